Context: an optimization exercise on an open-source flow, tuned for small area, a short achievable clock period and few clock cycles per item. The choices shown serve that exercise and are no tape-out recipe.
Where RTL was checked, it was by simulation tests only, not by an equivalence proof against the original.
Runs are listed by start time; runs that overlapped did not see each other's results, and the first one shown may already differ from the original design.
Not every run is shown, and edits may drop behaviour that the tests do not exercise.
For runs 6 to 15, 20, 21, 25, 26, 28, 30 to 42, 47 to 50, 53, 58 and 62, only the layout was checked, not whether the RTL still works.
No activity file was given, so power comes from the tool's default toggle rates.

**flow/design.v**
```verilog
module uecp_frame_dec (
    input  wire       clk,
    input  wire       rst,
    input  wire       in_valid,
    output wire       in_ready,
    input  wire [7:0] in_data,
    input  wire       in_last,
    output reg        res_valid,
    input  wire       res_ready,
    output reg  [2:0] res_status,
    output reg  [9:0] res_site,
    output reg  [5:0] res_enc,
    output reg  [7:0] res_seq,
    output reg  [7:0] res_mel,
    output reg  [7:0] res_nelem
);
    localparam [2:0] ST_OK      = 3'd0;
    localparam [2:0] ST_UNKNOWN = 3'd1;
    localparam [2:0] ST_CRC     = 3'd2;
    localparam [2:0] ST_SHORT   = 3'd4;
    localparam [1:0] W_CODE = 2'd0;    
    localparam [1:0] W_SUB  = 2'd1;    
    localparam [1:0] W_LEN  = 2'd2;    
    localparam [1:0] W_PAY  = 2'd3;    
    function [11:0] lut;
        input [7:0] code;
        begin
            case (code)
                8'h01: lut = 12'hC02;
                8'h02: lut = 12'hC08;
                8'h03: lut = 12'hC01;
                8'h07: lut = 12'hC01;
                8'h0A: lut = 12'hD00;
                8'h13: lut = 12'hD00;
                8'h1A: lut = 12'hA02;
                8'h16: lut = 12'hB00;
                8'h0D: lut = 12'h808;
                8'h19: lut = 12'h801;
                8'h1C: lut = 12'h801;
                8'h2D: lut = 12'h900;
                8'h17: lut = 12'h900;
                default: lut = 12'h000;
            endcase
        end
    endfunction
    function [15:0] crc_step;
        input [15:0] a_in;
        input [7:0]  c;
        reg   [15:0] a;
        begin
            a = {a_in[7:0], a_in[15:8]};
            a = a ^ {8'h00, c};
            a = a ^ {12'h000, a[7:4]};
            a = a ^ {a[3:0], 12'h000};
            a = a ^ {3'b000, a[7:0], 5'b00000};
            crc_step = a;
        end
    endfunction
    reg        first;         
    reg        esc;           
    reg  [1:0] ucnt;          
    reg  [7:0] hold0, hold1;  
    reg [15:0] crc;           
    reg  [8:0] dcnt;          
    reg  [7:0] addr_hi, addr_lo, seq, mel;
    reg  [7:0] body_rem;      
    reg  [1:0] wstate;
    reg        werr;          
    reg  [1:0] sub_rem;
    reg        cur_lp;
    reg  [7:0] cur_n;
    reg  [7:0] pay_rem;
    reg  [7:0] nelem;
    wire accept  = in_valid && in_ready;
    wire is_end  = accept && in_last;
    wire is_mid  = accept && !in_last && !first;    
    assign in_ready = !res_valid || res_ready;
    wire       u_valid = is_mid && (esc || in_data != 8'hFD);
    wire [7:0] u_byte  = esc ? (8'hFD + in_data) : in_data;
    wire       d_valid = u_valid && (ucnt == 2'd2);
    wire [7:0] d_byte  = hold0;
    wire        in_body  = (dcnt >= 9'd4) && (body_rem != 8'd0);
    wire        b_valid  = d_valid && in_body && !werr;
    wire [11:0] lw       = lut(d_byte);
    wire        lw_valid = lw[11];
    wire [1:0]  lw_ds    = lw[10:9];
    wire        lw_lp    = lw[8];
    wire [7:0]  lw_n     = lw[7:0];
    reg [2:0] verdict;
    always @(*) begin
        if (first)
            verdict = ST_SHORT;
        else if (esc)
            verdict = ST_SHORT;
        else if (ucnt != 2'd2)
            verdict = ST_SHORT;
        else if ((crc ^ 16'hFFFF) != {hold0, hold1})
            verdict = ST_CRC;
        else if (dcnt < 9'd4)
            verdict = ST_SHORT;
        else if (body_rem != 8'd0)
            verdict = ST_SHORT;
        else if (werr)
            verdict = ST_UNKNOWN;
        else if (wstate != W_CODE)
            verdict = ST_SHORT;
        else
            verdict = ST_OK;
    end
    always @(posedge clk) begin
        if (rst) begin
            res_valid  <= 1'b0;
            res_status <= 3'd0;
            res_site   <= 10'd0;
            res_enc    <= 6'd0;
            res_seq    <= 8'd0;
            res_mel    <= 8'd0;
            res_nelem  <= 8'd0;
        end else begin
            if (res_valid && res_ready)
                res_valid <= 1'b0;
            if (is_end) begin
                res_valid  <= 1'b1;
                res_status <= verdict;
                if (verdict == ST_OK) begin
                    res_site  <= {addr_hi, addr_lo[7:6]};
                    res_enc   <= addr_lo[5:0];
                    res_seq   <= seq;
                    res_mel   <= mel;
                    res_nelem <= nelem;
                end else begin
                    res_site  <= 10'd0;
                    res_enc   <= 6'd0;
                    res_seq   <= 8'd0;
                    res_mel   <= 8'd0;
                    res_nelem <= 8'd0;
                end
            end
        end
    end
    always @(posedge clk) begin
        if (rst || is_end) begin
            first <= 1'b1;
            esc   <= 1'b0;
            ucnt  <= 2'd0;
        end else if (accept) begin
            first <= 1'b0;
            if (is_mid) begin
                if (esc)
                    esc <= 1'b0;
                else if (in_data == 8'hFD)
                    esc <= 1'b1;
            end
            if (u_valid && ucnt != 2'd2)
                ucnt <= ucnt + 2'd1;
        end
    end
    always @(posedge clk) begin
        if (u_valid) begin
            if (ucnt == 2'd0) begin
                hold0 <= u_byte;
            end else if (ucnt == 2'd1) begin
                hold1 <= u_byte;
            end else begin
                hold0 <= hold1;
                hold1 <= u_byte;
            end
        end
    end
    always @(posedge clk) begin
        if (rst || is_end) begin
            crc      <= 16'hFFFF;
            dcnt     <= 9'd0;
            body_rem <= 8'd0;
        end else if (d_valid) begin
            crc <= crc_step(crc, d_byte);
            if (dcnt != 9'h1FF)
                dcnt <= dcnt + 9'd1;
            if (dcnt == 9'd3)
                body_rem <= d_byte;
            else if (in_body)
                body_rem <= body_rem - 8'd1;
        end
    end
    always @(posedge clk) begin
        if (d_valid) begin
            case (dcnt)
                9'd0: addr_hi <= d_byte;
                9'd1: addr_lo <= d_byte;
                9'd2: seq     <= d_byte;
                9'd3: mel     <= d_byte;
                default: ;
            endcase
        end
    end
    always @(posedge clk) begin
        if (rst || is_end) begin
            wstate  <= W_CODE;
            werr    <= 1'b0;
            nelem   <= 8'd0;
            sub_rem <= 2'd0;
            cur_lp  <= 1'b0;
            cur_n   <= 8'd0;
            pay_rem <= 8'd0;
        end else if (b_valid) begin
            case (wstate)
                W_CODE: begin
                    if (!lw_valid) begin
                        werr <= 1'b1;
                    end else begin
                        cur_lp <= lw_lp;
                        cur_n  <= lw_n;
                        if (lw_ds != 2'd0) begin
                            wstate  <= W_SUB;
                            sub_rem <= lw_ds;
                        end else if (lw_lp) begin
                            wstate <= W_LEN;
                        end else if (lw_n != 8'd0) begin
                            wstate  <= W_PAY;
                            pay_rem <= lw_n;
                        end else begin
                            nelem <= nelem + 8'd1;
                        end
                    end
                end
                W_SUB: begin
                    sub_rem <= sub_rem - 2'd1;
                    if (sub_rem == 2'd1) begin
                        if (cur_lp) begin
                            wstate <= W_LEN;
                        end else if (cur_n != 8'd0) begin
                            wstate  <= W_PAY;
                            pay_rem <= cur_n;
                        end else begin
                            wstate <= W_CODE;
                            nelem  <= nelem + 8'd1;
                        end
                    end
                end
                W_LEN: begin
                    if (d_byte != 8'd0) begin
                        wstate  <= W_PAY;
                        pay_rem <= d_byte;
                    end else begin
                        wstate <= W_CODE;
                        nelem  <= nelem + 8'd1;
                    end
                end
                W_PAY: begin
                    pay_rem <= pay_rem - 8'd1;
                    if (pay_rem == 8'd1) begin
                        wstate <= W_CODE;
                        nelem  <= nelem + 8'd1;
                    end
                end
            endcase
        end
    end
endmodule
```
**flow/run.sh**
```bash
#!/bin/bash
# synth_recipe.tcl (not shown) runs the flow's synth.tcl, then flattens the netlist and writes it again
# the make line also repeats each setting of config.mk as NAME=value (left out here)
make -C /OpenROAD-flow-scripts/flow DESIGN_CONFIG=/design/flow/config.mk WORK_HOME=/design/flow/orfs CLKGATE_MAP_FILE= SYNTH_SCRIPT=/design/flow/synth_recipe.tcl finish
```
**flow/config.mk**
```make
export PLATFORM = sky130hd
export DESIGN_NAME = uecp_frame_dec
export DESIGN_NICKNAME = uecp_frame_dec
export VERILOG_FILES = /design/flow/design.v
export SDC_FILE = /design/flow/constraint.sdc
export NUM_CORES = 4
export LEC_CHECK = 0
export CAP_MARGIN = 20
export CORE_MARGIN = 2
export CORE_UTILIZATION = 40
export SLEW_MARGIN = 20
```
**flow/constraint.sdc**
```tcl
create_clock -name core_clock -period 3.5 [get_ports {clk}]
set_input_delay 0.7000 -clock core_clock [delete_from_list [all_inputs] [get_ports {clk}]]
set_output_delay 0.7000 -clock core_clock [all_outputs]
set_load 0.01 [all_outputs]
```
==> summary.md, run 1 <==
| Metric | Value |
|---|---|
| CTS H-Tree Depth | 4 |
| Routability Congestion | 0.919 |
| Starting Density | 0.408 |
| Rel. slew slack | 0.552 |
| Clock latency (worst-skew pair) | 0.43 ns |
| Port-buffer cells | 57 |
| Initial DRC Count | 517 |
| Hold Path Class | register to register |
| Die Wd | 139 um |
| Share of layout cells above drive strength 1 | 0.101 |
| Max cap viols | 0 |
| Pins over their slew limit | 0 |
| Vias in the first global route | 5216 |
| Largest Register | crc |
| Total Routing Usage GR | 0.176 |
| Synth Instances | 715 |
| Largest net degree at the start of global routing | 41 |
| Dpl hpwl | 12200 um |
| Sequential fraction of the synthesis area | 0.505 |
| Critical Path End Type | register |
| Drt total wl | 16900 um |
| Synth Register Bits | 161 |
| Yosys warnings | 1 |
| Hold Vio Cnt, Final | 0 |
| Worst slew pin tran | 0.669 ns |
| Via density | 5.43 |
| Crit Path Class | input pin to register |
| Crit path max fanout | 17 |
| Top_reg_cell synth | dfxtp_1 |
| Hold Buf Count CTS | 0 |
| P&R area growth vs syn | 20.1% |
| Syn_nets | 750 |
| Routed vias | 5537 |
| Mapped Area | 7330 sq um |
| EDFF count, synth | 48 |
| DR WL/cell | 16.5 um |
| Global-route wire length before repair | 27300 um |
| CTS buffer count | 17 |
| Final setup fails | 0 |
| Syn_area_per_cell | 10.3 sq um |
| Post-layout util | 0.490 |
| Commonest non-fill, non-tap cells in the layout | 113 x dfxtp_1, 64 x nand2_1, 64 x nor2_1, 57 x clkdlybuf4s50_1, 48 x edfxtp_1 |
| DIE AREA | 19400 sq um |
| Antenna violations before repair | 0 |
| RSZ-0062 raised after global routing | no |
| Critical path required time | 3.87 ns |
| PwrDens | 447 nW/um^2 |
| Grt total ovfl | 0 |
| Reg clk slew, reported paths | 0.06 ns |
| Largest register FFs | 16 |
| Post-CTS Repair Setup Buffers | 0 |
| Regs by FF count | crc (16), res_site (10), dcnt (9) |
| Final Critical Period | 3.08 ns |
| Antenna cells | 0 |
| Clk_skew | 0.00964 ns |
| CTS tree | done |
| Clk buf depth | 2 |
| IO Pins | 58 |
| Row cnt | 49 |
| Final setup TNS | 0 ns |
| Total core area | 18000 sq um |
| Worst setup SP type | input pin |
| Part of the cycle the worst path needs | 0.879 |
| CTS resizes | 0 |
| Final nets | 813 |
| Asr flop ratio synth | 0 |
| Peak supply drop | 315 uV |
| Peak Freq | 0.325 GHz |
| Status | finished clean |
| Post-DRT Antenna Nets | 0 |
| Clock sink count | 161 |
| First drt pass iteration count | 6 |
| Root buffer cell | clkbuf_16 |
| Commonest non-fill, non-tap cell in the layout | dfxtp_1 |
| Synth cell types | 64 |
| Drt drc | 0 |
| WP data arrival | 3.45 ns |
| Leakage | 3.19 nW |
| Die Span Y | 139 um |
## cell families (layout without fill, tap and decap cells)
kind of cell / Yosys count / after routing / synth area share
AO/OA/AOI/OAI: 159 / 159 / 0.155
XOR/XNOR: 53 / 53 / 0.0633
adder cells (fa/ha/maj): 22 / 22 / 0.0375
buffers and inverters: 59 / 135 / 0.0326
flip-flops: 161 / 161 / 0.505
multiplexers: 26 / 26 / 0.0370
AND/OR/NAND/NOR: 235 / 235 / 0.169
## routing by layer
| layer | global-route usage | vias to the layer above | wire (um) | part of all wire |
|---|---|---|---|---|
| li1 | - | 2725 | - | - |
| met3 | 0.0361 | 24 | 790 | 0.047 |
| met4 | 0.0627 | 0 | 290 | 0.017 |
| met1 | 0.233 | 2618 | 7870 | 0.47 |
| met2 | 0.286 | 170 | 7920 | 0.47 |
| met5 | 0 | - | 0 | 0 |
## Yosys cell counts (2+ instances only)
cell type / n / area share
a21oi_1: 32 / 0.022
ha_1: 22 / 0.038
o21ai_0: 22 / 0.015
nor4_4: 4 / 0.012
buf_4: 2 / 0.0020
and2_1: 4 / 0.0034
nor3_1: 13 / 0.0089
a221oi_1: 2 / 0.0024
xnor2_1: 33 / 0.039
xor2_1: 20 / 0.024
a2111oi_0: 2 / 0.0024
nand2_1: 64 / 0.033
nor3b_1: 4 / 0.0041
mux2_2: 9 / 0.014
inv_1: 25 / 0.013
a211oi_1: 6 / 0.0061
nand2b_1: 6 / 0.0051
or3_1: 6 / 0.0051
o22ai_1: 7 / 0.0060
nand3_1: 19 / 0.013
clkbuf_1: 23 / 0.012
buf_2: 8 / 0.0055
or4_1: 5 / 0.0051
nor4_1: 7 / 0.0060
a31oi_1: 7 / 0.0060
a22o_1: 42 / 0.050
a21o_1: 4 / 0.0041
or2_2: 3 / 0.0026
nor2b_1: 2 / 0.0017
nor4b_2: 3 / 0.0061
mux2i_1: 17 / 0.023
and3_1: 12 / 0.010
o211ai_1: 17 / 0.017
nand4_1: 9 / 0.0077
dfxtp_1: 113 / 0.31
edfxtp_1: 48 / 0.20
nor2_1: 65 / 0.033
a211o_1: 2 / 0.0024
## critical path: stages
cell,delay [ns]
clkdlybuf4s50_1,0.50
inv_1,0.07
ha_1,0.17
inv_1,0.11
nor4_4,0.07
nor3_2,0.32
buf_4,0.30
mux2_2,0.43
a2111oi_0,0.57
or3_1,0.20
## path summary, 6_finish.rpt
path / cells after the start / start / endpoint / slack, ns
worst max-delay path: 10 / in_data[1] / register / 0.42
worst min-delay path: 1 / addr_lo[5] / res_enc[5] / 0.46
worst max register to register: 9 / ucnt[0] / register / 0.67
worst min register to register: 1 / addr_lo[5] / res_enc[5] / 0.46
## power breakdown
group          total (mW)  switching, mW  internal [mW]
combinational       0.153         0.0923         0.0603
sequential           1.94         0.0131           1.92
clock                1.85          0.786           1.06
## through the flow
| step | area, sq um | instances | power (mW) | setup WS [ns] | hold slack (ns) |
|---|---|---|---|---|---|
| 2_1_floorplan | 7330 | 715 | 2.06 | 0.633 | 0.436 |
| 3_3_place_gp | 8220 | 988 | 2.13 | 0.133 | 0.442 |
| 3_5_place_dp | 8220 | 988 | 2.13 | 0.0124 | 0.440 |
| 4_1_cts | 8800 | 1020 | 3.97 | 0.444 | 0.455 |
| 5_1_grt | 8800 | 1020 | 4.06 | 0.307 | 0.468 |
| 6_report | 8800 | 1020 | 3.94 | 0.423 | 0.456 |
## area by class of cell
type                    instances  area (sq um)
fillers                      1636          9160
flip-flops and latches        161          3700
multi-input cells             495          3400
repair buffers                 77           733
clock buffers                  18           429
well taps                     229           287
clock inverters                14           158
inverters                      26          97.6
Testbench counts, summed over its fixed seeds: cycles 39,225, frames 384.
==> run 2, diff against run 1 <==
==> flow/design.v (replaced) <==
module uecp_frame_dec (
    input  wire       clk,
    input  wire       rst,
    input  wire       in_valid,
    output wire       in_ready,
    input  wire [7:0] in_data,
    input  wire       in_last,
    output reg        res_valid,
    input  wire       res_ready,
    output reg  [2:0] res_status,
    output wire [9:0] res_site,
    output wire [5:0] res_enc,
    output wire [7:0] res_seq,
    output wire [7:0] res_mel,
    output wire [7:0] res_nelem
);
    localparam [2:0] ST_OK      = 3'd0;
    localparam [2:0] ST_UNKNOWN = 3'd1;
    localparam [2:0] ST_CRC     = 3'd2;
    localparam [2:0] ST_SHORT   = 3'd4;
    localparam [1:0] W_CODE  = 2'd0;   
    localparam [1:0] W_SKIPC = 2'd1;   
    localparam [1:0] W_SKIPL = 2'd2;   
    localparam [1:0] W_LEN   = 2'd3;   
    reg        rdy;           
    reg        first;         
    reg        esc;           
    reg  [7:0] u_r;           
    reg        uv_r;          
    reg        end_r;         
    reg        endesc_r;      
    assign in_ready = rdy;
    wire accept = in_valid && rdy;
    wire mid    = !first && !in_last;
    always @(posedge clk) begin
        if (rst) begin
            first <= 1'b1;
            esc   <= 1'b0;
        end else if (accept) begin
            first <= in_last;
            esc   <= mid && !esc && (in_data == 8'hFD);
        end
    end
    always @(posedge clk) begin
        if (rst) begin
            uv_r  <= 1'b0;
            end_r <= 1'b0;
        end else if (rdy) begin
            uv_r  <= in_valid && mid && (esc || in_data != 8'hFD);
            end_r <= in_valid && in_last;
        end
    end
    always @(posedge clk) begin
        if (rdy) begin
            u_r      <= esc ? (in_data + 8'hFD) : in_data;
            endesc_r <= esc;
        end
    end
    reg [15:0] crc;
    reg  [2:0] ph;            
    reg  [7:0] addr_hi, addr_lo, seq, mel, nelem;
    reg  [7:0] body_rem;
    reg  [1:0] wstate;
    reg        werr;
    reg  [7:0] skip;
    assign res_site  = {addr_hi, addr_lo[7:6]};
    assign res_enc   = addr_lo[5:0];
    assign res_seq   = seq;
    assign res_mel   = mel;
    assign res_nelem = nelem;
    wire go    = rdy;                  
    wire u_go  = go && uv_r;
    wire e_go  = go && end_r;
    reg       lv;
    reg [3:0] lskip;
    reg       llp;
    always @(*) begin
        lv = 1'b1; lskip = 4'd0; llp = 1'b0;
        case (u_r)
            8'h01: lskip = 4'd4;
            8'h02: lskip = 4'd10;
            8'h03: lskip = 4'd3;
            8'h07: lskip = 4'd3;
            8'h0A: begin lskip = 4'd2; llp = 1'b1; end
            8'h13: begin lskip = 4'd2; llp = 1'b1; end
            8'h1A: lskip = 4'd3;
            8'h16: begin lskip = 4'd1; llp = 1'b1; end
            8'h0D: lskip = 4'd8;
            8'h19: lskip = 4'd1;
            8'h1C: lskip = 4'd1;
            8'h2D: llp = 1'b1;
            8'h17: llp = 1'b1;
            default: lv = 1'b0;
        endcase
    end
    function [15:0] crc_step;
        input [15:0] a_in;
        input [7:0]  c;
        reg   [15:0] a;
        begin
            a = {a_in[7:0], a_in[15:8]};
            a = a ^ {8'h00, c};
            a = a ^ {12'h000, a[7:4]};
            a = a ^ {a[3:0], 12'h000};
            a = a ^ {3'b000, a[7:0], 5'b00000};
            crc_step = a;
        end
    endfunction
    wire in_body = (ph == 3'd4) && (body_rem != 8'd0);
    reg [2:0] verdict;
    always @(*) begin
        if (endesc_r || ph < 3'd2)
            verdict = ST_SHORT;
        else if (crc != 16'h1D0F)
            verdict = ST_CRC;
        else if (ph != 3'd6)
            verdict = ST_SHORT;
        else if (werr)
            verdict = ST_UNKNOWN;
        else if (wstate != W_CODE)
            verdict = ST_SHORT;
        else
            verdict = ST_OK;
    end
    wire clr = e_go && (verdict != ST_OK);
    wire res_valid_nx = (res_valid && !res_ready) || e_go;
    wire item_nx      = rdy ? (in_valid && (!first || in_last)) : 1'b1;
    always @(posedge clk) begin
        if (rst) begin
            res_valid  <= 1'b0;
            res_status <= 3'd0;
            rdy        <= 1'b1;
        end else begin
            res_valid <= res_valid_nx;
            rdy       <= !(item_nx && res_valid_nx);
            if (e_go)
                res_status <= verdict;
        end
    end
    always @(posedge clk) begin
        if (rst || e_go) begin
            crc <= 16'hFFFF;
            ph  <= 3'd0;
        end else if (u_go) begin
            crc <= crc_step(crc, u_r);
            if (ph < 3'd4 || (ph == 3'd4 && body_rem == 8'd0) || ph == 3'd5)
                ph <= ph + 3'd1;
        end
    end
    always @(posedge clk) begin
        if (u_go) begin
            if (ph == 3'd3)
                body_rem <= u_r;
            else if (in_body)
                body_rem <= body_rem - 8'd1;
        end
    end
    always @(posedge clk) begin
        if (clr) begin
            addr_hi <= 8'd0;
            addr_lo <= 8'd0;
            seq     <= 8'd0;
            mel     <= 8'd0;
        end else if (u_go) begin
            case (ph)
                3'd0: addr_hi <= u_r;
                3'd1: addr_lo <= u_r;
                3'd2: seq     <= u_r;
                3'd3: mel     <= u_r;
                default: ;
            endcase
        end
    end
    wire b_go = u_go && in_body && !werr;
    always @(posedge clk) begin
        if (clr || (u_go && ph == 3'd3))
            nelem <= 8'd0;
        else if (b_go && wstate == W_CODE && lv)
            nelem <= nelem + 8'd1;
    end
    always @(posedge clk) begin
        if (rst || e_go) begin
            wstate <= W_CODE;
            werr   <= 1'b0;
        end else if (b_go) begin
            case (wstate)
                W_CODE: begin
                    if (!lv)
                        werr <= 1'b1;
                    else if (lskip == 4'd0)
                        wstate <= W_LEN;
                    else
                        wstate <= llp ? W_SKIPL : W_SKIPC;
                end
                W_SKIPC, W_SKIPL: begin
                    if (skip == 8'd1)
                        wstate <= (wstate == W_SKIPL) ? W_LEN : W_CODE;
                end
                W_LEN: begin
                    if (u_r != 8'd0)
                        wstate <= W_SKIPC;
                    else
                        wstate <= W_CODE;
                end
            endcase
        end
    end
    always @(posedge clk) begin
        if (b_go) begin
            case (wstate)
                W_CODE:  skip <= {4'd0, lskip};
                W_LEN:   skip <= u_r;
                default: skip <= skip - 8'd1;
            endcase
        end
    end
endmodule
==> run 2 against run 1 <==
Effect of this change: via count decreased by 26%; still clean; combinational power grew 28%; fmax grew 9.7%; final cell count shrank 23%; worst hold slack got worse by 0.0037 ns; sequential power down 35%; setup slack improved by 0.27 ns; die area shrank 28%; clock skew shrank 0.0012 ns.
==> summary.md, run 2 <==
| Metric | Value |
|---|---|
| Status | finished clean |
| Largest register FFs | 16 |
| Max cap viols | 0 |
| Commonest cells post-synth | 126 x nand2_1, 77 x dfxtp_1, 48 x a21oi_1 |
| CP delay by family, top | buffers and inverters |
| Sequential power | 1.27 mW |
| Reg2Reg Setup Slack | 1.13 ns |
| Asr flop ratio synth | 0 |
| Pins over their slew limit | 0 |
| Routability Congestion | 0.828 |
| Final setup TNS | 0 ns |
| Sequential fraction of the synthesis area | 0.442 |
| Synth Register Bits | 102 |
| Flop pwr share | 0.536 |
| Dpl hpwl | 8550 um |
| DR WL/cell | 15.5 um |
| Crit path buf inv count | 3 |
| Hold Path Class | register to register |
| Cell Chain, Critical Path | clkdlybuf4s50_1, inv_1, ha_1, a21oi_1, mux2i_1, inv_1, ha_1, nand2_1, mux2i_1, a31oi_1, o221ai_1 |
| Critical Path End Type | register |
| Simple-gate share of the synthesized area | 0.230 |
| Port-buffer cells | 57 |
| Comb pwr share | 0.083 |
| CTS tree | done |
| Placed cell area | 5840 sq um |
| Non-filler instance count after layout | 787 |
| Vias in the first global route | 3841 |
| Largest family of logic cells by synthesized area | simple AND/OR/NAND/NOR gates |
| Clk pwr | 0.902 mW |
| Critical path required time | 3.72 ns |
| IO Pins | 58 |
| Commonest non-fill, non-tap cell in the layout | nand2_1 |
| Root buffer cell | clkbuf_16 |
| Rel. slew slack | 0.381 |
| Starting Density | 0.411 |
| Row cnt | 41 |
| Final Critical Period | 2.81 ns |
| Worst hold stages | 2 |
| Share of layout cells above drive strength 1 | 0.0748 |
| Post-DRT Antenna Nets | 0 |
| Clock latency (worst-skew pair) | 0.35 ns |
| Final setup fails | 0 |
| Yosys warnings | 1 |
| Drt total wl | 12200 um |
| Syn_nets | 601 |
| CTS resizes | 0 |
| Post-synthesis mux area share | 0.0263 |
| First drt pass iteration count | 5 |
| Synth cell types | 67 |
| Synth top area share | 0.297 |
| Crit path max fanout | 6 |
| Hold Buf Count CTS | 0 |
| Depth of the worst register-to-register path | 8 |
| Switching Fraction | 0.241 |
| Total Routing Usage GR | 0.176 |
| CTS H-Tree Depth | 3 |
| Clk_skew | 0.00840 ns |
| Pint | 1.80 mW |
| Global-route wire length before repair | 19500 um |
| Mapped Area | 5190 sq um |
| CP max-delay cell | clkdlybuf4s50_1 |
| Die Wd | 118 um |
| Power Combinational | 0.196 mW |
| Crit Path Class | input pin to register |
| Top_reg_cell synth | dfxtp_1 |
| Post-CTS Repair Setup Buffers | 0 |
| CP peak stage delay | 0.51 ns |
| Reg clk slew, reported paths | 0.07 ns |
| Final nets | 643 |
| Total Power | 2.37 mW |
| Hold Path Origin | addr_lo[3] |
## run 2: cell types whose count changed after synthesis, moves of 16 or more
cell	change
nand2_1	+62
a22o_1	-42
dfxtp_1	-36
nor2_1	-33
edfxtp_1	-23
a21oi_1	+16
## run 2: per-stage QoR
step / worst slack [ns] / hold WS, ns
global route: 0.450 / 0.476
CTS: 0.752 / 0.456
detailed placement: 0.387 / 0.446
global placement: 0.513 / 0.445
floorplan: 1.25 / 0.409
finish: 0.693 / 0.452
## run 2: cell families after synthesis
family / count (synthesis)
buf+inv: 51
simple gates: 234
mux: 13
flops: 102
fa+ha+maj: 20
xor+xnor: 49
compound gates: 99
## run 2: area by class of cell
| class | instances | area (sq um) | share of cell area |
|---|---|---|---|
| inverters | 20 | 75.1 | 0.0123 |
| repair buffers | 62 | 608 | 0.0997 |
| clock inverters | 5 | 25.0 | 0.00410 |
| clock buffers | 11 | 233 | 0.0382 |
| multi-input cells | 415 | 2650 | 0.435 |
| well taps | 172 | 215 | 0.0353 |
| flip-flops and latches | 102 | 2290 | 0.376 |
## run 2: metal layers
layer  wire [um]  track usage  vias up
li1            -            -     2041
met1        5410        0.215     1909
met2        5860        0.291      108
met3         568       0.0455       29
met4         359       0.0776        0
met5           0            0        -
## run 2: worst max path at each step
stage,startpoint,to,cells past startpoint
after floorplan,in_data[1],register,10
after global placement,in_data[1],register,11
after detailed placement,in_data[1],register,11
after CTS,in_data[1],register,11
after global routing,in_data[1],register,11
final,in_data[1],register,11
## run 2: worst reg2reg max path: cells and delay by family (launching register included)
kind,cells,cell delay [ns]
compound gates,2,0.31
mux,2,0.63
fa+ha+maj,1,0.27
simple gates,1,0.10
buf+inv,2,0.53
flops,1,0.41
Testbench counts for the RTL of run 2, summed over its fixed seeds: cycles 39,233, frames 384.
==> run 3, diff against run 2 <==
--- a/flow/config.mk
+++ b/flow/config.mk
@@ -8,4 +8,5 @@
 export CAP_MARGIN = 20
 export CORE_MARGIN = 2
 export CORE_UTILIZATION = 40
+export SETUP_SLACK_MARGIN = 1.2
 export SLEW_MARGIN = 20
==> run 3 against run 2 <==
Effect of this change: largest cell class unchanged; worst hold slack about the same; area after synthesis unchanged; highest routed layer unchanged; largest power group unchanged; first-iteration DRC count increased by 2.6%; utilization increased by 1.6 points; clock power about the same.
==> summary.md, run 3 <==
| Metric | Value |
|---|---|
| Multi-input combinational area share | 0.436 |
| Routability Congestion | 0.828 |
| Pins over their slew limit | 0 |
| Global-route wire length before repair | 19900 um |
| RSZ-0062 raised after global routing | yes |
| Vias in the first global route | 3912 |
| Total Routing Usage GR | 0.180 |
| Clock sink count | 102 |
| Clk buf depth | 2 |
| Crit Path Class | input pin to register |
| Comb pwr share | 0.093 |
| GR met1 Demand/Resource | 0.216 |
| Top Consumer | sequential cells |
| Sequential power | 1.27 mW |
| Status | finished clean |
| Hold Vio Cnt, Final | 0 |
| Asr flop ratio synth | 0 |
| Hold Crit Endpoint | addr_lo[3] |
| Tap cells | 172 |
| DR WL/cell | 15.8 um |
| Fraction of area in registers | 0.364 |
| FFs & Latches | 102 |
| Clock buffers | 11 |
| Final Critical Period | 2.26 ns |
| Drt drc | 0 |
| Top_reg_cell synth | dfxtp_1 |
| Flop pwr share | 0.531 |
| Final setup TNS | 0 ns |
| Area occupied by multi-input gates | 2750 sq um |
| Hold Path Origin | addr_lo[3] |
| Antenna violations before repair | 0 |
| Commonest cells post-synth | 126 x nand2_1, 77 x dfxtp_1, 48 x a21oi_1 |
| Wl on met1 | 5550 um |
| Grt total ovfl | 0 |
| Top cell category | multi-input combinational cells |
| Reg area | 2290 sq um |
| Depth of the worst register-to-register path | 8 |
| Antenna cells | 0 |
| Peak supply drop | 318 uV |
| Largest net degree at the start of global routing | 41 |
| Part of the cycle the worst path needs | 0.646 |
| Port-buffer cells | 57 |
| Cell mode on critical path | nor2_1 |
| Critical Path End Type | register |
| P&R area growth vs syn | 21.5% |
| Fill cells | 1221 |
| Yosys warnings | 1 |
| Dpl hpwl | 8550 um |
| CTS H-Tree Depth | 3 |
| Synth Instances | 568 |
| Critical path required time | 3.73 ns |
| CP max-delay cell | ha_1 |
| Largest register FFs | 16 |
| Commonest non-fill, non-tap cells in the layout | 126 x nand2_1, 75 x dfxtp_1, 52 x clkdlybuf4s50_1, 47 x a21oi_1 |
| Top cells by area, synth | dfxtp_1 30%, edfxtp_1 14%, nand2_1 9.1% |
| M2 GR Usage | 0.310 |
| Synth top area share | 0.297 |
| Initial DRC Count | 240 |
| Bufs w/o clock | 75 |
| Worst hold stages | 2 |
| Final setup fails | 0 |
| Cell Chain, Critical Path | dlygate4sd2_1, xor2_1, nor2_1, nor2_4, inv_1, ha_1, mux2i_2, nor2_1, o21ai_1, a21oi_1 |
| Commonest non-fill, non-tap cell in the layout | nand2_1 |
| Clock-cell share | 0.0409 |
| CP peak stage delay | 0.31 ns |
| Drt total wl | 12700 um |
| Final nets | 656 |
| Routed vias | 4190 |
| Total Power | 2.39 mW |
| Worst slew pin tran | 0.927 ns |
| EDFF count, synth | 25 |
==> run 3: repair_timing <==
item / 4_1_cts / 5_1_grt
gates resized for setup: 20 / 15
hold buffers: 0 / 0
pin swaps: 6 / 6
setup endpoints to repair: 19 / 22
setup buffers: 9 / 4
==> run 3: metrics by stage <==
| step | setup WS [ns] | hold slack (ns) | utilization | cell area [sq um] |
|---|---|---|---|---|
| finish | 1.24 | 0.452 | 0.500 | 6300 |
| CTS | 1.24 | 0.456 | 0.493 | 6220 |
| global placement | 0.513 | 0.445 | 0.463 | 5840 |
| floorplan | 1.25 | 0.409 | - | 5190 |
| detailed placement | 0.387 | 0.446 | 0.463 | 5840 |
| global route | 1.14 | 0.476 | 0.500 | 6300 |
==> run 3: cells by family (layout without fill, tap and decap cells) <==
kind of cell / count (synthesis) / in the layout / synth area share
flip-flops: 102 / 102 / 0.442
AND/OR/NAND/NOR: 234 / 234 / 0.230
multiplexers: 13 / 13 / 0.0263
buffers and inverters: 51 / 111 / 0.0477
adder cells (fa/ha/maj): 20 / 20 / 0.0482
XOR/XNOR: 49 / 49 / 0.0841
AO/OA/AOI/OAI: 99 / 99 / 0.122
==> run 3: worst max path at each step <==
stage | cells after the start | end
after floorplan | 10 | register
after global placement | 11 | register
after detailed placement | 11 | register
after CTS | 7 | register
after global routing | 10 | register
final | 10 | register
==> run 3: worst max-delay path, delay by kind of cell <==
family                     cells  cell delay, ns
and+or+nand+nor                3            0.37
buffers and inverters          2            0.41
xor gates and xnor gates       1            0.22
muxes                          1            0.20
AOI/OAI and AO/OA              2            0.27
adders and majority gates      1            0.31
==> run 4, diff against run 3 <==
--- a/flow/config.mk
+++ b/flow/config.mk
@@ -8,5 +8,5 @@
 export CAP_MARGIN = 20
 export CORE_MARGIN = 2
 export CORE_UTILIZATION = 40
-export SETUP_SLACK_MARGIN = 1.2
+export SETUP_SLACK_MARGIN = 1.8
 export SLEW_MARGIN = 20
==> run 4 against run 3 <==
Effect of this change: flip-flop and latch count did not move; fmax up 18%; non-clock buffer count increased by 45; worst hold slack about the same; final cell count is 5.6% higher; global-route usage grew 2.0 points; setup slack better by 0.34 ns; critical path depth fell by 3; critical path type unchanged; utilization is 5.4 points higher; sequential share of layout area shrank 3.3 points; final area rose by 11%; area after synthesis unchanged; still clean on timing, DRC and antenna.
==> summary.md, run 4 <==
| Metric | Value |
|---|---|
| Drt drc | 0 |
| Synth cell types | 67 |
| Top cell category | multi-input combinational cells |
| Reg area | 2310 sq um |
| Antenna violations before repair | 0 |
| Syn_nets | 601 |
| Commonest non-fill, non-tap cell in the layout | nand2_1 |
| Starting Density | 0.411 |
| Part of the cycle the worst path needs | 0.549 |
| Non-clock buffer share | 0.153 |
| Top_reg_cell synth | dfxtp_1 |
| Clk buf depth | 2 |
| CTS buffer count | 9 |
| Asr flop ratio synth | 0 |
| Post-synthesis compound-gate area fraction | 0.122 |
| Vias in the first global route | 4365 |
| Synth area leader | dfxtp_1 |
| Drt total wl | 13700 um |
| Crit path buf inv count | 1 |
| RSZ-0062 raised after global routing | yes |
| First drt pass iteration count | 5 |
| Worst slew pin tran | 0.480 ns |
| Peak Freq | 0.520 GHz |
| Root buffer cell | clkbuf_16 |
| PwrDens | 359 nW/um^2 |
| Multi-input combinational area share | 0.432 |
| Final nets | 701 |
| Via density | 5.17 |
| Pins over their slew limit | 0 |
| Bufs w/o clock | 120 |
| Yosys warnings | 1 |
| Largest net degree at the start of global routing | 32 |
| Syn_area_per_cell | 9.14 sq um |
| Largest register FFs | 16 |
| CP delay by family, top | simple AND/OR/NAND/NOR gates |
| EDFF count, synth | 25 |
| Largest Register | crc |
| P&R area growth vs syn | 34.6% |
| Cell Chain, Critical Path | clkdlybuf4s15_2, or2_1, or4_4, a31oi_4, nor3_2, o21bai_2, o221ai_1 |
| WP data arrival | 2.16 ns |
| IO Pins | 58 |
| Commonest cells post-synth | 126 x nand2_1, 77 x dfxtp_1, 48 x a21oi_1 |
| Leakage | 2.78 nW |
| Port-buffer cells | 57 |
| Final setup TNS | 0 ns |
| Inverters | 20 |
| Worst setup SP type | input pin |
| DR WL/cell | 16.2 um |
| Grt total ovfl | 0 |
| Crit path max fanout | 5 |
| DIE AREA | 13900 sq um |
| Status | finished clean |
| Post-synthesis mux area share | 0.0263 |
| Total Routing Usage GR | 0.200 |
| Reg clk slew, reported paths | 0.08 ns |
| Clock buffers | 9 |
| Non-filler instance count after layout | 845 |
| Fill cells | 1140 |
| CP max-delay cell | or4_4 |
| Critical path required time | 3.74 ns |
| Global-route wire length before repair | 22200 um |
| Rel. slew slack | 0.680 |
| Initial DRC Count | 282 |
| Final Critical Period | 1.92 ns |
| CTS H-Tree Depth | 3 |
| Share of layout cells above drive strength 1 | 0.270 |
| Tap cells | 172 |
| Placed insts | 769 |
| Clock-cell share | 0.0401 |
| Top cells by area, synth | dfxtp_1 30%, edfxtp_1 14%, nand2_1 9.1% |
| Count leader, synth | nand2_1 |
==> run 4: cell counts after synthesis <==
No cell type changed its count.
==> run 4: where the power goes <==
part	switching, mW	internal [mW]	total (mW)
logic	0.153	0.137	0.290
registers	0.0247	1.23	1.25
clock network	0.478	0.490	0.969
total	0.656	1.85	2.51
==> run 4: metrics by stage <==
step	worst slack, ns	hold WS [ns]	total power, mW	utilization	area (sq um)
floorplan	1.37	0.409	1.42	-	5320
global placement	0.519	0.445	1.50	0.471	5950
detailed placement	0.460	0.449	1.50	0.471	5950
CTS	1.59	0.456	2.51	0.539	6800
global route	1.49	0.469	2.60	0.554	6990
finish	1.58	0.452	2.51	0.554	6990
==> run 4: kinds of logic (layout without fill, tap and decap cells) <==
group / count (synthesis) / after routing
mux: 13 / 13
xor+xnor: 49 / 49
compound gates: 99 / 99
buf+inv: 51 / 156
fa+ha+maj: 20 / 20
simple gates: 234 / 234
flops: 102 / 102
==> run 4: per-layer routing <==
layer / vias up / wire length, um / global-route usage
li1: 2155 / - / -
met1: 2095 / 5920 / 0.249
met2: 98 / 6960 / 0.346
met3: 17 / 594 / 0.0446
met4: 0 / 214 / 0.0602
met5: - / 0 / 0
==> run 4: worst paths after layout <==
check	end	start	slack, ns	cells past startpoint
max	register	in_data[4]	1.58	7
max reg2reg	wstate[0]	skip[5]	1.62	5
min reg2reg	mel[6]	mel[6]	0.45	2
min	mel[6]	mel[6]	0.45	2
==> run 4: repair_timing <==
| action | in CTS | in global routing |
|---|---|---|
| setup endpoints to repair | 141 | 100 |
| pin swaps | 32 | 9 |
| setup buffers | 42 | 17 |
| hold buffers | 0 | 0 |
| resized for setup | 143 | 47 |
| gates cloned | 1 | 0 |
==> run 5, diff against run 4 <==
--- a/flow/config.mk
+++ b/flow/config.mk
@@ -8,5 +8,6 @@
 export CAP_MARGIN = 20
 export CORE_MARGIN = 2
 export CORE_UTILIZATION = 40
+export CTS_BUF_LIST = sky130_fd_sc_hd__clkbuf_8
 export SETUP_SLACK_MARGIN = 1.8
 export SLEW_MARGIN = 20
==> run 5 against run 4 <==
Effect of this change: die area unchanged; critical path type unchanged; utilization is 1.6 points higher; setup slack worse by 0.030 ns; clock-buffer cell count unchanged; still clean on timing, DRC and antenna; clock skew up 0.0088 ns; global-route usage up 0.60 points; highest routed layer unchanged; first-iteration DRC count fell by 12%; non-clock buffer count is 19 higher; critical path depth increased by 4.
==> summary.md, run 5 <==
| Metric | Value |
|---|---|
| Antenna violations before repair | 0 |
| First drt pass iteration count | 5 |
| Met2 wire len | 7360 um |
| Syn_nets | 601 |
| Row cnt | 41 |
| Count leader, synth | nand2_1 |
| Reg2Reg Setup Slack | 1.58 ns |
| DIE AREA | 13900 sq um |
| Post-synthesis mux area share | 0.0263 |
| CTS H-Tree Depth | 3 |
| Rel. slew slack | 0.661 |
| Synth top area share | 0.297 |
| Crit Path Class | input pin to register |
| Hold Path Origin | seq[0] |
| Status | finished clean |
| Reg clk slew, reported paths | 0.11 ns |
| DR WL/cell | 17.0 um |
| Vias in the first global route | 4417 |
| Largest register FFs | 16 |
| Largest family of logic cells by synthesized area | simple AND/OR/NAND/NOR gates |
| Hold Vio Cnt, Final | 0 |
| Total Routing Usage GR | 0.206 |
| Met3 Usage GRT | 0.0528 |
| Initial DRC Count | 248 |
| Final setup TNS | 0 ns |
| CP max-delay cell | ha_4 |
| Total core area | 12600 sq um |
| Largest net degree at the start of global routing | 32 |
| Final Critical Period | 1.95 ns |
| Synth area leader | dfxtp_1 |
| Simple-gate share of the synthesized area | 0.230 |
| Drt drc | 0 |
| Routed wl met3 | 823 um |
| Total Power | 2.29 mW |
| Crit path max fanout | 4 |
| Global-route wire length before repair | 22600 um |
| Final setup fails | 0 |
| Leakage | 2.80 nW |
| Clock latency (worst-skew pair) | 0.40 ns |
| Clk_skew | 0.0201 ns |
| Yosys warnings | 1 |
| Synth Instances | 568 |
| Starting Density | 0.411 |
| Top Layer Used | met4 |
| XOR/XNOR share of the synthesized area | 0.0841 |
| Global routing's busiest layer | met2 |
| Commonest cells post-synth | 126 x nand2_1, 77 x dfxtp_1, 48 x a21oi_1 |
| Final nets | 720 |
| Setup ws final | 1.55 ns |
| Share of layout cells above drive strength 1 | 0.403 |
| Via density | 5.26 |
| RSZ-0062 raised after global routing | yes |
| Worst r2r src | rdy |
| CP delay by family, top | adder cells |
| Worst slew pin tran | 0.509 ns |
| Asr flop ratio synth | 0 |
| P&R area growth vs syn | 38.4% |
| Clock sink count | 102 |
| Routability Congestion | 0.866 |
| Cell Chain, Critical Path | buf_12, inv_12, ha_4, a21oi_4, mux2i_4, buf_6, ha_4, mux2i_4, nor2_2, o21ai_2, a21oi_1 |
| Mapped Area | 5190 sq um |
| Top cells by area, synth | dfxtp_1 30%, edfxtp_1 14%, nand2_1 9.1% |
| Peak Freq | 0.512 GHz |
| WP data arrival | 2.24 ns |
| Part of the cycle the worst path needs | 0.558 |
| Critical path required time | 3.79 ns |
| Root buffer cell | clkbuf_8 |
| CTS buffer count | 9 |
| Synth Register Bits | 102 |
| IO Pins | 58 |
| Drt total wl | 14600 um |
## run 5: changes by cell type in the layout (fill, tap and decap cells not counted), sizes merged
cell / previous run / this run
buf: 68 / 95
clkbuf: 17 / 24
clkdlybuf4s15: 19 / 22
clkdlybuf4s50: 5 / 6
dlygate4sd2: 19 / 1
dlymetal6s2s: 1 / 0
## run 5: final cells by class
cell class / instances / area [sq um]
Clock buffer: 9 / 124
Inverter: 20 / 91.3
Tap cell: 172 / 215
Clock inverter: 7 / 55.1
Multi-Input combinational cell: 415 / 3110
Sequential cell: 102 / 2360
Fill cell: 1119 / 5440
Timing Repair Buffer: 139 / 1230
## run 5: stage by stage
stage	instance area, sq um	instances	hold WS, ns	utilization
after floorplan	5320	568	0.409	-
after global placement	5950	769	0.445	0.471
after detailed placement	5950	769	0.449	0.471
after CTS	6890	839	0.463	0.546
after global routing	7180	864	0.478	0.569
final	7180	864	0.456	0.569
## run 5: what timing repair did
item / CTS / global route
hold buffers: 0 / 0
endpoints found under the setup margin: 140 / 126
gates resized for setup: 228 / 81
endpoints found under the hold margin: 0 / 0
cloned: 1 / 1
pin swaps: 28 / 25
setup buffers: 53 / 24
## run 5: logic make-up (layout without fill, tap and decap cells)
kind of cell / Yosys count / count (layout)
simple gates: 234 / 234
compound gates: 99 / 99
xor+xnor: 49 / 49
flops: 102 / 102
fa+ha+maj: 20 / 20
buf+inv: 51 / 175
mux: 13 / 13
## run 5: power breakdown
group,switching [mW],leakage (nW),internal (mW)
registers,0.0248,0.901,1.22
logic,0.165,1.82,0.151
clock network,0.457,0.0818,0.266
## run 5: worst paths after layout
check / endpoint / cells past startpoint
max reg2reg: register / 9
max: register / 11
min: seq[0] / 2
min reg2reg: seq[0] / 2
==> run 6, diff against run 5 <==
--- a/flow/design.v
+++ b/flow/design.v
@@ -58,6 +58,7 @@
     end
     reg [15:0] crc;
     reg  [2:0] ph;            
+    reg        inb;           
     reg  [7:0] addr_hi, addr_lo, seq, mel, nelem;
     reg  [7:0] body_rem;
     reg  [1:0] wstate;
@@ -71,28 +72,18 @@
     wire go    = rdy;                  
     wire u_go  = go && uv_r;
     wire e_go  = go && end_r;
-    reg       lv;
-    reg [3:0] lskip;
-    reg       llp;
-    always @(*) begin
-        lv = 1'b1; lskip = 4'd0; llp = 1'b0;
-        case (u_r)
-            8'h01: lskip = 4'd4;
-            8'h02: lskip = 4'd10;
-            8'h03: lskip = 4'd3;
-            8'h07: lskip = 4'd3;
-            8'h0A: begin lskip = 4'd2; llp = 1'b1; end
-            8'h13: begin lskip = 4'd2; llp = 1'b1; end
-            8'h1A: lskip = 4'd3;
-            8'h16: begin lskip = 4'd1; llp = 1'b1; end
-            8'h0D: lskip = 4'd8;
-            8'h19: lskip = 4'd1;
-            8'h1C: lskip = 4'd1;
-            8'h2D: llp = 1'b1;
-            8'h17: llp = 1'b1;
-            default: lv = 1'b0;
-        endcase
-    end
+    wire c01 = (u_r == 8'h01), c02 = (u_r == 8'h02), c03 = (u_r == 8'h03);
+    wire c07 = (u_r == 8'h07), c0A = (u_r == 8'h0A), c13 = (u_r == 8'h13);
+    wire c1A = (u_r == 8'h1A), c16 = (u_r == 8'h16), c0D = (u_r == 8'h0D);
+    wire c19 = (u_r == 8'h19), c1C = (u_r == 8'h1C), c2D = (u_r == 8'h2D);
+    wire c17 = (u_r == 8'h17);
+    wire       llp   = c0A | c13 | c16 | c2D | c17;
+    wire       lv    = llp | c01 | c02 | c03 | c07 | c1A | c0D | c19 | c1C;
+    wire [3:0] lskip = {c02 | c0D,
+                        c01,
+                        c02 | c03 | c07 | c1A | c0A | c13,
+                        c03 | c07 | c1A | c16 | c19 | c1C};
+    wire       lskip0 = c2D | c17;
     function [15:0] crc_step;
         input [15:0] a_in;
         input [7:0]  c;
@@ -106,7 +97,6 @@
             crc_step = a;
         end
     endfunction
-    wire in_body = (ph == 3'd4) && (body_rem != 8'd0);
     reg [2:0] verdict;
     always @(*) begin
         if (endesc_r || ph < 3'd2)
@@ -141,17 +131,22 @@
         if (rst || e_go) begin
             crc <= 16'hFFFF;
             ph  <= 3'd0;
+            inb <= 1'b0;
         end else if (u_go) begin
             crc <= crc_step(crc, u_r);
-            if (ph < 3'd4 || (ph == 3'd4 && body_rem == 8'd0) || ph == 3'd5)
+            if (!ph[2] || (ph == 3'd4 && !inb) || ph == 3'd5)
                 ph <= ph + 3'd1;
+            if (ph == 3'd3)
+                inb <= (u_r != 8'd0);
+            else if (inb && body_rem == 8'd1)
+                inb <= 1'b0;
         end
     end
     always @(posedge clk) begin
         if (u_go) begin
             if (ph == 3'd3)
                 body_rem <= u_r;
-            else if (in_body)
+            else
                 body_rem <= body_rem - 8'd1;
         end
     end
@@ -161,17 +156,14 @@
             addr_lo <= 8'd0;
             seq     <= 8'd0;
             mel     <= 8'd0;
-        end else if (u_go) begin
-            case (ph)
-                3'd0: addr_hi <= u_r;
-                3'd1: addr_lo <= u_r;
-                3'd2: seq     <= u_r;
-                3'd3: mel     <= u_r;
-                default: ;
-            endcase
-        end
-    end
-    wire b_go = u_go && in_body && !werr;
+        end else if (u_go && !ph[2]) begin
+            addr_hi <= addr_lo;
+            addr_lo <= seq;
+            seq     <= mel;
+            mel     <= u_r;
+        end
+    end
+    wire b_go = u_go && inb && !werr;
     always @(posedge clk) begin
         if (clr || (u_go && ph == 3'd3))
             nelem <= 8'd0;
@@ -187,7 +179,7 @@
                 W_CODE: begin
                     if (!lv)
                         werr <= 1'b1;
-                    else if (lskip == 4'd0)
+                    else if (lskip0)
                         wstate <= W_LEN;
                     else
                         wstate <= llp ? W_SKIPL : W_SKIPC;
--- a/flow/config.mk
+++ b/flow/config.mk
@@ -8,6 +8,5 @@
 export CAP_MARGIN = 20
 export CORE_MARGIN = 2
 export CORE_UTILIZATION = 40
-export CTS_BUF_LIST = sky130_fd_sc_hd__clkbuf_8
 export SETUP_SLACK_MARGIN = 1.8
 export SLEW_MARGIN = 20
==> run 6 against run 5 <==
Effect of this change: still clean; area after synthesis down 5.6%; sequential share of layout area up 0.13 points; total power rose by 8.9%; wire length fell by 9.7%; utilization down 0.72 points; flip-flop and latch count decreased by 5; synthesized cell count down 3.0%; first-iteration DRC count shrank 17%; via count decreased by 4.7%; final cell count shrank 8.0%; setup slack lost 0.080 ns; critical path type is now register to register; largest power group unchanged.
==> summary.md, run 6 <==
| Metric | Value |
|---|---|
| P&R area growth vs syn | 37.2% |
| Status | finished clean |
| Wl on met1 | 5820 um |
| Drt total wl | 13200 um |
| Adder-Cell Fraction of Synth Area | 0.0383 |
| PwrDens | 371 nW/um^2 |
| CP delay by family, top | simple AND/OR/NAND/NOR gates |
| Via density | 5.44 |
| Hold Buf Count CTS | 0 |
| Row cnt | 40 |
| First drt pass iteration count | 4 |
| Die Span Y | 115 um |
| Leakage | 2.58 nW |
| Commonest non-fill, non-tap cells in the layout | 114 x nand2_1, 54 x dfxtp_1, 42 x buf_4, 36 x a21oi_2, 25 x edfxtp_1 |
| RSZ-0062 raised after global routing | yes |
| Worst slew pin tran | 0.562 ns |
| Post-synthesis mux area share | 0.0102 |
| Crit path to | nelem[6] |
| Sequential fraction of the synthesis area | 0.447 |
| Crit path max fanout | 7 |
| Fill cells | 1088 |
| Peak Freq | 0.492 GHz |
| Routed wl met3 | 549 um |
| Root buffer cell | clkbuf_16 |
| Worst setup SP type | register |
| Clock latency (worst-skew pair) | 0.35 ns |
| Synth top area share | 0.294 |
| Starting Density | 0.410 |
| Dpl hpwl | 7820 um |
| Global routing's busiest layer | met2 |
| CP max-delay cell | edfxtp_1 |
| Synth cell types | 65 |
| Area occupied by multi-input gates | 2980 sq um |
| Worst r2r src | u_r[6] |
| Antenna cells | 0 |
| Commonest cells post-synth | 116 x nand2_1, 72 x dfxtp_1, 52 x a21oi_1 |
| Mapped Area | 4900 sq um |
| Largest register FFs | 16 |
| M2 GR Usage | 0.342 |
| Commonest non-fill, non-tap cell in the layout | nand2_1 |
| Critical Path End Type | register |
| Crit path launch | u_r[6] |
| Top Layer Used | met4 |
| Depth of the worst register-to-register path | 5 |
| CTS tree | done |
| Synth Register Bits | 97 |
| DIE AREA | 13200 sq um |
| DR WL/cell | 16.6 um |
| Total Routing Usage GR | 0.202 |
| Antenna violations before repair | 0 |
| Count leader, synth | nand2_1 |
| Critical path required time | 3.79 ns |
| Reg area | 2220 sq um |
| Grt total ovfl | 0 |
| Reg2Reg Setup Slack | 1.47 ns |
| Crit Path Class | register to register |
| Global-route wire length before repair | 20800 um |
| Asr flop ratio synth | 0 |
| Final nets | 671 |
| R2R Path End | nelem[6] |
| Total core area | 12000 sq um |
| Hold Path Class | register to register |
| Synth Instances | 551 |
| Part of the cycle the worst path needs | 0.581 |
| Post-layout util | 0.562 |
| IO Pins | 58 |
| CTS buffer count | 9 |
| Peak supply drop | 177 uV |
| Reg clk slew, reported paths | 0.07 ns |
| CP peak stage delay | 0.53 ns |
| Met2 wire len | 6470 um |
[run 6: cell types whose count changed after synthesis, moves of 5 or more]
| cell | change |
|---|---|
| clkbuf_1 | +6 |
| dfxtp_1 | -5 |
| o31ai_1 | +6 |
| mux2i_1 | -5 |
| nand2_1 | -10 |
| ha_1 | -5 |
| nor3_2 | -8 |
| nor2_1 | -10 |
[run 6: area by class of cell]
type | instances | area share
multi-input cells | 405 | 0.443
flip-flops and latches | 97 | 0.330
repair buffers | 110 | 0.144
clock buffers | 12 | 0.0413
well taps | 147 | 0.0274
inverters | 20 | 0.0114
clock inverters | 4 | 0.00354
[run 6: worst min path at each step]
stage | from | end | slack, ns | cells after the start
after floorplan | esc | endesc_r | 0.41 | 0
after global placement | addr_hi[4] | addr_hi[4] | 0.44 | 2
after detailed placement | res_status[2] | res_status[2] | 0.45 | 2
after CTS | addr_hi[5] | addr_hi[5] | 0.46 | 2
after global routing | res_status[2] | res_status[2] | 0.49 | 2
final | addr_hi[5] | addr_hi[5] | 0.45 | 2
[run 6: logic make-up after synthesis]
kind of cell,Yosys count
mux,5
fa+ha+maj,15
compound gates,120
buf+inv,53
xor+xnor,45
flops,97
simple gates,216
[run 6: report_power, final]
group	total, mW	internal (mW)	switching (mW)	leakage, nW
logic	0.290	0.142	0.149	1.58
clock network	0.998	0.562	0.436	0.153
registers	1.20	1.17	0.0313	0.844
total	2.49	1.88	0.616	2.58
[run 6: metrics by stage]
stage	cell area, sq um	std cells	power (mW)	hold WS (ns)	setup slack [ns]
after global placement	5700	726	1.43	0.444	1.01
after floorplan	5130	551	1.37	0.407	1.52
after CTS	6500	784	2.47	0.456	1.48
after global routing	6720	795	2.58	0.487	1.39
final	6720	795	2.49	0.453	1.47
after detailed placement	5700	726	1.44	0.448	0.983
==> run 7, diff against run 6 <==
==> flow/flow/run.sh (new file) <==
#!/bin/bash
# Standard layout, with the I/O port buffers built from a small buffer cell
# instead of the delay cell buffer_ports picks on its own. Synthesis is the
# standard one (standard.sh synth), so the registers keep their names.
set -euo pipefail
bash standard.sh synth > synth.log 2>&1
bash standard.sh BUFFER_PORTS_ARGS="-buffer_cell sky130_fd_sc_hd__buf_2" finish > layout.log 2>&1
==> flow/standard.sh (new file) <==
#!/bin/bash
# synth_recipe.tcl (not shown) runs the flow's synth.tcl, then flattens the netlist and writes it again
# the make line also repeats each setting of config.mk as NAME=value (left out here)
make -C /OpenROAD-flow-scripts/flow DESIGN_CONFIG=/design/flow/config.mk WORK_HOME=/design/flow/orfs CLKGATE_MAP_FILE= SYNTH_SCRIPT=/design/flow/synth_recipe.tcl "${@:-finish}"
removed: flow/run.sh
==> run 7 against run 6 <==
Effect of this change: sequential power hardly changed; global-route usage is 0.85 points lower; wire length is 1.7% lower; critical path depth is 1 higher; setup slack better by 0.036 ns; fmax is 1.8% higher; utilization is 1.9 points lower; worst hold slack better by 0.0065 ns; largest cell class unchanged.
==> summary.md, run 7 <==
| Metric | Value |
|---|---|
| Post-layout util | 0.544 |
| Clock buffers | 10 |
| Port-buffer cells | 57 |
| Sequential fraction of the synthesis area | 0.447 |
| Non-clock buffer share | 0.113 |
| Top cells by area, synth | dfxtp_1 29%, edfxtp_1 15%, nand2_1 8.9% |
| Grt total ovfl | 0 |
| Largest Register | crc |
| Critical path required time | 3.78 ns |
| Clock latency (worst-skew pair) | 0.35 ns |
| Drt drc | 0 |
| Top_reg_cell synth | dfxtp_1 |
| Synth Instances | 551 |
| Reg area | 2200 sq um |
| Area occupied by multi-input gates | 3010 sq um |
| Syn_area_per_cell | 8.89 sq um |
| Final Critical Period | 2.00 ns |
| Total Power | 2.43 mW |
| WP data arrival | 2.28 ns |
| Syn_nets | 579 |
| DR WL/cell | 16.4 um |
| Status | finished clean |
| Rel. slew slack | 0.408 |
| Worst setup SP type | register |
| Clk_skew | 0.00938 ns |
| Largest register FFs | 16 |
| Total Routing Usage GR | 0.194 |
| Peak supply drop | 252 uV |
| Die Wd | 115 um |
| IO Pins | 58 |
| Synth top area share | 0.294 |
| Crit path buf inv count | 1 |
| Commonest non-fill, non-tap cell in the layout | nand2_1 |
| P&R area growth vs syn | 32.7% |
| Fill cells | 1077 |
| CTS buffer count | 9 |
| Crit path max fanout | 7 |
| Largest net degree at the start of global routing | 34 |
| Mapped Area | 4900 sq um |
| Die Span Y | 115 um |
| Final hold slack | 0.460 ns |
| Clock-cell share | 0.0441 |
| Global-route wire length before repair | 20200 um |
| Row cnt | 40 |
| Multi-input gates | 405 |
| CP max-delay cell | edfxtp_1 |
| RSZ-0062 raised after global routing | yes |
| CP peak stage delay | 0.47 ns |
| Peak Freq | 0.501 GHz |
| Crit Path Class | register to register |
| Asr flop ratio synth | 0 |
| Multi-input combinational area share | 0.463 |
| Share of layout cells above drive strength 1 | 0.350 |
| DIE AREA | 13200 sq um |
| CTS tree | done |
| Pins over their slew limit | 0 |
| First drt pass iteration count | 5 |
| Yosys warnings | 1 |
| Synth Register Bits | 97 |
| Initial DRC Count | 324 |
| Hold Path Origin | res_status[2] |
| Reg clk slew, reported paths | 0.07 ns |
| Drt total wl | 13000 um |
| Tap cells | 147 |
| Vias in the first global route | 4150 |
| Antenna violations before repair | 0 |
| Cell Chain, Critical Path | buf_4, nor3_2, o311a_4, a32oi_4, or4_4, a21oi_2 |
| Clk buf depth | 2 |
| Root buffer cell | clkbuf_16 |
| Antenna cells | 0 |
| Max cap viols | 0 |
## run 7: worst reg2reg max path, cell delays in order (launching register included)
cell	delay, ns
edfxtp_1	0.47
buf_4	0.19
nor3_2	0.23
o311a_4	0.28
a32oi_4	0.17
or4_4	0.46
a21oi_2	0.13
## run 7: report_power, final
group          total (mW)  internal [mW]  leakage [nW]  switching (mW)
Clock               0.953          0.510         0.144           0.443
Combinational       0.282          0.129          1.57           0.153
Sequential           1.20           1.17         0.839          0.0272
## run 7: per-stage QoR
step	setup WS (ns)	instances
after floorplan	1.52	551
after global placement	1.35	725
after detailed placement	1.27	725
after CTS	1.51	777
after global routing	1.43	793
final	1.50	793
## run 7: repair_timing
item / 4_1_cts / 5_1_grt
gates resized for setup: 42 / 39
setup buffers: 33 / 15
hold buffers: 0 / 0
setup endpoints to repair: 68 / 62
pin swaps: 14 / 23
gates cloned: 3 / 1
## run 7: cell families (layout without fill, tap and decap cells)
logic type | count (synthesis) | in the layout | share of synthesized area
AND/OR/NAND/NOR | 216 | 219 | 0.215
XOR/XNOR | 45 | 45 | 0.0804
adder cells (fa/ha/maj) | 15 | 15 | 0.0383
flip-flops | 97 | 97 | 0.447
AO/OA/AOI/OAI | 120 | 121 | 0.157
multiplexers | 5 | 5 | 0.0102
buffers and inverters | 53 | 144 | 0.0521
## run 7: metal layers
metal  wire, um  up-vias  global-route usage
met4        190        0              0.0514
li1           -     2113                   -
met3        539       20              0.0376
met5          0        -                   0
met1       5760     2052               0.244
met2       6510      117               0.339
## run 7: final timing paths
path	end	slack [ns]	cells after the start
min reg2reg	res_status[2]	0.46	2
max reg2reg	nelem[2]	1.50	6
min	res_status[2]	0.46	2
max	nelem[2]	1.50	6
==> run 8, diff against run 7 <==
--- a/flow/design.v
+++ b/flow/design.v
@@ -22,10 +22,52 @@
     localparam [1:0] W_SKIPC = 2'd1;   
     localparam [1:0] W_SKIPL = 2'd2;   
     localparam [1:0] W_LEN   = 2'd3;   
+    function [6:0] lut;
+        input [7:0] b;
+        input       off;
+        reg c01, c02, c03, c07, c0A, c13, c1A, c16, c0D, c19, c1C, c2D, c17;
+        begin
+            c01 = off ? (b == 8'h04) : (b == 8'h01);
+            c02 = off ? (b == 8'h05) : (b == 8'h02);
+            c03 = off ? (b == 8'h06) : (b == 8'h03);
+            c07 = off ? (b == 8'h0A) : (b == 8'h07);
+            c0A = off ? (b == 8'h0D) : (b == 8'h0A);
+            c13 = off ? (b == 8'h16) : (b == 8'h13);
+            c1A = off ? (b == 8'h1D) : (b == 8'h1A);
+            c16 = off ? (b == 8'h19) : (b == 8'h16);
+            c0D = off ? (b == 8'h10) : (b == 8'h0D);
+            c19 = off ? (b == 8'h1C) : (b == 8'h19);
+            c1C = off ? (b == 8'h1F) : (b == 8'h1C);
+            c2D = off ? (b == 8'h30) : (b == 8'h2D);
+            c17 = off ? (b == 8'h1A) : (b == 8'h17);
+            lut[6] = c01 | c02 | c03 | c07 | c0A | c13 | c1A | c16 | c0D |
+                     c19 | c1C | c2D | c17;
+            lut[5] = c2D | c17;
+            lut[4] = c0A | c13 | c16;
+            lut[3] = c02 | c0D;
+            lut[2] = c01;
+            lut[1] = c02 | c03 | c07 | c1A | c0A | c13;
+            lut[0] = c03 | c07 | c1A | c16 | c19 | c1C;
+        end
+    endfunction
+    function [15:0] crc_step;
+        input [15:0] a_in;
+        input [7:0]  c;
+        reg   [15:0] a;
+        begin
+            a = {a_in[7:0], a_in[15:8]};
+            a = a ^ {8'h00, c};
+            a = a ^ {12'h000, a[7:4]};
+            a = a ^ {a[3:0], 12'h000};
+            a = a ^ {3'b000, a[7:0], 5'b00000};
+            crc_step = a;
+        end
+    endfunction
     reg        rdy;           
     reg        first;         
     reg        esc;           
     reg  [7:0] u_r;           
+    reg  [6:0] l_r;           
     reg        uv_r;          
     reg        end_r;         
     reg        endesc_r;      
@@ -53,10 +95,16 @@
     always @(posedge clk) begin
         if (rdy) begin
             u_r      <= esc ? (in_data + 8'hFD) : in_data;
+            l_r      <= lut(in_data, esc);
             endesc_r <= esc;
         end
     end
+    wire       lv     = l_r[6];
+    wire       llen   = l_r[5];
+    wire       lskipl = l_r[4];
+    wire [3:0] lskip  = l_r[3:0];
     reg [15:0] crc;
+    reg        crc_ok;        
     reg  [2:0] ph;            
     reg        inb;           
     reg  [7:0] addr_hi, addr_lo, seq, mel, nelem;
@@ -72,36 +120,11 @@
     wire go    = rdy;                  
     wire u_go  = go && uv_r;
     wire e_go  = go && end_r;
-    wire c01 = (u_r == 8'h01), c02 = (u_r == 8'h02), c03 = (u_r == 8'h03);
-    wire c07 = (u_r == 8'h07), c0A = (u_r == 8'h0A), c13 = (u_r == 8'h13);
-    wire c1A = (u_r == 8'h1A), c16 = (u_r == 8'h16), c0D = (u_r == 8'h0D);
-    wire c19 = (u_r == 8'h19), c1C = (u_r == 8'h1C), c2D = (u_r == 8'h2D);
-    wire c17 = (u_r == 8'h17);
-    wire       llp   = c0A | c13 | c16 | c2D | c17;
-    wire       lv    = llp | c01 | c02 | c03 | c07 | c1A | c0D | c19 | c1C;
-    wire [3:0] lskip = {c02 | c0D,
-                        c01,
-                        c02 | c03 | c07 | c1A | c0A | c13,
-                        c03 | c07 | c1A | c16 | c19 | c1C};
-    wire       lskip0 = c2D | c17;
-    function [15:0] crc_step;
-        input [15:0] a_in;
-        input [7:0]  c;
-        reg   [15:0] a;
-        begin
-            a = {a_in[7:0], a_in[15:8]};
-            a = a ^ {8'h00, c};
-            a = a ^ {12'h000, a[7:4]};
-            a = a ^ {a[3:0], 12'h000};
-            a = a ^ {3'b000, a[7:0], 5'b00000};
-            crc_step = a;
-        end
-    endfunction
     reg [2:0] verdict;
     always @(*) begin
         if (endesc_r || ph < 3'd2)
             verdict = ST_SHORT;
-        else if (crc != 16'h1D0F)
+        else if (!crc_ok)
             verdict = ST_CRC;
         else if (ph != 3'd6)
             verdict = ST_SHORT;
@@ -112,28 +135,32 @@
         else
             verdict = ST_OK;
     end
-    wire clr = e_go && (verdict != ST_OK);
+    wire ok  = !endesc_r && crc_ok && ph == 3'd6 && !werr && wstate == W_CODE;
+    wire clr = e_go && !ok;
     wire res_valid_nx = (res_valid && !res_ready) || e_go;
     wire item_nx      = rdy ? (in_valid && (!first || in_last)) : 1'b1;
     always @(posedge clk) begin
         if (rst) begin
-            res_valid  <= 1'b0;
-            res_status <= 3'd0;
-            rdy        <= 1'b1;
+            res_valid <= 1'b0;
+            rdy       <= 1'b1;
         end else begin
             res_valid <= res_valid_nx;
             rdy       <= !(item_nx && res_valid_nx);
-            if (e_go)
-                res_status <= verdict;
-        end
-    end
+        end
+    end
+    always @(posedge clk)
+        if (e_go)
+            res_status <= verdict;
+    wire [15:0] crc_nx = crc_step(crc, u_r);
     always @(posedge clk) begin
         if (rst || e_go) begin
-            crc <= 16'hFFFF;
-            ph  <= 3'd0;
-            inb <= 1'b0;
+            crc    <= 16'hFFFF;
+            crc_ok <= 1'b0;
+            ph     <= 3'd0;
+            inb    <= 1'b0;
         end else if (u_go) begin
-            crc <= crc_step(crc, u_r);
+            crc    <= crc_nx;
+            crc_ok <= (crc_nx == 16'h1D0F);
             if (!ph[2] || (ph == 3'd4 && !inb) || ph == 3'd5)
                 ph <= ph + 3'd1;
             if (ph == 3'd3)
@@ -179,10 +206,10 @@
                 W_CODE: begin
                     if (!lv)
                         werr <= 1'b1;
-                    else if (lskip0)
+                    else if (llen)
                         wstate <= W_LEN;
                     else
-                        wstate <= llp ? W_SKIPL : W_SKIPC;
+                        wstate <= lskipl ? W_SKIPL : W_SKIPC;
                 end
                 W_SKIPC, W_SKIPL: begin
                     if (skip == 8'd1)
==> flow/run.sh (new file) <==
#!/bin/bash
# synth_recipe.tcl (not shown) runs the flow's synth.tcl, then flattens the netlist and writes it again
# the make line also repeats each setting of config.mk as NAME=value (left out here)
make -C /OpenROAD-flow-scripts/flow DESIGN_CONFIG=/design/flow/config.mk WORK_HOME=/design/flow/orfs CLKGATE_MAP_FILE= SYNTH_SCRIPT=/design/flow/synth_recipe.tcl finish
removed: flow/flow/run.sh
removed: flow/standard.sh
==> run 8 against run 7 <==
Effect of this change: final area is 0.44% higher; first-iteration DRC count is 47% lower; sequential power increased by 9%; sequential share of layout area is 4.0 points higher.
==> summary.md, run 8 <==
| Metric | Value |
|---|---|
| Post-DRT Antenna Nets | 0 |
| Asr flop ratio synth | 0 |
| Top_reg_cell synth | dfxtp_1 |
| DR WL/cell | 14.4 um |
| Dpl hpwl | 7560 um |
| Clock sink count | 105 |
| Antenna violations before repair | 0 |
| Count leader, synth | nand2_1 |
| Hold Path Class | register to register |
| Clock group share of total power | 0.387 |
| Simple-gate share of the synthesized area | 0.195 |
| Final Critical Period | 1.86 ns |
| Crit Path Class | input pin to register |
| PwrDens | 387 nW/um^2 |
| Syn_area_per_cell | 9.18 sq um |
| Global routing's busiest layer | met2 |
| Synth Register Bits | 105 |
| M2 GR Usage | 0.289 |
| Flop pwr share | 0.519 |
| Sequential fraction of the synthesis area | 0.481 |
| Leakage | 2.52 nW |
| Design area | 6530 sq um |
| Commonest non-fill, non-tap cells in the layout | 119 x nand2_1, 58 x dfxtp_1, 51 x a21oi_1, 35 x edfxtp_1, 35 x buf_4 |
| Clk_skew | 0.00954 ns |
| Placed cell area | 5820 sq um |
| Critical Path End Type | register |
| Comb pwr share | 0.095 |
| Die Wd | 117 um |
| Total Routing Usage GR | 0.171 |
| P&R area growth vs syn | 28.0% |
| Synth cell types | 56 |
| CTS tree | done |
| Worst r2r src | skip[5] |
| First drt pass iteration count | 6 |
| Grt total ovfl | 0 |
| Die Span Y | 117 um |
| Final hold slack | 0.449 ns |
| Routability Congestion | 0.806 |
| Depth of the worst register-to-register path | 5 |
| Non-filler instance count after layout | 806 |
| GR met1 Demand/Resource | 0.216 |
| Synth top area share | 0.275 |
| Post-synthesis compound-gate area fraction | 0.135 |
| Initial DRC Count | 171 |
| Clk buf depth | 2 |
| Crit path max fanout | 9 |
| Largest family of logic cells by synthesized area | simple AND/OR/NAND/NOR gates |
| Hold Buf Count CTS | 0 |
| WP data arrival | 1.96 ns |
| Placed insts | 759 |
| Routed vias | 4077 |
| Worst hold stages | 2 |
| Total Power | 2.52 mW |
| Status | finished clean |
| CP delay by family, top | simple AND/OR/NAND/NOR gates |
| Row cnt | 41 |
| Met3 Usage GRT | 0.0345 |
| Switching Fraction | 0.252 |
| Largest Register | crc |
| Mapped Area | 5100 sq um |
| Rel. slew slack | 0.733 |
| Post-synthesis mux area share | 0.00613 |
| Reg clk slew, reported paths | 0.07 ns |
| Via density | 5.06 |
| Syn_nets | 586 |
| Final setup TNS | 0 ns |
| IO Pins | 58 |
| Largest net degree at the start of global routing | 35 |
| Commonest non-fill, non-tap cell in the layout | nand2_1 |
| Root buffer cell | clkbuf_16 |
| Drt drc | 0 |
run 8: cell types whose count changed after synthesis, sizes merged, moves of 4 or more:
cell    change
nand2       +4
xor2        +7
o31ai       -7
nor2        +7
or4         -5
buf         -5
o21ai       +4
nor4        +5
edfxtp     +10
run 8: cell type report:
cell class / count / area share
sequential: 105 / 0.379
clock inverter: 7 / 0.00958
clock buffer: 9 / 0.0345
tap: 172 / 0.0330
timing repair buffer: 91 / 0.116
multi-input combinational: 402 / 0.415
inverter: 20 / 0.0126
run 8: repair_timing:
action / 4_1_cts / 5_1_grt
resized for setup: 170 / 58
setup buffers: 15 / 15
endpoints found under the setup margin: 130 / 60
gates cloned: 0 / 1
pin swaps: 10 / 12
run 8: worst max-delay path by stage:
stage,from,end,slack (ns),cells past startpoint
after floorplan,in_data[0],l_r[1],1.36,8
after global placement,in_data[1],l_r[1],0.51,8
after detailed placement,in_data[1],l_r[1],0.48,8
after CTS,in_data[1],l_r[1],1.58,8
after global routing,in_data[0],l_r[1],1.59,8
final,in_data[0],l_r[1],1.64,8
run 8: power by group through the flow:
stage | registers, mW | clock network, mW | logic (mW)
3_5_place_dp | 1.35 | 0 | 0.197
4_1_cts | 1.32 | 1.01 | 0.212
3_3_place_gp | 1.35 | 0 | 0.194
2_1_floorplan | 1.34 | 0 | 0.126
5_1_grt | 1.31 | 1.06 | 0.263
6_report | 1.31 | 0.976 | 0.239
run 8: cell families after synthesis:
| kind of cell | Yosys count |
|---|---|
| fa+ha+maj | 17 |
| simple gates | 217 |
| mux | 3 |
| compound gates | 111 |
| flops | 105 |
| buf+inv | 49 |
| xor+xnor | 54 |
run 8: per-layer routing:
layer,up-vias,share of wire
met3,14,0.031
met1,1946,0.46
met5,-,0
met2,58,0.49
li1,2059,-
met4,0,0.019
==> run 9, diff against run 8 <==
--- a/flow/design.v
+++ b/flow/design.v
@@ -71,6 +71,7 @@
     reg        uv_r;          
     reg        end_r;         
     reg        endesc_r;      
+    reg        rst_r;         
     assign in_ready = rdy;
     wire accept = in_valid && rdy;
     wire mid    = !first && !in_last;
@@ -83,6 +84,8 @@
             esc   <= mid && !esc && (in_data == 8'hFD);
         end
     end
+    always @(posedge clk)
+        rst_r <= rst;
     always @(posedge clk) begin
         if (rst) begin
             uv_r  <= 1'b0;
@@ -153,7 +156,7 @@
             res_status <= verdict;
     wire [15:0] crc_nx = crc_step(crc, u_r);
     always @(posedge clk) begin
-        if (rst || e_go) begin
+        if (rst_r || e_go) begin
             crc    <= 16'hFFFF;
             crc_ok <= 1'b0;
             ph     <= 3'd0;
@@ -198,7 +201,7 @@
             nelem <= nelem + 8'd1;
     end
     always @(posedge clk) begin
-        if (rst || e_go) begin
+        if (rst_r || e_go) begin
             wstate <= W_CODE;
             werr   <= 1'b0;
         end else if (b_go) begin
==> flow/flow/run.sh (new file) <==
#!/bin/bash
# Standard layout, with the I/O port buffers built from a small buffer cell
# instead of the delay cell buffer_ports picks on its own. Synthesis is the
# standard one (standard.sh synth), so the registers keep their names.
set -euo pipefail
bash standard.sh synth > synth.log 2>&1
bash standard.sh BUFFER_PORTS_ARGS="-buffer_cell sky130_fd_sc_hd__buf_2" finish > layout.log 2>&1
==> flow/standard.sh (new file) <==
#!/bin/bash
# synth_recipe.tcl (not shown) runs the flow's synth.tcl, then flattens the netlist and writes it again
# the make line also repeats each setting of config.mk as NAME=value (left out here)
make -C /OpenROAD-flow-scripts/flow DESIGN_CONFIG=/design/flow/config.mk WORK_HOME=/design/flow/orfs CLKGATE_MAP_FILE= SYNTH_SCRIPT=/design/flow/synth_recipe.tcl "${@:-finish}"
removed: flow/run.sh
==> run 9 against run 8 <==
Effect of this change: still clean; final area is 2.6% higher; clock skew down 0.0015 ns; via count rose by 2.9%; die area grew 0.67%; sequential power barely moved; clock power barely moved; flip-flop and latch count grew 1; area after synthesis increased by 0.69%; synthesized cell count down 0.54%; critical path type is now register to register; critical endpoint is now wstate[0]; highest routed layer unchanged.
==> summary.md, run 9 <==
| Metric | Value |
|---|---|
| Hold Path Class | register to register |
| Inverters | 24 |
| Reg area | 2490 sq um |
| Via density | 5.22 |
| Final setup TNS | 0 ns |
| Placed insts | 755 |
| Pint | 1.91 mW |
| Hold Vio Cnt, Final | 0 |
| Fill cells | 1108 |
| First drt pass iteration count | 5 |
| CTS buffer count | 9 |
| Die Wd | 117 um |
| Switching Fraction | 0.246 |
| WP data arrival | 2.26 ns |
| Sw power | 0.625 mW |
| CTS H-Tree Depth | 3 |
| Commonest cells post-synth | 112 x nand2_1, 71 x dfxtp_1, 48 x a21oi_1 |
| Dpl hpwl | 8150 um |
| Routability Congestion | 0.852 |
| Clk buf depth | 2 |
| Worst setup SP type | register |
| Rel. slew slack | 0.701 |
| Status | finished clean |
| Design area | 6700 sq um |
| Drt total wl | 12600 um |
| Crit path max fanout | 3 |
| Initial DRC Count | 223 |
| Fraction of area in registers | 0.371 |
| Synth Register Bits | 106 |
| Root buffer cell | clkbuf_16 |
| Clock-cell share | 0.0428 |
| Global routing's busiest layer | met2 |
| Flop pwr share | 0.524 |
| Reg clk slew, reported paths | 0.07 ns |
| Critical path required time | 3.72 ns |
| Routed wl met3 | 517 um |
| Total core area | 12600 sq um |
| Crit Path Class | register to register |
| Met3 Usage GRT | 0.0384 |
| Starting Density | 0.409 |
| Commonest non-fill, non-tap cell in the layout | nand2_1 |
| Final Critical Period | 2.04 ns |
| Power Combinational | 0.233 mW |
| Sequential fraction of the synthesis area | 0.481 |
| Final setup fails | 0 |
| EDFF count, synth | 35 |
| Critical Path End Type | register |
| Routed vias | 4194 |
| Global-route wire length before repair | 19800 um |
| RSZ-0062 raised after global routing | yes |
| Depth of the worst register-to-register path | 4 |
| Top Layer Used | met4 |
| Grt total ovfl | 0 |
| Asr flop ratio synth | 0 |
| Count leader, synth | nand2_1 |
| Clock group share of total power | 0.384 |
| DIE AREA | 13800 sq um |
| Tap cells | 172 |
| Synth top area share | 0.277 |
| Max cap viols | 0 |
| Pins over their slew limit | 0 |
| Synth area leader | dfxtp_1 |
| Commonest non-fill, non-tap cells in the layout | 108 x nand2_1, 65 x dfxtp_1, 50 x buf_2, 46 x a21oi_1, 35 x edfxtp_1 |
| Drt drc | 0 |
| CTS tree | done |
| Top_reg_cell synth | dfxtp_1 |
| Largest net degree at the start of global routing | 38 |
| Post-layout util | 0.533 |
| Placed cell area | 5710 sq um |
| Part of the cycle the worst path needs | 0.582 |
| Syn_nets | 583 |
==> run 9: cell types whose count changed after synthesis, moves of 5 or more <==
cell	delta
clkbuf_1	+10
inv_1	+5
mux2i_1	+6
nand2_1	-8
nand3_1	-9
nor2_1	-6
o21ai_0	-7
==> run 9: path summary, 6_finish.rpt <==
kind	startpoint	endpoint	slack, ns
hold / removal	addr_hi[7]	addr_hi[7]	0.45
setup / recovery	skip[4]	wstate[0]	1.46
hold reg to reg	addr_hi[7]	addr_hi[7]	0.45
setup reg to reg	skip[4]	wstate[0]	1.46
==> run 9: timing repair <==
item                                    in CTS  in global routing
hold buffers                                 0                  0
cloned                                       1                  1
endpoints found under the setup margin      69                 47
pin swaps                                    5                 25
setup buffers                               11                 20
gates resized for setup                     38                 61
==> run 9: kinds of logic (layout without fill, tap and decap cells) <==
family / count (synthesis) / in the layout / share of synthesized area
adder cells (fa/ha/maj): 17 / 17 / 0.0414
flip-flops: 106 / 106 / 0.481
AO/OA/AOI/OAI: 108 / 108 / 0.135
multiplexers: 9 / 9 / 0.0178
XOR/XNOR: 51 / 51 / 0.0869
buffers and inverters: 56 / 135 / 0.0409
AND/OR/NAND/NOR: 206 / 206 / 0.197
==> run 9: metrics by stage <==
| step | hold WS [ns] | power (mW) |
|---|---|---|
| 2_1_floorplan | 0.439 | 1.48 |
| 3_3_place_gp | 0.438 | 1.54 |
| 3_5_place_dp | 0.448 | 1.54 |
| 4_1_cts | 0.458 | 2.53 |
| 5_1_grt | 0.479 | 2.64 |
| 6_report | 0.453 | 2.54 |
==> run 9: critical path, cell delays in order (launching register included) <==
cell	delay [ns]
edfxtp_1	0.43
or4_4	0.54
or4b_1	0.49
a211o_1	0.32
mux2i_1	0.13
==> run 10, diff against run 9 <==
--- a/flow/config.mk
+++ b/flow/config.mk
@@ -5,6 +5,7 @@
 export SDC_FILE = /design/flow/constraint.sdc
 export NUM_CORES = 4
 export LEC_CHECK = 0
+export ABC_CLOCK_PERIOD_IN_PS = 1500
 export CAP_MARGIN = 20
 export CORE_MARGIN = 2
 export CORE_UTILIZATION = 40
==> run 10 against run 9 <==
Effect of this change: sequential power barely moved; largest power group unchanged; register-to-register slack barely moved; first-iteration DRC count did not move; synthesized cell count did not move; non-clock buffer count did not move; critical path type unchanged; critical path depth did not move; sequential share of layout area did not move; global-route usage did not move; critical endpoint unchanged.
==> summary.md, run 10 <==
| Metric | Value |
|---|---|
| Status | finished clean |
| Simple-gate share of the synthesized area | 0.197 |
| XOR/XNOR share of the synthesized area | 0.0869 |
| Placed cell area | 5710 sq um |
| Syn_area_per_cell | 9.29 sq um |
| Synth Instances | 553 |
| Post-synthesis compound-gate area fraction | 0.135 |
| Rel. slew slack | 0.701 |
| Final setup fails | 0 |
| Vias in the first global route | 3905 |
| Routability Congestion | 0.852 |
| Commonest non-fill, non-tap cells in the layout | 108 x nand2_1, 65 x dfxtp_1, 50 x buf_2, 46 x a21oi_1, 35 x edfxtp_1 |
| Clk_skew | 0.00807 ns |
| Fill cells | 1108 |
| Max cap viols | 0 |
| Syn_nets | 583 |
| Final hold slack | 0.453 ns |
| Commonest non-fill, non-tap cell in the layout | nand2_1 |
| Die Span Y | 117 um |
| Adder-Cell Fraction of Synth Area | 0.0414 |
| IO Pins | 58 |
| Routed wl met3 | 517 um |
| Starting Density | 0.409 |
| Largest family of logic cells by synthesized area | simple AND/OR/NAND/NOR gates |
| Final nets | 657 |
| Pins over their slew limit | 0 |
| Asr flop ratio synth | 0 |
| Top cells by area, synth | dfxtp_1 28%, edfxtp_1 20%, nand2_1 8.2% |
| Dpl ws | 1.03 ns |
| WP data arrival | 2.26 ns |
| CTS tree | done |
| Total Routing Usage GR | 0.178 |
| Crit path buf inv count | 0 |
| Port-buffer cells | 57 |
| Die Wd | 117 um |
| Clock latency (worst-skew pair) | 0.35 ns |
| Clk buf depth | 2 |
| Top_reg_cell synth | dfxtp_1 |
| Hold Path Class | register to register |
| Crit path max fanout | 3 |
| CTS H-Tree Depth | 3 |
| Peak Freq | 0.491 GHz |
| Hold Vio Cnt, Final | 0 |
| Reg clk slew, reported paths | 0.07 ns |
| Root buffer cell | clkbuf_16 |
| Peak supply drop | 276 uV |
| P&R area growth vs syn | 30.4% |
| Via density | 5.22 |
| Top Layer Used | met4 |
| Final Critical Period | 2.04 ns |
| Yosys warnings | 1 |
| RSZ-0062 raised after global routing | yes |
| Initial DRC Count | 223 |
| Worst slew pin tran | 0.448 ns |
| Synth top area share | 0.277 |
| Setup ws final | 1.46 ns |
| Dpl hpwl | 8150 um |
| Share of layout cells above drive strength 1 | 0.290 |
| Row cnt | 41 |
| Largest net degree at the start of global routing | 38 |
| Drt drc | 0 |
| Critical path required time | 3.72 ns |
| CP delay by family, top | simple AND/OR/NAND/NOR gates |
| Count leader, synth | nand2_1 |
| DIE AREA | 13800 sq um |
| Critical Path End Type | register |
| EDFF count, synth | 35 |
| Largest register FFs | 16 |
| DR WL/cell | 15.7 um |
| Total core area | 12600 sq um |
| Largest Register | crc |
## run 10: cell counts after synthesis
Identical to the previous run, type by type.
## run 10: kinds of logic after synthesis
logic type | count (synthesis)
DFF | 106
buffers and inverters | 56
xor gates and xnor gates | 51
and+or+nand+nor | 206
muxes | 9
AOI/OAI and AO/OA | 108
adders and majority gates | 17
## run 10: final timing paths
path	endpoint	slack (ns)	cells past startpoint	from
setup / recovery	wstate[0]	1.46	4	skip[4]
hold / removal	addr_hi[7]	0.45	2	addr_hi[7]
hold reg to reg	addr_hi[7]	0.45	2	addr_hi[7]
setup reg to reg	wstate[0]	1.46	4	skip[4]
## run 10: report_power, final
group	total, mW	leakage [nW]	internal, mW	switching, mW
registers	1.33	0.935	1.29	0.0341
logic	0.233	1.57	0.107	0.126
clock network	0.976	0.145	0.511	0.464
## run 10: layout make-up
class	instances	area [sq um]	area share
clock buffer	10	239	0.0357
multi-input combinational	391	2870	0.429
clock inverter	6	47.5	0.00710
timing repair buffer	95	737	0.110
sequential	106	2490	0.371
inverter	24	98.8	0.0148
tap	172	215	0.0321
## run 10: stage by stage
step                       util  std cells  power (mW)
after detailed placement  0.455        755        1.54
after CTS                 0.499        783        2.53
final                     0.533        804        2.54
after global routing      0.533        804        2.64
after floorplan               -        553        1.48
after global placement    0.455        755        1.54
## run 10: timing repair
action | CTS | global route
gates cloned | 1 | 1
setup buffers | 11 | 20
gates resized for setup | 38 | 61
endpoints found under the setup margin | 69 | 47
pin swaps | 5 | 25
## run 10: worst reg2reg max path: cells and delay by family (launching register included)
kind,cells,cell delay [ns]
and+or+nand+nor,2,1.03
DFF,1,0.43
AOI/OAI and AO/OA,1,0.32
muxes,1,0.13
==> run 11, diff against run 10 <==
--- a/flow/design.v
+++ b/flow/design.v
@@ -71,7 +71,6 @@
     reg        uv_r;          
     reg        end_r;         
     reg        endesc_r;      
-    reg        rst_r;         
     assign in_ready = rdy;
     wire accept = in_valid && rdy;
     wire mid    = !first && !in_last;
@@ -84,8 +83,6 @@
             esc   <= mid && !esc && (in_data == 8'hFD);
         end
     end
-    always @(posedge clk)
-        rst_r <= rst;
     always @(posedge clk) begin
         if (rst) begin
             uv_r  <= 1'b0;
@@ -156,7 +153,7 @@
             res_status <= verdict;
     wire [15:0] crc_nx = crc_step(crc, u_r);
     always @(posedge clk) begin
-        if (rst_r || e_go) begin
+        if (rst || e_go) begin
             crc    <= 16'hFFFF;
             crc_ok <= 1'b0;
             ph     <= 3'd0;
@@ -201,7 +198,7 @@
             nelem <= nelem + 8'd1;
     end
     always @(posedge clk) begin
-        if (rst_r || e_go) begin
+        if (rst || e_go) begin
             wstate <= W_CODE;
             werr   <= 1'b0;
         end else if (b_go) begin
==> flow/run.sh (new file) <==
#!/bin/bash
# synth_recipe.tcl (not shown) runs the flow's synth.tcl, then flattens the netlist and writes it again
# the make line also repeats each setting of config.mk as NAME=value (left out here)
make -C /OpenROAD-flow-scripts/flow DESIGN_CONFIG=/design/flow/config.mk WORK_HOME=/design/flow/orfs CLKGATE_MAP_FILE= SYNTH_SCRIPT=/design/flow/synth_recipe.tcl finish
removed: flow/flow/run.sh
removed: flow/standard.sh
==> run 11 against run 10 <==
Effect of this change: via count shrank 2.8%; sequential power hardly changed; area after synthesis down 0.68%; register-to-register slack gained 0.27 ns; fmax is 9.5% higher; largest power group unchanged.
==> summary.md, run 11 <==
| Metric | Value |
|---|---|
| Status | finished clean |
| Routed vias | 4077 |
| Synth Register Bits | 105 |
| Post-CTS Repair Setup Buffers | 15 |
| P&R area growth vs syn | 28.0% |
| Die Wd | 117 um |
| Initial DRC Count | 171 |
| Dpl hpwl | 7560 um |
| Crit Path Class | input pin to register |
| Final nets | 659 |
| Max cap viols | 0 |
| Crit path buf inv count | 2 |
| Commonest cells post-synth | 120 x nand2_1, 70 x dfxtp_1, 52 x a21oi_1 |
| Worst setup SP type | input pin |
| CTS tree | done |
| Worst slew pin tran | 0.397 ns |
| IO Pins | 58 |
| CP max-delay cell | or3b_1 |
| Flop pwr share | 0.519 |
| Crit path max fanout | 9 |
| Global-route wire length before repair | 18200 um |
| Die Span Y | 117 um |
| Area occupied by multi-input gates | 2710 sq um |
| Rel. slew slack | 0.733 |
| Routed wl met3 | 366 um |
| Part of the cycle the worst path needs | 0.532 |
| Critical Path End Type | register |
| CTS resizes | 170 |
| Antenna violations before repair | 0 |
| Post-layout util | 0.522 |
| Yosys warnings | 1 |
| Final Critical Period | 1.86 ns |
| Commonest non-fill, non-tap cells in the layout | 119 x nand2_1, 58 x dfxtp_1, 51 x a21oi_1, 35 x edfxtp_1, 35 x buf_4 |
| First drt pass iteration count | 6 |
| Leakage | 2.52 nW |
| Clock latency (worst-skew pair) | 0.36 ns |
| Hold Path Class | register to register |
| Peak supply drop | 203 uV |
| Routability Congestion | 0.806 |
| Drt total wl | 11600 um |
| Reg clk slew, reported paths | 0.07 ns |
| WP data arrival | 1.96 ns |
| Antenna cells | 0 |
| Cell Chain, Critical Path | buf_12, inv_8, ha_4, nand3b_1, o22ai_2, o21a_1, a21o_1, or3b_1 |
| Final hold slack | 0.449 ns |
| Synth cell types | 56 |
| Syn_nets | 586 |
| Sequential fraction of the synthesis area | 0.481 |
| M2 GR Usage | 0.289 |
| Via density | 5.06 |
| DIE AREA | 13700 sq um |
| Final setup fails | 0 |
| GR met1 Demand/Resource | 0.216 |
| PwrDens | 387 nW/um^2 |
| Met2 wire len | 5720 um |
| RSZ-0062 raised after global routing | yes |
| Top_reg_cell synth | dfxtp_1 |
| Commonest non-fill, non-tap cell in the layout | nand2_1 |
| Met3 Usage GRT | 0.0345 |
| EDFF count, synth | 35 |
| Starting Density | 0.408 |
| Row cnt | 41 |
| Share of layout cells above drive strength 1 | 0.229 |
| Vias in the first global route | 3748 |
| Grt total ovfl | 0 |
| Sw power | 0.636 mW |
| Comb pwr share | 0.095 |
| Clock sink count | 105 |
| Top cells by area, synth | dfxtp_1 27%, edfxtp_1 21%, nand2_1 8.8% |
| Clk_skew | 0.00954 ns |
| CTS H-Tree Depth | 3 |
-- run 11: cell count changes in the layout (fill, tap and decap cells not counted), sizes merged, moves of 5 or more --
cell / delta
buf: -52
clkbuf: +22
clkdlybuf4s15: +17
dlygate4sd2: +5
mux2i: -6
nand2: +8
nand3: +9
nor2: +7
o21ai: +9
-- run 11: through the flow --
| stage | std cells | instance area, sq um | worst slack (ns) |
|---|---|---|---|
| after floorplan | 556 | 5160 | 1.36 |
| after global placement | 759 | 5820 | 0.511 |
| after detailed placement | 759 | 5820 | 0.480 |
| after CTS | 790 | 6370 | 1.58 |
| after global routing | 806 | 6530 | 1.59 |
| final | 806 | 6530 | 1.64 |
-- run 11: power groups by stage --
stage	clock (mW)	sequential [mW]	combinational, mW
final	0.976	1.31	0.239
after detailed placement	0	1.35	0.197
after CTS	1.01	1.32	0.212
after global routing	1.06	1.31	0.263
after floorplan	0	1.34	0.126
after global placement	0	1.35	0.194
-- run 11: final cells by class --
cell class,instances,area share
multi-input combinational,402,0.415
inverter,20,0.0126
tap,172,0.0330
timing repair buffer,91,0.116
sequential,105,0.379
clock inverter,7,0.00958
clock buffer,9,0.0345
-- run 11: final timing paths --
check                                start          to  slack (ns)  cells after the start
worst min-delay path            addr_hi[4]  addr_hi[4]        0.45                      2
worst min register to register  addr_hi[4]  addr_hi[4]        0.45                      2
worst max register to register     skip[5]   wstate[1]        1.73                      5
worst max-delay path            in_data[0]      l_r[1]        1.64                      8
-- run 11: cell families after synthesis --
family | share of synthesized area
flip-flops | 0.481
buffers and inverters | 0.0400
adder cells (fa/ha/maj) | 0.0417
multiplexers | 0.00613
XOR/XNOR | 0.102
AO/OA/AOI/OAI | 0.135
AND/OR/NAND/NOR | 0.195
==> run 12, diff against run 11 <==
--- a/flow/config.mk
+++ b/flow/config.mk
@@ -5,7 +5,7 @@
 export SDC_FILE = /design/flow/constraint.sdc
 export NUM_CORES = 4
 export LEC_CHECK = 0
-export ABC_CLOCK_PERIOD_IN_PS = 1500
+export ABC_AREA = 1
 export CAP_MARGIN = 20
 export CORE_MARGIN = 2
 export CORE_UTILIZATION = 40
==> run 12 against run 11 <==
Effect of this change: final cell count rose by 28%; global-route usage grew 2.1 points; setup slack improved by 0.19 ns; total power increased by 7.2%; non-clock buffer count grew 13; critical path type is now register to output pin; highest routed layer unchanged.
==> summary.md, run 12 <==
| Metric | Value |
|---|---|
| Placed insts | 962 |
| Design area | 7330 sq um |
| Clock latency (worst-skew pair) | 0.36 ns |
| Post-DRT Antenna Nets | 0 |
| Port-buffer cells | 57 |
| Worst slew pin tran | 0.390 ns |
| Final Critical Period | 1.67 ns |
| Fill cells | 1306 |
| Drt drc | 0 |
| Routed vias | 5066 |
| Share of layout cells above drive strength 1 | 0.265 |
| Critical Path End Type | output pin |
| Largest Register | crc |
| Inverters | 117 |
| Synth top area share | 0.245 |
| Part of the cycle the worst path needs | 0.476 |
| Status | finished clean |
| Multi-input gates | 507 |
| Yosys warnings | 1 |
| EDFF count, synth | 35 |
| Crit path max fanout | 2 |
| Syn_nets | 774 |
| Drt total wl | 14700 um |
| Initial DRC Count | 329 |
| Hold Vio Cnt, Final | 0 |
| Rel. slew slack | 0.739 |
| Non-clock buffer share | 0.113 |
| CTS H-Tree Depth | 3 |
| Top_reg_cell synth | dfxtp_1 |
| Dpl hpwl | 9780 um |
| Synth Instances | 744 |
| DIE AREA | 15300 sq um |
| First drt pass iteration count | 5 |
| XOR/XNOR share of the synthesized area | 0.0261 |
| Count leader, synth | nand2_1 |
| Die Wd | 123 um |
| Synth Register Bits | 105 |
| Switching Fraction | 0.244 |
| Commonest non-fill, non-tap cells in the layout | 202 x nand2_1, 91 x inv_1, 56 x dfxtp_1, 51 x nor2_1, 47 x o21ai_0 |
| Placed cell area | 6430 sq um |
| Largest net degree at the start of global routing | 41 |
| Adder-Cell Fraction of Synth Area | 0.0372 |
| Synth cell types | 37 |
| Clock group share of total power | 0.408 |
| Antenna violations before repair | 0 |
| Clock buffers | 11 |
| Bufs w/o clock | 104 |
| Flop pwr share | 0.485 |
| Max cap viols | 0 |
| Hold Buf Count CTS | 0 |
| Final setup fails | 0 |
| Row cnt | 43 |
| Sequential fraction of the synthesis area | 0.429 |
| Multi-input combinational area share | 0.410 |
| Dpl ws | 0.928 ns |
| Crit path buf inv count | 1 |
| Cell Chain, Critical Path | dlygate4sd2_1 |
| Clk buf depth | 2 |
| Global-route wire length before repair | 22700 um |
| Largest family of logic cells by synthesized area | simple AND/OR/NAND/NOR gates |
| P&R area growth vs syn | 28.3% |
| Total Routing Usage GR | 0.192 |
| Syn_area_per_cell | 7.68 sq um |
| CP delay by family, top | flip-flops |
| Leakage | 3.60 nW |
| Worst setup SP type | register |
| Final hold slack | 0.466 ns |
| Largest register FFs | 16 |
| Vias in the first global route | 4693 |
| Die Span Y | 123 um |
| PwrDens | 369 nW/um^2 |
run 12: cell count changes after synthesis, moves of 21 or more:
| cell | previous run | this run |
|---|---|---|
| mux2_4 | 0 | 24 |
| xnor2_1 | 28 | 7 |
| nand2_1 | 120 | 227 |
| nor2_1 | 29 | 61 |
| inv_1 | 19 | 109 |
| o21ai_0 | 18 | 47 |
run 12: timing repair:
item / 4_1_cts / 5_1_grt
pin swaps: 8 / 20
setup buffers: 22 / 25
endpoints found under the setup margin: 128 / 93
gates resized for setup: 140 / 104
cloned: 1 / 3
run 12: worst reg2reg max path, stage by stage, from the launching register on:
cell	delay (ns)
dfxtp_4	0.37
inv_1	0.06
ha_1	0.20
nand2_2	0.08
nor3_2	0.05
a31oi_4	0.24
buf_12	0.15
clkinvlp_4	0.07
buf_6	0.15
nand2_1	0.08
inv_1	0.05
run 12: worst paths after layout:
check / from / to / slack (ns) / cells past startpoint
min: ph[0] / ph[0] / 0.47 / 1
min reg2reg: ph[0] / ph[0] / 0.47 / 1
max: res_valid / res_valid / 1.83 / 1
max reg2reg: ph[0] / seq[1] / 1.91 / 10
run 12: metal layers:
| layer | part of all wire | GRT usage |
|---|---|---|
| met5 | 0 | 0 |
| met4 | 0.020 | 0.0803 |
| met3 | 0.029 | 0.0244 |
| met2 | 0.48 | 0.317 |
| met1 | 0.47 | 0.253 |
run 12: power groups by stage:
| stage | clock, mW | sequential (mW) | combinational [mW] |
|---|---|---|---|
| final | 1.10 | 1.31 | 0.290 |
| after global routing | 1.18 | 1.32 | 0.321 |
| after CTS | 1.12 | 1.31 | 0.253 |
| after detailed placement | 0 | 1.34 | 0.232 |
| after global placement | 0 | 1.34 | 0.229 |
| after floorplan | 0 | 1.34 | 0.142 |
==> run 13, diff against run 12 <==
--- a/flow/design.v
+++ b/flow/design.v
@@ -71,6 +71,7 @@
     reg        uv_r;          
     reg        end_r;         
     reg        endesc_r;      
+    reg        rst_r;         
     assign in_ready = rdy;
     wire accept = in_valid && rdy;
     wire mid    = !first && !in_last;
@@ -83,6 +84,8 @@
             esc   <= mid && !esc && (in_data == 8'hFD);
         end
     end
+    always @(posedge clk)
+        rst_r <= rst;
     always @(posedge clk) begin
         if (rst) begin
             uv_r  <= 1'b0;
@@ -153,7 +156,7 @@
             res_status <= verdict;
     wire [15:0] crc_nx = crc_step(crc, u_r);
     always @(posedge clk) begin
-        if (rst || e_go) begin
+        if (rst_r || e_go) begin
             crc    <= 16'hFFFF;
             crc_ok <= 1'b0;
             ph     <= 3'd0;
@@ -198,7 +201,7 @@
             nelem <= nelem + 8'd1;
     end
     always @(posedge clk) begin
-        if (rst || e_go) begin
+        if (rst_r || e_go) begin
             wstate <= W_CODE;
             werr   <= 1'b0;
         end else if (b_go) begin
--- a/flow/config.mk
+++ b/flow/config.mk
@@ -5,7 +5,6 @@
 export SDC_FILE = /design/flow/constraint.sdc
 export NUM_CORES = 4
 export LEC_CHECK = 0
-export ABC_AREA = 1
 export CAP_MARGIN = 20
 export CORE_MARGIN = 2
 export CORE_UTILIZATION = 40
==> run 13 against run 12 <==
Effect of this change: first-iteration DRC count shrank 28%; final cell count is 22% lower; setup slack worse by 0.33 ns; sequential power barely moved; die area fell by 9.7%; sequential share of layout area increased by 2.6 points; via count is 18% lower; critical path type is now register to register; flip-flop and latch count increased by 1.
==> summary.md, run 13 <==
| Metric | Value |
|---|---|
| Max cap viols | 0 |
| Part of the cycle the worst path needs | 0.571 |
| Synth top area share | 0.277 |
| Peak Freq | 0.501 GHz |
| Simple-gate share of the synthesized area | 0.197 |
| Hold Path Class | register to register |
| Routability Congestion | 0.845 |
| Syn_nets | 583 |
| Synth area leader | dfxtp_1 |
| Commonest non-fill, non-tap cells in the layout | 109 x nand2_1, 59 x dfxtp_1, 46 x a21oi_1, 35 x edfxtp_1, 33 x buf_4 |
| Die Wd | 117 um |
| Port-buffer cells | 57 |
| Sequential fraction of the synthesis area | 0.481 |
| Hold Buf Count CTS | 0 |
| Crit path launch | skip[4] |
| R2R Path End | wstate[0] |
| First drt pass iteration count | 4 |
| Synth Register Bits | 106 |
| Worst setup SP type | register |
| Via density | 5.16 |
| Grt total ovfl | 0 |
| M2 GR Usage | 0.311 |
| Top cells by area, synth | dfxtp_1 28%, edfxtp_1 20%, nand2_1 8.2% |
| EDFF count, synth | 35 |
| Peak supply drop | 227 uV |
| WP data arrival | 2.22 ns |
| Reg2Reg Setup Slack | 1.50 ns |
| Crit Path Class | register to register |
| Clk buf depth | 2 |
| Synth cell types | 50 |
| Worst slew pin tran | 0.488 ns |
| Design area | 6870 sq um |
| Post-synthesis compound-gate area fraction | 0.135 |
| Clock latency (worst-skew pair) | 0.35 ns |
| Fill cells | 1138 |
| Antenna violations before repair | 0 |
| Die Span Y | 117 um |
| Drt total wl | 12500 um |
| CP peak stage delay | 0.54 ns |
| Reg clk slew, reported paths | 0.07 ns |
| P&R area growth vs syn | 33.6% |
| Status | finished clean |
| CTS H-Tree Depth | 3 |
| Post-DRT Antenna Nets | 0 |
| Largest family of logic cells by synthesized area | simple AND/OR/NAND/NOR gates |
| Final setup fails | 0 |
| Largest net degree at the start of global routing | 38 |
| Worst r2r src | skip[4] |
| Vias in the first global route | 4036 |
| XOR/XNOR share of the synthesized area | 0.0869 |
| Yosys warnings | 1 |
| Post-layout util | 0.546 |
| Post-synthesis mux area share | 0.0178 |
| Crit path to | wstate[0] |
| Final hold slack | 0.450 ns |
| Largest register FFs | 16 |
| Starting Density | 0.409 |
| Largest Register | crc |
| DR WL/cell | 15.5 um |
| DIE AREA | 13800 sq um |
| Pins over their slew limit | 0 |
| Synth Instances | 553 |
| Critical path required time | 3.72 ns |
| Placed cell area | 6010 sq um |
| Hold Path Origin | addr_hi[1] |
| Placed insts | 756 |
| CP max-delay cell | or4_4 |
| CTS tree | done |
| Routed vias | 4152 |
| Met3 Usage GRT | 0.0321 |
| Final nets | 658 |
## run 13: critical path, delay by kind of cell (launching register included)
kind               cells  cell delay (ns)
and+or+nand+nor        2             1.02
DFF                    1             0.42
AOI/OAI and AO/OA      1             0.31
muxes                  1             0.12
## run 13: power breakdown
group	switching [mW]	internal (mW)	total, mW
sequential	0.0349	1.29	1.33
combinational	0.127	0.107	0.233
clock	0.458	0.525	0.982
## run 13: cell families after synthesis
kind of cell,after synthesis
muxes,9
adders and majority gates,17
and+or+nand+nor,206
DFF,106
buffers and inverters,56
xor gates and xnor gates,51
AOI/OAI and AO/OA,108
## run 13: per-stage QoR
step / power (mW) / worst slack (ns)
3_3_place_gp: 1.56 / 0.612
2_1_floorplan: 1.48 / 1.47
6_report: 2.55 / 1.50
3_5_place_dp: 1.56 / 0.598
4_1_cts: 2.54 / 1.51
5_1_grt: 2.65 / 1.44
## run 13: layout make-up
| cell class | instances | area [sq um] | area share |
|---|---|---|---|
| Tap cell | 172 | 215 | 0.0313 |
| Inverter | 24 | 96.3 | 0.0140 |
| Multi-Input combinational cell | 391 | 2890 | 0.421 |
| Sequential cell | 106 | 2500 | 0.364 |
| Timing Repair Buffer | 96 | 880 | 0.128 |
| Clock inverter | 5 | 36.3 | 0.00529 |
| Clock buffer | 11 | 253 | 0.0368 |
## run 13: timing repair
item / in CTS / in global routing
endpoints found under the hold margin: 0 / 0
gates resized for setup: 152 / 76
setup buffers: 21 / 11
pin swaps: 12 / 15
cloned: 1 / 0
setup endpoints to repair: 115 / 93
## run 13: per-layer routing
layer	wire length [um]	vias up
met3	421	15
li1	-	2081
met2	6240	82
met4	207	0
met5	0	-
met1	5600	1974
==> run 14, diff against run 13 <==
--- a/flow/design.v
+++ b/flow/design.v
@@ -22,7 +22,7 @@
     localparam [1:0] W_SKIPC = 2'd1;   
     localparam [1:0] W_SKIPL = 2'd2;   
     localparam [1:0] W_LEN   = 2'd3;   
-    function [6:0] lut;
+    function [7:0] lut;
         input [7:0] b;
         input       off;
         reg c01, c02, c03, c07, c0A, c13, c1A, c16, c0D, c19, c1C, c2D, c17;
@@ -40,6 +40,7 @@
             c1C = off ? (b == 8'h1F) : (b == 8'h1C);
             c2D = off ? (b == 8'h30) : (b == 8'h2D);
             c17 = off ? (b == 8'h1A) : (b == 8'h17);
+            lut[7] = c16 | c19 | c1C;
             lut[6] = c01 | c02 | c03 | c07 | c0A | c13 | c1A | c16 | c0D |
                      c19 | c1C | c2D | c17;
             lut[5] = c2D | c17;
@@ -67,7 +68,8 @@
     reg        first;         
     reg        esc;           
     reg  [7:0] u_r;           
-    reg  [6:0] l_r;           
+    reg  [7:0] l_r;           
+    reg        uz_r, u1_r;    
     reg        uv_r;          
     reg        end_r;         
     reg        endesc_r;      
@@ -99,9 +101,12 @@
         if (rdy) begin
             u_r      <= esc ? (in_data + 8'hFD) : in_data;
             l_r      <= lut(in_data, esc);
+            uz_r     <= esc ? (in_data == 8'h03) : (in_data == 8'h00);
+            u1_r     <= esc ? (in_data == 8'h04) : (in_data == 8'h01);
             endesc_r <= esc;
         end
     end
+    wire       lskip1 = l_r[7];
     wire       lv     = l_r[6];
     wire       llen   = l_r[5];
     wire       lskipl = l_r[4];
@@ -115,6 +120,7 @@
     reg  [1:0] wstate;
     reg        werr;
     reg  [7:0] skip;
+    reg        skip1;         
     assign res_site  = {addr_hi, addr_lo[7:6]};
     assign res_enc   = addr_lo[5:0];
     assign res_seq   = seq;
@@ -167,7 +173,7 @@
             if (!ph[2] || (ph == 3'd4 && !inb) || ph == 3'd5)
                 ph <= ph + 3'd1;
             if (ph == 3'd3)
-                inb <= (u_r != 8'd0);
+                inb <= !uz_r;
             else if (inb && body_rem == 8'd1)
                 inb <= 1'b0;
         end
@@ -215,11 +221,11 @@
                         wstate <= lskipl ? W_SKIPL : W_SKIPC;
                 end
                 W_SKIPC, W_SKIPL: begin
-                    if (skip == 8'd1)
+                    if (skip1)
                         wstate <= (wstate == W_SKIPL) ? W_LEN : W_CODE;
                 end
                 W_LEN: begin
-                    if (u_r != 8'd0)
+                    if (!uz_r)
                         wstate <= W_SKIPC;
                     else
                         wstate <= W_CODE;
@@ -230,9 +236,9 @@
     always @(posedge clk) begin
         if (b_go) begin
             case (wstate)
-                W_CODE:  skip <= {4'd0, lskip};
-                W_LEN:   skip <= u_r;
-                default: skip <= skip - 8'd1;
+                W_CODE:  begin skip <= {4'd0, lskip}; skip1 <= lskip1;         end
+                W_LEN:   begin skip <= u_r;           skip1 <= u1_r;           end
+                default: begin skip <= skip - 8'd1;   skip1 <= (skip == 8'd2); end
             endcase
         end
     end
==> run 14 against run 13 <==
Effect of this change: register-to-register slack improved by 0.40 ns; critical path depth rose by 4; setup slack better by 0.33 ns; flip-flop and latch count up 3.
==> summary.md, run 14 <==
| Metric | Value |
|---|---|
| Die Wd | 119 um |
| Clk_skew | 0.0109 ns |
| Fraction of area in registers | 0.397 |
| Clock latency (worst-skew pair) | 0.35 ns |
| Share of layout cells above drive strength 1 | 0.181 |
| Leakage | 2.51 nW |
| Placed cell area | 6090 sq um |
| Synth Register Bits | 109 |
| CP delay by family, top | compound AO/OA/AOI/OAI gates |
| Final Critical Period | 1.66 ns |
| Crit path max fanout | 8 |
| Synth area leader | dfxtp_1 |
| Critical path required time | 3.58 ns |
| Top cell category | multi-input combinational cells |
| Die Span Y | 119 um |
| Final nets | 645 |
| Initial DRC Count | 371 |
| CTS tree | done |
| Tap cells | 176 |
| Syn_nets | 593 |
| P&R area growth vs syn | 22.4% |
| CTS buffer count | 9 |
| Global-route wire length before repair | 19500 um |
| Area occupied by multi-input gates | 2700 sq um |
| Root buffer cell | clkbuf_16 |
| Clk buf depth | 2 |
| Placed insts | 775 |
| Syn_area_per_cell | 9.42 sq um |
| Hold Path Class | register to register |
| Multi-input combinational area share | 0.415 |
| Sequential fraction of the synthesis area | 0.483 |
| Dpl ws | 0.741 ns |
| CTS H-Tree Depth | 3 |
| Starting Density | 0.405 |
| Max cap viols | 0 |
| Total Routing Usage GR | 0.173 |
| Reg clk slew, reported paths | 0.07 ns |
| Synth top area share | 0.268 |
| Setup ws final | 1.84 ns |
| Port-buffer cells | 57 |
| Mapped Area | 5300 sq um |
| Row cnt | 42 |
| Reg area | 2580 sq um |
| Non-clock buffer share | 0.0915 |
| CP max-delay cell | ha_1 |
| Top_reg_cell synth | dfxtp_1 |
| IO Pins | 58 |
| Synth Instances | 563 |
| Status | finished clean |
| Grt total ovfl | 0 |
| Crit Path Class | input pin to register |
| Cell Chain, Critical Path | buf_4, inv_2, ha_1, a21oi_1, a21oi_1, o21a_1, nor2_1, nand4_1 |
| Peak supply drop | 235 uV |
| Commonest cells post-synth | 125 x nand2_1, 71 x dfxtp_1, 52 x a21oi_1 |
| Post-DRT Antenna Nets | 0 |
| Antenna cells | 0 |
| DIE AREA | 14200 sq um |
| First drt pass iteration count | 5 |
| Vias in the first global route | 3907 |
| Largest Register | crc |
| Clock-cell share | 0.0466 |
| Post-layout util | 0.496 |
| Top cells by area, synth | dfxtp_1 27%, edfxtp_1 22%, nand2_1 8.8% |
| Multi-input gates | 406 |
| Hold Vio Cnt, Final | 0 |
| Clock buffers | 11 |
| RSZ-0062 raised after global routing | yes |
| Largest net degree at the start of global routing | 36 |
| Via density | 5.19 |
| Crit path buf inv count | 2 |
| Non-filler instance count after layout | 796 |
==> run 14: cell count changes after synthesis, sizes merged, moves of 5 or more <==
| cell | before | now |
|---|---|---|
| nor2 | 23 | 29 |
| nand2 | 112 | 126 |
| clkbuf | 30 | 5 |
| buf | 2 | 21 |
| or4b | 5 | 0 |
| o221ai | 5 | 0 |
| nand3b | 7 | 1 |
| nand3 | 4 | 11 |
| a21oi | 48 | 53 |
| nand2b | 4 | 9 |
==> run 14: path summary, 6_finish.rpt <==
path	start	slack [ns]	to
worst min-delay path	addr_hi[4]	0.45	addr_hi[4]
worst max-delay path	in_data[0]	1.84	l_r[6]
worst min register to register	addr_hi[4]	0.45	addr_hi[4]
worst max register to register	u_r[6]	1.90	crc[14]
==> run 14: cell families after synthesis <==
logic type,count (synthesis),share of synthesized area
multiplexers,6,0.0116
XOR/XNOR,52,0.100
AND/OR/NAND/NOR,224,0.201
flip-flops,109,0.483
adder cells (fa/ha/maj),17,0.0401
buffers and inverters,48,0.0387
AO/OA/AOI/OAI,107,0.125
==> run 14: repair_timing <==
action	4_1_cts	5_1_grt
setup endpoints to repair	107	83
endpoints found under the hold margin	0	0
gates resized for setup	119	63
hold buffers	0	0
setup buffers	2	2
pin swaps	2	2
cloned	1	0
==> run 14: routing by layer <==
layer	vias up	GRT usage	wire (um)
met3	28	0.0283	516
met5	-	0	0
met4	0	0.0811	365
li1	2044	-	-
met2	131	0.273	5590
met1	1927	0.232	5420
==> run 14: power breakdown <==
part           internal, mW  total (mW)  switching, mW
sequential             1.33        1.37         0.0342
clock                 0.552        1.02          0.470
combinational        0.0956       0.219          0.123
==> run 14: worst min-delay path, stage by stage (launching register included) <==
cell and delay [ns]:
dfxtp_1 0.31, nand2_1 0.05, a21oi_1 0.05
==> run 15, diff against run 14 <==
--- a/flow/config.mk
+++ b/flow/config.mk
@@ -5,6 +5,7 @@
 export SDC_FILE = /design/flow/constraint.sdc
 export NUM_CORES = 4
 export LEC_CHECK = 0
+export ABC_AREA = 1
 export CAP_MARGIN = 20
 export CORE_MARGIN = 2
 export CORE_UTILIZATION = 40
==> run 15 against run 14 <==
Effect of this change: still clean; worst hold slack gained 0.032 ns; sequential share of layout area shrank 3.9 points; fmax shrank 4.1%; die area grew 7.2%; area after synthesis grew 7.4%; combinational power grew 12%; first-iteration DRC count shrank 23%; non-clock buffer count grew 26; clock skew shrank 0.0012 ns; global-route usage grew 0.48 points; critical path type is now register to register.
==> summary.md, run 15 <==
| Metric | Value |
|---|---|
| CP delay by family, top | simple AND/OR/NAND/NOR gates |
| Dpl hpwl | 8870 um |
| Cell Chain, Critical Path | buf_6, nand2_8, buf_12, nor2_4, nand2_4, nor3_4, buf_6, nand2_4, nor2_4, nand2_2, o21ai_2, a21oi_2 |
| Total core area | 13900 sq um |
| Post-layout util | 0.520 |
| CP peak stage delay | 0.37 ns |
| Commonest cells post-synth | 190 x nand2_1, 110 x inv_1, 71 x dfxtp_1 |
| Drt total wl | 13500 um |
| Critical path required time | 3.75 ns |
| Asr flop ratio synth | 0 |
| Leakage | 3.54 nW |
| Port-buffer cells | 57 |
| Final Critical Period | 1.74 ns |
| CTS tree | done |
| Global-route wire length before repair | 21000 um |
| EDFF count, synth | 38 |
| Commonest non-fill, non-tap cell in the layout | nand2_1 |
| Reg2Reg Setup Slack | 1.76 ns |
| Design area | 7210 sq um |
| Count leader, synth | nand2_1 |
| Peak Freq | 0.576 GHz |
| Crit path buf inv count | 3 |
| Share of layout cells above drive strength 1 | 0.230 |
| Clk buf depth | 2 |
| First drt pass iteration count | 6 |
| Part of the cycle the worst path needs | 0.496 |
| Largest net degree at the start of global routing | 40 |
| Drt drc | 0 |
| Synth cell types | 39 |
| Die Wd | 123 um |
| Reg clk slew, reported paths | 0.07 ns |
| Syn_area_per_cell | 7.80 sq um |
| Post-CTS Repair Setup Buffers | 7 |
| Critical Path End Type | register |
| Hold Path Class | register to register |
| Syn_nets | 760 |
| Top_reg_cell synth | dfxtp_1 |
| Non-filler instance count after layout | 1001 |
| Clock sink count | 109 |
| Synth Register Bits | 109 |
| Via density | 4.87 |
| Status | finished clean |
| CTS buffer count | 9 |
| Final setup TNS | 0 ns |
| Final nets | 846 |
| DR WL/cell | 13.5 um |
| Final setup fails | 0 |
| Die Span Y | 123 um |
| Fill cells | 1309 |
| Top cells by area, synth | dfxtp_1 25%, edfxtp_1 20%, nand2_1 13% |
| Crit path launch | rdy |
| Max cap viols | 0 |
| Worst slew pin tran | 0.421 ns |
| Largest register FFs | 16 |
| RSZ-0062 raised after global routing | yes |
| Mapped Area | 5700 sq um |
| Root buffer cell | clkbuf_16 |
| Rel. slew slack | 0.718 |
| Crit path to | nelem[6] |
| Commonest non-fill, non-tap cells in the layout | 170 x nand2_1, 102 x inv_1, 58 x dfxtp_1 |
| CTS H-Tree Depth | 3 |
| WP data arrival | 1.99 ns |
| Placed cell area | 6400 sq um |
| PwrDens | 381 nW/um^2 |
| Synth area leader | dfxtp_1 |
| Clock latency (worst-skew pair) | 0.36 ns |
| Worst path depth | 12 |
| Synth top area share | 0.250 |
| Hold Buf Count CTS | 0 |
| Starting Density | 0.410 |
| Routability Congestion | 0.894 |
-- run 15: worst min-delay path by stage --
| stage | startpoint | to | slack (ns) | depth (start not counted) |
|---|---|---|---|---|
| global route | nelem[6] | nelem[6] | 0.51 | 2 |
| finish | end_r | end_r | 0.48 | 2 |
| CTS | nelem[7] | nelem[7] | 0.47 | 2 |
| detailed placement | nelem[7] | nelem[7] | 0.46 | 2 |
| floorplan | esc | endesc_r | 0.40 | 0 |
| global placement | nelem[7] | nelem[7] | 0.46 | 2 |
-- run 15: power breakdown --
| part | internal [mW] | switching, mW | total (mW) |
|---|---|---|---|
| combinational | 0.0978 | 0.149 | 0.246 |
| clock | 0.628 | 0.509 | 1.14 |
| sequential | 1.33 | 0.0289 | 1.36 |
| total | 2.06 | 0.686 | 2.75 |
-- run 15: cell families after synthesis --
family / Yosys count / share of synthesized area
buf+inv: 147 / 0.105
compound gates: 109 / 0.105
xor+xnor: 15 / 0.0244
simple gates: 308 / 0.229
fa+ha+maj: 17 / 0.0373
mux: 25 / 0.0494
flops: 109 / 0.450
-- run 15: cell type report --
class	count	area (sq um)	share of cell area
Clock buffer	12	300	0.0416
Clock inverter	4	40.0	0.00555
Inverter	128	503	0.0697
Multi-Input combinational cell	475	2790	0.387
Sequential cell	109	2590	0.359
Tap cell	180	225	0.0312
Timing Repair Buffer	93	768	0.107
-- run 15: metal layers --
metal,vias up,share of wire,wire length (um),GRT usage
met4,0,0.012,162,0.0575
met3,11,0.046,622,0.0346
met1,2242,0.47,6350,0.237
met5,-,0,0,0
met2,102,0.47,6340,0.289
li1,2520,-,-,-
==> run 16, diff against run 15 <==
--- a/flow/design.v
+++ b/flow/design.v
@@ -74,6 +74,7 @@
     reg        end_r;         
     reg        endesc_r;      
     reg        rst_r;         
+    reg        u_go, e_go;    
     assign in_ready = rdy;
     wire accept = in_valid && rdy;
     wire mid    = !first && !in_last;
@@ -88,13 +89,20 @@
     end
     always @(posedge clk)
         rst_r <= rst;
+    wire uv_nx  = rdy ? (in_valid && mid && (esc || in_data != 8'hFD)) : uv_r;
+    wire end_nx = rdy ? (in_valid && in_last) : end_r;
+    wire rdy_nx;
     always @(posedge clk) begin
         if (rst) begin
             uv_r  <= 1'b0;
             end_r <= 1'b0;
-        end else if (rdy) begin
-            uv_r  <= in_valid && mid && (esc || in_data != 8'hFD);
-            end_r <= in_valid && in_last;
+            u_go  <= 1'b0;
+            e_go  <= 1'b0;
+        end else begin
+            uv_r  <= uv_nx;
+            end_r <= end_nx;
+            u_go  <= rdy_nx && uv_nx;
+            e_go  <= rdy_nx && end_nx;
         end
     end
     always @(posedge clk) begin
@@ -126,9 +134,6 @@
     assign res_seq   = seq;
     assign res_mel   = mel;
     assign res_nelem = nelem;
-    wire go    = rdy;                  
-    wire u_go  = go && uv_r;
-    wire e_go  = go && end_r;
     reg [2:0] verdict;
     always @(*) begin
         if (endesc_r || ph < 3'd2)
@@ -148,13 +153,14 @@
     wire clr = e_go && !ok;
     wire res_valid_nx = (res_valid && !res_ready) || e_go;
     wire item_nx      = rdy ? (in_valid && (!first || in_last)) : 1'b1;
+    assign rdy_nx     = !(item_nx && res_valid_nx);
     always @(posedge clk) begin
         if (rst) begin
             res_valid <= 1'b0;
             rdy       <= 1'b1;
         end else begin
             res_valid <= res_valid_nx;
-            rdy       <= !(item_nx && res_valid_nx);
+            rdy       <= rdy_nx;
         end
     end
     always @(posedge clk)
--- a/flow/config.mk
+++ b/flow/config.mk
@@ -5,7 +5,6 @@
 export SDC_FILE = /design/flow/constraint.sdc
 export NUM_CORES = 4
 export LEC_CHECK = 0
-export ABC_AREA = 1
 export CAP_MARGIN = 20
 export CORE_MARGIN = 2
 export CORE_UTILIZATION = 40
==> run 16 against run 15 <==
Effect of this change: final area decreased by 7.7%; setup slack improved by 0.052 ns; critical path type is now register to output pin; combinational power decreased by 6%; via count decreased by 13%; die area decreased by 5.8%.
==> summary.md, run 16 <==
| Metric | Value |
|---|---|
| Total core area | 13100 sq um |
| Hold Crit Endpoint | addr_hi[1] |
| CTS tree | done |
| Synth top area share | 0.273 |
| Clk_skew | 0.0153 ns |
| Non-filler instance count after layout | 820 |
| Post-DRT Antenna Nets | 0 |
| Pins over their slew limit | 0 |
| Rel. slew slack | 0.721 |
| Flop pwr share | 0.522 |
| Clock sink count | 111 |
| Yosys warnings | 1 |
| Port-buffer cells | 57 |
| Top cells by area, synth | dfxtp_1 27%, edfxtp_1 21%, nand2_1 8.6% |
| Crit path buf inv count | 1 |
| First drt pass iteration count | 4 |
| Sw power | 0.634 mW |
| Commonest cells post-synth | 122 x nand2_1, 73 x dfxtp_1, 49 x a21oi_1 |
| Row cnt | 42 |
| Commonest non-fill, non-tap cells in the layout | 118 x nand2_1, 63 x dfxtp_1, 46 x a21oi_1, 38 x edfxtp_1, 36 x nor2_1 |
| Synth Register Bits | 111 |
| Pint | 2.03 mW |
| Crit path launch | addr_lo[5] |
| Antenna cells | 0 |
| Met3 Usage GRT | 0.0314 |
| IO Pins | 58 |
| Sequential fraction of the synthesis area | 0.486 |
| Hold Vio Cnt, Final | 0 |
| Part of the cycle the worst path needs | 0.481 |
| Syn_area_per_cell | 9.17 sq um |
| Die Wd | 120 um |
| Top Layer Used | met4 |
| Top_reg_cell synth | dfxtp_1 |
| Worst path depth | 1 |
| Wl on met1 | 5510 um |
| Crit Path Class | register to output pin |
| Clock group share of total power | 0.391 |
| Initial DRC Count | 233 |
| Via density | 5.17 |
| Cell Chain, Critical Path | clkdlybuf4s15_1 |
| DIE AREA | 14300 sq um |
| Synth area leader | dfxtp_1 |
| Worst setup SP type | register |
| CP peak stage delay | 0.36 ns |
| Starting Density | 0.407 |
| Status | finished clean |
| Final setup fails | 0 |
| Largest Register | crc |
| Drt drc | 0 |
| Crit path max fanout | 3 |
| Final Critical Period | 1.68 ns |
| Leakage | 2.52 nW |
| Largest net degree at the start of global routing | 33 |
| WP data arrival | 0.98 ns |
| CP delay by family, top | flip-flops |
| Vias in the first global route | 4012 |
| Crit path to | res_enc[5] |
| Hold Buf Count CTS | 0 |
| Hold Path Origin | addr_hi[1] |
| Placed insts | 795 |
| Hold Path Class | register to register |
| Mapped Area | 5350 sq um |
| Drt total wl | 12400 um |
| Critical path required time | 2.80 ns |
| M2 GR Usage | 0.298 |
| Asr flop ratio synth | 0 |
| Routability Congestion | 0.903 |
| CP max-delay cell | dfxtp_1 |
| Clk buf depth | 2 |
| Root buffer cell | clkbuf_16 |
| Routed vias | 4239 |
## run 16: power groups by stage
stage               Clock (mW)  Sequential [mW]  Combinational [mW]
floorplan                    0             1.41               0.136
global route              1.11             1.39               0.254
detailed placement           0             1.42               0.216
global placement             0             1.42               0.213
finish                    1.04             1.39               0.232
CTS                       1.07             1.39               0.212
## run 16: timing repair
action                                  4_1_cts  5_1_grt
gates resized for setup                     126       67
gates cloned                                  1        0
pin swaps                                     0        8
endpoints found under the setup margin      118       84
endpoints found under the hold margin         0        0
setup buffers                                 1        7
## run 16: through the flow
| stage | utilization | instance area [sq um] | setup slack, ns | power, mW |
|---|---|---|---|---|
| after global routing | 0.506 | 6650 | 1.79 | 2.76 |
| after floorplan | - | 5430 | 1.62 | 1.55 |
| final | 0.506 | 6650 | 1.82 | 2.66 |
| after CTS | 0.493 | 6470 | 1.79 | 2.67 |
| after global placement | 0.467 | 6140 | 0.749 | 1.63 |
| after detailed placement | 0.467 | 6140 | 0.724 | 1.64 |
## run 16: final cells by class
class                      count  area (sq um)
clock inverter                 3          22.5
inverter                      23          88.8
tap                          176           220
multi-input combinational    424          2830
timing repair buffer          70           594
fill                        1260          6480
sequential                   111          2620
clock buffer                  13           282
## run 16: kinds of logic after synthesis
family          Yosys count  share of synthesized area
flops                   111                      0.486
xor+xnor                 52                     0.0935
fa+ha+maj                17                     0.0397
compound gates          111                      0.124
mux                       8                     0.0152
buf+inv                  50                     0.0367
simple gates            235                      0.205
## run 16: worst register-to-register path, cell delays in order, from the launching register on
cell      delay, ns
edfxtp_1       0.54
xor2_4         0.34
xnor2_4        0.19
xnor2_1        0.15
nor2_1         0.05
a211o_1        0.24
Testbench counts for the RTL of run 16, summed over its fixed seeds: cycles 39,233, frames 384.
==> run 17, diff against run 16 <==
==> flow/flow/run.sh (new file) <==
#!/bin/bash
# Standard layout, with the I/O port buffers built from a small buffer cell
# instead of the delay cell buffer_ports picks on its own. Synthesis is the
# standard one (standard.sh synth), so the registers keep their names.
set -euo pipefail
bash standard.sh synth > synth.log 2>&1
bash standard.sh BUFFER_PORTS_ARGS="-buffer_cell sky130_fd_sc_hd__buf_2" finish > layout.log 2>&1
==> flow/standard.sh (new file) <==
#!/bin/bash
# synth_recipe.tcl (not shown) runs the flow's synth.tcl, then flattens the netlist and writes it again
# the make line also repeats each setting of config.mk as NAME=value (left out here)
make -C /OpenROAD-flow-scripts/flow DESIGN_CONFIG=/design/flow/config.mk WORK_HOME=/design/flow/orfs CLKGATE_MAP_FILE= SYNTH_SCRIPT=/design/flow/synth_recipe.tcl "${@:-finish}"
removed: flow/run.sh
==> run 17 against run 16 <==
Effect of this change: still clean on timing, DRC and antenna; global-route usage decreased by 1.7 points; sequential power about the same; utilization decreased by 1.7 points; worst hold slack got worse by 0.0026 ns; critical path depth increased by 1; synthesized cell count unchanged; register-to-register slack about the same; critical endpoint is now in_ready; largest cell class unchanged.
==> summary.md, run 17 <==
| Metric | Value |
|---|---|
| Largest family of logic cells by synthesized area | simple AND/OR/NAND/NOR gates |
| CP peak stage delay | 0.36 ns |
| CTS H-Tree Depth | 3 |
| Met2 wire len | 5700 um |
| Status | finished clean |
| Post-synthesis compound-gate area fraction | 0.124 |
| Depth of the worst register-to-register path | 5 |
| Hold Path Class | register to register |
| Part of the cycle the worst path needs | 0.476 |
| Total Power | 2.64 mW |
| Pins over their slew limit | 0 |
| Final nets | 668 |
| Top_reg_cell synth | dfxtp_1 |
| Met3 Usage GRT | 0.0285 |
| Antenna violations before repair | 0 |
| Cell Chain, Critical Path | buf_12, buf_2 |
| XOR/XNOR share of the synthesized area | 0.0935 |
| Hold Vio Cnt, Final | 0 |
| Initial DRC Count | 193 |
| Post-synthesis mux area share | 0.0152 |
| Reg clk slew, reported paths | 0.08 ns |
| Post-DRT Antenna Nets | 0 |
| Crit Path Class | register to output pin |
| Global routing's busiest layer | met2 |
| Worst setup SP type | register |
| Top cells by area, synth | dfxtp_1 27%, edfxtp_1 21%, nand2_1 8.6% |
| Max cap viols | 0 |
| RSZ-0062 raised after global routing | yes |
| Commonest non-fill, non-tap cell in the layout | nand2_1 |
| Root buffer cell | clkbuf_16 |
| CTS buffer count | 9 |
| Asr flop ratio synth | 0 |
| Critical Path End Type | output pin |
| Routed vias | 4146 |
| Clock sink count | 111 |
| WP data arrival | 0.97 ns |
| Routability Congestion | 0.843 |
| Dpl hpwl | 8000 um |
| PwrDens | 410 nW/um^2 |
| Top Layer Used | met4 |
| Worst r2r src | u_r[1] |
| Peak Freq | 0.601 GHz |
| Synth top area share | 0.273 |
| Row cnt | 42 |
| CTS resizes | 22 |
| Routed wl met3 | 355 um |
| M2 GR Usage | 0.260 |
| Final Critical Period | 1.67 ns |
| DR WL/cell | 14.1 um |
| Fill cells | 1263 |
| Rel. slew slack | 0.609 |
| Setup ws final | 1.83 ns |
| Die Wd | 120 um |
| Hold Path Origin | addr_hi[4] |
| Dpl ws | 1.30 ns |
| IO Pins | 58 |
| Synth Instances | 584 |
| EDFF count, synth | 38 |
| Largest net degree at the start of global routing | 34 |
| Post-CTS Repair Setup Buffers | 1 |
| Placed insts | 795 |
| Global-route wire length before repair | 18100 um |
| Antenna cells | 0 |
| R2R Path End | crc_ok |
| CTS tree | done |
| Syn_nets | 614 |
| Clock latency (worst-skew pair) | 0.36 ns |
| Peak supply drop | 249 uV |
| Starting Density | 0.407 |
| Clk buf depth | 2 |
| DIE AREA | 14300 sq um |
run 17: cell counts after synthesis:
Identical to the previous run, type by type.
run 17: how the worst max path moves through the flow:
stage / from / to / slack, ns / cells past startpoint
after floorplan: in_data[2] / u_r[7] / 1.62 / 6
final: rdy / in_ready / 1.83 / 2
after global routing: wstate[0] / nelem[7] / 1.76 / 7
after CTS: wstate[0] / nelem[7] / 1.77 / 7
after global placement: in_data[0] / l_r[6] / 1.32 / 8
after detailed placement: in_data[0] / l_r[6] / 1.30 / 8
run 17: power breakdown:
group          leakage (nW)  switching, mW  internal (mW)
clock                 0.148          0.493          0.541
sequential            0.971         0.0312           1.36
combinational          1.39          0.120         0.0946
total                  2.51          0.645           1.99
run 17: logic make-up after synthesis:
family                     Yosys count
and+or+nand+nor                    235
muxes                                8
xor gates and xnor gates            52
adders and majority gates           17
AOI/OAI and AO/OA                  111
buffers and inverters               50
DFF                                111
run 17: final cells by class:
| type | instances | area (sq um) | area share |
|---|---|---|---|
| repair buffers | 70 | 460 | 0.0716 |
| clock inverters | 6 | 56.3 | 0.00876 |
| multi-input cells | 423 | 2740 | 0.427 |
| clock buffers | 10 | 250 | 0.0389 |
| flip-flops and latches | 111 | 2610 | 0.406 |
| well taps | 176 | 220 | 0.0343 |
| inverters | 23 | 88.8 | 0.0138 |
run 17: per-stage QoR:
step,cell area (sq um),hold slack [ns]
2_1_floorplan,5430,0.441
3_3_place_gp,5850,0.438
3_5_place_dp,5850,0.445
4_1_cts,6240,0.456
5_1_grt,6430,0.471
6_report,6430,0.450
run 17: critical path, delay by kind of cell (launching register included):
family	cells	cell delay (ns)
buf+inv	2	0.25
flops	1	0.36
==> run 18, diff against run 17 <==
--- a/flow/config.mk
+++ b/flow/config.mk
@@ -8,5 +8,7 @@
 export CAP_MARGIN = 20
 export CORE_MARGIN = 2
 export CORE_UTILIZATION = 40
+export CTS_CLUSTER_DIAMETER = 80
+export CTS_CLUSTER_SIZE = 30
 export SETUP_SLACK_MARGIN = 1.8
 export SLEW_MARGIN = 20
==> run 18 against run 17 <==
Effect of this change: still clean on timing, DRC and antenna; critical path depth did not move; sequential share of layout area unchanged; non-clock buffer count unchanged; flip-flop and latch count unchanged; clock power hardly changed; synthesized cell count is the same; total power stayed put; clock-buffer cell count is the same; clock skew unchanged; die area did not move; combinational power hardly changed; critical endpoint unchanged.
==> summary.md, run 18 <==
| Metric | Value |
|---|---|
| Total Routing Usage GR | 0.159 |
| Drt drc | 0 |
| Via density | 5.06 |
| Antenna cells | 0 |
| Final hold slack | 0.450 ns |
| Row cnt | 42 |
| Dpl hpwl | 8000 um |
| Starting Density | 0.407 |
| DIE AREA | 14300 sq um |
| Part of the cycle the worst path needs | 0.476 |
| Comb pwr share | 0.082 |
| Largest net degree at the start of global routing | 34 |
| Final setup fails | 0 |
| Switching Fraction | 0.245 |
| Leakage | 2.51 nW |
| Global routing's busiest layer | met2 |
| Crit Path Class | register to output pin |
| Design area | 6430 sq um |
| Peak supply drop | 249 uV |
| Global-route wire length before repair | 18100 um |
| Largest register FFs | 16 |
| Initial DRC Count | 193 |
| Top Consumer | sequential cells |
| RSZ-0062 raised after global routing | yes |
| Sequential power | 1.39 mW |
| Final nets | 668 |
| Clock group share of total power | 0.392 |
| CTS tree | done |
| CTS H-Tree Depth | 3 |
| Reg area | 2610 sq um |
| Port-buffer cells | 57 |
| Rel. slew slack | 0.609 |
| Status | finished clean |
| Root buffer cell | clkbuf_16 |
| Post-DRT Antenna Nets | 0 |
| CTS buffer count | 9 |
| Antenna violations before repair | 0 |
| EDFF count, synth | 38 |
| Clock latency (worst-skew pair) | 0.36 ns |
| DR WL/cell | 14.1 um |
| Setup ws final | 1.83 ns |
| Clock sink count | 111 |
| Met3 Usage GRT | 0.0285 |
| Syn_nets | 614 |
| Critical path required time | 2.80 ns |
| P&R area growth vs syn | 20.1% |
| Final setup TNS | 0 ns |
| Largest Register | crc |
| Total core area | 13100 sq um |
| GR met1 Demand/Resource | 0.211 |
| Crit path max fanout | 3 |
| Worst slew pin tran | 0.585 ns |
| Synth Register Bits | 111 |
| Hold Path Class | register to register |
| Reg clk slew, reported paths | 0.08 ns |
| Sw power | 0.645 mW |
| Synth cell types | 55 |
| Dpl ws | 1.30 ns |
| Drt total wl | 11500 um |
| Synth Instances | 584 |
| Share of layout cells above drive strength 1 | 0.201 |
| M2 GR Usage | 0.260 |
| Count leader, synth | nand2_1 |
| Hold Buf Count CTS | 0 |
| Synth top area share | 0.273 |
| WP data arrival | 0.97 ns |
| Critical Path End Type | output pin |
| Pins over their slew limit | 0 |
| Area occupied by multi-input gates | 2740 sq um |
| Placed cell area | 5850 sq um |
| Clk pwr | 1.03 mW |
==> run 18: cell counts in the layout (fill, tap and decap cells not counted) <==
Identical to the previous run, type by type.
==> run 18: layout make-up <==
cell class,instances,share of cell area
timing repair buffer,70,0.0716
clock inverter,6,0.00876
multi-input combinational,423,0.427
tap,176,0.0343
inverter,23,0.0138
clock buffer,10,0.0389
sequential,111,0.406
==> run 18: routing by layer <==
layer | vias to the layer above | share of wire
met5 | - | 0
met4 | 0 | 0.015
met3 | 11 | 0.031
met2 | 76 | 0.49
met1 | 1939 | 0.46
li1 | 2120 | -
==> run 18: critical path, stage by stage (launching register included) <==
cell and delay (ns):
dfxtp_4 0.36, buf_12 0.12, buf_2 0.13
==> run 18: cells by family (layout without fill, tap and decap cells) <==
logic type      Yosys count  count (layout)  share of synthesized area
xor+xnor                 52              52                     0.0935
mux                       8               8                     0.0152
fa+ha+maj                17              17                     0.0397
buf+inv                  50             109                     0.0367
compound gates          111             111                      0.124
flops                   111             111                      0.486
simple gates            235             235                      0.205
==> run 18: metrics by stage <==
| stage | std cells | power (mW) |
|---|---|---|
| floorplan | 584 | 1.55 |
| global placement | 795 | 1.61 |
| detailed placement | 795 | 1.61 |
| CTS | 812 | 2.65 |
| global route | 819 | 2.75 |
| finish | 819 | 2.64 |
==> run 18: worst paths after layout <==
path              start         end  slack [ns]  cells after the start
max                 rdy    in_ready        1.83                      2
min          addr_hi[4]  addr_hi[4]        0.45                      2
max reg2reg      u_r[1]      crc_ok        1.88                      5
min reg2reg  addr_hi[4]  addr_hi[4]        0.45                      2
==> run 18: timing repair <==
item | 4_1_cts | 5_1_grt
gates resized for setup | 22 | 25
gates cloned | 0 | 1
pin swaps | 0 | 4
endpoints found under the setup margin | 51 | 30
setup buffers | 1 | 6
==> run 19, diff against run 18 <==
--- a/flow/config.mk
+++ b/flow/config.mk
@@ -7,8 +7,6 @@
 export LEC_CHECK = 0
 export CAP_MARGIN = 20
 export CORE_MARGIN = 2
-export CORE_UTILIZATION = 40
-export CTS_CLUSTER_DIAMETER = 80
-export CTS_CLUSTER_SIZE = 30
+export CORE_UTILIZATION = 55
 export SETUP_SLACK_MARGIN = 1.8
 export SLEW_MARGIN = 20
==> run 19 against run 18 <==
Effect of this change: register-to-register slack lost 0.06 ns; sequential power barely moved; largest power group unchanged; synthesized cell count unchanged; still clean on timing, DRC and antenna; fmax fell by 0.64%; clock power shrank 24%.
==> summary.md, run 19 <==
| Metric | Value |
|---|---|
| RSZ-0062 raised after global routing | yes |
| Dpl hpwl | 8360 um |
| Final setup fails | 0 |
| Syn_area_per_cell | 9.17 sq um |
| Largest net degree at the start of global routing | 33 |
| Status | finished clean |
| Crit path buf inv count | 0 |
| Cell Chain, Critical Path | xor2_2, xnor2_1, xnor2_1, nor2_1, a211o_1 |
| Cell mode on critical path | xnor2_1 |
| Total Routing Usage GR | 0.232 |
| GR met1 Demand/Resource | 0.330 |
| Routed wl met3 | 615 um |
| Met3 Usage GRT | 0.0495 |
| Worst setup SP type | register |
| Critical path required time | 3.77 ns |
| Hold Path Class | register to register |
| Antenna cells | 0 |
| Synth top area share | 0.273 |
| Port-buffer cells | 57 |
| EDFF count, synth | 38 |
| Via density | 5.38 |
| Count leader, synth | nand2_1 |
| Part of the cycle the worst path needs | 0.479 |
| IO Pins | 58 |
| DIE AREA | 10500 sq um |
| Routability Congestion | 0.914 |
| Syn_nets | 614 |
| Placed insts | 752 |
| Synth Instances | 584 |
| Clock latency (worst-skew pair) | 0.37 ns |
| Top cells by area, synth | dfxtp_1 27%, edfxtp_1 21%, nand2_1 8.6% |
| Design area | 6350 sq um |
| PwrDens | 378 nW/um^2 |
| Reg clk slew, reported paths | 0.11 ns |
| Peak Freq | 0.597 GHz |
| Synth cell types | 55 |
| Root buffer cell | clkbuf_8 |
| Top_reg_cell synth | dfxtp_1 |
| P&R area growth vs syn | 18.7% |
| First drt pass iteration count | 6 |
| Post-layout util | 0.662 |
| Asr flop ratio synth | 0 |
| Dpl ws | 1.29 ns |
| Routed vias | 4182 |
| Crit Path Class | register to register |
| Simple-gate share of the synthesized area | 0.205 |
| CP delay by family, top | XOR/XNOR gates |
| Post-synthesis mux area share | 0.0152 |
| Total core area | 9590 sq um |
| Antenna violations before repair | 0 |
| CTS buffer count | 9 |
| Final Critical Period | 1.68 ns |
| Post-synthesis compound-gate area fraction | 0.124 |
| Clock sink count | 111 |
| Grt total ovfl | 0 |
| Setup ws final | 1.82 ns |
| Final nets | 669 |
| Hold Buf Count CTS | 0 |
| Max cap viols | 0 |
| Depth of the worst register-to-register path | 5 |
| Share of layout cells above drive strength 1 | 0.214 |
| Sequential fraction of the synthesis area | 0.486 |
| Synth area leader | dfxtp_1 |
| Largest register FFs | 16 |
| Worst slew pin tran | 0.608 ns |
| XOR/XNOR share of the synthesized area | 0.0935 |
| Drt drc | 0 |
| Crit path max fanout | 4 |
| CTS resizes | 23 |
| CP max-delay cell | edfxtp_1 |
| Clk buf depth | 2 |
## run 19: cell count changes in the layout (fill, tap and decap cells not counted), moves of 2 or more
cell | previous run | this run
buf_8 | 2 | 0
clkbuf_16 | 11 | 0
xnor2_4 | 0 | 2
a21oi_1 | 47 | 44
a21oi_2 | 2 | 5
dfxtp_1 | 71 | 67
bufbuf_16 | 0 | 2
buf_6 | 2 | 4
dfxtp_2 | 0 | 4
nor4_2 | 2 | 0
clkbuf_8 | 0 | 9
clkinv_4 | 0 | 2
inv_6 | 3 | 0
## run 19: area by class of cell
cell class | instances | area (sq um) | share of cell area
Timing Repair Buffer | 71 | 508 | 0.0800
Sequential cell | 111 | 2620 | 0.412
Inverter | 23 | 86.3 | 0.0136
Multi-Input combinational cell | 423 | 2780 | 0.437
Tap cell | 133 | 166 | 0.0262
Clock inverter | 7 | 78.8 | 0.0124
Clock buffer | 9 | 124 | 0.0195
## run 19: worst min-delay path: stages, from the launching register on
cell     delay, ns
dfxtp_1       0.32
nand2_1       0.05
a21oi_1       0.05
## run 19: final timing paths
path | startpoint | to | slack, ns
hold reg to reg | addr_hi[1] | addr_hi[1] | 0.46
hold / removal | addr_hi[1] | addr_hi[1] | 0.46
setup / recovery | u_r[7] | crc[12] | 1.82
setup reg to reg | u_r[7] | crc[12] | 1.82
## run 19: where the power goes
part / internal, mW / switching (mW) / total (mW) / leakage, nW
clock: 0.339 / 0.443 / 0.782 / 0.102
combinational: 0.104 / 0.125 / 0.228 / 1.39
sequential: 1.36 / 0.0344 / 1.39 / 0.973
## run 19: cells by family after synthesis
kind of cell,count (synthesis)
flops,111
fa+ha+maj,17
buf+inv,50
simple gates,235
mux,8
xor+xnor,52
compound gates,111
==> run 20, diff against run 19 <==
--- a/flow/design.v
+++ b/flow/design.v
@@ -65,6 +65,8 @@
         end
     endfunction
     reg        rdy;           
+    reg        stall;         
+    reg        rv_n;          
     reg        first;         
     reg        esc;           
     reg  [7:0] u_r;           
@@ -76,7 +78,8 @@
     reg        rst_r;         
     reg        u_go, e_go;    
     assign in_ready = rdy;
-    wire accept = in_valid && rdy;
+    wire go     = !stall;
+    wire accept = in_valid && go;
     wire mid    = !first && !in_last;
     always @(posedge clk) begin
         if (rst) begin
@@ -89,8 +92,8 @@
     end
     always @(posedge clk)
         rst_r <= rst;
-    wire uv_nx  = rdy ? (in_valid && mid && (esc || in_data != 8'hFD)) : uv_r;
-    wire end_nx = rdy ? (in_valid && in_last) : end_r;
+    wire uv_nx  = go ? (in_valid && mid && (esc || in_data != 8'hFD)) : uv_r;
+    wire end_nx = go ? (in_valid && in_last) : end_r;
     wire rdy_nx;
     always @(posedge clk) begin
         if (rst) begin
@@ -106,7 +109,7 @@
         end
     end
     always @(posedge clk) begin
-        if (rdy) begin
+        if (go) begin
             u_r      <= esc ? (in_data + 8'hFD) : in_data;
             l_r      <= lut(in_data, esc);
             uz_r     <= esc ? (in_data == 8'h03) : (in_data == 8'h00);
@@ -151,16 +154,20 @@
     end
     wire ok  = !endesc_r && crc_ok && ph == 3'd6 && !werr && wstate == W_CODE;
     wire clr = e_go && !ok;
-    wire res_valid_nx = (res_valid && !res_ready) || e_go;
-    wire item_nx      = rdy ? (in_valid && (!first || in_last)) : 1'b1;
+    wire res_valid_nx = (!rv_n && !res_ready) || e_go;
+    wire item_nx      = go ? (in_valid && (!first || in_last)) : 1'b1;
     assign rdy_nx     = !(item_nx && res_valid_nx);
     always @(posedge clk) begin
         if (rst) begin
             res_valid <= 1'b0;
+            rv_n      <= 1'b1;
             rdy       <= 1'b1;
+            stall     <= 1'b0;
         end else begin
             res_valid <= res_valid_nx;
+            rv_n      <= !res_valid_nx;
             rdy       <= rdy_nx;
+            stall     <= !rdy_nx;
         end
     end
     always @(posedge clk)
--- a/flow/config.mk
+++ b/flow/config.mk
@@ -7,6 +7,6 @@
 export LEC_CHECK = 0
 export CAP_MARGIN = 20
 export CORE_MARGIN = 2
-export CORE_UTILIZATION = 55
+export CORE_UTILIZATION = 40
 export SETUP_SLACK_MARGIN = 1.8
 export SLEW_MARGIN = 20
==> run 20 against run 19 <==
Effect of this change: register-to-register slack better by 0.02 ns; final cell count up 6.0%; clock-buffer cell count up 13; largest power group is now the clock network; first-iteration DRC count down 6.5%; wire length up 0.36%; final area up 6.8%; die area up 36%; non-clock buffer count down 1; fmax down 1.4%.
==> summary.md, run 20 <==
| Metric | Value |
|---|---|
| Status | finished clean |
| Reg2Reg Setup Slack | 1.84 ns |
| Crit Path Class | input pin to register |
| Final hold slack | 0.447 ns |
| Reg clk slew, reported paths | 0.05 ns |
| Root buffer cell | clkbuf_16 |
| Clk_skew | 0.00825 ns |
| Final nets | 665 |
| Largest net degree at the start of global routing | 35 |
| Via density | 5.10 |
| Peak supply drop | 326 uV |
| Commonest non-fill, non-tap cell in the layout | nand2_1 |
| Largest Register | crc |
| Total Routing Usage GR | 0.167 |
| Count leader, synth | nand2_1 |
| Leakage | 2.63 nW |
| Hold Vio Cnt, Final | 0 |
| Routed vias | 4199 |
| Pins over their slew limit | 0 |
| Worst hold stages | 2 |
| Final setup TNS | 0 ns |
| Mapped Area | 5370 sq um |
| Top_reg_cell synth | dfxtp_1 |
| Critical path required time | 3.65 ns |
| Die Span Y | 120 um |
| First drt pass iteration count | 4 |
| P&R area growth vs syn | 26.3% |
| Vias in the first global route | 3844 |
| WP data arrival | 1.85 ns |
| Drt drc | 0 |
| Global-route wire length before repair | 18900 um |
| Final setup fails | 0 |
| Die Wd | 120 um |
| Synth top area share | 0.280 |
| Worst setup SP type | input pin |
| DIE AREA | 14400 sq um |
| CTS tree | done |
| Clk buf depth | 2 |
| Crit path max fanout | 7 |
| Syn_nets | 606 |
| Clock latency (worst-skew pair) | 0.41 ns |
| XOR/XNOR share of the synthesized area | 0.0948 |
| Grt total ovfl | 0 |
| Worst slew pin tran | 0.978 ns |
| Rel. slew slack | 0.346 |
| Top cells by area, synth | dfxtp_1 28%, edfxtp_1 21%, nand2_1 8.2% |
| Post-synthesis compound-gate area fraction | 0.114 |
| Starting Density | 0.407 |
| Final Critical Period | 1.70 ns |
| DR WL/cell | 14.6 um |
| Sequential fraction of the synthesis area | 0.492 |
| Antenna cells | 0 |
| Share of layout cells above drive strength 1 | 0.239 |
| Synth Register Bits | 113 |
| Depth of the worst register-to-register path | 5 |
| RSZ-0062 raised after global routing | yes |
| Hold Crit Endpoint | addr_hi[2] |
| Total core area | 13200 sq um |
| Yosys warnings | 1 |
| R2R Path End | crc_ok |
| Largest register FFs | 16 |
| Routability Congestion | 0.860 |
| Crit path to | l_r[6] |
| Synth cell types | 57 |
| EDFF count, synth | 38 |
| Crit path launch | in_data[1] |
| Drt total wl | 12000 um |
| Max cap viols | 0 |
| Post-synthesis mux area share | 0.00955 |
| Largest family of logic cells by synthesized area | simple AND/OR/NAND/NOR gates |
| Simple-gate share of the synthesized area | 0.214 |
## run 20: cell type report
| cell class | instances | area [sq um] |
|---|---|---|
| flip-flops and latches | 113 | 2650 |
| clock inverters | 10 | 95.1 |
| fillers | 1168 | 6400 |
| multi-input cells | 415 | 2770 |
| inverters | 18 | 70.1 |
| well taps | 176 | 220 |
| clock buffers | 22 | 507 |
| repair buffers | 70 | 467 |
## run 20: where the power goes
part	leakage (nW)	internal [mW]	switching (mW)	total, mW
logic	1.35	0.0935	0.121	0.214
registers	0.988	1.38	0.0331	1.42
clock network	0.298	1.10	0.604	1.70
## run 20: layer usage
metal / vias to the layer above / wire, um / track usage
li1: 2100 / - / -
met2: 99 / 5950 / 0.268
met5: - / 0 / 0
met4: 0 / 259 / 0.0721
met3: 20 / 445 / 0.0380
met1: 1980 / 5340 / 0.216
## run 20: stage by stage
step | worst slack (ns) | instance area (sq um) | cells | total power [mW] | utilization
after floorplan | 1.53 | 5420 | 576 | 1.57 | -
after global routing | 1.70 | 6790 | 824 | 3.45 | 0.515
final | 1.80 | 6790 | 824 | 3.34 | 0.515
after global placement | 1.18 | 5790 | 782 | 1.62 | 0.439
after detailed placement | 1.14 | 5790 | 782 | 1.62 | 0.439
after CTS | 1.76 | 6500 | 814 | 3.33 | 0.493
## run 20: what timing repair did
item | in CTS | in global routing
hold buffers | 0 | 0
resized for setup | 27 | 39
setup buffers | 0 | 8
endpoints found under the setup margin | 58 | 59
pin swaps | 6 | 8
cloned | 0 | 2
## run 20: critical path: stages
cell and delay, ns:
buf_6 0.11, inv_2 0.06, ha_4 0.16, and4b_1 0.18
o21ai_1 0.18, o21ai_2 0.10, nor4_2 0.25, nand3b_1 0.10
==> run 21, diff against run 20 <==
--- a/flow/config.mk
+++ b/flow/config.mk
@@ -8,5 +8,5 @@
 export CAP_MARGIN = 20
 export CORE_MARGIN = 2
 export CORE_UTILIZATION = 40
-export SETUP_SLACK_MARGIN = 1.8
+export SETUP_SLACK_MARGIN = 1.9
 export SLEW_MARGIN = 20
==> run 21 against run 20 <==
Effect of this change: global-route usage up 2.2 points; highest routed layer unchanged; non-clock buffer count up 48; final cell count grew 5.9%; die area unchanged; via count is 6.3% higher; utilization up 5.2 points; critical endpoint unchanged; clock power shrank 5%.
==> summary.md, run 21 <==
| Metric | Value |
|---|---|
| IO Pins | 58 |
| Critical Path End Type | register |
| Final Critical Period | 1.64 ns |
| DIE AREA | 14400 sq um |
| Hold Path Class | register to register |
| Final setup fails | 0 |
| Clk_skew | 0.00621 ns |
| FFs & Latches | 113 |
| CP max-delay cell | nor4_2 |
| Met3 Usage GRT | 0.0418 |
| DR WL/cell | 15.5 um |
| Part of the cycle the worst path needs | 0.470 |
| Clock latency (worst-skew pair) | 0.41 ns |
| Largest net degree at the start of global routing | 33 |
| CTS buffer count | 17 |
| Status | finished clean |
| Commonest cells post-synth | 117 x nand2_1, 75 x dfxtp_1, 47 x nor2_1 |
| Grt total ovfl | 0 |
| EDFF count, synth | 38 |
| Top_reg_cell synth | dfxtp_1 |
| Worst setup SP type | input pin |
| Multi-input combinational area share | 0.390 |
| Fraction of area in registers | 0.362 |
| Pins over their slew limit | 0 |
| Port-buffer cells | 57 |
| Max cap viols | 0 |
| M2 GR Usage | 0.308 |
| Final setup TNS | 0 ns |
| Cell Chain, Critical Path | buf_12, ha_4, a21o_1, a22oi_2, o21ai_2, nor4_2, nand3b_1 |
| RSZ-0062 raised after global routing | yes |
| P&R area growth vs syn | 39.2% |
| Synth Instances | 576 |
| GR met1 Demand/Resource | 0.246 |
| Routed vias | 4465 |
| Fill cells | 1123 |
| Crit path max fanout | 7 |
| Clk buf depth | 2 |
| Drt total wl | 13500 um |
| Total Routing Usage GR | 0.189 |
| Reg clk slew, reported paths | 0.05 ns |
| Asr flop ratio synth | 0 |
| Reg area | 2710 sq um |
| Clock-cell share | 0.0753 |
| Clock sink count | 113 |
| Top cell category | multi-input combinational cells |
| Multi-input gates | 416 |
| Syn_nets | 606 |
| Sequential fraction of the synthesis area | 0.492 |
| Dpl hpwl | 8110 um |
| Via density | 5.11 |
| Mapped Area | 5370 sq um |
| Non-clock buffer share | 0.132 |
| Root buffer cell | clkbuf_16 |
| Share of layout cells above drive strength 1 | 0.376 |
| Die Wd | 120 um |
| CP delay by family, top | compound AO/OA/AOI/OAI gates |
| Inverters | 18 |
| Peak supply drop | 330 uV |
| Count leader, synth | nand2_1 |
| Clock buffers | 19 |
| PwrDens | 442 nW/um^2 |
| Tap cells | 176 |
| Starting Density | 0.407 |
| Synth Register Bits | 113 |
| Largest register FFs | 16 |
| First drt pass iteration count | 4 |
| Global-route wire length before repair | 21200 um |
| Routability Congestion | 0.789 |
| CP peak stage delay | 0.26 ns |
| Synth cell types | 57 |
| Rel. slew slack | 0.587 |
[run 21: cell counts after synthesis]
No cell type changed its count.
[run 21: kinds of logic after synthesis]
logic type | after synthesis | share of synthesized area
AND/OR/NAND/NOR | 237 | 0.214
flip-flops | 113 | 0.492
AO/OA/AOI/OAI | 103 | 0.114
XOR/XNOR | 53 | 0.0948
buffers and inverters | 48 | 0.0368
adder cells (fa/ha/maj) | 17 | 0.0396
multiplexers | 5 | 0.00955
[run 21: routing by layer]
metal,share of wire,up-vias
li1,-,2207
met2,0.49,98
met1,0.45,2140
met4,0.023,0
met3,0.040,20
met5,0,-
[run 21: final timing paths]
path	startpoint	end	slack (ns)	cells past startpoint
min	addr_hi[6]	addr_hi[6]	0.45	2
max reg2reg	esc	l_r[6]	1.89	6
min reg2reg	addr_hi[6]	addr_hi[6]	0.45	2
max	in_data[0]	l_r[6]	1.86	7
[run 21: report_power, final]
| part | total [mW] | switching, mW | internal [mW] |
|---|---|---|---|
| sequential | 1.42 | 0.0326 | 1.38 |
| clock | 1.62 | 0.644 | 0.974 |
| combinational | 0.271 | 0.137 | 0.133 |
[run 21: metrics by stage]
stage,instances,total power [mW],utilization,instance area (sq um),worst slack (ns)
global route,873,3.42,0.567,7480,1.76
CTS,839,3.29,0.521,6880,1.82
detailed placement,780,1.62,0.440,5800,1.07
floorplan,576,1.57,-,5440,1.53
global placement,780,1.62,0.440,5800,1.16
finish,873,3.30,0.567,7480,1.86
[run 21: repair_timing]
action                                 in CTS  in global routing
pin swaps                                  14                 26
cloned                                      1                  0
endpoints found under the hold margin       0                  0
setup endpoints to repair                 119                 89
gates resized for setup                    96                 72
setup buffers                              26                 34
hold buffers                                0                  0
==> run 22, diff against run 21 <==
--- a/flow/design.v
+++ b/flow/design.v
@@ -65,8 +65,6 @@
         end
     endfunction
     reg        rdy;           
-    reg        stall;         
-    reg        rv_n;          
     reg        first;         
     reg        esc;           
     reg  [7:0] u_r;           
@@ -78,8 +76,7 @@
     reg        rst_r;         
     reg        u_go, e_go;    
     assign in_ready = rdy;
-    wire go     = !stall;
-    wire accept = in_valid && go;
+    wire accept = in_valid && rdy;
     wire mid    = !first && !in_last;
     always @(posedge clk) begin
         if (rst) begin
@@ -92,8 +89,8 @@
     end
     always @(posedge clk)
         rst_r <= rst;
-    wire uv_nx  = go ? (in_valid && mid && (esc || in_data != 8'hFD)) : uv_r;
-    wire end_nx = go ? (in_valid && in_last) : end_r;
+    wire uv_nx  = rdy ? (in_valid && mid && (esc || in_data != 8'hFD)) : uv_r;
+    wire end_nx = rdy ? (in_valid && in_last) : end_r;
     wire rdy_nx;
     always @(posedge clk) begin
         if (rst) begin
@@ -109,7 +106,7 @@
         end
     end
     always @(posedge clk) begin
-        if (go) begin
+        if (rdy) begin
             u_r      <= esc ? (in_data + 8'hFD) : in_data;
             l_r      <= lut(in_data, esc);
             uz_r     <= esc ? (in_data == 8'h03) : (in_data == 8'h00);
@@ -154,20 +151,16 @@
     end
     wire ok  = !endesc_r && crc_ok && ph == 3'd6 && !werr && wstate == W_CODE;
     wire clr = e_go && !ok;
-    wire res_valid_nx = (!rv_n && !res_ready) || e_go;
-    wire item_nx      = go ? (in_valid && (!first || in_last)) : 1'b1;
+    wire res_valid_nx = (res_valid && !res_ready) || e_go;
+    wire item_nx      = rdy ? (in_valid && (!first || in_last)) : 1'b1;
     assign rdy_nx     = !(item_nx && res_valid_nx);
     always @(posedge clk) begin
         if (rst) begin
             res_valid <= 1'b0;
-            rv_n      <= 1'b1;
             rdy       <= 1'b1;
-            stall     <= 1'b0;
         end else begin
             res_valid <= res_valid_nx;
-            rv_n      <= !res_valid_nx;
             rdy       <= rdy_nx;
-            stall     <= !rdy_nx;
         end
     end
     always @(posedge clk)
--- a/flow/config.mk
+++ b/flow/config.mk
@@ -8,5 +8,5 @@
 export CAP_MARGIN = 20
 export CORE_MARGIN = 2
 export CORE_UTILIZATION = 40
-export SETUP_SLACK_MARGIN = 1.9
+export SETUP_SLACK_MARGIN = 1.7
 export SLEW_MARGIN = 20
==> run 22 against run 21 <==
Effect of this change: still clean on timing, DRC and antenna; synthesized cell count is 1.4% higher; non-clock buffer count shrank 54; wire length shrank 15%; clock power shrank 38%; clock-buffer cell count decreased by 9; clock skew increased by 0.0028 ns; largest cell class unchanged.
==> summary.md, run 22 <==
| Metric | Value |
|---|---|
| Largest register FFs | 16 |
| Post-CTS Repair Setup Buffers | 0 |
| Wl on met1 | 5320 um |
| Reg area | 2610 sq um |
| PwrDens | 416 nW/um^2 |
| Dpl ws | 1.26 ns |
| Grt total ovfl | 0 |
| Drt drc | 0 |
| Hold Path Class | register to register |
| Crit path max fanout | 19 |
| Total Power | 2.59 mW |
| Final setup TNS | 0 ns |
| Count leader, synth | nand2_1 |
| Sequential fraction of the synthesis area | 0.486 |
| Commonest non-fill, non-tap cell in the layout | nand2_1 |
| Die Wd | 120 um |
| Worst slew pin tran | 0.522 ns |
| Largest Register | crc |
| Root buffer cell | clkbuf_16 |
| Commonest non-fill, non-tap cells in the layout | 121 x nand2_1, 71 x dfxtp_1, 54 x buf_2, 48 x a21oi_1 |
| Total core area | 13100 sq um |
| Clk buf depth | 2 |
| Clock sink count | 111 |
| Die Span Y | 120 um |
| Top Layer Used | met4 |
| Crit Path Class | register to output pin |
| Routed wl met3 | 398 um |
| Reg clk slew, reported paths | 0.07 ns |
| Peak Freq | 0.572 GHz |
| Commonest cells post-synth | 122 x nand2_1, 73 x dfxtp_1, 49 x a21oi_1 |
| Area occupied by multi-input gates | 2640 sq um |
| First drt pass iteration count | 5 |
| Routability Congestion | 0.858 |
| Met2 wire len | 5610 um |
| DR WL/cell | 14.2 um |
| Status | finished clean |
| CTS H-Tree Depth | 3 |
| Peak supply drop | 277 uV |
| Max cap viols | 0 |
| Post-layout util | 0.474 |
| CTS resizes | 11 |
| Critical path required time | 2.80 ns |
| CP peak stage delay | 0.39 ns |
| P&R area growth vs syn | 16.3% |
| CTS buffer count | 9 |
| Final nets | 662 |
| Largest net degree at the start of global routing | 34 |
| Clock latency (worst-skew pair) | 0.35 ns |
| Top_reg_cell synth | dfxtp_1 |
| Antenna violations before repair | 0 |
| Fill cells | 1273 |
| DIE AREA | 14300 sq um |
| Leakage | 2.37 nW |
| Hold Buf Count CTS | 0 |
| Via density | 5.11 |
| WP data arrival | 1.05 ns |
| CTS tree | done |
| Final Critical Period | 1.75 ns |
| Placed insts | 796 |
| Mapped Area | 5350 sq um |
| Worst r2r src | wstate[0] |
| Final setup fails | 0 |
| Asr flop ratio synth | 0 |
| Placed cell area | 5820 sq um |
| Share of layout cells above drive strength 1 | 0.176 |
| EDFF count, synth | 38 |
| Port-buffer cells | 57 |
| Row cnt | 42 |
| Synth cell types | 55 |
| IO Pins | 58 |
| Design area | 6220 sq um |
[run 22: changes by cell type in the layout (fill, tap and decap cells not counted), moves of 10 or more]
cell     change
dfxtp_1     +37
buf_2       +32
buf_4       -56
inv_1       +10
xnor2_1     +10
dfxtp_2     -36
nor3_1      +10
buf_6       -29
[run 22: final cells by class]
cell class                 count  share of cell area
timing repair buffer          64              0.0613
clock buffer                  10              0.0384
inverter                      23              0.0139
tap                          176              0.0354
multi-input combinational    423               0.424
sequential                   111               0.419
clock inverter                 6             0.00784
[run 22: kinds of logic (layout without fill, tap and decap cells)]
kind of cell / Yosys count / count (layout) / synth area share
and+or+nand+nor: 235 / 235 / 0.205
AOI/OAI and AO/OA: 111 / 111 / 0.124
DFF: 111 / 111 / 0.486
xor gates and xnor gates: 52 / 52 / 0.0935
buffers and inverters: 50 / 103 / 0.0367
adders and majority gates: 17 / 17 / 0.0397
muxes: 8 / 8 / 0.0152
[run 22: layer usage]
layer / track usage / vias up
li1: - / 2095
met1: 0.216 / 1948
met2: 0.281 / 98
met3: 0.0271 / 16
met4: 0.0640 / 0
met5: 0 / -
[run 22: how the worst max path moves through the flow]
stage                     cells after the start  startpoint        to
final                                         2         rdy  in_ready
after global routing                          7   wstate[0]  nelem[7]
after CTS                                     7   wstate[0]  nelem[7]
after detailed placement                      8  in_data[1]    l_r[6]
after global placement                        8  in_data[0]    l_r[6]
after floorplan                               6  in_data[2]    u_r[7]
[run 22: where the power goes]
| group | switching, mW | total, mW | internal [mW] |
|---|---|---|---|
| sequential | 0.0304 | 1.39 | 1.36 |
| clock | 0.484 | 0.999 | 0.515 |
| combinational | 0.117 | 0.201 | 0.0843 |
| total | 0.631 | 2.59 | 1.96 |
Testbench counts for the RTL of run 22, summed over its fixed seeds: cycles 39,233, frames 384.
==> run 23, diff against run 22 <==
--- a/flow/config.mk
+++ b/flow/config.mk
@@ -8,5 +8,5 @@
 export CAP_MARGIN = 20
 export CORE_MARGIN = 2
 export CORE_UTILIZATION = 40
-export SETUP_SLACK_MARGIN = 1.7
+export SETUP_SLACK_MARGIN = 1.85
 export SLEW_MARGIN = 20
==> run 23 against run 22 <==
Effect of this change: largest power group unchanged; via count is 2.4% higher; clock skew is 0.00060 ns lower; largest cell class unchanged; utilization is 3.3 points higher.
==> summary.md, run 23 <==
| Metric | Value |
|---|---|
| Synth top area share | 0.273 |
| CTS buffer count | 9 |
| Placed insts | 795 |
| Worst r2r src | skip[2] |
| Antenna cells | 0 |
| Initial DRC Count | 337 |
| WP data arrival | 1.74 ns |
| Status | finished clean |
| Routed vias | 4258 |
| Critical Path End Type | register |
| Setup ws final | 1.85 ns |
| Routability Congestion | 0.851 |
| P&R area growth vs syn | 24.4% |
| Final Critical Period | 1.65 ns |
| Final hold slack | 0.451 ns |
| Vias in the first global route | 3837 |
| Root buffer cell | clkbuf_16 |
| Clock group share of total power | 0.384 |
| CP max-delay cell | edfxtp_1 |
| Met3 Usage GRT | 0.0356 |
| Hold Buf Count CTS | 0 |
| Global-route wire length before repair | 19200 um |
| Final nets | 684 |
| Dpl hpwl | 8160 um |
| Synth area leader | dfxtp_1 |
| Crit Path Class | register to register |
| Commonest non-fill, non-tap cells in the layout | 118 x nand2_1, 66 x dfxtp_1, 52 x buf_2, 45 x a21oi_1 |
| Die Span Y | 120 um |
| Met2 wire len | 6030 um |
| Clk_skew | 0.00839 ns |
| M2 GR Usage | 0.284 |
| Cell Chain, Critical Path | buf_4, nor2_1, nor4b_1, xor2_1, nand2_1, o21ai_0 |
| Global routing's busiest layer | met2 |
| Syn_nets | 614 |
| Clock latency (worst-skew pair) | 0.35 ns |
| Design area | 6660 sq um |
| Drt total wl | 12400 um |
| Port-buffer cells | 57 |
| Final setup fails | 0 |
| Via density | 5.10 |
| First drt pass iteration count | 5 |
| Die Wd | 120 um |
| Row cnt | 42 |
| Count leader, synth | nand2_1 |
| Crit path buf inv count | 1 |
| Drt drc | 0 |
| GR met1 Demand/Resource | 0.219 |
| CP delay by family, top | simple AND/OR/NAND/NOR gates |
| Hold Vio Cnt, Final | 0 |
| Post-layout util | 0.507 |
| Pins over their slew limit | 0 |
| Synth cell types | 55 |
| Routed wl met3 | 508 um |
| Clk buf depth | 2 |
| Peak supply drop | 250 uV |
| Total core area | 13100 sq um |
| Asr flop ratio synth | 0 |
| DIE AREA | 14300 sq um |
| RSZ-0062 raised after global routing | yes |
| Worst setup SP type | register |
| Pint | 2.00 mW |
| Dpl ws | 1.29 ns |
| Hold Path Class | register to register |
| Top_reg_cell synth | dfxtp_1 |
| Wl on met1 | 5600 um |
| Total Power | 2.64 mW |
| Synth Register Bits | 111 |
| Largest net degree at the start of global routing | 33 |
| Sequential fraction of the synthesis area | 0.486 |
| Sw power | 0.646 mW |
| Post-DRT Antenna Nets | 0 |
-- run 23: area by class of cell --
| type | count | area, sq um |
|---|---|---|
| fillers | 1204 | 6480 |
| multi-input cells | 423 | 2840 |
| flip-flops and latches | 111 | 2620 |
| repair buffers | 86 | 598 |
| clock buffers | 11 | 253 |
| well taps | 176 | 220 |
| inverters | 23 | 91.3 |
| clock inverters | 5 | 37.5 |
-- run 23: worst paths after layout --
path | endpoint | slack [ns] | cells after the start
max reg2reg | skip[5] | 1.85 | 6
max | skip[5] | 1.85 | 6
min reg2reg | addr_hi[2] | 0.45 | 2
min | addr_hi[2] | 0.45 | 2
-- run 23: worst register-to-register path, stage by stage (launching register included) --
cell	delay, ns
edfxtp_1	0.47
buf_4	0.18
nor2_1	0.11
nor4b_1	0.31
xor2_1	0.12
nand2_1	0.09
o21ai_0	0.12
-- run 23: power groups by stage --
stage	clock network, mW	logic, mW	registers (mW)
global route	1.09	0.261	1.39
detailed placement	0	0.196	1.42
finish	1.02	0.239	1.39
floorplan	0	0.136	1.41
global placement	0	0.193	1.42
CTS	1.03	0.210	1.39
-- run 23: what timing repair did --
item | CTS | global route
setup buffers | 2 | 21
pin swaps | 2 | 9
setup endpoints to repair | 60 | 61
gates cloned | 1 | 0
resized for setup | 30 | 38
-- run 23: cell families (layout without fill, tap and decap cells) --
family / count (synthesis) / count (layout) / synth area share
buffers and inverters: 50 / 125 / 0.0367
multiplexers: 8 / 8 / 0.0152
AO/OA/AOI/OAI: 111 / 111 / 0.124
XOR/XNOR: 52 / 52 / 0.0935
adder cells (fa/ha/maj): 17 / 17 / 0.0397
AND/OR/NAND/NOR: 235 / 235 / 0.205
flip-flops: 111 / 111 / 0.486
==> run 24, diff against run 23 <==
--- a/flow/config.mk
+++ b/flow/config.mk
@@ -7,6 +7,6 @@
 export LEC_CHECK = 0
 export CAP_MARGIN = 20
 export CORE_MARGIN = 2
-export CORE_UTILIZATION = 40
-export SETUP_SLACK_MARGIN = 1.85
+export CORE_UTILIZATION = 35
+export SETUP_SLACK_MARGIN = 1.8
 export SLEW_MARGIN = 20
==> run 24 against run 23 <==
Effect of this change: clock power hardly changed; non-clock buffer count is 11 lower; area after synthesis stayed put; sequential power hardly changed; critical path depth is 4 lower; die area is 14% higher; clock skew is 0.0013 ns higher; utilization is 7.7 points lower; final area is 2.6% lower; via count is 1.6% lower; largest power group unchanged.
==> summary.md, run 24 <==
| Metric | Value |
|---|---|
| Status | finished clean |
| Dpl ws | 1.27 ns |
| Antenna violations before repair | 0 |
| Synth Instances | 584 |
| Crit path max fanout | 3 |
| Commonest non-fill, non-tap cells in the layout | 120 x nand2_1, 70 x dfxtp_1, 52 x buf_2, 47 x a21oi_1, 38 x edfxtp_1 |
| Sequential fraction of the synthesis area | 0.486 |
| Largest register FFs | 16 |
| Critical path required time | 2.80 ns |
| Routability Congestion | 0.865 |
| Asr flop ratio synth | 0 |
| Antenna cells | 0 |
| Final nets | 673 |
| Critical Path End Type | output pin |
| Syn_area_per_cell | 9.17 sq um |
| Vias in the first global route | 3889 |
| RSZ-0062 raised after global routing | yes |
| Crit Path Class | register to output pin |
| Worst slew pin tran | 0.408 ns |
| Final Critical Period | 1.67 ns |
| Clock sink count | 111 |
| First drt pass iteration count | 5 |
| Hold Vio Cnt, Final | 0 |
| Top cells by area, synth | dfxtp_1 27%, edfxtp_1 21%, nand2_1 8.6% |
| Top_reg_cell synth | dfxtp_1 |
| Via density | 5.02 |
| Drt total wl | 11900 um |
| Count leader, synth | nand2_1 |
| Final hold slack | 0.451 ns |
| Syn_nets | 614 |
| Drt drc | 0 |
| Dpl hpwl | 8230 um |
| WP data arrival | 0.97 ns |
| Placed insts | 808 |
| CTS buffer count | 9 |
| Grt total ovfl | 0 |
| Peak supply drop | 267 uV |
| Port-buffer cells | 57 |
| Total core area | 15100 sq um |
| Worst r2r src | skip[2] |
| P&R area growth vs syn | 21.2% |
| Clk buf depth | 2 |
| Design area | 6480 sq um |
| Row cnt | 45 |
| Rel. slew slack | 0.724 |
| DR WL/cell | 14.3 um |
| Peak Freq | 0.600 GHz |
| Hold Buf Count CTS | 0 |
| Hold Path Origin | addr_hi[0] |
| Largest Register | crc |
| Part of the cycle the worst path needs | 0.476 |
| Reg clk slew, reported paths | 0.08 ns |
| Starting Density | 0.355 |
| Post-DRT Antenna Nets | 0 |
| Die Wd | 128 um |
| Share of layout cells above drive strength 1 | 0.206 |
| Root buffer cell | clkbuf_16 |
| CTS H-Tree Depth | 3 |
| Synth area leader | dfxtp_1 |
| Commonest non-fill, non-tap cell in the layout | nand2_1 |
| Setup ws final | 1.83 ns |
| Yosys warnings | 1 |
| Leakage | 2.53 nW |
| Non-filler instance count after layout | 835 |
| Synth cell types | 55 |
| Synth top area share | 0.273 |
| Worst setup SP type | register |
| PwrDens | 406 nW/um^2 |
| EDFF count, synth | 38 |
| Clock latency (worst-skew pair) | 0.36 ns |
| Hold Path Class | register to register |
[run 24: cell counts after synthesis]
Identical to the previous run, type by type.
[run 24: cells by family after synthesis]
| kind of cell | after synthesis | share of synthesized area |
|---|---|---|
| mux | 8 | 0.0152 |
| simple gates | 235 | 0.205 |
| fa+ha+maj | 17 | 0.0397 |
| xor+xnor | 52 | 0.0935 |
| buf+inv | 50 | 0.0367 |
| compound gates | 111 | 0.124 |
| flops | 111 | 0.486 |
[run 24: path summary, 6_finish.rpt]
path                     end  cells past startpoint  slack [ns]
setup / recovery    in_ready                      2        1.83
hold / removal    addr_hi[0]                      2        0.45
setup reg to reg     skip[7]                      5        1.88
hold reg to reg   addr_hi[0]                      2        0.45
[run 24: layout make-up]
type,count,area (sq um),share of cell area
multi-input cells,423,2730,0.422
flip-flops and latches,111,2610,0.403
repair buffers,75,515,0.0795
clock buffers,10,250,0.0386
well taps,188,235,0.0363
inverters,23,88.8,0.0137
clock inverters,5,50.0,0.00772
[run 24: routing by layer]
metal | vias up | wire [um] | global-route usage
met5 | - | 0 | 0
met4 | 0 | 214 | 0.0601
met3 | 13 | 497 | 0.0250
met2 | 68 | 5760 | 0.243
met1 | 1989 | 5460 | 0.190
li1 | 2122 | - | -
[run 24: what timing repair did]
item	in CTS	in global routing
cloned	0	1
setup endpoints to repair	20	48
setup buffers	1	10
pin swaps	0	4
resized for setup	22	28
[run 24: power breakdown]
part	total, mW	switching (mW)	internal, mW
Clock	1.02	0.486	0.536
Combinational	0.220	0.122	0.0973
Sequential	1.39	0.0314	1.36
[run 24: worst max-delay path, cell delays in order (launching register included)]
cell     delay, ns
dfxtp_4       0.36
buf_12        0.12
buf_2         0.13
==> run 25, diff against run 24 <==
--- a/flow/design.v
+++ b/flow/design.v
@@ -65,6 +65,8 @@
         end
     endfunction
     reg        rdy;           
+    reg        stall;         
+    reg        rv_n;          
     reg        first;         
     reg        esc;           
     reg  [7:0] u_r;           
@@ -76,7 +78,8 @@
     reg        rst_r;         
     reg        u_go, e_go;    
     assign in_ready = rdy;
-    wire accept = in_valid && rdy;
+    wire go     = !stall;
+    wire accept = in_valid && go;
     wire mid    = !first && !in_last;
     always @(posedge clk) begin
         if (rst) begin
@@ -89,8 +92,8 @@
     end
     always @(posedge clk)
         rst_r <= rst;
-    wire uv_nx  = rdy ? (in_valid && mid && (esc || in_data != 8'hFD)) : uv_r;
-    wire end_nx = rdy ? (in_valid && in_last) : end_r;
+    wire uv_nx  = go ? (in_valid && mid && (esc || in_data != 8'hFD)) : uv_r;
+    wire end_nx = go ? (in_valid && in_last) : end_r;
     wire rdy_nx;
     always @(posedge clk) begin
         if (rst) begin
@@ -106,7 +109,7 @@
         end
     end
     always @(posedge clk) begin
-        if (rdy) begin
+        if (go) begin
             u_r      <= esc ? (in_data + 8'hFD) : in_data;
             l_r      <= lut(in_data, esc);
             uz_r     <= esc ? (in_data == 8'h03) : (in_data == 8'h00);
@@ -151,16 +154,20 @@
     end
     wire ok  = !endesc_r && crc_ok && ph == 3'd6 && !werr && wstate == W_CODE;
     wire clr = e_go && !ok;
-    wire res_valid_nx = (res_valid && !res_ready) || e_go;
-    wire item_nx      = rdy ? (in_valid && (!first || in_last)) : 1'b1;
+    wire res_valid_nx = (!rv_n && !res_ready) || e_go;
+    wire item_nx      = go ? (in_valid && (!first || in_last)) : 1'b1;
     assign rdy_nx     = !(item_nx && res_valid_nx);
     always @(posedge clk) begin
         if (rst) begin
             res_valid <= 1'b0;
+            rv_n      <= 1'b1;
             rdy       <= 1'b1;
+            stall     <= 1'b0;
         end else begin
             res_valid <= res_valid_nx;
+            rv_n      <= !res_valid_nx;
             rdy       <= rdy_nx;
+            stall     <= !rdy_nx;
         end
     end
     always @(posedge clk)
==> run 25 against run 24 <==
Effect of this change: utilization rose by 2.7 points; total power rose by 28%; wire length is 2.8% higher; clock-buffer cell count grew 13; register-to-register slack worse by 0.03 ns; non-clock buffer count up 10; via count up 2.3%; clock power grew 69%; sequential share of layout area fell by 1.8 points; largest cell class unchanged; largest power group is now the clock network.
==> summary.md, run 25 <==
| Metric | Value |
|---|---|
| Worst r2r src | esc |
| Post-layout util | 0.457 |
| Final nets | 681 |
| Sw power | 0.747 mW |
| Placed insts | 793 |
| Worst path depth | 8 |
| Clock sink count | 113 |
| P&R area growth vs syn | 28.4% |
| Area occupied by multi-input gates | 2780 sq um |
| Leakage | 2.69 nW |
| Worst slew pin tran | 0.675 ns |
| R2R Path End | l_r[6] |
| Synth area leader | dfxtp_1 |
| Hold Crit Endpoint | addr_hi[2] |
| Total Power | 3.36 mW |
| Peak Freq | 0.596 GHz |
| CP peak stage delay | 0.22 ns |
| Hold Buf Count CTS | 0 |
| CP delay by family, top | buffers and inverters |
| Largest net degree at the start of global routing | 33 |
| Antenna violations before repair | 0 |
| EDFF count, synth | 38 |
| Global-route wire length before repair | 19700 um |
| Status | finished clean |
| Largest Register | crc |
| Reg clk slew, reported paths | 0.05 ns |
| Pint | 2.61 mW |
| CP max-delay cell | nor4_2 |
| Crit Path Class | input pin to register |
| Crit path launch | in_data[4] |
| Critical Path End Type | register |
| Port-buffer cells | 57 |
| Pins over their slew limit | 0 |
| Vias in the first global route | 3925 |
| Initial DRC Count | 273 |
| Peak supply drop | 353 uV |
| Part of the cycle the worst path needs | 0.480 |
| Via density | 5.04 |
| Final setup fails | 0 |
| Depth of the worst register-to-register path | 6 |
| Post-DRT Antenna Nets | 0 |
| Routability Congestion | 0.830 |
| Synth Instances | 576 |
| Dpl hpwl | 8020 um |
| Sequential fraction of the synthesis area | 0.492 |
| IO Pins | 58 |
| Drt drc | 0 |
| Setup ws final | 1.82 ns |
| Crit path max fanout | 9 |
| Flop pwr share | 0.421 |
| Largest register FFs | 16 |
| Clk buf depth | 2 |
| Dpl ws | 1.07 ns |
| Final hold slack | 0.450 ns |
| Routed vias | 4288 |
| Non-filler instance count after layout | 851 |
| Total Routing Usage GR | 0.154 |
| Reg area | 2650 sq um |
| Final setup TNS | 0 ns |
| Asr flop ratio synth | 0 |
| Drt total wl | 12300 um |
| DR WL/cell | 14.4 um |
| Clk_skew | 0.00741 ns |
| CTS H-Tree Depth | 4 |
| Hold Vio Cnt, Final | 0 |
| Top cells by area, synth | dfxtp_1 28%, edfxtp_1 21%, nand2_1 8.2% |
| Starting Density | 0.356 |
| Rel. slew slack | 0.550 |
| DIE AREA | 16400 sq um |
| Cell Chain, Critical Path | buf_2, nor4b_4, buf_4, buf_4, o21ai_2, o31ai_2, nor4_2, nand3b_1 |
| Critical path required time | 3.65 ns |
[run 25: logic make-up after synthesis]
logic type / Yosys count / synth area share
flops: 113 / 0.492
buf+inv: 48 / 0.0368
mux: 5 / 0.00955
fa+ha+maj: 17 / 0.0396
simple gates: 237 / 0.214
compound gates: 103 / 0.114
xor+xnor: 53 / 0.0948
[run 25: worst max-delay path by stage]
| stage | to | slack, ns |
|---|---|---|
| finish | l_r[6] | 1.82 |
| global route | l_r[6] | 1.78 |
| CTS | l_r[1] | 1.80 |
| detailed placement | nelem[0] | 1.07 |
| global placement | nelem[0] | 1.16 |
| floorplan | l_r[1] | 1.53 |
[run 25: repair_timing]
| item | in CTS | in global routing |
|---|---|---|
| setup buffers | 4 | 22 |
| setup endpoints to repair | 60 | 29 |
| resized for setup | 38 | 29 |
| hold endpoints to repair | 0 | 0 |
| pin swaps | 5 | 13 |
| gates cloned | 1 | 0 |
[run 25: cell type report]
| type | count | area share |
|---|---|---|
| Clock buffer | 23 | 0.0771 |
| Clock inverter | 8 | 0.0102 |
| Inverter | 18 | 0.0109 |
| Multi-Input combinational cell | 416 | 0.402 |
| Sequential cell | 113 | 0.385 |
| Tap cell | 188 | 0.0341 |
| Timing Repair Buffer | 85 | 0.0807 |
[run 25: power groups by stage]
stage               Sequential (mW)  Combinational [mW]  Clock (mW)
floorplan                      1.44               0.127           0
CTS                            1.42               0.197        1.76
global placement               1.44               0.175           0
global route                   1.42               0.244        1.82
detailed placement             1.45               0.177           0
finish                         1.42               0.223        1.72
[run 25: layer usage]
metal,GRT usage,vias to the layer above,wire [um]
met1,0.199,2044,5610
met3,0.0451,20,674
met5,0,-,0
li1,-,2133,-
met4,0.0633,0,216
met2,0.242,91,5770
==> run 26, diff against run 25 <==
--- a/flow/config.mk
+++ b/flow/config.mk
@@ -7,6 +7,6 @@
 export LEC_CHECK = 0
 export CAP_MARGIN = 20
 export CORE_MARGIN = 2
-export CORE_UTILIZATION = 35
-export SETUP_SLACK_MARGIN = 1.8
+export CORE_UTILIZATION = 40
+export SETUP_SLACK_MARGIN = 1.7
 export SLEW_MARGIN = 20
==> run 26 against run 25 <==
Effect of this change: register-to-register slack got worse by 0.09 ns; first-iteration DRC count decreased by 14%; critical path type unchanged; total power decreased by 5.4%; fmax decreased by 5.9%; largest power group unchanged; still clean.
==> summary.md, run 26 <==
| Metric | Value |
|---|---|
| IO Pins | 58 |
| R2R Path End | inb |
| Synth top area share | 0.280 |
| Mapped Area | 5370 sq um |
| Via density | 5.07 |
| Top_reg_cell synth | dfxtp_1 |
| Sequential fraction of the synthesis area | 0.492 |
| Initial DRC Count | 234 |
| Antenna cells | 0 |
| DIE AREA | 14400 sq um |
| Worst slew pin tran | 0.680 ns |
| Top cell category | multi-input combinational cells |
| Commonest non-fill, non-tap cells in the layout | 116 x nand2_1, 74 x dfxtp_1, 53 x buf_2, 46 x a21oi_1, 44 x nor2_1 |
| Dpl hpwl | 7900 um |
| FFs & Latches | 113 |
| Bufs w/o clock | 61 |
| Crit Path Class | input pin to register |
| Reg2Reg Setup Slack | 1.76 ns |
| GR met1 Demand/Resource | 0.215 |
| Syn_area_per_cell | 9.33 sq um |
| EDFF count, synth | 38 |
| Rel. slew slack | 0.546 |
| Vias in the first global route | 3932 |
| Largest net degree at the start of global routing | 35 |
| Global-route wire length before repair | 19100 um |
| First drt pass iteration count | 5 |
| Hold Buf Count CTS | 0 |
| Worst hold stages | 2 |
| Synth Instances | 576 |
| Fill cells | 1220 |
| Drt total wl | 11600 um |
| Die Span Y | 120 um |
| Global routing's busiest layer | met2 |
| M2 GR Usage | 0.276 |
| Hold Vio Cnt, Final | 0 |
| Count leader, synth | nand2_1 |
| PwrDens | 487 nW/um^2 |
| Commonest non-fill, non-tap cell in the layout | nand2_1 |
| Antenna violations before repair | 0 |
| Part of the cycle the worst path needs | 0.510 |
| Depth of the worst register-to-register path | 5 |
| Hold Path Origin | addr_hi[2] |
| Root buffer cell | clkbuf_16 |
| Critical path required time | 3.64 ns |
| Critical Path End Type | register |
| Clk buf depth | 2 |
| Final Critical Period | 1.78 ns |
| Routed vias | 4135 |
| WP data arrival | 1.92 ns |
| Yosys warnings | 1 |
| Worst setup SP type | input pin |
| Met3 Usage GRT | 0.0394 |
| Post-layout util | 0.494 |
| XOR/XNOR share of the synthesized area | 0.0948 |
| Grt total ovfl | 0 |
| Synth area leader | dfxtp_1 |
| Max cap viols | 0 |
| Largest Register | crc |
| Routability Congestion | 0.868 |
| Clock-cell share | 0.0840 |
| Die Wd | 120 um |
| Syn_nets | 606 |
| Final nets | 656 |
| Final setup TNS | 0 ns |
| CTS H-Tree Depth | 4 |
| Starting Density | 0.407 |
| Peak supply drop | 311 uV |
| Reg clk slew, reported paths | 0.05 ns |
| Status | finished clean |
| Port-buffer cells | 57 |
| Tap cells | 176 |
-- run 26: cell counts after synthesis --
Identical to the previous run, type by type.
-- run 26: critical path, cell delays in order --
cell and delay [ns]:
buf_6 0.11, inv_2 0.06, ha_4 0.17, and4b_1 0.21
o21ai_2 0.18, o21ai_2 0.09, nor4_1 0.29, nand3b_1 0.11
-- run 26: logic make-up (layout without fill, tap and decap cells) --
| group | count (synthesis) | count (layout) |
|---|---|---|
| AND/OR/NAND/NOR | 237 | 237 |
| flip-flops | 113 | 113 |
| AO/OA/AOI/OAI | 103 | 103 |
| XOR/XNOR | 53 | 53 |
| buffers and inverters | 48 | 111 |
| adder cells (fa/ha/maj) | 17 | 17 |
| multiplexers | 5 | 5 |
-- run 26: routing by layer --
metal,vias up,wire (um)
met2,104,5700
met5,-,0
met1,1940,5300
met4,0,128
met3,10,505
li1,2081,-
-- run 26: what timing repair did --
action	4_1_cts	5_1_grt
setup buffers	0	1
pin swaps	1	4
gates resized for setup	13	29
endpoints found under the setup margin	49	19
-- run 26: metrics by stage --
stage / total power, mW / std cells / hold slack [ns] / setup WS (ns) / cell area, sq um
after floorplan: 1.56 / 576 / 0.430 / 1.53 / 5400
after detailed placement: 1.62 / 782 / 0.446 / 1.12 / 5790
final: 3.18 / 815 / 0.450 / 1.72 / 6520
after global routing: 3.30 / 815 / 0.471 / 1.67 / 6520
after CTS: 3.20 / 814 / 0.454 / 1.67 / 6380
after global placement: 1.62 / 782 / 0.438 / 1.17 / 5790
-- run 26: report_power, final --
group | leakage (nW) | internal [mW] | switching, mW
Sequential | 0.985 | 1.38 | 0.0311
Clock | 0.274 | 0.965 | 0.603
Combinational | 1.25 | 0.0799 | 0.116
==> run 27, diff against run 26 <==
--- a/flow/design.v
+++ b/flow/design.v
@@ -65,8 +65,6 @@
         end
     endfunction
     reg        rdy;           
-    reg        stall;         
-    reg        rv_n;          
     reg        first;         
     reg        esc;           
     reg  [7:0] u_r;           
@@ -78,8 +76,7 @@
     reg        rst_r;         
     reg        u_go, e_go;    
     assign in_ready = rdy;
-    wire go     = !stall;
-    wire accept = in_valid && go;
+    wire accept = in_valid && rdy;
     wire mid    = !first && !in_last;
     always @(posedge clk) begin
         if (rst) begin
@@ -92,8 +89,8 @@
     end
     always @(posedge clk)
         rst_r <= rst;
-    wire uv_nx  = go ? (in_valid && mid && (esc || in_data != 8'hFD)) : uv_r;
-    wire end_nx = go ? (in_valid && in_last) : end_r;
+    wire uv_nx  = rdy ? (in_valid && mid && (esc || in_data != 8'hFD)) : uv_r;
+    wire end_nx = rdy ? (in_valid && in_last) : end_r;
     wire rdy_nx;
     always @(posedge clk) begin
         if (rst) begin
@@ -109,7 +106,7 @@
         end
     end
     always @(posedge clk) begin
-        if (go) begin
+        if (rdy) begin
             u_r      <= esc ? (in_data + 8'hFD) : in_data;
             l_r      <= lut(in_data, esc);
             uz_r     <= esc ? (in_data == 8'h03) : (in_data == 8'h00);
@@ -154,20 +151,16 @@
     end
     wire ok  = !endesc_r && crc_ok && ph == 3'd6 && !werr && wstate == W_CODE;
     wire clr = e_go && !ok;
-    wire res_valid_nx = (!rv_n && !res_ready) || e_go;
-    wire item_nx      = go ? (in_valid && (!first || in_last)) : 1'b1;
+    wire res_valid_nx = (res_valid && !res_ready) || e_go;
+    wire item_nx      = rdy ? (in_valid && (!first || in_last)) : 1'b1;
     assign rdy_nx     = !(item_nx && res_valid_nx);
     always @(posedge clk) begin
         if (rst) begin
             res_valid <= 1'b0;
-            rv_n      <= 1'b1;
             rdy       <= 1'b1;
-            stall     <= 1'b0;
         end else begin
             res_valid <= res_valid_nx;
-            rv_n      <= !res_valid_nx;
             rdy       <= rdy_nx;
-            stall     <= !rdy_nx;
         end
     end
     always @(posedge clk)
==> flow/flow/run.sh (replaced) <==
#!/bin/bash
# Standard layout with two changes: the I/O port buffers are built from a
# small buffer cell (instead of the delay cell buffer_ports picks on its own),
# and clock tree synthesis inserts no dummy loads. Synthesis is the standard
# one (standard.sh synth), so the registers keep their names.
set -euo pipefail
bash standard.sh synth > synth.log 2>&1
bash standard.sh \
  BUFFER_PORTS_ARGS="-buffer_cell sky130_fd_sc_hd__buf_2" \
  CTS_ARGS="-sink_clustering_enable -repair_clock_nets -dont_use_dummy_load" \
  finish > layout.log 2>&1
--- a/flow/config.mk
+++ b/flow/config.mk
@@ -8,5 +8,5 @@
 export CAP_MARGIN = 20
 export CORE_MARGIN = 2
 export CORE_UTILIZATION = 40
-export SETUP_SLACK_MARGIN = 1.7
+export SETUP_SLACK_MARGIN = 1.8
 export SLEW_MARGIN = 20
==> run 27 against run 26 <==
Effect of this change: die area is 0.33% lower; sequential share of layout area is 0.48 points higher; wire length is 0.59% lower; total power is 22% lower.
==> summary.md, run 27 <==
| Metric | Value |
|---|---|
| Status | finished clean |
| Commonest cells post-synth | 122 x nand2_1, 73 x dfxtp_1, 49 x a21oi_1 |
| Top Consumer | sequential cells |
| Vias in the first global route | 3688 |
| Sw power | 0.562 mW |
| DR WL/cell | 14.2 um |
| Non-filler instance count after layout | 813 |
| Clock latency (worst-skew pair) | 0.36 ns |
| Max cap viols | 0 |
| Syn_nets | 614 |
| Design area | 6360 sq um |
| Hold Path Class | register to register |
| Clock sink count | 111 |
| Initial DRC Count | 253 |
| Hold Buf Count CTS | 0 |
| Synth Instances | 584 |
| Asr flop ratio synth | 0 |
| IO Pins | 58 |
| Synth area leader | dfxtp_1 |
| Flop pwr share | 0.563 |
| Fill cells | 1266 |
| Post-layout util | 0.484 |
| Hold Path Origin | addr_hi[4] |
| Synth cell types | 55 |
| Root buffer cell | clkbuf_16 |
| Antenna cells | 0 |
| Pins over their slew limit | 0 |
| Largest net degree at the start of global routing | 34 |
| Final hold slack | 0.451 ns |
| Antenna violations before repair | 0 |
| Synth Register Bits | 111 |
| Worst slew pin tran | 0.619 ns |
| Yosys warnings | 1 |
| Port-buffer cells | 57 |
| Mapped Area | 5350 sq um |
| Clock group share of total power | 0.350 |
| Top_reg_cell synth | dfxtp_1 |
| Setup ws final | 1.84 ns |
| Final setup TNS | 0 ns |
| Largest Register | crc |
| Syn_area_per_cell | 9.17 sq um |
| Peak Freq | 0.602 GHz |
| Die Wd | 120 um |
| Post-DRT Antenna Nets | 0 |
| CTS H-Tree Depth | 3 |
| CP delay by family, top | simple AND/OR/NAND/NOR gates |
| Grt total ovfl | 0 |
| CTS tree | done |
| Drt drc | 0 |
| First drt pass iteration count | 4 |
| Top cells by area, synth | dfxtp_1 27%, edfxtp_1 21%, nand2_1 8.6% |
| Routability Congestion | 0.843 |
| CP peak stage delay | 0.33 ns |
| Sequential fraction of the synthesis area | 0.486 |
| Row cnt | 42 |
| Power Combinational | 0.215 mW |
| Routed vias | 4177 |
| Worst r2r src | ph[1] |
| Part of the cycle the worst path needs | 0.474 |
| Critical path required time | 3.61 ns |
| Crit path launch | in_data[2] |
| Rel. slew slack | 0.586 |
| Starting Density | 0.407 |
| Count leader, synth | nand2_1 |
| Largest register FFs | 16 |
| EDFF count, synth | 38 |
| CP max-delay cell | or3_1 |
| Total Routing Usage GR | 0.159 |
| Cell Chain, Critical Path | buf_4, nand2b_4, a21oi_4, nand2_2, or3_1, xnor2_1 |
| Clk pwr | 0.865 mW |
| Total core area | 13100 sq um |
==> run 27: changes by cell type after synthesis, moves of 3 or more <==
| cell | before | now |
|---|---|---|
| a21oi_1 | 46 | 49 |
| and4b_1 | 5 | 2 |
| clkbuf_1 | 23 | 20 |
| inv_1 | 17 | 22 |
| mux2i_1 | 4 | 7 |
| nand2_1 | 117 | 122 |
| nand3_1 | 7 | 11 |
| nor2_1 | 47 | 39 |
| nor3_1 | 9 | 13 |
| nor4_1 | 7 | 4 |
| nor4bb_1 | 3 | 0 |
| o22ai_1 | 0 | 5 |
| xnor2_1 | 28 | 33 |
| xor2_1 | 19 | 13 |
==> run 27: cells by family after synthesis <==
logic type	after synthesis	share of synthesized area
compound gates	111	0.124
xor+xnor	52	0.0935
fa+ha+maj	17	0.0397
buf+inv	50	0.0367
flops	111	0.486
mux	8	0.0152
simple gates	235	0.205
==> run 27: per-layer routing <==
metal  GRT usage  part of all wire
met2       0.259              0.49
met5           0                 0
met3      0.0285             0.031
met1       0.211              0.47
met4      0.0610             0.017
==> run 27: final cells by class <==
cell class	instances	share of cell area
Clock buffer	9	0.0354
Inverter	23	0.0136
Sequential cell	111	0.410
Tap cell	176	0.0346
Timing Repair Buffer	71	0.0744
Multi-Input combinational cell	423	0.432
==> run 27: final timing paths <==
path                endpoint  slack (ns)  cells after the start
setup / recovery      u_r[7]        1.84                      6
hold / removal    addr_hi[4]        0.45                      2
setup reg to reg       ph[2]        1.89                      6
hold reg to reg   addr_hi[4]        0.45                      2
==> run 27: what timing repair did <==
item                       4_1_cts  5_1_grt
setup buffers                    1        7
pin swaps                        0        4
gates cloned                     0        1
setup endpoints to repair       50       24
resized for setup               22       27
Testbench counts for the RTL of run 27, summed over its fixed seeds: cycles 39,233, frames 384.
==> run 28, diff against run 27 <==
--- a/flow/design.v
+++ b/flow/design.v
@@ -22,7 +22,7 @@
     localparam [1:0] W_SKIPC = 2'd1;   
     localparam [1:0] W_SKIPL = 2'd2;   
     localparam [1:0] W_LEN   = 2'd3;   
-    function [7:0] lut;
+    function [2:0] lut;
         input [7:0] b;
         input       off;
         reg c01, c02, c03, c07, c0A, c13, c1A, c16, c0D, c19, c1C, c2D, c17;
@@ -40,15 +40,21 @@
             c1C = off ? (b == 8'h1F) : (b == 8'h1C);
             c2D = off ? (b == 8'h30) : (b == 8'h2D);
             c17 = off ? (b == 8'h1A) : (b == 8'h17);
-            lut[7] = c16 | c19 | c1C;
-            lut[6] = c01 | c02 | c03 | c07 | c0A | c13 | c1A | c16 | c0D |
+            lut[2] = c01 | c02 | c03 | c07 | c0A | c13 | c1A | c16 | c0D |
                      c19 | c1C | c2D | c17;
-            lut[5] = c2D | c17;
-            lut[4] = c0A | c13 | c16;
-            lut[3] = c02 | c0D;
-            lut[2] = c01;
-            lut[1] = c02 | c03 | c07 | c1A | c0A | c13;
-            lut[0] = c03 | c07 | c1A | c16 | c19 | c1C;
+            lut[1] = c2D | c17;
+            lut[0] = c0A | c13 | c16;
+        end
+    endfunction
+    function [3:0] lskip_of;
+        input [7:0] b;
+        begin
+            lskip_of = {b == 8'h02 || b == 8'h0D,
+                        b == 8'h01,
+                        b == 8'h02 || b == 8'h03 || b == 8'h07 || b == 8'h1A ||
+                        b == 8'h0A || b == 8'h13,
+                        b == 8'h03 || b == 8'h07 || b == 8'h1A || b == 8'h16 ||
+                        b == 8'h19 || b == 8'h1C};
         end
     endfunction
     function [15:0] crc_step;
@@ -68,11 +74,10 @@
     reg        first;         
     reg        esc;           
     reg  [7:0] u_r;           
-    reg  [7:0] l_r;           
-    reg        uz_r, u1_r;    
+    reg  [2:0] l_r;           
+    reg        uz_r;          
     reg        uv_r;          
     reg        end_r;         
-    reg        endesc_r;      
     reg        rst_r;         
     reg        u_go, e_go;    
     assign in_ready = rdy;
@@ -84,7 +89,8 @@
             esc   <= 1'b0;
         end else if (accept) begin
             first <= in_last;
-            esc   <= mid && !esc && (in_data == 8'hFD);
+            if (!in_last)
+                esc <= !first && !esc && (in_data == 8'hFD);
         end
     end
     always @(posedge clk)
@@ -110,15 +116,12 @@
             u_r      <= esc ? (in_data + 8'hFD) : in_data;
             l_r      <= lut(in_data, esc);
             uz_r     <= esc ? (in_data == 8'h03) : (in_data == 8'h00);
-            u1_r     <= esc ? (in_data == 8'h04) : (in_data == 8'h01);
-            endesc_r <= esc;
-        end
-    end
-    wire       lskip1 = l_r[7];
-    wire       lv     = l_r[6];
-    wire       llen   = l_r[5];
-    wire       lskipl = l_r[4];
-    wire [3:0] lskip  = l_r[3:0];
+        end
+    end
+    wire       lv     = l_r[2];
+    wire       llen   = l_r[1];
+    wire       lskipl = l_r[0];
+    wire [3:0] lskip  = lskip_of(u_r);
     reg [15:0] crc;
     reg        crc_ok;        
     reg  [2:0] ph;            
@@ -136,7 +139,7 @@
     assign res_nelem = nelem;
     reg [2:0] verdict;
     always @(*) begin
-        if (endesc_r || ph < 3'd2)
+        if (esc || ph < 3'd2)
             verdict = ST_SHORT;
         else if (!crc_ok)
             verdict = ST_CRC;
@@ -149,7 +152,7 @@
         else
             verdict = ST_OK;
     end
-    wire ok  = !endesc_r && crc_ok && ph == 3'd6 && !werr && wstate == W_CODE;
+    wire ok  = !esc && crc_ok && ph == 3'd6 && !werr && wstate == W_CODE;
     wire clr = e_go && !ok;
     wire res_valid_nx = (res_valid && !res_ready) || e_go;
     wire item_nx      = rdy ? (in_valid && (!first || in_last)) : 1'b1;
@@ -242,8 +245,8 @@
     always @(posedge clk) begin
         if (b_go) begin
             case (wstate)
-                W_CODE:  begin skip <= {4'd0, lskip}; skip1 <= lskip1;         end
-                W_LEN:   begin skip <= u_r;           skip1 <= u1_r;           end
+                W_CODE:  begin skip <= {4'd0, lskip}; skip1 <= (lskip == 4'd1);       end
+                W_LEN:   begin skip <= u_r;           skip1 <= (u_r == 8'd1);       end
                 default: begin skip <= skip - 8'd1;   skip1 <= (skip == 8'd2); end
             endcase
         end
==> flow/flow/run.sh (replaced) <==
#!/bin/bash
# Standard layout, with the I/O port buffers built from a small buffer cell
# instead of the delay cell buffer_ports picks on its own. Synthesis is the
# standard one (standard.sh synth), so the registers keep their names.
set -euo pipefail
bash standard.sh synth > synth.log 2>&1
bash standard.sh BUFFER_PORTS_ARGS="-buffer_cell sky130_fd_sc_hd__buf_2" finish > layout.log 2>&1
==> run 28 against run 27 <==
Effect of this change: fmax is 6.8% lower; via count is 1.9% higher; critical path depth is 3 higher; final cell count is 3.1% higher; still clean on timing, DRC and antenna; utilization is 2.2 points higher; synthesized cell count is 2.1% higher; critical path type unchanged; worst hold slack better by 0.0088 ns; highest routed layer unchanged; total power is 3.9% higher; die area is 2.8% lower.
==> summary.md, run 28 <==
| Metric | Value |
|---|---|
| GR met1 Demand/Resource | 0.238 |
| Worst slew pin tran | 0.689 ns |
| Syn_nets | 626 |
| CTS buffer count | 9 |
| Worst setup SP type | input pin |
| Row cnt | 41 |
| Synth Instances | 596 |
| Synth top area share | 0.281 |
| CP delay by family, top | simple AND/OR/NAND/NOR gates |
| Clk_skew | 0.0112 ns |
| Worst path depth | 9 |
| DR WL/cell | 14.6 um |
| Synth cell types | 52 |
| Port-buffer cells | 57 |
| Final hold slack | 0.460 ns |
| Crit Path Class | input pin to register |
| Total core area | 12700 sq um |
| Peak supply drop | 261 uV |
| Status | finished clean |
| Post-synthesis compound-gate area fraction | 0.123 |
| Global routing's busiest layer | met2 |
| Max cap viols | 0 |
| First drt pass iteration count | 4 |
| Drt drc | 0 |
| Via density | 5.08 |
| Placed insts | 791 |
| Routability Congestion | 0.865 |
| Largest Register | crc |
| Vias in the first global route | 3921 |
| Pint | 1.93 mW |
| Flop pwr share | 0.507 |
| Count leader, synth | nand2_1 |
| IO Pins | 58 |
| Part of the cycle the worst path needs | 0.509 |
| Commonest non-fill, non-tap cell in the layout | nand2_1 |
| Largest register FFs | 16 |
| Die Span Y | 118 um |
| Dpl ws | 1.21 ns |
| Peak Freq | 0.561 GHz |
| WP data arrival | 1.87 ns |
| Critical Path End Type | register |
| Mapped Area | 5200 sq um |
| Non-filler instance count after layout | 838 |
| Global-route wire length before repair | 19900 um |
| CP peak stage delay | 0.38 ns |
| Commonest cells post-synth | 126 x nand2_1, 73 x dfxtp_1, 58 x a21oi_1 |
| Final Critical Period | 1.78 ns |
| PwrDens | 400 nW/um^2 |
| XOR/XNOR share of the synthesized area | 0.0901 |
| Asr flop ratio synth | 0 |
| Hold Path Class | register to register |
| Reg clk slew, reported paths | 0.07 ns |
| Critical path required time | 3.58 ns |
| Crit path buf inv count | 3 |
| Drt total wl | 12200 um |
| Post-layout util | 0.506 |
| Pins over their slew limit | 0 |
| Starting Density | 0.410 |
| Placed cell area | 5610 sq um |
| DIE AREA | 13900 sq um |
| Final nets | 691 |
| Initial DRC Count | 191 |
| P&R area growth vs syn | 23.3% |
| Antenna cells | 0 |
| Rel. slew slack | 0.540 |
| Simple-gate share of the synthesized area | 0.222 |
| Comb pwr share | 0.104 |
| Leakage | 2.48 nW |
| Total Routing Usage GR | 0.176 |
| Crit path max fanout | 5 |
| Sw power | 0.636 mW |
[run 28: cell types whose count changed after synthesis, sizes merged, moves of 3 or more]
cell | before | now
nand4 | 1 | 8
a21oi | 50 | 58
xnor2 | 37 | 30
inv | 23 | 19
o311ai | 4 | 1
nor2b | 7 | 10
a211o | 4 | 0
or2 | 1 | 6
edfxtp | 38 | 32
nor2 | 39 | 36
clkbuf | 20 | 30
nor4b | 4 | 0
nand2 | 122 | 126
xor2 | 15 | 20
[run 28: worst reg2reg max path, delay by kind of cell, from the launching register on]
| kind | cells | cell delay, ns |
|---|---|---|
| and+or+nand+nor | 2 | 0.25 |
| DFF | 1 | 0.47 |
| xor gates and xnor gates | 2 | 0.46 |
| AOI/OAI and AO/OA | 2 | 0.47 |
[run 28: path summary, 6_finish.rpt]
kind / startpoint / to
worst max-delay path: in_data[0] / l_r[2]
worst min-delay path: addr_hi[4] / addr_hi[4]
worst max register to register: u_r[7] / crc_ok
worst min register to register: addr_hi[4] / addr_hi[4]
[run 28: what timing repair did]
item | CTS | global route
resized for setup | 34 | 24
gates cloned | 0 | 0
pin swaps | 9 | 5
hold buffers | 0 | 0
setup buffers | 26 | 5
endpoints found under the setup margin | 62 | 59
[run 28: layout make-up]
type                    count  area [sq um]  share of cell area
well taps                 172           215              0.0336
multi-input cells         435          2780               0.434
flip-flops and latches    105          2430               0.380
repair buffers             91           602              0.0939
inverters                  19          78.8              0.0123
clock buffers              11           253              0.0394
clock inverters             5          43.8             0.00683
[run 28: power by group through the flow]
stage	sequential, mW	combinational, mW	clock, mW
finish	1.30	0.266	0.998
global placement	1.35	0.183	0
detailed placement	1.35	0.188	0
CTS	1.30	0.246	1.02
global route	1.30	0.290	1.06
floorplan	1.33	0.140	0
==> run 29, diff against run 28 <==
==> flow/design.v: back to that of run 16 <==
==> flow/flow/run.sh (replaced) <==
#!/bin/bash
# Standard layout with two changes: the I/O port buffers are built from a
# small buffer cell (instead of the delay cell buffer_ports picks on its own),
# and clock tree synthesis inserts no dummy loads. Synthesis is the standard
# one (standard.sh synth), so the registers keep their names.
set -euo pipefail
bash standard.sh synth > synth.log 2>&1
bash standard.sh \
  BUFFER_PORTS_ARGS="-buffer_cell sky130_fd_sc_hd__buf_2" \
  CTS_ARGS="-sink_clustering_enable -repair_clock_nets -dont_use_dummy_load -sink_clustering_size 30 -sink_clustering_max_diameter 100" \
  finish > layout.log 2>&1
==> run 29 against run 28 <==
Effect of this change: utilization down 2.2 points; flip-flop and latch count up 6; total power down 3.8%; sequential share of layout area rose by 3.1 points; largest cell class unchanged.
==> summary.md, run 29 <==
| Metric | Value |
|---|---|
| Status | finished clean |
| Starting Density | 0.407 |
| Synth Register Bits | 111 |
| Vias in the first global route | 3688 |
| Non-clock buffer share | 0.0744 |
| Routability Congestion | 0.843 |
| Drt drc | 0 |
| Worst path depth | 6 |
| Initial DRC Count | 253 |
| CTS buffer count | 9 |
| Mapped Area | 5350 sq um |
| Critical Path End Type | register |
| Final setup fails | 0 |
| Post-synthesis mux area share | 0.0152 |
| Simple-gate share of the synthesized area | 0.205 |
| Routed vias | 4177 |
| Antenna violations before repair | 0 |
| Largest net degree at the start of global routing | 34 |
| Antenna cells | 0 |
| Fill cells | 1266 |
| Die Span Y | 120 um |
| Part of the cycle the worst path needs | 0.474 |
| Final hold slack | 0.451 ns |
| CP max-delay cell | or3_1 |
| Grt total ovfl | 0 |
| Die Wd | 120 um |
| Syn_nets | 614 |
| Multi-input combinational area share | 0.432 |
| Root buffer cell | clkbuf_16 |
| Leakage | 2.47 nW |
| Synth cell types | 55 |
| Fraction of area in registers | 0.410 |
| Dpl ws | 1.30 ns |
| Area occupied by multi-input gates | 2740 sq um |
| Dpl hpwl | 8000 um |
| Count leader, synth | nand2_1 |
| Hold Path Class | register to register |
| Reg area | 2610 sq um |
| CTS H-Tree Depth | 3 |
| Total Power | 2.47 mW |
| Synth Instances | 584 |
| Peak Freq | 0.602 GHz |
| Clock latency (worst-skew pair) | 0.36 ns |
| Rel. slew slack | 0.586 |
| Largest family of logic cells by synthesized area | simple AND/OR/NAND/NOR gates |
| Total core area | 13100 sq um |
| Yosys warnings | 1 |
| Row cnt | 42 |
| Clk buf depth | 2 |
| Hold Vio Cnt, Final | 0 |
| CP peak stage delay | 0.33 ns |
| Worst setup SP type | input pin |
| Share of layout cells above drive strength 1 | 0.198 |
| Reg clk slew, reported paths | 0.08 ns |
| FFs & Latches | 111 |
| DIE AREA | 14300 sq um |
| Commonest non-fill, non-tap cells in the layout | 118 x nand2_1, 71 x dfxtp_1, 52 x buf_2, 46 x a21oi_1 |
| Largest Register | crc |
| Peak supply drop | 248 uV |
| Global-route wire length before repair | 18100 um |
| Placed insts | 795 |
| Clk_skew | 0.0258 ns |
| Final Critical Period | 1.66 ns |
| Largest register FFs | 16 |
| First drt pass iteration count | 4 |
| Depth of the worst register-to-register path | 6 |
| Top_reg_cell synth | dfxtp_1 |
| Post-synthesis compound-gate area fraction | 0.124 |
| IO Pins | 58 |
| Total Routing Usage GR | 0.159 |
| Synth area leader | dfxtp_1 |
[run 29: through the flow]
step | cell area [sq um] | util
after global placement | 5850 | 0.445
after detailed placement | 5850 | 0.445
final | 6360 | 0.484
after floorplan | 5430 | -
after CTS | 6160 | 0.469
after global routing | 6360 | 0.484
[run 29: power by group]
| part | internal [mW] | leakage [nW] | total [mW] | switching (mW) |
|---|---|---|---|---|
| Clock | 0.455 | 0.111 | 0.865 | 0.410 |
| Combinational | 0.0937 | 1.39 | 0.215 | 0.121 |
| Sequential | 1.36 | 0.971 | 1.39 | 0.0314 |
| Total | 1.91 | 2.47 | 2.47 | 0.562 |
[run 29: cell families (layout without fill, tap and decap cells)]
kind of cell,count (synthesis),after routing
AOI/OAI and AO/OA,111,111
muxes,8,8
xor gates and xnor gates,52,52
and+or+nand+nor,235,235
buffers and inverters,50,103
DFF,111,111
adders and majority gates,17,17
[run 29: final timing paths]
check,to,slack (ns),start
max,u_r[7],1.84,in_data[2]
min,addr_hi[4],0.45,addr_hi[4]
max reg2reg,ph[2],1.89,ph[1]
min reg2reg,addr_hi[4],0.45,addr_hi[4]
[run 29: timing repair]
action / CTS / global route
setup buffers: 1 / 7
gates cloned: 0 / 1
pin swaps: 0 / 4
endpoints found under the setup margin: 50 / 24
gates resized for setup: 22 / 27
hold buffers: 0 / 0
[run 29: layer usage]
layer,routed length (um),up-vias,GRT usage
met1,5380,1980,0.211
met4,202,0,0.0610
met3,359,13,0.0285
met2,5620,77,0.259
li1,-,2107,-
met5,0,-,0
[run 29: tightest hold or removal path: stages, from the launching register on]
cell and delay, ns:
dfxtp_1 0.31, nand2_1 0.05, a21oi_1 0.05
Testbench counts for the RTL of run 29, summed over its fixed seeds: cycles 39,233, frames 384.
==> run 30, diff against run 29 <==
--- a/flow/design.v
+++ b/flow/design.v
@@ -22,7 +22,7 @@
     localparam [1:0] W_SKIPC = 2'd1;   
     localparam [1:0] W_SKIPL = 2'd2;   
     localparam [1:0] W_LEN   = 2'd3;   
-    function [7:0] lut;
+    function [6:0] lut;
         input [7:0] b;
         input       off;
         reg c01, c02, c03, c07, c0A, c13, c1A, c16, c0D, c19, c1C, c2D, c17;
@@ -40,7 +40,6 @@
             c1C = off ? (b == 8'h1F) : (b == 8'h1C);
             c2D = off ? (b == 8'h30) : (b == 8'h2D);
             c17 = off ? (b == 8'h1A) : (b == 8'h17);
-            lut[7] = c16 | c19 | c1C;
             lut[6] = c01 | c02 | c03 | c07 | c0A | c13 | c1A | c16 | c0D |
                      c19 | c1C | c2D | c17;
             lut[5] = c2D | c17;
@@ -68,11 +67,10 @@
     reg        first;         
     reg        esc;           
     reg  [7:0] u_r;           
-    reg  [7:0] l_r;           
-    reg        uz_r, u1_r;    
+    reg  [6:0] l_r;           
+    reg        uz_r;          
     reg        uv_r;          
     reg        end_r;         
-    reg        endesc_r;      
     reg        rst_r;         
     reg        u_go, e_go;    
     assign in_ready = rdy;
@@ -84,7 +82,8 @@
             esc   <= 1'b0;
         end else if (accept) begin
             first <= in_last;
-            esc   <= mid && !esc && (in_data == 8'hFD);
+            if (!in_last)
+                esc <= !first && !esc && (in_data == 8'hFD);
         end
     end
     always @(posedge clk)
@@ -110,11 +109,8 @@
             u_r      <= esc ? (in_data + 8'hFD) : in_data;
             l_r      <= lut(in_data, esc);
             uz_r     <= esc ? (in_data == 8'h03) : (in_data == 8'h00);
-            u1_r     <= esc ? (in_data == 8'h04) : (in_data == 8'h01);
-            endesc_r <= esc;
-        end
-    end
-    wire       lskip1 = l_r[7];
+        end
+    end
     wire       lv     = l_r[6];
     wire       llen   = l_r[5];
     wire       lskipl = l_r[4];
@@ -136,7 +132,7 @@
     assign res_nelem = nelem;
     reg [2:0] verdict;
     always @(*) begin
-        if (endesc_r || ph < 3'd2)
+        if (esc || ph < 3'd2)
             verdict = ST_SHORT;
         else if (!crc_ok)
             verdict = ST_CRC;
@@ -149,7 +145,7 @@
         else
             verdict = ST_OK;
     end
-    wire ok  = !endesc_r && crc_ok && ph == 3'd6 && !werr && wstate == W_CODE;
+    wire ok  = !esc && crc_ok && ph == 3'd6 && !werr && wstate == W_CODE;
     wire clr = e_go && !ok;
     wire res_valid_nx = (res_valid && !res_ready) || e_go;
     wire item_nx      = rdy ? (in_valid && (!first || in_last)) : 1'b1;
@@ -242,8 +238,8 @@
     always @(posedge clk) begin
         if (b_go) begin
             case (wstate)
-                W_CODE:  begin skip <= {4'd0, lskip}; skip1 <= lskip1;         end
-                W_LEN:   begin skip <= u_r;           skip1 <= u1_r;           end
+                W_CODE:  begin skip <= {4'd0, lskip}; skip1 <= (lskip == 4'd1);       end
+                W_LEN:   begin skip <= u_r;           skip1 <= (u_r == 8'd1);       end
                 default: begin skip <= skip - 8'd1;   skip1 <= (skip == 8'd2); end
             endcase
         end
==> flow/flow/run.sh (replaced) <==
#!/bin/bash
# Standard layout, with the I/O port buffers built from a small buffer cell
# instead of the delay cell buffer_ports picks on its own. Synthesis is the
# standard one (standard.sh synth), so the registers keep their names.
set -euo pipefail
bash standard.sh synth > synth.log 2>&1
bash standard.sh BUFFER_PORTS_ARGS="-buffer_cell sky130_fd_sc_hd__buf_2" finish > layout.log 2>&1
==> run 30 against run 29 <==
Effect of this change: final area increased by 1.2%; sequential share of layout area decreased by 1.4 points; total power increased by 3.4%; die area decreased by 1.7%; wire length increased by 2.8%; critical path depth increased by 1; combinational power increased by 7%; clock power increased by 11%; non-clock buffer count increased by 6; register-to-register slack got worse by 0.22 ns; flip-flop and latch count decreased by 2; area after synthesis decreased by 1.7%; largest cell class unchanged; largest power group unchanged; highest routed layer unchanged.
==> summary.md, run 30 <==
| Metric | Value |
|---|---|
| Synth Register Bits | 109 |
| Critical path required time | 3.59 ns |
| Worst r2r src | esc |
| Synth top area share | 0.278 |
| CTS H-Tree Depth | 3 |
| Grt total ovfl | 0 |
| Post-layout util | 0.506 |
| CTS resizes | 31 |
| Post-CTS Repair Setup Buffers | 5 |
| Largest family of logic cells by synthesized area | simple AND/OR/NAND/NOR gates |
| Worst setup SP type | input pin |
| P&R area growth vs syn | 22.3% |
| Hold Path Class | register to register |
| Clk_skew | 0.00571 ns |
| Final Critical Period | 1.94 ns |
| Routability Congestion | 0.913 |
| Part of the cycle the worst path needs | 0.555 |
| Dpl ws | 1.01 ns |
| DR WL/cell | 14.3 um |
| Hold Crit Endpoint | addr_hi[1] |
| Setup ws final | 1.56 ns |
| Port-buffer cells | 57 |
| Commonest cells post-synth | 131 x nand2_1, 73 x dfxtp_1, 52 x a21oi_1 |
| Placed insts | 797 |
| Sequential fraction of the synthesis area | 0.483 |
| Vias in the first global route | 3831 |
| Status | finished clean |
| Synth cell types | 45 |
| Final hold slack | 0.449 ns |
| Syn_area_per_cell | 8.81 sq um |
| Antenna cells | 0 |
| Rel. slew slack | 0.594 |
| Max cap viols | 0 |
| Drt total wl | 11900 um |
| Hold Path Origin | addr_hi[1] |
| Post-synthesis mux area share | 0.0155 |
| Dpl hpwl | 7620 um |
| Total core area | 12700 sq um |
| CTS tree | done |
| Starting Density | 0.414 |
| Largest Register | crc |
| XOR/XNOR share of the synthesized area | 0.0863 |
| Drt drc | 0 |
| Post-DRT Antenna Nets | 0 |
| Syn_nets | 627 |
| Yosys warnings | 1 |
| Largest net degree at the start of global routing | 48 |
| Row cnt | 41 |
| Reg clk slew, reported paths | 0.07 ns |
| DIE AREA | 14100 sq um |
| Crit path max fanout | 9 |
| Non-filler instance count after layout | 828 |
| Initial DRC Count | 258 |
| Crit Path Class | input pin to register |
| Count leader, synth | nand2_1 |
| Adder-Cell Fraction of Synth Area | 0.0404 |
| R2R Path End | l_r[6] |
| Simple-gate share of the synthesized area | 0.224 |
| Mapped Area | 5260 sq um |
| Peak Freq | 0.514 GHz |
| Global-route wire length before repair | 18800 um |
| Worst slew pin tran | 0.607 ns |
| Top_reg_cell synth | dfxtp_1 |
| Die Span Y | 119 um |
| Clock sink count | 109 |
| Hold Buf Count CTS | 0 |
| Largest register FFs | 16 |
| Die Wd | 119 um |
| Hold Vio Cnt, Final | 0 |
| Worst hold stages | 2 |
| RSZ-0062 raised after global routing | yes |
## run 30: logic make-up (layout without fill, tap and decap cells)
kind of cell / Yosys count / after routing
buf+inv: 51 / 110
simple gates: 252 / 252
flops: 109 / 109
mux: 8 / 8
xor+xnor: 51 / 51
compound gates: 109 / 109
fa+ha+maj: 17 / 17
## run 30: worst max-delay path, stage by stage
cell and delay, ns:
buf_6 0.12, ha_2 0.21, nand2b_1 0.12, o22ai_1 0.09, o21ai_1 0.20, a21oi_1 0.10, or4_1 0.50
## run 30: area by class of cell
type	count	area [sq um]	area share
Inverter	17	66.3	0.0103
Clock inverter	7	48.8	0.00758
Clock buffer	9	225	0.0350
Timing Repair Buffer	77	544	0.0846
Multi-Input combinational cell	437	2790	0.433
Sequential cell	109	2550	0.396
Tap cell	172	215	0.0334
## run 30: stage by stage
stage / power (mW) / instance area [sq um]
global route: 2.65 / 6430
finish: 2.55 / 6430
CTS: 2.55 / 6200
detailed placement: 1.57 / 5700
global placement: 1.57 / 5700
floorplan: 1.52 / 5330
## run 30: report_power, final
group	leakage (nW)	internal, mW	total, mW	switching [mW]
logic	1.36	0.103	0.231	0.127
clock network	0.139	0.488	0.960	0.472
registers	0.948	1.33	1.36	0.0308
total	2.45	1.92	2.55	0.630
## run 30: routing by layer
layer | part of all wire | vias up | GRT usage | wire (um)
li1 | - | 2142 | - | -
met2 | 0.48 | 101 | 0.256 | 5670
met5 | 0 | - | 0 | 0
met3 | 0.038 | 18 | 0.0265 | 452
met4 | 0.018 | 0 | 0.0722 | 209
met1 | 0.47 | 1976 | 0.223 | 5550
==> run 31, diff against run 30 <==
--- a/flow/design.v
+++ b/flow/design.v
@@ -22,7 +22,7 @@
     localparam [1:0] W_SKIPC = 2'd1;   
     localparam [1:0] W_SKIPL = 2'd2;   
     localparam [1:0] W_LEN   = 2'd3;   
-    function [6:0] lut;
+    function [2:0] lut;
         input [7:0] b;
         input       off;
         reg c01, c02, c03, c07, c0A, c13, c1A, c16, c0D, c19, c1C, c2D, c17;
@@ -40,14 +40,21 @@
             c1C = off ? (b == 8'h1F) : (b == 8'h1C);
             c2D = off ? (b == 8'h30) : (b == 8'h2D);
             c17 = off ? (b == 8'h1A) : (b == 8'h17);
-            lut[6] = c01 | c02 | c03 | c07 | c0A | c13 | c1A | c16 | c0D |
+            lut[2] = c01 | c02 | c03 | c07 | c0A | c13 | c1A | c16 | c0D |
                      c19 | c1C | c2D | c17;
-            lut[5] = c2D | c17;
-            lut[4] = c0A | c13 | c16;
-            lut[3] = c02 | c0D;
-            lut[2] = c01;
-            lut[1] = c02 | c03 | c07 | c1A | c0A | c13;
-            lut[0] = c03 | c07 | c1A | c16 | c19 | c1C;
+            lut[1] = c2D | c17;
+            lut[0] = c0A | c13 | c16;
+        end
+    endfunction
+    function [3:0] lskip_of;
+        input [7:0] b;
+        begin
+            lskip_of = {b == 8'h02 || b == 8'h0D,
+                        b == 8'h01,
+                        b == 8'h02 || b == 8'h03 || b == 8'h07 || b == 8'h1A ||
+                        b == 8'h0A || b == 8'h13,
+                        b == 8'h03 || b == 8'h07 || b == 8'h1A || b == 8'h16 ||
+                        b == 8'h19 || b == 8'h1C};
         end
     endfunction
     function [15:0] crc_step;
@@ -67,7 +74,7 @@
     reg        first;         
     reg        esc;           
     reg  [7:0] u_r;           
-    reg  [6:0] l_r;           
+    reg  [2:0] l_r;           
     reg        uz_r;          
     reg        uv_r;          
     reg        end_r;         
@@ -111,10 +118,10 @@
             uz_r     <= esc ? (in_data == 8'h03) : (in_data == 8'h00);
         end
     end
-    wire       lv     = l_r[6];
-    wire       llen   = l_r[5];
-    wire       lskipl = l_r[4];
-    wire [3:0] lskip  = l_r[3:0];
+    wire       lv     = l_r[2];
+    wire       llen   = l_r[1];
+    wire       lskipl = l_r[0];
+    wire [3:0] lskip  = lskip_of(u_r);
     reg [15:0] crc;
     reg        crc_ok;        
     reg  [2:0] ph;            
==> flow/flow/run.sh (replaced) <==
#!/bin/bash
# Standard layout with two changes: the I/O port buffers are built from a
# small buffer cell (instead of the delay cell buffer_ports picks on its own),
# and clock tree synthesis inserts no dummy loads. Synthesis is the standard
# one (standard.sh synth), so the registers keep their names.
set -euo pipefail
bash standard.sh synth > synth.log 2>&1
bash standard.sh \
  BUFFER_PORTS_ARGS="-buffer_cell sky130_fd_sc_hd__buf_2" \
  CTS_ARGS="-sink_clustering_enable -repair_clock_nets -dont_use_dummy_load" \
  finish > layout.log 2>&1
==> run 31 against run 30 <==
Effect of this change: wire length up 4.0%; worst hold slack improved by 0.0094 ns; highest routed layer unchanged; synthesized cell count is 0.17% lower; critical path type unchanged; sequential power is 4% lower; register-to-register slack better by 0.12 ns; utilization about the same; clock skew up 0.018 ns; fmax rose by 8.3%; largest cell class unchanged; first-iteration DRC count down 24%; clock power is 12% lower; setup slack gained 0.15 ns; flip-flop and latch count shrank 4.
==> summary.md, run 31 <==
| Metric | Value |
|---|---|
| Synth cell types | 52 |
| Asr flop ratio synth | 0 |
| DR WL/cell | 14.8 um |
| Worst slew pin tran | 0.694 ns |
| Mapped Area | 5200 sq um |
| P&R area growth vs syn | 23.4% |
| Commonest non-fill, non-tap cells in the layout | 125 x nand2_1, 69 x dfxtp_1, 55 x a21oi_1, 52 x buf_2 |
| Placed insts | 791 |
| Pins over their slew limit | 0 |
| Clock sink count | 105 |
| CP peak stage delay | 0.38 ns |
| Hold Vio Cnt, Final | 0 |
| Crit path max fanout | 5 |
| RSZ-0062 raised after global routing | yes |
| Die Span Y | 118 um |
| Largest net degree at the start of global routing | 48 |
| Final setup TNS | 0 ns |
| CTS buffer count | 9 |
| Yosys warnings | 1 |
| EDFF count, synth | 32 |
| Final Critical Period | 1.79 ns |
| Global-route wire length before repair | 19800 um |
| Top Layer Used | met4 |
| Routability Congestion | 0.865 |
| Largest Register | crc |
| Total core area | 12700 sq um |
| Synth top area share | 0.281 |
| Worst setup SP type | input pin |
| Vias in the first global route | 3893 |
| GR met1 Demand/Resource | 0.238 |
| Antenna violations before repair | 0 |
| Comb pwr share | 0.115 |
| Global routing's busiest layer | met2 |
| PwrDens | 378 nW/um^2 |
| Met2 wire len | 5910 um |
| Max cap viols | 0 |
| Clock latency (worst-skew pair) | 0.34 ns |
| IO Pins | 58 |
| Placed cell area | 5610 sq um |
| Dpl ws | 1.21 ns |
| Final setup fails | 0 |
| Clk_skew | 0.0242 ns |
| Peak Freq | 0.557 GHz |
| Leakage | 2.48 nW |
| Routed vias | 4237 |
| Share of layout cells above drive strength 1 | 0.229 |
| Via density | 5.06 |
| Drt drc | 0 |
| Starting Density | 0.410 |
| Wl on met1 | 5750 um |
| Initial DRC Count | 196 |
| Drt total wl | 12400 um |
| M2 GR Usage | 0.281 |
| Die Wd | 118 um |
| Flop pwr share | 0.537 |
| Sequential fraction of the synthesis area | 0.466 |
| Hold Path Class | register to register |
| Critical Path End Type | register |
| Top cells by area, synth | dfxtp_1 28%, edfxtp_1 18%, nand2_1 9.1% |
| Crit Path Class | input pin to register |
| Row cnt | 41 |
| CTS tree | done |
| Met3 Usage GRT | 0.0334 |
| DIE AREA | 13900 sq um |
| Clk buf depth | 2 |
| WP data arrival | 1.87 ns |
| Status | finished clean |
| Synth area leader | dfxtp_1 |
| Syn_area_per_cell | 8.72 sq um |
| Peak supply drop | 258 uV |
| Syn_nets | 626 |
run 31: logic make-up after synthesis:
group	share of synthesized area
AND/OR/NAND/NOR	0.222
AO/OA/AOI/OAI	0.123
flip-flops	0.466
buffers and inverters	0.0421
XOR/XNOR	0.0901
adder cells (fa/ha/maj)	0.0409
multiplexers	0.0154
run 31: final cells by class:
type,count,area (sq um)
clock buffer,9,225
fill,1174,6260
inverter,19,78.8
multi-input combinational,435,2810
sequential,105,2430
tap,172,215
timing repair buffer,97,657
run 31: final timing paths:
path	slack (ns)	cells after the start	start	to
setup reg to reg	1.79	8	u_r[6]	crc_ok
setup / recovery	1.71	9	in_data[0]	l_r[2]
hold reg to reg	0.46	2	addr_hi[2]	addr_hi[2]
hold / removal	0.46	2	addr_hi[2]	addr_hi[2]
run 31: power groups by stage:
stage                     Combinational, mW  Clock [mW]  Sequential [mW]
after floorplan                       0.140           0             1.33
after global placement                0.183           0             1.35
after detailed placement              0.188           0             1.35
after CTS                             0.248       0.868             1.30
after global routing                  0.302       0.912             1.31
final                                 0.279       0.844             1.30
run 31: metrics by stage:
step | power [mW] | utilization | hold WS (ns)
final | 2.43 | 0.506 | 0.459
after global routing | 2.52 | 0.506 | 0.482
after CTS | 2.42 | 0.489 | 0.463
after detailed placement | 1.53 | 0.443 | 0.451
after global placement | 1.53 | 0.443 | 0.442
after floorplan | 1.47 | - | 0.441
run 31: what timing repair did:
item | CTS | global route
resized for setup | 32 | 32
hold buffers | 0 | 0
setup buffers | 27 | 10
setup endpoints to repair | 62 | 58
pin swaps | 9 | 14
run 31: tightest hold or removal path: cells and delay by family (launching register included):
kind            cells  cell delay [ns]
flops               1             0.31
simple gates        1             0.05
compound gates      1             0.05
==> run 32, diff against run 31 <==
--- a/flow/design.v
+++ b/flow/design.v
@@ -126,7 +126,8 @@
     reg        crc_ok;        
     reg  [2:0] ph;            
     reg        inb;           
-    reg  [7:0] addr_hi, addr_lo, seq, mel, nelem;
+    reg  [7:0] addr_hi, addr_lo, seq, mel;
+    reg  [6:0] nelem;         
     reg  [7:0] body_rem;
     reg  [1:0] wstate;
     reg        werr;
@@ -136,7 +137,7 @@
     assign res_enc   = addr_lo[5:0];
     assign res_seq   = seq;
     assign res_mel   = mel;
-    assign res_nelem = nelem;
+    assign res_nelem = {1'b0, nelem};
     reg [2:0] verdict;
     always @(*) begin
         if (esc || ph < 3'd2)
@@ -211,9 +212,9 @@
     wire b_go = u_go && inb && !werr;
     always @(posedge clk) begin
         if (clr || (u_go && ph == 3'd3))
-            nelem <= 8'd0;
+            nelem <= 7'd0;
         else if (b_go && wstate == W_CODE && lv)
-            nelem <= nelem + 8'd1;
+            nelem <= nelem + 7'd1;
     end
     always @(posedge clk) begin
         if (rst_r || e_go) begin
==> flow/flow/run.sh (replaced) <==
#!/bin/bash
# Standard layout, with the I/O port buffers built from a small buffer cell
# instead of the delay cell buffer_ports picks on its own. Synthesis is the
# standard one (standard.sh synth), so the registers keep their names.
set -euo pipefail
bash standard.sh synth > synth.log 2>&1
bash standard.sh BUFFER_PORTS_ARGS="-buffer_cell sky130_fd_sc_hd__buf_2" finish > layout.log 2>&1
==> run 32 against run 31 <==
Effect of this change: still clean; wire length down 2.9%; sequential power about the same; first-iteration DRC count up 56%; worst hold slack lost 0.0010 ns; clock-buffer cell count grew 1; flip-flop and latch count shrank 1; non-clock buffer count is 5 higher; die area increased by 1.5%; utilization grew 0.13 points; sequential share of layout area is 0.75 points lower; global-route usage down 0.92 points; fmax increased by 6.5%; critical endpoint unchanged; largest power group unchanged.
==> summary.md, run 32 <==
| Metric | Value |
|---|---|
| Status | finished clean |
| EDFF count, synth | 32 |
| Synth area leader | dfxtp_1 |
| Sequential fraction of the synthesis area | 0.455 |
| Largest net degree at the start of global routing | 33 |
| Hold Vio Cnt, Final | 0 |
| Syn_area_per_cell | 9.02 sq um |
| Total Power | 2.60 mW |
| Fraction of area in registers | 0.372 |
| Post-layout util | 0.507 |
| Crit path buf inv count | 2 |
| Peak supply drop | 236 uV |
| Part of the cycle the worst path needs | 0.482 |
| Share of layout cells above drive strength 1 | 0.246 |
| Total core area | 12800 sq um |
| Root buffer cell | clkbuf_16 |
| Bufs w/o clock | 102 |
| Mapped Area | 5280 sq um |
| Starting Density | 0.413 |
| Hold Path Origin | addr_hi[4] |
| Total Routing Usage GR | 0.166 |
| Yosys warnings | 1 |
| Drt total wl | 12000 um |
| Crit Path Class | input pin to register |
| Final nets | 693 |
| Top cell category | multi-input combinational cells |
| Die Wd | 119 um |
| CTS H-Tree Depth | 3 |
| Commonest non-fill, non-tap cell in the layout | nand2_1 |
| Depth of the worst register-to-register path | 5 |
| Placed insts | 783 |
| Leakage | 2.61 nW |
| Final Critical Period | 1.69 ns |
| Reg2Reg Setup Slack | 1.86 ns |
| Synth Register Bits | 104 |
| Final setup fails | 0 |
| Vias in the first global route | 3922 |
| WP data arrival | 1.77 ns |
| CTS buffer count | 9 |
| Initial DRC Count | 306 |
| CP delay by family, top | compound AO/OA/AOI/OAI gates |
| Commonest non-fill, non-tap cells in the layout | 117 x nand2_1, 70 x dfxtp_1, 54 x buf_2, 50 x a21oi_1, 41 x buf_4 |
| Port-buffer cells | 56 |
| Syn_nets | 615 |
| Routed vias | 4250 |
| Design area | 6480 sq um |
| Antenna cells | 0 |
| Setup ws final | 1.81 ns |
| PwrDens | 401 nW/um^2 |
| CP peak stage delay | 0.28 ns |
| Reg area | 2410 sq um |
| DIE AREA | 14100 sq um |
| Largest Register | crc |
| CP max-delay cell | o311ai_1 |
| Non-clock buffer share | 0.0998 |
| Max cap viols | 0 |
| Dpl ws | 1.09 ns |
| Clk_skew | 0.0122 ns |
| Hold Buf Count CTS | 0 |
| Reg clk slew, reported paths | 0.08 ns |
| RSZ-0062 raised after global routing | yes |
| Commonest cells post-synth | 119 x nand2_1, 72 x dfxtp_1, 50 x a21oi_1 |
| Worst slew pin tran | 0.588 ns |
| Hold Crit Endpoint | addr_hi[4] |
| Hold Path Class | register to register |
| Rel. slew slack | 0.607 |
| Antenna violations before repair | 0 |
| Cell Chain, Critical Path | clkbuf_4, inv_2, ha_2, o21ai_0, nor3_1, o311ai_1, nand4_1 |
| Count leader, synth | nand2_1 |
| R2R Path End | crc_ok |
| Synth cell types | 58 |
[run 32: cell count changes in the layout (fill, tap and decap cells not counted), sizes merged, moves of 4 or more]
| cell | change |
|---|---|
| a21oi | -8 |
| inv | +4 |
| mux2i | +4 |
| nand2 | -7 |
| nand2b | -6 |
| nor2 | +4 |
| or2 | -4 |
| xnor2 | +8 |
| xor2 | -7 |
[run 32: how the worst max path moves through the flow]
stage,slack [ns],start,to,cells after the start
after floorplan,1.71,in_data[1],l_r[2],6
after global placement,1.14,esc,nelem[5],5
after detailed placement,1.09,esc,nelem[4],5
after CTS,1.81,in_data[1],l_r[2],7
after global routing,1.72,in_data[1],l_r[2],7
final,1.81,in_data[1],l_r[2],7
[run 32: cell families (layout without fill, tap and decap cells)]
logic type	Yosys count	after routing	synth area share
other cells	1	1	0.000711
flops	104	104	0.455
buf+inv	53	136	0.0427
fa+ha+maj	17	17	0.0403
simple gates	238	238	0.212
xor+xnor	51	51	0.101
mux	13	13	0.0249
compound gates	108	108	0.123
[run 32: metal layers]
layer | vias to the layer above | wire length [um] | GRT usage
li1 | 2155 | - | -
met1 | 1993 | 5520 | 0.217
met2 | 88 | 5870 | 0.274
met3 | 14 | 434 | 0.0359
met4 | 0 | 162 | 0.0558
met5 | - | 0 | 0
[run 32: what timing repair did]
action / CTS / global route
setup buffers: 18 / 23
pin swaps: 3 / 4
cloned: 0 / 0
gates resized for setup: 23 / 18
setup endpoints to repair: 72 / 39
[run 32: where the power goes]
part / switching, mW / internal [mW] / total, mW
logic: 0.146 / 0.123 / 0.269
registers: 0.0246 / 1.26 / 1.29
clock network: 0.498 / 0.543 / 1.04
==> run 33, diff against run 32 <==
==> flow/design.v: back to that of run 30 <==
--- a/flow/config.mk
+++ b/flow/config.mk
@@ -8,5 +8,5 @@
 export CAP_MARGIN = 20
 export CORE_MARGIN = 2
 export CORE_UTILIZATION = 40
-export SETUP_SLACK_MARGIN = 1.8
+export SETUP_SLACK_MARGIN = 1.75
 export SLEW_MARGIN = 20
==> run 33 against run 32 <==
Effect of this change: sequential share of layout area increased by 2.0 points; utilization increased by 0.49 points; sequential power increased by 5%; flip-flop and latch count increased by 5; largest power group unchanged; clock power about the same; final cell count decreased by 0.60%; area after synthesis decreased by 0.28%; first-iteration DRC count decreased by 18%; worst hold slack got worse by 0.0060 ns; still clean on timing, DRC and antenna; via count decreased by 0.49%.
==> summary.md, run 33 <==
| Metric | Value |
|---|---|
| Status | finished clean |
| Antenna cells | 0 |
| Sw power | 0.629 mW |
| Share of layout cells above drive strength 1 | 0.213 |
| Syn_area_per_cell | 8.81 sq um |
| Largest Register | crc |
| Bufs w/o clock | 84 |
| Count leader, synth | nand2_1 |
| Met3 Usage GRT | 0.0265 |
| Reg2Reg Setup Slack | 1.74 ns |
| Root buffer cell | clkbuf_16 |
| Placed insts | 797 |
| CP max-delay cell | or4_1 |
| Fraction of area in registers | 0.392 |
| Hold Vio Cnt, Final | 0 |
| WP data arrival | 1.96 ns |
| P&R area growth vs syn | 23.9% |
| Multi-input combinational area share | 0.426 |
| CTS tree | done |
| Multi-input gates | 437 |
| Worst r2r src | esc |
| RSZ-0062 raised after global routing | yes |
| Synth cell types | 45 |
| GR met1 Demand/Resource | 0.210 |
| PwrDens | 404 nW/um^2 |
| Global routing's busiest layer | met2 |
| Crit path to | l_r[6] |
| Comb pwr share | 0.089 |
| Leakage | 2.49 nW |
| Worst setup SP type | input pin |
| Row cnt | 41 |
| Die Span Y | 119 um |
| Fill cells | 1215 |
| Crit path buf inv count | 1 |
| FFs & Latches | 109 |
| Clk buf depth | 2 |
| Peak Freq | 0.537 GHz |
| Asr flop ratio synth | 0 |
| Reg area | 2550 sq um |
| CTS H-Tree Depth | 3 |
| Port-buffer cells | 57 |
| Via density | 5.06 |
| Setup ws final | 1.64 ns |
| Area occupied by multi-input gates | 2770 sq um |
| Reg clk slew, reported paths | 0.07 ns |
| Final nets | 688 |
| Synth Register Bits | 109 |
| Simple-gate share of the synthesized area | 0.224 |
| Global-route wire length before repair | 18700 um |
| Adder-Cell Fraction of Synth Area | 0.0404 |
| Routability Congestion | 0.905 |
| Wl on met1 | 5490 um |
| Drt total wl | 11600 um |
| Hold Path Class | register to register |
| Synth top area share | 0.278 |
| Met2 wire len | 5560 um |
| Routed wl met3 | 393 um |
| Total core area | 12700 sq um |
| Flop pwr share | 0.515 |
| Antenna violations before repair | 0 |
| Tap cells | 172 |
| Rel. slew slack | 0.593 |
| Total Routing Usage GR | 0.162 |
| Top_reg_cell synth | dfxtp_1 |
| Commonest non-fill, non-tap cell in the layout | nand2_1 |
| Commonest cells post-synth | 131 x nand2_1, 73 x dfxtp_1, 52 x a21oi_1 |
| M2 GR Usage | 0.268 |
| Crit path max fanout | 20 |
| DIE AREA | 14100 sq um |
| Critical path required time | 3.59 ns |
| Post-synthesis mux area share | 0.0155 |
[run 33: changes by cell type after synthesis, moves of 4 or more]
cell      change
mux2i_1       -5
nand2_1      +12
xnor2_2       -7
clkbuf_1     +11
nor2_1        -8
xor2_1       +11
a221oi_1      +4
edfxtp_1      +4
buf_2        -10
nand2b_1      +9
o21ai_0      +10
[run 33: worst min path at each step]
stage / start / to / slack (ns) / cells past startpoint
floorplan: end_r / end_r / 0.44 / 2
global placement: addr_hi[3] / addr_hi[3] / 0.44 / 2
detailed placement: addr_hi[4] / addr_hi[4] / 0.45 / 2
CTS: addr_hi[4] / addr_hi[4] / 0.46 / 2
global route: addr_hi[7] / addr_hi[7] / 0.48 / 2
finish: addr_hi[5] / addr_hi[5] / 0.45 / 2
[run 33: worst register-to-register path, cell delays in order, from the launching register on]
cell      delay [ns]
dfxtp_4         0.49
nand2b_2        0.23
nor3_1          0.06
o21ai_1         0.16
a21oi_2         0.08
or4_1           0.49
[run 33: through the flow]
step / util / area, sq um / hold WS, ns
5_1_grt: 0.512 / 6520 / 0.480
2_1_floorplan: - / 5310 / 0.436
6_report: 0.512 / 6520 / 0.452
4_1_cts: 0.491 / 6250 / 0.457
3_5_place_dp: 0.447 / 5690 / 0.447
3_3_place_gp: 0.447 / 5690 / 0.438
[run 33: power groups by stage]
stage	clock, mW	combinational [mW]	sequential [mW]
6_report	1.05	0.234	1.36
5_1_grt	1.13	0.256	1.36
4_1_cts	1.07	0.208	1.36
3_5_place_dp	0	0.179	1.39
3_3_place_gp	0	0.176	1.39
2_1_floorplan	0	0.126	1.39
[run 33: timing repair]
item	in CTS	in global routing
resized for setup	41	25
pin swaps	8	8
setup endpoints to repair	26	52
cloned	0	2
setup buffers	7	13
==> run 34, diff against run 33 <==
==> flow/flow/run.sh (replaced) <==
#!/bin/bash
# Standard layout with two changes: the I/O port buffers are built from a
# small buffer cell (instead of the delay cell buffer_ports picks on its own),
# and clock tree synthesis inserts no dummy loads. Synthesis is the standard
# one (standard.sh synth), so the registers keep their names.
set -euo pipefail
bash standard.sh synth > synth.log 2>&1
bash standard.sh \
  BUFFER_PORTS_ARGS="-buffer_cell sky130_fd_sc_hd__buf_2" \
  CTS_ARGS="-sink_clustering_enable -repair_clock_nets -dont_use_dummy_load" \
  finish > layout.log 2>&1
--- a/flow/config.mk
+++ b/flow/config.mk
@@ -8,5 +8,5 @@
 export CAP_MARGIN = 20
 export CORE_MARGIN = 2
 export CORE_UTILIZATION = 40
-export SETUP_SLACK_MARGIN = 1.75
+export SETUP_SLACK_MARGIN = 1.8
 export SLEW_MARGIN = 20
==> run 34 against run 33 <==
Effect of this change: still clean; worst hold slack worse by 0.0015 ns; synthesized cell count stayed put; register-to-register slack worse by 0.09 ns; final cell count is 1.7% lower; utilization is 1.0 points lower; via count is 0.14% higher; first-iteration DRC count is 13% higher; global-route usage hardly changed; critical path depth is 2 higher.
==> summary.md, run 34 <==
| Metric | Value |
|---|---|
| Status | finished clean |
| Reg2Reg Setup Slack | 1.65 ns |
| Pins over their slew limit | 0 |
| Design area | 6390 sq um |
| Dpl ws | 1.01 ns |
| Crit path max fanout | 9 |
| Crit Path Class | input pin to register |
| Mapped Area | 5260 sq um |
| Total Routing Usage GR | 0.162 |
| CTS buffer count | 9 |
| Yosys warnings | 1 |
| Hold Vio Cnt, Final | 0 |
| Final setup fails | 0 |
| Synth Register Bits | 109 |
| Routed vias | 4235 |
| Rel. slew slack | 0.594 |
| Post-layout util | 0.502 |
| Depth of the worst register-to-register path | 5 |
| CTS tree | done |
| Total Power | 2.45 mW |
| PwrDens | 384 nW/um^2 |
| R2R Path End | l_r[6] |
| Antenna cells | 0 |
| Final Critical Period | 1.93 ns |
| Fill cells | 1263 |
| Hold Crit Endpoint | addr_hi[1] |
| Top_reg_cell synth | dfxtp_1 |
| Clock latency (worst-skew pair) | 0.36 ns |
| Global-route wire length before repair | 18600 um |
| Synth Instances | 597 |
| Clock sink count | 109 |
| Worst setup SP type | input pin |
| Via density | 5.16 |
| Starting Density | 0.414 |
| Leakage | 2.42 nW |
| CP peak stage delay | 0.49 ns |
| Placed insts | 797 |
| Commonest non-fill, non-tap cell in the layout | nand2_1 |
| Count leader, synth | nand2_1 |
| Port-buffer cells | 57 |
| Antenna violations before repair | 0 |
| CP max-delay cell | or4_1 |
| Commonest non-fill, non-tap cells in the layout | 129 x nand2_1, 70 x dfxtp_1, 53 x buf_2, 52 x a21oi_1, 36 x edfxtp_1 |
| Synth cell types | 45 |
| Largest Register | crc |
| DR WL/cell | 14.1 um |
| Dpl hpwl | 7620 um |
| Syn_nets | 627 |
| Peak supply drop | 230 uV |
| Largest net degree at the start of global routing | 48 |
| Final hold slack | 0.450 ns |
| Setup ws final | 1.57 ns |
| Synth top area share | 0.278 |
| Clk_skew | 0.0293 ns |
| Die Wd | 119 um |
| Initial DRC Count | 285 |
| Placed cell area | 5700 sq um |
| Final nets | 681 |
| CTS H-Tree Depth | 3 |
| WP data arrival | 2.01 ns |
| Total core area | 12700 sq um |
| Hold Path Origin | addr_hi[1] |
| Critical path required time | 3.58 ns |
| Synth area leader | dfxtp_1 |
| DIE AREA | 14100 sq um |
| RSZ-0062 raised after global routing | yes |
| Root buffer cell | clkbuf_16 |
| Commonest cells post-synth | 131 x nand2_1, 73 x dfxtp_1, 52 x a21oi_1 |
| Worst slew pin tran | 0.606 ns |
| EDFF count, synth | 36 |
| Peak Freq | 0.517 GHz |
run 34: how the worst max path moves through the flow:
stage,from,to,slack (ns),depth (start not counted)
after CTS,in_data[0],l_r[6],1.52,8
final,in_data[0],l_r[6],1.57,8
after global routing,in_data[1],l_r[6],1.47,9
after floorplan,in_data[0],l_r[6],1.33,9
after detailed placement,in_data[1],l_r[6],1.01,9
after global placement,in_data[1],l_r[6],1.07,9
run 34: final cells by class:
| cell class | instances | area (sq um) | share of cell area |
|---|---|---|---|
| Clock buffer | 9 | 225 | 0.0353 |
| Inverter | 17 | 66.3 | 0.0104 |
| Multi-Input combinational cell | 437 | 2790 | 0.437 |
| Sequential cell | 109 | 2550 | 0.399 |
| Tap cell | 172 | 215 | 0.0337 |
| Timing Repair Buffer | 77 | 541 | 0.0846 |
run 34: per-layer routing:
layer  vias to the layer above  global-route usage  share of wire
met5                         -                   0              0
met1                      1989               0.218           0.47
met4                         0              0.0670         0.0099
li1                       2134                   -              -
met2                       101               0.255           0.48
met3                        11              0.0294          0.039
run 34: timing repair:
action	CTS	global route
setup endpoints to repair	58	28
pin swaps	8	11
resized for setup	33	33
gates cloned	1	1
setup buffers	5	8
run 34: cell families after synthesis:
logic type	share of synthesized area
simple gates	0.224
compound gates	0.114
flops	0.483
xor+xnor	0.0863
buf+inv	0.0369
fa+ha+maj	0.0404
mux	0.0155
run 34: report_power, final:
part	switching (mW)	leakage [nW]	internal [mW]
clock	0.405	0.111	0.454
combinational	0.129	1.36	0.103
sequential	0.0292	0.948	1.33
run 34: critical path: cells and delay by family:
family          cells  cell delay (ns)
compound gates      4             0.44
fa+ha+maj           1             0.22
buf+inv             2             0.16
simple gates        1             0.49
==> run 35, diff against run 34 <==
--- a/flow/design.v
+++ b/flow/design.v
@@ -119,7 +119,8 @@
     reg        crc_ok;        
     reg  [2:0] ph;            
     reg        inb;           
-    reg  [7:0] addr_hi, addr_lo, seq, mel, nelem;
+    reg  [7:0] addr_hi, addr_lo, seq, mel;
+    reg  [6:0] nelem;         
     reg  [7:0] body_rem;
     reg  [1:0] wstate;
     reg        werr;
@@ -129,7 +130,7 @@
     assign res_enc   = addr_lo[5:0];
     assign res_seq   = seq;
     assign res_mel   = mel;
-    assign res_nelem = nelem;
+    assign res_nelem = {1'b0, nelem};
     reg [2:0] verdict;
     always @(*) begin
         if (esc || ph < 3'd2)
@@ -204,9 +205,9 @@
     wire b_go = u_go && inb && !werr;
     always @(posedge clk) begin
         if (clr || (u_go && ph == 3'd3))
-            nelem <= 8'd0;
+            nelem <= 7'd0;
         else if (b_go && wstate == W_CODE && lv)
-            nelem <= nelem + 8'd1;
+            nelem <= nelem + 7'd1;
     end
     always @(posedge clk) begin
         if (rst_r || e_go) begin
==> flow/flow/run.sh (replaced) <==
#!/bin/bash
# Standard layout, with the I/O port buffers built from a small buffer cell
# instead of the delay cell buffer_ports picks on its own. Synthesis is the
# standard one (standard.sh synth), so the registers keep their names.
set -euo pipefail
bash standard.sh synth > synth.log 2>&1
bash standard.sh BUFFER_PORTS_ARGS="-buffer_cell sky130_fd_sc_hd__buf_2" finish > layout.log 2>&1
==> run 35 against run 34 <==
Effect of this change: non-clock buffer count rose by 16; first-iteration DRC count rose by 15%; total power rose by 9.0%; sequential share of layout area fell by 2.0 points; final area rose by 4.8%; utilization rose by 0.94 points; worst hold slack improved by 0.0016 ns; via count rose by 0.24%; critical path type unchanged; critical endpoint unchanged; largest cell class unchanged; largest power group unchanged.
==> summary.md, run 35 <==
| Metric | Value |
|---|---|
| Vias in the first global route | 3911 |
| Flop pwr share | 0.503 |
| Root buffer cell | clkbuf_16 |
| Port-buffer cells | 56 |
| Peak Freq | 0.577 GHz |
| Design area | 6690 sq um |
| Post-layout util | 0.511 |
| Commonest non-fill, non-tap cell in the layout | nand2_1 |
| Reg clk slew, reported paths | 0.07 ns |
| Hold Path Class | register to register |
| EDFF count, synth | 36 |
| Synth Instances | 583 |
| Initial DRC Count | 329 |
| Via density | 5.07 |
| Row cnt | 42 |
| GR met1 Demand/Resource | 0.232 |
| Dpl hpwl | 7840 um |
| CTS tree | done |
| CP peak stage delay | 0.61 ns |
| Yosys warnings | 1 |
| Commonest cells post-synth | 131 x nand2_1, 72 x dfxtp_1, 53 x a21oi_1 |
| Antenna cells | 0 |
| Status | finished clean |
| Non-filler instance count after layout | 837 |
| PwrDens | 399 nW/um^2 |
| Grt total ovfl | 0 |
| Switching Fraction | 0.249 |
| Leakage | 2.54 nW |
| CP delay by family, top | simple AND/OR/NAND/NOR gates |
| Global-route wire length before repair | 19800 um |
| Synth area leader | dfxtp_1 |
| Post-DRT Antenna Nets | 0 |
| Routability Congestion | 0.866 |
| Worst setup SP type | input pin |
| Die Span Y | 119 um |
| Count leader, synth | nand2_1 |
| Synth Register Bits | 108 |
| M2 GR Usage | 0.288 |
| Die Wd | 119 um |
| Share of layout cells above drive strength 1 | 0.271 |
| Pint | 2.01 mW |
| Placed insts | 788 |
| Worst slew pin tran | 0.581 ns |
| Largest register FFs | 16 |
| Critical path required time | 3.71 ns |
| Routed vias | 4245 |
| WP data arrival | 1.95 ns |
| Global routing's busiest layer | met2 |
| Power Combinational | 0.252 mW |
| Syn_area_per_cell | 9.07 sq um |
| Clock latency (worst-skew pair) | 0.35 ns |
| IO Pins | 58 |
| Top_reg_cell synth | dfxtp_1 |
| DR WL/cell | 15.0 um |
| Sequential power | 1.34 mW |
| Sw power | 0.666 mW |
| Setup ws final | 1.77 ns |
| Cell Chain, Critical Path | buf_8, or4_4, o21ai_2, a21oi_2, o22ai_2, nand3b_1 |
| Hold Vio Cnt, Final | 0 |
| Hold Buf Count CTS | 0 |
| Critical Path End Type | register |
| Rel. slew slack | 0.611 |
| Crit path max fanout | 7 |
| CTS buffer count | 9 |
| Total Routing Usage GR | 0.176 |
| Synth top area share | 0.273 |
| Pins over their slew limit | 0 |
| Top cells by area, synth | dfxtp_1 27%, edfxtp_1 20%, nand2_1 9.3% |
| Crit path buf inv count | 1 |
| First drt pass iteration count | 4 |
| Routed wl met3 | 384 um |
==> run 35: cell types whose count changed in the layout (fill, tap and decap cells not counted), sizes merged, moves of 4 or more <==
cell	before	now
buf	75	91
xor2	23	19
xnor2	28	33
nand4	7	2
o21ai	36	30
nand2b	16	10
inv	17	22
==> run 35: metrics by stage <==
stage | power [mW] | hold WS, ns
finish | 2.67 | 0.452
global route | 2.78 | 0.477
CTS | 2.66 | 0.455
detailed placement | 1.56 | 0.444
global placement | 1.56 | 0.438
floorplan | 1.50 | 0.441
==> run 35: final timing paths <==
kind / start / endpoint / slack (ns) / depth (start not counted)
max: in_data[6] / l_r[6] / 1.77 / 6
min: addr_hi[0] / addr_hi[0] / 0.45 / 2
max reg2reg: u_r[4] / crc_ok / 1.81 / 6
min reg2reg: addr_hi[0] / addr_hi[0] / 0.45 / 2
==> run 35: final cells by class <==
type                            instances  area [sq um]
Clock buffer                            9           225
Clock inverter                          7          91.3
Fill cell                            1185          6390
Inverter                               18          83.8
Multi-Input combinational cell        426          2840
Sequential cell                       108          2530
Tap cell                              176           220
Timing Repair Buffer                   93           697
==> run 35: worst reg2reg max path: stages (launching register included) <==
cell and delay, ns:
edfxtp_1 0.51, xnor2_4 0.28, xor2_2 0.21, nand2_1 0.18, o221ai_4 0.21, o2111ai_2 0.15
nand2_1 0.09
==> run 35: logic make-up after synthesis <==
kind of cell    synth area share
mux                      0.00970
simple gates               0.215
fa+ha+maj                 0.0402
compound gates             0.119
xor+xnor                  0.0933
other cells             0.000709
buf+inv                   0.0450
flops                      0.477
==> run 35: repair_timing <==
item                                   in CTS  in global routing
endpoints found under the hold margin       0                  0
gates cloned                                1                  1
gates resized for setup                    42                 35
setup endpoints to repair                  56                 52
pin swaps                                   9                 21
setup buffers                              14                 17
==> run 36, diff against run 35 <==
--- a/flow/design.v
+++ b/flow/design.v
@@ -206,8 +206,8 @@
     always @(posedge clk) begin
         if (clr || (u_go && ph == 3'd3))
             nelem <= 7'd0;
-        else if (b_go && wstate == W_CODE && lv)
-            nelem <= nelem + 7'd1;
+        else if (b_go && ((wstate == W_SKIPC && skip1) || (wstate == W_LEN && uz_r)))
+            nelem <= nelem + 7'd1;        
     end
     always @(posedge clk) begin
         if (rst_r || e_go) begin
==> run 36 against run 35 <==
Effect of this change: still clean; sequential power about the same; register-to-register slack got worse by 0.02 ns; flip-flop and latch count unchanged; die area decreased by 0.98%; combinational power decreased by 3%; critical endpoint is now crc_ok.
==> summary.md, run 36 <==
| Metric | Value |
|---|---|
| First drt pass iteration count | 4 |
| Depth of the worst register-to-register path | 5 |
| Part of the cycle the worst path needs | 0.488 |
| Total Routing Usage GR | 0.168 |
| Commonest cells post-synth | 117 x nand2_1, 72 x dfxtp_1, 55 x a21oi_1 |
| IO Pins | 58 |
| Synth area leader | dfxtp_1 |
| Commonest non-fill, non-tap cell in the layout | nand2_1 |
| Die Span Y | 118 um |
| Post-synthesis mux area share | 0.0234 |
| Clock sink count | 108 |
| EDFF count, synth | 36 |
| Leakage | 2.55 nW |
| Largest net degree at the start of global routing | 46 |
| Simple-gate share of the synthesized area | 0.215 |
| Dpl hpwl | 7960 um |
| CTS resizes | 38 |
| Global routing's busiest layer | met2 |
| Top_reg_cell synth | dfxtp_1 |
| Clock latency (worst-skew pair) | 0.35 ns |
| Status | finished clean |
| CTS H-Tree Depth | 3 |
| Synth cell types | 48 |
| Peak Freq | 0.586 GHz |
| Crit Path Class | register to register |
| CTS tree | done |
| Max cap viols | 0 |
| Final setup TNS | 0 ns |
| Hold Vio Cnt, Final | 0 |
| Starting Density | 0.413 |
| CTS buffer count | 9 |
| Clk_skew | 0.0119 ns |
| Worst hold stages | 2 |
| Asr flop ratio synth | 0 |
| Final nets | 675 |
| Top Layer Used | met4 |
| Sequential fraction of the synthesis area | 0.482 |
| Grt total ovfl | 0 |
| Global-route wire length before repair | 19100 um |
| CP peak stage delay | 0.52 ns |
| Routed wl met3 | 324 um |
| Drt total wl | 12000 um |
| Met3 Usage GRT | 0.0232 |
| Peak supply drop | 248 uV |
| Initial DRC Count | 237 |
| Dpl ws | 1.29 ns |
| Pins over their slew limit | 0 |
| Setup ws final | 1.79 ns |
| Crit path max fanout | 5 |
| DR WL/cell | 14.6 um |
| Largest family of logic cells by synthesized area | simple AND/OR/NAND/NOR gates |
| Post-DRT Antenna Nets | 0 |
| Crit path buf inv count | 0 |
| Antenna violations before repair | 0 |
| Wl on met1 | 5540 um |
| Synth top area share | 0.275 |
| M2 GR Usage | 0.286 |
| WP data arrival | 1.95 ns |
| Yosys warnings | 1 |
| Syn_area_per_cell | 9.04 sq um |
| Hold Path Class | register to register |
| Critical path required time | 3.74 ns |
| Critical Path End Type | register |
| Worst path depth | 5 |
| Largest Register | crc |
| P&R area growth vs syn | 26.3% |
| Count leader, synth | nand2_1 |
| Row cnt | 41 |
| PwrDens | 395 nW/um^2 |
| Synth Instances | 579 |
| Post-synthesis compound-gate area fraction | 0.113 |
-- run 36: changes by cell type after synthesis, moves of 3 or more --
cell      delta
buf_2        -5
clkbuf_1     +7
inv_1        +3
mux2i_1      +6
nand2_1     -14
nand2b_1     +4
nand3_1      -3
nor2_1       +5
nor2b_1      +4
nor4_1       +4
o21ai_0      +5
o21ai_1     -11
-- run 36: area by class of cell --
class                           count  area (sq um)
Fill cell                        1199          6060
Inverter                           20          77.6
Multi-Input combinational cell    422          2880
Tap cell                          172           215
Clock buffer                       10           229
Clock inverter                      6          72.6
Timing Repair Buffer               83           602
Sequential cell                   108          2530
-- run 36: worst paths after layout --
| path | slack, ns | from | endpoint |
|---|---|---|---|
| hold / removal | 0.45 | addr_hi[4] | addr_hi[4] |
| setup / recovery | 1.79 | u_r[2] | crc_ok |
| hold reg to reg | 0.45 | addr_hi[4] | addr_hi[4] |
| setup reg to reg | 1.79 | u_r[2] | crc_ok |
-- run 36: through the flow --
| step | power, mW | util | instances | hold slack, ns | area [sq um] |
|---|---|---|---|---|---|
| finish | 2.61 | 0.522 | 821 | 0.451 | 6610 |
| global route | 2.71 | 0.522 | 821 | 0.474 | 6610 |
| floorplan | 1.50 | - | 579 | 0.441 | 5310 |
| detailed placement | 1.56 | 0.451 | 784 | 0.444 | 5710 |
| CTS | 2.60 | 0.495 | 805 | 0.455 | 6270 |
| global placement | 1.55 | 0.451 | 784 | 0.438 | 5710 |
-- run 36: where the power goes --
part	leakage, nW	total (mW)	internal, mW	switching [mW]
Clock	0.149	1.02	0.563	0.459
Combinational	1.46	0.244	0.114	0.130
Sequential	0.940	1.35	1.32	0.0291
-- run 36: tightest hold or removal path, stage by stage (launching register included) --
cell and delay, ns:
dfxtp_1 0.31, nand2_1 0.05, a21oi_1 0.05
==> run 37, diff against run 36 <==
--- a/flow/design.v
+++ b/flow/design.v
@@ -22,7 +22,7 @@
     localparam [1:0] W_SKIPC = 2'd1;   
     localparam [1:0] W_SKIPL = 2'd2;   
     localparam [1:0] W_LEN   = 2'd3;   
-    function [6:0] lut;
+    function [7:0] lut;
         input [7:0] b;
         input       off;
         reg c01, c02, c03, c07, c0A, c13, c1A, c16, c0D, c19, c1C, c2D, c17;
@@ -40,6 +40,7 @@
             c1C = off ? (b == 8'h1F) : (b == 8'h1C);
             c2D = off ? (b == 8'h30) : (b == 8'h2D);
             c17 = off ? (b == 8'h1A) : (b == 8'h17);
+            lut[7] = c16 | c19 | c1C;
             lut[6] = c01 | c02 | c03 | c07 | c0A | c13 | c1A | c16 | c0D |
                      c19 | c1C | c2D | c17;
             lut[5] = c2D | c17;
@@ -67,12 +68,13 @@
     reg        first;         
     reg        esc;           
     reg  [7:0] u_r;           
-    reg  [6:0] l_r;           
-    reg        uz_r;          
+    reg  [7:0] l_r;           
+    reg        uz_r, u1_r;    
     reg        uv_r;          
     reg        end_r;         
+    reg        endesc_r;      
     reg        rst_r;         
-    reg        u_go, e_go;    
+    reg        pend;          
     assign in_ready = rdy;
     wire accept = in_valid && rdy;
     wire mid    = !first && !in_last;
@@ -82,35 +84,31 @@
             esc   <= 1'b0;
         end else if (accept) begin
             first <= in_last;
-            if (!in_last)
-                esc <= !first && !esc && (in_data == 8'hFD);
+            esc   <= mid && !esc && (in_data == 8'hFD);
         end
     end
     always @(posedge clk)
         rst_r <= rst;
-    wire uv_nx  = rdy ? (in_valid && mid && (esc || in_data != 8'hFD)) : uv_r;
-    wire end_nx = rdy ? (in_valid && in_last) : end_r;
-    wire rdy_nx;
+    wire end_nx = accept && in_last;
     always @(posedge clk) begin
         if (rst) begin
             uv_r  <= 1'b0;
             end_r <= 1'b0;
-            u_go  <= 1'b0;
-            e_go  <= 1'b0;
         end else begin
-            uv_r  <= uv_nx;
+            uv_r  <= accept && mid && (esc || in_data != 8'hFD);
             end_r <= end_nx;
-            u_go  <= rdy_nx && uv_nx;
-            e_go  <= rdy_nx && end_nx;
-        end
-    end
-    always @(posedge clk) begin
-        if (rdy) begin
-            u_r      <= esc ? (in_data + 8'hFD) : in_data;
-            l_r      <= lut(in_data, esc);
-            uz_r     <= esc ? (in_data == 8'h03) : (in_data == 8'h00);
-        end
-    end
+        end
+    end
+    always @(posedge clk) begin
+        u_r      <= esc ? (in_data + 8'hFD) : in_data;
+        l_r      <= lut(in_data, esc);
+        uz_r     <= esc ? (in_data == 8'h03) : (in_data == 8'h00);
+        u1_r     <= esc ? (in_data == 8'h04) : (in_data == 8'h01);
+        endesc_r <= esc;
+    end
+    wire u_go = uv_r;
+    wire e_go = end_r;
+    wire       lskip1 = l_r[7];
     wire       lv     = l_r[6];
     wire       llen   = l_r[5];
     wire       lskipl = l_r[4];
@@ -133,7 +131,7 @@
     assign res_nelem = {1'b0, nelem};
     reg [2:0] verdict;
     always @(*) begin
-        if (esc || ph < 3'd2)
+        if (endesc_r || ph < 3'd2)
             verdict = ST_SHORT;
         else if (!crc_ok)
             verdict = ST_CRC;
@@ -146,23 +144,30 @@
         else
             verdict = ST_OK;
     end
-    wire ok  = !esc && crc_ok && ph == 3'd6 && !werr && wstate == W_CODE;
-    wire clr = e_go && !ok;
-    wire res_valid_nx = (res_valid && !res_ready) || e_go;
-    wire item_nx      = rdy ? (in_valid && (!first || in_last)) : 1'b1;
-    assign rdy_nx     = !(item_nx && res_valid_nx);
+    wire ok  = !endesc_r && crc_ok && ph == 3'd6 && !werr && wstate == W_CODE;
+    wire busy  = res_valid && !res_ready;
+    wire put_e = e_go && !busy;            
+    wire put_p = pend && !busy;            
+    wire clr   = (put_e && !ok) || put_p;
+    wire res_valid_nx = busy || put_e || put_p;
+    wire pend_nx      = busy && (pend || e_go);
+    wire first_nx     = accept ? in_last : first;
+    wire rdy_nx       = first_nx ? !(pend_nx || (end_nx && res_valid_nx))
+                                 : !(res_valid_nx || end_nx || pend_nx);
     always @(posedge clk) begin
         if (rst) begin
             res_valid <= 1'b0;
+            pend      <= 1'b0;
             rdy       <= 1'b1;
         end else begin
             res_valid <= res_valid_nx;
+            pend      <= pend_nx;
             rdy       <= rdy_nx;
         end
     end
     always @(posedge clk)
-        if (e_go)
-            res_status <= verdict;
+        if (put_e || put_p)
+            res_status <= put_e ? verdict : ST_SHORT;
     wire [15:0] crc_nx = crc_step(crc, u_r);
     always @(posedge clk) begin
         if (rst_r || e_go) begin
@@ -239,8 +244,8 @@
     always @(posedge clk) begin
         if (b_go) begin
             case (wstate)
-                W_CODE:  begin skip <= {4'd0, lskip}; skip1 <= (lskip == 4'd1);       end
-                W_LEN:   begin skip <= u_r;           skip1 <= (u_r == 8'd1);       end
+                W_CODE:  begin skip <= {4'd0, lskip}; skip1 <= lskip1;         end
+                W_LEN:   begin skip <= u_r;           skip1 <= u1_r;           end
                 default: begin skip <= skip - 8'd1;   skip1 <= (skip == 8'd2); end
             endcase
         end
==> run 37 against run 36 <==
Effect of this change: flip-flop and latch count grew 1; sequential share of layout area fell by 0.88 points; setup slack got worse by 0.098 ns; register-to-register slack gained 0.02 ns; total power is 3.4% lower; worst hold slack hardly changed; final area decreased by 2.2%; first-iteration DRC count decreased by 8.4%; synthesized cell count up 0.69%; critical path depth grew 3; largest power group unchanged; highest routed layer unchanged.
==> summary.md, run 37 <==
| Metric | Value |
|---|---|
| Worst hold stages | 2 |
| Via density | 5.03 |
| Fill cells | 1184 |
| Final Critical Period | 1.81 ns |
| Multi-input gates | 426 |
| Hold Path Class | register to register |
| Largest Register | crc |
| CTS tree | done |
| Synth top area share | 0.347 |
| Top Consumer | sequential cells |
| Comb pwr share | 0.090 |
| RSZ-0062 raised after global routing | yes |
| Port-buffer cells | 56 |
| Top cells by area, synth | dfxtp_1 35%, edfxtp_1 12%, nand2_1 8.9% |
| Syn_area_per_cell | 8.82 sq um |
| Top_reg_cell synth | dfxtp_1 |
| Dpl ws | 1.07 ns |
| Status | finished clean |
| Clk buf depth | 2 |
| Syn_nets | 614 |
| Pins over their slew limit | 0 |
| Leakage | 2.54 nW |
| Crit path max fanout | 10 |
| Critical path required time | 3.72 ns |
| Initial DRC Count | 217 |
| Crit path buf inv count | 2 |
| Bufs w/o clock | 85 |
| Flop pwr share | 0.525 |
| Setup ws final | 1.69 ns |
| R2R Path End | crc_ok |
| Yosys warnings | 1 |
| Routed vias | 4157 |
| DIE AREA | 13800 sq um |
| Hold Vio Cnt, Final | 0 |
| Top cell category | multi-input combinational cells |
| Clk pwr | 0.969 mW |
| DR WL/cell | 14.2 um |
| PwrDens | 390 nW/um^2 |
| Dpl hpwl | 7860 um |
| Power Combinational | 0.228 mW |
| WP data arrival | 2.02 ns |
| CP peak stage delay | 0.39 ns |
| Largest net degree at the start of global routing | 33 |
| Root buffer cell | clkbuf_16 |
| Part of the cycle the worst path needs | 0.516 |
| Total Power | 2.52 mW |
| Die Wd | 117 um |
| Max cap viols | 0 |
| Grt total ovfl | 0 |
| Peak Freq | 0.554 GHz |
| Commonest non-fill, non-tap cell in the layout | nand2_1 |
| Reg2Reg Setup Slack | 1.81 ns |
| Crit Path Class | input pin to register |
| Fraction of area in registers | 0.374 |
| FFs & Latches | 109 |
| CTS buffer count | 9 |
| Antenna violations before repair | 0 |
| Antenna cells | 0 |
| P&R area growth vs syn | 25.8% |
| Hold Path Origin | addr_hi[6] |
| EDFF count, synth | 20 |
| Placed insts | 785 |
| Synth area leader | dfxtp_1 |
| Row cnt | 41 |
| Clock sink count | 109 |
| Reg area | 2420 sq um |
| Area occupied by multi-input gates | 2880 sq um |
| Worst r2r src | u_r[5] |
| Hold Crit Endpoint | addr_hi[6] |
| Share of layout cells above drive strength 1 | 0.239 |
| Sw power | 0.624 mW |
run 37: cell types whose count changed after synthesis, sizes merged, moves of 4 or more:
| cell | previous run | this run |
|---|---|---|
| a32oi | 5 | 0 |
| o21ai | 23 | 29 |
| nor2b | 13 | 9 |
| nand2b | 13 | 9 |
| xor2 | 20 | 15 |
| nor4 | 12 | 8 |
| a22oi | 1 | 5 |
| dfxtp | 72 | 89 |
| nor2 | 34 | 42 |
| nand2 | 117 | 122 |
| mux2i | 10 | 4 |
| a211o | 0 | 5 |
| edfxtp | 36 | 20 |
| a21oi | 55 | 47 |
run 37: repair_timing:
item / 4_1_cts / 5_1_grt
setup buffers: 18 / 6
endpoints found under the setup margin: 56 / 19
resized for setup: 70 / 16
pin swaps: 12 / 7
hold buffers: 0 / 0
gates cloned: 1 / 0
run 37: routing by layer:
layer  routed length (um)  track usage  up-vias
li1                     -            -     2115
met1                 5650        0.239     1947
met2                 5580        0.280       84
met3                  401       0.0272       11
met4                  123       0.0520        0
met5                    0            0        -
run 37: worst max-delay path by stage:
stage	cells after the start	end	slack, ns
final	8	l_r[6]	1.69
after global routing	8	l_r[6]	1.62
after CTS	7	l_r[6]	1.72
after detailed placement	7	l_r[6]	1.07
after global placement	7	l_r[6]	1.13
after floorplan	8	l_r[6]	1.45
run 37: cells by family after synthesis:
group	after synthesis	share of synthesized area
DFF	109	0.463
buffers and inverters	48	0.0363
AOI/OAI and AO/OA	113	0.130
muxes	5	0.00998
adders and majority gates	18	0.0438
other	1	0.000730
and+or+nand+nor	237	0.211
xor gates and xnor gates	52	0.104
run 37: worst min-delay path, stage by stage (launching register included):
cell and delay, ns:
dfxtp_1 0.31, nand2_1 0.05, a21oi_1 0.05
==> run 38, diff against run 37 <==
--- a/flow/design.v
+++ b/flow/design.v
@@ -74,7 +74,7 @@
     reg        end_r;         
     reg        endesc_r;      
     reg        rst_r;         
-    reg        pend;          
+    reg        u_go, e_go;    
     assign in_ready = rdy;
     wire accept = in_valid && rdy;
     wire mid    = !first && !in_last;
@@ -89,25 +89,31 @@
     end
     always @(posedge clk)
         rst_r <= rst;
-    wire end_nx = accept && in_last;
+    wire uv_nx  = rdy ? (in_valid && mid && (esc || in_data != 8'hFD)) : uv_r;
+    wire end_nx = rdy ? (in_valid && in_last) : end_r;
+    wire rdy_nx;
     always @(posedge clk) begin
         if (rst) begin
             uv_r  <= 1'b0;
             end_r <= 1'b0;
+            u_go  <= 1'b0;
+            e_go  <= 1'b0;
         end else begin
-            uv_r  <= accept && mid && (esc || in_data != 8'hFD);
+            uv_r  <= uv_nx;
             end_r <= end_nx;
-        end
-    end
-    always @(posedge clk) begin
-        u_r      <= esc ? (in_data + 8'hFD) : in_data;
-        l_r      <= lut(in_data, esc);
-        uz_r     <= esc ? (in_data == 8'h03) : (in_data == 8'h00);
-        u1_r     <= esc ? (in_data == 8'h04) : (in_data == 8'h01);
-        endesc_r <= esc;
-    end
-    wire u_go = uv_r;
-    wire e_go = end_r;
+            u_go  <= rdy_nx && uv_nx;
+            e_go  <= rdy_nx && end_nx;
+        end
+    end
+    always @(posedge clk) begin
+        if (rdy) begin
+            u_r      <= esc ? (in_data + 8'hFD) : in_data;
+            l_r      <= lut(in_data, esc);
+            uz_r     <= esc ? (in_data == 8'h03) : (in_data == 8'h00);
+            u1_r     <= esc ? (in_data == 8'h04) : (in_data == 8'h01);
+            endesc_r <= esc;
+        end
+    end
     wire       lskip1 = l_r[7];
     wire       lv     = l_r[6];
     wire       llen   = l_r[5];
@@ -145,29 +151,22 @@
             verdict = ST_OK;
     end
     wire ok  = !endesc_r && crc_ok && ph == 3'd6 && !werr && wstate == W_CODE;
-    wire busy  = res_valid && !res_ready;
-    wire put_e = e_go && !busy;            
-    wire put_p = pend && !busy;            
-    wire clr   = (put_e && !ok) || put_p;
-    wire res_valid_nx = busy || put_e || put_p;
-    wire pend_nx      = busy && (pend || e_go);
-    wire first_nx     = accept ? in_last : first;
-    wire rdy_nx       = first_nx ? !(pend_nx || (end_nx && res_valid_nx))
-                                 : !(res_valid_nx || end_nx || pend_nx);
+    wire clr = e_go && !ok;
+    wire res_valid_nx = (res_valid && !res_ready) || e_go;
+    wire item_nx      = rdy ? (in_valid && (!first || in_last)) : 1'b1;
+    assign rdy_nx     = !(item_nx && res_valid_nx);
     always @(posedge clk) begin
         if (rst) begin
             res_valid <= 1'b0;
-            pend      <= 1'b0;
             rdy       <= 1'b1;
         end else begin
             res_valid <= res_valid_nx;
-            pend      <= pend_nx;
             rdy       <= rdy_nx;
         end
     end
     always @(posedge clk)
-        if (put_e || put_p)
-            res_status <= put_e ? verdict : ST_SHORT;
+        if (e_go)
+            res_status <= verdict;
     wire [15:0] crc_nx = crc_step(crc, u_r);
     always @(posedge clk) begin
         if (rst_r || e_go) begin
==> run 38 against run 37 <==
Effect of this change: synthesized cell count fell by 1.0%; final area fell by 0.23%; via count fell by 1.4%; total power rose by 2.2%; final cell count fell by 1.6%; area after synthesis rose by 2.3%; critical endpoint is now l_r[6]; sequential share of layout area rose by 2.8 points; worst hold slack barely moved; setup slack got worse by 0.13 ns; highest routed layer unchanged.
==> summary.md, run 38 <==
| Metric | Value |
|---|---|
| Post-synthesis compound-gate area fraction | 0.114 |
| Commonest non-fill, non-tap cells in the layout | 124 x nand2_1, 67 x dfxtp_1, 51 x a21oi_1, 50 x buf_2, 38 x edfxtp_1 |
| XOR/XNOR share of the synthesized area | 0.0890 |
| Crit path launch | in_data[5] |
| Worst r2r src | esc |
| Clock sink count | 110 |
| Die Wd | 119 um |
| Reg2Reg Setup Slack | 1.80 ns |
| Crit path max fanout | 7 |
| Root buffer cell | clkbuf_16 |
| GR met1 Demand/Resource | 0.226 |
| Syn_area_per_cell | 9.11 sq um |
| Dpl hpwl | 7800 um |
| First drt pass iteration count | 4 |
| Clk_skew | 0.0105 ns |
| Clock latency (worst-skew pair) | 0.35 ns |
| CTS tree | done |
| Final setup fails | 0 |
| Fill cells | 1206 |
| Critical path required time | 3.58 ns |
| Wl on met1 | 5460 um |
| Top Layer Used | met4 |
| CTS H-Tree Depth | 3 |
| Hold Vio Cnt, Final | 0 |
| Post-layout util | 0.507 |
| Max cap viols | 0 |
| Initial DRC Count | 281 |
| Commonest cells post-synth | 125 x nand2_1, 72 x dfxtp_1, 52 x a21oi_1 |
| Starting Density | 0.413 |
| Synth Instances | 577 |
| Total Routing Usage GR | 0.168 |
| Post-synthesis mux area share | 0.0212 |
| Yosys warnings | 1 |
| Largest net degree at the start of global routing | 44 |
| Grt total ovfl | 0 |
| Row cnt | 41 |
| Part of the cycle the worst path needs | 0.554 |
| Peak supply drop | 236 uV |
| Placed insts | 781 |
| Simple-gate share of the synthesized area | 0.203 |
| Status | finished clean |
| Top_reg_cell synth | dfxtp_1 |
| Final Critical Period | 1.94 ns |
| Pint | 1.94 mW |
| Total core area | 12700 sq um |
| RSZ-0062 raised after global routing | yes |
| Drt total wl | 11700 um |
| Share of layout cells above drive strength 1 | 0.217 |
| Dpl ws | 1.05 ns |
| Port-buffer cells | 56 |
| Top cells by area, synth | dfxtp_1 27%, edfxtp_1 22%, nand2_1 8.9% |
| Comb pwr share | 0.085 |
| Largest Register | crc |
| Adder-Cell Fraction of Synth Area | 0.0428 |
| Hold Path Class | register to register |
| PwrDens | 400 nW/um^2 |
| Global-route wire length before repair | 19300 um |
| WP data arrival | 2.02 ns |
| Pins over their slew limit | 0 |
| Design area | 6450 sq um |
| Antenna violations before repair | 0 |
| P&R area growth vs syn | 22.7% |
| Largest register FFs | 16 |
| Sequential fraction of the synthesis area | 0.491 |
| Post-DRT Antenna Nets | 0 |
| Reg clk slew, reported paths | 0.07 ns |
| Clock group share of total power | 0.380 |
| Drt drc | 0 |
| Clk buf depth | 2 |
| R2R Path End | l_r[6] |
| Critical Path End Type | register |
-- run 38: layout make-up --
cell class	instances	area [sq um]	share of cell area
clock buffer	10	229	0.0355
clock inverter	6	51.3	0.00795
inverter	19	71.3	0.0111
multi-input combinational	419	2730	0.424
sequential	110	2590	0.402
tap	172	215	0.0334
timing repair buffer	77	556	0.0861
-- run 38: per-stage QoR --
step	power (mW)	hold WS, ns
after detailed placement	1.59	0.445
after global placement	1.59	0.439
after global routing	2.68	0.472
final	2.58	0.451
after floorplan	1.53	0.403
after CTS	2.58	0.456
-- run 38: worst max-delay path, stage by stage --
cell and delay, ns:
buf_2 0.15, or3_1 0.27, o22ai_1 0.13, a22o_1 0.27
or4_1 0.50
-- run 38: worst min-delay path by stage --
stage          slack, ns        from          to  cells past startpoint
6_report            0.45  addr_hi[6]  addr_hi[6]                      2
2_1_floorplan       0.40         esc    endesc_r                      0
4_1_cts             0.46  addr_hi[6]  addr_hi[6]                      2
3_3_place_gp        0.44  addr_hi[1]  addr_hi[1]                      2
3_5_place_dp        0.45  addr_hi[6]  addr_hi[6]                      2
5_1_grt             0.47  addr_hi[4]  addr_hi[4]                      2
-- run 38: power by group through the flow --
stage / combinational [mW] / sequential [mW] / clock (mW)
after floorplan: 0.119 / 1.41 / 0
after global placement: 0.181 / 1.41 / 0
after detailed placement: 0.182 / 1.41 / 0
after CTS: 0.197 / 1.38 / 1.00
after global routing: 0.242 / 1.38 / 1.05
final: 0.220 / 1.38 / 0.980
-- run 38: what timing repair did --
| item | 4_1_cts | 5_1_grt |
|---|---|---|
| cloned | 1 | 1 |
| gates resized for setup | 32 | 31 |
| pin swaps | 2 | 4 |
| setup buffers | 4 | 10 |
| endpoints found under the setup margin | 52 | 58 |
==> run 39, diff against run 38 <==
==> flow/design.v: back to that of run 37 <==
--- a/flow/config.mk
+++ b/flow/config.mk
@@ -8,5 +8,5 @@
 export CAP_MARGIN = 20
 export CORE_MARGIN = 2
 export CORE_UTILIZATION = 40
-export SETUP_SLACK_MARGIN = 1.8
+export SETUP_SLACK_MARGIN = 1.85
 export SLEW_MARGIN = 20
==> run 39 against run 38 <==
Effect of this change: utilization up 0.50 points; flip-flop and latch count decreased by 1; clock power up 5%; die area decreased by 2.1%; clock skew fell by 0.0015 ns; final cell count grew 0.98%; global-route usage is 1.0 points higher; wire length increased by 3.4%; synthesized cell count is 1.0% higher; first-iteration DRC count shrank 17%; fmax rose by 6.3%; non-clock buffer count rose by 3; critical path type unchanged; largest cell class unchanged.
==> summary.md, run 39 <==
| Metric | Value |
|---|---|
| Post-synthesis mux area share | 0.00998 |
| Die Span Y | 117 um |
| Drt total wl | 12100 um |
| Sequential power | 1.33 mW |
| Adder-Cell Fraction of Synth Area | 0.0438 |
| Post-DRT Antenna Nets | 0 |
| CTS buffer count | 9 |
| Worst setup SP type | input pin |
| Final setup fails | 0 |
| Synth cell types | 56 |
| Worst slew pin tran | 0.875 ns |
| CTS tree | done |
| Status | finished clean |
| Global routing's busiest layer | met2 |
| Antenna violations before repair | 0 |
| Commonest cells post-synth | 122 x nand2_1, 89 x dfxtp_1, 47 x a21oi_1 |
| Crit path max fanout | 7 |
| Total Routing Usage GR | 0.178 |
| Comb pwr share | 0.086 |
| Yosys warnings | 1 |
| Crit path buf inv count | 2 |
| Worst hold stages | 2 |
| Synth area leader | dfxtp_1 |
| Largest net degree at the start of global routing | 33 |
| Dpl hpwl | 7760 um |
| Largest Register | crc |
| Routed vias | 4226 |
| Final setup TNS | 0 ns |
| RSZ-0062 raised after global routing | yes |
| Peak Freq | 0.548 GHz |
| Starting Density | 0.409 |
| Top Consumer | sequential cells |
| Part of the cycle the worst path needs | 0.521 |
| Flop pwr share | 0.516 |
| Met3 Usage GRT | 0.0340 |
| Crit path launch | in_data[1] |
| Top Layer Used | met4 |
| R2R Path End | l_r[6] |
| P&R area growth vs syn | 25.2% |
| Setup ws final | 1.68 ns |
| M2 GR Usage | 0.268 |
| Pint | 1.94 mW |
| EDFF count, synth | 20 |
| Total core area | 12600 sq um |
| Rel. slew slack | 0.414 |
| CP peak stage delay | 0.48 ns |
| Die Wd | 117 um |
| Top_reg_cell synth | dfxtp_1 |
| Initial DRC Count | 234 |
| DR WL/cell | 14.8 um |
| Sequential fraction of the synthesis area | 0.463 |
| Clk pwr | 1.03 mW |
| First drt pass iteration count | 5 |
| Worst r2r src | esc |
| Hold Buf Count CTS | 0 |
| Commonest non-fill, non-tap cells in the layout | 121 x nand2_1, 77 x dfxtp_1, 52 x buf_2, 47 x a21oi_1, 40 x nor2_1 |
| Hold Path Origin | addr_hi[2] |
| Largest register FFs | 16 |
| Critical path required time | 3.73 ns |
| Reg2Reg Setup Slack | 1.71 ns |
| XOR/XNOR share of the synthesized area | 0.104 |
| Root buffer cell | clkbuf_16 |
| DIE AREA | 13800 sq um |
| Pins over their slew limit | 0 |
| GR met1 Demand/Resource | 0.240 |
| Port-buffer cells | 56 |
| Routability Congestion | 0.856 |
| Hold Crit Endpoint | addr_hi[2] |
| Syn_nets | 614 |
| Wl on met1 | 5600 um |
| Synth top area share | 0.347 |
[run 39: changes by cell type in the layout (fill, tap and decap cells not counted), sizes merged, moves of 4 or more]
cell    previous run  this run
nand2b            13         9
nor2              32        42
dfxtp             72        89
mux2i             10         4
a211o              0         5
nand3b             6         2
buf               72        80
edfxtp            38        20
a21oi             52        47
clkbuf            14        10
nor4b              1         5
[run 39: final cells by class]
class | count | area (sq um)
inverter | 18 | 80.1
fill | 1173 | 6130
sequential | 109 | 2410
clock inverter | 6 | 52.6
clock buffer | 10 | 250
multi-input combinational | 426 | 2880
tap | 172 | 215
timing repair buffer | 80 | 548
[run 39: timing repair]
item / 4_1_cts / 5_1_grt
pin swaps: 13 / 2
gates resized for setup: 64 / 13
setup buffers: 20 / 1
cloned: 1 / 0
setup endpoints to repair: 61 / 14
[run 39: how the worst max path moves through the flow]
stage | cells after the start | slack, ns | endpoint
after floorplan | 8 | 1.45 | l_r[6]
after global placement | 7 | 1.13 | l_r[6]
after detailed placement | 7 | 1.11 | l_r[6]
after CTS | 8 | 1.73 | l_r[6]
after global routing | 8 | 1.61 | l_r[6]
final | 7 | 1.68 | l_r[6]
[run 39: stage by stage]
stage | instances | instance area [sq um] | power [mW] | hold WS (ns) | util
after global placement | 783 | 5590 | 1.53 | 0.438 | 0.445
after detailed placement | 783 | 5590 | 1.53 | 0.445 | 0.445
after floorplan | 583 | 5240 | 1.48 | 0.341 | -
final | 821 | 6430 | 2.57 | 0.455 | 0.512
after CTS | 820 | 6340 | 2.59 | 0.455 | 0.504
after global routing | 821 | 6430 | 2.67 | 0.471 | 0.512
==> run 40, diff against run 39 <==
--- a/flow/config.mk
+++ b/flow/config.mk
@@ -8,5 +8,5 @@
 export CAP_MARGIN = 20
 export CORE_MARGIN = 2
 export CORE_UTILIZATION = 40
-export SETUP_SLACK_MARGIN = 1.85
+export SETUP_SLACK_MARGIN = 1.75
 export SLEW_MARGIN = 20
==> run 40 against run 39 <==
Effect of this change: via count decreased by 1.3%; highest routed layer unchanged; still clean on timing, DRC and antenna; clock power increased by 5%; largest power group unchanged; fmax decreased by 2.5%.
==> summary.md, run 40 <==
| Metric | Value |
|---|---|
| Yosys warnings | 1 |
| Post-synthesis compound-gate area fraction | 0.130 |
| Clock buffers | 10 |
| Hold Vio Cnt, Final | 0 |
| Reg clk slew, reported paths | 0.07 ns |
| Non-clock buffer share | 0.0811 |
| CP max-delay cell | or4_1 |
| Row cnt | 41 |
| Share of layout cells above drive strength 1 | 0.210 |
| Routability Congestion | 0.873 |
| Clock latency (worst-skew pair) | 0.36 ns |
| Post-synthesis mux area share | 0.00998 |
| Placed cell area | 5590 sq um |
| Status | finished clean |
| Drt drc | 0 |
| Worst setup SP type | input pin |
| Grt total ovfl | 0 |
| Die Wd | 117 um |
| Tap cells | 172 |
| CTS tree | done |
| Max cap viols | 0 |
| Mapped Area | 5140 sq um |
| Final setup fails | 0 |
| Worst hold stages | 2 |
| FFs & Latches | 109 |
| Via density | 5.11 |
| Dpl hpwl | 7860 um |
| Port-buffer cells | 56 |
| Multi-input combinational area share | 0.442 |
| PwrDens | 415 nW/um^2 |
| Final nets | 670 |
| WP data arrival | 2.09 ns |
| Flop pwr share | 0.507 |
| Antenna cells | 0 |
| Inverters | 18 |
| Multi-input gates | 426 |
| EDFF count, synth | 20 |
| Largest net degree at the start of global routing | 33 |
| Die Span Y | 117 um |
| Synth Register Bits | 109 |
| Design area | 6330 sq um |
| IO Pins | 58 |
| Routed vias | 4173 |
| Area occupied by multi-input gates | 2800 sq um |
| CTS H-Tree Depth | 3 |
| R2R Path End | l_r[6] |
| Commonest non-fill, non-tap cell in the layout | nand2_1 |
| Bufs w/o clock | 75 |
| Pins over their slew limit | 0 |
| Critical path required time | 3.72 ns |
| Worst slew pin tran | 0.814 ns |
| Worst r2r src | esc |
| Final setup TNS | 0 ns |
| Depth of the worst register-to-register path | 5 |
| Clk buf depth | 2 |
| Top cells by area, synth | dfxtp_1 35%, edfxtp_1 12%, nand2_1 8.9% |
| Synth top area share | 0.347 |
| Root buffer cell | clkbuf_16 |
| Pint | 2.01 mW |
| Total Routing Usage GR | 0.171 |
| Antenna violations before repair | 0 |
| DIE AREA | 13800 sq um |
| Commonest non-fill, non-tap cells in the layout | 122 x nand2_1, 78 x dfxtp_1, 51 x buf_2, 47 x a21oi_1, 41 x nor2_1 |
| Sw power | 0.617 mW |
| Comb pwr share | 0.081 |
| Reg area | 2400 sq um |
| Crit path buf inv count | 2 |
| Part of the cycle the worst path needs | 0.534 |
| Post-CTS Repair Setup Buffers | 11 |
| Switching Fraction | 0.235 |
| Rel. slew slack | 0.455 |
==> run 40: power by group through the flow <==
| stage | registers, mW | clock network, mW | logic (mW) |
|---|---|---|---|
| 5_1_grt | 1.33 | 1.17 | 0.231 |
| 4_1_cts | 1.33 | 1.11 | 0.209 |
| 6_report | 1.33 | 1.08 | 0.212 |
| 2_1_floorplan | 1.35 | 0 | 0.129 |
| 3_5_place_dp | 1.36 | 0 | 0.180 |
| 3_3_place_gp | 1.36 | 0 | 0.178 |
==> run 40: worst register-to-register path, cell delays in order, from the launching register on <==
cell and delay, ns:
dfxtp_2 0.56, nand2b_1 0.24, nor2_1 0.06, o21ai_1 0.27
nand2_1 0.12, or4_1 0.41
==> run 40: worst max path at each step <==
stage                          start     end  slack [ns]  depth (start not counted)
after floorplan           in_data[0]  l_r[6]        1.45                          8
after global placement    in_data[1]  l_r[6]        1.15                          7
after detailed placement  in_data[1]  l_r[6]        1.10                          7
after CTS                 in_data[1]  l_r[6]        1.75                          7
after global routing      in_data[0]  l_r[6]        1.62                          8
final                     in_data[0]  l_r[6]        1.63                          8
==> run 40: metrics by stage <==
step           hold slack (ns)  total power, mW   util  instances  setup WS [ns]
2_1_floorplan            0.341             1.48      -        583           1.45
3_3_place_gp             0.439             1.53  0.445        785           1.15
3_5_place_dp             0.452             1.54  0.445        785           1.10
4_1_cts                  0.460             2.65  0.497        813           1.75
5_1_grt                  0.480             2.73  0.503        816           1.62
6_report                 0.456             2.62  0.503        816           1.63
==> run 40: routing by layer <==
layer  vias to the layer above  share of wire  GRT usage
li1                       2104              -          -
met1                      1950           0.47      0.226
met2                        97           0.47      0.277
met3                        22          0.041     0.0452
met4                         0          0.019     0.0482
met5                         -              0          0
==> run 41, diff against run 40 <==
--- a/flow/design.v
+++ b/flow/design.v
@@ -22,7 +22,7 @@
     localparam [1:0] W_SKIPC = 2'd1;   
     localparam [1:0] W_SKIPL = 2'd2;   
     localparam [1:0] W_LEN   = 2'd3;   
-    function [7:0] lut;
+    function [6:0] lut;
         input [7:0] b;
         input       off;
         reg c01, c02, c03, c07, c0A, c13, c1A, c16, c0D, c19, c1C, c2D, c17;
@@ -40,9 +40,7 @@
             c1C = off ? (b == 8'h1F) : (b == 8'h1C);
             c2D = off ? (b == 8'h30) : (b == 8'h2D);
             c17 = off ? (b == 8'h1A) : (b == 8'h17);
-            lut[7] = c16 | c19 | c1C;
-            lut[6] = c01 | c02 | c03 | c07 | c0A | c13 | c1A | c16 | c0D |
-                     c19 | c1C | c2D | c17;
+            lut[6] = c16 | c19 | c1C;
             lut[5] = c2D | c17;
             lut[4] = c0A | c13 | c16;
             lut[3] = c02 | c0D;
@@ -68,13 +66,13 @@
     reg        first;         
     reg        esc;           
     reg  [7:0] u_r;           
-    reg  [7:0] l_r;           
+    reg  [6:0] l_r;           
     reg        uz_r, u1_r;    
     reg        uv_r;          
     reg        end_r;         
     reg        endesc_r;      
     reg        rst_r;         
-    reg        pend;          
+    reg        u_go, e_go;    
     assign in_ready = rdy;
     wire accept = in_valid && rdy;
     wire mid    = !first && !in_last;
@@ -89,27 +87,33 @@
     end
     always @(posedge clk)
         rst_r <= rst;
-    wire end_nx = accept && in_last;
+    wire uv_nx  = rdy ? (in_valid && mid && (esc || in_data != 8'hFD)) : uv_r;
+    wire end_nx = rdy ? (in_valid && in_last) : end_r;
+    wire rdy_nx;
     always @(posedge clk) begin
         if (rst) begin
             uv_r  <= 1'b0;
             end_r <= 1'b0;
+            u_go  <= 1'b0;
+            e_go  <= 1'b0;
         end else begin
-            uv_r  <= accept && mid && (esc || in_data != 8'hFD);
+            uv_r  <= uv_nx;
             end_r <= end_nx;
-        end
-    end
-    always @(posedge clk) begin
-        u_r      <= esc ? (in_data + 8'hFD) : in_data;
-        l_r      <= lut(in_data, esc);
-        uz_r     <= esc ? (in_data == 8'h03) : (in_data == 8'h00);
-        u1_r     <= esc ? (in_data == 8'h04) : (in_data == 8'h01);
-        endesc_r <= esc;
-    end
-    wire u_go = uv_r;
-    wire e_go = end_r;
-    wire       lskip1 = l_r[7];
-    wire       lv     = l_r[6];
+            u_go  <= rdy_nx && uv_nx;
+            e_go  <= rdy_nx && end_nx;
+        end
+    end
+    always @(posedge clk) begin
+        if (rdy) begin
+            u_r      <= esc ? (in_data + 8'hFD) : in_data;
+            l_r      <= lut(in_data, esc);
+            uz_r     <= esc ? (in_data == 8'h03) : (in_data == 8'h00);
+            u1_r     <= esc ? (in_data == 8'h04) : (in_data == 8'h01);
+            endesc_r <= esc;
+        end
+    end
+    wire       lskip1 = l_r[6];
+    wire       lv     = l_r[5] || l_r[3:0] != 4'd0;    
     wire       llen   = l_r[5];
     wire       lskipl = l_r[4];
     wire [3:0] lskip  = l_r[3:0];
@@ -117,8 +121,7 @@
     reg        crc_ok;        
     reg  [2:0] ph;            
     reg        inb;           
-    reg  [7:0] addr_hi, addr_lo, seq, mel;
-    reg  [6:0] nelem;         
+    reg  [7:0] addr_hi, addr_lo, seq, mel, nelem;
     reg  [7:0] body_rem;
     reg  [1:0] wstate;
     reg        werr;
@@ -128,7 +131,7 @@
     assign res_enc   = addr_lo[5:0];
     assign res_seq   = seq;
     assign res_mel   = mel;
-    assign res_nelem = {1'b0, nelem};
+    assign res_nelem = nelem;
     reg [2:0] verdict;
     always @(*) begin
         if (endesc_r || ph < 3'd2)
@@ -145,29 +148,22 @@
             verdict = ST_OK;
     end
     wire ok  = !endesc_r && crc_ok && ph == 3'd6 && !werr && wstate == W_CODE;
-    wire busy  = res_valid && !res_ready;
-    wire put_e = e_go && !busy;            
-    wire put_p = pend && !busy;            
-    wire clr   = (put_e && !ok) || put_p;
-    wire res_valid_nx = busy || put_e || put_p;
-    wire pend_nx      = busy && (pend || e_go);
-    wire first_nx     = accept ? in_last : first;
-    wire rdy_nx       = first_nx ? !(pend_nx || (end_nx && res_valid_nx))
-                                 : !(res_valid_nx || end_nx || pend_nx);
+    wire clr = e_go && !ok;
+    wire res_valid_nx = (res_valid && !res_ready) || e_go;
+    wire item_nx      = rdy ? (in_valid && (!first || in_last)) : 1'b1;
+    assign rdy_nx     = !(item_nx && res_valid_nx);
     always @(posedge clk) begin
         if (rst) begin
             res_valid <= 1'b0;
-            pend      <= 1'b0;
             rdy       <= 1'b1;
         end else begin
             res_valid <= res_valid_nx;
-            pend      <= pend_nx;
             rdy       <= rdy_nx;
         end
     end
     always @(posedge clk)
-        if (put_e || put_p)
-            res_status <= put_e ? verdict : ST_SHORT;
+        if (e_go)
+            res_status <= verdict;
     wire [15:0] crc_nx = crc_step(crc, u_r);
     always @(posedge clk) begin
         if (rst_r || e_go) begin
@@ -210,9 +206,9 @@
     wire b_go = u_go && inb && !werr;
     always @(posedge clk) begin
         if (clr || (u_go && ph == 3'd3))
-            nelem <= 7'd0;
-        else if (b_go && ((wstate == W_SKIPC && skip1) || (wstate == W_LEN && uz_r)))
-            nelem <= nelem + 7'd1;        
+            nelem <= 8'd0;
+        else if (b_go && wstate == W_CODE && lv)
+            nelem <= nelem + 8'd1;
     end
     always @(posedge clk) begin
         if (rst_r || e_go) begin
--- a/flow/config.mk
+++ b/flow/config.mk
@@ -8,5 +8,5 @@
 export CAP_MARGIN = 20
 export CORE_MARGIN = 2
 export CORE_UTILIZATION = 40
-export SETUP_SLACK_MARGIN = 1.75
+export SETUP_SLACK_MARGIN = 1.8
 export SLEW_MARGIN = 20
==> run 41 against run 40 <==
Effect of this change: still clean; total power grew 0.19%; wire length rose by 2.8%; flip-flop and latch count up 1; first-iteration DRC count increased by 43%; via count up 2.3%; synthesized cell count decreased by 3.4%; fmax grew 6.4%; worst hold slack got worse by 0.00086 ns; utilization is 0.28 points higher; clock-buffer cell count down 1; critical path type is now register to register; critical endpoint is now skip1.
==> summary.md, run 41 <==
| Metric | Value |
|---|---|
| RSZ-0062 raised after global routing | yes |
| Worst slew pin tran | 0.739 ns |
| FFs & Latches | 110 |
| Multi-input gates | 402 |
| Syn_nets | 593 |
| Clock-cell share | 0.0484 |
| Initial DRC Count | 285 |
| Final setup fails | 0 |
| Grt total ovfl | 0 |
| Commonest cells post-synth | 92 x nand2_1, 73 x dfxtp_1, 56 x a21oi_1 |
| Fill cells | 1206 |
| Reg area | 2580 sq um |
| Peak Freq | 0.569 GHz |
| Non-clock buffer share | 0.0819 |
| Tap cells | 172 |
| Via density | 5.25 |
| Drt total wl | 12000 um |
| Critical Path End Type | register |
| Reg clk slew, reported paths | 0.09 ns |
| Crit path max fanout | 3 |
| Pins over their slew limit | 0 |
| Status | finished clean |
| Critical path required time | 3.73 ns |
| Vias in the first global route | 3877 |
| Row cnt | 41 |
| Placed cell area | 5640 sq um |
| Routed vias | 4267 |
| Comb pwr share | 0.078 |
| Switching Fraction | 0.260 |
| Largest Register | crc |
| Inverters | 25 |
| Yosys warnings | 1 |
| Clk buf depth | 2 |
| CTS buffer count | 9 |
| Leakage | 2.41 nW |
| P&R area growth vs syn | 23.4% |
| Top cells by area, synth | dfxtp_1 28%, edfxtp_1 21%, nand2_1 6.6% |
| Hold Path Class | register to register |
| Largest register FFs | 16 |
| Dpl hpwl | 7880 um |
| Clock buffers | 9 |
| Synth Register Bits | 110 |
| Synth cell types | 47 |
| Syn_area_per_cell | 9.23 sq um |
| Commonest non-fill, non-tap cell in the layout | nand2_1 |
| Die Span Y | 118 um |
| DIE AREA | 13900 sq um |
| Post-CTS Repair Setup Buffers | 10 |
| Largest net degree at the start of global routing | 34 |
| Reg2Reg Setup Slack | 1.74 ns |
| Clock sink count | 110 |
| Clock group share of total power | 0.397 |
| Final hold slack | 0.455 ns |
| Post-DRT Antenna Nets | 0 |
| CTS resizes | 24 |
| Clock latency (worst-skew pair) | 0.37 ns |
| Max cap viols | 0 |
| Port-buffer cells | 57 |
| Post-layout util | 0.506 |
| Top cell category | multi-input combinational cells |
| Final Critical Period | 1.76 ns |
| Clk_skew | 0.0122 ns |
| Root buffer cell | clkbuf_16 |
| CTS H-Tree Depth | 3 |
| Pint | 1.95 mW |
| Global-route wire length before repair | 19200 um |
| Total Power | 2.63 mW |
| Peak supply drop | 211 uV |
| CTS tree | done |
| Synth Instances | 563 |
| Total core area | 12700 sq um |
==> run 41: changes by cell type after synthesis, moves of 9 or more <==
cell      delta
a21oi_1      +9
dfxtp_1     -16
edfxtp_1    +17
inv_1       +10
nand2_1     -30
o21ai_0     +23
o21ai_1     -24
==> run 41: worst paths after layout <==
path / start / to / depth (start not counted)
min: addr_hi[7] / addr_hi[7] / 2
max: skip[3] / skip1 / 3
max reg2reg: skip[3] / skip1 / 3
min reg2reg: addr_hi[7] / addr_hi[7] / 2
==> run 41: cells by family (layout without fill, tap and decap cells) <==
logic type / count (synthesis) / after routing / synth area share
buffers and inverters: 51 / 129 / 0.0371
flip-flops: 110 / 110 / 0.495
AND/OR/NAND/NOR: 206 / 206 / 0.191
adder cells (fa/ha/maj): 17 / 17 / 0.0409
XOR/XNOR: 50 / 50 / 0.0842
AO/OA/AOI/OAI: 119 / 119 / 0.132
multiplexers: 10 / 10 / 0.0195
==> run 41: power groups by stage <==
stage | Combinational, mW | Clock (mW) | Sequential, mW
after floorplan | 0.119 | 0 | 1.41
after global placement | 0.175 | 0 | 1.41
after detailed placement | 0.176 | 0 | 1.41
after CTS | 0.189 | 1.07 | 1.38
after global routing | 0.227 | 1.11 | 1.38
final | 0.206 | 1.04 | 1.38
==> run 41: worst max-delay path: stages, from the launching register on <==
cell      delay (ns)
edfxtp_1        0.41
or4_4           0.58
or4b_4          0.51
a21oi_2         0.12
==> run 41: routing by layer <==
metal,GRT usage,up-vias,part of all wire
met5,0,-,0
met4,0.0565,0,0.014
met3,0.0388,14,0.046
met2,0.273,103,0.48
met1,0.226,2038,0.46
li1,-,2112,-
==> run 42, diff against run 41 <==
--- a/flow/config.mk
+++ b/flow/config.mk
@@ -8,5 +8,5 @@
 export CAP_MARGIN = 20
 export CORE_MARGIN = 2
 export CORE_UTILIZATION = 40
-export SETUP_SLACK_MARGIN = 1.8
+export SETUP_SLACK_MARGIN = 1.85
 export SLEW_MARGIN = 20
==> run 42 against run 41 <==
Effect of this change: worst hold slack got worse by 0.0045 ns; fmax fell by 0.72%; non-clock buffer count increased by 19; sequential share of layout area fell by 2.3 points; area after synthesis unchanged; clock power about the same; synthesized cell count unchanged.
==> summary.md, run 42 <==
| Metric | Value |
|---|---|
| Drt total wl | 12900 um |
| Largest Register | crc |
| Flop pwr share | 0.512 |
| P&R area growth vs syn | 31.3% |
| Clk buf depth | 2 |
| Peak Freq | 0.565 GHz |
| Commonest cells post-synth | 92 x nand2_1, 73 x dfxtp_1, 56 x a21oi_1 |
| DIE AREA | 13900 sq um |
| Syn_area_per_cell | 9.23 sq um |
| WP data arrival | 2.01 ns |
| Comb pwr share | 0.091 |
| Vias in the first global route | 3927 |
| IO Pins | 58 |
| Final nets | 685 |
| Hold Buf Count CTS | 0 |
| Hold Path Class | register to register |
| Post-layout util | 0.539 |
| Total Routing Usage GR | 0.176 |
| Max cap viols | 0 |
| Initial DRC Count | 346 |
| Synth Instances | 563 |
| Rel. slew slack | 0.547 |
| Part of the cycle the worst path needs | 0.506 |
| Dpl hpwl | 7900 um |
| Routed wl met3 | 585 um |
| Final setup fails | 0 |
| Sw power | 0.651 mW |
| Cell Chain, Critical Path | or4_4, or4_4, a31oi_1, nor2_1 |
| Antenna violations before repair | 0 |
| Row cnt | 41 |
| Total core area | 12700 sq um |
| Status | finished clean |
| Post-synthesis mux area share | 0.0195 |
| Largest net degree at the start of global routing | 34 |
| Leakage | 2.58 nW |
| Clock latency (worst-skew pair) | 0.35 ns |
| Worst slew pin tran | 0.678 ns |
| Fill cells | 1155 |
| Final Critical Period | 1.77 ns |
| Top Consumer | sequential cells |
| Peak supply drop | 272 uV |
| Routability Congestion | 0.915 |
| Count leader, synth | nand2_1 |
| Largest register FFs | 16 |
| Adder-Cell Fraction of Synth Area | 0.0409 |
| Clock sink count | 110 |
| Clk_skew | 0.00887 ns |
| Drt drc | 0 |
| Via density | 5.28 |
| XOR/XNOR share of the synthesized area | 0.0842 |
| Crit path max fanout | 3 |
| PwrDens | 395 nW/um^2 |
| CTS tree | done |
| Post-CTS Repair Setup Buffers | 16 |
| Synth cell types | 47 |
| Starting Density | 0.410 |
| Top_reg_cell synth | dfxtp_1 |
| Clk pwr | 1.07 mW |
| GR met1 Demand/Resource | 0.235 |
| Port-buffer cells | 57 |
| CP peak stage delay | 0.58 ns |
| Wl on met1 | 5660 um |
| Simple-gate share of the synthesized area | 0.191 |
| RSZ-0062 raised after global routing | yes |
| Clock group share of total power | 0.397 |
| Top Layer Used | met4 |
| Pint | 2.05 mW |
| Power Combinational | 0.246 mW |
| Reg clk slew, reported paths | 0.07 ns |
| Commonest non-fill, non-tap cell in the layout | nand2_1 |
| Sequential power | 1.38 mW |
==> run 42: cell counts after synthesis <==
Identical to the previous run, type by type.
==> run 42: cells by family (layout without fill, tap and decap cells) <==
| logic type | count (synthesis) | in the layout |
|---|---|---|
| AOI/OAI and AO/OA | 119 | 119 |
| xor gates and xnor gates | 50 | 50 |
| adders and majority gates | 17 | 17 |
| buffers and inverters | 51 | 148 |
| DFF | 110 | 110 |
| muxes | 10 | 10 |
| and+or+nand+nor | 206 | 206 |
==> run 42: worst max-delay path: cells and delay by family (launching register included) <==
kind / cells / cell delay, ns
DFF: 1 / 0.39
and+or+nand+nor: 3 / 1.08
AOI/OAI and AO/OA: 1 / 0.19
==> run 42: per-stage QoR <==
step	cell area [sq um]	power, mW	hold slack (ns)	setup slack (ns)
3_3_place_gp	5690	1.59	0.440	1.44
2_1_floorplan	5330	1.54	0.441	1.65
3_5_place_dp	5690	1.59	0.444	1.34
4_1_cts	6360	2.67	0.455	1.78
6_report	6820	2.70	0.451	1.73
5_1_grt	6820	2.79	0.470	1.71
==> run 42: cell type report <==
type | instances | area, sq um | share of cell area
Multi-Input combinational cell | 402 | 2810 | 0.412
Sequential cell | 110 | 2590 | 0.380
Clock inverter | 6 | 76.3 | 0.0112
Clock buffer | 10 | 239 | 0.0350
Timing Repair inverter | 1 | 5.00 | 0.000733
Inverter | 24 | 100 | 0.0147
Timing Repair Buffer | 107 | 783 | 0.115
Tap cell | 172 | 215 | 0.0315
==> run 42: worst paths after layout <==
path / slack (ns) / end / start / cells after the start
max: 1.73 / inb / body_rem[4] / 4
min: 0.45 / addr_hi[2] / addr_hi[2] / 2
max reg2reg: 1.73 / inb / body_rem[4] / 4
min reg2reg: 0.45 / addr_hi[2] / addr_hi[2] / 2
==> run 43, diff against run 42 <==
--- a/flow/design.v
+++ b/flow/design.v
@@ -72,7 +72,7 @@
     reg        end_r;         
     reg        endesc_r;      
     reg        rst_r;         
-    reg        u_go, e_go;    
+    reg        pend;          
     assign in_ready = rdy;
     wire accept = in_valid && rdy;
     wire mid    = !first && !in_last;
@@ -87,31 +87,25 @@
     end
     always @(posedge clk)
         rst_r <= rst;
-    wire uv_nx  = rdy ? (in_valid && mid && (esc || in_data != 8'hFD)) : uv_r;
-    wire end_nx = rdy ? (in_valid && in_last) : end_r;
-    wire rdy_nx;
+    wire end_nx = accept && in_last;
     always @(posedge clk) begin
         if (rst) begin
             uv_r  <= 1'b0;
             end_r <= 1'b0;
-            u_go  <= 1'b0;
-            e_go  <= 1'b0;
         end else begin
-            uv_r  <= uv_nx;
+            uv_r  <= accept && mid && (esc || in_data != 8'hFD);
             end_r <= end_nx;
-            u_go  <= rdy_nx && uv_nx;
-            e_go  <= rdy_nx && end_nx;
-        end
-    end
-    always @(posedge clk) begin
-        if (rdy) begin
-            u_r      <= esc ? (in_data + 8'hFD) : in_data;
-            l_r      <= lut(in_data, esc);
-            uz_r     <= esc ? (in_data == 8'h03) : (in_data == 8'h00);
-            u1_r     <= esc ? (in_data == 8'h04) : (in_data == 8'h01);
-            endesc_r <= esc;
-        end
-    end
+        end
+    end
+    always @(posedge clk) begin
+        u_r      <= esc ? (in_data + 8'hFD) : in_data;
+        l_r      <= lut(in_data, esc);
+        uz_r     <= esc ? (in_data == 8'h03) : (in_data == 8'h00);
+        u1_r     <= esc ? (in_data == 8'h04) : (in_data == 8'h01);
+        endesc_r <= esc;
+    end
+    wire u_go = uv_r;
+    wire e_go = end_r;
     wire       lskip1 = l_r[6];
     wire       lv     = l_r[5] || l_r[3:0] != 4'd0;    
     wire       llen   = l_r[5];
@@ -121,7 +115,8 @@
     reg        crc_ok;        
     reg  [2:0] ph;            
     reg        inb;           
-    reg  [7:0] addr_hi, addr_lo, seq, mel, nelem;
+    reg  [7:0] addr_hi, addr_lo, seq, mel;
+    reg  [6:0] nelem;         
     reg  [7:0] body_rem;
     reg  [1:0] wstate;
     reg        werr;
@@ -131,7 +126,7 @@
     assign res_enc   = addr_lo[5:0];
     assign res_seq   = seq;
     assign res_mel   = mel;
-    assign res_nelem = nelem;
+    assign res_nelem = {1'b0, nelem};
     reg [2:0] verdict;
     always @(*) begin
         if (endesc_r || ph < 3'd2)
@@ -148,22 +143,29 @@
             verdict = ST_OK;
     end
     wire ok  = !endesc_r && crc_ok && ph == 3'd6 && !werr && wstate == W_CODE;
-    wire clr = e_go && !ok;
-    wire res_valid_nx = (res_valid && !res_ready) || e_go;
-    wire item_nx      = rdy ? (in_valid && (!first || in_last)) : 1'b1;
-    assign rdy_nx     = !(item_nx && res_valid_nx);
+    wire busy  = res_valid && !res_ready;
+    wire put_e = e_go && !busy;            
+    wire put_p = pend && !busy;            
+    wire clr   = (put_e && !ok) || put_p;
+    wire res_valid_nx = busy || put_e || put_p;
+    wire pend_nx      = busy && (pend || e_go);
+    wire first_nx     = accept ? in_last : first;
+    wire rdy_nx       = first_nx ? !(pend_nx || (end_nx && res_valid_nx))
+                                 : !(res_valid_nx || end_nx || pend_nx);
     always @(posedge clk) begin
         if (rst) begin
             res_valid <= 1'b0;
+            pend      <= 1'b0;
             rdy       <= 1'b1;
         end else begin
             res_valid <= res_valid_nx;
+            pend      <= pend_nx;
             rdy       <= rdy_nx;
         end
     end
     always @(posedge clk)
-        if (e_go)
-            res_status <= verdict;
+        if (put_e || put_p)
+            res_status <= put_e ? verdict : ST_SHORT;
     wire [15:0] crc_nx = crc_step(crc, u_r);
     always @(posedge clk) begin
         if (rst_r || e_go) begin
@@ -206,9 +208,9 @@
     wire b_go = u_go && inb && !werr;
     always @(posedge clk) begin
         if (clr || (u_go && ph == 3'd3))
-            nelem <= 8'd0;
-        else if (b_go && wstate == W_CODE && lv)
-            nelem <= nelem + 8'd1;
+            nelem <= 7'd0;
+        else if (b_go && ((wstate == W_SKIPC && skip1) || (wstate == W_LEN && uz_r)))
+            nelem <= nelem + 7'd1;        
     end
     always @(posedge clk) begin
         if (rst_r || e_go) begin
==> run 43 against run 42 <==
Effect of this change: still clean; sequential power fell by 5%; first-iteration DRC count fell by 4.3%; die area fell by 1.7%; combinational power fell by 24%; final cell count fell by 4.0%; total power fell by 5.3%; critical path type unchanged; critical endpoint is now nelem[5]; highest routed layer unchanged.
==> summary.md, run 43 <==
| Metric | Value |
|---|---|
| Sw power | 0.595 mW |
| Pint | 1.96 mW |
| Crit path max fanout | 7 |
| Largest net degree at the start of global routing | 33 |
| Via density | 5.13 |
| Worst setup SP type | register |
| Fill cells | 1202 |
| Worst slew pin tran | 0.794 ns |
| Final setup fails | 0 |
| Rel. slew slack | 0.468 |
| Status | finished clean |
| Starting Density | 0.408 |
| IO Pins | 58 |
| Root buffer cell | clkbuf_16 |
| Clock latency (worst-skew pair) | 0.35 ns |
| Mapped Area | 5100 sq um |
| Hold Buf Count CTS | 0 |
| Setup ws final | 1.90 ns |
| Global-route wire length before repair | 18300 um |
| Initial DRC Count | 331 |
| Count leader, synth | nand2_1 |
| Synth Register Bits | 108 |
| Commonest non-fill, non-tap cell in the layout | nand2_1 |
| CP peak stage delay | 0.38 ns |
| Dpl hpwl | 7490 um |
| Clk_skew | 0.00820 ns |
| Dpl ws | 1.29 ns |
| Pins over their slew limit | 0 |
| Total Routing Usage GR | 0.173 |
| Worst r2r src | wstate[0] |
| Depth of the worst register-to-register path | 8 |
| Yosys warnings | 1 |
| Final nets | 653 |
| CP delay by family, top | simple AND/OR/NAND/NOR gates |
| R2R Path End | nelem[5] |
| Top cells by area, synth | dfxtp_1 35%, edfxtp_1 12%, nand2_1 7.1% |
| P&R area growth vs syn | 21.1% |
| Antenna cells | 0 |
| Clk buf depth | 2 |
| Area occupied by multi-input gates | 2690 sq um |
| Peak supply drop | 236 uV |
| Final Critical Period | 1.60 ns |
| Vias in the first global route | 3682 |
| Top_reg_cell synth | dfxtp_1 |
| Hold Vio Cnt, Final | 0 |
| Crit path launch | wstate[0] |
| Largest register FFs | 16 |
| Critical Path End Type | register |
| Routability Congestion | 0.844 |
| Final setup TNS | 0 ns |
| Synth top area share | 0.345 |
| Post-CTS Repair Setup Buffers | 8 |
| Grt total ovfl | 0 |
| DR WL/cell | 14.7 um |
| Synth Instances | 560 |
| Clk pwr | 1.06 mW |
| Flop pwr share | 0.514 |
| Total core area | 12500 sq um |
| Hold Crit Endpoint | addr_hi[1] |
| Switching Fraction | 0.233 |
| Antenna violations before repair | 0 |
| CTS tree | done |
| CTS resizes | 21 |
| Clock sink count | 108 |
| Leakage | 2.37 nW |
| First drt pass iteration count | 4 |
| PwrDens | 413 nW/um^2 |
| Commonest cells post-synth | 97 x nand2_1, 88 x dfxtp_1, 51 x a21oi_1 |
| Largest Register | crc |
| Drt total wl | 11700 um |
| Routed vias | 4098 |
## run 43: how the worst max path moves through the flow
| stage | end | cells after the start |
|---|---|---|
| 2_1_floorplan | u_r[7] | 5 |
| 3_3_place_gp | nelem[3] | 7 |
| 3_5_place_dp | nelem[6] | 7 |
| 4_1_cts | nelem[1] | 8 |
| 5_1_grt | skip[7] | 4 |
| 6_report | nelem[5] | 8 |
## run 43: cell type report
| class | instances | share of cell area |
|---|---|---|
| tap | 172 | 0.0348 |
| timing repair inverter | 1 | 0.000810 |
| sequential | 108 | 0.386 |
| clock inverter | 6 | 0.00972 |
| clock buffer | 10 | 0.0405 |
| multi-input combinational | 406 | 0.436 |
| timing repair buffer | 79 | 0.0812 |
| inverter | 17 | 0.0117 |
## run 43: per-layer routing
| metal | wire [um] | track usage | up-vias |
|---|---|---|---|
| li1 | - | - | 2047 |
| met1 | 5470 | 0.231 | 1935 |
| met2 | 5530 | 0.277 | 97 |
| met3 | 477 | 0.0314 | 19 |
| met4 | 238 | 0.0729 | 0 |
| met5 | 0 | 0 | - |
## run 43: kinds of logic after synthesis
kind of cell / after synthesis / synth area share
xor gates and xnor gates: 52 / 0.101
AOI/OAI and AO/OA: 108 / 0.126
adders and majority gates: 18 / 0.0441
and+or+nand+nor: 218 / 0.209
DFF: 108 / 0.463
other: 1 / 0.000735
muxes: 9 / 0.0179
buffers and inverters: 46 / 0.0387
## run 43: through the flow
step | hold slack (ns) | util | total power [mW] | area (sq um)
floorplan | 0.332 | - | 1.46 | 5140
global placement | 0.439 | 0.441 | 1.51 | 5520
detailed placement | 0.446 | 0.441 | 1.51 | 5520
CTS | 0.455 | 0.479 | 2.57 | 6000
global route | 0.477 | 0.494 | 2.64 | 6180
finish | 0.455 | 0.494 | 2.55 | 6180
Testbench counts for the RTL of run 43, summed over its fixed seeds: cycles 39,609, frames 384.
==> run 44, diff against run 43 <==
--- a/flow/config.mk
+++ b/flow/config.mk
@@ -8,5 +8,5 @@
 export CAP_MARGIN = 20
 export CORE_MARGIN = 2
 export CORE_UTILIZATION = 40
-export SETUP_SLACK_MARGIN = 1.85
+export SETUP_SLACK_MARGIN = 1.8
 export SLEW_MARGIN = 20
==> run 44 against run 43 <==
Effect of this change: sequential power is essentially flat; clock skew rose by 0.00081 ns; critical path depth is 7 lower; clock-buffer cell count is the same; first-iteration DRC count decreased by 21%; largest power group unchanged; die area unchanged; still clean on timing, DRC and antenna; critical path type is now register to output pin; setup slack worse by 0.023 ns; via count fell by 2.0%; clock power about the same.
==> summary.md, run 44 <==
| Metric | Value |
|---|---|
| Tap cells | 172 |
| Reg clk slew, reported paths | 0.07 ns |
| Grt total ovfl | 0 |
| Crit path max fanout | 5 |
| Antenna violations before repair | 0 |
| Via density | 5.07 |
| Final Critical Period | 1.62 ns |
| Sequential fraction of the synthesis area | 0.463 |
| CTS buffer count | 9 |
| Switching Fraction | 0.232 |
| Peak Freq | 0.616 GHz |
| Design area | 6110 sq um |
| Hold Vio Cnt, Final | 0 |
| Antenna cells | 0 |
| Top_reg_cell synth | dfxtp_1 |
| Fraction of area in registers | 0.388 |
| Global-route wire length before repair | 18100 um |
| Routed vias | 4016 |
| WP data arrival | 0.92 ns |
| RSZ-0062 raised after global routing | yes |
| Root buffer cell | clkbuf_16 |
| Non-clock buffer share | 0.0770 |
| CP delay by family, top | flip-flops |
| Worst slew pin tran | 0.688 ns |
| FFs & Latches | 108 |
| Synth cell types | 58 |
| Multi-input combinational area share | 0.437 |
| Synth Register Bits | 108 |
| Vias in the first global route | 3798 |
| Top cells by area, synth | dfxtp_1 35%, edfxtp_1 12%, nand2_1 7.1% |
| Synth area leader | dfxtp_1 |
| Status | finished clean |
| Initial DRC Count | 263 |
| Post-layout util | 0.488 |
| CTS H-Tree Depth | 3 |
| Port-buffer cells | 56 |
| Placed insts | 762 |
| Row cnt | 41 |
| Starting Density | 0.408 |
| Pins over their slew limit | 0 |
| Worst setup SP type | register |
| Hold Path Class | register to register |
| Mapped Area | 5100 sq um |
| Rel. slew slack | 0.540 |
| Dpl ws | 1.37 ns |
| Routability Congestion | 0.865 |
| Asr flop ratio synth | 0 |
| Total core area | 12500 sq um |
| Critical Path End Type | output pin |
| Cell Chain, Critical Path | buf_2 |
| Count leader, synth | nand2_1 |
| Multi-input gates | 406 |
| Die Wd | 117 um |
| Max cap viols | 0 |
| Pint | 1.95 mW |
| Final setup fails | 0 |
| Clock latency (worst-skew pair) | 0.34 ns |
| Drt drc | 0 |
| Non-filler instance count after layout | 792 |
| Clock sink count | 108 |
| Worst hold stages | 2 |
| Commonest non-fill, non-tap cells in the layout | 96 x nand2_1, 83 x dfxtp_1, 56 x buf_2, 51 x a21oi_1, 47 x nor2_1 |
| Setup ws final | 1.88 ns |
| Total Power | 2.54 mW |
| Clock-cell share | 0.0504 |
| Drt total wl | 11300 um |
| Synth top area share | 0.345 |
| DIE AREA | 13700 sq um |
| Largest register FFs | 16 |
| CP max-delay cell | dfxtp_1 |
| Area occupied by multi-input gates | 2670 sq um |
==> run 44: kinds of logic after synthesis <==
family	after synthesis	synth area share
other	1	0.000735
multiplexers	9	0.0179
AO/OA/AOI/OAI	108	0.126
XOR/XNOR	52	0.101
buffers and inverters	46	0.0387
flip-flops	108	0.463
adder cells (fa/ha/maj)	18	0.0441
AND/OR/NAND/NOR	218	0.209
==> run 44: power groups by stage <==
stage / Combinational [mW] / Clock (mW) / Sequential [mW]
6_report: 0.185 / 1.04 / 1.31
5_1_grt: 0.205 / 1.12 / 1.32
4_1_cts: 0.180 / 1.07 / 1.32
3_5_place_dp: 0.167 / 0 / 1.35
3_3_place_gp: 0.164 / 0 / 1.35
2_1_floorplan: 0.118 / 0 / 1.34
==> run 44: what timing repair did <==
item	4_1_cts	5_1_grt
hold buffers	0	0
endpoints found under the setup margin	53	50
setup buffers	6	6
resized for setup	14	26
pin swaps	0	3
cloned	2	0
endpoints found under the hold margin	0	0
==> run 44: worst reg2reg max path: stages (launching register included) <==
cell and delay (ns):
dfxtp_2 0.35, inv_2 0.06, ha_2 0.18, and3_4 0.19, a211oi_4 0.26, buf_4 0.16
buf_12 0.10, nand2b_4 0.15, a21oi_1 0.06
==> run 44: path summary, 6_finish.rpt <==
path | startpoint | endpoint | slack [ns]
worst min-delay path | addr_hi[5] | addr_hi[5] | 0.45
worst max register to register | ph[0] | nelem[1] | 1.88
worst min register to register | addr_hi[5] | addr_hi[5] | 0.45
worst max-delay path | nelem[0] | res_nelem[0] | 1.88
==> run 44: metal layers <==
metal  track usage  part of all wire  vias up
li1              -                 -     2036
met1         0.211              0.44     1868
met2         0.290              0.49       95
met3        0.0386             0.055       17
met4        0.0698             0.017        0
met5             0                 0        -
==> run 45, diff against run 44 <==
==> flow/flow/run.sh (replaced) <==
#!/bin/bash
# Standard layout with two changes: the I/O port buffers are built from a
# small buffer cell (instead of the delay cell buffer_ports picks on its own),
# and clock tree synthesis inserts no dummy loads. Synthesis is the standard
# one (standard.sh synth), so the registers keep their names.
set -euo pipefail
bash standard.sh synth > synth.log 2>&1
bash standard.sh \
  BUFFER_PORTS_ARGS="-buffer_cell sky130_fd_sc_hd__buf_2" \
  CTS_ARGS="-sink_clustering_enable -repair_clock_nets -dont_use_dummy_load" \
  finish > layout.log 2>&1
==> run 45 against run 44 <==
Effect of this change: clock skew increased by 0.0077 ns; setup slack worse by 0.059 ns; non-clock buffer count is 2 lower; critical path depth is 6 higher; sequential share of layout area up 0.70 points; clock-buffer cell count decreased by 1; synthesized cell count did not move; via count decreased by 0.35%; utilization decreased by 0.91 points; critical endpoint is now mel[6]; largest cell class unchanged; largest power group unchanged.
==> summary.md, run 45 <==
| Metric | Value |
|---|---|
| Synth cell types | 58 |
| Critical Path End Type | register |
| PwrDens | 393 nW/um^2 |
| Crit Path Class | register to register |
| Port-buffer cells | 56 |
| Largest Register | crc |
| Synth Instances | 560 |
| IO Pins | 58 |
| Die Wd | 117 um |
| Top Layer Used | met4 |
| Synth area leader | dfxtp_1 |
| Top_reg_cell synth | dfxtp_1 |
| Clock latency (worst-skew pair) | 0.35 ns |
| Row cnt | 41 |
| Global-route wire length before repair | 18000 um |
| Leakage | 2.27 nW |
| Cell Chain, Critical Path | inv_1, ha_4, nor4b_4, a211oi_4, buf_6, bufbuf_16, a21oi_1 |
| Total Routing Usage GR | 0.170 |
| Die Span Y | 117 um |
| Root buffer cell | clkbuf_16 |
| Count leader, synth | nand2_1 |
| Clock sink count | 108 |
| Final Critical Period | 1.68 ns |
| Post-DRT Antenna Nets | 0 |
| RSZ-0062 raised after global routing | yes |
| Final nets | 644 |
| Synth top area share | 0.345 |
| Mapped Area | 5100 sq um |
| CTS buffer count | 9 |
| Asr flop ratio synth | 0 |
| EDFF count, synth | 20 |
| Placed cell area | 5510 sq um |
| CP peak stage delay | 0.38 ns |
| WP data arrival | 1.91 ns |
| Crit path max fanout | 16 |
| Top cells by area, synth | dfxtp_1 35%, edfxtp_1 12%, nand2_1 7.1% |
| Max cap viols | 0 |
| Final hold slack | 0.452 ns |
| CTS tree | done |
| Yosys warnings | 1 |
| Drt drc | 0 |
| Commonest cells post-synth | 97 x nand2_1, 88 x dfxtp_1, 51 x a21oi_1 |
| Grt total ovfl | 0 |
| CP delay by family, top | buffers and inverters |
| Wl on met1 | 5080 um |
| Part of the cycle the worst path needs | 0.480 |
| Final setup fails | 0 |
| Non-filler instance count after layout | 783 |
| Synth Register Bits | 108 |
| CP max-delay cell | dfxtp_1 |
| Peak Freq | 0.595 GHz |
| Commonest non-fill, non-tap cells in the layout | 96 x nand2_1, 85 x dfxtp_1, 56 x buf_2, 51 x a21oi_1, 47 x nor2_1 |
| DIE AREA | 13700 sq um |
| Initial DRC Count | 307 |
| Pins over their slew limit | 0 |
| Rel. slew slack | 0.544 |
| P&R area growth vs syn | 17.5% |
| Drt total wl | 11400 um |
| Status | finished clean |
| Routability Congestion | 0.865 |
| Via density | 5.11 |
| Clk_skew | 0.0168 ns |
| Design area | 6000 sq um |
| Largest register FFs | 16 |
| Starting Density | 0.408 |
| Largest net degree at the start of global routing | 33 |
| Worst slew pin tran | 0.681 ns |
| Post-layout util | 0.479 |
| Commonest non-fill, non-tap cell in the layout | nand2_1 |
| Syn_nets | 591 |
| Clk buf depth | 2 |
## run 45: cell types whose count changed in the layout (fill, tap and decap cells not counted), moves of 2 or more
cell	before	now
dfxtp_1	83	85
inv_1	12	14
inv_2	4	2
inv_6	3	0
dfxtp_2	3	1
## run 45: report_power, final
group	switching [mW]	internal [mW]
sequential	0.0300	1.29
combinational	0.105	0.0790
clock	0.401	0.455
total	0.537	1.82
## run 45: routing by layer
layer | GRT usage | vias up
li1 | - | 2023
met1 | 0.215 | 1879
met2 | 0.291 | 83
met3 | 0.0227 | 17
met4 | 0.0722 | 0
met5 | 0 | -
## run 45: worst paths after layout
kind,from,depth (start not counted),slack [ns],endpoint
setup / recovery,wstate[0],7,1.82,mel[6]
setup reg to reg,wstate[0],7,1.82,mel[6]
hold reg to reg,addr_hi[5],2,0.45,addr_hi[5]
hold / removal,addr_hi[5],2,0.45,addr_hi[5]
## run 45: layout make-up
class / count / area (sq um)
Multi-Input combinational cell: 406 / 2670
Inverter: 17 / 67.6
Sequential cell: 108 / 2370
Timing Repair inverter: 1 / 5.00
Fill cell: 1225 / 6520
Clock buffer: 9 / 225
Tap cell: 172 / 215
Timing Repair Buffer: 70 / 443
## run 45: cells by family after synthesis
| family | synth area share |
|---|---|
| buf+inv | 0.0387 |
| simple gates | 0.209 |
| fa+ha+maj | 0.0441 |
| compound gates | 0.126 |
| mux | 0.0179 |
| xor+xnor | 0.101 |
| flops | 0.463 |
| other cells | 0.000735 |
## run 45: repair_timing
action                                  4_1_cts  5_1_grt
endpoints found under the setup margin       54       36
hold buffers                                  0        0
pin swaps                                     0        3
cloned                                        2        0
setup buffers                                 3        7
resized for setup                            16       21
hold endpoints to repair                      0        0
==> run 46, diff against run 45 <==
==> flow/flow/run.sh (replaced) <==
#!/bin/bash
# Standard layout, with the I/O port buffers built from a small buffer cell
# instead of the delay cell buffer_ports picks on its own. Synthesis is the
# standard one (standard.sh synth), so the registers keep their names.
set -euo pipefail
bash standard.sh synth > synth.log 2>&1
bash standard.sh BUFFER_PORTS_ARGS="-buffer_cell sky130_fd_sc_hd__buf_2" finish > layout.log 2>&1
--- a/flow/config.mk
+++ b/flow/config.mk
@@ -8,5 +8,5 @@
 export CAP_MARGIN = 20
 export CORE_MARGIN = 2
 export CORE_UTILIZATION = 40
-export SETUP_SLACK_MARGIN = 1.8
+export SETUP_SLACK_MARGIN = 1.75
 export SLEW_MARGIN = 20
==> run 46 against run 45 <==
Effect of this change: still clean; setup slack worse by 0.020 ns; wire length is 0.71% lower; critical path depth unchanged; synthesized cell count is the same; register-to-register slack lost 0.02 ns; final cell count fell by 0.13%; non-clock buffer count is 8 lower; global-route usage rose by 0.23 points; worst hold slack about the same; combinational power is 4% lower; clock power up 25%; largest power group unchanged.
==> summary.md, run 46 <==
| Metric | Value |
|---|---|
| Peak supply drop | 233 uV |
| Total core area | 12500 sq um |
| Reg area | 2370 sq um |
| Port-buffer cells | 56 |
| Status | finished clean |
| Clock sink count | 108 |
| Crit path buf inv count | 3 |
| Row cnt | 41 |
| Yosys warnings | 1 |
| Hold Buf Count CTS | 0 |
| Final setup fails | 0 |
| Routed vias | 4044 |
| Crit path max fanout | 16 |
| P&R area growth vs syn | 17.3% |
| Die Wd | 117 um |
| Part of the cycle the worst path needs | 0.486 |
| Via density | 5.17 |
| Hold Path Origin | addr_hi[5] |
| Final Critical Period | 1.70 ns |
| Hold Path Class | register to register |
| Clk_skew | 0.00477 ns |
| Clock latency (worst-skew pair) | 0.34 ns |
| Die Span Y | 117 um |
| Total Routing Usage GR | 0.172 |
| Fill cells | 1235 |
| Worst path depth | 7 |
| Peak Freq | 0.588 GHz |
| CTS H-Tree Depth | 3 |
| Drt drc | 0 |
| Met2 wire len | 5250 um |
| DIE AREA | 13700 sq um |
| PwrDens | 428 nW/um^2 |
| Top cells by area, synth | dfxtp_1 35%, edfxtp_1 12%, nand2_1 7.1% |
| Largest register FFs | 16 |
| Cell Chain, Critical Path | inv_1, ha_4, nor4b_4, a211oi_4, buf_6, bufbuf_16, a21oi_1 |
| Hold Vio Cnt, Final | 0 |
| Leakage | 2.26 nW |
| Crit Path Class | register to register |
| Final nets | 636 |
| Initial DRC Count | 363 |
| Pins over their slew limit | 0 |
| Largest net degree at the start of global routing | 33 |
| Asr flop ratio synth | 0 |
| Synth Instances | 560 |
| Root buffer cell | clkbuf_16 |
| Antenna cells | 0 |
| Antenna violations before repair | 0 |
| EDFF count, synth | 20 |
| Drt total wl | 11300 um |
| GR met1 Demand/Resource | 0.229 |
| Crit path launch | wstate[0] |
| Vias in the first global route | 3731 |
| CTS buffer count | 9 |
| Mapped Area | 5100 sq um |
| Commonest cells post-synth | 97 x nand2_1, 88 x dfxtp_1, 51 x a21oi_1 |
| Grt total ovfl | 0 |
| Syn_area_per_cell | 9.12 sq um |
| Reg2Reg Setup Slack | 1.80 ns |
| M2 GR Usage | 0.279 |
| Commonest non-fill, non-tap cell in the layout | nand2_1 |
| Commonest non-fill, non-tap cells in the layout | 96 x nand2_1, 83 x dfxtp_1, 56 x buf_2, 51 x a21oi_1, 47 x nor2_1 |
| Area occupied by multi-input gates | 2630 sq um |
| WP data arrival | 1.94 ns |
| Total Power | 2.56 mW |
| Critical path required time | 3.73 ns |
| Synth top area share | 0.345 |
| Worst setup SP type | register |
| Sequential fraction of the synthesis area | 0.463 |
| Critical Path End Type | register |
| CP peak stage delay | 0.37 ns |
| Synth area leader | dfxtp_1 |
==> run 46: final cells by class <==
type,instances,area share
Tap cell,172,0.0359
Clock buffer,15,0.0535
Timing Repair inverter,1,0.000836
Clock inverter,1,0.00146
Multi-Input combinational cell,406,0.439
Inverter,17,0.0113
Sequential cell,108,0.396
Timing Repair Buffer,62,0.0619
==> run 46: repair_timing <==
item | 4_1_cts | 5_1_grt
pin swaps | 1 | 1
gates resized for setup | 15 | 13
setup buffers | 1 | 1
endpoints found under the setup margin | 52 | 56
gates cloned | 1 | 1
==> run 46: stage by stage <==
step           cell area, sq um  hold WS, ns  setup slack, ns  cells  utilization
6_report                   5990        0.452             1.80    782        0.478
5_1_grt                    5990        0.470             1.74    782        0.478
4_1_cts                    5930        0.455             1.77    780        0.474
3_5_place_dp               5500        0.446             1.34    762        0.439
3_3_place_gp               5500        0.441             1.44    762        0.439
2_1_floorplan              5100        0.332             1.77    560            -
==> run 46: worst min-delay path: stages, from the launching register on <==
cell,delay (ns)
dfxtp_1,0.31
nand2_1,0.05
a21oi_1,0.05
==> run 46: logic make-up after synthesis <==
logic type      after synthesis  share of synthesized area
xor+xnor                     52                      0.101
compound gates              108                      0.126
simple gates                218                      0.209
mux                           9                     0.0179
other cells                   1                   0.000735
buf+inv                      46                     0.0387
fa+ha+maj                    18                     0.0441
flops                       108                      0.463
==> run 46: power by group <==
part	internal [mW]	switching, mW	total (mW)
clock network	0.630	0.441	1.07
logic	0.0746	0.101	0.176
registers	1.29	0.0303	1.32
total	1.99	0.572	2.56
==> run 47, diff against run 46 <==
--- a/flow/design.v
+++ b/flow/design.v
@@ -70,6 +70,7 @@
     reg        uz_r, u1_r;    
     reg        uv_r;          
     reg        end_r;         
+    reg        one_r;         
     reg        endesc_r;      
     reg        rst_r;         
     reg        pend;          
@@ -92,9 +93,11 @@
         if (rst) begin
             uv_r  <= 1'b0;
             end_r <= 1'b0;
+            one_r <= 1'b0;
         end else begin
             uv_r  <= accept && mid && (esc || in_data != 8'hFD);
             end_r <= end_nx;
+            one_r <= end_nx && first;
         end
     end
     always @(posedge clk) begin
@@ -143,14 +146,13 @@
             verdict = ST_OK;
     end
     wire ok  = !endesc_r && crc_ok && ph == 3'd6 && !werr && wstate == W_CODE;
-    wire busy  = res_valid && !res_ready;
-    wire put_e = e_go && !busy;            
-    wire put_p = pend && !busy;            
+    wire put_e = e_go && !one_r;           
+    wire put_p = pend && !res_valid;       
     wire clr   = (put_e && !ok) || put_p;
-    wire res_valid_nx = busy || put_e || put_p;
-    wire pend_nx      = busy && (pend || e_go);
+    wire res_valid_nx = (res_valid && !res_ready) || put_e || put_p;
+    wire pend_nx      = (pend && res_valid) || (e_go && one_r);
     wire first_nx     = accept ? in_last : first;
-    wire rdy_nx       = first_nx ? !(pend_nx || (end_nx && res_valid_nx))
+    wire rdy_nx       = first_nx ? !((pend_nx && res_valid_nx) || (end_nx && first))
                                  : !(res_valid_nx || end_nx || pend_nx);
     always @(posedge clk) begin
         if (rst) begin
--- a/flow/config.mk
+++ b/flow/config.mk
@@ -8,5 +8,5 @@
 export CAP_MARGIN = 20
 export CORE_MARGIN = 2
 export CORE_UTILIZATION = 40
-export SETUP_SLACK_MARGIN = 1.75
+export SETUP_SLACK_MARGIN = 1.8
 export SLEW_MARGIN = 20
==> run 47 against run 46 <==
Effect of this change: critical path depth fell by 3; clock-buffer cell count fell by 4; clock power fell by 7%; total power fell by 3.4%; sequential share of layout area fell by 0.17 points; worst hold slack got worse by 0.00074 ns; register-to-register slack got worse by 0.02 ns; first-iteration DRC count fell by 27%; combinational power fell by 9%.
==> summary.md, run 47 <==
| Metric | Value |
|---|---|
| Peak supply drop | 215 uV |
| Top Layer Used | met4 |
| Dpl ws | 1.30 ns |
| Crit path max fanout | 4 |
| Routed wl met3 | 511 um |
| Port-buffer cells | 56 |
| DIE AREA | 13600 sq um |
| Root buffer cell | clkbuf_16 |
| P&R area growth vs syn | 20.1% |
| Synth Register Bits | 109 |
| Critical Path End Type | register |
| Final setup fails | 0 |
| Part of the cycle the worst path needs | 0.493 |
| First drt pass iteration count | 4 |
| Clock sink count | 109 |
| Met2 wire len | 5460 um |
| Final Critical Period | 1.72 ns |
| Synth top area share | 0.352 |
| Post-synthesis mux area share | 0.0161 |
| RSZ-0062 raised after global routing | yes |
| Met3 Usage GRT | 0.0457 |
| Mapped Area | 5060 sq um |
| Crit path buf inv count | 0 |
| Count leader, synth | nand2_1 |
| Hold Path Class | register to register |
| Reg clk slew, reported paths | 0.07 ns |
| CP peak stage delay | 0.53 ns |
| Synth Instances | 574 |
| Largest family of logic cells by synthesized area | simple AND/OR/NAND/NOR gates |
| Die Span Y | 116 um |
| Total Routing Usage GR | 0.172 |
| Simple-gate share of the synthesized area | 0.209 |
| Row cnt | 41 |
| Starting Density | 0.406 |
| Status | finished clean |
| Leakage | 2.28 nW |
| Dpl hpwl | 7900 um |
| Clk buf depth | 2 |
| Synth area leader | dfxtp_1 |
| Synth cell types | 55 |
| M2 GR Usage | 0.285 |
| Worst slew pin tran | 0.583 ns |
| Sequential fraction of the synthesis area | 0.471 |
| Asr flop ratio synth | 0 |
| Largest Register | crc |
| Largest register FFs | 16 |
| CP max-delay cell | or4_4 |
| Hold Buf Count CTS | 0 |
| Vias in the first global route | 3784 |
| Total core area | 12500 sq um |
| Final setup TNS | 0 ns |
| Wl on met1 | 5380 um |
| DR WL/cell | 14.3 um |
| Crit Path Class | register to register |
| Top_reg_cell synth | dfxtp_1 |
| WP data arrival | 1.96 ns |
| Critical path required time | 3.73 ns |
| CP delay by family, top | simple AND/OR/NAND/NOR gates |
| CTS H-Tree Depth | 3 |
| Routed vias | 4106 |
| Share of layout cells above drive strength 1 | 0.208 |
| Reg area | 2390 sq um |
| Cell Chain, Critical Path | or4_4, or4_4, a31oi_1, nor2_1 |
| PwrDens | 408 nW/um^2 |
| Drt drc | 0 |
| Pins over their slew limit | 0 |
| Final nets | 658 |
| Post-DRT Antenna Nets | 0 |
| CTS tree | done |
| Global routing's busiest layer | met2 |
| Hold Vio Cnt, Final | 0 |
==> run 47: cell types whose count changed in the layout (fill, tap and decap cells not counted), sizes merged, moves of 3 or more <==
cell,delta
nand3b,-3
clkbuf,-4
xnor2,-4
buf,+10
nand2b,+3
inv,+8
nor2,-3
nand2,+3
nand3,+4
==> run 47: where the power goes <==
part	leakage, nW	internal (mW)	switching [mW]	total [mW]
registers	0.894	1.29	0.0272	1.32
clock network	0.147	0.545	0.450	0.994
logic	1.24	0.0642	0.0965	0.161
==> run 47: stage by stage <==
step                hold slack, ns  power (mW)  area (sq um)  std cells
global placement             0.440        1.50          5490        774
finish                       0.451        2.48          6070        803
global route                 0.470        2.56          6070        803
floorplan                    0.326        1.45          5150        574
CTS                          0.454        2.50          5940        796
detailed placement           0.444        1.50          5490        774
==> run 47: worst paths after layout <==
path | startpoint | end | slack, ns | depth (start not counted)
setup / recovery | body_rem[2] | inb | 1.78 | 4
hold / removal | addr_hi[7] | addr_hi[7] | 0.45 | 2
setup reg to reg | body_rem[2] | inb | 1.78 | 4
hold reg to reg | addr_hi[7] | addr_hi[7] | 0.45 | 2
==> run 47: worst reg2reg max path, cell delays in order (launching register included) <==
cell and delay, ns:
edfxtp_1 0.44, or4_4 0.53, or4_4 0.43, a31oi_1 0.15, nor2_1 0.06
==> run 47: final cells by class <==
| type | instances | share of cell area |
|---|---|---|
| inverters | 23 | 0.0152 |
| clock buffers | 11 | 0.0435 |
| clock inverters | 4 | 0.00474 |
| repair inverters | 1 | 0.000824 |
| multi-input cells | 412 | 0.440 |
| repair buffers | 71 | 0.0655 |
| well taps | 172 | 0.0354 |
| flip-flops and latches | 109 | 0.394 |
==> run 48, diff against run 47 <==
--- a/flow/config.mk
+++ b/flow/config.mk
@@ -8,5 +8,5 @@
 export CAP_MARGIN = 20
 export CORE_MARGIN = 2
 export CORE_UTILIZATION = 40
-export SETUP_SLACK_MARGIN = 1.8
+export SETUP_SLACK_MARGIN = 1.85
 export SLEW_MARGIN = 20
==> run 48 against run 47 <==
Effect of this change: still clean; non-clock buffer count increased by 8; clock power decreased by 0.7%; final area is 3.1% higher; total power grew 0.29%; first-iteration DRC count decreased by 23%; register-to-register slack hardly changed; critical path depth unchanged; worst hold slack worse by 0.024 ns; combinational power increased by 8%; sequential share of layout area down 1.2 points; die area unchanged; area after synthesis is the same; critical path type unchanged; largest cell class unchanged.
==> summary.md, run 48 <==
| Metric | Value |
|---|---|
| Row cnt | 41 |
| Worst r2r src | body_rem[4] |
| Leakage | 2.38 nW |
| Inverters | 24 |
| Drt drc | 0 |
| Max cap viols | 0 |
| Synth cell types | 55 |
| Final hold slack | 0.427 ns |
| Clk_skew | 0.00928 ns |
| M2 GR Usage | 0.285 |
| Synth Instances | 574 |
| Total core area | 12500 sq um |
| Worst setup SP type | register |
| Clock sink count | 109 |
| Met3 Usage GRT | 0.0265 |
| Largest register FFs | 16 |
| Commonest non-fill, non-tap cells in the layout | 98 x nand2_1, 82 x dfxtp_1, 53 x a21oi_1, 52 x buf_2, 44 x nor2_1 |
| Multi-input combinational area share | 0.444 |
| Non-clock buffer share | 0.0765 |
| EDFF count, synth | 20 |
| CTS buffer count | 9 |
| Critical Path End Type | register |
| Synth area leader | dfxtp_1 |
| CTS H-Tree Depth | 3 |
| Sequential fraction of the synthesis area | 0.471 |
| Tap cells | 172 |
| DIE AREA | 13600 sq um |
| Hold Path Class | register to register |
| CTS tree | done |
| Die Span Y | 116 um |
| Total Routing Usage GR | 0.176 |
| WP data arrival | 1.97 ns |
| FFs & Latches | 109 |
| Via density | 5.24 |
| Fraction of area in registers | 0.383 |
| CP max-delay cell | or4_4 |
| CP delay by family, top | simple AND/OR/NAND/NOR gates |
| Routability Congestion | 0.872 |
| Top_reg_cell synth | dfxtp_1 |
| Clock-cell share | 0.0465 |
| Status | finished clean |
| CP peak stage delay | 0.56 ns |
| Peak supply drop | 229 uV |
| Asr flop ratio synth | 0 |
| Count leader, synth | nand2_1 |
| Grt total ovfl | 0 |
| Antenna violations before repair | 0 |
| Critical path required time | 3.74 ns |
| Fill cells | 1166 |
| Yosys warnings | 1 |
| Root buffer cell | clkbuf_16 |
| Reg area | 2400 sq um |
| Global routing's busiest layer | met2 |
| Final setup fails | 0 |
| Global-route wire length before repair | 18800 um |
| Final nets | 667 |
| P&R area growth vs syn | 23.8% |
| Commonest cells post-synth | 100 x nand2_1, 89 x dfxtp_1, 53 x a21oi_1 |
| Vias in the first global route | 3849 |
| Synth top area share | 0.352 |
| Hold Vio Cnt, Final | 0 |
| Final setup TNS | 0 ns |
| Port-buffer cells | 56 |
| Syn_nets | 605 |
| RSZ-0062 raised after global routing | yes |
| Pins over their slew limit | 0 |
| Top cell category | multi-input combinational cells |
| Reg clk slew, reported paths | 0.08 ns |
| Clk buf depth | 2 |
| IO Pins | 58 |
| PwrDens | 396 nW/um^2 |
==> run 48: worst register-to-register path, cell delays in order, from the launching register on <==
cell,delay (ns)
edfxtp_1,0.42
or4_4,0.56
or4_4,0.45
a31oi_4,0.14
nor2_1,0.05
==> run 48: per-layer routing <==
layer | part of all wire | wire length (um)
met1 | 0.44 | 5320
met2 | 0.48 | 5800
met3 | 0.050 | 601
met4 | 0.026 | 311
met5 | 0 | 0
==> run 48: through the flow <==
| step | setup slack, ns | area (sq um) | cells | power, mW |
|---|---|---|---|---|
| after floorplan | 1.65 | 5160 | 574 | 1.46 |
| after global placement | 1.42 | 5510 | 776 | 1.50 |
| after detailed placement | 1.35 | 5510 | 776 | 1.50 |
| after CTS | 1.77 | 6010 | 799 | 2.49 |
| after global routing | 1.74 | 6260 | 813 | 2.57 |
| final | 1.77 | 6260 | 813 | 2.48 |
==> run 48: worst paths after layout <==
check	endpoint	slack, ns	cells past startpoint
worst max-delay path	inb	1.77	4
worst min-delay path	endesc_r	0.43	0
worst max register to register	inb	1.77	4
worst min register to register	endesc_r	0.43	0
==> run 48: cells by family after synthesis <==
group / after synthesis / share of synthesized area
fa+ha+maj: 18 / 0.0445
buf+inv: 53 / 0.0408
compound gates: 113 / 0.131
flops: 109 / 0.471
other cells: 1 / 0.000741
xor+xnor: 50 / 0.0866
simple gates: 222 / 0.209
mux: 8 / 0.0161
==> run 48: power by group <==
part	internal, mW	switching [mW]
clock network	0.498	0.489
registers	1.29	0.0280
logic	0.0731	0.101
total	1.86	0.618
==> run 48: repair_timing <==
action                                  4_1_cts  5_1_grt
cloned                                        0        2
pin swaps                                     0        6
setup buffers                                 7       12
gates resized for setup                      30       31
endpoints found under the setup margin       70       64
==> run 49, diff against run 48 <==
--- a/flow/design.v
+++ b/flow/design.v
@@ -22,7 +22,7 @@
     localparam [1:0] W_SKIPC = 2'd1;   
     localparam [1:0] W_SKIPL = 2'd2;   
     localparam [1:0] W_LEN   = 2'd3;   
-    function [6:0] lut;
+    function [5:0] lut;
         input [7:0] b;
         input       off;
         reg c01, c02, c03, c07, c0A, c13, c1A, c16, c0D, c19, c1C, c2D, c17;
@@ -40,7 +40,6 @@
             c1C = off ? (b == 8'h1F) : (b == 8'h1C);
             c2D = off ? (b == 8'h30) : (b == 8'h2D);
             c17 = off ? (b == 8'h1A) : (b == 8'h17);
-            lut[6] = c16 | c19 | c1C;
             lut[5] = c2D | c17;
             lut[4] = c0A | c13 | c16;
             lut[3] = c02 | c0D;
@@ -66,8 +65,8 @@
     reg        first;         
     reg        esc;           
     reg  [7:0] u_r;           
-    reg  [6:0] l_r;           
-    reg        uz_r, u1_r;    
+    reg  [5:0] l_r;           
+    reg        uz_r;          
     reg        uv_r;          
     reg        end_r;         
     reg        one_r;         
@@ -104,12 +103,10 @@
         u_r      <= esc ? (in_data + 8'hFD) : in_data;
         l_r      <= lut(in_data, esc);
         uz_r     <= esc ? (in_data == 8'h03) : (in_data == 8'h00);
-        u1_r     <= esc ? (in_data == 8'h04) : (in_data == 8'h01);
         endesc_r <= esc;
     end
     wire u_go = uv_r;
     wire e_go = end_r;
-    wire       lskip1 = l_r[6];
     wire       lv     = l_r[5] || l_r[3:0] != 4'd0;    
     wire       llen   = l_r[5];
     wire       lskipl = l_r[4];
@@ -244,8 +241,8 @@
     always @(posedge clk) begin
         if (b_go) begin
             case (wstate)
-                W_CODE:  begin skip <= {4'd0, lskip}; skip1 <= lskip1;         end
-                W_LEN:   begin skip <= u_r;           skip1 <= u1_r;           end
+                W_CODE:  begin skip <= {4'd0, lskip}; skip1 <= (lskip == 4'd1);       end
+                W_LEN:   begin skip <= u_r;           skip1 <= (u_r == 8'd1);       end
                 default: begin skip <= skip - 8'd1;   skip1 <= (skip == 8'd2); end
             endcase
         end
--- a/flow/config.mk
+++ b/flow/config.mk
@@ -8,5 +8,5 @@
 export CAP_MARGIN = 20
 export CORE_MARGIN = 2
 export CORE_UTILIZATION = 40
-export SETUP_SLACK_MARGIN = 1.85
+export SETUP_SLACK_MARGIN = 1.8
 export SLEW_MARGIN = 20
==> run 49 against run 48 <==
Effect of this change: critical path depth grew 1; sequential share of layout area grew 0.92 points; sequential power is essentially flat; setup slack gained 0.082 ns; area after synthesis grew 1.3%; register-to-register slack gained 0.12 ns; critical endpoint is now u_r[7]; first-iteration DRC count grew 11%.
==> summary.md, run 49 <==
| Metric | Value |
|---|---|
| Status | finished clean |
| Met2 wire len | 5560 um |
| Clk_skew | 0.0112 ns |
| Die Span Y | 117 um |
| Reg clk slew, reported paths | 0.07 ns |
| Wl on met1 | 5180 um |
| DR WL/cell | 14.2 um |
| Clock sink count | 108 |
| Hold Path Class | register to register |
| Routed wl met3 | 434 um |
| Placed cell area | 5560 sq um |
| Share of layout cells above drive strength 1 | 0.192 |
| DIE AREA | 13700 sq um |
| Total Power | 2.42 mW |
| RSZ-0062 raised after global routing | yes |
| Hold Crit Endpoint | addr_hi[5] |
| Leakage | 2.27 nW |
| Worst slew pin tran | 0.574 ns |
| Worst r2r src | wstate[1] |
| Hold Buf Count CTS | 0 |
| Final nets | 657 |
| Met3 Usage GRT | 0.0324 |
| R2R Path End | wstate[1] |
| Drt total wl | 11400 um |
| Vias in the first global route | 3864 |
| M2 GR Usage | 0.292 |
| Largest net degree at the start of global routing | 33 |
| Post-layout util | 0.482 |
| Reg2Reg Setup Slack | 1.89 ns |
| Antenna cells | 0 |
| Grt total ovfl | 0 |
| Peak supply drop | 237 uV |
| Top cells by area, synth | dfxtp_1 34%, edfxtp_1 12%, nand2_1 7.3% |
| WP data arrival | 1.93 ns |
| Clk buf depth | 2 |
| Rel. slew slack | 0.616 |
| EDFF count, synth | 20 |
| Synth area leader | dfxtp_1 |
| PwrDens | 399 nW/um^2 |
| Hold Vio Cnt, Final | 0 |
| Crit Path Class | input pin to register |
| Placed insts | 777 |
| Fill cells | 1195 |
| Initial DRC Count | 226 |
| Count leader, synth | nand2_1 |
| Port-buffer cells | 56 |
| Critical Path End Type | register |
| GR met1 Demand/Resource | 0.215 |
| Worst setup SP type | input pin |
| Yosys warnings | 1 |
| Syn_area_per_cell | 8.88 sq um |
| Synth Instances | 577 |
| Reg area | 2370 sq um |
| Synth cell types | 55 |
| Top Layer Used | met4 |
| Final setup fails | 0 |
| Commonest non-fill, non-tap cell in the layout | nand2_1 |
| CTS buffer count | 9 |
| Final setup TNS | 0 ns |
| Mapped Area | 5120 sq um |
| First drt pass iteration count | 5 |
| Clock latency (worst-skew pair) | 0.35 ns |
| Setup ws final | 1.86 ns |
| Area occupied by multi-input gates | 2730 sq um |
| Syn_nets | 608 |
| Critical path required time | 3.78 ns |
| Via density | 5.19 |
| Worst hold stages | 2 |
| Design area | 6060 sq um |
| Global-route wire length before repair | 18500 um |
| Largest register FFs | 16 |
run 49: worst max-delay path, cell delays in order:
cell,delay (ns)
buf_2,0.19
or3b_4,0.47
a211o_1,0.29
nor3_2,0.14
xor2_1,0.15
run 49: worst max-delay path by stage:
stage	depth (start not counted)	slack [ns]	start	end
floorplan	5	1.75	in_data[5]	l_r[1]
global placement	6	1.17	in_data[1]	uv_r
detailed placement	6	1.18	in_data[1]	uv_r
CTS	6	1.81	wstate[0]	wstate[0]
global route	4	1.79	skip[2]	skip[7]
finish	5	1.86	in_data[3]	u_r[7]
run 49: logic make-up (layout without fill, tap and decap cells):
group           count (synthesis)  count (layout)  share of synthesized area
compound gates                113             113                      0.132
xor+xnor                       53              53                     0.0950
fa+ha+maj                      18              18                     0.0440
buf+inv                        51             105                     0.0403
flops                         108             108                      0.461
mux                            10              10                     0.0198
other cells                     1               1                   0.000732
simple gates                  223             223                      0.207
run 49: final cells by class:
class | count | share of cell area
sequential | 108 | 0.392
multi-input combinational | 418 | 0.451
clock buffer | 9 | 0.0372
clock inverter | 7 | 0.00785
timing repair inverter | 1 | 0.000826
timing repair buffer | 68 | 0.0620
inverter | 20 | 0.0138
tap | 172 | 0.0355
run 49: power by group:
| group | switching, mW | internal, mW |
|---|---|---|
| registers | 0.0291 | 1.28 |
| clock network | 0.456 | 0.487 |
| logic | 0.0981 | 0.0650 |
run 49: what timing repair did:
| action | in CTS | in global routing |
|---|---|---|
| setup endpoints to repair | 53 | 51 |
| gates cloned | 1 | 0 |
| resized for setup | 22 | 12 |
| pin swaps | 3 | 3 |
| setup buffers | 3 | 6 |
==> run 50, diff against run 49 <==
--- a/flow/config.mk
+++ b/flow/config.mk
@@ -8,5 +8,5 @@
 export CAP_MARGIN = 20
 export CORE_MARGIN = 2
 export CORE_UTILIZATION = 40
-export SETUP_SLACK_MARGIN = 1.8
+export SETUP_SLACK_MARGIN = 1.85
 export SLEW_MARGIN = 20
==> run 50 against run 49 <==
Effect of this change: area after synthesis is the same; utilization grew 1.2 points; sequential power is essentially flat; non-clock buffer count grew 5; critical endpoint is now l_r[4]; largest cell class unchanged; largest power group unchanged.
==> summary.md, run 50 <==
| Metric | Value |
|---|---|
| Comb pwr share | 0.068 |
| Share of layout cells above drive strength 1 | 0.223 |
| Crit Path Class | input pin to register |
| Grt total ovfl | 0 |
| Hold Buf Count CTS | 0 |
| Pint | 1.92 mW |
| Top Layer Used | met4 |
| Leakage | 2.34 nW |
| Final setup fails | 0 |
| CP max-delay cell | nor4_4 |
| CTS buffer count | 9 |
| CP peak stage delay | 0.44 ns |
| Routed vias | 4173 |
| Status | finished clean |
| Vias in the first global route | 3840 |
| Final Critical Period | 1.61 ns |
| Peak supply drop | 225 uV |
| Power Combinational | 0.171 mW |
| Starting Density | 0.408 |
| Cell Chain, Critical Path | buf_2, nor4_4, a32oi_1, buf_4, o31ai_1 |
| First drt pass iteration count | 4 |
| Global-route wire length before repair | 18600 um |
| Dpl hpwl | 7970 um |
| DR WL/cell | 14.7 um |
| Design area | 6210 sq um |
| Met2 wire len | 5910 um |
| Sequential fraction of the synthesis area | 0.461 |
| CP delay by family, top | simple AND/OR/NAND/NOR gates |
| EDFF count, synth | 20 |
| Synth Register Bits | 108 |
| Clk_skew | 0.0114 ns |
| Largest net degree at the start of global routing | 33 |
| Final nets | 663 |
| Reg clk slew, reported paths | 0.08 ns |
| Antenna cells | 0 |
| DIE AREA | 13700 sq um |
| Sw power | 0.603 mW |
| GR met1 Demand/Resource | 0.218 |
| Switching Fraction | 0.239 |
| Global routing's busiest layer | met2 |
| Drt drc | 0 |
| Commonest cells post-synth | 99 x nand2_1, 88 x dfxtp_1, 52 x a21oi_1 |
| Via density | 5.16 |
| Initial DRC Count | 242 |
| Worst r2r src | wstate[1] |
| Die Span Y | 117 um |
| WP data arrival | 1.86 ns |
| Commonest non-fill, non-tap cells in the layout | 97 x nand2_1, 77 x dfxtp_1, 53 x buf_2, 51 x a21oi_1, 44 x nor2_1 |
| Largest register FFs | 16 |
| Worst setup SP type | input pin |
| Wl on met1 | 5320 um |
| Critical Path End Type | register |
| Worst hold stages | 2 |
| Routed wl met3 | 417 um |
| Count leader, synth | nand2_1 |
| Max cap viols | 0 |
| Flop pwr share | 0.521 |
| Synth area leader | dfxtp_1 |
| Final setup TNS | 0 ns |
| Crit path max fanout | 9 |
| Post-layout util | 0.494 |
| Clk pwr | 1.04 mW |
| Synth top area share | 0.344 |
| Port-buffer cells | 56 |
| Asr flop ratio synth | 0 |
| Die Wd | 117 um |
| Top_reg_cell synth | dfxtp_1 |
| Depth of the worst register-to-register path | 6 |
| Top cells by area, synth | dfxtp_1 34%, edfxtp_1 12%, nand2_1 7.3% |
| M2 GR Usage | 0.290 |
| Antenna violations before repair | 0 |
## run 50: cell count changes in the layout (fill, tap and decap cells not counted), sizes merged
| cell | change |
|---|---|
| bufinv | +1 |
| clkinv | -1 |
| nand2 | +1 |
| buf | +5 |
| clkinvlp | +1 |
| inv | -1 |
## run 50: worst max path at each step
stage	start	end	slack (ns)	cells after the start
after floorplan	in_data[5]	l_r[1]	1.75	5
after global placement	in_data[1]	uv_r	1.33	6
after detailed placement	wstate[0]	mel[6]	1.32	5
after CTS	uv_r	nelem[6]	1.77	5
after global routing	skip[4]	skip[7]	1.81	4
final	in_data[4]	l_r[4]	1.89	5
## run 50: final cells by class
type | instances | area, sq um
Clock buffer | 9 | 225
Clock inverter | 7 | 80.1
Fill cell | 1196 | 6360
Inverter | 20 | 83.8
Multi-Input combinational cell | 419 | 2790
Sequential cell | 108 | 2380
Tap cell | 172 | 215
Timing Repair Buffer | 73 | 435
Timing Repair inverter | 1 | 5.00
## run 50: logic make-up after synthesis
group | after synthesis | share of synthesized area
adders and majority gates | 18 | 0.0440
buffers and inverters | 51 | 0.0403
other | 1 | 0.000732
xor gates and xnor gates | 53 | 0.0950
AOI/OAI and AO/OA | 113 | 0.132
and+or+nand+nor | 223 | 0.207
muxes | 10 | 0.0198
DFF | 108 | 0.461
## run 50: repair_timing
item	CTS	global route
hold endpoints to repair	0	0
gates cloned	1	1
pin swaps	4	9
setup buffers	2	12
setup endpoints to repair	75	62
gates resized for setup	20	31
## run 50: through the flow
step,instances,hold WS (ns)
after floorplan,577,0.332
after detailed placement,777,0.446
after global placement,777,0.439
final,809,0.452
after global routing,809,0.469
after CTS,796,0.456
## run 50: worst min-delay path, stage by stage (launching register included)
cell     delay, ns
dfxtp_1       0.31
nand2_1       0.05
a21oi_1       0.05
==> run 51, diff against run 50 <==
==> flow/design.v: back to that of run 43 <==
--- a/flow/config.mk
+++ b/flow/config.mk
@@ -8,5 +8,5 @@
 export CAP_MARGIN = 20
 export CORE_MARGIN = 2
 export CORE_UTILIZATION = 40
-export SETUP_SLACK_MARGIN = 1.85
+export SETUP_SLACK_MARGIN = 1.9
 export SLEW_MARGIN = 20
==> run 51 against run 50 <==
Effect of this change: still clean on timing, DRC and antenna; register-to-register slack better by 0.04 ns; critical path depth down 4; sequential power about the same; non-clock buffer count grew 6; die area fell by 0.33%; clock-buffer cell count is 1 higher; final area grew 0.62%; total power is 1.2% lower; combinational power grew 11%; area after synthesis is 0.34% lower; critical endpoint is now res_nelem[0].
==> summary.md, run 51 <==
| Metric | Value |
|---|---|
| Worst setup SP type | register |
| CP peak stage delay | 0.38 ns |
| Crit Path Class | register to output pin |
| Depth of the worst register-to-register path | 7 |
| Sequential fraction of the synthesis area | 0.463 |
| Status | finished clean |
| Post-synthesis compound-gate area fraction | 0.126 |
| CTS tree | done |
| Fill cells | 1182 |
| First drt pass iteration count | 4 |
| Synth Instances | 560 |
| CTS H-Tree Depth | 3 |
| Adder-Cell Fraction of Synth Area | 0.0441 |
| Antenna violations before repair | 0 |
| Crit path to | res_nelem[0] |
| Part of the cycle the worst path needs | 0.446 |
| Pins over their slew limit | 0 |
| Row cnt | 41 |
| Dpl hpwl | 7590 um |
| Count leader, synth | nand2_1 |
| Reg2Reg Setup Slack | 1.95 ns |
| Worst slew pin tran | 0.769 ns |
| Post-synthesis mux area share | 0.0179 |
| Top cells by area, synth | dfxtp_1 35%, edfxtp_1 12%, nand2_1 7.1% |
| DIE AREA | 13700 sq um |
| Root buffer cell | clkbuf_16 |
| Vias in the first global route | 3722 |
| CP delay by family, top | flip-flops |
| Clock latency (worst-skew pair) | 0.34 ns |
| Peak Freq | 0.640 GHz |
| Yosys warnings | 1 |
| Worst path depth | 1 |
| Routability Congestion | 0.848 |
| Hold Path Origin | addr_hi[4] |
| Hold Crit Endpoint | addr_hi[4] |
| Crit path max fanout | 5 |
| Port-buffer cells | 56 |
| Final nets | 653 |
| Synth area leader | dfxtp_1 |
| Leakage | 2.38 nW |
| Peak supply drop | 234 uV |
| Hold Buf Count CTS | 0 |
| Commonest non-fill, non-tap cells in the layout | 96 x nand2_1, 75 x dfxtp_1, 55 x buf_2, 50 x a21oi_1, 45 x nor2_1 |
| Synth Register Bits | 108 |
| Share of layout cells above drive strength 1 | 0.254 |
| Crit path launch | nelem[0] |
| IO Pins | 58 |
| R2R Path End | nelem[5] |
| Die Span Y | 117 um |
| Via density | 5.11 |
| Drt drc | 0 |
| Routed vias | 4079 |
| Antenna cells | 0 |
| Asr flop ratio synth | 0 |
| Largest register FFs | 16 |
| Crit path buf inv count | 1 |
| Worst r2r src | wstate[1] |
| Clk buf depth | 2 |
| Synth cell types | 58 |
| Setup ws final | 1.94 ns |
| Commonest cells post-synth | 97 x nand2_1, 88 x dfxtp_1, 51 x a21oi_1 |
| Worst hold stages | 2 |
| Final setup fails | 0 |
| Initial DRC Count | 213 |
| Top_reg_cell synth | dfxtp_1 |
| Rel. slew slack | 0.486 |
| Post-DRT Antenna Nets | 0 |
| Critical Path End Type | output pin |
| Grt total ovfl | 0 |
| Total core area | 12500 sq um |
| CTS buffer count | 9 |
run 51: cell types whose count changed in the layout (fill, tap and decap cells not counted), sizes merged, moves of 3 or more:
cell	previous run	this run
buf	72	77
o211ai	4	1
xor2	19	14
nor4	11	8
nor2b	4	7
xnor2	34	38
nand3	10	6
o21ai	23	26
nand2	100	97
a21o	3	0
run 51: cell type report:
type,instances,share of cell area
tap,172,0.0344
inverter,17,0.0116
multi-input combinational,406,0.441
clock buffer,10,0.0382
clock inverter,6,0.00901
sequential,108,0.382
timing repair inverter,1,0.000801
timing repair buffer,79,0.0827
run 51: power by group:
group,internal [mW],total (mW),switching (mW)
logic,0.0821,0.189,0.107
registers,1.28,1.31,0.0293
clock network,0.518,0.986,0.469
total,1.88,2.49,0.605
run 51: routing by layer:
metal,vias up,routed length [um],track usage
li1,2050,-,-
met1,1916,5100,0.219
met2,100,5470,0.278
met3,13,483,0.0273
met4,0,206,0.0588
met5,-,0,0
run 51: what timing repair did:
action	in CTS	in global routing
gates cloned	2	1
hold endpoints to repair	0	0
setup endpoints to repair	63	70
pin swaps	2	11
setup buffers	7	10
gates resized for setup	29	35
run 51: through the flow:
step	hold WS, ns	std cells	power (mW)	area, sq um	utilization
global placement	0.440	763	1.51	5530	0.442
CTS	0.455	788	2.51	6010	0.480
detailed placement	0.446	763	1.51	5530	0.442
global route	0.469	799	2.58	6250	0.499
floorplan	0.332	560	1.46	5150	-
finish	0.449	799	2.49	6250	0.499
Testbench counts for the RTL of run 51, summed over its fixed seeds: cycles 39,609, frames 384.
==> run 52, diff against run 51 <==
--- a/flow/config.mk
+++ b/flow/config.mk
@@ -7,6 +7,6 @@
 export LEC_CHECK = 0
 export CAP_MARGIN = 20
 export CORE_MARGIN = 2
-export CORE_UTILIZATION = 40
-export SETUP_SLACK_MARGIN = 1.9
+export CORE_UTILIZATION = 35
+export SETUP_SLACK_MARGIN = 1.85
 export SLEW_MARGIN = 20
==> run 52 against run 51 <==
Effect of this change: synthesized cell count unchanged; sequential share of layout area increased by 0.51 points; global-route usage decreased by 1.5 points; clock skew increased by 0.0022 ns; wire length increased by 5.9%; combinational power about the same; utilization decreased by 7.1 points; total power increased by 0.43%; flip-flop and latch count unchanged; largest cell class unchanged; largest power group unchanged; highest routed layer unchanged.
==> summary.md, run 52 <==
| Metric | Value |
|---|---|
| Max cap viols | 0 |
| Top_reg_cell synth | dfxtp_1 |
| Commonest cells post-synth | 97 x nand2_1, 88 x dfxtp_1, 51 x a21oi_1 |
| CP peak stage delay | 0.30 ns |
| Critical path required time | 3.78 ns |
| CTS tree | done |
| Area occupied by multi-input gates | 2710 sq um |
| Row cnt | 44 |
| XOR/XNOR share of the synthesized area | 0.101 |
| Vias in the first global route | 3888 |
| CP delay by family, top | simple AND/OR/NAND/NOR gates |
| Reg area | 2380 sq um |
| Die Wd | 125 um |
| Final Critical Period | 1.59 ns |
| Dpl ws | 1.37 ns |
| Synth area leader | dfxtp_1 |
| Drt drc | 0 |
| Adder-Cell Fraction of Synth Area | 0.0441 |
| Grt total ovfl | 0 |
| Starting Density | 0.355 |
| Syn_nets | 591 |
| Part of the cycle the worst path needs | 0.454 |
| Count leader, synth | nand2_1 |
| Largest register FFs | 16 |
| DR WL/cell | 14.8 um |
| Design area | 6160 sq um |
| Pins over their slew limit | 0 |
| Total core area | 14400 sq um |
| Clk buf depth | 2 |
| Final setup fails | 0 |
| Dpl hpwl | 7770 um |
| Placed insts | 774 |
| Post-DRT Antenna Nets | 0 |
| Worst slew pin tran | 0.730 ns |
| GR met1 Demand/Resource | 0.193 |
| Status | finished clean |
| Rel. slew slack | 0.512 |
| Peak supply drop | 234 uV |
| Clock latency (worst-skew pair) | 0.35 ns |
| P&R area growth vs syn | 20.7% |
| Routability Congestion | 0.856 |
| Asr flop ratio synth | 0 |
| Worst setup SP type | input pin |
| Global-route wire length before repair | 19300 um |
| Share of layout cells above drive strength 1 | 0.230 |
| Commonest non-fill, non-tap cell in the layout | nand2_1 |
| Antenna violations before repair | 0 |
| Critical Path End Type | register |
| Mapped Area | 5100 sq um |
| WP data arrival | 1.87 ns |
| Via density | 5.06 |
| Clock sink count | 108 |
| Commonest non-fill, non-tap cells in the layout | 96 x nand2_1, 77 x dfxtp_1, 56 x buf_2, 50 x a21oi_1, 45 x nor2_1 |
| Initial DRC Count | 280 |
| IO Pins | 58 |
| Post-synthesis compound-gate area fraction | 0.126 |
| Peak Freq | 0.630 GHz |
| RSZ-0062 raised after global routing | yes |
| Die Span Y | 125 um |
| Placed cell area | 5530 sq um |
| Final nets | 648 |
| Crit Path Class | input pin to register |
| Root buffer cell | clkbuf_16 |
| Cell Chain, Critical Path | buf_2, inv_1, ha_1, nand3_1, nor3_1, a22oi_1, nor2_1 |
| Antenna cells | 0 |
| Largest family of logic cells by synthesized area | simple AND/OR/NAND/NOR gates |
| CP max-delay cell | nor3_1 |
| Synth Instances | 560 |
| Top cells by area, synth | dfxtp_1 35%, edfxtp_1 12%, nand2_1 7.1% |
| DIE AREA | 15600 sq um |
| Largest net degree at the start of global routing | 33 |
run 52: cell types whose count changed in the layout (fill, tap and decap cells not counted), moves of 2 or more:
cell      change
inv_1         +2
inv_6         -2
nor4_1        +2
dfxtp_2       -2
buf_4         -5
ha_1          +2
dfxtp_1       +2
ha_4          -2
clkbuf_1      +2
run 52: cells by family after synthesis:
| kind of cell | Yosys count |
|---|---|
| and+or+nand+nor | 218 |
| AOI/OAI and AO/OA | 108 |
| DFF | 108 |
| xor gates and xnor gates | 52 |
| buffers and inverters | 46 |
| adders and majority gates | 18 |
| muxes | 9 |
| other | 1 |
run 52: power by group:
group | internal (mW) | switching, mW | total (mW)
Combinational | 0.0791 | 0.107 | 0.186
Clock | 0.546 | 0.453 | 0.999
Sequential | 1.29 | 0.0303 | 1.32
Total | 1.91 | 0.590 | 2.50
run 52: final timing paths:
check / from / to / slack (ns) / cells past startpoint
setup / recovery: in_data[1] / esc / 1.91 / 7
hold / removal: addr_hi[5] / addr_hi[5] / 0.45 / 2
setup reg to reg: ph[0] / nelem[3] / 1.92 / 8
hold reg to reg: addr_hi[5] / addr_hi[5] / 0.45 / 2
run 52: repair_timing:
item	in CTS	in global routing
endpoints found under the setup margin	63	37
resized for setup	23	31
hold buffers	0	0
pin swaps	2	5
setup buffers	5	9
gates cloned	2	0
run 52: layout make-up:
type	instances	share of cell area
multi-input combinational	406	0.439
sequential	108	0.387
timing repair buffer	74	0.0772
clock buffer	13	0.0441
tap	184	0.0374
inverter	17	0.0114
clock inverter	3	0.00305
timing repair inverter	1	0.000812
run 52: metal layers:
| metal | share of wire | wire length, um |
|---|---|---|
| met5 | 0 | 0 |
| met4 | 0.016 | 189 |
| met3 | 0.051 | 603 |
| met2 | 0.48 | 5690 |
| met1 | 0.46 | 5430 |
==> run 53, diff against run 52 <==
==> flow/design.v: back to that of run 49 <==
==> run 53 against run 52 <==
Effect of this change: largest power group unchanged; first-iteration DRC count rose by 0.71%; combinational power shrank 11%; final cell count grew 0.37%; wire length fell by 1.3%; clock-buffer cell count is 4 lower; critical endpoint is now wstate[1]; sequential share of layout area is 0.44 points higher; critical path depth is 1 lower; total power is 2.1% lower; synthesized cell count rose by 3.0%; critical path type is now register to register.
==> summary.md, run 53 <==
| Metric | Value |
|---|---|
| Status | finished clean |
| Synth top area share | 0.344 |
| Max cap viols | 0 |
| Yosys warnings | 1 |
| Dpl ws | 1.34 ns |
| DIE AREA | 15600 sq um |
| Root buffer cell | clkbuf_16 |
| Grt total ovfl | 0 |
| Syn_area_per_cell | 8.88 sq um |
| Commonest non-fill, non-tap cell in the layout | nand2_1 |
| Critical Path End Type | register |
| Final setup TNS | 0 ns |
| Total Power | 2.45 mW |
| Top cells by area, synth | dfxtp_1 34%, edfxtp_1 12%, nand2_1 7.3% |
| Asr flop ratio synth | 0 |
| Final Critical Period | 1.63 ns |
| Dpl hpwl | 8020 um |
| Synth Instances | 577 |
| Placed cell area | 5570 sq um |
| Syn_nets | 608 |
| RSZ-0062 raised after global routing | yes |
| IO Pins | 58 |
| Crit Path Class | register to register |
| PwrDens | 403 nW/um^2 |
| Critical path required time | 3.72 ns |
| Sequential fraction of the synthesis area | 0.461 |
| Clock latency (worst-skew pair) | 0.35 ns |
| Initial DRC Count | 282 |
| Routed vias | 4122 |
| WP data arrival | 1.86 ns |
| Hold Buf Count CTS | 0 |
| Commonest non-fill, non-tap cells in the layout | 97 x nand2_1, 79 x dfxtp_1, 54 x buf_2, 51 x a21oi_1, 44 x nor2_1 |
| Rel. slew slack | 0.623 |
| Drt total wl | 11800 um |
| Clk buf depth | 2 |
| Total Routing Usage GR | 0.149 |
| Crit path buf inv count | 1 |
| Synth cell types | 55 |
| Via density | 5.10 |
| CP max-delay cell | dfxtp_2 |
| Post-layout util | 0.421 |
| Total core area | 14400 sq um |
| CTS tree | done |
| Antenna cells | 0 |
| Mapped Area | 5120 sq um |
| Final nets | 651 |
| Hold Vio Cnt, Final | 0 |
| Depth of the worst register-to-register path | 6 |
| Worst path depth | 6 |
| Starting Density | 0.355 |
| EDFF count, synth | 20 |
| Post-DRT Antenna Nets | 0 |
| Non-filler instance count after layout | 809 |
| Vias in the first global route | 3887 |
| Pins over their slew limit | 0 |
| Setup ws final | 1.87 ns |
| Reg area | 2380 sq um |
| Crit path launch | wstate[0] |
| Area occupied by multi-input gates | 2750 sq um |
| Global-route wire length before repair | 19300 um |
| R2R Path End | wstate[1] |
| CTS H-Tree Depth | 3 |
| Reg clk slew, reported paths | 0.08 ns |
| Final setup fails | 0 |
| Antenna violations before repair | 0 |
| Top_reg_cell synth | dfxtp_1 |
| Synth Register Bits | 108 |
| Part of the cycle the worst path needs | 0.467 |
| CP delay by family, top | flip-flops |
| Fill cells | 1432 |
| Final hold slack | 0.453 ns |
-- run 53: worst min path at each step --
stage | endpoint | cells past startpoint
2_1_floorplan | endesc_r | 0
3_3_place_gp | addr_hi[2] | 2
3_5_place_dp | addr_hi[7] | 2
4_1_cts | addr_hi[7] | 2
5_1_grt | addr_hi[4] | 2
6_report | addr_hi[7] | 2
-- run 53: where the power goes --
part	total [mW]	internal (mW)	switching (mW)
Clock	0.972	0.495	0.477
Combinational	0.165	0.0650	0.0999
Sequential	1.31	1.28	0.0287
Total	2.45	1.84	0.605
-- run 53: worst reg2reg max path: cells and delay by family (launching register included) --
kind                       cells  cell delay [ns]
adders and majority gates      1             0.32
and+or+nand+nor                2             0.23
AOI/OAI and AO/OA              1             0.28
buffers and inverters          1             0.09
muxes                          1             0.23
DFF                            1             0.36
-- run 53: layout make-up --
type | count | share of cell area
multi-input combinational | 418 | 0.453
sequential | 108 | 0.391
timing repair buffer | 62 | 0.0565
tap | 184 | 0.0379
clock buffer | 9 | 0.0371
inverter | 20 | 0.0138
clock inverter | 7 | 0.00948
timing repair inverter | 1 | 0.000824
-- run 53: cell families after synthesis --
kind of cell,synth area share
DFF,0.461
AOI/OAI and AO/OA,0.132
buffers and inverters,0.0403
other,0.000732
xor gates and xnor gates,0.0950
adders and majority gates,0.0440
muxes,0.0198
and+or+nand+nor,0.207
-- run 53: layer usage --
metal / global-route usage / share of wire
met1: 0.197 / 0.47
met3: 0.0329 / 0.056
met4: 0.0386 / 0.0079
met5: 0 / 0
met2: 0.248 / 0.46
-- run 53: what timing repair did --
item | in CTS | in global routing
endpoints found under the setup margin | 65 | 55
pin swaps | 2 | 2
hold endpoints to repair | 0 | 0
resized for setup | 24 | 19
gates cloned | 1 | 0
setup buffers | 3 | 1
==> run 54, diff against run 53 <==
==> flow/design.v: back to that of run 43 <==
--- a/flow/config.mk
+++ b/flow/config.mk
@@ -7,6 +7,6 @@
 export LEC_CHECK = 0
 export CAP_MARGIN = 20
 export CORE_MARGIN = 2
-export CORE_UTILIZATION = 35
+export CORE_UTILIZATION = 30
 export SETUP_SLACK_MARGIN = 1.85
 export SLEW_MARGIN = 20
==> run 54 against run 53 <==
Effect of this change: synthesized cell count decreased by 2.9%; still clean on timing, DRC and antenna; clock-buffer cell count increased by 2; non-clock buffer count increased by 8; sequential share of layout area decreased by 0.76 points; setup slack improved by 0.024 ns; critical endpoint is now nelem[6]; sequential power about the same; die area increased by 16%; flip-flop and latch count unchanged.
==> summary.md, run 54 <==
| Metric | Value |
|---|---|
| Status | finished clean |
| Routability Congestion | 0.827 |
| Fill cells | 1678 |
| Final setup TNS | 0 ns |
| Reg clk slew, reported paths | 0.08 ns |
| Hold Path Origin | addr_hi[1] |
| Final Critical Period | 1.61 ns |
| Initial DRC Count | 192 |
| Routed vias | 4014 |
| Routed wl met3 | 559 um |
| Die Span Y | 134 um |
| Drt total wl | 11700 um |
| RSZ-0062 raised after global routing | yes |
| DIE AREA | 18100 sq um |
| Largest register FFs | 16 |
| Synth area leader | dfxtp_1 |
| Total Power | 2.55 mW |
| Mapped Area | 5100 sq um |
| Hold Buf Count CTS | 0 |
| CTS buffer count | 9 |
| Largest net degree at the start of global routing | 33 |
| Dpl hpwl | 7710 um |
| CP max-delay cell | dfxtp_2 |
| GR met1 Demand/Resource | 0.174 |
| WP data arrival | 1.85 ns |
| Critical path required time | 3.75 ns |
| Crit Path Class | register to register |
| Top Layer Used | met4 |
| First drt pass iteration count | 4 |
| Dpl ws | 1.34 ns |
| Commonest cells post-synth | 97 x nand2_1, 88 x dfxtp_1, 51 x a21oi_1 |
| Setup ws final | 1.89 ns |
| Total core area | 16600 sq um |
| Wl on met1 | 5460 um |
| Critical Path End Type | register |
| Clk_skew | 0.0106 ns |
| Largest Register | crc |
| Hold Vio Cnt, Final | 0 |
| Row cnt | 47 |
| CTS tree | done |
| Global routing's busiest layer | met2 |
| P&R area growth vs syn | 21.9% |
| Design area | 6220 sq um |
| Worst setup SP type | register |
| Post-DRT Antenna Nets | 0 |
| Top cells by area, synth | dfxtp_1 35%, edfxtp_1 12%, nand2_1 7.1% |
| Synth cell types | 58 |
| Grt total ovfl | 0 |
| Yosys warnings | 1 |
| Starting Density | 0.308 |
| Hold Path Class | register to register |
| Peak Freq | 0.621 GHz |
| PwrDens | 409 nW/um^2 |
| Worst slew pin tran | 0.763 ns |
| R2R Path End | nelem[6] |
| Cell Chain, Critical Path | inv_2, ha_2, and3_4, a211oi_4, buf_4, buf_12, nand2b_4, nor2_1 |
| CP peak stage delay | 0.35 ns |
| Max cap viols | 0 |
| Total Routing Usage GR | 0.131 |
| Root buffer cell | clkbuf_16 |
| Synth Register Bits | 108 |
| EDFF count, synth | 20 |
| Global-route wire length before repair | 18900 um |
| Synth top area share | 0.345 |
| Crit path buf inv count | 3 |
| Commonest non-fill, non-tap cells in the layout | 96 x nand2_1, 76 x dfxtp_1, 56 x buf_2, 50 x a21oi_1, 42 x nor2_1 |
| Sequential fraction of the synthesis area | 0.463 |
| Reg2Reg Setup Slack | 1.89 ns |
| Port-buffer cells | 56 |
| Share of layout cells above drive strength 1 | 0.235 |
| Peak supply drop | 275 uV |
[run 54: report_power, final]
part | total, mW | switching, mW | internal, mW
combinational | 0.186 | 0.107 | 0.0791
sequential | 1.31 | 0.0293 | 1.28
clock | 1.05 | 0.486 | 0.562
[run 54: worst register-to-register path, delay by kind of cell (launching register included)]
kind	cells	cell delay, ns
flops	1	0.35
simple gates	3	0.44
compound gates	1	0.22
fa+ha+maj	1	0.19
buf+inv	3	0.32
[run 54: how the worst max path moves through the flow]
stage / slack [ns] / cells past startpoint / from / end
3_3_place_gp: 1.38 / 7 / wstate[0] / nelem[3]
3_5_place_dp: 1.34 / 7 / wstate[0] / nelem[0]
2_1_floorplan: 1.78 / 5 / in_data[2] / u_r[7]
4_1_cts: 1.84 / 8 / ph[0] / nelem[0]
6_report: 1.89 / 8 / ph[0] / nelem[6]
5_1_grt: 1.82 / 3 / ph[2] / body_rem[0]
[run 54: cells by family after synthesis]
| family | share of synthesized area |
|---|---|
| other | 0.000735 |
| adder cells (fa/ha/maj) | 0.0441 |
| flip-flops | 0.463 |
| AO/OA/AOI/OAI | 0.126 |
| AND/OR/NAND/NOR | 0.209 |
| XOR/XNOR | 0.101 |
| buffers and inverters | 0.0387 |
| multiplexers | 0.0179 |
[run 54: timing repair]
action,in CTS,in global routing
gates resized for setup,22,38
gates cloned,2,0
endpoints found under the setup margin,60,63
setup buffers,5,5
pin swaps,2,8
[run 54: layout make-up]
type / count / area share
inverters: 17 / 0.0117
multi-input cells: 406 / 0.438
well taps: 220 / 0.0442
clock buffers: 11 / 0.0424
flip-flops and latches: 108 / 0.384
clock inverters: 5 / 0.00744
repair inverters: 1 / 0.000805
repair buffers: 70 / 0.0712
Testbench counts for the RTL of run 54, summed over its fixed seeds: cycles 39,609, frames 384.
==> run 55, diff against run 54 <==
--- a/flow/config.mk
+++ b/flow/config.mk
@@ -7,6 +7,7 @@
 export LEC_CHECK = 0
 export CAP_MARGIN = 20
 export CORE_MARGIN = 2
-export CORE_UTILIZATION = 30
+export CORE_UTILIZATION = 40
+export GPL_ROUTABILITY_DRIVEN = 0
 export SETUP_SLACK_MARGIN = 1.85
 export SLEW_MARGIN = 20
==> run 55 against run 54 <==
Effect of this change: still clean on timing, DRC and antenna; global-route usage increased by 3.7 points; clock-buffer cell count decreased by 1; area after synthesis unchanged; critical path depth unchanged; fmax increased by 0.38%; register-to-register slack about the same; synthesized cell count unchanged; clock skew decreased by 0.0048 ns; die area decreased by 24%; worst hold slack got worse by 0.0023 ns; critical path type unchanged; highest routed layer unchanged.
==> summary.md, run 55 <==
| Metric | Value |
|---|---|
| Status | finished clean |
| Syn_nets | 591 |
| Port-buffer cells | 56 |
| Drt total wl | 11300 um |
| DIE AREA | 13700 sq um |
| Bufs w/o clock | 66 |
| Total Routing Usage GR | 0.169 |
| Global-route wire length before repair | 18000 um |
| Share of layout cells above drive strength 1 | 0.217 |
| Drt drc | 0 |
| Mapped Area | 5100 sq um |
| Final setup TNS | 0 ns |
| M2 GR Usage | 0.275 |
| Reg clk slew, reported paths | 0.07 ns |
| Commonest cells post-synth | 97 x nand2_1, 88 x dfxtp_1, 51 x a21oi_1 |
| Top cells by area, synth | dfxtp_1 35%, edfxtp_1 12%, nand2_1 7.1% |
| Hold Path Class | register to register |
| Peak supply drop | 205 uV |
| Top_reg_cell synth | dfxtp_1 |
| Sequential fraction of the synthesis area | 0.463 |
| Inverters | 18 |
| Critical path required time | 3.74 ns |
| IO Pins | 58 |
| First drt pass iteration count | 5 |
| Worst setup SP type | register |
| Die Span Y | 117 um |
| Sequential power | 1.32 mW |
| Clk pwr | 0.927 mW |
| Syn_area_per_cell | 9.12 sq um |
| Top cell category | multi-input combinational cells |
| Initial DRC Count | 282 |
| Sw power | 0.568 mW |
| Root buffer cell | clkbuf_16 |
| Fraction of area in registers | 0.393 |
| Final Critical Period | 1.60 ns |
| Via density | 5.12 |
| Multi-input combinational area share | 0.449 |
| Worst slew pin tran | 0.730 ns |
| FFs & Latches | 108 |
| Final setup fails | 0 |
| Multi-input gates | 406 |
| Top Consumer | sequential cells |
| Pins over their slew limit | 0 |
| Clock group share of total power | 0.382 |
| Row cnt | 41 |
| Placed cell area | 5520 sq um |
| Asr flop ratio synth | 0 |
| Final nets | 640 |
| Flop pwr share | 0.543 |
| Power Combinational | 0.182 mW |
| Global routing's busiest layer | met2 |
| Tap cells | 172 |
| Yosys warnings | 1 |
| Hold Vio Cnt, Final | 0 |
| Synth cell types | 58 |
| Non-clock buffer share | 0.0668 |
| Total Power | 2.42 mW |
| EDFF count, synth | 20 |
| Leakage | 2.29 nW |
| Pint | 1.86 mW |
| Clock sink count | 108 |
| Synth Register Bits | 108 |
| Die Wd | 117 um |
| Commonest non-fill, non-tap cells in the layout | 96 x nand2_1, 80 x dfxtp_1, 56 x buf_2, 48 x a21oi_1, 43 x nor2_1 |
| Clock latency (worst-skew pair) | 0.34 ns |
| Starting Density | 0.408 |
| Total core area | 12500 sq um |
| Commonest non-fill, non-tap cell in the layout | nand2_1 |
| Antenna violations before repair | 0 |
| Comb pwr share | 0.075 |
| Peak Freq | 0.624 GHz |
-- run 55: cell types whose count changed in the layout (fill, tap and decap cells not counted), sizes merged --
cell and delta:
buf -4, clkbuf -1, clkinv +4, clkinvlp +1
inv -5
-- run 55: final timing paths --
path               from  cells after the start  slack [ns]    endpoint
min          addr_hi[2]                      2        0.45  addr_hi[2]
min reg2reg  addr_hi[2]                      2        0.45  addr_hi[2]
max           wstate[1]                      8        1.90    nelem[4]
max reg2reg   wstate[1]                      8        1.90    nelem[4]
-- run 55: critical path: stages, from the launching register on --
cell	delay, ns
dfxtp_2	0.39
inv_2	0.07
ha_4	0.18
nor4b_4	0.14
a211oi_4	0.21
buf_6	0.15
buf_12	0.11
nand2b_4	0.18
nor2_1	0.06
-- run 55: timing repair --
item,in CTS,in global routing
gates resized for setup,22,28
hold buffers,0,0
cloned,2,0
setup buffers,5,1
hold endpoints to repair,0,0
pin swaps,2,2
setup endpoints to repair,61,61
-- run 55: stage by stage --
stage	hold slack, ns	cells	utilization	setup WS (ns)
after CTS	0.452	784	0.474	1.86
after global placement	0.439	762	0.441	1.35
after floorplan	0.332	560	-	1.78
final	0.451	785	0.483	1.90
after global routing	0.468	785	0.483	1.80
after detailed placement	0.443	762	0.441	1.29
-- run 55: routing by layer --
layer	part of all wire	vias to the layer above
li1	-	2022
met1	0.46	1886
met4	0.026	0
met2	0.48	95
met3	0.041	19
met5	0	-
-- run 55: kinds of logic after synthesis --
group           Yosys count  share of synthesized area
compound gates          108                      0.126
other cells               1                   0.000735
buf+inv                  46                     0.0387
flops                   108                      0.463
mux                       9                     0.0179
fa+ha+maj                18                     0.0441
simple gates            218                      0.209
xor+xnor                 52                      0.101
==> run 56, diff against run 55 <==
--- a/flow/config.mk
+++ b/flow/config.mk
@@ -8,6 +8,5 @@
 export CAP_MARGIN = 20
 export CORE_MARGIN = 2
 export CORE_UTILIZATION = 40
-export GPL_ROUTABILITY_DRIVEN = 0
-export SETUP_SLACK_MARGIN = 1.85
+export SETUP_SLACK_MARGIN = 1.95
 export SLEW_MARGIN = 20
==> run 56 against run 55 <==
Effect of this change: still clean; worst hold slack improved by 0.014 ns; register-to-register slack got worse by 0.03 ns; combinational power increased by 23%; final cell count increased by 5.7%; non-clock buffer count increased by 43; flip-flop and latch count unchanged; final area increased by 13%; clock skew increased by 0.0055 ns; clock power increased by 3.5%; highest routed layer unchanged.
==> summary.md, run 56 <==
| Metric | Value |
|---|---|
| Status | finished clean |
| Final hold slack | 0.465 ns |
| Synth Register Bits | 108 |
| Reg2Reg Setup Slack | 1.87 ns |
| First drt pass iteration count | 4 |
| Antenna cells | 0 |
| Sequential fraction of the synthesis area | 0.463 |
| Die Wd | 117 um |
| Syn_nets | 591 |
| Clock latency (worst-skew pair) | 0.35 ns |
| Crit path to | addr_lo[3] |
| Reg clk slew, reported paths | 0.07 ns |
| Share of layout cells above drive strength 1 | 0.394 |
| Die Span Y | 117 um |
| Crit path buf inv count | 5 |
| R2R Path End | addr_lo[3] |
| Pint | 1.91 mW |
| WP data arrival | 1.91 ns |
| Synth cell types | 58 |
| PwrDens | 366 nW/um^2 |
| Peak supply drop | 222 uV |
| Comb pwr share | 0.090 |
| Dpl hpwl | 7550 um |
| Yosys warnings | 1 |
| DR WL/cell | 15.0 um |
| Rel. slew slack | 0.504 |
| RSZ-0062 raised after global routing | yes |
| Cell Chain, Critical Path | inv_4, ha_4, nor4b_4, a211oi_4, buf_4, buf_6, buf_12, buf_16, a21oi_2 |
| Switching Fraction | 0.234 |
| Clk_skew | 0.0112 ns |
| Placed cell area | 5560 sq um |
| Critical Path End Type | register |
| Grt total ovfl | 0 |
| Final setup fails | 0 |
| Routability Congestion | 0.858 |
| CTS H-Tree Depth | 3 |
| Crit Path Class | register to register |
| Total Power | 2.50 mW |
| Clk pwr | 0.959 mW |
| Via density | 5.14 |
| IO Pins | 58 |
| Depth of the worst register-to-register path | 9 |
| Post-layout util | 0.545 |
| DIE AREA | 13700 sq um |
| Starting Density | 0.408 |
| CP peak stage delay | 0.36 ns |
| Final nets | 684 |
| Asr flop ratio synth | 0 |
| Count leader, synth | nand2_1 |
| Row cnt | 41 |
| Peak Freq | 0.613 GHz |
| Hold Path Class | register to register |
| Sequential power | 1.32 mW |
| Global-route wire length before repair | 18900 um |
| Final Critical Period | 1.63 ns |
| Vias in the first global route | 3882 |
| Post-DRT Antenna Nets | 0 |
| Pins over their slew limit | 0 |
| Mapped Area | 5100 sq um |
| Largest Register | crc |
| Drt total wl | 12500 um |
| Total Routing Usage GR | 0.177 |
| Clock group share of total power | 0.384 |
| CP max-delay cell | dfxtp_4 |
| Root buffer cell | clkbuf_16 |
| CTS buffer count | 9 |
| CTS resizes | 73 |
| Routed vias | 4266 |
| Commonest cells post-synth | 97 x nand2_1, 88 x dfxtp_1, 51 x a21oi_1 |
| Synth area leader | dfxtp_1 |
| Dpl ws | 1.34 ns |
## run 56: cell types whose count changed in the layout (fill, tap and decap cells not counted), sizes merged
cell / change
buf: +41
bufbuf: -1
clkbuf: +8
clkinv: -4
clkinvlp: +1
## run 56: logic make-up after synthesis
group,Yosys count,share of synthesized area
and+or+nand+nor,218,0.209
AOI/OAI and AO/OA,108,0.126
other,1,0.000735
buffers and inverters,46,0.0387
adders and majority gates,18,0.0441
xor gates and xnor gates,52,0.101
DFF,108,0.463
muxes,9,0.0179
## run 56: worst reg2reg max path, cell delays in order, from the launching register on
cell      delay, ns
dfxtp_4        0.36
inv_4          0.06
ha_4           0.13
nor4b_4        0.26
a211oi_4       0.11
buf_4          0.16
buf_6          0.12
buf_12         0.12
buf_16         0.14
a21oi_2        0.10
## run 56: final cells by class
cell class              instances  area [sq um]
fillers                      1131          5700
multi-input cells             406          2970
well taps                     172           215
repair inverters                2          10.0
repair buffers                109           848
clock buffers                  15           268
inverters                      17          75.1
clock inverters                 1          7.51
flip-flops and latches        108          2430
## run 56: metal layers
metal | wire length, um | vias up | track usage
li1 | - | 2107 | -
met2 | 6050 | 90 | 0.291
met1 | 5760 | 2050 | 0.234
met5 | 0 | - | 0
met3 | 381 | 19 | 0.0345
met4 | 254 | 0 | 0.0612
## run 56: worst min-delay path by stage
stage / slack, ns / startpoint / end
after floorplan: 0.33 / esc / endesc_r
after global placement: 0.44 / addr_hi[4] / addr_hi[4]
after detailed placement: 0.45 / addr_hi[3] / addr_hi[3]
after CTS: 0.46 / addr_hi[1] / addr_hi[1]
after global routing: 0.48 / seq[7] / addr_lo[7]
final: 0.47 / addr_lo[1] / addr_hi[1]
==> run 57, diff against run 56 <==
--- a/flow/config.mk
+++ b/flow/config.mk
@@ -8,5 +8,5 @@
 export CAP_MARGIN = 20
 export CORE_MARGIN = 2
 export CORE_UTILIZATION = 40
-export SETUP_SLACK_MARGIN = 1.95
+export SETUP_SLACK_MARGIN = 2.0
 export SLEW_MARGIN = 20
==> run 57 against run 56 <==
Effect of this change: die area unchanged; register-to-register slack improved by 0.06 ns; non-clock buffer count increased by 13; fmax increased by 3.6%; clock skew decreased by 0.0040 ns; largest cell class unchanged; worst hold slack improved by 0.0049 ns; utilization increased by 2.8 points; combinational power increased by 8%; clock power increased by 2.2%; clock-buffer cell count decreased by 4.
==> summary.md, run 57 <==
| Metric | Value |
|---|---|
| Initial DRC Count | 253 |
| Grt total ovfl | 0 |
| Peak Freq | 0.635 GHz |
| Reg clk slew, reported paths | 0.07 ns |
| Via density | 5.09 |
| Final setup fails | 0 |
| Rel. slew slack | 0.653 |
| Die Span Y | 117 um |
| Crit path launch | wstate[1] |
| P&R area growth vs syn | 40.6% |
| Routability Congestion | 0.881 |
| Drt drc | 0 |
| Vias in the first global route | 3917 |
| Crit Path Class | register to register |
| Share of layout cells above drive strength 1 | 0.427 |
| CTS tree | done |
| Syn_nets | 591 |
| GR met1 Demand/Resource | 0.229 |
| Commonest cells post-synth | 97 x nand2_1, 88 x dfxtp_1, 51 x a21oi_1 |
| Mapped Area | 5100 sq um |
| Hold Path Class | register to register |
| Largest net degree at the start of global routing | 33 |
| Largest register FFs | 16 |
| Count leader, synth | nand2_1 |
| R2R Path End | nelem[4] |
| Met2 wire len | 6480 um |
| Max cap viols | 0 |
| M2 GR Usage | 0.301 |
| Root buffer cell | clkbuf_16 |
| EDFF count, synth | 20 |
| Clk buf depth | 2 |
| Largest Register | crc |
| Pins over their slew limit | 0 |
| Post-layout util | 0.573 |
| Port-buffer cells | 56 |
| Worst r2r src | wstate[1] |
| PwrDens | 354 nW/um^2 |
| Die Wd | 117 um |
| Peak supply drop | 306 uV |
| Final setup TNS | 0 ns |
| Drt total wl | 12800 um |
| CTS buffer count | 9 |
| Clock sink count | 108 |
| Wl on met1 | 5660 um |
| Clk_skew | 0.00726 ns |
| RSZ-0062 raised after global routing | yes |
| Global-route wire length before repair | 18900 um |
| Commonest non-fill, non-tap cell in the layout | nand2_1 |
| Status | finished clean |
| First drt pass iteration count | 4 |
| Reg2Reg Setup Slack | 1.92 ns |
| Worst hold stages | 2 |
| WP data arrival | 1.81 ns |
| Routed wl met3 | 421 um |
| Met3 Usage GRT | 0.0283 |
| Antenna violations before repair | 0 |
| Starting Density | 0.408 |
| Depth of the worst register-to-register path | 7 |
| Synth top area share | 0.345 |
| Synth cell types | 58 |
| Synth Register Bits | 108 |
| Top cells by area, synth | dfxtp_1 35%, edfxtp_1 12%, nand2_1 7.1% |
| Top Layer Used | met4 |
| Sequential fraction of the synthesis area | 0.463 |
| Worst slew pin tran | 0.518 ns |
| Hold Vio Cnt, Final | 0 |
| Final nets | 696 |
| DR WL/cell | 15.2 um |
| Crit path to | nelem[4] |
| Leakage | 2.67 nW |
| Yosys warnings | 1 |
run 57: cell counts after synthesis:
No cell type changed its count.
run 57: cell type report:
type	count	area, sq um
Clock inverter	5	33.8
Clock buffer	11	254
Fill cell	1083	5340
Multi-Input combinational cell	406	3020
Timing Repair Buffer	122	1130
Sequential cell	108	2440
Timing Repair inverter	1	7.51
Inverter	17	80.1
Tap cell	172	215
run 57: what timing repair did:
action	in CTS	in global routing
endpoints found under the setup margin	129	122
pin swaps	11	13
gates cloned	1	2
hold buffers	0	0
gates resized for setup	127	83
setup buffers	43	16
run 57: through the flow:
stage | worst slack, ns | hold slack, ns | total power, mW | instances | area, sq um
floorplan | 1.78 | 0.332 | 1.47 | 560 | 5210
global placement | 1.26 | 0.440 | 1.52 | 764 | 5580
detailed placement | 1.23 | 0.443 | 1.52 | 764 | 5580
CTS | 1.90 | 0.459 | 2.53 | 824 | 6680
global route | 1.89 | 0.497 | 2.63 | 842 | 7180
finish | 1.92 | 0.470 | 2.54 | 842 | 7180
run 57: worst max-delay path, stage by stage, from the launching register on:
cell and delay [ns]:
dfxtp_4 0.39, inv_4 0.04, ha_4 0.16, nor4b_4 0.13, a211oi_4 0.33, buf_6 0.16
nand2b_4 0.18, nor2_2 0.05
run 57: cells by family after synthesis:
family,after synthesis,share of synthesized area
simple gates,218,0.209
mux,9,0.0179
fa+ha+maj,18,0.0441
flops,108,0.463
xor+xnor,52,0.101
compound gates,108,0.126
buf+inv,46,0.0387
other cells,1,0.000735
run 57: power by group:
part	leakage [nW]	switching (mW)	internal [mW]
registers	0.900	0.0318	1.29
clock network	0.137	0.454	0.527
logic	1.63	0.124	0.117
total	2.67	0.609	1.93
==> run 58, diff against run 57 <==
==> flow/design.v: back to that of run 49 <==
--- a/flow/config.mk
+++ b/flow/config.mk
@@ -8,5 +8,5 @@
 export CAP_MARGIN = 20
 export CORE_MARGIN = 2
 export CORE_UTILIZATION = 40
-export SETUP_SLACK_MARGIN = 2.0
+export SETUP_SLACK_MARGIN = 1.9
 export SLEW_MARGIN = 20
==> run 58 against run 57 <==
Effect of this change: final area decreased by 11%; critical path type unchanged; wire length down 5.6%; first-iteration DRC count up 16%; critical path depth decreased by 3; worst hold slack lost 0.016 ns; clock-buffer cell count shrank 1; critical endpoint is now crc_ok; largest power group unchanged; total power fell by 2.2%; synthesized cell count up 3.0%.
==> summary.md, run 58 <==
| Metric | Value |
|---|---|
| First drt pass iteration count | 5 |
| Final setup TNS | 0 ns |
| Simple-gate share of the synthesized area | 0.207 |
| R2R Path End | crc_ok |
| Vias in the first global route | 4004 |
| CTS resizes | 31 |
| Top Consumer | sequential cells |
| Initial DRC Count | 293 |
| Sw power | 0.586 mW |
| EDFF count, synth | 20 |
| Post-DRT Antenna Nets | 0 |
| Cell Chain, Critical Path | xnor2_2, nand4_1, or4_1, o21ai_1 |
| Clock latency (worst-skew pair) | 0.35 ns |
| Largest net degree at the start of global routing | 33 |
| Commonest non-fill, non-tap cells in the layout | 97 x nand2_1, 64 x dfxtp_1, 52 x buf_2, 51 x a21oi_1, 44 x nor2_1 |
| Dpl hpwl | 8000 um |
| CP delay by family, top | simple AND/OR/NAND/NOR gates |
| DIE AREA | 13700 sq um |
| WP data arrival | 1.91 ns |
| Sequential power | 1.31 mW |
| Total core area | 12600 sq um |
| Yosys warnings | 1 |
| Peak Freq | 0.615 GHz |
| Share of layout cells above drive strength 1 | 0.265 |
| Post-CTS Repair Setup Buffers | 5 |
| Final setup fails | 0 |
| Status | finished clean |
| Synth area leader | dfxtp_1 |
| Rel. slew slack | 0.518 |
| Largest register FFs | 16 |
| Post-synthesis compound-gate area fraction | 0.132 |
| Antenna violations before repair | 0 |
| RSZ-0062 raised after global routing | yes |
| Depth of the worst register-to-register path | 4 |
| Commonest cells post-synth | 99 x nand2_1, 88 x dfxtp_1, 52 x a21oi_1 |
| Worst hold stages | 2 |
| Worst setup SP type | register |
| Drt drc | 0 |
| Worst path depth | 4 |
| CTS buffer count | 9 |
| Synth top area share | 0.344 |
| Global-route wire length before repair | 19200 um |
| Synth Instances | 577 |
| Drt total wl | 12100 um |
| CTS H-Tree Depth | 3 |
| Power Combinational | 0.187 mW |
| Commonest non-fill, non-tap cell in the layout | nand2_1 |
| Clk buf depth | 2 |
| Crit path launch | u_r[4] |
| Row cnt | 41 |
| Setup ws final | 1.87 ns |
| Pint | 1.90 mW |
| Antenna cells | 0 |
| Die Span Y | 117 um |
| Die Wd | 117 um |
| Starting Density | 0.408 |
| Peak supply drop | 287 uV |
| Leakage | 2.41 nW |
| Via density | 5.21 |
| Routability Congestion | 0.931 |
| P&R area growth vs syn | 25.1% |
| Crit path to | crc_ok |
| PwrDens | 387 nW/um^2 |
| Comb pwr share | 0.075 |
| CP max-delay cell | dfxtp_1 |
| Adder-Cell Fraction of Synth Area | 0.0440 |
| Critical path required time | 3.78 ns |
| Flop pwr share | 0.528 |
| Sequential fraction of the synthesis area | 0.461 |
| Root buffer cell | clkbuf_16 |
| Switching Fraction | 0.236 |
[run 58: changes by cell type in the layout (fill, tap and decap cells not counted), moves of 25 or more]
cell / previous run / this run
dfxtp_1: 37 / 64
dfxtp_2: 45 / 20
a21oi_2: 33 / 1
a21oi_1: 17 / 51
buf_2: 12 / 52
buf_6: 46 / 1
buf_4: 58 / 28
[run 58: worst min path at each step]
stage / startpoint / slack [ns] / to
2_1_floorplan: esc / 0.33 / endesc_r
3_3_place_gp: addr_hi[2] / 0.44 / addr_hi[2]
3_5_place_dp: addr_hi[2] / 0.45 / addr_hi[2]
4_1_cts: addr_hi[1] / 0.46 / addr_hi[1]
5_1_grt: addr_hi[1] / 0.47 / addr_hi[1]
6_report: addr_hi[3] / 0.45 / addr_hi[3]
[run 58: final cells by class]
class	instances	area, sq um
Clock buffer	10	250
Clock inverter	6	46.3
Fill cell	1151	6160
Inverter	20	88.8
Multi-Input combinational cell	419	2870
Sequential cell	108	2400
Tap cell	172	215
Timing Repair Buffer	84	529
Timing Repair inverter	1	5.00
[run 58: per-layer routing]
layer / global-route usage / part of all wire
met1: 0.231 / 0.44
met3: 0.0366 / 0.044
met2: 0.293 / 0.50
met5: 0 / 0
met4: 0.0620 / 0.016
[run 58: through the flow]
| stage | cell area (sq um) | utilization | instances | hold slack, ns | power (mW) |
|---|---|---|---|---|---|
| final | 6410 | 0.510 | 820 | 0.454 | 2.48 |
| after global routing | 6410 | 0.510 | 820 | 0.474 | 2.59 |
| after CTS | 6050 | 0.481 | 799 | 0.458 | 2.48 |
| after detailed placement | 5580 | 0.444 | 777 | 0.448 | 1.50 |
| after global placement | 5580 | 0.444 | 777 | 0.440 | 1.49 |
| after floorplan | 5240 | - | 577 | 0.332 | 1.45 |
==> run 59, diff against run 58 <==
==> flow/design.v: back to that of run 43 <==
--- a/flow/config.mk
+++ b/flow/config.mk
@@ -7,6 +7,6 @@
 export LEC_CHECK = 0
 export CAP_MARGIN = 20
 export CORE_MARGIN = 2
-export CORE_UTILIZATION = 40
+export CORE_UTILIZATION = 35
 export SETUP_SLACK_MARGIN = 1.9
 export SLEW_MARGIN = 20
==> run 59 against run 58 <==
Effect of this change: still clean on timing, DRC and antenna; clock-buffer cell count grew 2; area after synthesis shrank 0.34%; global-route usage shrank 2.1 points; via count shrank 4.4%; final area shrank 1.5%; register-to-register slack gained 0.06 ns; largest power group unchanged.
==> summary.md, run 59 <==
| Metric | Value |
|---|---|
| Row cnt | 44 |
| DIE AREA | 15600 sq um |
| Adder-Cell Fraction of Synth Area | 0.0441 |
| Pint | 1.94 mW |
| Clock sink count | 108 |
| Part of the cycle the worst path needs | 0.449 |
| Die Span Y | 125 um |
| Max cap viols | 0 |
| Synth Instances | 560 |
| Final Critical Period | 1.57 ns |
| Share of layout cells above drive strength 1 | 0.268 |
| Initial DRC Count | 260 |
| Peak Freq | 0.636 GHz |
| Clk pwr | 1.05 mW |
| Peak supply drop | 257 uV |
| DR WL/cell | 15.2 um |
| Hold Vio Cnt, Final | 0 |
| Syn_nets | 591 |
| R2R Path End | skip[7] |
| Worst r2r src | skip[2] |
| Routability Congestion | 0.851 |
| Syn_area_per_cell | 9.12 sq um |
| Simple-gate share of the synthesized area | 0.209 |
| Total core area | 14400 sq um |
| Mapped Area | 5100 sq um |
| Post-layout util | 0.439 |
| Critical Path End Type | output pin |
| PwrDens | 405 nW/um^2 |
| Cell Chain, Critical Path | buf_2 |
| Total Routing Usage GR | 0.157 |
| Sw power | 0.615 mW |
| CTS resizes | 36 |
| P&R area growth vs syn | 23.6% |
| Reg clk slew, reported paths | 0.08 ns |
| Largest net degree at the start of global routing | 33 |
| Crit path launch | nelem[1] |
| Leakage | 2.38 nW |
| Sequential power | 1.31 mW |
| Hold Path Class | register to register |
| CTS tree | done |
| Hold Buf Count CTS | 0 |
| Rel. slew slack | 0.503 |
| Power Combinational | 0.190 mW |
| Depth of the worst register-to-register path | 4 |
| Vias in the first global route | 3977 |
| CTS H-Tree Depth | 3 |
| Synth Register Bits | 108 |
| Crit path max fanout | 5 |
| Post-CTS Repair Setup Buffers | 5 |
| Port-buffer cells | 56 |
| Sequential fraction of the synthesis area | 0.463 |
| Final setup fails | 0 |
| Worst path depth | 1 |
| Dpl hpwl | 8030 um |
| CP max-delay cell | dfxtp_4 |
| Die Wd | 125 um |
| Commonest non-fill, non-tap cells in the layout | 96 x nand2_1, 66 x dfxtp_1, 53 x buf_2, 49 x a21oi_1, 44 x nor2_1 |
| XOR/XNOR share of the synthesized area | 0.101 |
| Status | finished clean |
| Drt drc | 0 |
| IO Pins | 58 |
| Drt total wl | 12300 um |
| Largest register FFs | 16 |
| Antenna cells | 0 |
| Crit path buf inv count | 1 |
| Clock latency (worst-skew pair) | 0.36 ns |
| Crit path to | res_nelem[1] |
| Antenna violations before repair | 0 |
| Post-synthesis mux area share | 0.0179 |
| Top_reg_cell synth | dfxtp_1 |
| EDFF count, synth | 20 |
## run 59: changes by cell type after synthesis, moves of 4 or more
| cell | before | now |
|---|---|---|
| buf_2 | 6 | 11 |
| xnor2_2 | 2 | 6 |
| o21ai_0 | 20 | 26 |
| clkbuf_1 | 20 | 15 |
| nand3_1 | 10 | 6 |
| xor2_1 | 18 | 12 |
## run 59: worst min path at each step
stage | start | endpoint | slack, ns | cells past startpoint
floorplan | esc | endesc_r | 0.33 | 0
global placement | addr_hi[1] | addr_hi[1] | 0.44 | 2
detailed placement | addr_hi[5] | addr_hi[5] | 0.44 | 2
CTS | addr_hi[5] | addr_hi[5] | 0.45 | 2
global route | addr_lo[4] | addr_hi[4] | 0.49 | 2
finish | addr_hi[5] | addr_hi[5] | 0.45 | 2
## run 59: metal layers
metal,global-route usage,part of all wire,vias up
li1,-,-,2044
met1,0.203,0.46,1899
met2,0.255,0.47,115
met3,0.0309,0.052,23
met4,0.0674,0.026,0
met5,0,0,-
## run 59: per-stage QoR
step,cell area (sq um),cells,worst slack [ns],hold slack [ns],power (mW)
2_1_floorplan,5150,560,1.78,0.332,1.46
3_3_place_gp,5540,774,1.42,0.439,1.51
3_5_place_dp,5540,774,1.34,0.444,1.52
4_1_cts,6060,797,1.90,0.453,2.57
5_1_grt,6310,811,1.87,0.489,2.64
6_report,6310,811,1.93,0.453,2.56
## run 59: area by class of cell
| type | count | area (sq um) |
|---|---|---|
| Clock buffer | 12 | 279 |
| Clock inverter | 4 | 32.5 |
| Fill cell | 1372 | 8060 |
| Inverter | 17 | 70.1 |
| Multi-Input combinational cell | 406 | 2770 |
| Sequential cell | 108 | 2410 |
| Tap cell | 184 | 230 |
| Timing Repair Buffer | 79 | 513 |
| Timing Repair inverter | 1 | 5.00 |
Testbench counts for the RTL of run 59, summed over its fixed seeds: cycles 39,609, frames 384.
==> run 60, diff against run 59 <==
--- a/flow/config.mk
+++ b/flow/config.mk
@@ -7,6 +7,7 @@
 export LEC_CHECK = 0
 export CAP_MARGIN = 20
 export CORE_MARGIN = 2
-export CORE_UTILIZATION = 35
+export CORE_UTILIZATION = 40
+export GPL_TIMING_DRIVEN = 0
 export SETUP_SLACK_MARGIN = 1.9
 export SLEW_MARGIN = 20
==> run 60 against run 59 <==
Effect of this change: die area is 12% lower; combinational power hardly changed; wire length shrank 7.7%; critical path type is now register to register; critical endpoint is now skip[7]; largest cell class unchanged.
==> summary.md, run 60 <==
| Metric | Value |
|---|---|
| Sequential power | 1.32 mW |
| Final setup TNS | 0 ns |
| Post-synthesis compound-gate area fraction | 0.126 |
| Yosys warnings | 1 |
| Synth Register Bits | 108 |
| Top Consumer | sequential cells |
| Drt total wl | 11400 um |
| Crit path launch | skip[3] |
| Rel. slew slack | 0.663 |
| Peak Freq | 0.636 GHz |
| Count leader, synth | nand2_1 |
| Crit path buf inv count | 0 |
| Status | finished clean |
| Hold Path Class | register to register |
| Critical path required time | 3.60 ns |
| Hold Buf Count CTS | 0 |
| Share of layout cells above drive strength 1 | 0.235 |
| Dpl hpwl | 8190 um |
| Simple-gate share of the synthesized area | 0.209 |
| Synth area leader | dfxtp_1 |
| Grt total ovfl | 0 |
| Largest Register | crc |
| DIE AREA | 13700 sq um |
| Routed vias | 4034 |
| Largest net degree at the start of global routing | 18 |
| Worst slew pin tran | 0.504 ns |
| Die Wd | 117 um |
| CTS H-Tree Depth | 3 |
| Clock group share of total power | 0.389 |
| CTS tree | done |
| Largest register FFs | 16 |
| Synth Instances | 560 |
| Flop pwr share | 0.534 |
| WP data arrival | 1.67 ns |
| Comb pwr share | 0.076 |
| Global-route wire length before repair | 18700 um |
| Peak supply drop | 225 uV |
| Vias in the first global route | 3875 |
| Sequential fraction of the synthesis area | 0.463 |
| Hold Vio Cnt, Final | 0 |
| Part of the cycle the worst path needs | 0.449 |
| Asr flop ratio synth | 0 |
| Top_reg_cell synth | dfxtp_1 |
| Max cap viols | 0 |
| RSZ-0062 raised after global routing | yes |
| Synth cell types | 58 |
| Total core area | 12500 sq um |
| Commonest cells post-synth | 97 x nand2_1, 88 x dfxtp_1, 51 x a21oi_1 |
| Reg clk slew, reported paths | 0.07 ns |
| Initial DRC Count | 194 |
| Antenna violations before repair | 0 |
| Clock sink count | 108 |
| Via density | 5.02 |
| Antenna cells | 0 |
| CTS buffer count | 9 |
| CP delay by family, top | simple AND/OR/NAND/NOR gates |
| PwrDens | 399 nW/um^2 |
| Port-buffer cells | 53 |
| Crit path max fanout | 3 |
| Post-layout util | 0.492 |
| Synth top area share | 0.345 |
| Clk pwr | 0.959 mW |
| Worst r2r src | skip[3] |
| Starting Density | 0.408 |
| Final setup fails | 0 |
| Syn_area_per_cell | 9.12 sq um |
| Clk buf depth | 2 |
| Root buffer cell | clkbuf_16 |
| Leakage | 2.36 nW |
| Row cnt | 41 |
| Adder-Cell Fraction of Synth Area | 0.0441 |
[run 60: changes by cell type in the layout (fill, tap and decap cells not counted), moves of 4 or more]
cell	before	now
buf_4	18	5
dfxtp_1	66	74
clkbuf_1	1	8
clkbuf_2	0	6
a221oi_1	6	1
a221oi_2	0	5
buf_2	53	57
dfxtp_2	15	11
dfxtp_4	7	3
nor2_2	4	0
[run 60: final timing paths]
path / to / slack, ns / cells past startpoint
worst max-delay path: skip[7] / 1.93 / 4
worst min-delay path: endesc_r / 0.36 / 0
worst max register to register: skip[7] / 1.93 / 4
worst min register to register: endesc_r / 0.36 / 0
[run 60: layout make-up]
class                           instances  area [sq um]
Clock inverter                          4          22.5
Sequential cell                       108          2390
Inverter                               17          63.8
Tap cell                              172           215
Clock buffer                           12           256
Fill cell                            1199          6350
Multi-Input combinational cell        406          2740
Timing Repair Buffer                   55           287
Buffer                                 29           193
[run 60: per-stage QoR]
stage | worst slack (ns) | cells | cell area (sq um)
CTS | 1.87 | 802 | 5980
finish | 1.93 | 803 | 6160
floorplan | 1.78 | 560 | 5150
detailed placement | 1.48 | 785 | 5630
global route | 1.79 | 803 | 6160
global placement | 1.51 | 785 | 5630
[run 60: what timing repair did]
action,4_1_cts,5_1_grt
setup buffers,1,1
resized for setup,22,51
pin swaps,1,5
setup endpoints to repair,73,73
[run 60: worst register-to-register path, delay by kind of cell, from the launching register on]
kind | cells | cell delay (ns)
flops | 1 | 0.46
xor+xnor | 1 | 0.15
mux | 1 | 0.08
simple gates | 2 | 0.64
[run 60: routing by layer]
layer  GRT usage  up-vias  part of all wire  wire length [um]
met4      0.0800        0             0.022               246
met3      0.0319       19             0.052               594
met1       0.223     1859              0.44              4990
li1            -     2057                 -                 -
met2       0.292       99              0.49              5530
met5           0        -                 0                 0
==> run 61, diff against run 60 <==
--- a/flow/config.mk
+++ b/flow/config.mk
@@ -8,6 +8,7 @@
 export CAP_MARGIN = 20
 export CORE_MARGIN = 2
 export CORE_UTILIZATION = 40
+export GPL_ROUTABILITY_DRIVEN = 0
 export GPL_TIMING_DRIVEN = 0
-export SETUP_SLACK_MARGIN = 1.9
+export SETUP_SLACK_MARGIN = 1.85
 export SLEW_MARGIN = 20
==> run 61 against run 60 <==
Effect of this change: critical path depth is 2 higher; global-route usage down 0.39 points; fmax is 2.1% lower; non-clock buffer count increased by 2; synthesized cell count stayed put; register-to-register slack barely moved; via count rose by 1.5%; still clean on timing, DRC and antenna; wire length decreased by 0.21%; highest routed layer unchanged; first-iteration DRC count down 10%; utilization is 0.42 points lower; clock skew up 0.0037 ns.
==> summary.md, run 61 <==
| Metric | Value |
|---|---|
| Post-DRT Antenna Nets | 0 |
| Antenna violations before repair | 0 |
| Clock sink count | 108 |
| Status | finished clean |
| RSZ-0062 raised after global routing | yes |
| Worst setup SP type | input pin |
| Routed vias | 4095 |
| Largest Register | crc |
| EDFF count, synth | 20 |
| Fill cells | 1220 |
| DIE AREA | 13700 sq um |
| DR WL/cell | 14.1 um |
| Total Routing Usage GR | 0.172 |
| Syn_nets | 591 |
| Final setup TNS | 0 ns |
| Clock-cell share | 0.0500 |
| Count leader, synth | nand2_1 |
| Multi-input combinational area share | 0.437 |
| CP delay by family, top | compound AO/OA/AOI/OAI gates |
| Root buffer cell | clkbuf_16 |
| Reg area | 2380 sq um |
| Grt total ovfl | 0 |
| Area occupied by multi-input gates | 2670 sq um |
| Rel. slew slack | 0.618 |
| CTS tree | done |
| Top_reg_cell synth | dfxtp_1 |
| Non-filler instance count after layout | 805 |
| Dpl hpwl | 8230 um |
| IO Pins | 58 |
| Peak Freq | 0.623 GHz |
| CTS resizes | 15 |
| Crit path buf inv count | 1 |
| Via density | 5.09 |
| Antenna cells | 0 |
| CP peak stage delay | 0.39 ns |
| P&R area growth vs syn | 19.7% |
| Critical path required time | 3.77 ns |
| Synth Instances | 560 |
| Mapped Area | 5100 sq um |
| Commonest non-fill, non-tap cell in the layout | nand2_1 |
| Hold Buf Count CTS | 0 |
| CP max-delay cell | a2111oi_2 |
| Leakage | 2.36 nW |
| Largest register FFs | 16 |
| Synth area leader | dfxtp_1 |
| Max cap viols | 0 |
| FFs & Latches | 108 |
| Final nets | 659 |
| Port-buffer cells | 53 |
| Global-route wire length before repair | 18400 um |
| Hold Vio Cnt, Final | 0 |
| Multi-input gates | 406 |
| Starting Density | 0.408 |
| Placed cell area | 5620 sq um |
| Total core area | 12500 sq um |
| Reg clk slew, reported paths | 0.07 ns |
| Synth Register Bits | 108 |
| Clk_skew | 0.00888 ns |
| Sequential fraction of the synthesis area | 0.463 |
| Non-clock buffer share | 0.0786 |
| Syn_area_per_cell | 9.12 sq um |
| Final setup fails | 0 |
| Clk buf depth | 2 |
| Clock buffers | 12 |
| CTS H-Tree Depth | 3 |
| Row cnt | 41 |
| Largest net degree at the start of global routing | 18 |
| First drt pass iteration count | 5 |
| Inverters | 17 |
| Drt drc | 0 |
| CTS buffer count | 9 |
[run 61: cell count changes in the layout (fill, tap and decap cells not counted), sizes merged]
| cell | change |
|---|---|
| inv | -2 |
| bufinv | +1 |
| buf | +3 |
| clkbuf | -1 |
| clkinv | +1 |
[run 61: path summary, 6_finish.rpt]
path,end,slack (ns),startpoint,cells after the start
setup / recovery,l_r[4],1.89,in_data[1],6
hold / removal,endesc_r,0.36,esc,0
setup reg to reg,skip[7],1.93,skip[3],4
hold reg to reg,endesc_r,0.36,esc,0
[run 61: report_power, final]
group          leakage, nW  internal, mW  total (mW)  switching (mW)
combinational         1.33        0.0790       0.184           0.105
clock                0.149         0.597        1.03           0.436
sequential           0.881          1.29        1.32          0.0298
[run 61: cells by family (layout without fill, tap and decap cells)]
group / Yosys count / count (layout) / share of synthesized area
multiplexers: 9 / 9 / 0.0179
XOR/XNOR: 52 / 52 / 0.101
AND/OR/NAND/NOR: 218 / 218 / 0.209
flip-flops: 108 / 108 / 0.463
other: 1 / 1 / 0.000735
adder cells (fa/ha/maj): 18 / 18 / 0.0441
buffers and inverters: 46 / 119 / 0.0387
AO/OA/AOI/OAI: 108 / 108 / 0.126
[run 61: per-stage QoR]
step / power [mW] / hold WS (ns)
2_1_floorplan: 1.46 / 0.332
3_3_place_gp: 1.52 / 0.344
3_5_place_dp: 1.52 / 0.344
4_1_cts: 2.55 / 0.359
5_1_grt: 2.63 / 0.363
6_report: 2.53 / 0.362
[run 61: per-layer routing]
metal  wire (um)  global-route usage
met4         195              0.0549
met3         544              0.0360
met1        4940               0.210
met5           0                   0
met2        5650               0.303
==> run 62, diff against run 61 <==
==> flow/design.v: back to that of run 49 <==
--- a/flow/config.mk
+++ b/flow/config.mk
@@ -8,7 +8,6 @@
 export CAP_MARGIN = 20
 export CORE_MARGIN = 2
 export CORE_UTILIZATION = 40
-export GPL_ROUTABILITY_DRIVEN = 0
 export GPL_TIMING_DRIVEN = 0
 export SETUP_SLACK_MARGIN = 1.85
 export SLEW_MARGIN = 20
==> run 62 against run 61 <==
Effect of this change: global-route usage increased by 0.46 points; clock skew about the same; via count increased by 3.1%; area after synthesis up 0.34%; combinational power is 3% lower; utilization grew 0.96 points; sequential share of layout area fell by 0.88 points; register-to-register slack got worse by 0.03 ns; flip-flop and latch count stayed put; sequential power about the same; clock-buffer cell count down 1; first-iteration DRC count rose by 26%; critical path type unchanged.
==> summary.md, run 62 <==
| Metric | Value |
|---|---|
| Root buffer cell | clkbuf_16 |
| Critical Path End Type | register |
| Count leader, synth | nand2_1 |
| Top_reg_cell synth | dfxtp_1 |
| Global-route wire length before repair | 19200 um |
| Largest net degree at the start of global routing | 18 |
| Clock group share of total power | 0.413 |
| Peak supply drop | 310 uV |
| CP peak stage delay | 0.23 ns |
| Max cap viols | 0 |
| Commonest non-fill, non-tap cell in the layout | nand2_1 |
| Grt total ovfl | 0 |
| Reg clk slew, reported paths | 0.07 ns |
| IO Pins | 58 |
| Row cnt | 41 |
| Clk_skew | 0.00880 ns |
| Worst r2r src | wstate[0] |
| Die Span Y | 117 um |
| Via density | 5.13 |
| Pins over their slew limit | 0 |
| Peak Freq | 0.614 GHz |
| CTS H-Tree Depth | 3 |
| Clock sink count | 108 |
| CTS buffer count | 9 |
| Final setup fails | 0 |
| Reg2Reg Setup Slack | 1.90 ns |
| Leakage | 2.41 nW |
| Sequential fraction of the synthesis area | 0.461 |
| M2 GR Usage | 0.294 |
| Syn_nets | 608 |
| Status | finished clean |
| Placed cell area | 5710 sq um |
| Post-DRT Antenna Nets | 0 |
| Synth Register Bits | 108 |
| Non-filler instance count after layout | 824 |
| Met3 Usage GRT | 0.0314 |
| Share of layout cells above drive strength 1 | 0.219 |
| Asr flop ratio synth | 0 |
| Drt drc | 0 |
| Synth Instances | 577 |
| Final nets | 679 |
| CTS tree | done |
| Final setup TNS | 0 ns |
| Routed vias | 4223 |
| Hold Path Origin | esc |
| Antenna cells | 0 |
| Yosys warnings | 1 |
| Synth cell types | 55 |
| Sw power | 0.574 mW |
| WP data arrival | 1.85 ns |
| Starting Density | 0.408 |
| Syn_area_per_cell | 8.88 sq um |
| Crit path max fanout | 5 |
| Die Wd | 117 um |
| Switching Fraction | 0.226 |
| Final hold slack | 0.366 ns |
| P&R area growth vs syn | 22.1% |
| First drt pass iteration count | 4 |
| Commonest cells post-synth | 99 x nand2_1, 88 x dfxtp_1, 52 x a21oi_1 |
| Rel. slew slack | 0.662 |
| Crit path buf inv count | 3 |
| Total core area | 12600 sq um |
| Crit Path Class | input pin to register |
| Total Power | 2.53 mW |
| Dpl hpwl | 8610 um |
| Port-buffer cells | 53 |
| Antenna violations before repair | 0 |
| Cell Chain, Critical Path | buf_4, clkbuf_16, inv_6, ha_4, and3b_2, a41o_1, a32oi_1, o31ai_1 |
| Initial DRC Count | 220 |
| Critical path required time | 3.72 ns |
| Placed insts | 802 |
[run 62: final timing paths]
path                            cells past startpoint   endpoint
worst max-delay path                                8     l_r[4]
worst min-delay path                                0   endesc_r
worst max register to register                      6  wstate[1]
worst min register to register                      0   endesc_r
[run 62: cell families (layout without fill, tap and decap cells)]
group                      count (synthesis)  after routing  share of synthesized area
AOI/OAI and AO/OA                        113            113                      0.132
xor gates and xnor gates                  53             53                     0.0950
muxes                                     10             10                     0.0198
DFF                                      108            108                      0.461
adders and majority gates                 18             18                     0.0440
buffers and inverters                     51            126                     0.0403
other                                      1              1                   0.000732
and+or+nand+nor                          223            223                      0.207
[run 62: repair_timing]
action,4_1_cts,5_1_grt
endpoints found under the setup margin,72,66
setup buffers,2,5
gates resized for setup,27,38
pin swaps,2,5
[run 62: cell type report]
cell class	count	area [sq um]
clock inverters	4	53.8
inverters	20	80.1
multi-input cells	418	2720
fillers	1199	6310
repair buffers	60	327
well taps	172	215
flip-flops and latches	108	2380
clock buffers	11	254
plain buffers	31	231
[run 62: worst reg2reg max path, stage by stage (launching register included)]
cell	delay, ns
dfxtp_4	0.36
inv_1	0.12
ha_4	0.24
nor2b_1	0.14
a311oi_2	0.35
mux2i_1	0.23
nor2_1	0.05
[run 62: power groups by stage]
stage               logic, mW  clock network [mW]  registers [mW]
detailed placement      0.168                   0            1.34
floorplan               0.116                   0            1.33
global route            0.197                1.13            1.31
CTS                     0.174                1.07            1.31
finish                  0.179                1.05            1.31
global placement        0.166                   0            1.34
[run 62: metal layers]
layer / share of wire / up-vias
met4: 0.011 / 0
met5: 0 / -
met1: 0.45 / 1979
li1: - / 2130
met3: 0.039 / 11
met2: 0.50 / 103
==> run 63, diff against run 62 <==
==> flow/design.v: back to that of run 43 <==
--- a/flow/config.mk
+++ b/flow/config.mk
@@ -8,6 +8,6 @@
 export CAP_MARGIN = 20
 export CORE_MARGIN = 2
 export CORE_UTILIZATION = 40
-export GPL_TIMING_DRIVEN = 0
-export SETUP_SLACK_MARGIN = 1.85
+export GPL_ROUTABILITY_DRIVEN = 0
+export SETUP_SLACK_MARGIN = 1.9
 export SLEW_MARGIN = 20
==> run 63 against run 62 <==
Effect of this change: final cell count is 3.8% lower; clock power is 4% lower; synthesized cell count is 2.9% lower; setup slack better by 0.024 ns; still clean on timing, DRC and antenna; critical endpoint is now nelem[2]; critical path depth stayed put; critical path type is now register to register; clock skew is 0.0016 ns lower.
==> summary.md, run 63 <==
| Metric | Value |
|---|---|
| Multi-input combinational area share | 0.447 |
| Largest register FFs | 16 |
| Mapped Area | 5100 sq um |
| Total core area | 12500 sq um |
| WP data arrival | 1.85 ns |
| First drt pass iteration count | 4 |
| Worst slew pin tran | 0.695 ns |
| Top_reg_cell synth | dfxtp_1 |
| Flop pwr share | 0.522 |
| DR WL/cell | 14.5 um |
| FFs & Latches | 108 |
| Root buffer cell | clkbuf_16 |
| Synth Register Bits | 108 |
| Top cell category | multi-input combinational cells |
| Hold Buf Count CTS | 0 |
| CP delay by family, top | flip-flops |
| CP peak stage delay | 0.39 ns |
| Sequential power | 1.31 mW |
| Drt drc | 0 |
| Commonest cells post-synth | 97 x nand2_1, 88 x dfxtp_1, 51 x a21oi_1 |
| Syn_area_per_cell | 9.12 sq um |
| Yosys warnings | 1 |
| Clk buf depth | 2 |
| Synth area leader | dfxtp_1 |
| Synth top area share | 0.345 |
| Crit Path Class | register to register |
| Commonest non-fill, non-tap cells in the layout | 96 x nand2_1, 74 x dfxtp_1, 55 x buf_2, 49 x a21oi_1, 42 x nor2_1 |
| Clock sink count | 108 |
| Pint | 1.90 mW |
| Multi-input gates | 406 |
| DIE AREA | 13700 sq um |
| Bufs w/o clock | 73 |
| Final setup TNS | 0 ns |
| CTS tree | done |
| Critical Path End Type | register |
| Die Wd | 117 um |
| Reg area | 2390 sq um |
| Non-clock buffer share | 0.0738 |
| Final Critical Period | 1.60 ns |
| EDFF count, synth | 20 |
| CP max-delay cell | dfxtp_4 |
| Leakage | 2.34 nW |
| Largest net degree at the start of global routing | 33 |
| Row cnt | 41 |
| Peak Freq | 0.623 GHz |
| Comb pwr share | 0.075 |
| PwrDens | 404 nW/um^2 |
| Clock buffers | 10 |
| Hold Path Class | register to register |
| Tap cells | 172 |
| Routed vias | 4105 |
| Critical path required time | 3.74 ns |
| Sequential fraction of the synthesis area | 0.463 |
| Fraction of area in registers | 0.384 |
| Initial DRC Count | 266 |
| Status | finished clean |
| Final nets | 647 |
| Antenna cells | 0 |
| Switching Fraction | 0.244 |
| Synth cell types | 58 |
| Fill cells | 1194 |
| Cell Chain, Critical Path | inv_4, ha_4, nor4b_4, a211oi_4, buf_4, buf_12, nand2b_4, nor2_1 |
| CTS H-Tree Depth | 3 |
| Clock-cell share | 0.0485 |
| Clock group share of total power | 0.403 |
| Reg clk slew, reported paths | 0.08 ns |
| Count leader, synth | nand2_1 |
| Port-buffer cells | 56 |
| Clock latency (worst-skew pair) | 0.35 ns |
| Clk pwr | 1.01 mW |
| Via density | 5.18 |
[run 63: cell types whose count changed after synthesis, moves of 4 or more]
cell	before	now
o21ai_0	20	26
nand3_1	10	6
buf_2	6	11
xor2_1	18	12
clkbuf_1	20	15
xnor2_2	2	6
[run 63: worst paths after layout]
check | startpoint | to | slack (ns) | cells past startpoint
worst max-delay path | wstate[0] | nelem[2] | 1.90 | 8
worst min-delay path | addr_hi[2] | addr_hi[2] | 0.46 | 2
worst max register to register | wstate[0] | nelem[2] | 1.90 | 8
worst min register to register | addr_hi[2] | addr_hi[2] | 0.46 | 2
[run 63: timing repair]
item / 4_1_cts / 5_1_grt
pin swaps: 2 / 11
gates resized for setup: 27 / 40
gates cloned: 2 / 0
setup buffers: 5 / 7
setup endpoints to repair: 64 / 57
[run 63: per-stage QoR]
step	area, sq um	hold WS (ns)	instances	setup WS (ns)	util
finish	6220	0.455	793	1.90	0.497
global route	6220	0.480	793	1.85	0.497
CTS	6000	0.459	786	1.90	0.479
detailed placement	5530	0.449	763	1.33	0.442
global placement	5530	0.440	763	1.43	0.442
floorplan	5150	0.332	560	1.78	-
[run 63: kinds of logic (layout without fill, tap and decap cells)]
logic type / after synthesis / in the layout / share of synthesized area
muxes: 9 / 9 / 0.0179
AOI/OAI and AO/OA: 108 / 108 / 0.126
other: 1 / 1 / 0.000735
and+or+nand+nor: 218 / 218 / 0.209
xor gates and xnor gates: 52 / 52 / 0.101
adders and majority gates: 18 / 18 / 0.0441
buffers and inverters: 46 / 107 / 0.0387
DFF: 108 / 108 / 0.463
[run 63: metal layers]
layer  up-vias  share of wire  global-route usage
met5         -              0                   0
met4         0          0.024              0.0729
met3        20          0.042              0.0263
met2        94           0.48               0.286
met1      1956           0.45               0.221
li1       2035              -                   -
Testbench counts for the RTL of run 63, summed over its fixed seeds: cycles 39,609, frames 384.
==> run 64, diff against run 63 <==
--- a/flow/config.mk
+++ b/flow/config.mk
@@ -8,6 +8,6 @@
 export CAP_MARGIN = 20
 export CORE_MARGIN = 2
 export CORE_UTILIZATION = 40
-export GPL_ROUTABILITY_DRIVEN = 0
-export SETUP_SLACK_MARGIN = 1.9
+export GPL_TIMING_DRIVEN = 0
+export SETUP_SLACK_MARGIN = 1.85
 export SLEW_MARGIN = 20
==> run 64 against run 63 <==
Effect of this change: final area decreased by 2.7%; global-route usage grew 0.19 points; clock skew is 0.0026 ns higher; synthesized cell count did not move; combinational power down 2%; area after synthesis is the same; largest cell class unchanged; largest power group unchanged; highest routed layer unchanged.
==> summary.md, run 64 <==
| Metric | Value |
|---|---|
| Peak supply drop | 251 uV |
| Synth area leader | dfxtp_1 |
| Rel. slew slack | 0.522 |
| Clk_skew | 0.00982 ns |
| CTS buffer count | 9 |
| Dpl hpwl | 8170 um |
| Share of layout cells above drive strength 1 | 0.199 |
| CP max-delay cell | dfxtp_1 |
| Post-DRT Antenna Nets | 0 |
| Die Span Y | 117 um |
| P&R area growth vs syn | 18.6% |
| Synth Register Bits | 108 |
| Switching Fraction | 0.229 |
| Clock latency (worst-skew pair) | 0.35 ns |
| CP peak stage delay | 0.39 ns |
| Part of the cycle the worst path needs | 0.456 |
| Via density | 5.02 |
| Final nets | 658 |
| Flop pwr share | 0.538 |
| Final setup fails | 0 |
| Final Critical Period | 1.60 ns |
| Design area | 6060 sq um |
| Post-layout util | 0.484 |
| Worst slew pin tran | 0.711 ns |
| CTS tree | done |
| Largest Register | crc |
| Antenna cells | 0 |
| Commonest non-fill, non-tap cells in the layout | 97 x nand2_1, 81 x dfxtp_1, 58 x buf_2, 51 x a21oi_1, 47 x nor2_1 |
| CTS H-Tree Depth | 3 |
| Status | finished clean |
| Final setup TNS | 0 ns |
| Max cap viols | 0 |
| Total core area | 12500 sq um |
| First drt pass iteration count | 4 |
| Initial DRC Count | 268 |
| Critical path required time | 2.80 ns |
| Top cells by area, synth | dfxtp_1 35%, edfxtp_1 12%, nand2_1 7.1% |
| Antenna violations before repair | 0 |
| Grt total ovfl | 0 |
| Placed insts | 785 |
| Final hold slack | 0.357 ns |
| Hold Vio Cnt, Final | 0 |
| Port-buffer cells | 53 |
| WP data arrival | 0.90 ns |
| Routed vias | 4034 |
| Drt total wl | 11200 um |
| DR WL/cell | 14.0 um |
| RSZ-0062 raised after global routing | no |
| Placed cell area | 5620 sq um |
| Pins over their slew limit | 0 |
| Pint | 1.89 mW |
| EDFF count, synth | 20 |
| Hold Path Class | register to register |
| Critical Path End Type | output pin |
| Reg clk slew, reported paths | 0.07 ns |
| Die Wd | 117 um |
| Yosys warnings | 1 |
| DIE AREA | 13700 sq um |
| Clk pwr | 0.945 mW |
| Sequential power | 1.32 mW |
| Largest register FFs | 16 |
| Peak Freq | 0.626 GHz |
| Commonest non-fill, non-tap cell in the layout | nand2_1 |
| Asr flop ratio synth | 0 |
| CP delay by family, top | flip-flops |
| Synth Instances | 560 |
| Dpl ws | 1.42 ns |
| Largest net degree at the start of global routing | 17 |
| Crit Path Class | register to output pin |
| PwrDens | 404 nW/um^2 |
| Clk buf depth | 2 |
==> run 64: layer usage <==
layer,up-vias,track usage
met1,1840,0.219
met3,18,0.0221
met4,0,0.0831
met5,-,0
li1,2073,-
met2,103,0.292
==> run 64: cell families after synthesis <==
logic type               after synthesis  share of synthesized area
flip-flops                           108                      0.463
buffers and inverters                 46                     0.0387
adder cells (fa/ha/maj)               18                     0.0441
XOR/XNOR                              52                      0.101
AO/OA/AOI/OAI                        108                      0.126
other                                  1                   0.000735
multiplexers                           9                     0.0179
AND/OR/NAND/NOR                      218                      0.209
==> run 64: area by class of cell <==
| type | count | area, sq um |
|---|---|---|
| Sequential cell | 108 | 2370 |
| Timing Repair Buffer | 56 | 294 |
| Multi-Input combinational cell | 406 | 2670 |
| Fill cell | 1253 | 6460 |
| Tap cell | 172 | 215 |
| Buffer | 29 | 169 |
| Inverter | 17 | 63.8 |
| Clock inverter | 2 | 10.0 |
| Clock buffer | 14 | 264 |
==> run 64: path summary, 6_finish.rpt <==
| check | from | to | slack, ns | depth (start not counted) |
|---|---|---|---|---|
| min | esc | endesc_r | 0.36 | 0 |
| max reg2reg | skip[2] | skip[7] | 1.91 | 4 |
| min reg2reg | esc | endesc_r | 0.36 | 0 |
| max | nelem[1] | res_nelem[1] | 1.90 | 1 |
==> run 64: what timing repair did <==
action,CTS,global route
hold buffers,0,0
endpoints found under the setup margin,67,59
pin swaps,1,3
resized for setup,15,30
hold endpoints to repair,0,0
setup buffers,2,1
==> run 65, diff against run 64 <==
--- a/flow/config.mk
+++ b/flow/config.mk
@@ -9,5 +9,5 @@
 export CORE_MARGIN = 2
 export CORE_UTILIZATION = 40
 export GPL_TIMING_DRIVEN = 0
-export SETUP_SLACK_MARGIN = 1.85
+export SETUP_SLACK_MARGIN = 1.8
 export SLEW_MARGIN = 20
==> run 65 against run 64 <==
Effect of this change: critical path type unchanged; register-to-register slack is essentially flat; critical path depth unchanged; final cell count down 0.12%; utilization is 0.31 points lower; largest cell class unchanged; via count is essentially flat; clock-buffer cell count decreased by 3; still clean on timing, DRC and antenna; non-clock buffer count shrank 1; critical endpoint is now res_nelem[0]; combinational power hardly changed; largest power group unchanged; sequential power hardly changed.
==> summary.md, run 65 <==
| Metric | Value |
|---|---|
| Status | finished clean |
| Antenna cells | 0 |
| Antenna violations before repair | 0 |
| Drt total wl | 11300 um |
| RSZ-0062 raised after global routing | yes |
| Sequential fraction of the synthesis area | 0.463 |
| Largest Register | crc |
| Clock sink count | 108 |
| Synth top area share | 0.345 |
| Final hold slack | 0.358 ns |
| Critical Path End Type | output pin |
| Asr flop ratio synth | 0 |
| Port-buffer cells | 53 |
| Setup ws final | 1.86 ns |
| Depth of the worst register-to-register path | 7 |
| Crit Path Class | register to output pin |
| Row cnt | 41 |
| Post-layout util | 0.481 |
| Commonest cells post-synth | 97 x nand2_1, 88 x dfxtp_1, 51 x a21oi_1 |
| Placed insts | 785 |
| Top_reg_cell synth | dfxtp_1 |
| Initial DRC Count | 226 |
| Rel. slew slack | 0.507 |
| Commonest non-fill, non-tap cells in the layout | 97 x nand2_1, 84 x dfxtp_1, 60 x buf_2, 51 x a21oi_1, 47 x nor2_1 |
| Vias in the first global route | 3743 |
| Hold Path Class | register to register |
| Die Wd | 117 um |
| Cell Chain, Critical Path | buf_2 |
| Total core area | 12500 sq um |
| Max cap viols | 0 |
| Synth cell types | 58 |
| Syn_area_per_cell | 9.12 sq um |
| Count leader, synth | nand2_1 |
| Final nets | 657 |
| Leakage | 2.30 nW |
| Commonest non-fill, non-tap cell in the layout | nand2_1 |
| Crit path max fanout | 5 |
| Share of layout cells above drive strength 1 | 0.193 |
| Area occupied by multi-input gates | 2630 sq um |
| Root buffer cell | clkbuf_16 |
| Switching Fraction | 0.245 |
| Drt drc | 0 |
| Reg area | 2370 sq um |
| Design area | 6020 sq um |
| Final setup TNS | 0 ns |
| Worst setup SP type | register |
| Final setup fails | 0 |
| Dpl hpwl | 8330 um |
| Global-route wire length before repair | 18200 um |
| Clock group share of total power | 0.398 |
| EDFF count, synth | 20 |
| Syn_nets | 591 |
| Reg2Reg Setup Slack | 1.90 ns |
| CTS tree | done |
| Dpl ws | 1.45 ns |
| Flop pwr share | 0.529 |
| Worst slew pin tran | 0.732 ns |
| Peak supply drop | 208 uV |
| PwrDens | 413 nW/um^2 |
| CTS H-Tree Depth | 3 |
| Clock latency (worst-skew pair) | 0.35 ns |
| Hold Vio Cnt, Final | 0 |
| Comb pwr share | 0.073 |
| Reg clk slew, reported paths | 0.07 ns |
| Routed vias | 4037 |
| DIE AREA | 13700 sq um |
| Critical path required time | 2.80 ns |
| Pins over their slew limit | 0 |
| Non-filler instance count after layout | 803 |
| DR WL/cell | 14.1 um |
| Placed cell area | 5610 sq um |
## run 65: worst paths after layout
kind | start | to
max reg2reg | ph[0] | addr_lo[7]
min reg2reg | esc | endesc_r
max | nelem[0] | res_nelem[0]
min | esc | endesc_r
## run 65: area by class of cell
type,instances,area share
Buffer,29,0.0285
Clock buffer,11,0.0403
Clock inverter,5,0.00686
Inverter,17,0.0106
Multi-Input combinational cell,406,0.437
Sequential cell,108,0.394
Tap cell,172,0.0358
Timing Repair Buffer,55,0.0472
## run 65: kinds of logic after synthesis
logic type / synth area share
muxes: 0.0179
xor gates and xnor gates: 0.101
other: 0.000735
and+or+nand+nor: 0.209
DFF: 0.463
buffers and inverters: 0.0387
adders and majority gates: 0.0441
AOI/OAI and AO/OA: 0.126
## run 65: repair_timing
| item | 4_1_cts | 5_1_grt |
|---|---|---|
| hold buffers | 0 | 0 |
| pin swaps | 1 | 1 |
| endpoints found under the setup margin | 55 | 51 |
| setup buffers | 2 | 0 |
| resized for setup | 10 | 23 |
## run 65: layer usage
metal / GRT usage / vias to the layer above / share of wire
li1: - / 2056 / -
met2: 0.291 / 75 / 0.48
met1: 0.213 / 1887 / 0.46
met5: 0 / - / 0
met3: 0.0299 / 19 / 0.034
met4: 0.0839 / 0 / 0.027
## run 65: power by group through the flow
stage	Clock, mW	Combinational [mW]	Sequential (mW)
detailed placement	0	0.175	1.35
global route	1.06	0.202	1.32
finish	0.989	0.182	1.32
floorplan	0	0.118	1.34
CTS	1.00	0.180	1.32
global placement	0	0.172	1.34
==> run 66, diff against run 65 <==
--- a/flow/config.mk
+++ b/flow/config.mk
@@ -7,7 +7,7 @@
 export LEC_CHECK = 0
 export CAP_MARGIN = 20
 export CORE_MARGIN = 2
-export CORE_UTILIZATION = 40
+export CORE_UTILIZATION = 35
 export GPL_TIMING_DRIVEN = 0
-export SETUP_SLACK_MARGIN = 1.8
+export SETUP_SLACK_MARGIN = 1.85
 export SLEW_MARGIN = 20
==> run 66 against run 65 <==
Effect of this change: area after synthesis unchanged; sequential share of layout area decreased by 0.56 points; fmax increased by 2.5%; clock power about the same; combinational power about the same; synthesized cell count unchanged; largest cell class unchanged.
==> summary.md, run 66 <==
| Metric | Value |
|---|---|
| Port-buffer cells | 53 |
| Final hold slack | 0.365 ns |
| Clock sink count | 108 |
| Worst slew pin tran | 0.594 ns |
| Clock latency (worst-skew pair) | 0.36 ns |
| Total Routing Usage GR | 0.151 |
| Fill cells | 1409 |
| Final setup fails | 0 |
| Largest net degree at the start of global routing | 20 |
| Grt total ovfl | 0 |
| CTS buffer count | 9 |
| Final setup TNS | 0 ns |
| EDFF count, synth | 20 |
| CTS tree | done |
| Total core area | 14400 sq um |
| WP data arrival | 0.90 ns |
| Share of layout cells above drive strength 1 | 0.218 |
| First drt pass iteration count | 4 |
| Top cells by area, synth | dfxtp_1 35%, edfxtp_1 12%, nand2_1 7.1% |
| Simple-gate share of the synthesized area | 0.209 |
| Setup ws final | 1.90 ns |
| Yosys warnings | 1 |
| Crit Path Class | register to output pin |
| Reg area | 2370 sq um |
| Starting Density | 0.355 |
| Syn_area_per_cell | 9.12 sq um |
| Dpl hpwl | 8290 um |
| PwrDens | 413 nW/um^2 |
| Routed vias | 4109 |
| Area occupied by multi-input gates | 2670 sq um |
| Critical Path End Type | output pin |
| Crit path max fanout | 5 |
| CP max-delay cell | dfxtp_1 |
| Cell Chain, Critical Path | buf_2 |
| Leakage | 2.36 nW |
| Commonest cells post-synth | 97 x nand2_1, 88 x dfxtp_1, 51 x a21oi_1 |
| Row cnt | 44 |
| Post-synthesis mux area share | 0.0179 |
| Hold Vio Cnt, Final | 0 |
| Critical path required time | 2.80 ns |
| Total Power | 2.52 mW |
| Top_reg_cell synth | dfxtp_1 |
| Via density | 5.02 |
| CP delay by family, top | flip-flops |
| Die Wd | 125 um |
| Largest Register | crc |
| Synth Instances | 560 |
| Initial DRC Count | 207 |
| Peak Freq | 0.624 GHz |
| Clk buf depth | 2 |
| Pins over their slew limit | 0 |
| Drt drc | 0 |
| Final nets | 660 |
| Status | finished clean |
| Synth Register Bits | 108 |
| Antenna violations before repair | 0 |
| Global-route wire length before repair | 19300 um |
| Adder-Cell Fraction of Synth Area | 0.0441 |
| Reg clk slew, reported paths | 0.07 ns |
| CP peak stage delay | 0.39 ns |
| Largest register FFs | 16 |
| CTS H-Tree Depth | 3 |
| Clk_skew | 0.0158 ns |
| Root buffer cell | clkbuf_16 |
| Dpl ws | 1.47 ns |
| Final Critical Period | 1.60 ns |
| Syn_nets | 591 |
| Asr flop ratio synth | 0 |
| Drt total wl | 11700 um |
| Post-synthesis compound-gate area fraction | 0.126 |
| Rel. slew slack | 0.600 |
## run 66: cell types whose count changed in the layout (fill, tap and decap cells not counted), moves of 4 or more
cell      change
buf_4         +5
clkbuf_1      -5
clkbuf_2      +4
dfxtp_1       -4
dfxtp_2       +4
## run 66: cell type report
type	count	area share
multi-input cells	406	0.436
flip-flops and latches	108	0.388
repair buffers	58	0.0505
clock buffers	10	0.0409
well taps	184	0.0376
plain buffers	29	0.0282
inverters	17	0.0104
clock inverters	6	0.00798
## run 66: through the flow
step	area, sq um	std cells
floorplan	5140	560
global placement	5640	797
detailed placement	5640	797
CTS	5990	815
global route	6120	818
finish	6120	818
## run 66: repair_timing
item / in CTS / in global routing
gates cloned: 0 / 0
pin swaps: 1 / 3
gates resized for setup: 15 / 37
setup endpoints to repair: 64 / 64
setup buffers: 2 / 3
hold buffers: 0 / 0
## run 66: cell families after synthesis
group                    after synthesis
flip-flops                           108
AND/OR/NAND/NOR                      218
XOR/XNOR                              52
buffers and inverters                 46
other                                  1
AO/OA/AOI/OAI                        108
adder cells (fa/ha/maj)               18
multiplexers                           9
## run 66: metal layers
layer  track usage  share of wire
met1         0.191           0.46
met2         0.252           0.49
met3        0.0382          0.043
met4        0.0529         0.0082
met5             0              0
## run 66: final timing paths
check                                from           end  slack [ns]  depth (start not counted)
worst max-delay path             nelem[1]  res_nelem[1]        1.90                          1
worst min-delay path                  esc      endesc_r        0.37                          0
worst max register to register  wstate[0]        seq[2]        1.95                          7
worst min register to register        esc      endesc_r        0.37                          0
## run 66: report_power, final
part           switching [mW]  internal, mW
Sequential             0.0302          1.29
Combinational           0.106        0.0786
Clock                   0.486         0.537
==> run 67, diff against run 66 <==
--- a/flow/config.mk
+++ b/flow/config.mk
@@ -7,7 +7,7 @@
 export LEC_CHECK = 0
 export CAP_MARGIN = 20
 export CORE_MARGIN = 2
-export CORE_UTILIZATION = 35
+export CORE_UTILIZATION = 40
 export GPL_TIMING_DRIVEN = 0
-export SETUP_SLACK_MARGIN = 1.85
+export SETUP_SLACK_MARGIN = 1.875
 export SLEW_MARGIN = 20
==> run 67 against run 66 <==
Effect of this change: synthesized cell count unchanged; clock skew fell by 0.0078 ns; global-route usage up 2.1 points; worst hold slack worse by 0.0016 ns; flip-flop and latch count did not move; sequential power about the same; clock-buffer cell count did not move; critical path type unchanged; critical endpoint is now res_nelem[3]; highest routed layer unchanged.
==> summary.md, run 67 <==
| Metric | Value |
|---|---|
| Status | finished clean |
| Synth Register Bits | 108 |
| Synth area leader | dfxtp_1 |
| Hold Buf Count CTS | 0 |
| Commonest non-fill, non-tap cell in the layout | nand2_1 |
| Part of the cycle the worst path needs | 0.452 |
| CP peak stage delay | 0.38 ns |
| Antenna cells | 0 |
| Switching Fraction | 0.244 |
| Crit path launch | nelem[3] |
| Post-DRT Antenna Nets | 0 |
| Pins over their slew limit | 0 |
| Largest register FFs | 16 |
| Final setup fails | 0 |
| Dpl hpwl | 8150 um |
| Starting Density | 0.408 |
| Synth cell types | 58 |
| Total Power | 2.52 mW |
| Yosys warnings | 1 |
| Global-route wire length before repair | 18100 um |
| Die Span Y | 117 um |
| Final setup TNS | 0 ns |
| Rel. slew slack | 0.649 |
| Synth Instances | 560 |
| Sw power | 0.615 mW |
| Comb pwr share | 0.073 |
| Reg clk slew, reported paths | 0.07 ns |
| Root buffer cell | clkbuf_16 |
| EDFF count, synth | 20 |
| Syn_nets | 591 |
| Depth of the worst register-to-register path | 4 |
| Antenna violations before repair | 0 |
| Top cells by area, synth | dfxtp_1 35%, edfxtp_1 12%, nand2_1 7.1% |
| DR WL/cell | 14.0 um |
| Largest net degree at the start of global routing | 20 |
| PwrDens | 411 nW/um^2 |
| Worst setup SP type | register |
| Routability Congestion | 0.885 |
| CTS H-Tree Depth | 3 |
| DIE AREA | 13700 sq um |
| Drt total wl | 11300 um |
| Hold Crit Endpoint | endesc_r |
| Row cnt | 41 |
| CTS buffer count | 9 |
| RSZ-0062 raised after global routing | yes |
| Crit path max fanout | 4 |
| Drt drc | 0 |
| Critical Path End Type | output pin |
| Critical path required time | 2.80 ns |
| Syn_area_per_cell | 9.12 sq um |
| Sequential power | 1.32 mW |
| Final Critical Period | 1.58 ns |
| CP max-delay cell | dfxtp_1 |
| Initial DRC Count | 233 |
| Total Routing Usage GR | 0.172 |
| Port-buffer cells | 53 |
| Power Combinational | 0.184 mW |
| Max cap viols | 0 |
| Peak supply drop | 222 uV |
| First drt pass iteration count | 7 |
| P&R area growth vs syn | 20.0% |
| Hold Path Class | register to register |
| R2R Path End | skip[7] |
| Die Wd | 117 um |
| Flop pwr share | 0.522 |
| Count leader, synth | nand2_1 |
| Dpl ws | 1.45 ns |
| Clk buf depth | 2 |
| Via density | 4.99 |
| Hold Vio Cnt, Final | 0 |
| Sequential fraction of the synthesis area | 0.463 |
[run 67: cell counts after synthesis]
Identical to the previous run, type by type.
[run 67: metrics by stage]
step | std cells | util
3_5_place_dp | 785 | 0.449
3_3_place_gp | 785 | 0.449
5_1_grt | 804 | 0.489
4_1_cts | 802 | 0.479
2_1_floorplan | 560 | -
6_report | 804 | 0.489
[run 67: worst max path at each step]
| stage | to | slack (ns) | cells past startpoint |
|---|---|---|---|
| after floorplan | u_r[7] | 1.78 | 5 |
| after global placement | l_r[4] | 1.45 | 6 |
| after detailed placement | l_r[1] | 1.45 | 6 |
| after CTS | skip[1] | 1.87 | 5 |
| after global routing | skip[7] | 1.81 | 4 |
| final | res_nelem[3] | 1.92 | 1 |
[run 67: kinds of logic (layout without fill, tap and decap cells)]
family                     Yosys count  after routing  synth area share
xor gates and xnor gates            52             52             0.101
and+or+nand+nor                    218            218             0.209
buffers and inverters               46            118            0.0387
other                                1              1          0.000735
AOI/OAI and AO/OA                  108            108             0.126
adders and majority gates           18             18            0.0441
DFF                                108            108             0.463
muxes                                9              9            0.0179
[run 67: routing by layer]
metal,part of all wire,vias up,GRT usage
li1,-,2053,-
met1,0.46,1854,0.218
met2,0.48,93,0.284
met3,0.036,15,0.0314
met4,0.023,0,0.0831
met5,0,-,0
[run 67: timing repair]
item                                    CTS  global route
pin swaps                                 1             3
endpoints found under the setup margin   69            63
setup buffers                             1             2
resized for setup                        21            37
[run 67: area by class of cell]
cell class / instances / area, sq um
well taps: 172 / 215
clock inverters: 6 / 52.6
clock buffers: 10 / 250
multi-input cells: 406 / 2690
flip-flops and latches: 108 / 2370
plain buffers: 29 / 185
fillers: 1212 / 6390
inverters: 17 / 63.8
repair buffers: 56 / 294
==> run 68, diff against run 67 <==
==> flow/flow/run.sh (replaced) <==
#!/bin/bash
# Standard layout with two changes: the I/O port buffers are built from a
# small buffer cell (instead of the delay cell buffer_ports picks on its own),
# and clock tree synthesis inserts no dummy loads. Synthesis is the standard
# one (standard.sh synth), so the registers keep their names.
set -euo pipefail
bash standard.sh synth > synth.log 2>&1
bash standard.sh \
  BUFFER_PORTS_ARGS="-buffer_cell sky130_fd_sc_hd__buf_2" \
  CTS_ARGS="-sink_clustering_enable -repair_clock_nets -dont_use_dummy_load" \
  finish > layout.log 2>&1
--- a/flow/config.mk
+++ b/flow/config.mk
@@ -9,5 +9,5 @@
 export CORE_MARGIN = 2
 export CORE_UTILIZATION = 40
 export GPL_TIMING_DRIVEN = 0
-export SETUP_SLACK_MARGIN = 1.875
+export SETUP_SLACK_MARGIN = 1.85
 export SLEW_MARGIN = 20
==> run 68 against run 67 <==
Effect of this change: sequential power about the same; non-clock buffer count unchanged; worst hold slack got worse by 0.0065 ns; first-iteration DRC count increased by 7.7%; area after synthesis unchanged; largest cell class unchanged; synthesized cell count unchanged.
==> summary.md, run 68 <==
| Metric | Value |
|---|---|
| Cell Chain, Critical Path | buf_2 |
| Dpl ws | 1.42 ns |
| Post-layout util | 0.480 |
| Final setup fails | 0 |
| Asr flop ratio synth | 0 |
| Total Power | 2.35 mW |
| Routed wl met3 | 387 um |
| Max cap viols | 0 |
| Hold Buf Count CTS | 0 |
| Crit path buf inv count | 1 |
| Commonest cells post-synth | 97 x nand2_1, 88 x dfxtp_1, 51 x a21oi_1 |
| Antenna violations before repair | 0 |
| Worst slew pin tran | 0.727 ns |
| CP peak stage delay | 0.39 ns |
| Post-DRT Antenna Nets | 0 |
| Clk_skew | 0.00878 ns |
| Dpl hpwl | 8170 um |
| DR WL/cell | 14.2 um |
| Row cnt | 41 |
| CP max-delay cell | dfxtp_1 |
| Rel. slew slack | 0.511 |
| Design area | 6010 sq um |
| Wl on met1 | 5220 um |
| Synth Instances | 560 |
| Clock sink count | 108 |
| Clock latency (worst-skew pair) | 0.34 ns |
| Largest Register | crc |
| Global-route wire length before repair | 18400 um |
| Part of the cycle the worst path needs | 0.455 |
| Reg clk slew, reported paths | 0.06 ns |
| Routability Congestion | 0.884 |
| Hold Path Class | register to register |
| Port-buffer cells | 53 |
| CTS buffer count | 9 |
| CP delay by family, top | flip-flops |
| Count leader, synth | nand2_1 |
| Syn_nets | 591 |
| EDFF count, synth | 20 |
| Clk buf depth | 2 |
| Commonest non-fill, non-tap cells in the layout | 97 x nand2_1, 81 x dfxtp_1, 58 x buf_2, 51 x a21oi_1, 47 x nor2_1 |
| Die Span Y | 117 um |
| Synth Register Bits | 108 |
| Synth cell types | 58 |
| IO Pins | 58 |
| Yosys warnings | 1 |
| Die Wd | 117 um |
| Fill cells | 1258 |
| Via density | 5.02 |
| Hold Vio Cnt, Final | 0 |
| Peak Freq | 0.628 GHz |
| CTS tree | done |
| Routed vias | 4001 |
| Total core area | 12500 sq um |
| Met2 wire len | 5490 um |
| Placed insts | 785 |
| Non-filler instance count after layout | 797 |
| Vias in the first global route | 3757 |
| Syn_area_per_cell | 9.12 sq um |
| Mapped Area | 5100 sq um |
| Final setup TNS | 0 ns |
| Worst setup SP type | register |
| Status | finished clean |
| Final nets | 658 |
| Drt drc | 0 |
| Top_reg_cell synth | dfxtp_1 |
| Leakage | 2.30 nW |
| First drt pass iteration count | 4 |
| Top Layer Used | met4 |
| Starting Density | 0.408 |
| Pins over their slew limit | 0 |
| Synth top area share | 0.345 |
[run 68: cell counts after synthesis]
No cell type changed its count.
[run 68: what timing repair did]
item,in CTS,in global routing
setup buffers,2,1
resized for setup,15,30
endpoints found under the setup margin,66,60
endpoints found under the hold margin,0,0
pin swaps,1,3
[run 68: logic make-up (layout without fill, tap and decap cells)]
logic type	count (synthesis)	count (layout)	synth area share
simple gates	218	218	0.209
compound gates	108	108	0.126
flops	108	108	0.463
xor+xnor	52	52	0.101
buf+inv	46	111	0.0387
fa+ha+maj	18	18	0.0441
mux	9	9	0.0179
other cells	1	1	0.000735
[run 68: final cells by class]
type,instances,share of cell area
Buffer,29,0.0291
Clock buffer,9,0.0375
Inverter,17,0.0106
Multi-Input combinational cell,406,0.443
Sequential cell,108,0.395
Tap cell,172,0.0358
Timing Repair Buffer,56,0.0489
[run 68: routing by layer]
| layer | up-vias | GRT usage |
|---|---|---|
| li1 | 2055 | - |
| met1 | 1857 | 0.219 |
| met2 | 76 | 0.294 |
| met3 | 13 | 0.0268 |
| met4 | 0 | 0.0761 |
| met5 | - | 0 |
[run 68: final timing paths]
path | from | to | slack, ns | cells past startpoint
worst max-delay path | nelem[1] | res_nelem[1] | 1.91 | 1
worst min-delay path | esc | endesc_r | 0.36 | 0
worst max register to register | ph[1] | ph[1] | 1.92 | 7
worst min register to register | esc | endesc_r | 0.36 | 0
[run 68: where the power goes]
| part | leakage (nW) | internal (mW) | switching [mW] |
|---|---|---|---|
| Combinational | 1.31 | 0.0791 | 0.105 |
| Clock | 0.111 | 0.454 | 0.396 |
| Sequential | 0.880 | 1.29 | 0.0296 |
| Total | 2.30 | 1.82 | 0.531 |

-- re-timing with driven ports --
Ports are ideal in the flow. The routed layouts listed here were re-timed in OpenROAD. Step 1: set_driving_cell puts a clkbuf_16 on clk and a buf_2 on each other input, an assumption about the parent block. Step 2 moves the port delays by t, midway between the first and last clock arrival at a register: inputs arrive t later, outputs are due t later. That takes back most of the time a late clock gives input paths. Three values: ideal ports, drivers, drivers and shift; two values: the first two.
run | t, ns | setup WS [ns] | hold WS [ns] | clock arrival spread, ns | worst data-port slew with drivers (ns)
run 1 | 0.469 | 0.423 / 0.446 / -0.023 | 0.456 / 0.456 / 0.456 | 0.010 / 0.010 | 0.05
run 2 | 0.389 | 0.693 / 0.708 / 0.319 | 0.452 / 0.452 / 0.452 | 0.008 / 0.008 | 0.03
run 3 | 0.382 | 1.240 / 1.255 / 0.873 | 0.452 / 0.452 / 0.452 | 0.004 / 0.005 | 0.03
run 4 | 0.387 | 1.577 / 1.571 / 1.185 | 0.452 / 0.452 / 0.452 | 0.011 / 0.011 | 0.06
run 5 | 0.422 | 1.547 / 1.518 / 1.096 | 0.456 / 0.456 / 0.456 | 0.021 / 0.021 | 0.06
run 6 | 0.385 | 1.467 / 1.467 / 1.424 | 0.453 / 0.453 / 0.453 | 0.008 / 0.008 | 0.04
run 7 | 0.377 | 1.503 / 1.503 / 1.240 | 0.460 / 0.460 / 0.460 | 0.009 / 0.009 | 0.04
run 8 | 0.388 | 1.639 / 1.609 / 1.222 | 0.449 / 0.449 / 0.449 | 0.010 / 0.011 | 0.07
run 9 | 0.388 | 1.462 / 1.462 / 1.255 | 0.453 / 0.453 / 0.453 | 0.008 / 0.009 | 0.11
run 10 | 0.388 | 1.462 / 1.462 / 1.255 | 0.453 / 0.453 / 0.453 | 0.008 / 0.009 | 0.11
run 11 | 0.388 | 1.639 / 1.609 / 1.222 | 0.449 / 0.449 / 0.449 | 0.010 / 0.011 | 0.07
run 12 | 0.388 | 1.833 / 1.795 / 1.513 | 0.466 / 0.466 / 0.466 | 0.011 / 0.011 | 0.04
run 13 | 0.383 | 1.503 / 1.503 / 1.142 | 0.450 / 0.450 / 0.450 | 0.006 / 0.006 | 0.06
run 14 | 0.384 | 1.835 / 1.800 / 1.462 | 0.449 / 0.449 / 0.449 | 0.012 / 0.012 | 0.04
run 15 | 0.395 | 1.764 / 1.764 / 1.514 | 0.481 / 0.481 / 0.481 | 0.010 / 0.010 | 0.03
run 16 | 0.391 | 1.817 / 1.779 / 1.466 | 0.453 / 0.453 / 0.453 | 0.015 / 0.015 | 0.06
run 17 | 0.391 | 1.835 / 1.796 / 1.463 | 0.450 / 0.450 / 0.450 | 0.011 / 0.010 | 0.05
run 18 | 0.391 | 1.835 / 1.796 / 1.463 | 0.450 / 0.450 / 0.450 | 0.011 / 0.010 | 0.05
run 19 | 0.403 | 1.824 / 1.795 / 1.465 | 0.457 / 0.457 / 0.457 | 0.014 / 0.015 | 0.04
run 20 | 0.444 | 1.800 / 1.796 / 1.352 | 0.447 / 0.447 / 0.447 | 0.009 / 0.009 | 0.05
run 21 | 0.448 | 1.855 / 1.840 / 1.396 | 0.449 / 0.449 / 0.449 | 0.006 / 0.006 | 0.06
run 22 | 0.387 | 1.752 / 1.714 / 1.398 | 0.453 / 0.453 / 0.453 | 0.011 / 0.010 | 0.04
run 23 | 0.390 | 1.846 / 1.836 / 1.446 | 0.451 / 0.451 / 0.451 | 0.008 / 0.008 | 0.06
run 24 | 0.395 | 1.835 / 1.791 / 1.463 | 0.451 / 0.451 / 0.451 | 0.010 / 0.010 | 0.06
run 25 | 0.447 | 1.821 / 1.806 / 1.359 | 0.450 / 0.450 / 0.450 | 0.007 / 0.008 | 0.06
run 26 | 0.440 | 1.717 / 1.717 / 1.277 | 0.450 / 0.450 / 0.450 | 0.008 / 0.008 | 0.04
run 27 | 0.382 | 1.840 / 1.802 / 1.451 | 0.451 / 0.451 / 0.451 | 0.026 / 0.027 | 0.05
run 28 | 0.383 | 1.719 / 1.700 / 1.318 | 0.460 / 0.460 / 0.460 | 0.012 / 0.013 | 0.06
run 29 | 0.382 | 1.840 / 1.802 / 1.451 | 0.451 / 0.451 / 0.451 | 0.026 / 0.027 | 0.05
run 30 | 0.381 | 1.556 / 1.561 / 1.181 | 0.449 / 0.449 / 0.449 | 0.006 / 0.005 | 0.04
run 31 | 0.373 | 1.706 / 1.687 / 1.314 | 0.459 / 0.459 / 0.459 | 0.027 / 0.027 | 0.06
run 32 | 0.387 | 1.814 / 1.827 / 1.440 | 0.458 / 0.458 / 0.458 | 0.012 / 0.012 | 0.04
run 33 | 0.386 | 1.637 / 1.613 / 1.227 | 0.452 / 0.452 / 0.452 | 0.007 / 0.006 | 0.06
run 34 | 0.377 | 1.567 / 1.566 / 1.189 | 0.450 / 0.450 / 0.450 | 0.029 / 0.029 | 0.04
run 35 | 0.388 | 1.767 / 1.766 / 1.378 | 0.452 / 0.452 / 0.452 | 0.013 / 0.012 | 0.06
run 36 | 0.385 | 1.792 / 1.784 / 1.436 | 0.451 / 0.451 / 0.451 | 0.013 / 0.013 | 0.06
run 37 | 0.380 | 1.694 / 1.673 / 1.293 | 0.451 / 0.451 / 0.451 | 0.011 / 0.011 | 0.06
run 38 | 0.384 | 1.560 / 1.574 / 1.190 | 0.451 / 0.451 / 0.451 | 0.010 / 0.011 | 0.06
run 39 | 0.392 | 1.676 / 1.652 / 1.261 | 0.455 / 0.455 / 0.455 | 0.009 / 0.009 | 0.06
run 40 | 0.388 | 1.630 / 1.607 / 1.219 | 0.456 / 0.456 / 0.456 | 0.014 / 0.014 | 0.07
run 41 | 0.398 | 1.743 / 1.743 / 1.450 | 0.455 / 0.455 / 0.455 | 0.012 / 0.012 | 0.03
run 42 | 0.386 | 1.730 / 1.730 / 1.499 | 0.451 / 0.451 / 0.451 | 0.011 / 0.010 | 0.04
run 43 | 0.386 | 1.901 / 1.881 / 1.566 | 0.455 / 0.455 / 0.455 | 0.008 / 0.008 | 0.03
run 44 | 0.379 | 1.878 / 1.839 / 1.532 | 0.453 / 0.453 / 0.453 | 0.009 / 0.009 | 0.03
run 45 | 0.377 | 1.819 / 1.819 / 1.555 | 0.452 / 0.452 / 0.452 | 0.017 / 0.017 | 0.03
run 46 | 0.379 | 1.799 / 1.799 / 1.492 | 0.452 / 0.452 / 0.452 | 0.005 / 0.005 | 0.03
run 47 | 0.385 | 1.776 / 1.776 / 1.471 | 0.451 / 0.451 / 0.451 | 0.008 / 0.008 | 0.03
run 48 | 0.390 | 1.774 / 1.774 / 1.548 | 0.427 / 0.427 / 0.427 | 0.010 / 0.010 | 0.04
run 49 | 0.383 | 1.856 / 1.828 / 1.493 | 0.455 / 0.455 / 0.455 | 0.011 / 0.011 | 0.03
run 50 | 0.385 | 1.891 / 1.861 / 1.524 | 0.452 / 0.452 / 0.452 | 0.011 / 0.011 | 0.04
run 51 | 0.374 | 1.937 / 1.901 / 1.617 | 0.449 / 0.449 / 0.449 | 0.010 / 0.010 | 0.03
run 52 | 0.385 | 1.912 / 1.881 / 1.544 | 0.454 / 0.454 / 0.454 | 0.012 / 0.013 | 0.03
run 53 | 0.384 | 1.866 / 1.849 / 1.510 | 0.453 / 0.453 / 0.453 | 0.011 / 0.011 | 0.03
run 54 | 0.382 | 1.890 / 1.878 / 1.574 | 0.454 / 0.454 / 0.454 | 0.010 / 0.011 | 0.03
run 55 | 0.381 | 1.897 / 1.872 / 1.559 | 0.451 / 0.451 / 0.451 | 0.006 / 0.005 | 0.03
run 56 | 0.380 | 1.868 / 1.868 / 1.561 | 0.465 / 0.465 / 0.465 | 0.011 / 0.011 | 0.04
run 57 | 0.385 | 1.924 / 1.885 / 1.674 | 0.470 / 0.470 / 0.470 | 0.009 / 0.009 | 0.04
run 58 | 0.378 | 1.873 / 1.873 / 1.529 | 0.454 / 0.454 / 0.454 | 0.009 / 0.009 | 0.06
run 59 | 0.391 | 1.929 / 1.891 / 1.577 | 0.453 / 0.453 / 0.453 | 0.013 / 0.013 | 0.03
run 60 | 0.386 | 1.927 / 1.908 / 1.610 | 0.364 / 0.364 / 0.364 | 0.005 / 0.005 | 0.05
run 61 | 0.380 | 1.894 / 1.881 / 1.528 | 0.362 / 0.362 / 0.362 | 0.010 / 0.010 | 0.05
run 62 | 0.376 | 1.871 / 1.873 / 1.511 | 0.366 / 0.366 / 0.366 | 0.009 / 0.009 | 0.06
run 63 | 0.382 | 1.896 / 1.896 / 1.595 | 0.455 / 0.455 / 0.455 | 0.009 / 0.008 | 0.03
run 64 | 0.381 | 1.902 / 1.863 / 1.593 | 0.357 / 0.357 / 0.357 | 0.010 / 0.009 | 0.05
run 65 | 0.390 | 1.859 / 1.816 / 1.532 | 0.358 / 0.358 / 0.358 | 0.010 / 0.010 | 0.05
run 66 | 0.392 | 1.899 / 1.861 / 1.562 | 0.365 / 0.365 / 0.365 | 0.016 / 0.015 | 0.05
run 67 | 0.391 | 1.920 / 1.880 / 1.582 | 0.364 / 0.364 / 0.364 | 0.008 / 0.008 | 0.05
run 68 | 0.380 | 1.908 / 1.869 / 1.595 | 0.357 / 0.357 / 0.357 | 0.009 / 0.009 | 0.05
Met with ideal ports but missed after step 2: setup timing in run 1. For run 25, which loses most, drivers alone change the setup slack by -0.015 ns; drivers and shift together by -0.462 ns.
